This design comes from an exercise in tuning for small area, a short achievable clock period and few clock cycles on the open sky130 flow, not from production work.
RTL that was checked went through simulation tests only; none was proved equivalent to the original.
The runs stand in the order in which they began. Some may have run side by side, so a run need not build on the results above it, and the first need not be the original design.
Some runs may be left out. An edit can pass the tests and still lose a function that they never use.
No functional check of the RTL was part of runs 1, 3 to 16, 27, 32, 35 and 36.
No activity file was given, so power comes from the tool's default toggle rates.

## design/flow/run.sh

```bash
#!/bin/bash
# synth_recipe.tcl (not shown) runs the flow's synth.tcl, then flattens the netlist and writes it again
# the make line also repeats each setting of config.mk as NAME=value (left out here)
make -C /OpenROAD-flow-scripts/flow DESIGN_CONFIG=/design/flow/config.mk WORK_HOME=/design/flow/orfs CLKGATE_MAP_FILE= SYNTH_SCRIPT=/design/flow/synth_recipe.tcl finish
```

## design/flow/config.mk

```make
export PLATFORM = sky130hd
export DESIGN_NAME = bitrat_enc
export DESIGN_NICKNAME = bitrat_enc
export VERILOG_FILES = /design/flow/design.v
export SDC_FILE = /design/flow/constraint.sdc
export NUM_CORES = 4
export LEC_CHECK = 0
export CAP_MARGIN = 20
export CORE_MARGIN = 2
export CORE_UTILIZATION = 40
export SLEW_MARGIN = 20
```

## design/flow/constraint.sdc

```tcl
create_clock -name core_clock -period 5.0 [get_ports {clk}]
set_input_delay 1.0000 -clock core_clock [delete_from_list [all_inputs] [get_ports {clk}]]
set_output_delay 1.0000 -clock core_clock [all_outputs]
set_load 0.01 [all_outputs]
```

## design/flow/design.v

```verilog
module bitrat_enc (
    input  wire        clk,
    input  wire        rst,         
    input  wire        start,
    input  wire        prev_bit,
    input  wire [12:0] len,         
    output wire [11:0] in_addr,
    input  wire [7:0]  in_data,
    output reg         out_we,
    output reg  [12:0] out_addr,
    output reg  [7:0]  out_data,
    output wire        busy,
    output reg         done,
    output reg  [7:0]  cmask,
    output reg  [3:0]  maskw,
    output reg  [12:0] count,
    output reg         last
);
    localparam [3:0] S_IDLE = 4'd0,
                     S_RD   = 4'd1,   
                     S_PROC = 4'd2,   
                     S_GEND = 4'd3,   
                     S_BEND = 4'd4,   
                     S_ERD  = 4'd5,   
                     S_EWR  = 4'd6,   
                     S_PEND = 4'd7,   
                     S_SEND = 4'd8,   
                     S_FIN  = 4'd9;
    reg [3:0]  state;
    reg [12:0] len_r;
    reg [11:0] icur;      
    reg [12:0] ocur;      
    reg        mbit;      
    reg [7:0]  gmask;
    reg [12:0] gpos;
    reg [3:0]  bmask;
    reg [12:0] bpos;
    reg [7:0]  pmask;
    reg [12:0] ppos;
    reg [7:0]  smask;
    reg [12:0] spos;
    reg [7:0]  cm;
    reg [4:0]  ecnt;
    assign busy    = (state != S_IDLE);
    assign in_addr = (state == S_ERD) ? {icur[11:5], ecnt} : icur;
    wire last_byte = ({1'b0, icur} == len_r - 13'd1);
    wire full_pair = ({1'b0, icur[11:6], 6'b0} + 13'd64) <= len_r;
    wire grp_start = (icur[2:0] == 3'd0);
    wire blk_start = (icur[4:0] == 5'd0);
    wire pair_start = (icur[5:0] == 6'd0);
    wire sec_start = (icur[8:0] == 9'd0);
    wire grp_end   = (icur[2:0] == 3'd7) || last_byte;
    wire blk_end   = full_pair && (icur[4:0] == 5'd31);
    wire pair_end  = (icur[5:0] == 6'd63) || last_byte;
    wire sec_end   = (icur[8:0] == 9'h1FF) || last_byte;
    wire [12:0] o_sec  = ocur;
    wire [12:0] o_pair = o_sec  + {12'd0, sec_start};
    wire [12:0] o_grp  = o_pair + {12'd0, pair_start};
    wire [12:0] o_lit  = o_grp  + {12'd0, grp_start};
    wire        is_lit   = (in_data != {8{mbit}});
    wire [7:0]  gm_base  = grp_start ? 8'd0 : gmask;
    wire [7:0]  gm_bit   = 8'h80 >> icur[2:0];
    wire        g_pres   = (gmask != 8'd0);
    wire        p_pres   = (pmask != 8'd0);
    wire        s_pres   = (smask != 8'd0);
    wire [12:0] blk_len  = ocur - bpos;
    wire        escape   = (blk_len > 13'd32);
    wire [3:0]  bm_eff   = escape ? 4'hF : bmask;
    wire [12:0] len_up   = len_r + 13'd511;
    always @(posedge clk) begin
        if (rst) begin
            state    <= S_IDLE;
            done     <= 1'b0;
            out_we   <= 1'b0;
            out_addr <= 13'd0;
            out_data <= 8'd0;
            cmask    <= 8'd0;
            maskw    <= 4'd0;
            count    <= 13'd0;
            last     <= 1'b0;
            len_r    <= 13'd0;
            icur     <= 12'd0;
            ocur     <= 13'd0;
            mbit     <= 1'b0;
            gmask    <= 8'd0;
            gpos     <= 13'd0;
            bmask    <= 4'd0;
            bpos     <= 13'd0;
            pmask    <= 8'd0;
            ppos     <= 13'd0;
            smask    <= 8'd0;
            spos     <= 13'd0;
            cm       <= 8'd0;
            ecnt     <= 5'd0;
        end else begin
            done   <= 1'b0;
            out_we <= 1'b0;
            case (state)
                S_IDLE: begin
                    if (start) begin
                        len_r <= len;
                        mbit  <= prev_bit;
                        icur  <= 12'd0;
                        ocur  <= 13'd0;
                        cm    <= 8'd0;
                        state <= (len == 13'd0) ? S_FIN : S_RD;
                    end
                end
                S_RD: state <= S_PROC;
                S_PROC: begin
                    if (sec_start) begin
                        spos  <= o_sec;
                        smask <= 8'd0;
                    end
                    if (pair_start) begin
                        ppos  <= o_pair;
                        pmask <= 8'd0;
                    end
                    if (blk_start) begin
                        bpos  <= o_grp;
                        bmask <= 4'd0;
                    end
                    if (grp_start)
                        gpos <= o_grp;
                    if (is_lit) begin
                        out_we   <= 1'b1;
                        out_addr <= o_lit;
                        out_data <= in_data;
                        gmask    <= gm_base | gm_bit;
                        mbit     <= in_data[0];
                        ocur     <= o_lit + 13'd1;
                    end else begin
                        gmask    <= gm_base;
                        ocur     <= o_lit;
                    end
                    if (grp_end) begin
                        state <= S_GEND;
                    end else begin
                        icur  <= icur + 12'd1;
                        state <= S_RD;
                    end
                end
                S_GEND: begin
                    if (g_pres) begin
                        out_we   <= 1'b1;
                        out_addr <= gpos;
                        out_data <= gmask;
                    end else begin
                        ocur <= gpos;
                    end
                    if (full_pair)
                        bmask <= bmask | ({3'd0, g_pres} << (2'd3 - icur[4:3]));
                    else
                        pmask <= pmask | ({7'd0, g_pres} << (3'd7 - icur[5:3]));
                    if (blk_end) begin
                        state <= S_BEND;
                    end else if (pair_end) begin
                        state <= S_PEND;
                    end else begin
                        icur  <= icur + 12'd1;
                        state <= S_RD;
                    end
                end
                S_BEND: begin
                    if (icur[5])
                        pmask <= pmask | {4'd0, bm_eff};
                    else
                        pmask <= pmask | {bm_eff, 4'd0};
                    if (escape) begin
                        out_we   <= 1'b1;
                        out_addr <= bpos;
                        out_data <= 8'h00;
                        ecnt     <= 5'd0;
                        state    <= S_ERD;
                    end else if (pair_end) begin
                        state <= S_PEND;
                    end else begin
                        icur  <= icur + 12'd1;
                        state <= S_RD;
                    end
                end
                S_ERD: state <= S_EWR;
                S_EWR: begin
                    out_we   <= 1'b1;
                    out_addr <= bpos + 13'd1 + {8'd0, ecnt};
                    out_data <= in_data;
                    ecnt     <= ecnt + 5'd1;
                    if (ecnt == 5'd31) begin
                        ocur <= bpos + 13'd33;
                        if (pair_end) begin
                            state <= S_PEND;
                        end else begin
                            icur  <= icur + 12'd1;
                            state <= S_RD;
                        end
                    end else begin
                        state <= S_ERD;
                    end
                end
                S_PEND: begin
                    if (p_pres) begin
                        out_we   <= 1'b1;
                        out_addr <= ppos;
                        out_data <= pmask;
                    end else begin
                        ocur <= ppos;
                    end
                    smask <= smask | ({7'd0, p_pres} << (3'd7 - icur[8:6]));
                    if (sec_end) begin
                        state <= S_SEND;
                    end else begin
                        icur  <= icur + 12'd1;
                        state <= S_RD;
                    end
                end
                S_SEND: begin
                    if (s_pres) begin
                        out_we   <= 1'b1;
                        out_addr <= spos;
                        out_data <= smask;
                    end else begin
                        ocur <= spos;
                    end
                    cm <= cm | ({7'd0, s_pres} << (3'd7 - icur[11:9]));
                    if (last_byte) begin
                        state <= S_FIN;
                    end else begin
                        icur  <= icur + 12'd1;
                        state <= S_RD;
                    end
                end
                S_FIN: begin
                    count <= ocur;
                    cmask <= cm;
                    maskw <= len_up[12:9];
                    last  <= mbit;
                    done  <= 1'b1;
                    state <= S_IDLE;
                end
                default: state <= S_IDLE;
            endcase
        end
    end
endmodule
```

==> run_results.csv, run 1 <==
group,metric,value,unit
route,met1Wirelength,16200,µm
floorplan,core_region_area,27930,µm²
job,maxCapViolations,0,
setup_path,crit_slowest_cell,"o311a_1",
global_route,grt_pass1_vias,10270,
route,first_pass_iters,5,
sta,tns,0,ns
logic_synthesis,mappedNetlistArea,11390,µm²
cts,root_buffer,"clkbuf_16",
cts,numCtsBuffers,17,
logic_synthesis,syn_area_per_cell,7.624,µm²
route,drt_iter0_drc,889,
route,avgRoutedWirePerCell,19.09,µm
final_layout,area_growth,15.99,%
floorplan,die_w,172.8,µm
final_layout,final_cell_mix,"254 x nand2_1, 185 x dfxtp_1, 169 x nor2_1, 123 x a21oi_1, 85 x clkdlybuf4s50_1",
sta,min_period_over_period,0.9159,
cts,cts_tree,"done",
placed_design,hpwl,27730,µm
setup_path,path_delay_family,"simple AND/OR/NAND/NOR gates",
logic_synthesis,ys_types,88,
placed_design,dpl_cell_area,12540,µm²
route,viasPerCell,5.711,
pwr,ir_drop,216.2,µV
global_route,grt_max_degree,64,
logic_synthesis,synthCells,1494,
setup_path,path_depth,17,
floorplan,rows,61,
setup_path,r2r_slack,0.42,ns
logic_synthesis,ys_seq_area_frac,0.3251,
route,ant_nets,0,
pwr,p_leak,4.547,nW
global_route,grt_pass1_wl,57310,µm
cts,clock_sinks,185,
final_layout,stdcell_area,13210,µm²
final_layout,final_layout_size_suffix_gt1_frac,0.07427,
placed_design,place_congestion,0.9146,
setup_path,cp-end-kind,"register",
route,drc,0,
route,wl_met2,17370,µm
min_path,hp-class,"reg -> reg",
cts,cts-hold-fix-buffers,0,
cts,htreeDepth,4,
logic_synthesis,synth_warnings,1,
sta,rsz0062_at_grt,"no",
route,drt-total-wl,36510,µm
placed_design,io_buffers,86,
setup_path,crit_chain,"inv_1 -> ha_1 -> nand2_1 -> nor4_2 -> and3b_1 -> ha_1 -> ha_2 -> nand2_1 -> o31ai_1 -> a31oi_1 -> or2_0 -> o311a_1 -> nor4_1 -> xor2_1 -> o221ai_1 -> mux2i_1 -> nor2_1",
global_route,antenna_found_initial,0,
logic_synthesis,synth_ff_type,"dfxtp_1",
final_layout,final_common_cell,"nand2_1",
status,outcome,"complete, no violations",
sta,hold-worst-slack,0.4562,ns
sta,min_period,4.580,ns
logic_synthesis,synth_edf_count,0,
sta,maxSlewViolCount,0,
final_layout,n_antenna_cell,0,
route,wl_met3,1753,µm
sta,timing.fmax,218.4,MHz
setup_path,worstPathRequired,5.31,ns
sta,relSlewSlack,0.4076,
setup_path,worst-r2r-cell-count,17,
cts,clock_latency,0.45,ns
sta,finClkSkew,0.01796,ns
sta,finalHoldViolCount,0,
logic_synthesis,syn-num-nets,1566,
logic_synthesis,ys_async_sr_fraction,0,
cts,cts_setup_buffers,0,
route,highest_layer,"met4",
pwr,pwr_density_cell,266.9,nW/µm²
sta,setup_viol,0,
floorplan,die_area,29840,µm²
sta,tightest_slew,0.8771,ns
setup_path,crit_buf_inv,1,
floorplan,die_h,172.8,µm
setup_path,path_class,"reg -> reg",
setup_path,max_stage_delay,0.45,ns
global_route,grt_util_all_layers,0.2400,
route,via_count,10930,
floorplan,io_pins,87,
setup_path,crit_arrival,4.89,ns
cts,clockBufferDepth,2,
setup_path,critPathLaunchType,"register",
min_path,whs_path_depth,2,
global_route,grt_overflow,0,
floorplan,start_util,0.4078,
setup_path,cp_max_fo,12,
final_layout,final_net_count,1594,
logic_synthesis,ys_ff_latch,185,
cts,cts.clk_slew.worst_paths,0.07,ns
[cells in the mapped netlist (5+ instances only)]
cell type | n | area share
a211oi_1 | 38 | 0.025
nor3_1 | 40 | 0.018
buf_4 | 9 | 0.0059
mux2i_1 | 13 | 0.011
a21o_1 | 8 | 0.0053
a222oi_1 | 8 | 0.0070
a221oi_1 | 19 | 0.015
nand2_1 | 254 | 0.084
a22oi_1 | 25 | 0.016
o21ai_0 | 38 | 0.017
a21oi_1 | 123 | 0.054
a311oi_1 | 13 | 0.010
nor2b_1 | 9 | 0.0049
inv_1 | 41 | 0.014
nor4_1 | 20 | 0.011
nand3b_1 | 8 | 0.0053
and2_1 | 12 | 0.0066
nand2b_1 | 9 | 0.0049
or3_1 | 12 | 0.0066
xnor2_1 | 65 | 0.050
buf_2 | 6 | 0.0026
dfxtp_1 | 185 | 0.33
nand4b_1 | 5 | 0.0038
clkbuf_1 | 97 | 0.032
o21a_1 | 8 | 0.0053
or2_2 | 7 | 0.0038
xor2_1 | 26 | 0.020
nor2_1 | 170 | 0.056
nand3_1 | 39 | 0.017
and3_1 | 8 | 0.0044
ha_1 | 45 | 0.049
a32oi_1 | 5 | 0.0038
nand4_1 | 15 | 0.0082
o31ai_1 | 5 | 0.0033
a31oi_1 | 15 | 0.0082
[logic make-up (layout without fill, tap and decap cells)]
family	after synthesis	in the layout	share of synthesized area
DFF	185	185	0.3251
adders and majority gates	47	47	0.05294
AOI/OAI and AO/OA	364	364	0.2214
buffers and inverters	158	199	0.05701
muxes	14	14	0.01241
and+or+nand+nor	633	633	0.2570
xor gates and xnor gates	93	93	0.07403
[layer usage]
| layer | GRT usage | up-vias |
|---|---|---|
| li1 | - | 5359 |
| met1 | 0.3126 | 5205 |
| met2 | 0.4031 | 301 |
| met3 | 0.03452 | 60 |
| met4 | 0.09040 | 0 |
| met5 | 0 | - |
[where the power goes]
group | leakage, nW | internal (mW) | total [mW] | switching (mW)
logic | 2.74 | 0.220 | 0.559 | 0.339
registers | 1.49 | 1.50 | 1.54 | 0.0357
clock network | 0.308 | 0.740 | 1.43 | 0.689
[what timing repair did]
action                                 CTS  global route
setup endpoints to repair                0             8
gates resized for setup                  0             5
endpoints found under the hold margin    0             0
[through the flow]
stage,power [mW],instances,util,setup slack (ns)
final,3.527,1913,0.4730,0.4204
after global routing,3.666,1913,0.4730,0.04262
after CTS,3.556,1913,0.4717,0.2980
after detailed placement,2.125,1881,0.4488,0.3281
after global placement,2.122,1881,0.4488,0.3974
after floorplan,1.947,1494,-,0.7263
[sequential cells by signal (all words and copies together), names as in the netlist, named ones only]
signal	count
mbit	1
done	1
out_addr	13
ppos	13
ecnt	5
out_we	1
len_r	13
last	1
gmask	6
bmask	4
gpos	13
spos	13
ocur	13
icur	12
cm	8
smask	8
bpos	13
maskw	4
count	13
pmask	8
state	4
cmask	8
out_data	8
[final cells by class]
cell class / count / area (µm²)
clock inverter: 14 / 201.4
fill: 2859 / 14720
tap: 378 / 473.0
inverter: 43 / 161.4
multi-input combinational: 1151 / 7091
timing repair buffer: 124 / 1144
sequential: 185 / 3704
clock buffer: 18 / 439.2
[path summary, 6_finish.rpt]
| kind | startpoint | endpoint |
|---|---|---|
| max reg2reg | icur[0]$_SDFFE_PP0P_ | out_addr[11]$_SDFFE_PP0P_ |
| min | spos[4]$_SDFFE_PP0P_ | spos[4]$_SDFFE_PP0P_ |
| min reg2reg | spos[4]$_SDFFE_PP0P_ | spos[4]$_SDFFE_PP0P_ |
| max | icur[0]$_SDFFE_PP0P_ | out_addr[11]$_SDFFE_PP0P_ |
[worst min-delay path, cell delays in order (launching register included)]
cell	delay, ns
dfxtp_1	0.31
nand2_1	0.05
a21oi_1	0.05
==> inputs of run 2 (changes only) <==
==> design/flow/design.v (replaced) <==
module bitrat_enc (
    input  wire        clk,
    input  wire        rst,         
    input  wire        start,
    input  wire        prev_bit,
    input  wire [12:0] len,         
    output wire [11:0] in_addr,
    input  wire [7:0]  in_data,
    output reg         out_we,
    output reg  [12:0] out_addr,
    output reg  [7:0]  out_data,
    output wire        busy,
    output reg         done,
    output wire [7:0]  cmask,
    output wire [3:0]  maskw,
    output wire [12:0] count,
    output wire        last
);
    localparam [2:0] S_IDLE = 3'd0,
                     S_B2   = 3'd1,   
                     S_B1   = 3'd2,   
                     S_RUN  = 3'd3,   
                     S_GW   = 3'd4,   
                     S_PW   = 3'd5,   
                     S_SW   = 3'd6;   
    reg [2:0]  st;
    reg [12:0] lm1;       
    reg [11:0] icur;      
    reg [7:0]  d;
    reg        mbit;      
    reg        mode;      
    reg [12:0] ocur;      
    reg [12:0] gpos, ppos, spos;
    reg        p_act, s_act;      
    reg [7:0]  gmask, pmask, smask, cm;
    reg [5:0]  ln;        
    reg [12:0] ocur_b;    
    reg        p_act_b, s_act_b, mbit_b;
    assign busy    = (st != S_IDLE);
    assign in_addr = icur + ((st == S_B2) ? 12'd0 : (st == S_B1) ? 12'd1 : 12'd2);
    assign count   = ocur;
    assign cmask   = cm;
    assign last    = mbit;
    assign maskw   = lm1[12:9] + 4'd1;
    wire last_byte  = (icur == lm1[11:0]);
    wire full_pair  = (icur[11:6] != lm1[11:6]) || (lm1[5:0] == 6'h3F);
    wire grp_start  = (icur[2:0] == 3'd0);
    wire blk_start  = (icur[4:0] == 5'd0);
    wire pair_start = (icur[5:0] == 6'd0);
    wire sec_start  = (icur[8:0] == 9'd0);
    wire grp_end    = (icur[2:0] == 3'd7) || last_byte;
    wire blk_end    = full_pair && (icur[4:0] == 5'd31);
    wire pair_end   = (icur[5:0] == 6'd63) || last_byte;
    wire sec_end    = (icur[8:0] == 9'h1FF) || last_byte;
    wire esc_mode   = mode && full_pair;
    wire [7:0] gm_base = grp_start  ? 8'd0 : gmask;
    wire [7:0] pm_base = pair_start ? 8'd0 : pmask;
    wire [7:0] sm_base = sec_start  ? 8'd0 : smask;
    wire [5:0] ln_base = blk_start  ? 6'd0 : ln;
    wire       g_has   = |gm_base;
    wire       p_has   = pair_start ? 1'b0 : p_act;
    wire       s_has   = sec_start  ? 1'b0 : s_act;
    wire       lit     = (d != {8{mbit}});
    wire [7:0] gm_next = gm_base | (lit ? (8'h80 >> icur[2:0]) : 8'd0);
    wire       wr      = esc_mode || lit;
    wire       ng      = esc_mode ? blk_start : (lit && !g_has);
    wire       np      = wr && !p_has;
    wire       ns      = wr && !s_has;
    wire [1:0] koff    = ns ? 2'd3 : np ? 2'd2 : ng ? 2'd1 : 2'd0;
    wire [12:0] waddr  = ocur + {11'd0, koff};
    wire [5:0] ln_next = ln_base + {5'd0, lit} + {5'd0, lit && !g_has};
    wire       esc     = (ln_next > 6'd32);
    wire       mism    = blk_end && (mode != esc);
    wire       p_act_n = p_has || wr;
    wire       s_act_n = s_has || wr;
    wire       gw      = grp_end && (esc_mode ? (blk_end && esc) : lit);
    wire [7:0] pm_grp  = (grp_end && (gm_next != 8'd0)) ? (8'h80 >> icur[5:3]) : 8'd0;
    wire [7:0] pm_esc  = (blk_end && esc_mode && esc) ? (icur[5] ? 8'h0F : 8'hF0) : 8'd0;
    wire [7:0] sm_bit  = (pair_end && p_act_n) ? (8'h80 >> icur[8:6]) : 8'd0;
    wire [7:0] cm_bit  = (sec_end && s_act_n) ? (8'h80 >> icur[11:9]) : 8'd0;
    wire pw_run = pair_end && p_act_n;
    wire sw_run = sec_end && s_act_n;
    wire pw_st  = pair_end && p_act;
    wire sw_st  = sec_end && s_act;
    always @(posedge clk) begin
        if (rst) begin
            st     <= S_IDLE;
            done   <= 1'b0;
            out_we <= 1'b0;
        end else begin
            done   <= 1'b0;
            out_we <= 1'b0;
            if (st != S_GW && st != S_PW && st != S_SW)
                d <= in_data;
            case (st)
                S_IDLE: begin
                    if (start) begin
                        lm1  <= len - 13'd1;
                        mbit <= prev_bit;
                        mode <= 1'b0;
                        icur <= 12'd0;
                        ocur <= 13'd0;
                        cm   <= 8'd0;
                        if (len == 13'd0)
                            done <= 1'b1;
                        else
                            st <= S_B2;
                    end
                end
                S_B2: st <= S_B1;
                S_B1: st <= S_RUN;
                S_RUN: begin
                    if (blk_start && full_pair) begin
                        ocur_b  <= ocur;
                        p_act_b <= p_has;
                        s_act_b <= s_has;
                        mbit_b  <= mbit;
                    end
                    if (ns) spos <= ocur;
                    if (np) ppos <= ocur + {12'd0, ns};
                    if (ng) gpos <= ocur + {11'd0, ns, np && !ns};
                    gmask <= gm_next;
                    ln    <= ln_next;
                    pmask <= pm_base | pm_grp | pm_esc;
                    out_we   <= wr || (!esc_mode && g_has);
                    out_addr <= wr ? waddr : gpos;
                    out_data <= wr ? d : gm_base;
                    if (mism) begin
                        mode  <= ~mode;
                        icur  <= {icur[11:5], 5'd0};
                        ocur  <= ocur_b;
                        p_act <= p_act_b;
                        s_act <= s_act_b;
                        mbit  <= mbit_b;
                        st    <= S_B2;
                    end else begin
                        if (lit) mbit <= d[0];
                        if (wr) ocur <= waddr + 13'd1;
                        p_act <= p_act_n;
                        s_act <= s_act_n;
                        smask <= sm_base | sm_bit;
                        cm    <= cm | cm_bit;
                        if (gw) begin
                            st <= S_GW;
                        end else if (pw_run) begin
                            st <= S_PW;
                        end else if (sw_run) begin
                            st <= S_SW;
                        end else if (last_byte) begin
                            done <= 1'b1;
                            st   <= S_IDLE;
                        end else begin
                            icur <= icur + 12'd1;
                        end
                    end
                end
                S_GW: begin
                    out_we   <= 1'b1;
                    out_addr <= gpos;
                    out_data <= esc_mode ? 8'h00 : gmask;
                    if (pw_st) begin
                        st <= S_PW;
                    end else if (sw_st) begin
                        st <= S_SW;
                    end else if (last_byte) begin
                        done <= 1'b1;
                        st   <= S_IDLE;
                    end else begin
                        icur <= icur + 12'd1;
                        st   <= S_RUN;
                    end
                end
                S_PW: begin
                    out_we   <= 1'b1;
                    out_addr <= ppos;
                    out_data <= pmask;
                    if (sw_st) begin
                        st <= S_SW;
                    end else if (last_byte) begin
                        done <= 1'b1;
                        st   <= S_IDLE;
                    end else begin
                        icur <= icur + 12'd1;
                        st   <= S_RUN;
                    end
                end
                S_SW: begin
                    out_we   <= 1'b1;
                    out_addr <= spos;
                    out_data <= smask;
                    if (last_byte) begin
                        done <= 1'b1;
                        st   <= S_IDLE;
                    end else begin
                        icur <= icur + 12'd1;
                        st   <= S_RUN;
                    end
                end
                default: st <= S_IDLE;
            endcase
        end
    end
endmodule
==> run 2 against run 1 <==
  * Cell area decreased by 15%
  * Maximum frequency fell by 1.9%
  * Die area fell by 18%
  * Still clean
  * Clock skew down 0.0085 ns
  * Count of clock-buffer cells in the layout is 1 lower
  * Clock power decreased by about 10%
  * Largest cell class is now registers
  * Register-to-register slack lost 0.09 ns
  * Highest routed layer unchanged
  * Sequential power grew 12%
  * Non-clock buffer count rose by 1
==> run_results.csv, run 2 <==
group,metric,value,unit
status,outcome,"complete, no violations",
sta,hold-worst-slack,0.5605,ns
logic_synthesis,syn_area_per_cell,10.49,µm²
sta,tns,0,ns
cts,cts.clk_slew.worst_paths,0.07,ns
sta,tightest_slew,1.005,ns
pwr,ir_drop,167.2,µV
sta,rsz0062_at_grt,"no",
global_route,met1_usage,0.3079,
final_layout,final_core_util,0.4934,
logic_synthesis,synth_top_cell_by_area,"edfxtp_1",
route,drt_iter0_drc,719,
placed_design,io_buffers,86,
sta,relSlewSlack,0.3282,
job,maxCapViolations,0,
route,viasPerCell,5.421,
setup_path,worstPathRequired,5.25,ns
logic_synthesis,synth_area_leaders,"edfxtp_1 53%, nor2_1 4.4%, xnor2_1 4.3%, xor2_1 4.1%, nand2_1 3.5%",
logic_synthesis,ys_async_sr_fraction,0,
route,via_count,7074,
setup_path,cp_max_fo,9,
logic_synthesis,synth_ff_type,"edfxtp_1",
final_layout,final_layout_size_suffix_gt1_frac,0.09879,
logic_synthesis,mappedNetlistArea,9329,µm²
placed_design,hpwl,17370,µm
logic_synthesis,ys_types,64,
cts,numCtsBuffers,17,
logic_synthesis,ys_ff_latch,169,
pwr,pwr_density_cell,334.4,nW/µm²
cts,clockBufferDepth,2,
final_layout,final_cell_mix,"164 x edfxtp_1, 109 x nor2_1, 86 x nand2_1, 86 x clkdlybuf4s50_1, 58 x a21oi_1",
sta,min_period,4.670,ns
cts,cts_tree,"done",
logic_synthesis,synthCells,889,
sta,finalHoldViolCount,0,
global_route,busiest_layer,"met1",
global_route,grtUsageMet3,0.03129,
floorplan,core_region_area,22780,µm²
route,drc,0,
sta,min_period_over_period,0.9340,
route,avgRoutedWirePerCell,18.62,µm
final_layout,n_antenna_cell,0,
floorplan,die_h,156.7,µm
route,drt-total-wl,24290,µm
setup_path,crit_arrival,4.92,ns
global_route,grt_max_degree,38,
logic_synthesis,synthTopCellsByCount,"164 x edfxtp_1, 110 x nor2_1, 86 x nand2_1",
global_route,grt_pass1_vias,6633,
sta,timing.fmax,214.1,MHz
setup_path,critPathLaunchType,"register",
min_path,hp-class,"reg -> reg",
floorplan,start_util,0.4096,
sta,maxSlewViolCount,0,
logic_synthesis,yosys.area.top_type_share,0.5279,
logic_synthesis,synth_warnings,1,
setup_path,worst-r2r-cell-count,20,
global_route,grt_util_all_layers,0.2034,
cts,root_buffer,"clkbuf_16",
cts,clock_latency,0.43,ns
setup_path,path_class,"reg -> reg",
pwr,p_leak,4.035,nW
cts,cts-hold-fix-buffers,0,
sta,setup_viol,0,
global_route,grt_pass1_wl,38070,µm
final_layout,final_net_count,1028,
global_route,antenna_found_initial,0,
logic_synthesis,synth_edf_count,164,
final_layout,final_common_cell,"edfxtp_1",
logic_synthesis,syn-num-nets,938,
route,ant_nets,0,
sta,finClkSkew,0.009456,ns
logic_synthesis,synth.most_common_cell,"edfxtp_1",
global_route,grt_use_met2,0.2972,
floorplan,rows,55,
setup_path,cp-end-kind,"register",
route,first_pass_iters,5,
min_path,whs_path_depth,1,
cts,htreeDepth,4,
final_layout,area_growth,20.47,%
global_route,grt_overflow,0,
floorplan,io_pins,87,
logic_synthesis,ys_seq_area_frac,0.5386,
cts,clock_sinks,169,
floorplan,die_area,24560,µm²
floorplan,die_w,156.7,µm
placed_design,place_congestion,0.8868,
[run 2: cell types whose count changed after synthesis, moves of 18 or more]
cell and change:
nor2_1 -60, a211oi_1 -36, a21oi_1 -64, edfxtp_1 +164
dfxtp_1 -180, ha_1 -25, nand2_1 -168, xnor2_1 -19
clkbuf_1 -51, xor2_1 +18, a221oi_1 -19
[run 2: critical path, cell delays in order, from the launching register on]
cell and delay [ns]:
edfxtp_1 0.51, inv_1 0.19, ha_1 0.29, or4b_4 0.58
or2_1 0.26, buf_4 0.18, nor2_8 0.10, nand2_4 0.08
nand2_4 0.09, nand2_1 0.13, o21ai_0 0.13, ha_1 0.24
fa_1 0.26, buf_4 0.17, nand2_1 0.07, xnor2_1 0.24
nand3_1 0.18, nor3_1 0.31, nand3b_1 0.14, xnor2_1 0.14
o21ai_0 0.21
[run 2: final timing paths]
check	end	slack (ns)	start
max	ocur[11]$_SDFFCE_PN0P_	0.33	icur[1]$_DFFE_PP_
min	s_act$_DFFE_PP_	0.56	s_act_b$_DFFE_PP_
max reg2reg	ocur[11]$_SDFFCE_PN0P_	0.33	icur[1]$_DFFE_PP_
min reg2reg	s_act$_DFFE_PP_	0.56	s_act_b$_DFFE_PP_
[run 2: logic make-up after synthesis]
| logic type | Yosys count | share of synthesized area |
|---|---|---|
| mux | 22 | 0.02548 |
| xor+xnor | 90 | 0.08450 |
| buf+inv | 88 | 0.03809 |
| simple gates | 313 | 0.1564 |
| flops | 169 | 0.5386 |
| compound gates | 182 | 0.1204 |
| fa+ha+maj | 25 | 0.03648 |
[run 2: where the power goes]
group | switching (mW) | internal [mW] | total, mW
Combinational | 0.422 | 0.322 | 0.745
Clock | 0.588 | 0.695 | 1.28
Sequential | 0.0797 | 1.65 | 1.73
Total | 1.09 | 2.67 | 3.76
[run 2: area by class of cell]
class                           count  area, µm²
Multi-Input combinational cell    632       3978
Timing Repair Buffer              125       1154
Clock buffer                       17      425.4
Tap cell                          313      391.6
Fill cell                        2103      11540
Sequential cell                   169       5025
Inverter                           34      127.6
Clock inverter                     15      137.6
[run 2: repair_timing]
action                     in CTS  in global routing
gates resized for setup         0                  1
setup endpoints to repair       0                  1
setup buffers                   0                  0
[run 2: stage by stage]
stage | std cells | setup slack (ns) | area (µm²) | total power, mW
2_1_floorplan | 889 | 0.6734 | 9329 | 2.187
3_3_place_gp | 1273 | 0.5598 | 10670 | 2.495
3_5_place_dp | 1273 | 0.3975 | 10670 | 2.497
4_1_cts | 1305 | 0.2865 | 11230 | 3.780
5_1_grt | 1305 | 0.01289 | 11240 | 3.910
6_report | 1305 | 0.3300 | 11240 | 3.758
[run 2: metal layers]
| metal | up-vias | share of wire |
|---|---|---|
| met5 | - | 0 |
| met4 | 0 | 0.020 |
| met3 | 30 | 0.070 |
| met2 | 289 | 0.43 |
| met1 | 3356 | 0.48 |
| li1 | 3399 | - |
Testbench counts for the RTL of run 2, summed over its fixed seeds: cycles 346,406.
==> inputs of run 3 (changes only) <==
--- a/design/flow/design.v
+++ b/design/flow/design.v
@@ -27,6 +27,7 @@
     reg [12:0] lm1;       
     reg [11:0] icur;      
     reg [7:0]  d;
+    reg        d00, dff;          
     reg        mbit;      
     reg        mode;      
     reg [12:0] ocur;      
@@ -60,16 +61,21 @@
     wire       g_has   = |gm_base;
     wire       p_has   = pair_start ? 1'b0 : p_act;
     wire       s_has   = sec_start  ? 1'b0 : s_act;
-    wire       lit     = (d != {8{mbit}});
+    wire       lit     = mbit ? !dff : !d00;
     wire [7:0] gm_next = gm_base | (lit ? (8'h80 >> icur[2:0]) : 8'd0);
     wire       wr      = esc_mode || lit;
     wire       ng      = esc_mode ? blk_start : (lit && !g_has);
     wire       np      = wr && !p_has;
     wire       ns      = wr && !s_has;
-    wire [1:0] koff    = ns ? 2'd3 : np ? 2'd2 : ng ? 2'd1 : 2'd0;
-    wire [12:0] waddr  = ocur + {11'd0, koff};
+    wire [12:0] o1     = ocur + 13'd1;
+    wire [12:0] o2     = ocur + 13'd2;
+    wire [12:0] o3     = ocur + 13'd3;
+    wire [12:0] o4     = ocur + 13'd4;
+    wire [12:0] waddr  = ns ? o3 : np ? o2 : ng ? o1 : ocur;
+    wire [12:0] onext  = ns ? o4 : np ? o3 : ng ? o2 : o1;
     wire [5:0] ln_next = ln_base + {5'd0, lit} + {5'd0, lit && !g_has};
-    wire       esc     = (ln_next > 6'd32);
+    wire       esc     = (ln_base > 6'd32) ||
+                         (lit && ((ln_base >= 6'd32) || (!g_has && ln_base >= 6'd31)));
     wire       mism    = blk_end && (mode != esc);
     wire       p_act_n = p_has || wr;
     wire       s_act_n = s_has || wr;
@@ -90,8 +96,11 @@
         end else begin
             done   <= 1'b0;
             out_we <= 1'b0;
-            if (st != S_GW && st != S_PW && st != S_SW)
-                d <= in_data;
+            if (st != S_GW && st != S_PW && st != S_SW) begin
+                d   <= in_data;
+                d00 <= (in_data == 8'h00);
+                dff <= (in_data == 8'hFF);
+            end
             case (st)
                 S_IDLE: begin
                     if (start) begin
@@ -117,8 +126,8 @@
                         mbit_b  <= mbit;
                     end
                     if (ns) spos <= ocur;
-                    if (np) ppos <= ocur + {12'd0, ns};
-                    if (ng) gpos <= ocur + {11'd0, ns, np && !ns};
+                    if (np) ppos <= ns ? o1 : ocur;
+                    if (ng) gpos <= ns ? o2 : np ? o1 : ocur;
                     gmask <= gm_next;
                     ln    <= ln_next;
                     pmask <= pm_base | pm_grp | pm_esc;
@@ -135,7 +144,7 @@
                         st    <= S_B2;
                     end else begin
                         if (lit) mbit <= d[0];
-                        if (wr) ocur <= waddr + 13'd1;
+                        if (wr) ocur <= onext;
                         p_act <= p_act_n;
                         s_act <= s_act_n;
                         smask <= sm_base | sm_bit;
==> run 3 against run 2 <==
  * Utilization is 1.8 points lower
  * Synthesized cell count is 13% higher
  * Global-route usage is 1.8 points higher
  * Maximum frequency is 12% higher
  * Critical path type is now reg -> out
  * Sequential power is 2% higher
  * Clock power is 7% higher
  * Critical endpoint is now in_addr[11]
  * Cell area is 5.9% higher
==> run_results.csv, run 3 <==
group,metric,value,unit
status,outcome,"complete, no violations",
route,ant_nets,0,
logic_synthesis,synth.most_common_cell,"edfxtp_1",
placed_design,place_congestion,0.9353,
cts,cts_setup_buffers,0,
setup_path,worstPathRequired,4.00,ns
logic_synthesis,synth_top_cell_by_area,"edfxtp_1",
route,drt-total-wl,29440,µm
logic_synthesis,mappedNetlistArea,10170,µm²
route,drc,0,
pwr,p_leak,3.979,nW
floorplan,rows,58,
setup_path,r2r_slack,0.86,ns
floorplan,die_h,163.4,µm
job,maxCapViolations,0,
sta,relSlewSlack,0.2651,
sta,rsz0062_at_grt,"no",
final_layout,final_layout_size_suffix_gt1_frac,0.07951,
final_layout,final_common_cell,"edfxtp_1",
setup_path,cp-end-kind,"output port",
cts,clock_latency,0.44,ns
logic_synthesis,ys_async_sr_fraction,0,
global_route,grt_util_all_layers,0.2218,
sta,timing.fmax,240.8,MHz
logic_synthesis,synth_ff_type,"edfxtp_1",
setup_path,path_class,"reg -> out",
route,drt_iter0_drc,956,
final_layout,area_growth,17.12,%
global_route,grt_max_degree,42,
logic_synthesis,ys_types,81,
final_layout,n_antenna_cell,0,
logic_synthesis,synthTopCellsByCount,"166 x edfxtp_1, 103 x nor2_1, 95 x nand2_1",
global_route,antenna_found_initial,0,
logic_synthesis,synth_warnings,1,
setup_path,max_stage_delay,0.55,ns
setup_path,crit_arrival,3.15,ns
global_route,grt_pass1_vias,7678,
cts,clock_sinks,171,
floorplan,io_pins,87,
sta,finClkSkew,0.01157,ns
placed_design,dpl_cell_area,11310,µm²
floorplan,die_w,163.4,µm
final_layout,final_net_count,1101,
setup_path,crit_buf_inv,2,
setup_path,cp_max_fo,7,
sta,setup_viol,0,
setup_path,critPathLaunchType,"register",
logic_synthesis,ys_ff_latch,171,
logic_synthesis,yosys.area.top_type_share,0.4903,
logic_synthesis,syn-num-nets,1050,
floorplan,core_region_area,25040,µm²
global_route,grt_pass1_wl,45420,µm
logic_synthesis,syn_area_per_cell,10.12,µm²
route,viasPerCell,5.897,
logic_synthesis,synthCells,1005,
cts,root_buffer,"clkbuf_16",
cts,cts-hold-fix-buffers,0,
floorplan,die_area,26710,µm²
cts,cts_resized,0,
pwr,pwr_density_cell,328.9,nW/µm²
cts,htreeDepth,4,
sta,maxSlewViolCount,0,
sta,min_period,4.152,ns
sta,finalHoldViolCount,0,
cts,numCtsBuffers,17,
pwr,ir_drop,165.4,µV
route,via_count,8250,
sta,tightest_slew,1.094,ns
final_layout,stdcell_area,11910,µm²
sta,min_period_over_period,0.8305,
setup_path,path_delay_family,"simple AND/OR/NAND/NOR gates",
min_path,hp-class,"reg -> reg",
cts,cts_tree,"done",
floorplan,start_util,0.4060,
setup_path,crit_chain,"nand2b_1 -> a21oi_1 -> inv_1 -> ha_1 -> a21o_1 -> nand2_1 -> nor3_1 -> xor2_1 -> clkdlybuf4s50_1",
final_layout,final_cell_mix,"166 x edfxtp_1, 101 x nor2_1, 95 x nand2_1, 86 x clkdlybuf4s50_1, 69 x a21oi_1",
cts,cts.clk_slew.worst_paths,0.07,ns
cts,clockBufferDepth,2,
route,first_pass_iters,5,
placed_design,io_buffers,86,
setup_path,crit_slowest_cell,"clkdlybuf4s50_1",
placed_design,hpwl,20300,µm
global_route,grt_overflow,0,
sta,tns,0,ns
logic_synthesis,synth_area_leaders,"edfxtp_1 49%, xnor2_1 4.9%, nor2_1 3.8%, nand2_1 3.5%, a21oi_1 3.4%",
logic_synthesis,ys_seq_area_frac,0.5002,
route,avgRoutedWirePerCell,21.05,µm
logic_synthesis,synth_edf_count,166,
run 3: area by class of cell:
type | count | area [µm²]
Sequential cell | 171 | 5085
Clock inverter | 13 | 167.7
Tap cell | 330 | 412.9
Clock buffer | 19 | 432.9
Fill cell | 2291 | 13130
Inverter | 26 | 97.59
Timing Repair Buffer | 105 | 1003
Multi-Input combinational cell | 735 | 4707
run 3: report_power, final:
part	leakage [nW]	switching (mW)	total, mW	internal, mW
combinational	2.13	0.463	0.777	0.314
clock	0.284	0.580	1.37	0.791
sequential	1.57	0.100	1.77	1.67
run 3: stage by stage:
stage	hold WS [ns]	std cells	util	setup WS [ns]	power [mW]
after floorplan	0.5186	1005	-	1.511	2.258
after global placement	0.5277	1367	0.4516	1.066	2.554
after detailed placement	0.5493	1367	0.4516	0.8832	2.563
after CTS	0.5645	1399	0.4756	0.7935	3.924
after global routing	0.5736	1399	0.4756	0.6028	4.058
final	0.5577	1399	0.4756	0.8476	3.917
run 3: worst register-to-register path, stage by stage (launching register included):
cell	delay, ns
edfxtp_1	0.50
inv_1	0.20
ha_1	0.25
nor4b_4	0.46
nand2_2	0.31
nand2_4	0.22
inv_2	0.13
o32a_1	0.42
o21bai_1	0.22
nor2_1	0.23
a21oi_1	0.11
nor3_1	0.74
run 3: final timing paths:
path | from | to | depth (start not counted)
setup reg to reg | icur[1]$_DFFE_PP_ | icur[5]$_DFFE_PP_ | 11
hold reg to reg | ocur_b[1]$_DFFE_PP_ | ocur[1]$_SDFFCE_PN0P_ | 1
hold / removal | ocur_b[1]$_DFFE_PP_ | ocur[1]$_SDFFCE_PN0P_ | 1
setup / recovery | st[1]$_SDFFE_PP0P_ | in_addr[11] | 9
run 3: routing by layer:
metal  global-route usage  routed length [µm]
met1               0.3394               14120
met2               0.3201               12600
met3              0.04038                2164
met4              0.06034                 560
met5                    0                   0
run 3: cell families after synthesis:
| group | Yosys count | synth area share |
|---|---|---|
| and+or+nand+nor | 353 | 0.1663 |
| DFF | 171 | 0.5002 |
| muxes | 21 | 0.02437 |
| AOI/OAI and AO/OA | 255 | 0.1700 |
| buffers and inverters | 99 | 0.03902 |
| adders and majority gates | 20 | 0.02609 |
| xor gates and xnor gates | 86 | 0.07409 |
==> inputs of run 4 (changes only) <==
--- a/design/flow/config.mk
+++ b/design/flow/config.mk
@@ -5,7 +5,9 @@
 export SDC_FILE = /design/flow/constraint.sdc
 export NUM_CORES = 4
 export LEC_CHECK = 0
+export ABC_CLOCK_PERIOD_IN_PS = 2000
 export CAP_MARGIN = 20
 export CORE_MARGIN = 2
 export CORE_UTILIZATION = 40
+export SETUP_SLACK_MARGIN = 2.5
 export SLEW_MARGIN = 20
==> run 4 against run 3 <==
  * Register-to-register slack improved by 0.95 ns
  * Worst setup slack improved by 0.91 ns
  * Cell area grew 31%
  * Utilization increased by 15 points
  * Largest cell class is now multi-input gates
  * Die area is the same
  * Global-route usage is 3.6 points higher
  * Largest power group unchanged
==> run_results.csv, run 4 <==
group,metric,value,unit
status,outcome,"complete, no violations",
floorplan,rows,58,
logic_synthesis,synth_ff_type,"edfxtp_1",
global_route,antenna_found_initial,1,
route,first_pass_iters,6,
pwr,internal-power,2.969,mW
setup_path,cp-end-kind,"output port",
placed_design,dp.cells,1364,
route,via_count,10010,
floorplan,die_w,163.4,µm
setup_path,crit_path_end,"in_addr[8]",
route,drt_iter0_drc,1267,
cts,root_buffer,"clkbuf_16",
sta,min_period,3.240,ns
logic_synthesis,mappedNetlistArea,10170,µm²
pwr,switching_share,0.3294,
floorplan,start_util,0.4060,
floorplan,core_region_area,25040,µm²
logic_synthesis,synth.most_common_cell,"edfxtp_1",
cts,cts_tree,"done",
route,viasPerCell,6.220,
logic_synthesis,synthTopCellsByCount,"166 x edfxtp_1, 103 x nor2_1, 95 x nand2_1",
pwr,switching_power,1.458,mW
logic_synthesis,ys_seq_area_frac,0.5002,
logic_synthesis,ys_types,81,
cts,cts.clk_slew.worst_paths,0.07,ns
logic_synthesis,synth_edf_count,166,
pwr,pwr_density_cell,284.2,nW/µm²
global_route,grt_use_met2,0.3916,
min_path,hp-class,"reg -> reg",
floorplan,die_area,26710,µm²
sta,finalHoldViolCount,0,
logic_synthesis,synthCells,1005,
route,drc,0,
setup_path,worst-r2r-cell-count,14,
route,drt-total-wl,39280,µm
pwr,pwr-share-comb,0.308,
global_route,grt_max_degree,34,
logic_synthesis,syn_area_per_cell,10.12,µm²
sta,tightest_slew,1.161,ns
final_layout,final_common_cell,"edfxtp_1",
setup_path,critPathLaunchType,"register",
sta,maxSlewViolCount,0,
min_path,whs_path_depth,1,
global_route,grt_pass1_vias,9061,
sta,rsz0062_at_grt,"yes",
route,ant_nets,0,
placed_design,hpwl,19780,µm
setup_path,cp_max_fo,5,
pwr,ir_drop,196.2,µV
cts,cts-hold-fix-buffers,0,
final_layout,final_core_util,0.6222,
cts,numCtsBuffers,17,
cts,clock_latency,0.45,ns
sta,timing.fmax,308.6,MHz
placed_design,place_congestion,0.8957,
final_layout,n_antenna_cell,0,
job,maxCapViolations,0,
logic_synthesis,synth_area_leaders,"edfxtp_1 49%, xnor2_1 4.9%, nor2_1 3.8%, nand2_1 3.5%, a21oi_1 3.4%",
setup_path,worstPathRequired,4.00,ns
global_route,grtUsageMet3,0.05841,
sta,finClkSkew,0.009799,ns
global_route,grt_overflow,0,
logic_synthesis,synth_warnings,1,
route,avgRoutedWirePerCell,24.40,µm
setup_path,crit_path_start,"st[0]$_SDFFE_PP0P_",
cts,htreeDepth,4,
final_layout,area_growth,53.23,%
setup_path,rr_startpoint,"icur[0]$_DFFE_PP_",
global_route,busiest_layer,"met2",
sta,tns,0,ns
logic_synthesis,ys_async_sr_fraction,0,
sta,relSlewSlack,0.2260,
floorplan,die_h,163.4,µm
placed_design,io_buffers,86,
cts,clock_sinks,171,
final_layout,final_layout_size_suffix_gt1_frac,0.4148,
final_layout,final_net_count,1312,
logic_synthesis,syn-num-nets,1050,
logic_synthesis,synth_top_cell_by_area,"edfxtp_1",
setup_path,path_class,"reg -> out",
sta,setup_viol,0,
floorplan,io_pins,87,
global_route,met1_usage,0.3542,
cts,clockBufferDepth,2,
setup_path,crit_arrival,2.24,ns
global_route,grt_util_all_layers,0.2579,
final_layout,final_cell_mix,"166 x edfxtp_1, 123 x buf_4, 76 x buf_6, 73 x nand2_1, 64 x nor2_1",
global_route,grt_pass1_wl,52240,µm
sta,min_period_over_period,0.6480,
pwr,p_leak,5.701,nW
logic_synthesis,ys_ff_latch,171,
pwr,pwr-share-clk,0.304,
setup_path,r2r_slack,1.81,ns
pwr,seqPwrFrac,0.388,
final_layout,final_cells,1610,
logic_synthesis,yosys.area.top_type_share,0.4903,
setup_path,r2r_end,"ocur[3]$_SDFFCE_PN0P_",
==> run 4: cell families (layout without fill, tap and decap cells) <==
group	count (synthesis)	in the layout	share of synthesized area
multiplexers	21	21	0.02437
XOR/XNOR	86	86	0.07409
AND/OR/NAND/NOR	353	355	0.1663
adder cells (fa/ha/maj)	20	20	0.02609
buffers and inverters	99	371	0.03902
AO/OA/AOI/OAI	255	256	0.1700
flip-flops	171	171	0.5002
==> run 4: power by group through the flow <==
stage / Combinational, mW / Clock [mW] / Sequential, mW
finish: 1.36 / 1.35 / 1.72
global route: 1.42 / 1.40 / 1.72
CTS: 1.14 / 1.34 / 1.71
detailed placement: 0.780 / 0 / 1.82
global placement: 0.774 / 0 / 1.82
floorplan: 0.578 / 0 / 1.74
==> run 4: cell type report <==
| cell class | instances | area (µm²) |
|---|---|---|
| Multi-Input combinational cell | 738 | 6248 |
| Timing Repair Buffer | 313 | 3120 |
| Tap cell | 330 | 412.9 |
| Fill cell | 1856 | 9459 |
| Clock inverter | 15 | 151.4 |
| Inverter | 26 | 122.6 |
| Clock buffer | 17 | 425.4 |
| Sequential cell | 171 | 5096 |
==> run 4: repair_timing <==
action | in CTS | in global routing
resized for setup | 305 | 162
setup buffers | 156 | 45
setup endpoints to repair | 313 | 251
cloned | 7 | 6
pin swaps | 88 | 119
==> run 4: worst min path at each step <==
stage                   startpoint                    end  slack, ns
6_report       ocur_b[1]$_DFFE_PP_  ocur[1]$_SDFFCE_PN0P_       0.54
5_1_grt        ocur_b[1]$_DFFE_PP_  ocur[1]$_SDFFCE_PN0P_       0.58
4_1_cts        ocur_b[1]$_DFFE_PP_  ocur[1]$_SDFFCE_PN0P_       0.55
3_5_place_dp   ocur_b[1]$_DFFE_PP_  ocur[1]$_SDFFCE_PN0P_       0.53
3_3_place_gp   ocur_b[1]$_DFFE_PP_  ocur[1]$_SDFFCE_PN0P_       0.52
2_1_floorplan  ocur_b[1]$_DFFE_PP_  ocur[1]$_SDFFCE_PN0P_       0.52
==> run 4: stage by stage <==
step	total power, mW	hold slack (ns)	cell area [µm²]	setup slack, ns
floorplan	2.323	0.5186	10550	2.003
global placement	2.592	0.5250	11560	1.209
detailed placement	2.599	0.5307	11560	1.144
CTS	4.196	0.5475	14460	1.768
global route	4.539	0.5849	15580	1.677
finish	4.427	0.5439	15580	1.760
==> run 4: routing by layer <==
metal,share of wire,routed length [µm],up-vias
met2,0.45,17510,771
met1,0.39,15370,4779
li1,-,-,4268
met3,0.11,4211,196
met5,0,0,-
met4,0.056,2188,0
==> run 4: worst max-delay path: stages, from the launching register on <==
cell	delay, ns
dfxtp_4	0.38
nor3b_2	0.16
ha_2	0.20
inv_2	0.04
fa_2	0.40
nor2_4	0.16
nand4_1	0.15
xnor2_2	0.16
buf_2	0.14
==> inputs of run 5 (changes only) <==
--- a/design/flow/design.v
+++ b/design/flow/design.v
@@ -26,6 +26,7 @@
     reg [2:0]  st;
     reg [12:0] lm1;       
     reg [11:0] icur;      
+    reg [11:0] raddr;     
     reg [7:0]  d;
     reg        d00, dff;          
     reg        mbit;      
@@ -38,7 +39,7 @@
     reg [12:0] ocur_b;    
     reg        p_act_b, s_act_b, mbit_b;
     assign busy    = (st != S_IDLE);
-    assign in_addr = icur + ((st == S_B2) ? 12'd0 : (st == S_B1) ? 12'd1 : 12'd2);
+    assign in_addr = raddr;
     assign count   = ocur;
     assign cmask   = cm;
     assign last    = mbit;
@@ -88,6 +89,12 @@
     wire sw_run = sec_end && s_act_n;
     wire pw_st  = pair_end && p_act;
     wire sw_st  = sec_end && s_act;
+    wire fin_run = gw || pw_run || sw_run || last_byte;
+    wire fin_st  = (st == S_GW) ? (pw_st || sw_st || last_byte) :
+                   (st == S_PW) ? (sw_st || last_byte) : last_byte;
+    wire adv     = (st == S_B2) || (st == S_B1) ||
+                   ((st == S_RUN) && !mism && !fin_run) ||
+                   ((st == S_GW || st == S_PW || st == S_SW) && !fin_st);
     always @(posedge clk) begin
         if (rst) begin
             st     <= S_IDLE;
@@ -101,6 +108,7 @@
                 d00 <= (in_data == 8'h00);
                 dff <= (in_data == 8'hFF);
             end
+            if (adv) raddr <= raddr + 12'd1;
             case (st)
                 S_IDLE: begin
                     if (start) begin
@@ -108,6 +116,7 @@
                         mbit <= prev_bit;
                         mode <= 1'b0;
                         icur <= 12'd0;
+                        raddr <= 12'd0;
                         ocur <= 13'd0;
                         cm   <= 8'd0;
                         if (len == 13'd0)
@@ -137,6 +146,7 @@
                     if (mism) begin
                         mode  <= ~mode;
                         icur  <= {icur[11:5], 5'd0};
+                        raddr <= {icur[11:5], 5'd0};
                         ocur  <= ocur_b;
                         p_act <= p_act_b;
                         s_act <= s_act_b;
==> design/flow/config.mk (replaced) <==
export PLATFORM = sky130hd
export DESIGN_NAME = bitrat_enc
export DESIGN_NICKNAME = bitrat_enc
export VERILOG_FILES = /design/flow/design.v
export SDC_FILE = /design/flow/constraint.sdc
export NUM_CORES = 4
export LEC_CHECK = 0
export ABC_CLOCK_PERIOD_IN_PS = 2500
export CAP_MARGIN = 20
export CORE_MARGIN = 2
export CORE_UTILIZATION = 40
export SETUP_SLACK_MARGIN = 1.8
export SLEW_MARGIN = 20
==> run 5 against run 4 <==
  * Still clean
  * Sequential share of layout area is 8.9 points higher
  * Final cell count fell by 8.1%
  * Flip-flop and latch count rose by 12
  * Global-route usage fell by 4.1 points
  * Critical path depth grew 2
  * Clock power is essentially flat
  * Synthesized cell count grew 0.90%
  * Synthesized area rose by 2.4%
  * Clock skew increased by 0.0032 ns
  * Power fell by 7.6%
  * Largest cell class is now registers
  * Largest power group unchanged
==> run_results.csv, run 5 <==
group,metric,value,unit
sta,setup_viol,0,
sta,relSlewSlack,0.3577,
logic_synthesis,synth_edf_count,178,
sta,min_period,3.182,ns
route,avgRoutedWirePerCell,20.06,µm
logic_synthesis,synth_warnings,1,
route,drt-total-wl,29680,µm
floorplan,rows,59,
sta,tns,0,ns
logic_synthesis,synth_area_leaders,"edfxtp_1 51%, xnor2_1 4.0%, nor2_1 3.6%, a21oi_1 3.5%, nand2_1 3.4%",
final_layout,final_layout_size_suffix_gt1_frac,0.1661,
placed_design,dp_slack,1.067,ns
final_layout,final_cell_mix,"178 x edfxtp_1, 93 x nor2_1, 90 x nand2_1, 86 x clkdlybuf4s50_1, 69 x buf_4",
setup_path,critPathLaunchType,"register",
setup_path,cp-end-kind,"register",
logic_synthesis,mappedNetlistArea,10400,µm²
cts,clockBufferDepth,2,
final_layout,final_net_count,1174,
logic_synthesis,synth_ff_type,"edfxtp_1",
sta,timing.fmax,314.3,MHz
cts,htreeDepth,4,
status,outcome,"complete, no violations",
final_layout,ff_latch_area,5445,µm²
sta,hold-worst-slack,0.5675,ns
pwr,ir_drop,194.2,µV
setup_path,worst-r2r-cell-count,10,
logic_synthesis,synthTopCellsByCount,"178 x edfxtp_1, 99 x nor2_1, 93 x nand2_1",
global_route,grt_util_all_layers,0.2174,
min_path,hold_path.startpoint,"pmask[6]$_DFFE_PP_",
cts,cts.clk_slew.worst_paths,0.07,ns
sta,tightest_slew,0.9599,ns
logic_synthesis,synth.most_common_cell,"edfxtp_1",
final_layout,multi_input_area,4971,µm²
sta,finClkSkew,0.01301,ns
final_layout,n_antenna_cell,0,
placed_design,dp.cells,1385,
global_route,antenna_found_initial,0,
cts,clock_sinks,183,
setup_path,rr_startpoint,"icur[1]$_DFFE_PP_",
route,drc,0,
setup_path,r2r_end,"icur[8]$_DFFE_PP_",
final_layout,final_common_cell,"edfxtp_1",
pwr,pwr_density_cell,312.7,nW/µm²
global_route,grt_max_degree,42,
logic_synthesis,ys_types,75,
setup_path,crit_arrival,3.34,ns
floorplan,die_area,27320,µm²
route,via_count,8587,
logic_synthesis,syn-num-nets,1057,
min_path,worstHoldEndpoint,"pmask[6]$_DFFE_PP_",
sta,min_period_over_period,0.6363,
job,maxCapViolations,0,
pwr,p_leak,4.487,nW
cts,clock_latency,0.45,ns
final_layout,area_growth,25.70,%
sta,rsz0062_at_grt,"yes",
placed_design,place_congestion,0.9065,
cts,cts-hold-fix-buffers,0,
placed_design,hpwl,19710,µm
global_route,grt_pass1_vias,7809,
setup_path,cp_max_fo,30,
setup_path,path_class,"reg -> reg",
floorplan,core_region_area,25760,µm²
setup_path,r2r_slack,1.82,ns
sta,finalHoldViolCount,0,
logic_synthesis,synthCells,1014,
logic_synthesis,ys_seq_area_frac,0.5233,
sta,maxSlewViolCount,0,
floorplan,die_h,165.3,µm
min_path,hp-class,"reg -> reg",
pwr,fin_total_pwr,4.090,mW
logic_synthesis,ys_async_sr_fraction,0,
floorplan,io_pins,87,
route,drt_iter0_drc,876,
global_route,grt_pass1_wl,45080,µm
placed_design,io_buffers,86,
floorplan,start_util,0.4039,
cts,numCtsBuffers,17,
logic_synthesis,yosys.area.top_type_share,0.5137,
sta,setup_ws,1.818,ns
final_layout,final_core_util,0.5076,
global_route,grt_overflow,0,
min_path,whs_path_depth,1,
logic_synthesis,ys_ff_latch,183,
logic_synthesis,synth_top_cell_by_area,"edfxtp_1",
route,first_pass_iters,6,
setup_path,worstPathRequired,5.16,ns
final_layout,stdcell_area,13080,µm²
cts,root_buffer,"clkbuf_16",
logic_synthesis,syn_area_per_cell,10.26,µm²
route,viasPerCell,5.806,
placed_design,dpl_cell_area,11690,µm²
cts,cts_tree,"done",
floorplan,die_w,165.3,µm
route,ant_nets,0,
final_layout,fillers,2269,
final_layout,final_cells,1479,
-- run 5: changes by cell type in the layout (fill, tap and decap cells not counted), sizes merged, moves of 9 or more --
cell and change:
dlygate4sd2 -9, clkdlybuf4s50 +29, o21ai +16, nand3 +14, edfxtp +12, xnor2 -9
buf -155
-- run 5: how the worst max path moves through the flow --
stage                                   endpoint              start  slack (ns)
after detailed placement  ocur[10]$_SDFFCE_PN0P_     mbit$_DFFE_PP_        1.07
after global routing          icur[10]$_DFFE_PP_  icur[0]$_DFFE_PP_        1.71
after floorplan                spos[0]$_DFFE_PP_  icur[1]$_DFFE_PP_        1.68
final                          icur[8]$_DFFE_PP_  icur[1]$_DFFE_PP_        1.82
after CTS                  out_addr[0]$_DFFE_PP_  icur[9]$_DFFE_PP_        1.77
after global placement    ocur[12]$_SDFFCE_PN0P_     mbit$_DFFE_PP_        1.15
-- run 5: metal layers --
metal,vias up,GRT usage,wire (µm),share of wire
met5,-,0,0,0
met1,4201,0.3130,13460,0.45
met3,30,0.04196,2028,0.068
met4,0,0.05217,364,0.012
li1,4016,-,-,-
met2,340,0.3384,13820,0.47
-- run 5: cells by family (layout without fill, tap and decap cells) --
group / after synthesis / after routing / synth area share
simple gates: 344 / 344 / 0.1540
compound gates: 268 / 269 / 0.1697
flops: 183 / 183 / 0.5233
buf+inv: 93 / 222 / 0.03439
xor+xnor: 81 / 81 / 0.06818
mux: 27 / 27 / 0.02802
fa+ha+maj: 18 / 18 / 0.02237
-- run 5: worst max-delay path, cell delays in order (launching register included) --
cell and delay, ns:
edfxtp_1 0.43, inv_2 0.11, ha_4 0.15, or4b_4 0.55, o311ai_4 0.13, o41a_1 0.30, mux2i_4 0.38, buf_6 0.29
a21oi_1 0.15, nor3_4 0.21, buf_4 0.18
-- run 5: layout make-up --
cell class              count  area share
flip-flops and latches    183      0.4163
multi-input cells         739      0.3801
repair buffers            167      0.1191
clock buffers              17     0.03253
well taps                 335     0.03205
clock inverters            15     0.01205
inverters                  23    0.007845
-- run 5: what timing repair did --
item	in CTS	in global routing
cloned	1	1
pin swaps	9	18
resized for setup	31	39
endpoints found under the setup margin	122	105
setup buffers	23	36
-- run 5: power breakdown --
part           switching (mW)  internal (mW)
clock network           0.677          0.669
registers               0.102           1.80
logic                   0.474          0.369
total                    1.25           2.84
==> inputs of run 6 (changes only) <==
==> design/flow/config.mk (replaced) <==
export PLATFORM = sky130hd
export DESIGN_NAME = bitrat_enc
export DESIGN_NICKNAME = bitrat_enc
export VERILOG_FILES = /design/flow/design.v
export SDC_FILE = /design/flow/constraint.sdc
export NUM_CORES = 4
export LEC_CHECK = 0
export CAP_MARGIN = 20
export CORE_MARGIN = 2
export CORE_UTILIZATION = 40
export SLEW_MARGIN = 20
==> run 6 against run 5 <==
  * Still clean
  * Worst setup slack got worse by 1.2 ns
  * Count of clock-buffer cells in the layout unchanged
  * Global-route usage decreased by 0.30 points
  * Worst hold slack got worse by 0.0041 ns
==> run_results.csv, run 6 <==
group,metric,value,unit
status,outcome,"complete, no violations",
cts,cts_tree,"done",
sta,setup_viol,0,
logic_synthesis,synth_warnings,1,
setup_path,rr_startpoint,"icur[0]$_DFFE_PP_",
logic_synthesis,yosys.area.top_type_share,0.5137,
logic_synthesis,synth_ff_type,"edfxtp_1",
global_route,grt_pass1_wl,44510,µm
route,drt_iter0_drc,929,
placed_design,hpwl,19850,µm
sta,finClkSkew,0.01208,ns
final_layout,final_cells,1420,
sta,relSlewSlack,0.3495,
logic_synthesis,ys_types,75,
logic_synthesis,synthTopCellsByCount,"178 x edfxtp_1, 99 x nor2_1, 93 x nand2_1",
logic_synthesis,synth.most_common_cell,"edfxtp_1",
placed_design,dp.cells,1388,
setup_path,r2r_end,"icur[11]$_DFFE_PP_",
cts,numCtsBuffers,17,
sta,setup_ws,0.6564,ns
placed_design,dpl_cell_area,11640,µm²
logic_synthesis,synth_area_leaders,"edfxtp_1 51%, xnor2_1 4.0%, nor2_1 3.6%, a21oi_1 3.5%, nand2_1 3.4%",
setup_path,path_depth,11,
pwr,pwr_density_cell,322.9,nW/µm²
logic_synthesis,ys_ff_latch,183,
route,drc,0,
placed_design,io_buffers,86,
logic_synthesis,syn-num-nets,1057,
final_layout,stdcell_area,12200,µm²
cts,clock_sinks,183,
route,drt-total-wl,28210,µm
placed_design,dp_slack,0.7065,ns
sta,min_period,4.344,ns
logic_synthesis,synthCells,1014,
setup_path,max_stage_delay,0.70,ns
route,ant_nets,0,
setup_path,crit_slowest_cell,"nor3_1",
route,avgRoutedWirePerCell,19.87,µm
final_layout,n_antenna_cell,0,
global_route,grt_util_all_layers,0.2143,
setup_path,crit_chain,"inv_1 -> ha_1 -> or4b_1 -> o21ai_0 -> buf_4 -> inv_1 -> o32ai_1 -> o21a_1 -> and2_1 -> a21oi_1 -> nor3_1",
min_path,hp-class,"reg -> reg",
logic_synthesis,synth_top_cell_by_area,"edfxtp_1",
sta,rsz0062_at_grt,"no",
floorplan,die_w,165.3,µm
setup_path,crit_path_start,"icur[0]$_DFFE_PP_",
placed_design,place_congestion,0.9239,
global_route,grt_pass1_vias,7765,
final_layout,final_common_cell,"edfxtp_1",
sta,tightest_slew,0.9734,ns
setup_path,r2r_slack,0.66,ns
pwr,ir_drop,136.6,µV
sta,tns,0,ns
setup_path,worst-r2r-cell-count,11,
cts,cts-hold-fix-buffers,0,
pwr,p_leak,4.112,nW
setup_path,crit_top_cell,"inv_1",
setup_path,cp-end-kind,"register",
cts,cts.clk_slew.worst_paths,0.07,ns
route,first_pass_iters,6,
final_layout,final_layout_size_suffix_gt1_frac,0.07834,
setup_path,worstPathRequired,5.06,ns
setup_path,path_class,"reg -> reg",
sta,min_period_over_period,0.8687,
setup_path,crit_buf_inv,3,
cts,root_buffer,"clkbuf_16",
floorplan,die_h,165.3,µm
logic_synthesis,ys_async_sr_fraction,0,
setup_path,crit_arrival,4.41,ns
logic_synthesis,synth_edf_count,178,
pwr,fin_total_pwr,3.940,mW
logic_synthesis,ys_seq_area_frac,0.5233,
route,via_count,8220,
floorplan,io_pins,87,
floorplan,die_area,27320,µm²
sta,maxSlewViolCount,0,
route,viasPerCell,5.789,
setup_path,critPathLaunchType,"register",
logic_synthesis,mappedNetlistArea,10400,µm²
cts,htreeDepth,4,
setup_path,crit_path_end,"icur[11]$_DFFE_PP_",
final_layout,final_net_count,1115,
floorplan,core_region_area,25760,µm²
final_layout,final_cell_mix,"178 x edfxtp_1, 97 x nor2_1, 93 x nand2_1, 86 x clkdlybuf4s50_1, 72 x a21oi_1",
cts,cts_setup_buffers,0,
global_route,grt_max_degree,42,
setup_path,cp_max_fo,11,
global_route,antenna_found_initial,0,
floorplan,start_util,0.4039,
floorplan,rows,59,
final_layout,fillers,2348,
sta,finalHoldViolCount,0,
job,maxCapViolations,0,
global_route,grt_overflow,0,
cts,clockBufferDepth,2,
logic_synthesis,syn_area_per_cell,10.26,µm²
cts,clock_latency,0.44,ns
sta,timing.fmax,230.2,MHz
final_layout,area_growth,17.29,%
setup_path,path_delay_family,"simple AND/OR/NAND/NOR gates",
cts,cts_resized,0,
-- run 6: cell count changes in the layout (fill, tap and decap cells not counted), sizes merged --
cell           before  now
clkdlybuf4s15       1    0
clkinvlp            4    3
buf                80   23
inv                28   30
clkinv              6    5
o22a                3    2
-- run 6: cells by family after synthesis --
| group | after synthesis | share of synthesized area |
|---|---|---|
| compound gates | 268 | 0.1697 |
| xor+xnor | 81 | 0.06818 |
| fa+ha+maj | 18 | 0.02237 |
| buf+inv | 93 | 0.03439 |
| flops | 183 | 0.5233 |
| mux | 27 | 0.02802 |
| simple gates | 344 | 0.1540 |
-- run 6: worst min path at each step --
stage,start,to,slack [ns],cells after the start
finish,pmask[4]$_DFFE_PP_,pmask[4]$_DFFE_PP_,0.56,1
global route,mbit$_DFFE_PP_,mbit_b$_DFFE_PP_,0.59,0
CTS,ocur_b[9]$_DFFE_PP_,ocur[9]$_SDFFCE_PN0P_,0.56,2
detailed placement,ocur_b[9]$_DFFE_PP_,ocur[9]$_SDFFCE_PN0P_,0.54,2
global placement,mbit$_DFFE_PP_,mbit_b$_DFFE_PP_,0.54,0
floorplan,ocur_b[9]$_DFFE_PP_,ocur[9]$_SDFFCE_PN0P_,0.50,2
-- run 6: per-stage QoR --
| stage | util | hold WS, ns |
|---|---|---|
| finish | 0.4737 | 0.5634 |
| global route | 0.4737 | 0.5892 |
| CTS | 0.4737 | 0.5606 |
| detailed placement | 0.4519 | 0.5422 |
| global placement | 0.4519 | 0.5449 |
| floorplan | - | 0.4963 |
-- run 6: power by group --
part | internal [mW] | leakage, nW | switching (mW)
clock network | 0.658 | 0.269 | 0.651
logic | 0.302 | 2.16 | 0.415
registers | 1.80 | 1.68 | 0.116
total | 2.76 | 4.11 | 1.18
-- run 6: layout make-up --
cell class	instances	area [µm²]	area share
Tap cell	335	419.2	0.03434
Timing Repair Buffer	109	1033	0.08468
Clock buffer	17	425.4	0.03486
Inverter	23	88.84	0.007279
Clock inverter	15	136.4	0.01117
Sequential cell	183	5445	0.4462
Multi-Input combinational cell	738	4656	0.3815
-- run 6: layer usage --
| layer | GRT usage | part of all wire |
|---|---|---|
| met1 | 0.3111 | 0.47 |
| met2 | 0.3258 | 0.45 |
| met3 | 0.03971 | 0.063 |
| met4 | 0.06482 | 0.019 |
| met5 | 0 | 0 |
==> inputs of run 7 (changes only) <==
==> design/flow/design.v (replaced) <==
module bitrat_enc (
    input  wire        clk,
    input  wire        rst,         
    input  wire        start,
    input  wire        prev_bit,
    input  wire [12:0] len,         
    output reg  [11:0] in_addr,
    input  wire [7:0]  in_data,
    output reg         out_we,
    output reg  [12:0] out_addr,
    output reg  [7:0]  out_data,
    output reg         busy,
    output reg         done,
    output reg  [7:0]  cmask,
    output reg  [3:0]  maskw,
    output wire [12:0] count,
    output wire        last
);
    localparam [2:0] S_IDLE = 3'd0,
                     S_B2   = 3'd1,   
                     S_B1   = 3'd2,   
                     S_RUN  = 3'd3,   
                     S_GW   = 3'd4,   
                     S_PW   = 3'd5,   
                     S_SW   = 3'd6,   
                     S_RB   = 3'd7;   
    reg [2:0]  st;
    reg [11:0] lm1;       
    reg [11:0] icur;      
    reg        lastb;     
    reg        fullp;     
    reg [7:0]  d;
    reg        d00, dff;  
    reg        mbit;      
    reg        mode;      
    reg [12:0] ocur;      
    reg [12:0] gpos, ppos, spos;
    reg        p_act, s_act;      
    reg [7:0]  gmask, pmask, smask;
    reg [5:0]  ln;        
    reg [12:0] ocur_b;    
    reg        p_act_b, s_act_b, mbit_b;
    assign count = ocur;
    assign last  = mbit;
    wire grp_start  = (icur[2:0] == 3'd0);
    wire blk_start  = (icur[4:0] == 5'd0);
    wire pair_start = (icur[5:0] == 6'd0);
    wire sec_start  = (icur[8:0] == 9'd0);
    wire grp_end    = (icur[2:0] == 3'd7) || lastb;
    wire blk_end    = fullp && (icur[4:0] == 5'd31);
    wire pair_end   = (icur[5:0] == 6'd63) || lastb;
    wire sec_end    = (icur[8:0] == 9'h1FF) || lastb;
    wire esc_mode   = mode && fullp;
    wire [7:0] gm_base = grp_start  ? 8'd0 : gmask;
    wire [7:0] pm_base = pair_start ? 8'd0 : pmask;
    wire [7:0] sm_base = sec_start  ? 8'd0 : smask;
    wire [5:0] ln_base = blk_start  ? 6'd0 : ln;
    wire       g_has   = |gm_base;
    wire       p_has   = pair_start ? 1'b0 : p_act;
    wire       s_has   = sec_start  ? 1'b0 : s_act;
    wire       lit     = mbit ? !dff : !d00;
    wire [7:0] gm_next = gm_base | (lit ? (8'h80 >> icur[2:0]) : 8'd0);
    wire       wr      = esc_mode || lit;
    wire       ng      = esc_mode ? blk_start : (lit && !g_has);
    wire       np      = wr && !p_has;
    wire       ns      = wr && !s_has;
    wire [12:0] o1     = ocur + 13'd1;
    wire [12:0] o2     = ocur + 13'd2;
    wire [12:0] o3     = ocur + 13'd3;
    wire [12:0] o4     = ocur + 13'd4;
    wire [12:0] waddr  = ns ? o3 : np ? o2 : ng ? o1 : ocur;
    wire [12:0] onext  = ns ? o4 : np ? o3 : ng ? o2 : o1;
    wire [5:0] ln_next = ln_base + {5'd0, lit} + {5'd0, lit && !g_has};
    wire       esc     = (ln_base > 6'd32) ||
                         (lit && ((ln_base >= 6'd32) || (!g_has && ln_base >= 6'd31)));
    wire       mism    = blk_end && (mode != esc);
    wire       p_act_n = p_has || wr;
    wire       s_act_n = s_has || wr;
    wire       gw      = grp_end && (esc_mode ? blk_end : lit);
    wire [7:0] pm_grp  = (grp_end && (gm_next != 8'd0)) ? (8'h80 >> icur[5:3]) : 8'd0;
    wire [7:0] pm_esc  = (blk_end && esc_mode && esc) ? (icur[5] ? 8'h0F : 8'hF0) : 8'd0;
    wire [7:0] sm_bit  = (pair_end && p_act_n && !mism) ? (8'h80 >> icur[8:6]) : 8'd0;
    wire [7:0] cm_bit  = (sec_end && s_act_n && !mism) ? (8'h80 >> icur[11:9]) : 8'd0;
    wire pw_run  = pair_end && p_act_n;
    wire sw_run  = sec_end && s_act_n;
    wire pw_st   = pair_end && p_act;
    wire sw_st   = sec_end && s_act;
    wire fin_run = gw || pw_run || sw_run || lastb;
    wire fin_st  = (st == S_GW) ? (pw_st || sw_st || lastb) :
                   (st == S_PW) ? (sw_st || lastb) : lastb;
    wire stall   = (st == S_GW) || (st == S_PW) || (st == S_SW);
    wire step    = ((st == S_RUN) && !fin_run) || (stall && !fin_st);
    wire [11:0] inext   = icur + 12'd1;
    wire [6:0]  base_hi = icur[11:5] - {6'd0, (icur[4:0] == 5'd0)};
    always @(posedge clk) begin
        if (rst) begin
            st     <= S_IDLE;
            busy   <= 1'b0;
            done   <= 1'b0;
            out_we <= 1'b0;
        end else begin
            done   <= 1'b0;
            out_we <= 1'b0;
            if (!stall) begin
                d   <= in_data;
                d00 <= (in_data == 8'h00);
                dff <= (in_data == 8'hFF);
            end
            if (step || st == S_B2 || st == S_B1)
                in_addr <= in_addr + 12'd1;
            if (step) begin
                icur  <= inext;
                lastb <= (inext == lm1);
                fullp <= (inext[11:6] != lm1[11:6]) || (lm1[5:0] == 6'h3F);
            end
            case (st)
                S_IDLE: begin
                    if (start) begin
                        lm1     <= len[11:0] - 12'd1;
                        maskw   <= len[12:9] + {3'd0, (len[8:0] != 9'd0)};
                        lastb   <= (len == 13'd1);
                        fullp   <= (len[12:6] != 7'd0);
                        mbit    <= prev_bit;
                        mode    <= 1'b0;
                        icur    <= 12'd0;
                        in_addr <= 12'd0;
                        ocur    <= 13'd0;
                        cmask   <= 8'd0;
                        if (len == 13'd0) begin
                            done <= 1'b1;
                        end else begin
                            busy <= 1'b1;
                            st   <= S_B2;
                        end
                    end
                end
                S_B2: st <= S_B1;
                S_B1: st <= S_RUN;
                S_RB: begin
                    icur    <= {base_hi, 5'd0};
                    in_addr <= {base_hi, 5'd0};
                    lastb   <= 1'b0;
                    fullp   <= 1'b1;
                    mode    <= ~mode;
                    ocur    <= ocur_b;
                    p_act   <= p_act_b;
                    s_act   <= s_act_b;
                    mbit    <= mbit_b;
                    st      <= S_B2;
                end
                S_RUN: begin
                    if (blk_start && fullp) begin
                        ocur_b  <= ocur;
                        p_act_b <= p_has;
                        s_act_b <= s_has;
                        mbit_b  <= mbit;
                    end
                    if (ns) spos <= ocur;
                    if (np) ppos <= ns ? o1 : ocur;
                    if (ng) gpos <= ns ? o2 : np ? o1 : ocur;
                    if (lit) mbit <= d[0];
                    if (wr) ocur <= onext;
                    gmask <= gm_next;
                    ln    <= ln_next;
                    p_act <= p_act_n;
                    s_act <= s_act_n;
                    pmask <= pm_base | pm_grp | pm_esc;
                    smask <= sm_base | sm_bit;
                    cmask <= cmask | cm_bit;
                    out_we   <= wr || (!esc_mode && g_has);
                    out_addr <= wr ? waddr : gpos;
                    out_data <= wr ? d : gm_base;
                    if (mism) begin
                        st <= S_RB;
                    end else if (gw) begin
                        st <= S_GW;
                    end else if (pw_run) begin
                        st <= S_PW;
                    end else if (sw_run) begin
                        st <= S_SW;
                    end else if (lastb) begin
                        done <= 1'b1;
                        busy <= 1'b0;
                        st   <= S_IDLE;
                    end
                end
                S_GW: begin
                    out_we   <= 1'b1;
                    out_addr <= gpos;
                    out_data <= esc_mode ? 8'h00 : gmask;
                    if (pw_st) begin
                        st <= S_PW;
                    end else if (sw_st) begin
                        st <= S_SW;
                    end else if (lastb) begin
                        done <= 1'b1;
                        busy <= 1'b0;
                        st   <= S_IDLE;
                    end else begin
                        st   <= S_RUN;
                    end
                end
                S_PW: begin
                    out_we   <= 1'b1;
                    out_addr <= ppos;
                    out_data <= pmask;
                    if (sw_st) begin
                        st <= S_SW;
                    end else if (lastb) begin
                        done <= 1'b1;
                        busy <= 1'b0;
                        st   <= S_IDLE;
                    end else begin
                        st   <= S_RUN;
                    end
                end
                S_SW: begin
                    out_we   <= 1'b1;
                    out_addr <= spos;
                    out_data <= smask;
                    if (lastb) begin
                        done <= 1'b1;
                        busy <= 1'b0;
                        st   <= S_IDLE;
                    end else begin
                        st   <= S_RUN;
                    end
                end
                default: st <= S_IDLE;
            endcase
        end
    end
endmodule
--- a/design/flow/config.mk
+++ b/design/flow/config.mk
@@ -5,7 +5,9 @@
 export SDC_FILE = /design/flow/constraint.sdc
 export NUM_CORES = 4
 export LEC_CHECK = 0
+export ABC_CLOCK_PERIOD_IN_PS = 2500
 export CAP_MARGIN = 20
 export CORE_MARGIN = 2
 export CORE_UTILIZATION = 40
+export SETUP_SLACK_MARGIN = 2.2
 export SLEW_MARGIN = 20
==> run 7 against run 6 <==
  * Still clean
  * Critical path depth up 1
  * Global-route usage up 2.8 points
  * Sequential power up 2%
  * Synthesized cell count up 8.9%
  * Highest routed layer unchanged
==> run_results.csv, run 7 <==
group,metric,value,unit
sta,setup_ws,1.961,ns
placed_design,dp_slack,1.200,ns
cts,clockBufferDepth,2,
final_layout,final_layout_size_suffix_gt1_frac,0.2817,
logic_synthesis,synthMuxAreaShare,0.02100,
logic_synthesis,synthSimpleGateAreaFrac,0.1606,
logic_synthesis,ys_seq_area_frac,0.5041,
route,avgRoutedWirePerCell,21.75,µm
sta,finClkSkew,0.01512,ns
route,drc,0,
cts,cts_tree,"done",
final_layout,final_net_count,1359,
logic_synthesis,synth_area_leaders,"edfxtp_1 49%, xnor2_1 4.0%, nand2_1 4.0%, nor2_1 3.8%, xor2_1 3.5%",
cts,htreeDepth,4,
sta,tns,0,ns
logic_synthesis,synth_comb_area_leader,"compound AO/OA/AOI/OAI gates",
floorplan,core_region_area,27630,µm²
logic_synthesis,synth_edf_count,183,
global_route,grt_max_degree,32,
final_layout,final_core_util,0.5562,
final_layout,fillers,2333,
global_route,grt_pass1_vias,9350,
job,maxCapViolations,0,
route,ant_nets,0,
placed_design,dpl_cell_area,12410,µm²
global_route,grt_overflow,0,
cts,cts-hold-fix-buffers,0,
status,outcome,"complete, no violations",
logic_synthesis,ys_ff_latch,189,
logic_synthesis,synth_ff_type,"edfxtp_1",
floorplan,io_pins,87,
pwr,ir_drop,196.2,µV
logic_synthesis,syn-num-nets,1152,
floorplan,rows,61,
logic_synthesis,yosys.area.top_type_share,0.4933,
final_layout,final_cell_mix,"183 x edfxtp_1, 126 x buf_4, 103 x nand2_1, 96 x nor2_1, 82 x clkdlybuf4s50_1",
logic_synthesis,synth-compound-area-share,0.1724,
logic_synthesis,synth_xor_area_frac,0.07548,
sta,min_period_over_period,0.6078,
cts,cts.clk_slew.worst_paths,0.08,ns
sta,relSlewSlack,0.3141,
floorplan,die_area,29200,µm²
route,drt-total-wl,37020,µm
cts,numCtsBuffers,17,
placed_design,io_buffers,86,
route,via_count,10240,
final_layout,stdcell_area,15370,µm²
placed_design,place_congestion,0.9205,
pwr,fin_total_pwr,4.576,mW
setup_path,critPathLaunchType,"register",
sta,maxSlewViolCount,0,
sta,min_period,3.039,ns
pwr,pwr_density_cell,297.7,nW/µm²
global_route,grt_pass1_wl,53820,µm
cts,clock_sinks,189,
floorplan,die_w,170.9,µm
final_layout,final_common_cell,"edfxtp_1",
pwr,p_leak,5.502,nW
min_path,hp-class,"reg -> reg",
setup_path,worstPathRequired,5.20,ns
sta,rsz0062_at_grt,"yes",
final_layout,area_growth,37.96,%
sta,finalHoldViolCount,0,
cts,clock_latency,0.46,ns
sta,tightest_slew,1.025,ns
logic_synthesis,synthTopCellsByCount,"183 x edfxtp_1, 118 x nand2_1, 112 x nor2_1",
logic_synthesis,ys_async_sr_fraction,0,
sta,timing.fmax,329.0,MHz
setup_path,r2r_slack,1.96,ns
route,first_pass_iters,6,
route,drt_iter0_drc,1323,
setup_path,path_class,"reg -> reg",
final_layout,n_antenna_cell,0,
floorplan,start_util,0.4032,
route,viasPerCell,6.019,
logic_synthesis,ys_types,79,
setup_path,cp-end-kind,"register",
floorplan,die_h,170.9,µm
sta,setup_viol,0,
logic_synthesis,synth_top_cell_by_area,"edfxtp_1",
setup_path,cp_max_fo,5,
logic_synthesis,synthAdderAreaFrac,0.02651,
logic_synthesis,synth.most_common_cell,"edfxtp_1",
global_route,grt_util_all_layers,0.2420,
logic_synthesis,synthCells,1104,
logic_synthesis,syn_area_per_cell,10.09,µm²
cts,root_buffer,"clkbuf_16",
logic_synthesis,mappedNetlistArea,11140,µm²
logic_synthesis,synth_warnings,1,
placed_design,hpwl,22260,µm
global_route,antenna_found_initial,0,
setup_path,crit_arrival,3.24,ns
run 7: changes by cell type after synthesis, sizes merged, moves of 9 or more:
cell,previous run,this run
clkbuf,62,53
nand3,47,35
buf,8,23
nor2,99,114
nand2,93,119
mux2i,20,11
xor2,33,45
inv,22,33
o22ai,7,23
run 7: what timing repair did:
item | in CTS | in global routing
endpoints found under the hold margin | 0 | 0
gates resized for setup | 133 | 112
pin swaps | 46 | 81
gates cloned | 3 | 0
setup buffers | 94 | 59
setup endpoints to repair | 177 | 158
run 7: power by group:
part / leakage, nW / switching [mW] / internal (mW)
combinational: 3.46 / 0.674 / 0.551
clock: 0.292 / 0.723 / 0.676
sequential: 1.75 / 0.0968 / 1.86
run 7: worst max-delay path, stage by stage (launching register included):
cell        delay (ns)
edfxtp_1          0.44
inv_2             0.11
ha_4              0.13
or4b_4            0.55
o21ai_4           0.23
clkinvlp_4        0.24
buf_6             0.18
buf_6             0.11
o22ai_4           0.21
a21oi_2           0.11
a21oi_2           0.25
xnor2_1           0.16
o21ai_1           0.08
run 7: path summary, 6_finish.rpt:
path,cells after the start,from,endpoint
worst max-delay path,12,icur[1]$_DFFE_PN_,ocur[5]$_DFFE_PP_
worst min-delay path,2,busy$_SDFFE_PP0P_,busy$_SDFFE_PP0P_
worst max register to register,12,icur[1]$_DFFE_PN_,ocur[5]$_DFFE_PP_
worst min register to register,2,busy$_SDFFE_PP0P_,busy$_SDFFE_PP0P_
run 7: final cells by class:
cell class	count	area (µm²)	share of cell area
well taps	378	473.0	0.03077
repair buffers	263	2510	0.1633
clock inverters	15	171.4	0.01115
flip-flops and latches	189	5617	0.3655
clock buffers	17	425.4	0.02768
inverters	33	162.7	0.01058
multi-input cells	807	6010	0.3910
run 7: logic make-up after synthesis:
group                    Yosys count
buffers and inverters            109
XOR/XNOR                          96
multiplexers                      22
adder cells (fa/ha/maj)           23
AO/OA/AOI/OAI                    286
flip-flops                       189
AND/OR/NAND/NOR                  379
run 7: routing by layer:
metal  global-route usage  share of wire
met5                    0              0
met2               0.3644           0.45
met1               0.3503           0.42
met3              0.03794          0.092
met4              0.09396          0.036
run 7: metrics by stage:
stage | hold slack, ns | std cells
2_1_floorplan | 0.4896 | 1104
3_3_place_gp | 0.4616 | 1514
3_5_place_dp | 0.4831 | 1514
4_1_cts | 0.4987 | 1643
5_1_grt | 0.5271 | 1702
6_report | 0.4900 | 1702
==> inputs of run 8 (changes only) <==
==> design/flow/config.mk (replaced) <==
export PLATFORM = sky130hd
export DESIGN_NAME = bitrat_enc
export DESIGN_NICKNAME = bitrat_enc
export VERILOG_FILES = /design/flow/design.v
export SDC_FILE = /design/flow/constraint.sdc
export NUM_CORES = 4
export LEC_CHECK = 0
export ABC_CLOCK_PERIOD_IN_PS = 2000
export CAP_MARGIN = 20
export CORE_MARGIN = 2
export CORE_UTILIZATION = 40
export SETUP_SLACK_MARGIN = 2.5
export SLEW_MARGIN = 20
==> run 8 against run 7 <==
  * Critical endpoint is now ocur[6]$_DFFE_PP_
  * First-iteration DRC count down 1.5%
  * Count of clock-buffer cells in the layout unchanged
  * Cell area up 6.1%
  * Largest power group unchanged
  * Still clean
  * Utilization up 3.4 points
==> run_results.csv, run 8 <==
group,metric,value,unit
logic_synthesis,ys_async_sr_fraction,0,
route,ant_nets,0,
cts,htreeDepth,4,
cts,clock_latency,0.46,ns
placed_design,io_buffers,86,
cts,numCtsBuffers,17,
logic_synthesis,synth.most_common_cell,"edfxtp_1",
floorplan,io_pins,87,
sta,tightest_slew,1.019,ns
logic_synthesis,ys_seq_area_frac,0.5041,
logic_synthesis,synth_warnings,1,
final_layout,ff_latch_area,5617,µm²
sta,finClkSkew,0.01778,ns
status,outcome,"complete, no violations",
route,avgRoutedWirePerCell,22.96,µm
global_route,met1_usage,0.3696,
route,drt_iter0_drc,1303,
logic_synthesis,synth_area_leaders,"edfxtp_1 49%, xnor2_1 4.0%, nand2_1 4.0%, nor2_1 3.8%, xor2_1 3.5%",
global_route,grt_overflow,0,
setup_path,crit_arrival,3.27,ns
pwr,p_leak,5.820,nW
global_route,grtUsageMet3,0.04094,
floorplan,die_h,170.9,µm
pwr,ir_drop,208.1,µV
final_layout,final_common_cell,"edfxtp_1",
logic_synthesis,synthTopCellsByCount,"183 x edfxtp_1, 118 x nand2_1, 112 x nor2_1",
global_route,grt_pass1_wl,58420,µm
route,drc,0,
logic_synthesis,syn_area_per_cell,10.09,µm²
setup_path,path_delay_family,"simple AND/OR/NAND/NOR gates",
setup_path,crit_chain,"inv_2 -> ha_4 -> or4b_4 -> buf_6 -> o21ai_4 -> buf_6 -> buf_6 -> buf_4 -> nand3_1 -> o21ai_2 -> nor3_2 -> a211o_1 -> nor2_1",
logic_synthesis,synthCells,1104,
min_path,hp-class,"reg -> reg",
cts,cts.clk_slew.worst_paths,0.08,ns
placed_design,place_congestion,0.9019,
global_route,grt_util_all_layers,0.2618,
route,via_count,10750,
sta,maxSlewViolCount,0,
floorplan,die_area,29200,µm²
global_route,grt_pass1_vias,10120,
sta,timing.fmax,338.2,MHz
route,drt-total-wl,40250,µm
sta,rsz0062_at_grt,"yes",
sta,relSlewSlack,0.3207,
floorplan,die_w,170.9,µm
floorplan,start_util,0.4032,
cts,clock_sinks,189,
placed_design,dpl_cell_area,12630,µm²
setup_path,max_stage_delay,0.50,ns
setup_path,cp-end-kind,"register",
final_layout,stdcell_area,16310,µm²
cts,clockBufferDepth,2,
logic_synthesis,mappedNetlistArea,11140,µm²
logic_synthesis,syn-num-nets,1152,
setup_path,crit_slowest_cell,"or4b_4",
logic_synthesis,ys_ff_latch,189,
final_layout,final_net_count,1410,
global_route,grt_max_degree,33,
final_layout,final_cell_mix,"183 x edfxtp_1, 134 x buf_4, 95 x nand2_1, 83 x nor2_1, 77 x clkdlybuf4s50_1",
placed_design,hpwl,22600,µm
route,first_pass_iters,9,
global_route,busiest_layer,"met2",
global_route,antenna_found_initial,1,
job,maxCapViolations,0,
final_layout,final_core_util,0.5903,
setup_path,worstPathRequired,5.32,ns
final_layout,fillers,2177,
final_layout,final_layout_size_suffix_gt1_frac,0.3593,
sta,min_period_over_period,0.5914,
cts,root_buffer,"clkbuf_16",
setup_path,cp_max_fo,3,
final_layout,area_growth,46.41,%
global_route,grt_use_met2,0.4015,
sta,tns,0,ns
final_layout,n_antenna_cell,0,
sta,min_period,2.957,ns
floorplan,rows,61,
setup_path,crit_top_cell,"buf_6",
cts,cts_tree,"done",
logic_synthesis,yosys.area.top_type_share,0.4933,
logic_synthesis,synth_edf_count,183,
final_layout,multi_input_area,6394,µm²
logic_synthesis,synth_top_cell_by_area,"edfxtp_1",
sta,finalHoldViolCount,0,
sta,setup_viol,0,
setup_path,path_class,"reg -> reg",
floorplan,core_region_area,27630,µm²
pwr,pwr_density_cell,292.6,nW/µm²
route,viasPerCell,6.132,
logic_synthesis,ys_types,79,
logic_synthesis,synth_ff_type,"edfxtp_1",
setup_path,crit_buf_inv,5,
setup_path,critPathLaunchType,"register",
[run 8: cell count changes in the layout (fill, tap and decap cells not counted), moves of 8 or more]
cell     previous run  this run
o21ai_2             6        16
o21ai_0            47        31
nand3_1            29        20
buf_4             126       134
nand2_1           103        95
buf_6              38        70
a21oi_1            59        50
nor2_1             96        83
[run 8: path summary, 6_finish.rpt]
check | start | endpoint | slack [ns] | cells after the start
worst max-delay path | icur[0]$_DFFE_PN_ | ocur[6]$_DFFE_PP_ | 2.04 | 13
worst min-delay path | busy$_SDFFE_PP0P_ | busy$_SDFFE_PP0P_ | 0.49 | 2
worst max register to register | icur[0]$_DFFE_PN_ | ocur[6]$_DFFE_PP_ | 2.04 | 13
worst min register to register | busy$_SDFFE_PP0P_ | busy$_SDFFE_PP0P_ | 0.49 | 2
[run 8: final cells by class]
type | instances | area share
timing repair buffer | 313 | 0.1882
clock buffer | 17 | 0.02608
tap | 378 | 0.02900
sequential | 189 | 0.3444
multi-input combinational | 808 | 0.3920
clock inverter | 15 | 0.01059
inverter | 33 | 0.009743
[run 8: stage by stage]
stage | cells | worst slack, ns | total power [mW] | hold slack (ns)
floorplan | 1104 | 2.081 | 2.544 | 0.4941
global placement | 1520 | 1.380 | 2.840 | 0.4649
detailed placement | 1520 | 1.366 | 2.848 | 0.4791
CTS | 1706 | 2.104 | 4.571 | 0.4976
global route | 1753 | 1.964 | 4.921 | 0.5194
finish | 1753 | 2.043 | 4.773 | 0.4920
[run 8: routing by layer]
layer  wire length [µm]  part of all wire
met1              16510              0.41
met3               3904             0.097
met5                  0                 0
met2              18140              0.45
met4               1697             0.042
[run 8: report_power, final]
part / internal, mW / total [mW] / switching, mW
sequential: 1.85 / 1.94 / 0.0835
combinational: 0.636 / 1.39 / 0.757
clock: 0.719 / 1.44 / 0.722
total: 3.21 / 4.77 / 1.56
[run 8: timing repair]
item                                    CTS  global route
endpoints found under the setup margin  220           207
setup buffers                           149            45
cloned                                    5             2
resized for setup                       252           116
hold buffers                              0             0
pin swaps                                92            86
[run 8: cells by family after synthesis]
family                   count (synthesis)  synth area share
AO/OA/AOI/OAI                          286            0.1724
XOR/XNOR                                96           0.07548
adder cells (fa/ha/maj)                 23           0.02651
buffers and inverters                  109           0.03987
flip-flops                             189            0.5041
multiplexers                            22           0.02100
AND/OR/NAND/NOR                        379            0.1606
[run 8: tightest hold or removal path, delay by kind of cell, from the launching register on]
kind            cells  cell delay [ns]
flops               1             0.33
compound gates      1             0.06
simple gates        1             0.06
==> inputs of run 9 (changes only) <==
--- a/design/flow/design.v
+++ b/design/flow/design.v
@@ -29,39 +29,35 @@
     reg [11:0] icur;      
     reg        lastb;     
     reg        fullp;     
+    reg        f_gs, f_bs, f_ps, f_ss;       
+    reg        f_ge, f_be, f_pe, f_se;       
     reg [7:0]  d;
     reg        d00, dff;  
     reg        mbit;      
     reg        mode;      
     reg [12:0] ocur;      
     reg [12:0] gpos, ppos, spos;
-    reg        p_act, s_act;      
+    reg        g_has, p_has, s_has;    
+    reg        pend_pw, pend_sw;       
     reg [7:0]  gmask, pmask, smask;
     reg [5:0]  ln;        
     reg [12:0] ocur_b;    
-    reg        p_act_b, s_act_b, mbit_b;
+    reg        p_has_b, s_has_b, mbit_b;
     assign count = ocur;
     assign last  = mbit;
-    wire grp_start  = (icur[2:0] == 3'd0);
-    wire blk_start  = (icur[4:0] == 5'd0);
-    wire pair_start = (icur[5:0] == 6'd0);
-    wire sec_start  = (icur[8:0] == 9'd0);
-    wire grp_end    = (icur[2:0] == 3'd7) || lastb;
-    wire blk_end    = fullp && (icur[4:0] == 5'd31);
-    wire pair_end   = (icur[5:0] == 6'd63) || lastb;
-    wire sec_end    = (icur[8:0] == 9'h1FF) || lastb;
-    wire esc_mode   = mode && fullp;
-    wire [7:0] gm_base = grp_start  ? 8'd0 : gmask;
-    wire [7:0] pm_base = pair_start ? 8'd0 : pmask;
-    wire [7:0] sm_base = sec_start  ? 8'd0 : smask;
-    wire [5:0] ln_base = blk_start  ? 6'd0 : ln;
-    wire       g_has   = |gm_base;
-    wire       p_has   = pair_start ? 1'b0 : p_act;
-    wire       s_has   = sec_start  ? 1'b0 : s_act;
+    wire grp_end  = f_ge || lastb;
+    wire blk_end  = fullp && f_be;
+    wire pair_end = f_pe || lastb;
+    wire sec_end  = f_se || lastb;
+    wire esc_mode = mode && fullp;
+    wire [7:0] gm_base = f_gs ? 8'd0 : gmask;
+    wire [7:0] pm_base = f_ps ? 8'd0 : pmask;
+    wire [7:0] sm_base = f_ss ? 8'd0 : smask;
+    wire [5:0] ln_base = f_bs ? 6'd0 : ln;
     wire       lit     = mbit ? !dff : !d00;
     wire [7:0] gm_next = gm_base | (lit ? (8'h80 >> icur[2:0]) : 8'd0);
     wire       wr      = esc_mode || lit;
-    wire       ng      = esc_mode ? blk_start : (lit && !g_has);
+    wire       ng      = esc_mode ? f_bs : (lit && !g_has);
     wire       np      = wr && !p_has;
     wire       ns      = wr && !s_has;
     wire [12:0] o1     = ocur + 13'd1;
@@ -83,15 +79,13 @@
     wire [7:0] cm_bit  = (sec_end && s_act_n && !mism) ? (8'h80 >> icur[11:9]) : 8'd0;
     wire pw_run  = pair_end && p_act_n;
     wire sw_run  = sec_end && s_act_n;
-    wire pw_st   = pair_end && p_act;
-    wire sw_st   = sec_end && s_act;
     wire fin_run = gw || pw_run || sw_run || lastb;
-    wire fin_st  = (st == S_GW) ? (pw_st || sw_st || lastb) :
-                   (st == S_PW) ? (sw_st || lastb) : lastb;
+    wire fin_st  = (st == S_GW) ? (pend_pw || pend_sw || lastb) :
+                   (st == S_PW) ? (pend_sw || lastb) : lastb;
     wire stall   = (st == S_GW) || (st == S_PW) || (st == S_SW);
     wire step    = ((st == S_RUN) && !fin_run) || (stall && !fin_st);
     wire [11:0] inext   = icur + 12'd1;
-    wire [6:0]  base_hi = icur[11:5] - {6'd0, (icur[4:0] == 5'd0)};
+    wire [6:0]  base_hi = icur[11:5] - {6'd0, f_bs};
     always @(posedge clk) begin
         if (rst) begin
             st     <= S_IDLE;
@@ -101,6 +95,8 @@
         end else begin
             done   <= 1'b0;
             out_we <= 1'b0;
+            out_addr <= wr ? waddr : gpos;
+            out_data <= wr ? d : gm_base;
             if (!stall) begin
                 d   <= in_data;
                 d00 <= (in_data == 8'h00);
@@ -112,6 +108,14 @@
                 icur  <= inext;
                 lastb <= (inext == lm1);
                 fullp <= (inext[11:6] != lm1[11:6]) || (lm1[5:0] == 6'h3F);
+                f_gs  <= (icur[2:0] == 3'd7);
+                f_bs  <= (icur[4:0] == 5'd31);
+                f_ps  <= (icur[5:0] == 6'd63);
+                f_ss  <= (icur[8:0] == 9'h1FF);
+                f_ge  <= (icur[2:0] == 3'd6);
+                f_be  <= (icur[4:0] == 5'd30);
+                f_pe  <= (icur[5:0] == 6'd62);
+                f_se  <= (icur[8:0] == 9'h1FE);
             end
             case (st)
                 S_IDLE: begin
@@ -120,6 +124,17 @@
                         maskw   <= len[12:9] + {3'd0, (len[8:0] != 9'd0)};
                         lastb   <= (len == 13'd1);
                         fullp   <= (len[12:6] != 7'd0);
+                        f_gs    <= 1'b1;
+                        f_bs    <= 1'b1;
+                        f_ps    <= 1'b1;
+                        f_ss    <= 1'b1;
+                        f_ge    <= 1'b0;
+                        f_be    <= 1'b0;
+                        f_pe    <= 1'b0;
+                        f_se    <= 1'b0;
+                        g_has   <= 1'b0;
+                        p_has   <= 1'b0;
+                        s_has   <= 1'b0;
                         mbit    <= prev_bit;
                         mode    <= 1'b0;
                         icur    <= 12'd0;
@@ -141,18 +156,27 @@
                     in_addr <= {base_hi, 5'd0};
                     lastb   <= 1'b0;
                     fullp   <= 1'b1;
+                    f_gs    <= 1'b1;
+                    f_bs    <= 1'b1;
+                    f_ps    <= !base_hi[0];
+                    f_ss    <= (base_hi[3:0] == 4'd0);
+                    f_ge    <= 1'b0;
+                    f_be    <= 1'b0;
+                    f_pe    <= 1'b0;
+                    f_se    <= 1'b0;
                     mode    <= ~mode;
                     ocur    <= ocur_b;
-                    p_act   <= p_act_b;
-                    s_act   <= s_act_b;
+                    g_has   <= 1'b0;
+                    p_has   <= p_has_b;
+                    s_has   <= s_has_b;
                     mbit    <= mbit_b;
                     st      <= S_B2;
                 end
                 S_RUN: begin
-                    if (blk_start && fullp) begin
+                    if (f_bs && fullp) begin
                         ocur_b  <= ocur;
-                        p_act_b <= p_has;
-                        s_act_b <= s_has;
+                        p_has_b <= p_has;
+                        s_has_b <= s_has;
                         mbit_b  <= mbit;
                     end
                     if (ns) spos <= ocur;
@@ -160,16 +184,17 @@
                     if (ng) gpos <= ns ? o2 : np ? o1 : ocur;
                     if (lit) mbit <= d[0];
                     if (wr) ocur <= onext;
-                    gmask <= gm_next;
-                    ln    <= ln_next;
-                    p_act <= p_act_n;
-                    s_act <= s_act_n;
-                    pmask <= pm_base | pm_grp | pm_esc;
-                    smask <= sm_base | sm_bit;
-                    cmask <= cmask | cm_bit;
-                    out_we   <= wr || (!esc_mode && g_has);
-                    out_addr <= wr ? waddr : gpos;
-                    out_data <= wr ? d : gm_base;
+                    gmask   <= gm_next;
+                    ln      <= ln_next;
+                    g_has   <= !grp_end && (g_has || lit);
+                    p_has   <= !pair_end && p_act_n;
+                    s_has   <= !sec_end && s_act_n;
+                    pend_pw <= pw_run;
+                    pend_sw <= sw_run;
+                    pmask   <= pm_base | pm_grp | pm_esc;
+                    smask   <= sm_base | sm_bit;
+                    cmask   <= cmask | cm_bit;
+                    out_we  <= wr || (!esc_mode && g_has);
                     if (mism) begin
                         st <= S_RB;
                     end else if (gw) begin
@@ -188,9 +213,9 @@
                     out_we   <= 1'b1;
                     out_addr <= gpos;
                     out_data <= esc_mode ? 8'h00 : gmask;
-                    if (pw_st) begin
+                    if (pend_pw) begin
                         st <= S_PW;
-                    end else if (sw_st) begin
+                    end else if (pend_sw) begin
                         st <= S_SW;
                     end else if (lastb) begin
                         done <= 1'b1;
@@ -204,7 +229,7 @@
                     out_we   <= 1'b1;
                     out_addr <= ppos;
                     out_data <= pmask;
-                    if (sw_st) begin
+                    if (pend_sw) begin
                         st <= S_SW;
                     end else if (lastb) begin
                         done <= 1'b1;
==> design/flow/config.mk (replaced) <==
export PLATFORM = sky130hd
export DESIGN_NAME = bitrat_enc
export DESIGN_NICKNAME = bitrat_enc
export VERILOG_FILES = /design/flow/design.v
export SDC_FILE = /design/flow/constraint.sdc
export NUM_CORES = 4
export LEC_CHECK = 0
export ABC_CLOCK_PERIOD_IN_PS = 2500
export CAP_MARGIN = 20
export CORE_MARGIN = 2
export CORE_UTILIZATION = 40
export SETUP_SLACK_MARGIN = 1.5
export SLEW_MARGIN = 20
==> run 9 against run 8 <==
  * Utilization down 12 points
  * Still clean on timing, DRC and antenna
  * Final cell count down 9.2%
  * Via count down 13%
  * Non-clock buffer count down 211
  * Largest cell class is now registers
  * Worst setup slack worse by 0.22 ns
  * Flip-flop and latch count up 11
  * Maximum frequency down 7.0%
  * Die area up 4.3%
  * Synthesized cell count up 4.3%
  * Cell area down 18%
==> run_results.csv, run 9 <==
group,metric,value,unit
status,outcome,"complete, no violations",
global_route,grt_overflow,0,
sta,finClkSkew,0.01190,ns
logic_synthesis,ys_seq_area_frac,0.5110,
pwr,pwr-share-comb,0.169,
final_layout,ff_latch_area,5948,µm²
global_route,grt_pass1_wl,52230,µm
sta,timing.fmax,314.3,MHz
sta,tightest_slew,1.032,ns
cts,clockBufferDepth,2,
floorplan,die_h,174.6,µm
setup_path,cp-end-kind,"register",
setup_path,critPathLaunchType,"register",
floorplan,start_util,0.4054,
final_layout,final_common_cell,"edfxtp_1",
logic_synthesis,synthAdderAreaFrac,0.02645,
job,maxCapViolations,0,
logic_synthesis,ys_async_sr_fraction,0,
logic_synthesis,syn_area_per_cell,10.11,µm²
pwr,pwr_density_cell,324.0,nW/µm²
global_route,grt_pass1_vias,8895,
floorplan,die_area,30470,µm²
placed_design,io_buffers,86,
floorplan,io_pins,87,
logic_synthesis,synthCells,1151,
logic_synthesis,synth_top_cell_by_area,"edfxtp_1",
logic_synthesis,synthMuxAreaShare,0.02366,
final_layout,fillers,2694,
sta,rsz0062_at_grt,"no",
route,ant_nets,0,
sta,finalHoldViolCount,0,
route,first_pass_iters,6,
logic_synthesis,synth_xor_area_frac,0.06775,
logic_synthesis,yosys.area.top_type_share,0.5007,
sta,min_period,3.181,ns
placed_design,place_congestion,0.9246,
sta,maxSlewViolCount,0,
sta,setup_viol,0,
logic_synthesis,syn-num-nets,1200,
cts,cts_resized,0,
logic_synthesis,synth_comb_area_leader,"simple AND/OR/NAND/NOR gates",
sta,relSlewSlack,0.2945,
logic_synthesis,synthSimpleGateAreaFrac,0.1654,
pwr,fin_total_pwr,4.356,mW
route,drt-total-wl,33000,µm
route,drt_iter0_drc,1251,
cts,root_buffer,"clkbuf_16",
setup_path,cp_max_fo,20,
floorplan,core_region_area,28700,µm²
global_route,grt_max_degree,57,
cts,clock_sinks,200,
logic_synthesis,ys_ff_latch,200,
pwr,seqPwrFrac,0.481,
logic_synthesis,ys_types,76,
min_path,hp-class,"reg -> reg",
cts,numCtsBuffers,17,
sta,min_period_over_period,0.6363,
final_layout,final_net_count,1243,
logic_synthesis,synth.most_common_cell,"edfxtp_1",
logic_synthesis,synth_warnings,1,
floorplan,rows,62,
setup_path,crit_arrival,3.35,ns
cts,clock_latency,0.44,ns
pwr,internal-power,3.117,mW
route,viasPerCell,5.888,
pwr,switching_power,1.239,mW
cts,htreeDepth,4,
pwr,ir_drop,211.8,µV
cts,cts-hold-fix-buffers,0,
cts,cts.clk_slew.worst_paths,0.07,ns
route,drc,0,
pwr,pwr-share-clk,0.350,
logic_synthesis,mappedNetlistArea,11630,µm²
final_layout,multi_input_area,5219,µm²
global_route,grt_util_all_layers,0.2180,
global_route,antenna_found_initial,0,
route,avgRoutedWirePerCell,20.74,µm
logic_synthesis,synthTopCellsByCount,"194 x edfxtp_1, 118 x nand2_1, 96 x nor2_1",
pwr,p_leak,4.528,nW
floorplan,die_w,174.6,µm
cts,cts_tree,"done",
setup_path,path_class,"reg -> reg",
logic_synthesis,synth_ff_type,"edfxtp_1",
final_layout,final_cell_mix,"194 x edfxtp_1, 117 x nand2_1, 95 x nor2_1, 86 x clkdlybuf4s50_1, 74 x a21oi_1",
placed_design,hpwl,23150,µm
route,via_count,9368,
final_layout,final_layout_size_suffix_gt1_frac,0.06711,
cts,cts_setup_buffers,0,
logic_synthesis,synth-compound-area-share,0.1622,
sta,tns,0,ns
final_layout,area_growth,15.53,%
pwr,switching_share,0.2845,
logic_synthesis,synth_area_leaders,"edfxtp_1 50%, xnor2_1 5.2%, nand2_1 3.8%, a21oi_1 3.2%, nor2_1 3.1%",
setup_path,worstPathRequired,5.17,ns
final_layout,n_antenna_cell,0,
logic_synthesis,synth_edf_count,194,
[run 9: critical path, stage by stage (launching register included)]
cell	delay (ns)
edfxtp_1	0.44
mux2i_2	0.17
buf_4	0.22
inv_1	0.41
a21oi_1	0.31
a2111oi_0	0.88
nor3_1	0.20
xnor2_1	0.19
a21oi_1	0.08
[run 9: worst paths after layout]
kind / from / endpoint / slack (ns) / depth (start not counted)
setup / recovery: mbit$_DFFE_PP_ / ocur[6]$_DFFE_PP_ / 1.82 / 8
hold / removal: ocur_b[7]$_DFFE_PP_ / ocur[7]$_DFFE_PP_ / 0.53 / 2
setup reg to reg: mbit$_DFFE_PP_ / ocur[6]$_DFFE_PP_ / 1.82 / 8
hold reg to reg: ocur_b[7]$_DFFE_PP_ / ocur[7]$_DFFE_PP_ / 0.53 / 2
[run 9: stage by stage]
stage | util | area, µm² | hold WS, ns | std cells | setup WS (ns)
final | 0.4683 | 13440 | 0.5281 | 1591 | 1.819
after floorplan | - | 11640 | 0.4963 | 1151 | 1.576
after global placement | 0.4454 | 12780 | 0.5076 | 1559 | 1.575
after CTS | 0.4682 | 13440 | 0.5267 | 1591 | 1.623
after detailed placement | 0.4459 | 12800 | 0.5078 | 1559 | 1.531
after global routing | 0.4683 | 13440 | 0.5681 | 1591 | 1.723
[run 9: cell type report]
| class | count | area share |
|---|---|---|
| Clock buffer | 17 | 0.03165 |
| Clock inverter | 15 | 0.01601 |
| Inverter | 45 | 0.01285 |
| Multi-Input combinational cell | 828 | 0.3883 |
| Sequential cell | 200 | 0.4425 |
| Tap cell | 384 | 0.03574 |
| Timing Repair Buffer | 102 | 0.07298 |
[run 9: routing by layer]
metal | routed length, µm | up-vias | GRT usage
met4 | 374 | 0 | 0.04792
met3 | 2815 | 31 | 0.04134
met1 | 15630 | 4537 | 0.3369
met5 | 0 | - | 0
met2 | 14180 | 424 | 0.3155
li1 | - | 4376 | -
[run 9: power by group through the flow]
stage                     clock (mW)  combinational [mW]  sequential (mW)
after floorplan                    0               0.499             2.06
after global placement             0               0.719             2.13
after detailed placement           0               0.728             2.13
after CTS                       1.54               0.731             2.09
after global routing            1.60               0.807             2.11
final                           1.52               0.736             2.10
[run 9: kinds of logic after synthesis]
family | after synthesis
compound gates | 289
xor+xnor | 90
fa+ha+maj | 24
buf+inv | 123
flops | 200
mux | 26
simple gates | 399
==> inputs of run 10 (changes only) <==
==> design/flow/config.mk (replaced) <==
export PLATFORM = sky130hd
export DESIGN_NAME = bitrat_enc
export DESIGN_NICKNAME = bitrat_enc
export VERILOG_FILES = /design/flow/design.v
export SDC_FILE = /design/flow/constraint.sdc
export NUM_CORES = 4
export LEC_CHECK = 0
export ABC_CLOCK_PERIOD_IN_PS = 2000
export CAP_MARGIN = 20
export CORE_MARGIN = 2
export CORE_UTILIZATION = 40
export SETUP_SLACK_MARGIN = 0
export SLEW_MARGIN = 20
==> run 10 against run 9 <==
  * Critical path depth unchanged
  * Flip-flop and latch count stayed put
  * Utilization decreased by 0.26 points
  * Via count is 0.38% higher
  * Clock power down 11%
  * Critical endpoint unchanged
  * Largest power group unchanged
==> run_results.csv, run 10 <==
group,metric,value,unit
status,outcome,"complete, no violations",
route,met1Wirelength,15600,µm
logic_synthesis,synth_top_cell_by_area,"edfxtp_1",
floorplan,die_h,174.6,µm
cts,cts.clk_slew.worst_paths,0.07,ns
global_route,grt_overflow,0,
cts,numCtsBuffers,17,
logic_synthesis,syn_area_per_cell,10.11,µm²
route,via_count,9404,
setup_path,worstPathRequired,5.16,ns
route,drc,0,
pwr,pwr_density_cell,313.8,nW/µm²
cts,cts_setup_buffers,0,
sta,tightest_slew,1.038,ns
sta,hold-worst-slack,0.5346,ns
setup_path,critPathLaunchType,"register",
route,viasPerCell,5.911,
setup_path,cp-end-kind,"register",
final_layout,stdcell_area,13370,µm²
logic_synthesis,ys_ff_latch,200,
route,avgRoutedWirePerCell,20.79,µm
sta,finalHoldViolCount,0,
floorplan,start_util,0.4054,
logic_synthesis,syn-num-nets,1200,
global_route,grt_pass1_wl,52140,µm
pwr,p_leak,4.487,nW
setup_path,path_class,"reg -> reg",
route,drt_iter0_drc,1126,
setup_path,rr_startpoint,"mbit$_DFFE_PP_",
logic_synthesis,synth-compound-area-share,0.1622,
pwr,internal-power,2.963,mW
logic_synthesis,synth_edf_count,194,
logic_synthesis,mappedNetlistArea,11630,µm²
floorplan,die_w,174.6,µm
floorplan,io_pins,87,
logic_synthesis,synthMuxAreaShare,0.02366,
pwr,ir_drop,218.3,µV
final_layout,final_layout_size_suffix_gt1_frac,0.06545,
cts,clockBufferDepth,2,
logic_synthesis,ys_types,76,
sta,tns,0,ns
route,first_pass_iters,6,
logic_synthesis,synthAdderAreaFrac,0.02645,
sta,maxSlewViolCount,0,
sta,rsz0062_at_grt,"no",
final_layout,fillers,2771,
sta,min_period_over_period,0.6191,
route,wl_met2,14070,µm
logic_synthesis,synth_warnings,1,
setup_path,cp_max_fo,20,
min_path,hp-class,"reg -> reg",
logic_synthesis,yosys.area.top_type_share,0.5007,
logic_synthesis,synth.most_common_cell,"edfxtp_1",
cts,clock_sinks,200,
logic_synthesis,synth_xor_area_frac,0.06775,
cts,clock_latency,0.44,ns
setup_path,worst-r2r-cell-count,8,
global_route,antenna_found_initial,0,
final_layout,multi_input_area,5216,µm²
placed_design,place_congestion,0.9198,
route,drt-total-wl,33070,µm
logic_synthesis,ys_seq_area_frac,0.5110,
pwr,switching_power,1.231,mW
min_path,worstHoldEndpoint,"mbit_b$_DFFE_PP_",
setup_path,crit_chain,"mux2i_2 -> buf_4 -> inv_1 -> a21oi_1 -> a2111oi_0 -> nor3_1 -> xnor2_1 -> a21oi_1",
placed_design,io_buffers,86,
cts,cts_tree,"done",
global_route,grt_pass1_vias,8823,
sta,setup_viol,0,
placed_design,hpwl,23160,µm
final_layout,final_net_count,1244,
final_layout,final_common_cell,"edfxtp_1",
final_layout,ff_latch_area,5947,µm²
route,ant_nets,0,
pwr,pwr-share-comb,0.177,
final_layout,final_cells,1591,
placed_design,dp.cells,1560,
sta,min_period,3.095,ns
logic_synthesis,synth_comb_area_leader,"simple AND/OR/NAND/NOR gates",
final_layout,final_core_util,0.4657,
final_layout,n_antenna_cell,0,
floorplan,die_area,30470,µm²
cts,cts-hold-fix-buffers,0,
pwr,pwr-share-clk,0.325,
setup_path,crit_top_cell,"a21oi_1",
cts,root_buffer,"clkbuf_16",
logic_synthesis,synth_area_leaders,"edfxtp_1 50%, xnor2_1 5.2%, nand2_1 3.8%, a21oi_1 3.2%, nor2_1 3.1%",
setup_path,r2r_slack,1.90,ns
route,highest_layer,"met4",
logic_synthesis,synthSimpleGateAreaFrac,0.1654,
global_route,grt_max_degree,57,
placed_design,dpl_cell_area,12800,µm²
setup_path,r2r_end,"ocur[6]$_DFFE_PP_",
floorplan,rows,62,
logic_synthesis,ys_async_sr_fraction,0,
logic_synthesis,synthCells,1151,
global_route,grt_util_all_layers,0.2181,
cts,htreeDepth,4,
min_path,whs_path_depth,0,
setup_path,crit_arrival,3.25,ns
setup_path,path_delay_family,"compound AO/OA/AOI/OAI gates",
floorplan,core_region_area,28700,µm²
final_layout,area_growth,14.88,%
pwr,seqPwrFrac,0.498,
final_layout,final_cell_mix,"194 x edfxtp_1, 118 x nand2_1, 95 x nor2_1, 86 x clkdlybuf4s50_1, 74 x a21oi_1",
setup_path,max_stage_delay,0.79,ns
cts,cts_resized,0,
job,maxCapViolations,0,
sta,timing.fmax,323.1,MHz
sta,relSlewSlack,0.3025,
min_path,hold_path.startpoint,"mbit$_DFFE_PP_",
sta,finClkSkew,0.01414,ns
route,wl_met3,2848,µm
setup_path,crit_slowest_cell,"a2111oi_0",
logic_synthesis,synthTopCellsByCount,"194 x edfxtp_1, 118 x nand2_1, 96 x nor2_1",
setup_path,crit_buf_inv,2,
logic_synthesis,synth_ff_type,"edfxtp_1",
pwr,switching_share,0.2936,
==> run 10: worst reg2reg max path: stages, from the launching register on <==
cell and delay (ns):
edfxtp_1 0.44, mux2i_2 0.17, buf_4 0.22, inv_1 0.45, a21oi_1 0.29, a2111oi_0 0.79
nor3_1 0.16, xnor2_1 0.21, a21oi_1 0.09
==> run 10: logic make-up after synthesis <==
kind of cell,Yosys count
buffers and inverters,123
and+or+nand+nor,399
AOI/OAI and AO/OA,289
muxes,26
DFF,200
adders and majority gates,24
xor gates and xnor gates,90
==> run 10: metal layers <==
| layer | vias up | global-route usage |
|---|---|---|
| li1 | 4369 | - |
| met1 | 4549 | 0.3356 |
| met2 | 445 | 0.3097 |
| met3 | 41 | 0.04506 |
| met4 | 0 | 0.05833 |
| met5 | - | 0 |
==> run 10: worst max path at each step <==
stage	slack, ns	cells past startpoint	to	from
after floorplan	1.42	3	ocur[10]$_DFFE_PP_	rst
after global placement	1.68	7	maskw[2]$_DFFE_PP_	len[3]
after detailed placement	1.65	5	ocur_b[10]$_DFFE_PP_	rst
after CTS	1.95	8	ocur[6]$_DFFE_PP_	mbit$_DFFE_PP_
after global routing	1.64	8	ocur[6]$_DFFE_PP_	mbit$_DFFE_PP_
final	1.90	8	ocur[6]$_DFFE_PP_	mbit$_DFFE_PP_
==> run 10: cell type report <==
| class | count | area share |
|---|---|---|
| clock buffers | 17 | 0.03183 |
| repair buffers | 103 | 0.07395 |
| well taps | 384 | 0.03594 |
| inverters | 45 | 0.01264 |
| flip-flops and latches | 200 | 0.4449 |
| multi-input cells | 828 | 0.3902 |
| clock inverters | 14 | 0.01048 |
==> run 10: power by group through the flow <==
stage | clock network (mW) | registers (mW) | logic [mW]
final | 1.36 | 2.09 | 0.742
after global routing | 1.44 | 2.11 | 0.815
after CTS | 1.38 | 2.09 | 0.738
after detailed placement | 0 | 2.12 | 0.734
after global placement | 0 | 2.12 | 0.726
after floorplan | 0 | 2.06 | 0.499
==> run 10: per-stage QoR <==
step | power (mW) | worst slack, ns
after global routing | 4.359 | 1.642
after floorplan | 2.562 | 1.417
after detailed placement | 2.858 | 1.654
after CTS | 4.210 | 1.950
final | 4.194 | 1.905
after global placement | 2.849 | 1.678
==> inputs of run 11 (changes only) <==
==> design/flow/design.v (replaced) <==
module bitrat_enc (
    input  wire        clk,
    input  wire        rst,         
    input  wire        start,
    input  wire        prev_bit,
    input  wire [12:0] len,         
    output reg  [11:0] in_addr,
    input  wire [7:0]  in_data,
    output reg         out_we,
    output reg  [12:0] out_addr,
    output reg  [7:0]  out_data,
    output reg         busy,
    output reg         done,
    output reg  [7:0]  cmask,
    output reg  [3:0]  maskw,
    output wire [12:0] count,
    output wire        last
);
    localparam [2:0] S_IDLE = 3'd0,
                     S_B2   = 3'd1,   
                     S_B1   = 3'd2,   
                     S_RUN  = 3'd3,   
                     S_GW   = 3'd4,   
                     S_PW   = 3'd5,   
                     S_SW   = 3'd6,   
                     S_RB   = 3'd7;   
    reg [2:0]  st;
    reg [11:0] lm1;       
    reg [11:0] icur;      
    reg        lastb;     
    reg        fullp;     
    reg        f_gs, f_bs, f_ps, f_ss;       
    reg        f_ge, f_be, f_pe, f_se;       
    reg [7:0]  d;
    reg        d00, dff;  
    reg        mbit;      
    reg        mode;      
    reg [12:0] ocur;      
    reg [12:0] gpos, ppos, spos;
    reg        g_has, p_has, s_has;    
    reg        pend_pw, pend_sw;       
    reg [7:0]  gmask, pmask, smask;
    reg [5:0]  ln;        
    reg [12:0] ocur_b;    
    reg        p_has_b, s_has_b, mbit_b;
    assign count = ocur;
    assign last  = mbit;
    wire grp_end  = f_ge || lastb;
    wire blk_end  = fullp && f_be;
    wire pair_end = f_pe || lastb;
    wire sec_end  = f_se || lastb;
    wire esc_mode = mode && fullp;
    wire [7:0] gm_base = f_gs ? 8'd0 : gmask;
    wire [7:0] pm_base = f_ps ? 8'd0 : pmask;
    wire [7:0] sm_base = f_ss ? 8'd0 : smask;
    wire [5:0] ln_base = f_bs ? 6'd0 : ln;
    wire       lit     = mbit ? !dff : !d00;
    wire [7:0] gm_next = gm_base | (lit ? (8'h80 >> icur[2:0]) : 8'd0);
    wire       wr      = esc_mode || lit;
    wire       ng      = esc_mode ? f_bs : (lit && !g_has);
    wire       np      = wr && !p_has;
    wire       ns      = wr && !s_has;
    wire [12:0] o1     = ocur + 13'd1;
    wire [12:0] o2     = ocur + 13'd2;
    wire [12:0] o3     = ocur + 13'd3;
    wire [12:0] o4     = ocur + 13'd4;
    wire [12:0] waddr  = ns ? o3 : np ? o2 : ng ? o1 : ocur;
    wire [12:0] onext  = ns ? o4 : np ? o3 : ng ? o2 : o1;
    wire [5:0] ln_next = ln_base + {5'd0, lit} + {5'd0, lit && !g_has};
    wire       esc     = (ln_base > 6'd32) ||
                         (lit && ((ln_base >= 6'd32) || (!g_has && ln_base >= 6'd31)));
    wire [5:0] ln_max  = (icur[4:3] == 2'd0) ? 6'd5  :
                         (icur[4:3] == 2'd1) ? 6'd14 :
                         (icur[4:3] == 2'd2) ? 6'd23 : 6'd32;
    wire       mism    = fullp && (mode ? (f_ge && (ln_next <= ln_max)) : esc);
    wire       p_act_n = p_has || wr;
    wire       s_act_n = s_has || wr;
    wire       gw      = grp_end && (esc_mode ? blk_end : lit);
    wire [7:0] pm_grp  = (grp_end && (gm_next != 8'd0)) ? (8'h80 >> icur[5:3]) : 8'd0;
    wire [7:0] pm_esc  = (blk_end && esc_mode && esc) ? (icur[5] ? 8'h0F : 8'hF0) : 8'd0;
    wire [7:0] sm_bit  = (pair_end && p_act_n && !mism) ? (8'h80 >> icur[8:6]) : 8'd0;
    wire [7:0] cm_bit  = (sec_end && s_act_n && !mism) ? (8'h80 >> icur[11:9]) : 8'd0;
    wire pw_run  = pair_end && p_act_n;
    wire sw_run  = sec_end && s_act_n;
    wire fin_run = gw || pw_run || sw_run || lastb;
    wire fin_st  = (st == S_GW) ? (pend_pw || pend_sw || lastb) :
                   (st == S_PW) ? (pend_sw || lastb) : lastb;
    wire stall   = (st == S_GW) || (st == S_PW) || (st == S_SW);
    wire step    = ((st == S_RUN) && !fin_run) || (stall && !fin_st);
    wire [11:0] inext   = icur + 12'd1;
    wire [6:0]  base_hi = icur[11:5] - {6'd0, f_bs};
    reg [2:0] st_n;
    reg       fin_n;      
    always @(*) begin
        st_n  = st;
        fin_n = 1'b0;
        case (st)
            S_IDLE: if (start && len != 13'd0) st_n = S_B2;
            S_B2:   st_n = S_B1;
            S_B1:   st_n = S_RUN;
            S_RB:   st_n = S_B2;
            S_RUN: begin
                if (mism)        st_n = S_RB;
                else if (gw)     st_n = S_GW;
                else if (pw_run) st_n = S_PW;
                else if (sw_run) st_n = S_SW;
                else if (lastb)  fin_n = 1'b1;
            end
            S_GW: begin
                if (pend_pw)      st_n = S_PW;
                else if (pend_sw) st_n = S_SW;
                else if (lastb)   fin_n = 1'b1;
                else              st_n = S_RUN;
            end
            S_PW: begin
                if (pend_sw)    st_n = S_SW;
                else if (lastb) fin_n = 1'b1;
                else            st_n = S_RUN;
            end
            S_SW: begin
                if (lastb) fin_n = 1'b1;
                else       st_n = S_RUN;
            end
            default: st_n = S_IDLE;
        endcase
        if (fin_n) st_n = S_IDLE;
    end
    always @(posedge clk) begin
        if (rst) begin
            st     <= S_IDLE;
            busy   <= 1'b0;
            done   <= 1'b0;
            out_we <= 1'b0;
        end else begin
            st     <= st_n;
            busy   <= (st_n != S_IDLE);
            done   <= fin_n || (st == S_IDLE && start && len == 13'd0);
            out_we <= ((st == S_RUN) && (wr || (!esc_mode && g_has))) || stall;
        end
    end
    always @(posedge clk) begin
        case (st)
            S_GW: begin
                out_addr <= gpos;
                out_data <= esc_mode ? 8'h00 : gmask;
            end
            S_PW: begin
                out_addr <= ppos;
                out_data <= pmask;
            end
            S_SW: begin
                out_addr <= spos;
                out_data <= smask;
            end
            default: begin
                out_addr <= wr ? waddr : gpos;
                out_data <= wr ? d : gm_base;
            end
        endcase
        if (!stall) begin
            d   <= in_data;
            d00 <= (in_data == 8'h00);
            dff <= (in_data == 8'hFF);
        end
        if (step || st == S_B2 || st == S_B1)
            in_addr <= in_addr + 12'd1;
        if (step) begin
            icur  <= inext;
            lastb <= (inext == lm1);
            fullp <= (inext[11:6] != lm1[11:6]) || (lm1[5:0] == 6'h3F);
            f_gs  <= (icur[2:0] == 3'd7);
            f_bs  <= (icur[4:0] == 5'd31);
            f_ps  <= (icur[5:0] == 6'd63);
            f_ss  <= (icur[8:0] == 9'h1FF);
            f_ge  <= (icur[2:0] == 3'd6);
            f_be  <= (icur[4:0] == 5'd30);
            f_pe  <= (icur[5:0] == 6'd62);
            f_se  <= (icur[8:0] == 9'h1FE);
        end
        case (st)
            S_IDLE: begin
                if (start) begin
                    lm1     <= len[11:0] - 12'd1;
                    maskw   <= len[12:9] + {3'd0, (len[8:0] != 9'd0)};
                    lastb   <= (len == 13'd1);
                    fullp   <= (len[12:6] != 7'd0);
                    f_gs    <= 1'b1;
                    f_bs    <= 1'b1;
                    f_ps    <= 1'b1;
                    f_ss    <= 1'b1;
                    f_ge    <= 1'b0;
                    f_be    <= 1'b0;
                    f_pe    <= 1'b0;
                    f_se    <= 1'b0;
                    g_has   <= 1'b0;
                    p_has   <= 1'b0;
                    s_has   <= 1'b0;
                    mbit    <= prev_bit;
                    mode    <= 1'b0;
                    icur    <= 12'd0;
                    in_addr <= 12'd0;
                    ocur    <= 13'd0;
                    cmask   <= 8'd0;
                end
            end
            S_RB: begin
                icur    <= {base_hi, 5'd0};
                in_addr <= {base_hi, 5'd0};
                lastb   <= 1'b0;
                fullp   <= 1'b1;
                f_gs    <= 1'b1;
                f_bs    <= 1'b1;
                f_ps    <= !base_hi[0];
                f_ss    <= (base_hi[3:0] == 4'd0);
                f_ge    <= 1'b0;
                f_be    <= 1'b0;
                f_pe    <= 1'b0;
                f_se    <= 1'b0;
                mode    <= ~mode;
                ocur    <= ocur_b;
                g_has   <= 1'b0;
                p_has   <= p_has_b;
                s_has   <= s_has_b;
                mbit    <= mbit_b;
            end
            S_RUN: begin
                if (f_bs && fullp) begin
                    ocur_b  <= ocur;
                    p_has_b <= p_has;
                    s_has_b <= s_has;
                    mbit_b  <= mbit;
                end
                if (ns) spos <= ocur;
                if (np) ppos <= ns ? o1 : ocur;
                if (ng) gpos <= ns ? o2 : np ? o1 : ocur;
                if (lit) mbit <= d[0];
                if (wr) ocur <= onext;
                gmask   <= gm_next;
                ln      <= ln_next;
                g_has   <= !grp_end && (g_has || lit);
                p_has   <= !pair_end && p_act_n;
                s_has   <= !sec_end && s_act_n;
                pend_pw <= pw_run;
                pend_sw <= sw_run;
                pmask   <= pm_base | pm_grp | pm_esc;
                smask   <= sm_base | sm_bit;
                cmask   <= cmask | cm_bit;
            end
            default: ;
        endcase
    end
endmodule
==> design/flow/config.mk (replaced) <==
export PLATFORM = sky130hd
export DESIGN_NAME = bitrat_enc
export DESIGN_NICKNAME = bitrat_enc
export VERILOG_FILES = /design/flow/design.v
export SDC_FILE = /design/flow/constraint.sdc
export NUM_CORES = 4
export LEC_CHECK = 0
export ABC_CLOCK_PERIOD_IN_PS = 1500
export CAP_MARGIN = 20
export CORE_MARGIN = 2
export CORE_UTILIZATION = 40
export SETUP_SLACK_MARGIN = 2.0
export SLEW_MARGIN = 20
==> run 11 against run 10 <==
  * Power decreased by 7.2%
  * Clock power increased by 7%
  * Critical endpoint is now st[0]$_SDFF_PP0_
  * Via count increased by 3.4%
  * Worst hold slack got worse by 0.033 ns
  * Sequential power decreased by 9%
  * Non-clock buffer count increased by 42
  * Combinational power decreased by 28%
  * Largest power group unchanged
  * Register-to-register slack got worse by 0.55 ns
  * Die area decreased by 3.0%
  * Flip-flop and latch count unchanged
  * Routed wire length increased by 3.2%
  * Highest routed layer unchanged
  * Critical path depth increased by 9
==> run_results.csv, run 11 <==
group,metric,value,unit
floorplan,core_region_area,27780,µm²
sta,rsz0062_at_grt,"yes",
route,via_count,9723,
route,first_pass_iters,5,
floorplan,io_pins,87,
cts,htreeDepth,4,
pwr,pwr_density_cell,284.8,nW/µm²
logic_synthesis,synth_warnings,1,
route,avgRoutedWirePerCell,20.56,µm
final_layout,final_cells,1660,
logic_synthesis,synth_edf_count,139,
final_layout,final_common_cell,"edfxtp_1",
cts,clockBufferDepth,2,
final_layout,n_antenna_cell,0,
route,drc,0,
placed_design,io_buffers,86,
cts,cts.clk_slew.worst_paths,0.09,ns
floorplan,start_util,0.4061,
route,viasPerCell,5.857,
logic_synthesis,syn_area_per_cell,9.569,µm²
global_route,grt_pass1_vias,9043,
global_route,grt_pass1_wl,52550,µm
global_route,grt_max_degree,40,
route,drt-total-wl,34130,µm
final_layout,area_growth,21.07,%
final_layout,final_layout_size_suffix_gt1_frac,0.1186,
final_layout,final_net_count,1331,
logic_synthesis,synth_top_cell_by_area,"edfxtp_1",
cts,numCtsBuffers,17,
logic_synthesis,ys_ff_latch,200,
sta,hold-worst-slack,0.5019,ns
min_path,hp-class,"reg -> reg",
setup_path,cp-end-kind,"register",
setup_path,worstPathRequired,5.40,ns
pwr,internal-power,2.797,mW
logic_synthesis,ys_types,68,
route,drt_iter0_drc,1078,
cts,clock_sinks,200,
sta,finalHoldViolCount,0,
global_route,grt_overflow,0,
sta,timing.fmax,274.4,MHz
cts,clock_latency,0.46,ns
pwr,seqPwrFrac,0.492,
logic_synthesis,syn-num-nets,1241,
job,maxCapViolations,0,
floorplan,die_area,29570,µm²
placed_design,place_congestion,0.9247,
final_layout,stdcell_area,13660,µm²
placed_design,hpwl,22920,µm
setup_path,cp_max_fo,5,
final_layout,fillers,2630,
placed_design,dp_slack,1.021,ns
logic_synthesis,ys_async_sr_fraction,0,
placed_design,dpl_cell_area,12520,µm²
logic_synthesis,mappedNetlistArea,11280,µm²
logic_synthesis,yosys.area.top_type_share,0.3700,
setup_path,crit_arrival,4.04,ns
floorplan,rows,61,
floorplan,die_w,171.9,µm
logic_synthesis,synth.most_common_cell,"edfxtp_1",
pwr,fin_total_pwr,3.890,mW
sta,setup_viol,0,
sta,min_period,3.645,ns
setup_path,r2r_slack,1.36,ns
sta,relSlewSlack,0.2694,
cts,root_buffer,"clkbuf_16",
sta,maxSlewViolCount,0,
logic_synthesis,synthTopCellsByCount,"139 x edfxtp_1, 118 x nand2_1, 103 x nor2_1",
global_route,antenna_found_initial,0,
pwr,pwr-share-comb,0.136,
floorplan,die_h,171.9,µm
placed_design,dp.cells,1589,
setup_path,critPathLaunchType,"register",
sta,finClkSkew,0.01578,ns
cts,cts_tree,"done",
setup_path,path_class,"reg -> reg",
global_route,grt_util_all_layers,0.2318,
pwr,p_leak,4.772,nW
sta,tightest_slew,1.093,ns
pwr,ir_drop,204.3,µV
sta,setup_ws,1.355,ns
route,ant_nets,0,
logic_synthesis,ys_seq_area_frac,0.4782,
pwr,pwr-share-clk,0.372,
pwr,switching_power,1.093,mW
final_layout,final_cell_mix,"139 x edfxtp_1, 116 x nand2_1, 99 x nor2_1, 86 x clkdlybuf4s50_1, 85 x a21oi_1",
pwr,switching_share,0.2810,
logic_synthesis,synthCells,1179,
status,outcome,"complete, no violations",
logic_synthesis,synth_area_leaders,"edfxtp_1 37%, dfxtp_1 11%, xnor2_1 4.9%, ha_1 4.0%, nand2_1 3.9%",
final_layout,final_core_util,0.4917,
sta,min_period_over_period,0.7289,
logic_synthesis,synth_ff_type,"edfxtp_1",
sta,tns,0,ns
## run 11: cell count changes after synthesis, sizes merged, moves of 7 or more
cell / before / now
o22ai: 35 / 27
and3: 16 / 7
a221o: 0 / 10
edfxtp: 194 / 139
nor4: 15 / 8
dfxtp: 6 / 61
ha: 23 / 36
a21oi: 74 / 86
o21ai: 63 / 70
mux2i: 14 / 6
xor2: 21 / 39
## run 11: per-layer routing
metal  vias to the layer above  part of all wire  GRT usage
met1                      4736              0.47     0.3463
met5                         -                 0          0
met4                         0             0.016    0.06102
li1                       4502                 -          -
met2                       445              0.43     0.3421
met3                        40             0.086    0.04578
## run 11: path summary, 6_finish.rpt
kind,start,to,cells past startpoint
max,mbit$_DFFE_PP_,st[0]$_SDFF_PP0_,17
min,in_addr[11]$_DFF_P_,in_addr[11]$_DFF_P_,2
max reg2reg,mbit$_DFFE_PP_,st[0]$_SDFF_PP0_,17
min reg2reg,in_addr[11]$_DFF_P_,in_addr[11]$_DFF_P_,2
## run 11: logic make-up after synthesis
logic type | count (synthesis) | synth area share
and+or+nand+nor | 390 | 0.1652
AOI/OAI and AO/OA | 307 | 0.1730
DFF | 200 | 0.4782
buffers and inverters | 125 | 0.04425
xor gates and xnor gates | 102 | 0.07918
adders and majority gates | 37 | 0.04170
muxes | 18 | 0.01841
## run 11: timing repair
item,CTS,global route
hold buffers,0,0
endpoints found under the setup margin,69,52
gates resized for setup,18,25
pin swaps,14,11
setup buffers,9,28
gates cloned,1,1
## run 11: cell type report
cell class,instances,area [µm²],area share
multi-input cells,854,5612,0.4108
flip-flops and latches,200,5396,0.3951
repair buffers,145,1369,0.1002
well taps,378,473.0,0.03462
clock buffers,17,425.4,0.03114
inverters,50,202.7,0.01484
clock inverters,15,176.4,0.01292
repair inverters,1,5.005,0.0003664
## run 11: power groups by stage
stage          sequential [mW]  clock [mW]  combinational [mW]
2_1_floorplan             1.93           0               0.293
3_3_place_gp              1.96           0               0.466
3_5_place_dp              1.96           0               0.471
4_1_cts                   1.92        1.46               0.479
5_1_grt                   1.92        1.52               0.574
6_report                  1.91        1.45               0.531
## run 11: critical path: stages, from the launching register on
cell	delay (ns)
edfxtp_1	0.42
mux2i_4	0.27
buf_12	0.13
buf_12	0.10
nand2b_4	0.05
fa_2	0.37
inv_2	0.09
nand3_2	0.08
xor2_1	0.15
nor2_1	0.17
ha_1	0.29
buf_6	0.13
nand4_1	0.11
a21oi_2	0.05
o32a_1	0.38
a2bb2oi_4	0.20
a221o_1	0.39
and3b_1	0.22
==> inputs of run 12 (changes only) <==
--- a/design/flow/config.mk
+++ b/design/flow/config.mk
@@ -9,5 +9,5 @@
 export CAP_MARGIN = 20
 export CORE_MARGIN = 2
 export CORE_UTILIZATION = 40
-export SETUP_SLACK_MARGIN = 2.0
+export SETUP_SLACK_MARGIN = 0
 export SLEW_MARGIN = 20
==> run 12 against run 11 <==
  * Cell area down 4.1%
  * Register-to-register slack worse by 0.36 ns
  * Worst hold slack better by 0.012 ns
  * Clock power about the same
  * Highest routed layer unchanged
==> run_results.csv, run 12 <==
group,metric,value,unit
floorplan,io_pins,87,
pwr,ir_drop,229.2,µV
logic_synthesis,synth_warnings,1,
global_route,grt_pass1_vias,8892,
setup_path,r2r_end,"smask[0]$_DFFE_PP_",
setup_path,worst-r2r-cell-count,17,
final_layout,area_growth,16.06,%
setup_path,crit_buf_inv,3,
global_route,grt_max_degree,39,
placed_design,dp_slack,1.009,ns
final_layout,final_common_cell,"edfxtp_1",
logic_synthesis,synth_ff_type,"edfxtp_1",
global_route,grt_util_all_layers,0.2242,
pwr,pwr-share-comb,0.124,
placed_design,place_congestion,0.8788,
sta,finalHoldViolCount,0,
pwr,switching_share,0.2760,
cts,cts_setup_buffers,0,
final_layout,ff_latch_area,5395,µm²
logic_synthesis,synthTopCellsByCount,"139 x edfxtp_1, 118 x nand2_1, 103 x nor2_1",
setup_path,cp_max_fo,15,
floorplan,die_w,171.9,µm
logic_synthesis,synth_xor_area_frac,0.07918,
pwr,internal-power,2.766,mW
logic_synthesis,synth_area_leaders,"edfxtp_1 37%, dfxtp_1 11%, xnor2_1 4.9%, ha_1 4.0%, nand2_1 3.9%",
logic_synthesis,yosys.area.top_type_share,0.3700,
setup_path,crit_chain,"mux2i_4 -> buf_4 -> nand2b_1 -> fa_1 -> inv_1 -> ha_1 -> nand3_1 -> xor2_1 -> nor2_1 -> ha_1 -> nand4_1 -> a21oi_1 -> o32a_1 -> a2bb2oi_1 -> buf_4 -> nand2_1 -> o32ai_1",
sta,rsz0062_at_grt,"no",
pwr,switching_power,1.054,mW
placed_design,io_buffers,86,
setup_path,crit_arrival,4.26,ns
route,avgRoutedWirePerCell,20.09,µm
setup_path,rr_startpoint,"mbit$_DFFE_PP_",
sta,timing.fmax,249.5,MHz
logic_synthesis,ys_types,68,
min_path,hp-class,"reg -> reg",
placed_design,hpwl,22820,µm
cts,htreeDepth,4,
logic_synthesis,ys_seq_area_frac,0.4782,
logic_synthesis,synthAdderAreaFrac,0.04170,
setup_path,cp-end-kind,"register",
route,first_pass_iters,6,
cts,cts-hold-fix-buffers,0,
floorplan,core_region_area,27780,µm²
pwr,fin_total_pwr,3.820,mW
setup_path,crit_slowest_cell,"edfxtp_1",
route,drc,0,
logic_synthesis,synth.most_common_cell,"edfxtp_1",
global_route,grt_overflow,0,
final_layout,final_layout_size_suffix_gt1_frac,0.06260,
logic_synthesis,synth_edf_count,139,
job,maxCapViolations,0,
route,viasPerCell,5.747,
floorplan,die_area,29570,µm²
logic_synthesis,mappedNetlistArea,11280,µm²
placed_design,dp.cells,1592,
sta,tightest_slew,1.069,ns
setup_path,r2r_slack,0.99,ns
cts,clock_latency,0.45,ns
pwr,p_leak,4.534,nW
cts,cts_tree,"done",
route,drt_iter0_drc,990,
floorplan,start_util,0.4061,
logic_synthesis,syn_area_per_cell,9.569,µm²
logic_synthesis,synthCells,1179,
logic_synthesis,synth_comb_area_leader,"compound AO/OA/AOI/OAI gates",
setup_path,max_stage_delay,0.45,ns
route,drt-total-wl,32630,µm
cts,cts.clk_slew.worst_paths,0.08,ns
cts,root_buffer,"clkbuf_16",
final_layout,final_cells,1624,
cts,clockBufferDepth,2,
logic_synthesis,ys_ff_latch,200,
floorplan,rows,61,
cts,numCtsBuffers,17,
setup_path,critPathLaunchType,"register",
final_layout,fillers,2693,
floorplan,die_h,171.9,µm
route,ant_nets,0,
pwr,pwr-share-clk,0.373,
sta,relSlewSlack,0.2810,
final_layout,final_cell_mix,"139 x edfxtp_1, 118 x nand2_1, 102 x nor2_1, 86 x a21oi_1, 86 x clkdlybuf4s50_1",
sta,tns,0,ns
logic_synthesis,ys_async_sr_fraction,0,
sta,setup_viol,0,
sta,min_period_over_period,0.8016,
sta,min_period,4.008,ns
route,via_count,9333,
pwr,seqPwrFrac,0.503,
min_path,worstHoldEndpoint,"in_addr[1]$_DFF_P_",
setup_path,worstPathRequired,5.26,ns
cts,clock_sinks,200,
setup_path,path_class,"reg -> reg",
final_layout,multi_input_area,5396,µm²
logic_synthesis,synthMuxAreaShare,0.01841,
min_path,hold_path.startpoint,"in_addr[1]$_DFF_P_",
logic_synthesis,syn-num-nets,1241,
logic_synthesis,synth_top_cell_by_area,"edfxtp_1",
setup_path,path_delay_family,"adder cells",
logic_synthesis,synth-compound-area-share,0.1730,
logic_synthesis,synthSimpleGateAreaFrac,0.1652,
sta,setup_ws,0.9920,ns
cts,cts_resized,0,
pwr,pwr_density_cell,291.8,nW/µm²
final_layout,final_net_count,1295,
status,outcome,"complete, no violations",
global_route,grt_pass1_wl,50630,µm
sta,maxSlewViolCount,0,
global_route,antenna_found_initial,0,
min_path,whs_path_depth,2,
sta,finClkSkew,0.01627,ns
final_layout,n_antenna_cell,0,
run 12: kinds of logic after synthesis:
group	count (synthesis)
simple gates	390
compound gates	307
flops	200
buf+inv	125
xor+xnor	102
fa+ha+maj	37
mux	18
run 12: per-layer routing:
layer | track usage | part of all wire
met3 | 0.04852 | 0.075
met2 | 0.3314 | 0.44
met4 | 0.06869 | 0.022
met1 | 0.3276 | 0.47
met5 | 0 | 0
run 12: power groups by stage:
stage	clock network [mW]	logic [mW]	registers (mW)
3_5_place_dp	0	0.467	1.96
2_1_floorplan	0	0.290	1.93
4_1_cts	1.44	0.470	1.92
6_report	1.43	0.473	1.92
5_1_grt	1.51	0.515	1.93
3_3_place_gp	0	0.464	1.96
run 12: how the worst max path moves through the flow:
stage                   start                      to  cells past startpoint
6_report       mbit$_DFFE_PP_      smask[0]$_DFFE_PP_                     17
3_5_place_dp   mbit$_DFFE_PP_      smask[5]$_DFFE_PP_                     17
3_3_place_gp   mbit$_DFFE_PP_        st[0]$_SDFF_PP0_                     17
5_1_grt        mbit$_DFFE_PP_      smask[5]$_DFFE_PP_                     17
4_1_cts        mbit$_DFFE_PP_      smask[5]$_DFFE_PP_                     17
2_1_floorplan  mbit$_DFFE_PP_  cmask[3]$_SDFFCE_PN0P_                     17
run 12: worst min-delay path, delay by kind of cell (launching register included):
family          cells  cell delay [ns]
flops               1             0.34
simple gates        1             0.07
compound gates      1             0.05
run 12: cell type report:
type | instances | share of cell area
clock buffer | 17 | 0.03249
tap | 378 | 0.03612
inverter | 50 | 0.01433
clock inverter | 15 | 0.01338
timing repair buffer | 110 | 0.07950
sequential | 200 | 0.4120
multi-input combinational | 854 | 0.4121
run 12: through the flow:
| stage | hold slack, ns | util | area [µm²] |
|---|---|---|---|
| after floorplan | 0.4533 | - | 11280 |
| after global placement | 0.5000 | 0.4495 | 12490 |
| after detailed placement | 0.4968 | 0.4495 | 12490 |
| after CTS | 0.5188 | 0.4711 | 13090 |
| after global routing | 0.5399 | 0.4713 | 13090 |
| final | 0.5135 | 0.4713 | 13090 |
==> inputs of run 13 (changes only) <==
--- a/design/flow/design.v
+++ b/design/flow/design.v
@@ -32,7 +32,7 @@
     reg        f_gs, f_bs, f_ps, f_ss;       
     reg        f_ge, f_be, f_pe, f_se;       
     reg [7:0]  d;
-    reg        d00, dff;  
+    reg        lit;       
     reg        mbit;      
     reg        mode;      
     reg [12:0] ocur;      
@@ -54,7 +54,7 @@
     wire [7:0] pm_base = f_ps ? 8'd0 : pmask;
     wire [7:0] sm_base = f_ss ? 8'd0 : smask;
     wire [5:0] ln_base = f_bs ? 6'd0 : ln;
-    wire       lit     = mbit ? !dff : !d00;
+    wire       m_next  = (st == S_RUN && lit) ? d[0] : mbit;
     wire [7:0] gm_next = gm_base | (lit ? (8'h80 >> icur[2:0]) : 8'd0);
     wire       wr      = esc_mode || lit;
     wire       ng      = esc_mode ? f_bs : (lit && !g_has);
@@ -159,8 +159,7 @@
         endcase
         if (!stall) begin
             d   <= in_data;
-            d00 <= (in_data == 8'h00);
-            dff <= (in_data == 8'hFF);
+            lit <= m_next ? (in_data != 8'hFF) : (in_data != 8'h00);
         end
         if (step || st == S_B2 || st == S_B1)
             in_addr <= in_addr + 12'd1;
--- a/design/flow/config.mk
+++ b/design/flow/config.mk
@@ -5,7 +5,7 @@
 export SDC_FILE = /design/flow/constraint.sdc
 export NUM_CORES = 4
 export LEC_CHECK = 0
-export ABC_CLOCK_PERIOD_IN_PS = 1500
+export ABC_CLOCK_PERIOD_IN_PS = 2000
 export CAP_MARGIN = 20
 export CORE_MARGIN = 2
 export CORE_UTILIZATION = 40
==> run 13 against run 12 <==
  * Synthesized area fell by 4.2%
  * Utilization fell by 0.13 points
  * Critical endpoint unchanged
  * Worst hold slack got worse by 0.057 ns
  * Die area fell by 4.1%
==> run_results.csv, run 13 <==
group,metric,value,unit
status,outcome,"complete, no violations",
global_route,grt_pass1_wl,47480,µm
route,viasPerCell,5.887,
cts,cts_tree,"done",
sta,min_period,3.985,ns
final_layout,fillers,2532,
min_path,whs_path_depth,2,
logic_synthesis,ys_types,71,
pwr,ir_drop,184.2,µV
floorplan,die_area,28350,µm²
logic_synthesis,synth_ff_type,"edfxtp_1",
floorplan,core_region_area,26730,µm²
logic_synthesis,ys_ff_latch,199,
final_layout,n_antenna_cell,0,
logic_synthesis,mappedNetlistArea,10810,µm²
route,drt_iter0_drc,943,
logic_synthesis,yosys.area.top_type_share,0.3834,
global_route,grt_max_degree,38,
floorplan,die_h,168.4,µm
final_layout,final_cell_mix,"138 x edfxtp_1, 86 x clkdlybuf4s50_1, 85 x nor2_1, 84 x nand2_1, 70 x o21ai_0",
setup_path,crit_buf_inv,1,
setup_path,path_class,"reg -> reg",
global_route,grt_util_all_layers,0.2149,
route,avgRoutedWirePerCell,20.30,µm
cts,clockBufferDepth,2,
pwr,p_leak,4.455,nW
final_layout,ff_latch_area,5365,µm²
logic_synthesis,synth_area_leaders,"edfxtp_1 38%, dfxtp_1 11%, ha_1 4.2%, xor2_1 3.6%, xnor2_1 3.6%",
global_route,grt_pass1_vias,8230,
setup_path,crit_arrival,4.18,ns
setup_path,path_depth,14,
cts,clock_latency,0.45,ns
cts,cts_resized,0,
setup_path,crit_slowest_cell,"edfxtp_1",
pwr,pwr_density_cell,291.6,nW/µm²
route,ant_nets,0,
setup_path,path_delay_family,"compound AO/OA/AOI/OAI gates",
min_path,hp-class,"reg -> reg",
floorplan,die_w,168.4,µm
logic_synthesis,ys_seq_area_frac,0.4964,
global_route,antenna_found_initial,0,
final_layout,stdcell_area,12560,µm²
final_layout,multi_input_area,5017,µm²
logic_synthesis,ys_async_sr_fraction,0,
cts,cts.clk_slew.worst_paths,0.07,ns
logic_synthesis,synth.most_common_cell,"edfxtp_1",
cts,numCtsBuffers,17,
sta,tightest_slew,1.087,ns
route,first_pass_iters,7,
route,via_count,8783,
cts,clock_sinks,199,
setup_path,crit_chain,"nand2b_1 -> fa_1 -> inv_1 -> ha_1 -> nand3_1 -> xor2_1 -> nor2_1 -> ha_1 -> nand4_1 -> a21oi_1 -> o32a_1 -> o32a_1 -> and3_1 -> a32o_1",
setup_path,cp_max_fo,14,
sta,finClkSkew,0.01325,ns
global_route,grt_overflow,0,
sta,tns,0,ns
cts,htreeDepth,4,
placed_design,dpl_cell_area,11980,µm²
setup_path,cp-end-kind,"register",
logic_synthesis,synthCells,1076,
placed_design,io_buffers,86,
floorplan,start_util,0.4044,
logic_synthesis,syn_area_per_cell,10.05,µm²
logic_synthesis,synth_warnings,1,
sta,rsz0062_at_grt,"no",
setup_path,worst-r2r-cell-count,14,
final_layout,final_layout_size_suffix_gt1_frac,0.07472,
setup_path,worstPathRequired,5.19,ns
floorplan,rows,60,
sta,finalHoldViolCount,0,
placed_design,place_congestion,0.8816,
placed_design,hpwl,21330,µm
cts,cts_setup_buffers,0,
sta,timing.fmax,250.9,MHz
job,maxCapViolations,0,
pwr,fin_total_pwr,3.663,mW
logic_synthesis,synth_top_cell_by_area,"edfxtp_1",
logic_synthesis,syn-num-nets,1138,
setup_path,critPathLaunchType,"register",
route,drt-total-wl,30290,µm
cts,root_buffer,"clkbuf_16",
final_layout,final_net_count,1200,
cts,cts-hold-fix-buffers,0,
logic_synthesis,synth_edf_count,138,
sta,min_period_over_period,0.7970,
sta,relSlewSlack,0.2747,
logic_synthesis,synthTopCellsByCount,"138 x edfxtp_1, 86 x nor2_1, 84 x nand2_1",
final_layout,final_common_cell,"edfxtp_1",
sta,maxSlewViolCount,0,
setup_path,max_stage_delay,0.62,ns
route,drc,0,
sta,setup_viol,0,
final_layout,area_growth,16.22,%
floorplan,io_pins,87,
[run 13: changes by cell type after synthesis, moves of 7 or more]
cell      delta
and3_1      +16
clkbuf_1     -9
xnor2_1     -19
nand2_1     -34
nor2_1      -17
inv_1        -7
nor2b_1      -7
a211oi_1     -9
a21oi_1     -20
a222oi_1     +8
[run 13: cell families after synthesis]
family	synth area share
and+or+nand+nor	0.1565
buffers and inverters	0.03970
adders and majority gates	0.04352
xor gates and xnor gates	0.07212
AOI/OAI and AO/OA	0.1707
DFF	0.4964
muxes	0.02107
[run 13: metrics by stage]
step / instances / setup slack (ns) / hold slack, ns / utilization
finish: 1492 / 1.015 / 0.4564 / 0.4700
global route: 1492 / 0.7668 / 0.4869 / 0.4700
CTS: 1492 / 1.043 / 0.4576 / 0.4700
detailed placement: 1460 / 1.073 / 0.4474 / 0.4483
global placement: 1460 / 1.135 / 0.4483 / 0.4483
floorplan: 1076 / 1.558 / 0.4206 / -
[run 13: worst register-to-register path, stage by stage, from the launching register on]
cell and delay, ns:
edfxtp_1 0.62, nand2b_1 0.24, fa_1 0.46, inv_1 0.09, ha_1 0.19, nand3_1 0.10
xor2_1 0.15, nor2_1 0.18, ha_1 0.28, nand4_1 0.12, a21oi_1 0.05, o32a_1 0.36
o32a_1 0.35, and3_1 0.30, a32o_1 0.26
[run 13: where the power goes]
| group | internal (mW) | switching (mW) | leakage [nW] |
|---|---|---|---|
| sequential | 1.82 | 0.0740 | 1.81 |
| combinational | 0.178 | 0.212 | 2.36 |
| clock | 0.718 | 0.659 | 0.284 |
[run 13: area by class of cell]
cell class	count	share of cell area
flip-flops and latches	199	0.4271
inverters	43	0.01285
multi-input cells	771	0.3994
clock buffers	19	0.03526
well taps	341	0.03396
clock inverters	13	0.01096
repair buffers	106	0.08048
[run 13: path summary, 6_finish.rpt]
path / slack, ns / startpoint / endpoint
worst max-delay path: 1.01 / lit$_DFFE_PN_ / smask[0]$_DFFE_PP_
worst min-delay path: 0.46 / f_be$_DFF_P_ / f_be$_DFF_P_
worst max register to register: 1.01 / lit$_DFFE_PN_ / smask[0]$_DFFE_PP_
worst min register to register: 0.46 / f_be$_DFF_P_ / f_be$_DFF_P_
[run 13: metal layers]
layer | part of all wire | global-route usage
met1 | 0.48 | 0.3251
met2 | 0.43 | 0.3194
met3 | 0.074 | 0.03550
met4 | 0.015 | 0.05397
met5 | 0 | 0
==> inputs of run 14 (changes only) <==
--- a/design/flow/design.v
+++ b/design/flow/design.v
@@ -25,8 +25,7 @@
                      S_SW   = 3'd6,   
                      S_RB   = 3'd7;   
     reg [2:0]  st;
-    reg [11:0] lm1;       
-    reg [11:0] icur;      
+    reg [12:0] lenr;      
     reg        lastb;     
     reg        fullp;     
     reg        f_gs, f_bs, f_ps, f_ss;       
@@ -41,10 +40,10 @@
     reg        pend_pw, pend_sw;       
     reg [7:0]  gmask, pmask, smask;
     reg [5:0]  ln;        
-    reg [12:0] ocur_b;    
     reg        p_has_b, s_has_b, mbit_b;
     assign count = ocur;
     assign last  = mbit;
+    wire [11:0] icur    = in_addr - 12'd2;
     wire grp_end  = f_ge || lastb;
     wire blk_end  = fullp && f_be;
     wire pair_end = f_pe || lastb;
@@ -72,7 +71,9 @@
     wire [5:0] ln_max  = (icur[4:3] == 2'd0) ? 6'd5  :
                          (icur[4:3] == 2'd1) ? 6'd14 :
                          (icur[4:3] == 2'd2) ? 6'd23 : 6'd32;
-    wire       mism    = fullp && (mode ? (f_ge && (ln_next <= ln_max)) : esc);
+    wire       fits    = lit ? (g_has ? (ln_base < ln_max) : (ln_base + 6'd2 <= ln_max))
+                             : (ln_base <= ln_max);       
+    wire       mism    = fullp && (mode ? (f_ge && fits) : esc);
     wire       p_act_n = p_has || wr;
     wire       s_act_n = s_has || wr;
     wire       gw      = grp_end && (esc_mode ? blk_end : lit);
@@ -87,7 +88,6 @@
                    (st == S_PW) ? (pend_sw || lastb) : lastb;
     wire stall   = (st == S_GW) || (st == S_PW) || (st == S_SW);
     wire step    = ((st == S_RUN) && !fin_run) || (stall && !fin_st);
-    wire [11:0] inext   = icur + 12'd1;
     wire [6:0]  base_hi = icur[11:5] - {6'd0, f_bs};
     reg [2:0] st_n;
     reg       fin_n;      
@@ -164,22 +164,22 @@
         if (step || st == S_B2 || st == S_B1)
             in_addr <= in_addr + 12'd1;
         if (step) begin
-            icur  <= inext;
-            lastb <= (inext == lm1);
-            fullp <= (inext[11:6] != lm1[11:6]) || (lm1[5:0] == 6'h3F);
-            f_gs  <= (icur[2:0] == 3'd7);
-            f_bs  <= (icur[4:0] == 5'd31);
-            f_ps  <= (icur[5:0] == 6'd63);
-            f_ss  <= (icur[8:0] == 9'h1FF);
-            f_ge  <= (icur[2:0] == 3'd6);
-            f_be  <= (icur[4:0] == 5'd30);
-            f_pe  <= (icur[5:0] == 6'd62);
-            f_se  <= (icur[8:0] == 9'h1FE);
+            lastb <= (in_addr == lenr[11:0]);
+            if (in_addr[5:0] == 6'd1)
+                fullp <= ({1'b0, in_addr[11:6]} < lenr[12:6]);
+            f_gs  <= (in_addr[2:0] == 3'd1);
+            f_bs  <= (in_addr[4:0] == 5'd1);
+            f_ps  <= (in_addr[5:0] == 6'd1);
+            f_ss  <= (in_addr[8:0] == 9'd1);
+            f_ge  <= (in_addr[2:0] == 3'd0);
+            f_be  <= (in_addr[4:0] == 5'd0);
+            f_pe  <= (in_addr[5:0] == 6'd0);
+            f_se  <= (in_addr[8:0] == 9'd0);
         end
         case (st)
             S_IDLE: begin
                 if (start) begin
-                    lm1     <= len[11:0] - 12'd1;
+                    lenr    <= len;
                     maskw   <= len[12:9] + {3'd0, (len[8:0] != 9'd0)};
                     lastb   <= (len == 13'd1);
                     fullp   <= (len[12:6] != 7'd0);
@@ -196,14 +196,12 @@
                     s_has   <= 1'b0;
                     mbit    <= prev_bit;
                     mode    <= 1'b0;
-                    icur    <= 12'd0;
                     in_addr <= 12'd0;
                     ocur    <= 13'd0;
                     cmask   <= 8'd0;
                 end
             end
             S_RB: begin
-                icur    <= {base_hi, 5'd0};
                 in_addr <= {base_hi, 5'd0};
                 lastb   <= 1'b0;
                 fullp   <= 1'b1;
@@ -216,7 +214,8 @@
                 f_pe    <= 1'b0;
                 f_se    <= 1'b0;
                 mode    <= ~mode;
-                ocur    <= ocur_b;
+                ocur    <= (mode ? gpos : ocur) -
+                           ((mode ? 6'd0 : ln) + {5'd0, !s_has_b} + {5'd0, !p_has_b});
                 g_has   <= 1'b0;
                 p_has   <= p_has_b;
                 s_has   <= s_has_b;
@@ -224,7 +223,6 @@
             end
             S_RUN: begin
                 if (f_bs && fullp) begin
-                    ocur_b  <= ocur;
                     p_has_b <= p_has;
                     s_has_b <= s_has;
                     mbit_b  <= mbit;
==> run 14 against run 13 <==
  * Global-route usage is 1.2 points higher
  * Routed wire length is 6.5% higher
  * Maximum frequency is 4.1% lower
  * Worst setup slack worse by 0.17 ns
  * Cell area is 0.48% higher
  * Sequential power is 6% lower
  * Still clean
  * Largest power group unchanged
  * Final cell count is 4.6% higher
  * Count of clock-buffer cells in the layout stayed put
  * Die area is 0.48% higher
  * Via count is 4.6% higher
==> run_results.csv, run 14 <==
group,metric,value,unit
pwr,pwr_density_cell,337.2,nW/µm²
pwr,pwr-share-clk,0.318,
sta,finClkSkew,0.01117,ns
final_layout,final_cell_mix,"126 x edfxtp_1, 95 x nor2_1, 90 x nand2_1, 86 x clkdlybuf4s50_1, 71 x inv_1",
placed_design,dpl_cell_area,12040,µm²
route,via_count,9186,
pwr,fin_total_pwr,4.256,mW
global_route,grt_util_all_layers,0.2272,
logic_synthesis,syn-num-nets,1230,
placed_design,io_buffers,86,
global_route,antenna_found_initial,0,
setup_path,r2r_end,"smask[4]$_DFFE_PP_",
sta,relSlewSlack,0.3203,
logic_synthesis,ys_async_sr_fraction,0,
global_route,grt_max_degree,29,
global_route,grt_pass1_wl,50270,µm
cts,clock_latency,0.44,ns
route,viasPerCell,5.888,
cts,cts.clk_slew.worst_paths,0.07,ns
cts,cts_setup_buffers,0,
placed_design,place_congestion,0.9006,
setup_path,cp_max_fo,20,
sta,setup_viol,0,
final_layout,final_layout_size_suffix_gt1_frac,0.06645,
sta,tns,0,ns
setup_path,max_stage_delay,0.62,ns
setup_path,crit_arrival,4.40,ns
logic_synthesis,synth_warnings,1,
floorplan,die_w,168.8,µm
floorplan,die_area,28490,µm²
pwr,seqPwrFrac,0.415,
sta,hold-worst-slack,0.4732,ns
setup_path,crit_slowest_cell,"nand3_1",
floorplan,die_h,168.8,µm
sta,finalHoldViolCount,0,
logic_synthesis,synth_ff_type,"edfxtp_1",
sta,rsz0062_at_grt,"no",
sta,min_period,4.154,ns
job,maxCapViolations,0,
route,first_pass_iters,5,
logic_synthesis,synth_edf_count,126,
setup_path,rr_startpoint,"in_addr[3]$_DFF_P_",
cts,clockBufferDepth,2,
sta,maxSlewViolCount,0,
pwr,ir_drop,170.9,µV
logic_synthesis,mappedNetlistArea,10860,µm²
route,drt_iter0_drc,1004,
sta,tightest_slew,1.020,ns
logic_synthesis,synth_top_cell_by_area,"edfxtp_1",
pwr,switching_share,0.3374,
floorplan,io_pins,87,
logic_synthesis,synth_area_leaders,"edfxtp_1 35%, dfxtp_1 9.0%, ha_1 6.0%, xnor2_1 4.0%, xor2_1 3.4%",
setup_path,crit_chain,"nor3_1 -> xor2_1 -> ha_1 -> inv_1 -> ha_1 -> nand3_1 -> o311a_1 -> a2bb2oi_1 -> nand3_1 -> o32ai_1",
setup_path,worstPathRequired,5.24,ns
logic_synthesis,synthCells,1149,
setup_path,crit_path_start,"in_addr[3]$_DFF_P_",
final_layout,multi_input_area,5544,µm²
logic_synthesis,synthTopCellsByCount,"126 x edfxtp_1, 95 x nor2_1, 90 x nand2_1",
cts,cts_tree,"done",
floorplan,rows,60,
final_layout,fillers,2571,
setup_path,worst-r2r-cell-count,10,
setup_path,cp-end-kind,"register",
route,ant_nets,0,
route,avgRoutedWirePerCell,20.68,µm
logic_synthesis,synth.most_common_cell,"edfxtp_1",
final_layout,area_growth,16.21,%
placed_design,hpwl,23220,µm
final_layout,stdcell_area,12620,µm²
floorplan,start_util,0.4053,
sta,timing.fmax,240.7,MHz
logic_synthesis,ys_types,78,
logic_synthesis,syn_area_per_cell,9.453,µm²
global_route,grt_pass1_vias,8811,
min_path,whs_path_depth,2,
status,outcome,"complete, no violations",
pwr,p_leak,4.780,nW
pwr,internal-power,2.820,mW
logic_synthesis,yosys.area.top_type_share,0.3483,
cts,numCtsBuffers,17,
setup_path,critPathLaunchType,"register",
setup_path,crit_path_end,"smask[4]$_DFFE_PP_",
final_layout,ff_latch_area,4765,µm²
setup_path,path_class,"reg -> reg",
route,drt-total-wl,32260,µm
cts,htreeDepth,4,
logic_synthesis,ys_seq_area_frac,0.4387,
cts,cts-hold-fix-buffers,0,
final_layout,final_common_cell,"edfxtp_1",
pwr,pwr-share-comb,0.267,
cts,clock_sinks,175,
cts,root_buffer,"clkbuf_16",
floorplan,core_region_area,26800,µm²
final_layout,n_antenna_cell,0,
pwr,switching_power,1.436,mW
min_path,hp-class,"reg -> reg",
final_layout,final_net_count,1287,
cts,cts_resized,0,
global_route,grt_overflow,0,
route,drc,0,
sta,min_period_over_period,0.8308,
logic_synthesis,ys_ff_latch,175,
setup_path,r2r_slack,0.85,ns
final_layout,final_cells,1560,
placed_design,dp.cells,1528,
[run 14: changes by cell type after synthesis, sizes merged, moves of 13 or more]
cell	change
ha	+16
inv	+33
mux2i	+13
nor2b	+13
[run 14: cells by family after synthesis]
kind of cell,synth area share
buffers and inverters,0.05172
flip-flops,0.4387
XOR/XNOR,0.07338
AO/OA/AOI/OAI,0.1775
multiplexers,0.03087
AND/OR/NAND/NOR,0.1606
adder cells (fa/ha/maj),0.06727
[run 14: layout make-up]
cell class	count	share of cell area
multi-input combinational	828	0.4392
sequential	175	0.3775
timing repair buffer	107	0.08069
clock buffer	19	0.03678
tap	341	0.03380
inverter	77	0.02290
clock inverter	13	0.009120
[run 14: stage by stage]
step | setup slack (ns) | util
final | 0.8462 | 0.4710
after global routing | 0.5342 | 0.4710
after CTS | 0.8902 | 0.4708
after detailed placement | 0.9744 | 0.4492
after global placement | 1.132 | 0.4492
after floorplan | 0.4813 | -
[run 14: critical path: cells and delay by family, from the launching register on]
kind	cells	cell delay, ns
fa+ha+maj	2	0.61
xor+xnor	1	0.43
simple gates	3	1.29
compound gates	3	1.06
buf+inv	1	0.08
flops	1	0.47
[run 14: worst min path at each step]
stage,from,to,slack (ns)
floorplan,f_be$_DFF_P_,f_be$_DFF_P_,0.43
global placement,f_be$_DFF_P_,f_be$_DFF_P_,0.46
detailed placement,f_be$_DFF_P_,f_be$_DFF_P_,0.46
CTS,f_be$_DFF_P_,f_be$_DFF_P_,0.47
global route,f_be$_DFF_P_,f_be$_DFF_P_,0.49
finish,f_be$_DFF_P_,f_be$_DFF_P_,0.47
[run 14: layer usage]
metal | share of wire | vias to the layer above | GRT usage | wire (µm)
met5 | 0 | - | 0 | 0
met4 | 0.020 | 0 | 0.06972 | 643
met3 | 0.080 | 44 | 0.04232 | 2583
met2 | 0.45 | 418 | 0.3498 | 14370
met1 | 0.45 | 4395 | 0.3249 | 14660
li1 | - | 4329 | - | -
[run 14: power by group through the flow]
stage / sequential [mW] / combinational [mW] / clock [mW]
floorplan: 1.75 / 0.763 / 0
global placement: 1.80 / 1.10 / 0
detailed placement: 1.80 / 1.11 / 0
CTS: 1.77 / 1.12 / 1.36
global route: 1.78 / 1.26 / 1.42
finish: 1.77 / 1.14 / 1.35
==> inputs of run 15 (changes only) <==
--- a/design/flow/design.v
+++ b/design/flow/design.v
@@ -68,9 +68,9 @@
     wire [5:0] ln_next = ln_base + {5'd0, lit} + {5'd0, lit && !g_has};
     wire       esc     = (ln_base > 6'd32) ||
                          (lit && ((ln_base >= 6'd32) || (!g_has && ln_base >= 6'd31)));
-    wire [5:0] ln_max  = (icur[4:3] == 2'd0) ? 6'd5  :
-                         (icur[4:3] == 2'd1) ? 6'd14 :
-                         (icur[4:3] == 2'd2) ? 6'd23 : 6'd32;
+    wire [5:0] ln_max  = (in_addr[4:3] == 2'd1) ? 6'd5  :
+                         (in_addr[4:3] == 2'd2) ? 6'd14 :
+                         (in_addr[4:3] == 2'd3) ? 6'd23 : 6'd32;
     wire       fits    = lit ? (g_has ? (ln_base < ln_max) : (ln_base + 6'd2 <= ln_max))
                              : (ln_base <= ln_max);       
     wire       mism    = fullp && (mode ? (f_ge && fits) : esc);
@@ -78,7 +78,7 @@
     wire       s_act_n = s_has || wr;
     wire       gw      = grp_end && (esc_mode ? blk_end : lit);
     wire [7:0] pm_grp  = (grp_end && (gm_next != 8'd0)) ? (8'h80 >> icur[5:3]) : 8'd0;
-    wire [7:0] pm_esc  = (blk_end && esc_mode && esc) ? (icur[5] ? 8'h0F : 8'hF0) : 8'd0;
+    wire [7:0] pm_esc  = (blk_end && esc_mode && esc) ? (in_addr[5] ? 8'hF0 : 8'h0F) : 8'd0;
     wire [7:0] sm_bit  = (pair_end && p_act_n && !mism) ? (8'h80 >> icur[8:6]) : 8'd0;
     wire [7:0] cm_bit  = (sec_end && s_act_n && !mism) ? (8'h80 >> icur[11:9]) : 8'd0;
     wire pw_run  = pair_end && p_act_n;
--- a/design/flow/config.mk
+++ b/design/flow/config.mk
@@ -9,5 +9,5 @@
 export CAP_MARGIN = 20
 export CORE_MARGIN = 2
 export CORE_UTILIZATION = 40
-export SETUP_SLACK_MARGIN = 0
+export SETUP_SLACK_MARGIN = 2.1
 export SLEW_MARGIN = 20
==> run 15 against run 14 <==
  * Still clean on timing, DRC and antenna
  * Largest cell class unchanged
  * Global-route usage increased by 0.42 points
  * Critical path depth is 3 higher
  * Worst setup slack improved by 0.81 ns
  * Power is 67% higher
  * Highest routed layer unchanged
  * Utilization rose by 2.8 points
  * Non-clock buffer count is 41 higher
  * Flip-flop and latch count is the same
  * Final cell count is 1.4% lower
  * Critical endpoint is now ocur[10]$_DFFE_PP_
  * Count of clock-buffer cells in the layout is 2 lower
==> run_results.csv, run 15 <==
group,metric,value,unit
route,drt-total-wl,32950,µm
global_route,grt_pass1_wl,50620,µm
logic_synthesis,ys_seq_area_frac,0.4437,
logic_synthesis,synth_warnings,1,
logic_synthesis,yosys.area.top_type_share,0.3523,
cts,cts-hold-fix-buffers,0,
route,via_count,9231,
placed_design,dpl_cell_area,11850,µm²
floorplan,rows,59,
global_route,grt_pass1_vias,8880,
sta,tns,0,ns
placed_design,io_buffers,86,
logic_synthesis,ys_async_sr_fraction,0,
floorplan,start_util,0.4098,
setup_path,path_class,"reg -> reg",
global_route,grt_util_all_layers,0.2315,
sta,setup_ws,1.653,ns
logic_synthesis,synthTopCellsByCount,"126 x edfxtp_1, 89 x nand2_1, 72 x nor2_1",
global_route,grt_overflow,0,
final_layout,final_cells,1538,
sta,timing.fmax,298.8,MHz
final_layout,fillers,2367,
setup_path,worstPathRequired,5.18,ns
logic_synthesis,synthCells,1098,
placed_design,dp.cells,1460,
sta,finalHoldViolCount,0,
placed_design,dp_slack,1.323,ns
min_path,hp-class,"reg -> reg",
final_layout,final_cell_mix,"126 x edfxtp_1, 88 x nand2_1, 86 x clkdlybuf4s50_1, 70 x nor2_1, 56 x buf_4",
route,viasPerCell,6.002,
pwr,pwr_density_cell,544.5,nW/µm²
global_route,grt_max_degree,51,
route,drt_iter0_drc,966,
logic_synthesis,synth_area_leaders,"edfxtp_1 35%, dfxtp_1 9.1%, ha_1 5.0%, xnor2_1 3.2%, xor2_1 3.2%",
placed_design,place_congestion,0.8742,
final_layout,n_antenna_cell,0,
floorplan,die_h,167.9,µm
floorplan,die_area,28170,µm²
route,drc,0,
setup_path,crit_arrival,3.53,ns
cts,clock_latency,0.45,ns
final_layout,area_growth,21.69,%
sta,maxSlewViolCount,0,
route,ant_nets,0,
route,first_pass_iters,5,
logic_synthesis,mappedNetlistArea,10740,µm²
sta,min_period,3.347,ns
logic_synthesis,syn-num-nets,1170,
floorplan,io_pins,87,
sta,min_period_over_period,0.6694,
cts,htreeDepth,4,
final_layout,final_net_count,1262,
cts,cts_tree,"done",
pwr,p_leak,4.862,nW
setup_path,cp-end-kind,"register",
cts,clock_sinks,175,
cts,root_buffer,"clkbuf_16",
route,avgRoutedWirePerCell,21.42,µm
sta,rsz0062_at_grt,"yes",
floorplan,die_w,167.9,µm
cts,cts.clk_slew.worst_paths,0.08,ns
global_route,antenna_found_initial,0,
setup_path,critPathLaunchType,"register",
sta,tightest_slew,0.9605,ns
logic_synthesis,synth_top_cell_by_area,"edfxtp_1",
logic_synthesis,syn_area_per_cell,9.781,µm²
final_layout,final_common_cell,"edfxtp_1",
final_layout,stdcell_area,13070,µm²
logic_synthesis,synth_edf_count,126,
logic_synthesis,ys_types,85,
cts,numCtsBuffers,17,
final_layout,final_layout_size_suffix_gt1_frac,0.1480,
pwr,ir_drop,269.1,µV
sta,relSlewSlack,0.3573,
floorplan,core_region_area,26210,µm²
status,outcome,"complete, no violations",
placed_design,hpwl,22520,µm
sta,finClkSkew,0.01559,ns
sta,setup_viol,0,
logic_synthesis,ys_ff_latch,175,
job,maxCapViolations,0,
logic_synthesis,synth.most_common_cell,"edfxtp_1",
logic_synthesis,synth_ff_type,"edfxtp_1",
cts,clockBufferDepth,2,
setup_path,cp_max_fo,6,
-- run 15: report_power, final --
part / leakage, nW / switching (mW) / internal [mW] / total, mW
Combinational: 2.98 / 1.90 / 1.46 / 3.35
Sequential: 1.60 / 0.374 / 2.00 / 2.37
Clock: 0.291 / 0.672 / 0.715 / 1.39
-- run 15: logic make-up after synthesis --
logic type | Yosys count | share of synthesized area
compound gates | 282 | 0.1853
xor+xnor | 78 | 0.06361
fa+ha+maj | 47 | 0.05756
buf+inv | 141 | 0.05255
flops | 175 | 0.4437
mux | 35 | 0.03472
simple gates | 340 | 0.1626
-- run 15: layout make-up --
class	count	area, µm²	area share
clock buffers	17	425.4	0.03255
clock inverters	15	173.9	0.01331
inverters	64	251.5	0.01924
multi-input cells	784	5648	0.4322
flip-flops and latches	175	4785	0.3661
well taps	335	419.2	0.03207
repair buffers	148	1366	0.1045
-- run 15: worst max-delay path, cell delays in order, from the launching register on --
cell	delay, ns
edfxtp_1	0.50
o21a_1	0.25
fa_1	0.53
inv_2	0.04
fa_2	0.36
inv_2	0.07
fa_2	0.21
nor2b_2	0.05
o31a_1	0.26
o31a_1	0.31
buf_4	0.16
nor2_2	0.08
xor2_1	0.16
o22ai_1	0.09
-- run 15: layer usage --
layer / wire length [µm] / GRT usage / share of wire / vias to the layer above
li1: - / - / - / 4284
met1: 14850 / 0.3251 / 0.45 / 4471
met2: 14850 / 0.3579 / 0.45 / 400
met3: 2369 / 0.04419 / 0.072 / 76
met4: 879 / 0.08204 / 0.027 / 0
met5: 0 / 0 / 0 / -
-- run 15: path summary, 6_finish.rpt --
kind                                          from                  to  slack (ns)  cells past startpoint
worst max-delay path            mode$_SDFFCE_PN0P_  ocur[10]$_DFFE_PP_        1.65                     13
worst min-delay path                  f_ge$_DFF_P_        f_ge$_DFF_P_        0.49                      2
worst max register to register  mode$_SDFFCE_PN0P_  ocur[10]$_DFFE_PP_        1.65                     13
worst min register to register        f_ge$_DFF_P_        f_ge$_DFF_P_        0.49                      2
-- run 15: stage by stage --
stage,power (mW),utilization,hold WS [ns]
floorplan,4.340,-,0.4206
global placement,5.330,0.4521,0.4670
detailed placement,5.342,0.4521,0.4753
CTS,6.850,0.4854,0.4861
global route,7.507,0.4987,0.5193
finish,7.115,0.4987,0.4913
-- run 15: what timing repair did --
item / CTS / global route
cloned: 1 / 1
gates resized for setup: 26 / 40
pin swaps: 9 / 14
setup buffers: 21 / 23
setup endpoints to repair: 87 / 66
==> inputs of run 16 (changes only) <==
--- a/design/flow/config.mk
+++ b/design/flow/config.mk
@@ -9,5 +9,5 @@
 export CAP_MARGIN = 20
 export CORE_MARGIN = 2
 export CORE_UTILIZATION = 40
-export SETUP_SLACK_MARGIN = 2.1
+export SETUP_SLACK_MARGIN = 1.6
 export SLEW_MARGIN = 20
==> run 16 against run 15 <==
  * Via count is 3.0% lower
  * Count of clock-buffer cells in the layout rose by 1
  * Die area is the same
  * First-iteration DRC count shrank 0.93%
  * Largest cell class unchanged
  * Worst hold slack got worse by 0.012 ns
  * Clock skew down 0.0031 ns
  * Register-to-register slack better by 0.02 ns
  * Worst setup slack improved by 0.016 ns
  * Critical endpoint is now ocur[12]$_DFFE_PP_
  * Synthesized area is the same
  * Still clean on timing, DRC and antenna
==> run_results.csv, run 16 <==
group,metric,value,unit
status,outcome,"complete, no violations",
sta,timing.fmax,300.2,MHz
placed_design,hpwl,22210,µm
setup_path,crit_arrival,3.51,ns
logic_synthesis,ys_seq_area_frac,0.4437,
floorplan,die_area,28170,µm²
logic_synthesis,ys_types,85,
final_layout,final_common_cell,"edfxtp_1",
cts,cts.clk_slew.worst_paths,0.07,ns
floorplan,die_h,167.9,µm
global_route,grt_max_degree,51,
sta,finalHoldViolCount,0,
sta,min_period,3.331,ns
pwr,ir_drop,226.3,µV
cts,htreeDepth,4,
global_route,grt_util_all_layers,0.2230,
cts,numCtsBuffers,17,
final_layout,final_cells,1498,
cts,clockBufferDepth,2,
global_route,grt_pass1_wl,48780,µm
logic_synthesis,synth_area_leaders,"edfxtp_1 35%, dfxtp_1 9.1%, ha_1 5.0%, xnor2_1 3.2%, xor2_1 3.2%",
pwr,internal-power,3.977,mW
logic_synthesis,synthTopCellsByCount,"126 x edfxtp_1, 89 x nand2_1, 72 x nor2_1",
logic_synthesis,synth_edf_count,126,
pwr,pwr_density_cell,539.6,nW/µm²
floorplan,rows,59,
setup_path,worstPathRequired,5.18,ns
pwr,switching_share,0.4107,
setup_path,r2r_end,"ocur[12]$_DFFE_PP_",
global_route,grt_overflow,0,
pwr,switching_power,2.772,mW
floorplan,die_w,167.9,µm
route,via_count,8955,
route,drt_iter0_drc,957,
route,drt-total-wl,31320,µm
pwr,seqPwrFrac,0.348,
pwr,pwr-share-clk,0.200,
logic_synthesis,synth.most_common_cell,"edfxtp_1",
sta,maxSlewViolCount,0,
min_path,hp-class,"reg -> reg",
final_layout,final_layout_size_suffix_gt1_frac,0.08684,
sta,rsz0062_at_grt,"yes",
logic_synthesis,synth_top_cell_by_area,"edfxtp_1",
logic_synthesis,syn_area_per_cell,9.781,µm²
placed_design,dp.cells,1460,
route,first_pass_iters,5,
cts,clock_sinks,175,
final_layout,final_cell_mix,"126 x edfxtp_1, 89 x nand2_1, 86 x clkdlybuf4s50_1, 71 x nor2_1, 56 x inv_1",
sta,tightest_slew,0.8783,ns
cts,cts-hold-fix-buffers,0,
setup_path,cp_max_fo,4,
logic_synthesis,syn-num-nets,1170,
route,viasPerCell,5.978,
sta,hold-worst-slack,0.4794,ns
logic_synthesis,yosys.area.top_type_share,0.3523,
route,avgRoutedWirePerCell,20.91,µm
final_layout,final_net_count,1222,
setup_path,rr_startpoint,"s_has_b$_DFFE_PP_",
min_path,whs_path_depth,2,
placed_design,place_congestion,0.8547,
sta,min_period_over_period,0.6661,
setup_path,critPathLaunchType,"register",
final_layout,area_growth,16.46,%
min_path,worstHoldEndpoint,"f_be$_DFF_P_",
sta,finClkSkew,0.01250,ns
cts,clock_latency,0.44,ns
logic_synthesis,synthCells,1098,
setup_path,crit_slowest_cell,"fa_1",
floorplan,core_region_area,26210,µm²
logic_synthesis,synth_warnings,1,
logic_synthesis,synth_ff_type,"edfxtp_1",
floorplan,start_util,0.4098,
floorplan,io_pins,87,
cts,cts_tree,"done",
cts,root_buffer,"clkbuf_16",
pwr,pwr-share-comb,0.451,
logic_synthesis,ys_ff_latch,175,
setup_path,r2r_slack,1.67,ns
sta,tns,0,ns
setup_path,cp-end-kind,"register",
sta,relSlewSlack,0.4123,
setup_path,crit_chain,"inv_2 -> ha_4 -> fa_1 -> inv_1 -> fa_2 -> inv_2 -> fa_2 -> nor2b_1 -> o31a_1 -> o31a_1 -> nor3b_2 -> xor2_1 -> o22ai_1",
global_route,grt_pass1_vias,8387,
logic_synthesis,mappedNetlistArea,10740,µm²
min_path,hold_path.startpoint,"f_be$_DFF_P_",
job,maxCapViolations,0,
route,ant_nets,0,
route,drc,0,
placed_design,io_buffers,86,
final_layout,fillers,2443,
setup_path,worst-r2r-cell-count,13,
setup_path,path_class,"reg -> reg",
pwr,p_leak,4.620,nW
final_layout,n_antenna_cell,0,
global_route,antenna_found_initial,0,
setup_path,max_stage_delay,0.53,ns
logic_synthesis,ys_async_sr_fraction,0,
sta,setup_viol,0,
## run 16: changes by cell type in the layout (fill, tap and decap cells not counted), moves of 3 or more
cell and delta:
dfxtp_1 +8, buf_4 -32, inv_6 +4, ha_1 +3, buf_6 -4, dfxtp_4 -4
nor2b_1 +4, dfxtp_2 -4
## run 16: area by class of cell
cell class,instances,area [µm²],share of cell area
Tap cell,335,419.2,0.03351
Inverter,64,240.2,0.01921
Timing Repair Buffer,110,1041,0.08323
Sequential cell,175,4765,0.3810
Multi-Input combinational cell,782,5468,0.4372
Clock buffer,18,429.2,0.03431
Clock inverter,14,145.1,0.01160
## run 16: worst max path at each step
| stage | slack [ns] | end | depth (start not counted) | startpoint |
|---|---|---|---|---|
| 2_1_floorplan | 1.54 | ocur[12]$_DFFE_PP_ | 15 | mode$_SDFFCE_PN0P_ |
| 3_3_place_gp | 1.21 | in_addr[9]$_DFF_P_ | 7 | start |
| 3_5_place_dp | 1.07 | in_addr[9]$_DFF_P_ | 7 | start |
| 4_1_cts | 1.64 | ocur[12]$_DFFE_PP_ | 13 | s_has_b$_DFFE_PP_ |
| 5_1_grt | 1.50 | ocur[12]$_DFFE_PP_ | 13 | s_has_b$_DFFE_PP_ |
| 6_report | 1.67 | ocur[12]$_DFFE_PP_ | 13 | s_has_b$_DFFE_PP_ |
## run 16: what timing repair did
action,4_1_cts,5_1_grt
setup buffers,3,3
endpoints found under the setup margin,13,17
resized for setup,2,8
pin swaps,0,5
## run 16: power groups by stage
stage               Sequential, mW  Combinational (mW)  Clock (mW)
global route                  2.39                3.36        1.42
CTS                           2.34                3.00        1.37
global placement              2.39                2.93           0
detailed placement            2.39                2.95           0
floorplan                     2.23                2.11           0
finish                        2.35                3.05        1.35
## run 16: kinds of logic after synthesis
group | synth area share
compound gates | 0.1853
fa+ha+maj | 0.05756
buf+inv | 0.05255
xor+xnor | 0.06361
mux | 0.03472
flops | 0.4437
simple gates | 0.1626
## run 16: critical path, delay by kind of cell, from the launching register on
family,cells,cell delay (ns)
compound gates,3,0.70
simple gates,2,0.27
buf+inv,3,0.23
flops,1,0.40
xor+xnor,1,0.16
fa+ha+maj,4,1.32
## run 16: stage by stage
step	utilization	total power [mW]	instance area, µm²	setup WS (ns)
global placement	0.4521	5.317	11850	1.213
finish	0.4773	6.749	12510	1.669
detailed placement	0.4521	5.337	11850	1.067
floorplan	-	4.339	10780	1.543
global route	0.4773	7.171	12510	1.501
CTS	0.4752	6.707	12450	1.638
## run 16: metal layers
| metal | global-route usage | share of wire | up-vias |
|---|---|---|---|
| met3 | 0.04937 | 0.077 | 32 |
| met1 | 0.3170 | 0.46 | 4331 |
| li1 | - | - | 4199 |
| met2 | 0.3476 | 0.45 | 393 |
| met5 | 0 | 0 | - |
| met4 | 0.05217 | 0.013 | 0 |
==> inputs of run 17 (changes only) <==
--- a/design/flow/design.v
+++ b/design/flow/design.v
@@ -40,10 +40,26 @@
     reg        pend_pw, pend_sw;       
     reg [7:0]  gmask, pmask, smask;
     reg [5:0]  ln;        
+    reg [12:0] ocur_b;
     reg        p_has_b, s_has_b, mbit_b;
     assign count = ocur;
     assign last  = mbit;
-    wire [11:0] icur    = in_addr - 12'd2;
+    function [10:0] inc11(input [10:0] x);
+        integer i;
+        for (i = 0; i < 11; i = i + 1)
+            inc11[i] = x[i] ^ ((x & ((11'd1 << i) - 11'd1)) == ((11'd1 << i) - 11'd1));
+    endfunction
+    function [11:0] inc12(input [11:0] x);
+        integer i;
+        for (i = 0; i < 12; i = i + 1)
+            inc12[i] = x[i] ^ ((x & ((12'd1 << i) - 12'd1)) == ((12'd1 << i) - 12'd1));
+    endfunction
+    function [10:0] dec11(input [10:0] x);
+        integer i;
+        for (i = 0; i < 11; i = i + 1)
+            dec11[i] = x[i] ^ ((x & ((11'd1 << i) - 11'd1)) == 11'd0);
+    endfunction
+    wire [11:0] icur    = {dec11(in_addr[11:1]), in_addr[0]};
     wire grp_end  = f_ge || lastb;
     wire blk_end  = fullp && f_be;
     wire pair_end = f_pe || lastb;
@@ -59,20 +75,27 @@
     wire       ng      = esc_mode ? f_bs : (lit && !g_has);
     wire       np      = wr && !p_has;
     wire       ns      = wr && !s_has;
-    wire [12:0] o1     = ocur + 13'd1;
-    wire [12:0] o2     = ocur + 13'd2;
-    wire [12:0] o3     = ocur + 13'd3;
-    wire [12:0] o4     = ocur + 13'd4;
+    wire [10:0] oh1    = inc11(ocur[12:2]);
+    wire [1:0]  ol     = ocur[1:0];
+    wire [12:0] o1     = {(ol == 2'd3) ? oh1 : ocur[12:2], ol + 2'd1};
+    wire [12:0] o2     = {ol[1]        ? oh1 : ocur[12:2], ol + 2'd2};
+    wire [12:0] o3     = {(ol != 2'd0) ? oh1 : ocur[12:2], ol + 2'd3};
+    wire [12:0] o4     = {oh1, ol};
     wire [12:0] waddr  = ns ? o3 : np ? o2 : ng ? o1 : ocur;
     wire [12:0] onext  = ns ? o4 : np ? o3 : ng ? o2 : o1;
     wire [5:0] ln_next = ln_base + {5'd0, lit} + {5'd0, lit && !g_has};
     wire       esc     = (ln_base > 6'd32) ||
                          (lit && ((ln_base >= 6'd32) || (!g_has && ln_base >= 6'd31)));
-    wire [5:0] ln_max  = (in_addr[4:3] == 2'd1) ? 6'd5  :
-                         (in_addr[4:3] == 2'd2) ? 6'd14 :
-                         (in_addr[4:3] == 2'd3) ? 6'd23 : 6'd32;
-    wire       fits    = lit ? (g_has ? (ln_base < ln_max) : (ln_base + 6'd2 <= ln_max))
-                             : (ln_base <= ln_max);       
+    wire [1:0] inc     = lit ? (g_has ? 2'd1 : 2'd2) : 2'd0;
+    wire [1:0] q       = in_addr[4:3];
+    wire       fits    = (q == 2'd1) ? ((inc == 2'd0) ? (ln_base <= 6'd5)  :
+                                        (inc == 2'd1) ? (ln_base <= 6'd4)  : (ln_base <= 6'd3))  :
+                         (q == 2'd2) ? ((inc == 2'd0) ? (ln_base <= 6'd14) :
+                                        (inc == 2'd1) ? (ln_base <= 6'd13) : (ln_base <= 6'd12)) :
+                         (q == 2'd3) ? ((inc == 2'd0) ? (ln_base <= 6'd23) :
+                                        (inc == 2'd1) ? (ln_base <= 6'd22) : (ln_base <= 6'd21)) :
+                                       ((inc == 2'd0) ? (ln_base <= 6'd32) :
+                                        (inc == 2'd1) ? (ln_base <= 6'd31) : (ln_base <= 6'd30));
     wire       mism    = fullp && (mode ? (f_ge && fits) : esc);
     wire       p_act_n = p_has || wr;
     wire       s_act_n = s_has || wr;
@@ -162,7 +185,7 @@
             lit <= m_next ? (in_data != 8'hFF) : (in_data != 8'h00);
         end
         if (step || st == S_B2 || st == S_B1)
-            in_addr <= in_addr + 12'd1;
+            in_addr <= inc12(in_addr);
         if (step) begin
             lastb <= (in_addr == lenr[11:0]);
             if (in_addr[5:0] == 6'd1)
@@ -214,8 +237,7 @@
                 f_pe    <= 1'b0;
                 f_se    <= 1'b0;
                 mode    <= ~mode;
-                ocur    <= (mode ? gpos : ocur) -
-                           ((mode ? 6'd0 : ln) + {5'd0, !s_has_b} + {5'd0, !p_has_b});
+                ocur    <= ocur_b;
                 g_has   <= 1'b0;
                 p_has   <= p_has_b;
                 s_has   <= s_has_b;
@@ -223,6 +245,7 @@
             end
             S_RUN: begin
                 if (f_bs && fullp) begin
+                    ocur_b  <= ocur;
                     p_has_b <= p_has;
                     s_has_b <= s_has;
                     mbit_b  <= mbit;
==> run 17 against run 16 <==
  * Clock skew is 0.0031 ns higher
  * Register-to-register slack better by 0.11 ns
  * Sequential share of layout area up 5.3 points
  * Die area decreased by 5.6%
  * Non-clock buffer count shrank 9
  * Utilization shrank 0.26 points
  * Count of clock-buffer cells in the layout is the same
  * Still clean on timing, DRC and antenna
  * Synthesized cell count is 9.4% lower
  * Synthesized area is 5.7% lower
  * Cell area down 5.0%
  * Critical path depth down 2
  * Critical endpoint is now in_addr[10]$_DFF_P_
==> run_results.csv, run 17 <==
group,metric,value,unit
floorplan,core_region_area,25040,µm²
sta,setup_viol,0,
floorplan,die_area,26600,µm²
setup_path,crit_buf_inv,1,
floorplan,die_w,163.1,µm
logic_synthesis,mappedNetlistArea,10120,µm²
floorplan,rows,58,
setup_path,max_stage_delay,0.50,ns
setup_path,critPathLaunchType,"register",
setup_path,worstPathRequired,5.32,ns
placed_design,dp_slack,1.730,ns
cts,clock_sinks,188,
global_route,grt_pass1_wl,44940,µm
final_layout,final_net_count,1110,
cts,cts-hold-fix-buffers,0,
cts,cts.clk_slew.worst_paths,0.07,ns
status,outcome,"complete, no violations",
sta,finalHoldViolCount,0,
final_layout,n_antenna_cell,0,
setup_path,cp_max_fo,6,
pwr,ir_drop,220.9,µV
sta,rsz0062_at_grt,"no",
logic_synthesis,yosys.area.top_type_share,0.4123,
floorplan,die_h,163.1,µm
global_route,grt_pass1_vias,7659,
job,maxCapViolations,0,
logic_synthesis,synth_top_cell_by_area,"edfxtp_1",
sta,setup_ws,1.784,ns
sta,tightest_slew,0.9617,ns
logic_synthesis,syn-num-nets,1049,
final_layout,fillers,2377,
logic_synthesis,synth_edf_count,139,
final_layout,ff_latch_area,5155,µm²
sta,relSlewSlack,0.3565,
sta,finClkSkew,0.01558,ns
logic_synthesis,ys_types,77,
route,drc,0,
logic_synthesis,synthCells,995,
placed_design,io_buffers,86,
logic_synthesis,synth.most_common_cell,"edfxtp_1",
route,viasPerCell,5.791,
logic_synthesis,synthTopCellsByCount,"139 x edfxtp_1, 84 x nand2_1, 79 x nor2_1",
route,avgRoutedWirePerCell,20.46,µm
setup_path,crit_slowest_cell,"or4b_1",
route,via_count,8101,
min_path,hp-class,"reg -> reg",
setup_path,path_class,"reg -> reg",
sta,min_period,3.216,ns
logic_synthesis,ys_seq_area_frac,0.5091,
floorplan,io_pins,87,
sta,timing.fmax,310.9,MHz
cts,clockBufferDepth,2,
floorplan,start_util,0.4044,
logic_synthesis,synth_warnings,1,
setup_path,path_depth,11,
global_route,grt_util_all_layers,0.2200,
sta,min_period_over_period,0.6432,
route,ant_nets,0,
setup_path,worst-r2r-cell-count,11,
final_layout,final_common_cell,"edfxtp_1",
sta,tns,0,ns
pwr,p_leak,4.219,nW
min_path,worstHoldEndpoint,"out_data[2]$_DFF_P_",
cts,htreeDepth,4,
logic_synthesis,synth_area_leaders,"edfxtp_1 41%, dfxtp_1 9.7%, ha_1 3.6%, a21oi_1 3.6%, nand2_1 3.1%",
placed_design,place_congestion,0.8886,
setup_path,crit_chain,"inv_1 -> ha_1 -> or3b_1 -> or3_1 -> nor2_1 -> ha_2 -> nand3_1 -> or4b_1 -> xor2_1 -> a221oi_1 -> a31oi_1",
route,drt_iter0_drc,822,
logic_synthesis,ys_async_sr_fraction,0,
logic_synthesis,ys_ff_latch,188,
setup_path,r2r_slack,1.78,ns
min_path,hold_path.startpoint,"gmask[2]$_DFFE_PP_",
pwr,pwr_density_cell,539.6,nW/µm²
final_layout,multi_input_area,4572,µm²
sta,maxSlewViolCount,0,
logic_synthesis,syn_area_per_cell,10.18,µm²
global_route,grt_max_degree,35,
min_path,whs_path_depth,2,
setup_path,path_delay_family,"simple AND/OR/NAND/NOR gates",
cts,numCtsBuffers,17,
placed_design,dpl_cell_area,11280,µm²
cts,cts_tree,"done",
route,drt-total-wl,28620,µm
cts,root_buffer,"clkbuf_16",
placed_design,hpwl,20130,µm
global_route,grt_overflow,0,
logic_synthesis,synth_ff_type,"edfxtp_1",
route,first_pass_iters,5,
global_route,antenna_found_initial,0,
final_layout,final_cell_mix,"139 x edfxtp_1, 86 x clkdlybuf4s50_1, 84 x nand2_1, 78 x nor2_1, 71 x a21oi_1",
setup_path,crit_arrival,3.54,ns
final_layout,final_layout_size_suffix_gt1_frac,0.07671,
final_layout,stdcell_area,11880,µm²
setup_path,r2r_end,"in_addr[10]$_DFF_P_",
setup_path,rr_startpoint,"in_addr[1]$_DFF_P_",
cts,clock_latency,0.45,ns
final_layout,area_growth,17.36,%
setup_path,cp-end-kind,"register",
[run 17: cell types whose count changed after synthesis, moves of 14 or more]
| cell | delta |
|---|---|
| a21oi_1 | +22 |
| inv_1 | -22 |
| o21ai_1 | +19 |
| nor2b_1 | -15 |
| ha_1 | -14 |
[run 17: worst max path at each step]
| stage | start | end | slack [ns] |
|---|---|---|---|
| after floorplan | in_addr[1]$_DFF_P_ | in_addr[10]$_DFF_P_ | 2.12 |
| after global placement | in_addr[1]$_DFF_P_ | in_addr[10]$_DFF_P_ | 1.77 |
| after detailed placement | len[11] | busy$_SDFF_PP0_ | 1.73 |
| after CTS | in_addr[1]$_DFF_P_ | in_addr[10]$_DFF_P_ | 1.73 |
| after global routing | in_addr[2]$_DFF_P_ | in_addr[10]$_DFF_P_ | 1.60 |
| final | in_addr[1]$_DFF_P_ | in_addr[10]$_DFF_P_ | 1.78 |
[run 17: through the flow]
stage | utilization | hold WS [ns] | total power, mW | cells
finish | 0.4746 | 0.4830 | 6.412 | 1399
global route | 0.4746 | 0.5136 | 6.785 | 1399
global placement | 0.4506 | 0.4750 | 4.983 | 1367
CTS | 0.4744 | 0.4867 | 6.408 | 1399
floorplan | - | 0.4244 | 4.054 | 995
detailed placement | 0.4506 | 0.4749 | 5.002 | 1367
[run 17: final cells by class]
class,instances,share of cell area
flip-flops and latches,188,0.4338
multi-input cells,702,0.3848
repair buffers,101,0.08192
clock buffers,18,0.03612
well taps,330,0.03475
inverters,46,0.01453
clock inverters,14,0.01411
[run 17: tightest hold or removal path: cells and delay by family (launching register included)]
| kind | cells | cell delay (ns) |
|---|---|---|
| flip-flops | 1 | 0.34 |
| AO/OA/AOI/OAI | 1 | 0.06 |
| AND/OR/NAND/NOR | 1 | 0.06 |
[run 17: repair_timing]
item | in CTS | in global routing
endpoints found under the setup margin | 0 | 9
setup buffers | 0 | 0
resized for setup | 0 | 2
hold endpoints to repair | 0 | 0
[run 17: power breakdown]
group	switching [mW]	leakage (nW)	internal [mW]
combinational	1.52	2.22	1.03
clock	0.611	0.288	0.788
sequential	0.349	1.71	2.11
[run 17: cell families (layout without fill, tap and decap cells)]
family,after synthesis,in the layout,share of synthesized area
buf+inv,105,179,0.04016
mux,33,33,0.03423
simple gates,298,298,0.1463
flops,188,188,0.5091
compound gates,285,285,0.1850
xor+xnor,57,57,0.04931
fa+ha+maj,29,29,0.03584
[run 17: per-layer routing]
layer | up-vias | part of all wire | GRT usage
li1 | 3861 | - | -
met1 | 3912 | 0.49 | 0.3321
met2 | 294 | 0.44 | 0.3268
met3 | 34 | 0.062 | 0.03631
met4 | 0 | 0.016 | 0.05752
met5 | - | 0 | 0
Testbench counts for the RTL of run 17, summed over its fixed seeds: cycles 340,412.
==> inputs of run 18 (changes only) <==
--- a/design/flow/design.v
+++ b/design/flow/design.v
@@ -54,6 +54,11 @@
         for (i = 0; i < 12; i = i + 1)
             inc12[i] = x[i] ^ ((x & ((12'd1 << i) - 12'd1)) == ((12'd1 << i) - 12'd1));
     endfunction
+    function [6:0] dec7(input [6:0] x);
+        integer i;
+        for (i = 0; i < 7; i = i + 1)
+            dec7[i] = x[i] ^ ((x & ((7'd1 << i) - 7'd1)) == 7'd0);
+    endfunction
     function [10:0] dec11(input [10:0] x);
         integer i;
         for (i = 0; i < 11; i = i + 1)
@@ -73,16 +78,12 @@
     wire [7:0] gm_next = gm_base | (lit ? (8'h80 >> icur[2:0]) : 8'd0);
     wire       wr      = esc_mode || lit;
     wire       ng      = esc_mode ? f_bs : (lit && !g_has);
-    wire       np      = wr && !p_has;
-    wire       ns      = wr && !s_has;
     wire [10:0] oh1    = inc11(ocur[12:2]);
     wire [1:0]  ol     = ocur[1:0];
     wire [12:0] o1     = {(ol == 2'd3) ? oh1 : ocur[12:2], ol + 2'd1};
     wire [12:0] o2     = {ol[1]        ? oh1 : ocur[12:2], ol + 2'd2};
-    wire [12:0] o3     = {(ol != 2'd0) ? oh1 : ocur[12:2], ol + 2'd3};
-    wire [12:0] o4     = {oh1, ol};
-    wire [12:0] waddr  = ns ? o3 : np ? o2 : ng ? o1 : ocur;
-    wire [12:0] onext  = ns ? o4 : np ? o3 : ng ? o2 : o1;
+    wire [12:0] waddr  = ng ? o1 : ocur;
+    wire [12:0] onext  = ng ? o2 : o1;
     wire [5:0] ln_next = ln_base + {5'd0, lit} + {5'd0, lit && !g_has};
     wire       esc     = (ln_base > 6'd32) ||
                          (lit && ((ln_base >= 6'd32) || (!g_has && ln_base >= 6'd31)));
@@ -106,12 +107,12 @@
     wire [7:0] cm_bit  = (sec_end && s_act_n && !mism) ? (8'h80 >> icur[11:9]) : 8'd0;
     wire pw_run  = pair_end && p_act_n;
     wire sw_run  = sec_end && s_act_n;
-    wire fin_run = gw || pw_run || sw_run || lastb;
-    wire fin_st  = (st == S_GW) ? (pend_pw || pend_sw || lastb) :
-                   (st == S_PW) ? (pend_sw || lastb) : lastb;
+    wire fin_run = gw || pw_run || sec_end;
+    wire fin_st  = (st == S_GW) ? (pend_pw || sec_end) :
+                   (st == S_PW) ? sec_end : lastb;
     wire stall   = (st == S_GW) || (st == S_PW) || (st == S_SW);
     wire step    = ((st == S_RUN) && !fin_run) || (stall && !fin_st);
-    wire [6:0]  base_hi = icur[11:5] - {6'd0, f_bs};
+    wire [6:0]  base_hi = (in_addr[4:0] < 5'd3) ? dec7(in_addr[11:5]) : in_addr[11:5];
     reg [2:0] st_n;
     reg       fin_n;      
     always @(*) begin
@@ -123,22 +124,19 @@
             S_B1:   st_n = S_RUN;
             S_RB:   st_n = S_B2;
             S_RUN: begin
-                if (mism)        st_n = S_RB;
-                else if (gw)     st_n = S_GW;
-                else if (pw_run) st_n = S_PW;
-                else if (sw_run) st_n = S_SW;
-                else if (lastb)  fin_n = 1'b1;
+                if (mism)         st_n = S_RB;
+                else if (gw)      st_n = S_GW;
+                else if (pw_run)  st_n = S_PW;
+                else if (sec_end) st_n = S_SW;
             end
             S_GW: begin
                 if (pend_pw)      st_n = S_PW;
-                else if (pend_sw) st_n = S_SW;
-                else if (lastb)   fin_n = 1'b1;
+                else if (sec_end) st_n = S_SW;
                 else              st_n = S_RUN;
             end
             S_PW: begin
-                if (pend_sw)    st_n = S_SW;
-                else if (lastb) fin_n = 1'b1;
-                else            st_n = S_RUN;
+                if (sec_end) st_n = S_SW;
+                else         st_n = S_RUN;
             end
             S_SW: begin
                 if (lastb) fin_n = 1'b1;
@@ -158,7 +156,8 @@
             st     <= st_n;
             busy   <= (st_n != S_IDLE);
             done   <= fin_n || (st == S_IDLE && start && len == 13'd0);
-            out_we <= ((st == S_RUN) && (wr || (!esc_mode && g_has))) || stall;
+            out_we <= ((st == S_RUN) && (wr || (!esc_mode && g_has))) ||
+                      (st == S_GW) || (st == S_PW) || (st == S_SW && pend_sw);
         end
     end
     always @(posedge clk) begin
@@ -220,7 +219,9 @@
                     mbit    <= prev_bit;
                     mode    <= 1'b0;
                     in_addr <= 12'd0;
-                    ocur    <= 13'd0;
+                    spos    <= 13'd0;
+                    ppos    <= 13'd1;
+                    ocur    <= (len == 13'd0) ? 13'd0 : 13'd2;
                     cmask   <= 8'd0;
                 end
             end
@@ -250,9 +251,7 @@
                     s_has_b <= s_has;
                     mbit_b  <= mbit;
                 end
-                if (ns) spos <= ocur;
-                if (np) ppos <= ns ? o1 : ocur;
-                if (ng) gpos <= ns ? o2 : np ? o1 : ocur;
+                if (ng) gpos <= ocur;
                 if (lit) mbit <= d[0];
                 if (wr) ocur <= onext;
                 gmask   <= gm_next;
@@ -266,6 +265,27 @@
                 smask   <= sm_base | sm_bit;
                 cmask   <= cmask | cm_bit;
             end
+            S_PW: begin
+                if (!sec_end) begin
+                    ppos <= ocur;
+                    ocur <= o1;
+                end
+            end
+            S_SW: begin
+                if (lastb) begin
+                    ocur <= !pend_sw ? spos : !pend_pw ? ppos : ocur;
+                end else if (pend_sw) begin
+                    if (pend_pw) begin
+                        spos <= ocur;
+                        ppos <= o1;
+                        ocur <= o2;
+                    end else begin
+                        spos <= ppos;
+                        ppos <= ocur;
+                        ocur <= o1;
+                    end
+                end
+            end
             default: ;
         endcase
     end
--- a/design/flow/config.mk
+++ b/design/flow/config.mk
@@ -9,5 +9,5 @@
 export CAP_MARGIN = 20
 export CORE_MARGIN = 2
 export CORE_UTILIZATION = 40
-export SETUP_SLACK_MARGIN = 1.6
+export SETUP_SLACK_MARGIN = 2.4
 export SLEW_MARGIN = 20
==> run 18 against run 17 <==
  * Still clean on timing, DRC and antenna
  * Synthesized cell count increased by 2.6%
  * Sequential share of layout area down 2.2 points
  * Combinational power decreased by 46%
  * Worst hold slack worse by 0.0044 ns
  * Count of clock-buffer cells in the layout increased by 3
  * Die area rose by 3.7%
  * Flip-flop and latch count stayed put
  * Cell area up 6.4%
  * Final cell count up 4.2%
==> run_results.csv, run 18 <==
group,metric,value,unit
final_layout,ff_latch_area,5207,µm²
final_layout,multi_input_area,4961,µm²
pwr,p_leak,4.610,nW
logic_synthesis,synth_ff_type,"edfxtp_1",
cts,htreeDepth,4,
logic_synthesis,synth_area_leaders,"edfxtp_1 41%, dfxtp_1 8.8%, ha_1 3.7%, nand2_1 3.6%, nor2_1 3.4%",
setup_path,cp-end-kind,"register",
final_layout,final_common_cell,"edfxtp_1",
logic_synthesis,ys_async_sr_fraction,0,
logic_synthesis,syn_area_per_cell,10.29,µm²
final_layout,final_cell_mix,"142 x edfxtp_1, 98 x nand2_1, 89 x nor2_1, 85 x clkdlybuf4s50_1, 54 x a21oi_1",
global_route,grt_pass1_vias,8168,
cts,cts-hold-fix-buffers,0,
floorplan,die_area,27580,µm²
setup_path,crit_chain,"buf_4 -> a21oi_4 -> inv_4 -> nor2_2 -> a22oi_4 -> nand2_2 -> and3_1 -> o32a_1",
logic_synthesis,synthTopCellsByCount,"142 x edfxtp_1, 100 x nand2_1, 94 x nor2_1",
sta,setup_viol,0,
global_route,grt_overflow,0,
placed_design,place_congestion,0.8480,
sta,finalHoldViolCount,0,
route,drt-total-wl,31290,µm
route,first_pass_iters,6,
global_route,antenna_found_initial,0,
logic_synthesis,yosys.area.top_type_share,0.4058,
logic_synthesis,synth.most_common_cell,"edfxtp_1",
cts,clockBufferDepth,2,
cts,clock_sinks,188,
setup_path,rr_startpoint,"st[1]$_SDFF_PP0_",
logic_synthesis,synthAdderAreaFrac,0.03881,
final_layout,n_antenna_cell,0,
logic_synthesis,synth_comb_area_leader,"compound AO/OA/AOI/OAI gates",
sta,min_period,2.659,ns
logic_synthesis,synthSimpleGateAreaFrac,0.1493,
sta,hold-worst-slack,0.4786,ns
cts,cts.clk_slew.worst_paths,0.07,ns
route,avgRoutedWirePerCell,21.46,µm
sta,finClkSkew,0.01270,ns
final_layout,area_growth,20.35,%
floorplan,die_h,166.1,µm
setup_path,path_class,"reg -> reg",
sta,rsz0062_at_grt,"yes",
floorplan,rows,59,
global_route,grt_max_degree,29,
cts,cts_tree,"done",
route,drc,0,
setup_path,crit_path_start,"st[1]$_SDFF_PP0_",
floorplan,die_w,166.1,µm
sta,tightest_slew,1.056,ns
cts,clock_latency,0.44,ns
setup_path,critPathLaunchType,"register",
cts,root_buffer,"clkbuf_16",
logic_synthesis,ys_types,88,
logic_synthesis,synth-compound-area-share,0.1928,
min_path,hp-class,"reg -> reg",
setup_path,crit_slowest_cell,"dfxtp_4",
setup_path,worstPathRequired,5.20,ns
logic_synthesis,synthCells,1021,
global_route,grt_pass1_wl,47800,µm
logic_synthesis,synth_warnings,1,
sta,tns,0,ns
sta,relSlewSlack,0.2951,
floorplan,start_util,0.4056,
logic_synthesis,syn-num-nets,1078,
route,drt_iter0_drc,928,
global_route,grt_util_all_layers,0.2213,
sta,min_period_over_period,0.5318,
job,maxCapViolations,0,
placed_design,hpwl,20710,µm
logic_synthesis,synth_top_cell_by_area,"edfxtp_1",
setup_path,cp_max_fo,22,
final_layout,fillers,2388,
logic_synthesis,synth_xor_area_frac,0.04251,
setup_path,crit_arrival,2.86,ns
sta,timing.fmax,376.1,MHz
route,ant_nets,0,
logic_synthesis,ys_seq_area_frac,0.4934,
cts,numCtsBuffers,17,
pwr,pwr_density_cell,380.0,nW/µm²
floorplan,core_region_area,25910,µm²
logic_synthesis,synth_edf_count,142,
route,viasPerCell,5.921,
route,via_count,8633,
final_layout,final_net_count,1167,
setup_path,max_stage_delay,0.53,ns
floorplan,io_pins,87,
min_path,hold_path.startpoint,"s_has$_DFFE_PP_",
status,outcome,"complete, no violations",
sta,maxSlewViolCount,0,
logic_synthesis,mappedNetlistArea,10510,µm²
logic_synthesis,ys_ff_latch,188,
placed_design,io_buffers,86,
final_layout,final_layout_size_suffix_gt1_frac,0.1336,
pwr,ir_drop,152.9,µV
logic_synthesis,synthMuxAreaShare,0.03774,
==> run 18: cell types whose count changed after synthesis, moves of 11 or more <==
cell	change
mux2i_1	+14
nand2_1	+16
a21oi_1	-16
buf_2	+18
o22ai_1	-15
nor2_1	+15
clkbuf_1	-16
o21a_1	+11
o21ai_1	-12
==> run 18: critical path, delay by kind of cell, from the launching register on <==
family,cells,cell delay (ns)
AO/OA/AOI/OAI,3,0.83
flip-flops,1,0.53
buffers and inverters,2,0.52
AND/OR/NAND/NOR,3,0.51
==> run 18: cells by family after synthesis <==
| group | after synthesis |
|---|---|
| xor gates and xnor gates | 51 |
| AOI/OAI and AO/OA | 274 |
| muxes | 39 |
| DFF | 188 |
| adders and majority gates | 32 |
| buffers and inverters | 112 |
| and+or+nand+nor | 325 |
==> run 18: what timing repair did <==
action                     in CTS  in global routing
setup endpoints to repair     142                 54
gates resized for setup        27                 28
setup buffers                  19                 12
pin swaps                       0                  3
cloned                          0                  1
==> run 18: layout make-up <==
type / count / area share
Multi-Input combinational cell: 721 / 0.3923
Tap cell: 335 / 0.03314
Timing Repair Buffer: 137 / 0.1018
Sequential cell: 188 / 0.4118
Clock inverter: 11 / 0.008211
Clock buffer: 21 / 0.03809
Inverter: 45 / 0.01474
==> run 18: per-stage QoR <==
| stage | total power [mW] | cell area [µm²] | instances | util | setup slack, ns |
|---|---|---|---|---|---|
| final | 4.806 | 12650 | 1458 | 0.4881 | 2.341 |
| after global routing | 5.023 | 12650 | 1458 | 0.4881 | 2.256 |
| after CTS | 4.766 | 12430 | 1445 | 0.4796 | 2.286 |
| after detailed placement | 3.342 | 11630 | 1394 | 0.4488 | 1.798 |
| after global placement | 3.333 | 11630 | 1394 | 0.4488 | 1.882 |
| after floorplan | 2.864 | 10510 | 1021 | - | 2.439 |
==> run 18: worst paths after layout <==
kind                                         endpoint  slack [ns]  depth (start not counted)
worst max register to register  in_addr[11]$_DFFE_PP_        2.34                          8
worst min-delay path                s_has_b$_DFFE_PP_        0.48                          0
worst min register to register      s_has_b$_DFFE_PP_        0.48                          0
worst max-delay path            in_addr[11]$_DFFE_PP_        2.34                          8
==> run 18: power by group <==
part	switching [mW]	total, mW	internal, mW
Clock	0.629	1.38	0.750
Sequential	0.149	2.04	1.89
Combinational	0.806	1.39	0.582
==> run 18: metal layers <==
metal / global-route usage / vias to the layer above / wire [µm]
met1: 0.3241 / 4171 / 14470
met5: 0 / - / 0
met2: 0.3361 / 402 / 13710
met4: 0.05558 / 0 / 521
li1: - / 4013 / -
met3: 0.04457 / 47 / 2593
Testbench counts for the RTL of run 18, summed over its fixed seeds: cycles 340,437.
==> inputs of run 19 (changes only) <==
--- a/design/flow/config.mk
+++ b/design/flow/config.mk
@@ -9,5 +9,5 @@
 export CAP_MARGIN = 20
 export CORE_MARGIN = 2
 export CORE_UTILIZATION = 40
-export SETUP_SLACK_MARGIN = 2.4
+export SETUP_SLACK_MARGIN = 2.7
 export SLEW_MARGIN = 20
==> run 19 against run 18 <==
  * Worst setup slack improved by 0.33 ns
  * Routed wire length rose by 5.8%
  * Clock power fell by 9%
  * Via count rose by 4.1%
  * Sequential power barely moved
  * Critical endpoint is now ocur[0]$_DFFE_PP_
  * Largest cell class is now multi-input gates
==> run_results.csv, run 19 <==
group,metric,value,unit
job,maxCapViolations,0,
final_layout,n_antenna_cell,0,
setup_path,critPathLaunchType,"input port",
pwr,fin_total_pwr,4.898,mW
logic_synthesis,synth_ff_type,"edfxtp_1",
pwr,pwr-share-clk,0.258,
pwr,switching_share,0.3390,
final_layout,final_cell_mix,"142 x edfxtp_1, 96 x nand2_1, 88 x nor2_1, 86 x buf_4, 53 x a21oi_1",
cts,cts_tree,"done",
route,first_pass_iters,6,
placed_design,dp_slack,1.831,ns
cts,clock_sinks,188,
cts,htreeDepth,4,
placed_design,io_buffers,86,
sta,setup_viol,0,
logic_synthesis,syn_area_per_cell,10.29,µm²
final_layout,final_net_count,1221,
setup_path,cp-end-kind,"register",
pwr,internal-power,3.237,mW
route,drt-total-wl,33120,µm
route,ant_nets,0,
setup_path,rr_startpoint,"lit$_DFFE_PN_",
sta,tightest_slew,1.100,ns
logic_synthesis,synth_warnings,1,
sta,hold-worst-slack,0.4839,ns
floorplan,die_area,27580,µm²
min_path,hold_path.startpoint,"s_has$_DFFE_PP_",
logic_synthesis,synth_xor_area_frac,0.04251,
setup_path,r2r_end,"smask[1]$_DFFE_PP_",
sta,setup_ws,2.673,ns
global_route,antenna_found_initial,0,
sta,maxSlewViolCount,0,
floorplan,core_region_area,25910,µm²
global_route,grt_overflow,0,
min_path,hp-class,"reg -> reg",
final_layout,final_common_cell,"edfxtp_1",
sta,rsz0062_at_grt,"yes",
logic_synthesis,synthTopCellsByCount,"142 x edfxtp_1, 100 x nand2_1, 94 x nor2_1",
route,avgRoutedWirePerCell,21.90,µm
route,drc,0,
sta,relSlewSlack,0.2612,
setup_path,r2r_slack,2.72,ns
final_layout,final_layout_size_suffix_gt1_frac,0.1963,
setup_path,worst-r2r-cell-count,7,
pwr,switching_power,1.660,mW
logic_synthesis,synthCells,1021,
sta,finalHoldViolCount,0,
logic_synthesis,synth-compound-area-share,0.1928,
sta,min_period_over_period,0.4655,
logic_synthesis,ys_types,88,
floorplan,rows,59,
route,viasPerCell,5.946,
min_path,whs_path_depth,0,
global_route,grt_pass1_wl,50160,µm
final_layout,area_growth,27.35,%
pwr,ir_drop,206.6,µV
logic_synthesis,synth_edf_count,142,
global_route,grt_util_all_layers,0.2325,
logic_synthesis,synthMuxAreaShare,0.03774,
cts,clockBufferDepth,2,
placed_design,place_congestion,0.8890,
pwr,p_leak,5.241,nW
route,drt_iter0_drc,980,
logic_synthesis,synth_top_cell_by_area,"edfxtp_1",
cts,numCtsBuffers,17,
floorplan,die_w,166.1,µm
pwr,pwr-share-comb,0.328,
final_layout,final_core_util,0.5165,
pwr,seqPwrFrac,0.414,
floorplan,die_h,166.1,µm
logic_synthesis,mappedNetlistArea,10510,µm²
floorplan,start_util,0.4056,
logic_synthesis,synth_comb_area_leader,"compound AO/OA/AOI/OAI gates",
sta,timing.fmax,429.7,MHz
pwr,pwr_density_cell,366.0,nW/µm²
cts,cts.clk_slew.worst_paths,0.07,ns
min_path,worstHoldEndpoint,"s_has_b$_DFFE_PP_",
setup_path,path_class,"in -> reg",
sta,tns,0,ns
logic_synthesis,ys_async_sr_fraction,0,
logic_synthesis,synthAdderAreaFrac,0.03881,
global_route,grt_max_degree,27,
setup_path,worstPathRequired,5.15,ns
setup_path,crit_arrival,2.48,ns
cts,root_buffer,"clkbuf_16",
logic_synthesis,ys_ff_latch,188,
floorplan,io_pins,87,
logic_synthesis,synthSimpleGateAreaFrac,0.1493,
setup_path,cp_max_fo,13,
placed_design,hpwl,20880,µm
logic_synthesis,syn-num-nets,1078,
logic_synthesis,synth_area_leaders,"edfxtp_1 41%, dfxtp_1 8.8%, ha_1 3.7%, nand2_1 3.6%, nor2_1 3.4%",
global_route,grt_pass1_vias,8591,
cts,clock_latency,0.44,ns
logic_synthesis,synth.most_common_cell,"edfxtp_1",
sta,min_period,2.327,ns
status,outcome,"complete, no violations",
logic_synthesis,yosys.area.top_type_share,0.4058,
route,via_count,8991,
sta,finClkSkew,0.01028,ns
logic_synthesis,ys_seq_area_frac,0.4934,
-- run 19: changes by cell type in the layout (fill, tap and decap cells not counted), moves of 5 or more --
cell,previous run,this run
buf_12,1,8
buf_4,46,86
dlygate4sd2_1,0,47
dlymetal6s2s_1,1,16
clkdlybuf4s50_1,85,22
clkinvlp_4,0,7
dfxtp_2,9,2
dfxtp_4,3,11
ha_4,1,6
-- run 19: how the worst max path moves through the flow --
stage                            start                     to  cells after the start
floorplan            ocur[3]$_DFFE_PP_     ocur[10]$_DFFE_PP_                     10
global placement                 start     in_addr[7]$_DFF_P_                      7
detailed placement               start     in_addr[7]$_DFF_P_                      7
CTS                      lastb$_DFF_P_  in_addr[11]$_DFFE_PP_                      7
global route        in_addr[2]$_DFF_P_     pmask[2]$_DFFE_PP_                      8
finish                           start      ocur[0]$_DFFE_PP_                      5
-- run 19: metal layers --
layer	global-route usage	vias to the layer above	part of all wire
met3	0.03742	36	0.074
li1	-	4134	-
met1	0.3379	4423	0.46
met2	0.3596	398	0.45
met4	0.06654	0	0.012
met5	0	-	0
-- run 19: critical path, stage by stage --
cell             delay [ns]
clkdlybuf4s50_1        0.59
inv_1                  0.09
a2bb2oi_1              0.22
o311a_4                0.41
and2_1                 0.17
-- run 19: metrics by stage --
stage,std cells,instance area [µm²]
floorplan,1021,10550
global placement,1391,11640
detailed placement,1391,11640
finish,1512,13380
global route,1512,13380
CTS,1475,12880
-- run 19: power groups by stage --
| stage | registers, mW | clock network, mW | logic [mW] |
|---|---|---|---|
| 2_1_floorplan | 2.06 | 0 | 0.811 |
| 6_report | 2.03 | 1.26 | 1.61 |
| 3_5_place_dp | 2.12 | 0 | 1.23 |
| 4_1_cts | 2.03 | 1.27 | 1.44 |
| 5_1_grt | 2.04 | 1.34 | 1.73 |
| 3_3_place_gp | 2.12 | 0 | 1.23 |
-- run 19: cell type report --
class	instances	area, µm²
fillers	2360	12530
multi-input cells	722	5234
flip-flops and latches	188	5229
repair buffers	188	1767
clock buffers	22	454.2
well taps	335	419.2
inverters	45	202.7
clock inverters	10	68.82
repair inverters	2	8.758
-- run 19: kinds of logic after synthesis --
| family | Yosys count |
|---|---|
| XOR/XNOR | 51 |
| multiplexers | 39 |
| buffers and inverters | 112 |
| AO/OA/AOI/OAI | 274 |
| AND/OR/NAND/NOR | 325 |
| flip-flops | 188 |
| adder cells (fa/ha/maj) | 32 |
-- run 19: repair_timing --
action | CTS | global route
hold buffers | 0 | 0
gates resized for setup | 137 | 58
setup endpoints to repair | 199 | 73
pin swaps | 12 | 21
gates cloned | 2 | 2
setup buffers | 50 | 35
==> inputs of run 20 (changes only) <==
==> design/flow/design.v: back to that of run 17 <==
--- a/design/flow/config.mk
+++ b/design/flow/config.mk
@@ -9,5 +9,5 @@
 export CAP_MARGIN = 20
 export CORE_MARGIN = 2
 export CORE_UTILIZATION = 40
-export SETUP_SLACK_MARGIN = 2.7
+export SETUP_SLACK_MARGIN = 2.2
 export SLEW_MARGIN = 20
==> run 20 against run 19 <==
  * Synthesized area shrank 3.7%
  * Final cell count shrank 5.4%
  * Maximum frequency shrank 16%
  * Register-to-register slack lost 0.49 ns
  * Sequential share of layout area grew 3.2 points
  * Routed wire length shrank 12%
  * Non-clock buffer count shrank 56
  * Highest routed layer unchanged
  * Combinational power grew 75%
  * Utilization shrank 2.9 points
==> run_results.csv, run 20 <==
group,metric,value,unit
setup_path,crit_chain,"inv_4 -> ha_4 -> or3b_4 -> or3_4 -> nor2_4 -> ha_4 -> nand3_1 -> or4b_4 -> xor2_1 -> a221oi_1 -> a31oi_1",
logic_synthesis,synth_edf_count,139,
cts,numCtsBuffers,17,
global_route,grt_overflow,0,
global_route,grt_util_all_layers,0.2197,
setup_path,critPathLaunchType,"register",
cts,root_buffer,"clkbuf_16",
pwr,pwr_density_cell,534.9,nW/µm²
route,drc,0,
global_route,grt_max_degree,49,
logic_synthesis,synthCells,995,
final_layout,area_growth,20.66,%
floorplan,core_region_area,25040,µm²
setup_path,cp-end-kind,"register",
logic_synthesis,synthTopCellsByCount,"139 x edfxtp_1, 84 x nand2_1, 79 x nor2_1",
placed_design,dpl_cell_area,11290,µm²
floorplan,die_w,163.1,µm
final_layout,final_net_count,1141,
cts,cts_tree,"done",
logic_synthesis,synth_area_leaders,"edfxtp_1 41%, dfxtp_1 9.7%, ha_1 3.6%, a21oi_1 3.6%, nand2_1 3.1%",
setup_path,crit_arrival,3.09,ns
job,maxCapViolations,0,
logic_synthesis,synth.most_common_cell,"edfxtp_1",
setup_path,crit_slowest_cell,"or4b_4",
setup_path,path_delay_family,"simple AND/OR/NAND/NOR gates",
floorplan,die_area,26600,µm²
cts,clock_latency,0.44,ns
cts,clockBufferDepth,2,
logic_synthesis,mappedNetlistArea,10120,µm²
logic_synthesis,syn_area_per_cell,10.18,µm²
final_layout,final_cell_mix,"139 x edfxtp_1, 86 x clkdlybuf4s50_1, 83 x nand2_1, 76 x nor2_1, 71 x a21oi_1",
sta,tightest_slew,1.019,ns
sta,maxSlewViolCount,0,
logic_synthesis,ys_seq_area_frac,0.5091,
pwr,seqPwrFrac,0.368,
setup_path,cp_max_fo,5,
setup_path,crit_top_cell,"ha_4",
floorplan,die_h,163.1,µm
sta,rsz0062_at_grt,"yes",
logic_synthesis,synth_ff_type,"edfxtp_1",
final_layout,n_antenna_cell,0,
pwr,ir_drop,224.8,µV
route,viasPerCell,5.797,
sta,tns,0,ns
cts,cts.clk_slew.worst_paths,0.07,ns
logic_synthesis,syn-num-nets,1049,
pwr,switching_share,0.3896,
cts,clock_sinks,188,
route,ant_nets,0,
logic_synthesis,yosys.area.top_type_share,0.4123,
route,first_pass_iters,5,
global_route,antenna_found_initial,0,
min_path,hp-class,"reg -> reg",
sta,min_period_over_period,0.5540,
cts,htreeDepth,4,
route,via_count,8290,
global_route,grt_pass1_vias,7569,
logic_synthesis,ys_ff_latch,188,
sta,setup_viol,0,
global_route,grt_pass1_wl,44590,µm
sta,finalHoldViolCount,0,
route,drt_iter0_drc,848,
pwr,internal-power,3.988,mW
placed_design,place_congestion,0.9180,
setup_path,max_stage_delay,0.48,ns
setup_path,worstPathRequired,5.32,ns
floorplan,io_pins,87,
status,outcome,"complete, no violations",
logic_synthesis,synth_top_cell_by_area,"edfxtp_1",
sta,min_period,2.770,ns
floorplan,start_util,0.4044,
pwr,pwr-share-clk,0.203,
logic_synthesis,ys_async_sr_fraction,0,
placed_design,hpwl,20100,µm
setup_path,path_class,"reg -> reg",
sta,finClkSkew,0.01146,ns
pwr,switching_power,2.546,mW
placed_design,io_buffers,86,
setup_path,crit_buf_inv,1,
final_layout,stdcell_area,12220,µm²
sta,relSlewSlack,0.3180,
floorplan,rows,58,
pwr,p_leak,4.370,nW
route,avgRoutedWirePerCell,20.31,µm
logic_synthesis,synth_warnings,1,
logic_synthesis,ys_types,77,
pwr,pwr-share-comb,0.430,
sta,timing.fmax,361.0,MHz
route,drt-total-wl,29050,µm
final_layout,final_common_cell,"edfxtp_1",
final_layout,final_layout_size_suffix_gt1_frac,0.1264,
[run 20: cell type report]
class | count | area [µm²]
fillers | 2297 | 12820
clock inverters | 15 | 137.6
repair buffers | 132 | 1210
flip-flops and latches | 188 | 5166
inverters | 46 | 182.7
clock buffers | 17 | 425.4
well taps | 330 | 412.9
multi-input cells | 702 | 4682
[run 20: path summary, 6_finish.rpt]
path | start | end | slack, ns | cells after the start
worst max register to register | in_addr[1]$_DFF_P_ | in_addr[10]$_DFF_P_ | 2.23 | 11
worst max-delay path | in_addr[1]$_DFF_P_ | in_addr[10]$_DFF_P_ | 2.23 | 11
worst min register to register | gmask[2]$_DFFE_PP_ | out_data[2]$_DFF_P_ | 0.48 | 2
worst min-delay path | gmask[2]$_DFFE_PP_ | out_data[2]$_DFF_P_ | 0.48 | 2
[run 20: power by group through the flow]
stage | Combinational, mW | Clock, mW | Sequential (mW)
after floorplan | 1.70 | 0 | 2.37
after global placement | 2.50 | 0 | 2.48
after detailed placement | 2.51 | 0 | 2.49
after CTS | 2.64 | 1.35 | 2.43
after global routing | 3.06 | 1.40 | 2.44
final | 2.81 | 1.33 | 2.40
[run 20: per-stage QoR]
step / hold slack [ns] / util / power (mW) / worst slack [ns] / std cells
finish: 0.4849 / 0.4880 / 6.534 / 2.230 / 1430
global route: 0.4991 / 0.4880 / 6.900 / 2.157 / 1430
CTS: 0.4857 / 0.4792 / 6.421 / 2.180 / 1410
detailed placement: 0.4706 / 0.4510 / 4.996 / 1.723 / 1367
global placement: 0.4775 / 0.4510 / 4.984 / 1.819 / 1367
floorplan: 0.4244 / - / 4.066 / 2.203 / 995
[run 20: metal layers]
| metal | routed length [µm] | global-route usage |
|---|---|---|
| met1 | 13720 | 0.3282 |
| met5 | 0 | 0 |
| met3 | 1929 | 0.03403 |
| met2 | 12980 | 0.3309 |
| met4 | 412 | 0.06034 |
[run 20: cell families (layout without fill, tap and decap cells)]
kind of cell | after synthesis | count (layout) | synth area share
compound gates | 285 | 285 | 0.1850
xor+xnor | 57 | 57 | 0.04931
fa+ha+maj | 29 | 29 | 0.03584
buf+inv | 105 | 210 | 0.04016
flops | 188 | 188 | 0.5091
mux | 33 | 33 | 0.03423
simple gates | 298 | 298 | 0.1463
[run 20: tightest hold or removal path: cells and delay by family, from the launching register on]
| family | cells | cell delay [ns] |
|---|---|---|
| flops | 1 | 0.35 |
| simple gates | 1 | 0.05 |
| compound gates | 1 | 0.06 |
[run 20: repair_timing]
item,4_1_cts,5_1_grt
pin swaps,4,3
resized for setup,17,21
setup buffers,11,20
hold endpoints to repair,0,0
hold buffers,0,0
setup endpoints to repair,48,26
Testbench counts for the RTL of run 20, summed over its fixed seeds: cycles 340,412.
==> inputs of run 21 (changes only) <==
==> design/flow/design.v: back to that of run 18 <==
--- a/design/flow/config.mk
+++ b/design/flow/config.mk
@@ -9,5 +9,5 @@
 export CAP_MARGIN = 20
 export CORE_MARGIN = 2
 export CORE_UTILIZATION = 40
-export SETUP_SLACK_MARGIN = 2.2
+export SETUP_SLACK_MARGIN = 3.3
 export SLEW_MARGIN = 20
==> run 21 against run 20 <==
  * Global-route usage grew 4.0 points
  * Cell area grew 34%
  * Via count grew 25%
  * Sequential share of layout area shrank 10 points
  * Final cell count grew 17%
  * Largest cell class is now multi-input gates
  * Count of clock-buffer cells in the layout grew 1
  * Still clean on timing, DRC and antenna
  * Utilization grew 14 points
  * Clock skew grew 0.0032 ns
  * Flip-flop and latch count is the same
==> run_results.csv, run 21 <==
group,metric,value,unit
pwr,pwr_density_cell,349.7,nW/µm²
route,ant_nets,0,
floorplan,core_region_area,25910,µm²
job,maxCapViolations,0,
logic_synthesis,synth_ff_type,"edfxtp_1",
cts,clockBufferDepth,2,
sta,setup_viol,0,
global_route,met1_usage,0.3739,
sta,finalHoldViolCount,0,
global_route,grtUsageMet3,0.03885,
sta,rsz0062_at_grt,"yes",
logic_synthesis,ys_async_sr_fraction,0,
cts,clock_sinks,188,
logic_synthesis,synth_area_leaders,"edfxtp_1 41%, dfxtp_1 8.8%, ha_1 3.7%, nand2_1 3.6%, nor2_1 3.4%",
floorplan,die_h,166.1,µm
logic_synthesis,syn_area_per_cell,10.29,µm²
pwr,internal-power,3.661,mW
pwr,ir_drop,248.9,µV
setup_path,cp-end-kind,"register",
route,via_count,10400,
logic_synthesis,mappedNetlistArea,10510,µm²
logic_synthesis,ys_seq_area_frac,0.4934,
setup_path,crit_arrival,2.51,ns
pwr,p_leak,6.521,nW
sta,tns,0,ns
sta,timing.fmax,433.7,MHz
cts,numCtsBuffers,17,
global_route,grt_pass1_vias,9528,
pwr,switching_share,0.3582,
floorplan,rows,59,
setup_path,critPathLaunchType,"register",
global_route,busiest_layer,"met2",
sta,min_period_over_period,0.4611,
global_route,antenna_found_initial,0,
final_layout,final_net_count,1380,
pwr,pwr-share-clk,0.238,
sta,finClkSkew,0.01470,ns
setup_path,path_class,"reg -> reg",
min_path,hp-class,"reg -> reg",
global_route,grt_use_met2,0.4045,
route,drc,0,
setup_path,path_delay_family,"simple AND/OR/NAND/NOR gates",
floorplan,die_area,27580,µm²
pwr,pwr-share-comb,0.406,
sta,maxSlewViolCount,0,
logic_synthesis,synthTopCellsByCount,"142 x edfxtp_1, 100 x nand2_1, 94 x nor2_1",
sta,relSlewSlack,0.4715,
logic_synthesis,synth.most_common_cell,"edfxtp_1",
sta,tightest_slew,0.7905,ns
global_route,grt_util_all_layers,0.2598,
cts,cts.clk_slew.worst_paths,0.08,ns
global_route,grt_overflow,0,
final_layout,area_growth,55.24,%
floorplan,die_w,166.1,µm
setup_path,cp_max_fo,2,
setup_path,worstPathRequired,5.21,ns
floorplan,start_util,0.4056,
final_layout,final_core_util,0.6296,
cts,root_buffer,"clkbuf_16",
pwr,switching_power,2.044,mW
route,drt_iter0_drc,1162,
cts,clock_latency,0.45,ns
logic_synthesis,ys_types,88,
route,drt-total-wl,40240,µm
cts,cts_tree,"done",
final_layout,final_layout_size_suffix_gt1_frac,0.4678,
setup_path,crit_buf_inv,0,
final_layout,final_cell_mix,"144 x buf_4, 142 x edfxtp_1, 93 x buf_6, 77 x nor2_1, 73 x nand2_1",
route,first_pass_iters,5,
setup_path,max_stage_delay,0.47,ns
route,viasPerCell,6.221,
placed_design,place_congestion,0.8580,
final_layout,n_antenna_cell,0,
logic_synthesis,ys_ff_latch,188,
logic_synthesis,synth_top_cell_by_area,"edfxtp_1",
floorplan,io_pins,87,
placed_design,hpwl,21210,µm
logic_synthesis,synthCells,1021,
logic_synthesis,synth_warnings,1,
status,outcome,"complete, no violations",
cts,htreeDepth,4,
setup_path,crit_chain,"ha_2 -> and3_4 -> and4_4 -> and2_4 -> ha_4 -> mux2i_1 -> nor2_1 -> a221o_1 -> o21a_1",
placed_design,io_buffers,86,
setup_path,crit_slowest_cell,"edfxtp_1",
global_route,grt_pass1_wl,55800,µm
pwr,seqPwrFrac,0.356,
logic_synthesis,syn-num-nets,1078,
logic_synthesis,synth_edf_count,142,
global_route,grt_max_degree,29,
sta,min_period,2.306,ns
logic_synthesis,yosys.area.top_type_share,0.4058,
route,avgRoutedWirePerCell,24.08,µm
final_layout,final_common_cell,"buf_4",
==> run 21: cell types whose count changed in the layout (fill, tap and decap cells not counted), sizes merged, moves of 14 or more <==
cell / before / now
a21oi: 72 / 58
buf: 46 / 320
clkdlybuf4s50: 86 / 6
mux2i: 20 / 34
nand2: 84 / 105
nor2: 79 / 96
o21ai: 67 / 50
o22ai: 27 / 11
==> run 21: worst reg2reg max path, stage by stage, from the launching register on <==
cell and delay, ns:
edfxtp_1 0.47, ha_2 0.23, and3_4 0.19, and4_4 0.21, and2_4 0.16, ha_4 0.20, mux2i_1 0.12, nor2_1 0.05
a221o_1 0.26, o21a_1 0.16
==> run 21: per-layer routing <==
layer / share of wire / routed length (µm)
met3: 0.11 / 4369
met2: 0.46 / 18390
met5: 0 / 0
met4: 0.037 / 1492
met1: 0.40 / 15980
==> run 21: worst paths after layout <==
kind	start	to	slack, ns	depth (start not counted)
min reg2reg	f_be$_DFF_P_	f_be$_DFF_P_	0.49	2
max	ocur[2]$_DFFE_PP_	ocur[10]$_DFFE_PP_	2.69	9
min	f_be$_DFF_P_	f_be$_DFF_P_	0.49	2
max reg2reg	ocur[2]$_DFFE_PP_	ocur[10]$_DFFE_PP_	2.69	9
==> run 21: area by class of cell <==
type	instances	area, µm²
repair inverters	2	32.53
clock inverters	14	131.4
flip-flops and latches	188	5248
clock buffers	18	439.2
multi-input cells	726	6331
repair buffers	343	3476
inverters	45	237.7
well taps	335	419.2
fillers	1921	9597
==> run 21: logic make-up after synthesis <==
logic type | Yosys count | synth area share
buf+inv | 112 | 0.04548
xor+xnor | 51 | 0.04251
compound gates | 274 | 0.1928
flops | 188 | 0.4934
mux | 39 | 0.03774
fa+ha+maj | 32 | 0.03881
simple gates | 325 | 0.1493
==> run 21: what timing repair did <==
action	4_1_cts	5_1_grt
hold endpoints to repair	0	0
setup buffers	159	79
gates cloned	11	4
resized for setup	490	196
setup endpoints to repair	333	270
pin swaps	63	113
hold buffers	0	0
==> run 21: per-stage QoR <==
| stage | setup WS [ns] | total power, mW | area, µm² | cells | hold WS, ns |
|---|---|---|---|---|---|
| after global routing | 2.621 | 5.902 | 16310 | 1671 | 0.5065 |
| after detailed placement | 1.913 | 3.486 | 12050 | 1386 | 0.4485 |
| after floorplan | 2.574 | 3.022 | 11150 | 1021 | 0.4272 |
| after CTS | 2.726 | 5.211 | 14680 | 1588 | 0.4735 |
| after global placement | 2.007 | 3.478 | 12050 | 1386 | 0.4357 |
| final | 2.694 | 5.705 | 16310 | 1671 | 0.4941 |
==> run 21: power groups by stage <==
stage | clock network [mW] | logic, mW | registers (mW)
6_report | 1.36 | 2.32 | 2.03
5_1_grt | 1.42 | 2.44 | 2.04
4_1_cts | 1.36 | 1.84 | 2.02
3_5_place_dp | 0 | 1.36 | 2.13
3_3_place_gp | 0 | 1.35 | 2.13
2_1_floorplan | 0 | 0.954 | 2.07
Testbench counts for the RTL of run 21, summed over its fixed seeds: cycles 340,437.
==> inputs of run 22 (changes only) <==
--- a/design/flow/config.mk
+++ b/design/flow/config.mk
@@ -9,5 +9,5 @@
 export CAP_MARGIN = 20
 export CORE_MARGIN = 2
 export CORE_UTILIZATION = 40
-export SETUP_SLACK_MARGIN = 3.3
+export SETUP_SLACK_MARGIN = 3.0
 export SLEW_MARGIN = 20
==> run 22 against run 21 <==
  * Highest routed layer is now met5
  * Maximum frequency is 0.36% lower
  * Flip-flop and latch count stayed put
  * Utilization is 5.8 points lower
  * Register-to-register slack hardly changed
  * Critical path type unchanged
  * Synthesized area stayed put
  * Global-route usage is 0.74 points lower
  * Clock skew hardly changed
  * Worst hold slack worse by 0.011 ns
  * Routed wire length is 9.9% lower
  * Count of clock-buffer cells in the layout is 1 higher
==> run_results.csv, run 22 <==
group,metric,value,unit
status,outcome,"complete, no violations",
logic_synthesis,synth_ff_type,"edfxtp_1",
setup_path,path_depth,9,
pwr,p_leak,5.797,nW
route,drt-total-wl,36250,µm
logic_synthesis,yosys.area.top_type_share,0.4058,
setup_path,crit_slowest_cell,"edfxtp_1",
floorplan,io_pins,87,
setup_path,cp-end-kind,"register",
final_layout,final_layout_size_suffix_gt1_frac,0.3771,
placed_design,dpl_cell_area,11840,µm²
placed_design,io_buffers,86,
sta,hold-worst-slack,0.4833,ns
cts,root_buffer,"clkbuf_16",
route,drc,0,
logic_synthesis,ys_seq_area_frac,0.4934,
cts,clockBufferDepth,2,
logic_synthesis,synth_edf_count,142,
setup_path,max_stage_delay,0.47,ns
logic_synthesis,ys_types,88,
setup_path,worstPathRequired,5.20,ns
global_route,antenna_found_initial,1,
setup_path,critPathLaunchType,"register",
setup_path,crit_chain,"ha_2 -> and3_4 -> and4_4 -> and2_4 -> ha_4 -> mux2i_1 -> nor2_1 -> a221o_1 -> o21a_1",
pwr,ir_drop,213.7,µV
sta,tns,0,ns
cts,cts.clk_slew.worst_paths,0.07,ns
logic_synthesis,synthTopCellsByCount,"142 x edfxtp_1, 100 x nand2_1, 94 x nor2_1",
logic_synthesis,synthCells,1021,
logic_synthesis,ys_async_sr_fraction,0,
placed_design,hpwl,21060,µm
floorplan,rows,59,
floorplan,die_w,166.1,µm
logic_synthesis,synth.most_common_cell,"edfxtp_1",
setup_path,crit_buf_inv,0,
logic_synthesis,synth_top_cell_by_area,"edfxtp_1",
job,maxCapViolations,0,
setup_path,r2r_slack,2.69,ns
global_route,grt_pass1_vias,9065,
final_layout,area_growth,41.01,%
route,first_pass_iters,6,
final_layout,stdcell_area,14820,µm²
logic_synthesis,syn_area_per_cell,10.29,µm²
logic_synthesis,synth_warnings,1,
placed_design,dp_slack,1.975,ns
logic_synthesis,syn-num-nets,1078,
setup_path,path_delay_family,"simple AND/OR/NAND/NOR gates",
floorplan,die_area,27580,µm²
min_path,hold_path.startpoint,"s_has$_DFFE_PP_",
route,drt_iter0_drc,1143,
route,viasPerCell,6.062,
final_layout,ff_latch_area,5238,µm²
setup_path,r2r_end,"ocur[10]$_DFFE_PP_",
cts,htreeDepth,4,
min_path,hp-class,"reg -> reg",
setup_path,rr_startpoint,"ocur[2]$_DFFE_PP_",
sta,min_period_over_period,0.4628,
final_layout,final_common_cell,"edfxtp_1",
logic_synthesis,synth_area_leaders,"edfxtp_1 41%, dfxtp_1 8.8%, ha_1 3.7%, nand2_1 3.6%, nor2_1 3.4%",
sta,tightest_slew,0.9016,ns
route,via_count,9650,
route,ant_nets,0,
floorplan,die_h,166.1,µm
sta,setup_ws,2.686,ns
sta,rsz0062_at_grt,"yes",
cts,clock_latency,0.44,ns
setup_path,path_class,"reg -> reg",
global_route,grt_overflow,0,
route,avgRoutedWirePerCell,22.77,µm
final_layout,final_cells,1592,
global_route,grt_max_degree,32,
final_layout,final_net_count,1302,
sta,finalHoldViolCount,0,
sta,min_period,2.314,ns
sta,timing.fmax,432.2,MHz
cts,clock_sinks,188,
sta,setup_viol,0,
cts,numCtsBuffers,17,
final_layout,multi_input_area,5957,µm²
placed_design,place_congestion,0.8693,
sta,maxSlewViolCount,0,
setup_path,cp_max_fo,2,
logic_synthesis,ys_ff_latch,188,
sta,finClkSkew,0.01423,ns
min_path,whs_path_depth,0,
min_path,worstHoldEndpoint,"s_has_b$_DFFE_PP_",
floorplan,start_util,0.4056,
final_layout,n_antenna_cell,0,
logic_synthesis,mappedNetlistArea,10510,µm²
floorplan,core_region_area,25910,µm²
placed_design,dp.cells,1391,
final_layout,final_cell_mix,"142 x edfxtp_1, 129 x buf_4, 90 x nand2_1, 82 x nor2_1, 50 x a21oi_1",
global_route,grt_pass1_wl,54140,µm
cts,cts_tree,"done",
global_route,grt_util_all_layers,0.2524,
setup_path,crit_arrival,2.51,ns
final_layout,fillers,2151,
setup_path,worst-r2r-cell-count,9,
pwr,pwr_density_cell,361.0,nW/µm²
cts,cts-hold-fix-buffers,0,
sta,relSlewSlack,0.3967,
-- run 22: changes by cell type in the layout (fill, tap and decap cells not counted), sizes merged, moves of 5 or more --
| cell | delta |
|---|---|
| buf | -100 |
| clkdlybuf4s50 | +5 |
| clkbuf | +16 |
| clkdlybuf4s15 | +5 |
| clkinv | -5 |
-- run 22: power breakdown --
group | internal, mW | switching, mW
logic | 0.867 | 1.09
registers | 1.89 | 0.130
clock network | 0.742 | 0.629
total | 3.50 | 1.85
-- run 22: worst max path at each step --
| stage | start | end | slack, ns |
|---|---|---|---|
| 6_report | ocur[2]$_DFFE_PP_ | ocur[10]$_DFFE_PP_ | 2.69 |
| 5_1_grt | ocur[2]$_DFFE_PP_ | ocur[10]$_DFFE_PP_ | 2.61 |
| 4_1_cts | ocur[2]$_DFFE_PP_ | ocur[10]$_DFFE_PP_ | 2.71 |
| 3_5_place_dp | st[1]$_SDFF_PP0_ | ocur_b[11]$_DFFE_PP_ | 1.97 |
| 3_3_place_gp | st[1]$_SDFF_PP0_ | ocur_b[11]$_DFFE_PP_ | 2.04 |
| 2_1_floorplan | ocur[3]$_DFFE_PP_ | ocur[10]$_DFFE_PP_ | 2.57 |
-- run 22: per-layer routing --
layer	vias to the layer above	global-route usage	share of wire
met5	-	0	0.00036
met4	2	0.08544	0.030
met3	82	0.05458	0.092
met2	538	0.3803	0.45
met1	4718	0.3611	0.43
li1	4310	-	-
-- run 22: layout make-up --
class,count,area share
clock buffers,19,0.02922
repair buffers,268,0.1630
clock inverters,12,0.009457
multi-input cells,725,0.4020
inverters,45,0.01452
flip-flops and latches,188,0.3535
well taps,335,0.02829
-- run 22: cell families (layout without fill, tap and decap cells) --
family,count (synthesis),after routing,synth area share
fa+ha+maj,32,32,0.03881
xor+xnor,51,51,0.04251
flops,188,188,0.4934
compound gates,274,275,0.1928
simple gates,325,328,0.1493
mux,39,39,0.03774
buf+inv,112,344,0.04548
-- run 22: stage by stage --
| step | utilization | total power, mW |
|---|---|---|
| after CTS | 0.5461 | 5.168 |
| after floorplan | - | 2.954 |
| after global placement | 0.4569 | 3.427 |
| after global routing | 0.5719 | 5.554 |
| after detailed placement | 0.4569 | 3.431 |
| final | 0.5719 | 5.349 |
-- run 22: timing repair --
action / CTS / global route
endpoints found under the setup margin: 286 / 163
gates resized for setup: 418 / 109
setup buffers: 121 / 39
pin swaps: 44 / 66
gates cloned: 9 / 1
==> inputs of run 23 (changes only) <==
==> design/flow/flow/run.sh (new file) <==
#!/bin/bash
# Standard layout, with the port buffers made from the smallest buffer
# (buf_1) instead of the default choice; repair may still resize them.
set -euo pipefail
echo 'export BUFFER_PORTS_ARGS = -buffer_cell sky130_fd_sc_hd__buf_1' >> config.mk
bash standard.sh finish > standard.log 2>&1
==> design/flow/standard.sh (new file) <==
#!/bin/bash
# synth_recipe.tcl (not shown) runs the flow's synth.tcl, then flattens the netlist and writes it again
# the make line also repeats each setting of config.mk as NAME=value (left out here)
make -C /OpenROAD-flow-scripts/flow DESIGN_CONFIG=/design/flow/config.mk WORK_HOME=/design/flow/orfs CLKGATE_MAP_FILE= SYNTH_SCRIPT=/design/flow/synth_recipe.tcl "${@:-finish}"
--- a/design/flow/config.mk
+++ b/design/flow/config.mk
@@ -9,5 +9,6 @@
 export CAP_MARGIN = 20
 export CORE_MARGIN = 2
 export CORE_UTILIZATION = 40
-export SETUP_SLACK_MARGIN = 3.0
+export SETUP_SLACK_MARGIN = 2.7
 export SLEW_MARGIN = 20
+export BUFFER_PORTS_ARGS = -buffer_cell sky130_fd_sc_hd__buf_1
removed: design/flow/run.sh
==> run 23 against run 22 <==
  * Still clean
  * Power down 7.3%
  * Sequential power barely moved
  * Synthesized cell count stayed put
  * Cell area is 13% lower
  * Synthesized area stayed put
  * Critical endpoint unchanged
==> run_results.csv, run 23 <==
group,metric,value,unit
pwr,p_leak,4.652,nW
pwr,fin_total_pwr,4.958,mW
global_route,antenna_found_initial,0,
sta,setup_viol,0,
logic_synthesis,synth_ff_type,"edfxtp_1",
route,ant_nets,0,
sta,min_period_over_period,0.4735,
setup_path,worstPathRequired,5.20,ns
final_layout,final_net_count,1205,
route,via_count,8892,
setup_path,crit_path_end,"ocur[10]$_DFFE_PP_",
final_layout,n_antenna_cell,0,
min_path,hp-class,"reg -> reg",
setup_path,critPathLaunchType,"register",
setup_path,worst-r2r-cell-count,9,
route,drc,0,
cts,cts-hold-fix-buffers,0,
global_route,grt_max_degree,41,
setup_path,r2r_slack,2.63,ns
logic_synthesis,synth_edf_count,142,
logic_synthesis,syn-num-nets,1078,
job,maxCapViolations,0,
logic_synthesis,synth_top_cell_by_area,"edfxtp_1",
sta,hold-worst-slack,0.4837,ns
logic_synthesis,ys_async_sr_fraction,0,
pwr,pwr_density_cell,385.9,nW/µm²
final_layout,final_cell_mix,"142 x edfxtp_1, 98 x nand2_1, 87 x nor2_1, 86 x buf_1, 72 x buf_4",
sta,tightest_slew,1.000,ns
cts,clock_sinks,188,
final_layout,final_common_cell,"edfxtp_1",
cts,clockBufferDepth,2,
final_layout,area_growth,22.26,%
setup_path,crit_arrival,2.57,ns
cts,cts_tree,"done",
route,avgRoutedWirePerCell,21.50,µm
final_layout,fillers,2357,
pwr,ir_drop,148.1,µV
global_route,grt_pass1_vias,8206,
logic_synthesis,ys_types,88,
sta,finalHoldViolCount,0,
route,first_pass_iters,7,
floorplan,start_util,0.4056,
logic_synthesis,synthTopCellsByCount,"142 x edfxtp_1, 100 x nand2_1, 94 x nor2_1",
logic_synthesis,synth.most_common_cell,"edfxtp_1",
sta,tns,0,ns
cts,clock_latency,0.44,ns
placed_design,hpwl,20530,µm
logic_synthesis,yosys.area.top_type_share,0.4058,
floorplan,die_area,27580,µm²
route,drt_iter0_drc,974,
setup_path,crit_path_start,"ocur[2]$_DFFE_PP_",
cts,root_buffer,"clkbuf_16",
floorplan,rows,59,
global_route,grt_util_all_layers,0.2246,
global_route,grt_overflow,0,
setup_path,path_class,"reg -> reg",
logic_synthesis,synth_area_leaders,"edfxtp_1 41%, dfxtp_1 8.8%, ha_1 3.7%, nand2_1 3.6%, nor2_1 3.4%",
final_layout,final_core_util,0.4959,
floorplan,io_pins,87,
sta,relSlewSlack,0.3331,
logic_synthesis,syn_area_per_cell,10.29,µm²
logic_synthesis,synthCells,1021,
cts,numCtsBuffers,17,
cts,htreeDepth,4,
logic_synthesis,synth_warnings,1,
sta,min_period,2.368,ns
cts,cts.clk_slew.worst_paths,0.08,ns
placed_design,io_buffers,86,
sta,timing.fmax,422.4,MHz
route,viasPerCell,5.944,
final_layout,final_layout_size_suffix_gt1_frac,0.1998,
status,outcome,"complete, no violations",
logic_synthesis,mappedNetlistArea,10510,µm²
sta,maxSlewViolCount,0,
floorplan,core_region_area,25910,µm²
placed_design,place_congestion,0.8526,
setup_path,rr_startpoint,"ocur[2]$_DFFE_PP_",
min_path,hold_path.startpoint,"s_has$_DFFE_PP_",
route,drt-total-wl,32170,µm
logic_synthesis,ys_ff_latch,188,
sta,rsz0062_at_grt,"yes",
floorplan,die_w,166.1,µm
sta,finClkSkew,0.01057,ns
setup_path,cp-end-kind,"register",
logic_synthesis,ys_seq_area_frac,0.4934,
setup_path,r2r_end,"ocur[10]$_DFFE_PP_",
floorplan,die_h,166.1,µm
setup_path,cp_max_fo,4,
global_route,grt_pass1_wl,48360,µm
[run 23: report_power, final]
group          total [mW]  internal, mW  switching [mW]
clock network        1.40         0.750           0.653
logic                1.50         0.617           0.887
registers            2.05          1.89           0.158
total                4.96          3.26            1.70
[run 23: cell type report]
cell class	instances	area [µm²]	area share
Multi-Input combinational cell	724	5344	0.4159
Tap cell	335	419.2	0.03262
Clock inverter	14	162.7	0.01266
Timing Repair Buffer	172	1081	0.08414
Clock buffer	18	429.2	0.03340
Inverter	45	192.7	0.01500
Sequential cell	188	5220	0.4063
[run 23: through the flow]
step | setup WS, ns | cell area (µm²) | std cells
after detailed placement | 1.700 | 11080 | 1389
after global routing | 2.558 | 12850 | 1496
after global placement | 1.718 | 11080 | 1389
after floorplan | 2.574 | 10550 | 1021
after CTS | 2.658 | 12220 | 1450
final | 2.632 | 12850 | 1496
[run 23: logic make-up after synthesis]
group,share of synthesized area
compound gates,0.1928
buf+inv,0.04548
flops,0.4934
xor+xnor,0.04251
mux,0.03774
simple gates,0.1493
fa+ha+maj,0.03881
[run 23: per-layer routing]
layer	share of wire	vias up	GRT usage
met5	0	-	0
met4	0.017	0	0.06389
met3	0.090	43	0.04695
met2	0.44	441	0.3338
met1	0.45	4312	0.3312
li1	-	4096	-
[run 23: worst max-delay path, cell delays in order, from the launching register on]
cell and delay (ns):
edfxtp_1 0.48, ha_2 0.24, and3_4 0.18, and4_4 0.20, and2_4 0.17, ha_4 0.23, mux2i_1 0.13, nor2_1 0.05
a221o_1 0.27, o21a_1 0.17
[run 23: worst min path at each step]
stage                              to  slack, ns  cells after the start
global route        s_has_b$_DFFE_PP_       0.50                      0
finish              s_has_b$_DFFE_PP_       0.48                      0
global placement    s_has_b$_DFFE_PP_       0.45                      0
floorplan           s_has_b$_DFFE_PP_       0.43                      0
CTS                 s_has_b$_DFFE_PP_       0.48                      0
detailed placement  s_has_b$_DFFE_PP_       0.46                      0
[run 23: what timing repair did]
action	CTS	global route
pin swaps	11	26
endpoints found under the setup margin	222	100
resized for setup	76	53
setup buffers	28	44
gates cloned	1	2
==> inputs of run 24 (changes only) <==
--- a/design/flow/config.mk
+++ b/design/flow/config.mk
@@ -5,7 +5,7 @@
 export SDC_FILE = /design/flow/constraint.sdc
 export NUM_CORES = 4
 export LEC_CHECK = 0
-export ABC_CLOCK_PERIOD_IN_PS = 2000
+export ABC_CLOCK_PERIOD_IN_PS = 2600
 export CAP_MARGIN = 20
 export CORE_MARGIN = 2
 export CORE_UTILIZATION = 40
==> run 24 against run 23 <==
  * Count of clock-buffer cells in the layout unchanged
  * Routed wire length unchanged
  * Combinational power hardly changed
  * Still clean on timing, DRC and antenna
  * Sequential power hardly changed
  * Clock skew is the same
  * Final cell count stayed put
  * Power is the same
  * Sequential share of layout area did not move
  * Maximum frequency unchanged
==> run_results.csv, run 24 <==
group,metric,value,unit
route,via_count,8892,
route,viasPerCell,5.944,
cts,htreeDepth,4,
cts,clock_sinks,188,
final_layout,final_cell_mix,"142 x edfxtp_1, 98 x nand2_1, 87 x nor2_1, 86 x buf_1, 72 x buf_4",
final_layout,n_antenna_cell,0,
floorplan,io_pins,87,
cts,numCtsBuffers,17,
sta,tightest_slew,1.000,ns
sta,timing.fmax,422.4,MHz
global_route,grt_pass1_wl,48360,µm
sta,relSlewSlack,0.3331,
logic_synthesis,synth_comb_area_leader,"compound AO/OA/AOI/OAI gates",
placed_design,hpwl,20530,µm
placed_design,io_buffers,86,
setup_path,max_stage_delay,0.48,ns
logic_synthesis,synth_warnings,1,
global_route,grt_util_all_layers,0.2246,
floorplan,rows,59,
setup_path,worstPathRequired,5.20,ns
min_path,hp-class,"reg -> reg",
sta,rsz0062_at_grt,"yes",
route,ant_nets,0,
logic_synthesis,synthTopCellsByCount,"142 x edfxtp_1, 100 x nand2_1, 94 x nor2_1",
logic_synthesis,ys_async_sr_fraction,0,
cts,clockBufferDepth,2,
sta,finalHoldViolCount,0,
min_path,whs_path_depth,0,
route,drt-total-wl,32170,µm
setup_path,cp-end-kind,"register",
setup_path,critPathLaunchType,"register",
setup_path,crit_chain,"ha_2 -> and3_4 -> and4_4 -> and2_4 -> ha_4 -> mux2i_1 -> nor2_1 -> a221o_1 -> o21a_1",
min_path,worstHoldEndpoint,"s_has_b$_DFFE_PP_",
setup_path,rr_startpoint,"ocur[2]$_DFFE_PP_",
logic_synthesis,synth-compound-area-share,0.1928,
logic_synthesis,synthAdderAreaFrac,0.03881,
sta,min_period_over_period,0.4735,
sta,maxSlewViolCount,0,
floorplan,start_util,0.4056,
logic_synthesis,synth.most_common_cell,"edfxtp_1",
logic_synthesis,mappedNetlistArea,10510,µm²
placed_design,dp.cells,1389,
logic_synthesis,synthMuxAreaShare,0.03774,
logic_synthesis,ys_seq_area_frac,0.4934,
final_layout,fillers,2357,
global_route,grt_max_degree,41,
setup_path,worst-r2r-cell-count,9,
placed_design,place_congestion,0.8526,
route,avgRoutedWirePerCell,21.50,µm
logic_synthesis,synth_xor_area_frac,0.04251,
logic_synthesis,synth_top_cell_by_area,"edfxtp_1",
global_route,grt_overflow,0,
pwr,pwr_density_cell,385.9,nW/µm²
logic_synthesis,yosys.area.top_type_share,0.4058,
logic_synthesis,syn_area_per_cell,10.29,µm²
route,first_pass_iters,7,
pwr,fin_total_pwr,4.958,mW
logic_synthesis,ys_types,88,
logic_synthesis,synth_ff_type,"edfxtp_1",
setup_path,crit_slowest_cell,"edfxtp_1",
pwr,ir_drop,148.1,µV
floorplan,die_area,27580,µm²
setup_path,r2r_slack,2.63,ns
cts,clock_latency,0.44,ns
route,drt_iter0_drc,974,
global_route,grt_pass1_vias,8206,
setup_path,cp_max_fo,4,
logic_synthesis,syn-num-nets,1078,
sta,finClkSkew,0.01057,ns
logic_synthesis,synth_area_leaders,"edfxtp_1 41%, dfxtp_1 8.8%, ha_1 3.7%, nand2_1 3.6%, nor2_1 3.4%",
sta,setup_viol,0,
cts,cts.clk_slew.worst_paths,0.08,ns
final_layout,final_cells,1496,
job,maxCapViolations,0,
final_layout,area_growth,22.26,%
setup_path,r2r_end,"ocur[10]$_DFFE_PP_",
sta,tns,0,ns
floorplan,die_w,166.1,µm
logic_synthesis,synthCells,1021,
sta,min_period,2.368,ns
logic_synthesis,synth_edf_count,142,
floorplan,die_h,166.1,µm
global_route,antenna_found_initial,0,
route,drc,0,
setup_path,path_class,"reg -> reg",
final_layout,final_net_count,1205,
cts,root_buffer,"clkbuf_16",
cts,cts_tree,"done",
logic_synthesis,synthSimpleGateAreaFrac,0.1493,
final_layout,final_layout_size_suffix_gt1_frac,0.1998,
logic_synthesis,ys_ff_latch,188,
floorplan,core_region_area,25910,µm²
final_layout,final_common_cell,"edfxtp_1",
setup_path,crit_arrival,2.57,ns
min_path,hold_path.startpoint,"s_has$_DFFE_PP_",
pwr,p_leak,4.652,nW
status,outcome,"complete, no violations",
run 24: cell counts after synthesis:
No cell type changed its count.
run 24: layer usage:
metal,wire length (µm),global-route usage,up-vias
li1,-,-,4096
met1,14540,0.3312,4312
met2,14190,0.3338,441
met3,2883,0.04695,43
met4,560,0.06389,0
met5,0,0,-
run 24: how the worst max path moves through the flow:
stage | from | endpoint | slack [ns] | depth (start not counted)
final | ocur[2]$_DFFE_PP_ | ocur[10]$_DFFE_PP_ | 2.63 | 9
after global routing | ocur[2]$_DFFE_PP_ | ocur[10]$_DFFE_PP_ | 2.56 | 9
after floorplan | ocur[3]$_DFFE_PP_ | ocur[10]$_DFFE_PP_ | 2.57 | 10
after CTS | ocur[2]$_DFFE_PP_ | ocur[10]$_DFFE_PP_ | 2.66 | 9
after global placement | st[0]$_SDFF_PP0_ | lit$_DFFE_PN_ | 1.72 | 7
after detailed placement | st[0]$_SDFF_PP0_ | ocur_b[10]$_DFFE_PP_ | 1.70 | 3
run 24: final cells by class:
cell class                      count  area, µm²  share of cell area
Clock buffer                       18      429.2             0.03340
Clock inverter                     14      162.7             0.01266
Inverter                           45      192.7             0.01500
Multi-Input combinational cell    724       5344              0.4159
Sequential cell                   188       5220              0.4063
Tap cell                          335      419.2             0.03262
Timing Repair Buffer              172       1081             0.08414
run 24: cell families after synthesis:
kind of cell | Yosys count
and+or+nand+nor | 325
DFF | 188
muxes | 39
AOI/OAI and AO/OA | 274
xor gates and xnor gates | 51
buffers and inverters | 112
adders and majority gates | 32
run 24: critical path, delay by kind of cell, from the launching register on:
kind / cells / cell delay [ns]
adders and majority gates: 2 / 0.47
DFF: 1 / 0.48
muxes: 1 / 0.13
and+or+nand+nor: 4 / 0.60
AOI/OAI and AO/OA: 2 / 0.44
run 24: stage by stage:
stage | hold slack, ns | utilization | area [µm²] | setup WS [ns]
3_5_place_dp | 0.4564 | 0.4278 | 11080 | 1.700
6_report | 0.4837 | 0.4959 | 12850 | 2.632
4_1_cts | 0.4815 | 0.4715 | 12220 | 2.658
2_1_floorplan | 0.4272 | - | 10550 | 2.574
5_1_grt | 0.4976 | 0.4959 | 12850 | 2.558
3_3_place_gp | 0.4524 | 0.4278 | 11080 | 1.718
run 24: timing repair:
action / CTS / global route
setup buffers: 28 / 44
endpoints found under the setup margin: 222 / 100
hold buffers: 0 / 0
gates cloned: 1 / 2
hold endpoints to repair: 0 / 0
pin swaps: 11 / 26
resized for setup: 76 / 53
run 24: report_power, final:
group	total (mW)	internal (mW)	switching [mW]
registers	2.05	1.89	0.158
logic	1.50	0.617	0.887
clock network	1.40	0.750	0.653
total	4.96	3.26	1.70
==> inputs of run 25 (changes only) <==
==> design/flow/config.mk (replaced) <==
export PLATFORM = sky130hd
export DESIGN_NAME = bitrat_enc
export DESIGN_NICKNAME = bitrat_enc
export VERILOG_FILES = /design/flow/design.v
export SDC_FILE = /design/flow/constraint.sdc
export NUM_CORES = 4
export LEC_CHECK = 0
export ABC_CLOCK_PERIOD_IN_PS = 2000
export CAP_MARGIN = 20
export CORE_MARGIN = 2
export CORE_UTILIZATION = 60
export SETUP_SLACK_MARGIN = 2.7
export SLEW_MARGIN = 20
export BUFFER_PORTS_ARGS = -buffer_cell sky130_fd_sc_hd__buf_1
==> run 25 against run 24 <==
  * Utilization increased by 24 points
  * Global-route usage increased by 11 points
  * Routed wire length decreased by 3.2%
  * Power decreased by 1.0%
  * Worst hold slack got worse by 0.0093 ns
  * Register-to-register slack improved by 0.03 ns
  * Count of clock-buffer cells in the layout decreased by 1
  * Combinational power about the same
  * Highest routed layer unchanged
  * Sequential power about the same
  * Largest power group unchanged
  * Critical path depth unchanged
  * Synthesized area unchanged
==> run_results.csv, run 25 <==
group,metric,value,unit
status,outcome,"complete, no violations",
sta,rsz0062_at_grt,"yes",
pwr,pwr_density_cell,388.0,nW/µm²
floorplan,rows,48,
final_layout,fillers,1221,
job,maxCapViolations,0,
setup_path,path_depth,9,
setup_path,path_class,"reg -> reg",
logic_synthesis,ys_ff_latch,188,
final_layout,final_layout_size_suffix_gt1_frac,0.1945,
logic_synthesis,synthTopCellsByCount,"142 x edfxtp_1, 100 x nand2_1, 94 x nor2_1",
sta,min_period_over_period,0.4669,
cts,clockBufferDepth,2,
sta,min_period,2.335,ns
logic_synthesis,synth_edf_count,142,
route,viasPerCell,6.535,
floorplan,die_area,18590,µm²
logic_synthesis,synth_ff_type,"edfxtp_1",
logic_synthesis,synth_area_leaders,"edfxtp_1 41%, dfxtp_1 8.8%, ha_1 3.7%, nand2_1 3.6%, nor2_1 3.4%",
setup_path,worst-r2r-cell-count,9,
final_layout,area_growth,20.37,%
setup_path,max_stage_delay,0.44,ns
placed_design,io_buffers,86,
final_layout,final_cell_mix,"142 x edfxtp_1, 94 x nand2_1, 88 x nor2_1, 86 x buf_1, 70 x buf_4",
sta,setup_viol,0,
cts,cts_tree,"done",
cts,clock_latency,0.45,ns
logic_synthesis,synthMuxAreaShare,0.03774,
global_route,grt_pass1_wl,45910,µm
pwr,p_leak,4.695,nW
setup_path,path_delay_family,"compound AO/OA/AOI/OAI gates",
pwr,ir_drop,331.6,µV
sta,tightest_slew,0.8626,ns
sta,timing.fmax,428.3,MHz
setup_path,crit_buf_inv,3,
logic_synthesis,synthCells,1021,
route,via_count,9045,
placed_design,place_congestion,0.9059,
cts,numCtsBuffers,17,
route,drt-total-wl,31130,µm
final_layout,final_common_cell,"edfxtp_1",
setup_path,worstPathRequired,5.19,ns
floorplan,io_pins,87,
setup_path,cp-end-kind,"register",
sta,tns,0,ns
cts,clock_sinks,188,
logic_synthesis,synthSimpleGateAreaFrac,0.1493,
route,drc,0,
logic_synthesis,yosys.area.top_type_share,0.4058,
cts,cts.clk_slew.worst_paths,0.07,ns
setup_path,crit_arrival,2.52,ns
global_route,grt_overflow,0,
logic_synthesis,ys_types,88,
logic_synthesis,synth.most_common_cell,"edfxtp_1",
floorplan,start_util,0.6097,
logic_synthesis,synth_warnings,1,
logic_synthesis,ys_seq_area_frac,0.4934,
logic_synthesis,synthAdderAreaFrac,0.03881,
cts,htreeDepth,4,
setup_path,crit_chain,"buf_4 -> buf_4 -> a21o_4 -> o22ai_4 -> nand4_4 -> buf_4 -> a21oi_2 -> o22a_1 -> a21oi_1",
route,avgRoutedWirePerCell,22.49,µm
route,drt_iter0_drc,994,
global_route,antenna_found_initial,0,
logic_synthesis,syn_area_per_cell,10.29,µm²
logic_synthesis,synth_comb_area_leader,"compound AO/OA/AOI/OAI gates",
final_layout,final_cells,1384,
logic_synthesis,ys_async_sr_fraction,0,
sta,finClkSkew,0.007876,ns
global_route,grt_max_degree,36,
global_route,grt_util_all_layers,0.3296,
setup_path,crit_slowest_cell,"edfxtp_1",
logic_synthesis,synth-compound-area-share,0.1928,
logic_synthesis,mappedNetlistArea,10510,µm²
global_route,grt_pass1_vias,8011,
final_layout,final_net_count,1201,
min_path,hp-class,"reg -> reg",
floorplan,core_region_area,17240,µm²
setup_path,cp_max_fo,12,
route,ant_nets,0,
placed_design,hpwl,20340,µm
setup_path,crit_top_cell,"buf_4",
min_path,whs_path_depth,0,
logic_synthesis,synth_top_cell_by_area,"edfxtp_1",
route,first_pass_iters,6,
setup_path,critPathLaunchType,"register",
logic_synthesis,synth_xor_area_frac,0.04251,
placed_design,dp.cells,1279,
sta,relSlewSlack,0.4249,
sta,maxSlewViolCount,0,
logic_synthesis,syn-num-nets,1078,
sta,finalHoldViolCount,0,
floorplan,die_h,136.3,µm
cts,root_buffer,"clkbuf_16",
floorplan,die_w,136.3,µm
-- run 25: cell counts after synthesis --
No cell type changed its count.
-- run 25: kinds of logic after synthesis --
group           after synthesis
compound gates              274
xor+xnor                     51
fa+ha+maj                    32
buf+inv                     112
flops                       188
mux                          39
simple gates                325
-- run 25: what timing repair did --
item                                    in CTS  in global routing
pin swaps                                    7                 24
gates cloned                                 0                  5
endpoints found under the setup margin     189                 77
hold buffers                                 0                  0
setup buffers                               32                 34
resized for setup                           69                 57
-- run 25: through the flow --
step             util  hold WS (ns)  total power [mW]  instance area, µm²  worst slack (ns)
5_1_grt        0.7336        0.4909             5.103               12640             2.589
4_1_cts        0.6988        0.4661             4.716               12040             2.696
2_1_floorplan       -        0.4272             2.868               10550             2.574
3_5_place_dp   0.6349        0.4588             3.228               10940             1.881
3_3_place_gp   0.6349        0.4383             3.218               10940             2.012
6_report       0.7339        0.4744             4.908               12650             2.665
-- run 25: cell type report --
type	count	area, µm²	area share
Antenna cell	2	5.005	0.0003956
Inverter	45	197.7	0.01563
Sequential cell	188	5228	0.4133
Multi-Input combinational cell	724	5323	0.4208
Clock inverter	15	147.6	0.01167
Clock buffer	17	425.4	0.03363
Timing Repair Buffer	168	1042	0.08239
Tap cell	225	281.5	0.02226
-- run 25: final timing paths --
path / startpoint / to / slack [ns]
setup / recovery: lit$_DFFE_PN_ / in_addr[10]$_DFFE_PP_ / 2.67
hold / removal: s_has$_DFFE_PP_ / s_has_b$_DFFE_PP_ / 0.47
setup reg to reg: lit$_DFFE_PN_ / in_addr[10]$_DFFE_PP_ / 2.67
hold reg to reg: s_has$_DFFE_PP_ / s_has_b$_DFFE_PP_ / 0.47
-- run 25: report_power, final --
part	switching, mW	total (mW)	internal (mW)	leakage, nW
sequential	0.156	2.05	1.89	1.75
combinational	0.909	1.52	0.609	2.66
clock	0.678	1.34	0.663	0.283
-- run 25: metal layers --
metal  track usage  share of wire  vias up
li1              -              -     4102
met1        0.4939           0.44     4360
met2        0.4788           0.44      526
met3       0.07718           0.10       57
met4       0.08970          0.023        0
met5             0              0        -
==> inputs of run 26 (changes only) <==
==> design/flow/config.mk (replaced) <==
export PLATFORM = sky130hd
export DESIGN_NAME = bitrat_enc
export DESIGN_NICKNAME = bitrat_enc
export VERILOG_FILES = /design/flow/design.v
export SDC_FILE = /design/flow/constraint.sdc
export NUM_CORES = 4
export LEC_CHECK = 0
export CAP_MARGIN = 20
export CORE_MARGIN = 2
export CORE_UTILIZATION = 70
export SETUP_SLACK_MARGIN = 2.7
export SLEW_MARGIN = 20
export BUFFER_PORTS_ARGS = -buffer_cell sky130_fd_sc_hd__buf_1
==> run 26 against run 25 <==
  * Still clean
  * Maximum frequency shrank 0.81%
  * Clock power is 6% higher
  * Sequential share of layout area is 0.30 points higher
  * Clock skew rose by 0.0024 ns
  * Register-to-register slack worse by 0.02 ns
  * Worst setup slack got worse by 0.019 ns
  * Synthesized cell count stayed put
  * Combinational power fell by 3%
  * Flip-flop and latch count did not move
  * Via count increased by 5.2%
  * First-iteration DRC count up 66%
  * Routed wire length is 3.3% higher
  * Critical path type unchanged
==> run_results.csv, run 26 <==
group,metric,value,unit
route,drt_iter0_drc,1649,
sta,timing.fmax,424.8,MHz
sta,min_period_over_period,0.4708,
cts,clockBufferDepth,2,
pwr,switching_power,1.699,mW
sta,maxSlewViolCount,0,
setup_path,path_class,"reg -> reg",
cts,root_buffer,"clkbuf_16",
global_route,antenna_found_initial,1,
min_path,hp-class,"reg -> reg",
logic_synthesis,synthCells,1021,
logic_synthesis,ys_seq_area_frac,0.4934,
logic_synthesis,ys_types,88,
route,met1Wirelength,12010,µm
pwr,fin_total_pwr,4.962,mW
logic_synthesis,synth_ff_type,"edfxtp_1",
logic_synthesis,synth_top_cell_by_area,"edfxtp_1",
floorplan,rows,44,
floorplan,io_pins,87,
cts,cts-hold-fix-buffers,0,
final_layout,n_antenna_cell,0,
logic_synthesis,synth_area_leaders,"edfxtp_1 41%, dfxtp_1 8.8%, ha_1 3.7%, nand2_1 3.6%, nor2_1 3.4%",
logic_synthesis,ys_async_sr_fraction,0,
status,outcome,"complete, no violations",
sta,rsz0062_at_grt,"yes",
global_route,grt_max_degree,45,
floorplan,die_w,126.5,µm
setup_path,path_delay_family,"compound AO/OA/AOI/OAI gates",
final_layout,final_cell_mix,"142 x edfxtp_1, 96 x nand2_1, 88 x nor2_1, 86 x buf_1, 62 x buf_4",
cts,htreeDepth,4,
global_route,grt_pass1_wl,46380,µm
placed_design,hpwl,19680,µm
logic_synthesis,synth_edf_count,142,
route,ant_nets,0,
sta,finClkSkew,0.01025,ns
floorplan,die_h,126.5,µm
route,drc,0,
floorplan,core_region_area,14590,µm²
floorplan,die_area,16010,µm²
logic_synthesis,synthTopCellsByCount,"142 x edfxtp_1, 100 x nand2_1, 94 x nor2_1",
global_route,grt_overflow,0,
setup_path,max_stage_delay,0.49,ns
cts,clock_sinks,188,
route,avgRoutedWirePerCell,24.13,µm
logic_synthesis,syn_area_per_cell,10.29,µm²
route,via_count,9513,
pwr,pwr_density_cell,394.9,nW/µm²
setup_path,cp-end-kind,"register",
cts,cts_tree,"done",
pwr,ir_drop,312.4,µV
setup_path,crit_chain,"buf_6 -> buf_8 -> buf_4 -> a2111oi_2 -> o41ai_2 -> a221o_4 -> nand2_8 -> buf_4 -> o21a_1",
global_route,grt_pass1_vias,8335,
sta,tns,0,ns
final_layout,final_net_count,1193,
logic_synthesis,mappedNetlistArea,10510,µm²
setup_path,critPathLaunchType,"register",
logic_synthesis,yosys.area.top_type_share,0.4058,
pwr,p_leak,4.643,nW
placed_design,place_congestion,0.9301,
job,maxCapViolations,0,
route,highest_layer,"met4",
pwr,switching_share,0.3425,
route,drt-total-wl,32160,µm
sta,min_period,2.354,ns
route,wl_met2,14290,µm
sta,tightest_slew,0.8599,ns
setup_path,crit_top_cell,"buf_4",
pwr,pwr-share-clk,0.286,
cts,clock_latency,0.44,ns
setup_path,crit_buf_inv,4,
setup_path,crit_slowest_cell,"a221o_4",
route,first_pass_iters,6,
cts,cts.clk_slew.worst_paths,0.07,ns
pwr,internal-power,3.262,mW
placed_design,io_buffers,86,
cts,numCtsBuffers,17,
pwr,pwr-share-comb,0.297,
final_layout,area_growth,19.55,%
logic_synthesis,syn-num-nets,1078,
floorplan,start_util,0.7203,
setup_path,worstPathRequired,5.36,ns
sta,finalHoldViolCount,0,
sta,setup_viol,0,
global_route,grt_util_all_layers,0.3742,
route,wl_met3,4599,µm
route,viasPerCell,7.137,
setup_path,cp_max_fo,8,
setup_path,crit_arrival,2.72,ns
pwr,seqPwrFrac,0.417,
sta,relSlewSlack,0.4246,
logic_synthesis,ys_ff_latch,188,
sta,hold-worst-slack,0.4561,ns
final_layout,final_common_cell,"edfxtp_1",
final_layout,final_layout_size_suffix_gt1_frac,0.1897,
logic_synthesis,synth.most_common_cell,"edfxtp_1",
logic_synthesis,synth_warnings,1,
[run 26: cell types whose count changed in the layout (fill, tap and decap cells not counted), sizes merged, moves of 2 or more]
cell,before,now
clkinv,7,4
buf,167,158
clkinvlp,3,6
bufinv,0,3
inv,50,45
diode,2,0
[run 26: repair_timing]
| item | 4_1_cts | 5_1_grt |
|---|---|---|
| gates resized for setup | 81 | 51 |
| setup endpoints to repair | 231 | 98 |
| setup buffers | 30 | 31 |
| cloned | 3 | 2 |
| pin swaps | 12 | 23 |
[run 26: worst paths after layout]
check	slack, ns	cells after the start	from	end
min reg2reg	0.46	0	s_has$_DFFE_PP_	s_has_b$_DFFE_PP_
max reg2reg	2.65	9	lit$_DFFE_PN_	st[2]$_SDFF_PP0_
max	2.65	9	lit$_DFFE_PN_	st[2]$_SDFF_PP0_
min	0.46	0	s_has$_DFFE_PP_	s_has_b$_DFFE_PP_
[run 26: layout make-up]
cell class / count / area (µm²)
repair buffers: 158 / 929.6
multi-input cells: 726 / 5373
well taps: 184 / 230.2
fillers: 762 / 2026
clock buffers: 19 / 442.9
clock inverters: 13 / 162.7
flip-flops and latches: 188 / 5230
inverters: 45 / 195.2
[run 26: logic make-up after synthesis]
| family | Yosys count | share of synthesized area |
|---|---|---|
| AOI/OAI and AO/OA | 274 | 0.1928 |
| xor gates and xnor gates | 51 | 0.04251 |
| adders and majority gates | 32 | 0.03881 |
| buffers and inverters | 112 | 0.04548 |
| DFF | 188 | 0.4934 |
| muxes | 39 | 0.03774 |
| and+or+nand+nor | 325 | 0.1493 |
[run 26: worst register-to-register path: stages (launching register included)]
cell	delay (ns)
edfxtp_1	0.42
buf_6	0.16
buf_8	0.13
buf_4	0.14
a2111oi_2	0.36
o41ai_2	0.11
a221o_4	0.49
nand2_8	0.15
buf_4	0.14
o21a_1	0.17
[run 26: routing by layer]
| layer | vias up | global-route usage |
|---|---|---|
| met4 | 0 | 0.1454 |
| met3 | 130 | 0.08899 |
| met1 | 4452 | 0.5472 |
| met5 | - | 0 |
| met2 | 846 | 0.5448 |
| li1 | 4085 | - |
[run 26: power by group through the flow]
stage	Clock, mW	Combinational [mW]	Sequential [mW]
6_report	1.42	1.47	2.07
5_1_grt	1.47	1.56	2.08
4_1_cts	1.41	1.28	2.06
3_5_place_dp	0	1.09	2.13
3_3_place_gp	0	1.07	2.12
2_1_floorplan	0	0.811	2.06
[run 26: through the flow]
step | setup slack, ns | utilization | cell area, µm² | cells
after floorplan | 2.574 | - | 10550 | 1021
after global placement | 1.740 | 0.7450 | 10870 | 1235
after detailed placement | 1.645 | 0.7450 | 10870 | 1235
after CTS | 2.664 | 0.8254 | 12040 | 1300
after global routing | 2.584 | 0.8611 | 12560 | 1333
final | 2.646 | 0.8611 | 12560 | 1333
==> inputs of run 27 (changes only) <==
--- a/design/flow/design.v
+++ b/design/flow/design.v
@@ -35,6 +35,7 @@
     reg        mbit;      
     reg        mode;      
     reg [12:0] ocur;      
+    reg [10:0] oh1r;      
     reg [12:0] gpos, ppos, spos;
     reg        g_has, p_has, s_has;    
     reg        pend_pw, pend_sw;       
@@ -78,7 +79,10 @@
     wire [7:0] gm_next = gm_base | (lit ? (8'h80 >> icur[2:0]) : 8'd0);
     wire       wr      = esc_mode || lit;
     wire       ng      = esc_mode ? f_bs : (lit && !g_has);
-    wire [10:0] oh1    = inc11(ocur[12:2]);
+    wire [10:0] oh1    = oh1r;
+    wire        c1     = (ocur[1:0] == 2'd3);    
+    wire        c2     = ocur[1];                
+    wire [10:0] oh1_up = inc11(oh1r);
     wire [1:0]  ol     = ocur[1:0];
     wire [12:0] o1     = {(ol == 2'd3) ? oh1 : ocur[12:2], ol + 2'd1};
     wire [12:0] o2     = {ol[1]        ? oh1 : ocur[12:2], ol + 2'd2};
@@ -103,8 +107,8 @@
     wire       gw      = grp_end && (esc_mode ? blk_end : lit);
     wire [7:0] pm_grp  = (grp_end && (gm_next != 8'd0)) ? (8'h80 >> icur[5:3]) : 8'd0;
     wire [7:0] pm_esc  = (blk_end && esc_mode && esc) ? (in_addr[5] ? 8'hF0 : 8'h0F) : 8'd0;
-    wire [7:0] sm_bit  = (pair_end && p_act_n && !mism) ? (8'h80 >> icur[8:6]) : 8'd0;
-    wire [7:0] cm_bit  = (sec_end && s_act_n && !mism) ? (8'h80 >> icur[11:9]) : 8'd0;
+    wire [7:0] sm_bit  = (pair_end && p_act_n) ? (8'h80 >> icur[8:6]) : 8'd0;
+    wire [7:0] cm_bit  = (sec_end && s_act_n) ? (8'h80 >> icur[11:9]) : 8'd0;
     wire pw_run  = pair_end && p_act_n;
     wire sw_run  = sec_end && s_act_n;
     wire fin_run = gw || pw_run || sec_end;
@@ -222,6 +226,7 @@
                     spos    <= 13'd0;
                     ppos    <= 13'd1;
                     ocur    <= (len == 13'd0) ? 13'd0 : 13'd2;
+                    oh1r    <= 11'd1;
                     cmask   <= 8'd0;
                 end
             end
@@ -239,6 +244,9 @@
                 f_se    <= 1'b0;
                 mode    <= ~mode;
                 ocur    <= ocur_b;
+                oh1r    <= inc11(ocur_b[12:2]);
+                smask   <= smask & ~(8'h80 >> base_hi[3:1]);
+                cmask   <= cmask & ~(8'h80 >> base_hi[6:4]);
                 g_has   <= 1'b0;
                 p_has   <= p_has_b;
                 s_has   <= s_has_b;
@@ -254,6 +262,7 @@
                 if (ng) gpos <= ocur;
                 if (lit) mbit <= d[0];
                 if (wr) ocur <= onext;
+                if (wr && (ng ? c2 : c1)) oh1r <= oh1_up;
                 gmask   <= gm_next;
                 ln      <= ln_next;
                 g_has   <= !grp_end && (g_has || lit);
@@ -269,6 +278,7 @@
                 if (!sec_end) begin
                     ppos <= ocur;
                     ocur <= o1;
+                    if (c1) oh1r <= oh1_up;
                 end
             end
             S_SW: begin
@@ -279,10 +289,12 @@
                         spos <= ocur;
                         ppos <= o1;
                         ocur <= o2;
+                        if (c2) oh1r <= oh1_up;
                     end else begin
                         spos <= ppos;
                         ppos <= ocur;
                         ocur <= o1;
+                        if (c1) oh1r <= oh1_up;
                     end
                 end
             end
==> run 27 against run 26 <==
  * Utilization fell by 1.1 points
  * Largest power group unchanged
  * Flip-flop and latch count is 11 higher
  * Non-clock buffer count grew 18
  * Synthesized area is 8.4% higher
  * Final cell count rose by 12%
  * Combinational power decreased by 39%
  * Maximum frequency down 1.1%
  * Die area up 8.1%
  * Synthesized cell count grew 12%
  * Routed wire length grew 13%
  * Critical endpoint is now ocur[9]$_DFFE_PP_
  * Register-to-register slack worse by 0.03 ns
  * Worst hold slack improved by 0.026 ns
==> run_results.csv, run 27 <==
group,metric,value,unit
logic_synthesis,synthAdderAreaFrac,0.04020,
route,ant_nets,0,
global_route,antenna_found_initial,1,
floorplan,io_pins,87,
cts,htreeDepth,4,
floorplan,rows,46,
pwr,p_leak,4.942,nW
setup_path,cp-end-kind,"register",
pwr,pwr-share-comb,0.211,
logic_synthesis,syn-num-nets,1204,
route,first_pass_iters,9,
status,outcome,"complete, no violations",
logic_synthesis,synth_comb_area_leader,"compound AO/OA/AOI/OAI gates",
pwr,switching_share,0.3131,
floorplan,start_util,0.7171,
logic_synthesis,synth_top_cell_by_area,"edfxtp_1",
pwr,pwr-share-clk,0.308,
floorplan,die_h,131.6,µm
floorplan,die_w,131.6,µm
setup_path,worstPathRequired,5.32,ns
sta,relSlewSlack,0.1487,
sta,maxSlewViolCount,0,
sta,rsz0062_at_grt,"yes",
final_layout,final_cell_mix,"150 x edfxtp_1, 105 x nand2_1, 102 x nor2_1, 86 x buf_1, 77 x buf_4",
floorplan,core_region_area,15890,µm²
sta,tightest_slew,1.272,ns
route,drc,0,
sta,min_period_over_period,0.4760,
sta,timing.fmax,420.2,MHz
min_path,hp-class,"reg -> reg",
final_layout,area_growth,18.56,%
setup_path,crit_slowest_cell,"nor3_1",
setup_path,crit_arrival,2.70,ns
global_route,grt_pass1_vias,9677,
logic_synthesis,synth.most_common_cell,"edfxtp_1",
sta,min_period,2.380,ns
logic_synthesis,ys_async_sr_fraction,0,
cts,cts_tree,"done",
pwr,ir_drop,233.6,µV
logic_synthesis,synth_warnings,1,
floorplan,die_area,17310,µm²
logic_synthesis,synthSimpleGateAreaFrac,0.1641,
placed_design,hpwl,21920,µm
sta,setup_viol,0,
sta,finalHoldViolCount,0,
cts,cts.clk_slew.worst_paths,0.08,ns
pwr,internal-power,2.929,mW
logic_synthesis,synth_ff_type,"edfxtp_1",
setup_path,critPathLaunchType,"register",
global_route,grt_pass1_wl,53390,µm
cts,clockBufferDepth,2,
cts,clock_sinks,199,
final_layout,final_net_count,1322,
placed_design,io_buffers,86,
global_route,grt_util_all_layers,0.3949,
setup_path,path_class,"reg -> reg",
final_layout,fillers,900,
logic_synthesis,mappedNetlistArea,11390,µm²
route,drt_iter0_drc,1882,
logic_synthesis,syn_area_per_cell,9.966,µm²
pwr,seqPwrFrac,0.480,
logic_synthesis,yosys.area.top_type_share,0.3954,
final_layout,final_common_cell,"edfxtp_1",
logic_synthesis,ys_ff_latch,199,
setup_path,cp_max_fo,22,
sta,tns,0,ns
cts,clock_latency,0.44,ns
global_route,grt_overflow,0,
logic_synthesis,synthMuxAreaShare,0.04855,
route,avgRoutedWirePerCell,24.49,µm
job,maxCapViolations,0,
cts,root_buffer,"clkbuf_16",
logic_synthesis,ys_types,84,
logic_synthesis,synthTopCellsByCount,"150 x edfxtp_1, 109 x nor2_1, 108 x nand2_1",
logic_synthesis,synth-compound-area-share,0.1874,
pwr,pwr_density_cell,315.7,nW/µm²
logic_synthesis,synth_xor_area_frac,0.03229,
cts,numCtsBuffers,17,
sta,finClkSkew,0.01060,ns
global_route,grt_max_degree,48,
logic_synthesis,ys_seq_area_frac,0.4815,
route,via_count,10540,
final_layout,final_layout_size_suffix_gt1_frac,0.1758,
route,drt-total-wl,36500,µm
logic_synthesis,synth_area_leaders,"edfxtp_1 40%, dfxtp_1 8.6%, mux2i_1 4.7%, ha_1 3.8%, nor2_1 3.6%",
route,viasPerCell,7.077,
logic_synthesis,synthCells,1143,
pwr,switching_power,1.335,mW
placed_design,place_congestion,0.9525,
logic_synthesis,synth_edf_count,150,
final_layout,n_antenna_cell,0,
setup_path,max_stage_delay,0.65,ns
pwr,fin_total_pwr,4.264,mW
setup_path,crit_chain,"buf_8 -> inv_1 -> nand3_4 -> nor3_1 -> a21oi_4 -> a21oi_1 -> o21a_1",
[run 27: cell types whose count changed after synthesis, moves of 11 or more]
cell and change:
o32ai_1 -12, nor2_1 +15, nand3_1 +17, nor3_1 +24, mux2i_1 +19, o211ai_1 +15, and2_1 -11
[run 27: repair_timing]
item	CTS	global route
setup buffers	29	45
cloned	2	2
hold buffers	0	0
gates resized for setup	65	51
pin swaps	9	14
setup endpoints to repair	214	127
[run 27: cells by family after synthesis]
kind of cell / count (synthesis)
adders and majority gates: 36
muxes: 55
buffers and inverters: 116
DFF: 199
AOI/OAI and AO/OA: 301
and+or+nand+nor: 394
xor gates and xnor gates: 42
[run 27: per-layer routing]
metal  wire, µm  global-route usage
met5         12                   0
met4       1058              0.1171
met3       5585              0.1335
met2      16030              0.5812
met1      13810              0.5582
[run 27: final cells by class]
| class | instances | area (µm²) | area share |
|---|---|---|---|
| Inverter | 37 | 192.7 | 0.01427 |
| Timing Repair inverter | 1 | 8.758 | 0.0006485 |
| Tap cell | 216 | 270.3 | 0.02001 |
| Sequential cell | 199 | 5517 | 0.4085 |
| Multi-Input combinational cell | 829 | 5823 | 0.4312 |
| Clock buffer | 17 | 425.4 | 0.03150 |
| Timing Repair Buffer | 176 | 1149 | 0.08505 |
| Clock inverter | 15 | 120.1 | 0.008894 |
[run 27: path summary, 6_finish.rpt]
kind                     from           endpoint  slack (ns)  depth (start not counted)
min              f_be$_DFF_P_       f_be$_DFF_P_        0.48                          2
max reg2reg  st[0]$_SDFF_PP0_  ocur[9]$_DFFE_PP_        2.62                          7
min reg2reg      f_be$_DFF_P_       f_be$_DFF_P_        0.48                          2
max          st[0]$_SDFF_PP0_  ocur[9]$_DFFE_PP_        2.62                          7
[run 27: stage by stage]
| step | worst slack (ns) | instance area, µm² | utilization | hold slack [ns] | instances |
|---|---|---|---|---|---|
| finish | 2.620 | 13510 | 0.8502 | 0.4817 | 1490 |
| global route | 2.578 | 13510 | 0.8502 | 0.4962 | 1490 |
| CTS | 2.613 | 12920 | 0.8131 | 0.4770 | 1443 |
| detailed placement | 1.561 | 11770 | 0.7410 | 0.4684 | 1380 |
| global placement | 1.698 | 11770 | 0.7410 | 0.4408 | 1380 |
| floorplan | 2.703 | 11460 | - | 0.4281 | 1143 |
[run 27: critical path: cells and delay by family (launching register included)]
family	cells	cell delay, ns
buffers and inverters	2	0.45
AND/OR/NAND/NOR	2	0.89
AO/OA/AOI/OAI	3	0.51
flip-flops	1	0.39
[run 27: power by group through the flow]
| stage | sequential [mW] | combinational, mW | clock (mW) |
|---|---|---|---|
| 2_1_floorplan | 2.04 | 0.490 | 0 |
| 3_3_place_gp | 2.08 | 0.664 | 0 |
| 3_5_place_dp | 2.08 | 0.675 | 0 |
| 4_1_cts | 2.04 | 0.773 | 1.30 |
| 5_1_grt | 2.05 | 0.960 | 1.37 |
| 6_report | 2.05 | 0.901 | 1.31 |
==> inputs of run 28 (changes only) <==
==> design/flow/design.v: back to that of run 18 <==
--- a/design/flow/config.mk
+++ b/design/flow/config.mk
@@ -8,6 +8,7 @@
 export CAP_MARGIN = 20
 export CORE_MARGIN = 2
 export CORE_UTILIZATION = 70
+export CTS_BUF_LIST = sky130_fd_sc_hd__clkbuf_8
 export SETUP_SLACK_MARGIN = 2.7
 export SLEW_MARGIN = 20
 export BUFFER_PORTS_ARGS = -buffer_cell sky130_fd_sc_hd__buf_1
==> run 28 against run 27 <==
  * Highest routed layer is now met4
  * Via count decreased by 10%
  * Utilization increased by 0.21 points
  * Die area down 7.5%
  * Critical path depth did not move
  * Critical path type unchanged
==> run_results.csv, run 28 <==
group,metric,value,unit
status,outcome,"complete, no violations",
setup_path,crit_arrival,2.58,ns
logic_synthesis,ys_types,88,
floorplan,die_h,126.5,µm
cts,clockBufferDepth,2,
final_layout,fillers,802,
logic_synthesis,synthAdderAreaFrac,0.03881,
pwr,pwr_density_cell,374.5,nW/µm²
logic_synthesis,synth_ff_type,"edfxtp_1",
logic_synthesis,ys_ff_latch,188,
min_path,hold_path.startpoint,"s_has$_DFFE_PP_",
route,via_count,9492,
placed_design,place_congestion,0.9301,
final_layout,final_core_util,0.8523,
logic_synthesis,synthTopCellsByCount,"142 x edfxtp_1, 100 x nand2_1, 94 x nor2_1",
sta,rsz0062_at_grt,"yes",
final_layout,n_antenna_cell,0,
sta,finalHoldViolCount,0,
sta,setup_ws,2.639,ns
logic_synthesis,synthCells,1021,
pwr,internal-power,3.005,mW
sta,hold-worst-slack,0.4694,ns
placed_design,io_buffers,86,
final_layout,final_net_count,1206,
pwr,seqPwrFrac,0.438,
min_path,hp-class,"reg -> reg",
cts,root_buffer,"clkbuf_8",
cts,clock_sinks,188,
setup_path,crit_chain,"buf_6 -> nand3b_1 -> a211oi_1 -> or3_1 -> a221o_2 -> nand2_4 -> o41ai_4",
floorplan,core_region_area,14590,µm²
sta,relSlewSlack,0.4132,
floorplan,io_pins,87,
global_route,grt_pass1_wl,47050,µm
route,first_pass_iters,10,
placed_design,dp_slack,1.645,ns
pwr,pwr-share-clk,0.232,
setup_path,crit_path_start,"lit$_DFFE_PN_",
placed_design,dpl_cell_area,10870,µm²
route,drt_iter0_drc,1702,
setup_path,worstPathRequired,5.22,ns
global_route,grt_util_all_layers,0.3791,
global_route,grt_max_degree,44,
floorplan,start_util,0.7203,
job,maxCapViolations,0,
pwr,switching_power,1.651,mW
logic_synthesis,synth_edf_count,142,
final_layout,final_layout_size_suffix_gt1_frac,0.1988,
final_layout,stdcell_area,12430,µm²
logic_synthesis,yosys.area.top_type_share,0.4058,
pwr,p_leak,4.580,nW
cts,htreeDepth,4,
pwr,switching_share,0.3546,
global_route,grt_pass1_vias,8531,
route,drt-total-wl,31890,µm
floorplan,die_area,16010,µm²
route,viasPerCell,7.052,
pwr,ir_drop,297.3,µV
global_route,antenna_found_initial,0,
pwr,pwr-share-comb,0.329,
setup_path,critPathLaunchType,"register",
final_layout,final_cell_mix,"142 x edfxtp_1, 96 x nand2_1, 87 x nor2_1, 86 x buf_1, 73 x buf_4",
setup_path,cp-end-kind,"register",
logic_synthesis,syn-num-nets,1078,
logic_synthesis,synth-compound-area-share,0.1928,
sta,min_period_over_period,0.4721,
setup_path,path_delay_family,"compound AO/OA/AOI/OAI gates",
global_route,grt_overflow,0,
sta,timing.fmax,423.6,MHz
sta,min_period,2.361,ns
final_layout,area_growth,18.32,%
sta,setup_viol,0,
floorplan,die_w,126.5,µm
logic_synthesis,synth_comb_area_leader,"compound AO/OA/AOI/OAI gates",
logic_synthesis,synth_area_leaders,"edfxtp_1 41%, dfxtp_1 8.8%, ha_1 3.7%, nand2_1 3.6%, nor2_1 3.4%",
cts,cts-hold-fix-buffers,0,
setup_path,crit_slowest_cell,"edfxtp_1",
sta,maxSlewViolCount,0,
setup_path,path_class,"reg -> reg",
route,avgRoutedWirePerCell,23.69,µm
placed_design,dp.cells,1235,
sta,tightest_slew,0.8801,ns
logic_synthesis,syn_area_per_cell,10.29,µm²
final_layout,final_common_cell,"edfxtp_1",
logic_synthesis,synth_xor_area_frac,0.04251,
pwr,fin_total_pwr,4.657,mW
setup_path,cp_max_fo,8,
logic_synthesis,synth.most_common_cell,"edfxtp_1",
floorplan,rows,44,
logic_synthesis,ys_async_sr_fraction,0,
cts,clock_latency,0.48,ns
sta,tns,0,ns
route,ant_nets,0,
route,drc,0,
sta,finClkSkew,0.01603,ns
setup_path,max_stage_delay,0.54,ns
cts,numCtsBuffers,17,
logic_synthesis,ys_seq_area_frac,0.4934,
final_layout,final_cells,1346,
logic_synthesis,synth_warnings,1,
logic_synthesis,synth_top_cell_by_area,"edfxtp_1",
placed_design,hpwl,19680,µm
cts,cts_tree,"done",
logic_synthesis,synthMuxAreaShare,0.03774,
cts,cts.clk_slew.worst_paths,0.10,ns
setup_path,rr_startpoint,"lit$_DFFE_PN_",
logic_synthesis,mappedNetlistArea,10510,µm²
setup_path,crit_buf_inv,1,
logic_synthesis,synthSimpleGateAreaFrac,0.1493,
run 28: cell count changes in the layout (fill, tap and decap cells not counted), sizes merged, moves of 10 or more:
cell / delta
o32ai: +12
o211ai: -15
o41ai: +10
mux2i: -19
nor3: -22
nand3: -17
and2: +10
nor2: -17
run 28: timing repair:
| item | in CTS | in global routing |
|---|---|---|
| setup buffers | 47 | 30 |
| pin swaps | 15 | 16 |
| resized for setup | 91 | 34 |
| cloned | 1 | 1 |
| setup endpoints to repair | 236 | 84 |
run 28: power groups by stage:
stage	clock (mW)	combinational, mW	sequential (mW)
finish	1.08	1.53	2.04
global route	1.13	1.62	2.06
CTS	1.07	1.36	2.05
detailed placement	0	1.09	2.13
global placement	0	1.07	2.12
floorplan	0	0.811	2.06
run 28: final timing paths:
path,cells after the start,end,slack [ns]
min reg2reg,0,s_has_b$_DFFE_PP_,0.47
min,0,s_has_b$_DFFE_PP_,0.47
max,7,cmask[7]$_SDFFCE_PN0P_,2.64
max reg2reg,7,cmask[7]$_SDFFCE_PN0P_,2.64
run 28: per-layer routing:
| metal | up-vias | track usage | routed length (µm) |
|---|---|---|---|
| li1 | 4087 | - | - |
| met1 | 4426 | 0.5404 | 12050 |
| met2 | 832 | 0.5574 | 14130 |
| met3 | 147 | 0.1008 | 4439 |
| met4 | 0 | 0.1519 | 1271 |
| met5 | - | 0 | 0 |
run 28: area by class of cell:
| cell class | count | area (µm²) | share of cell area |
|---|---|---|---|
| flip-flops and latches | 188 | 5219 | 0.4197 |
| well taps | 184 | 230.2 | 0.01851 |
| repair buffers | 175 | 1104 | 0.08875 |
| multi-input cells | 722 | 5270 | 0.4238 |
| clock buffers | 18 | 247.7 | 0.01992 |
| inverters | 45 | 197.7 | 0.01590 |
| clock inverters | 14 | 166.4 | 0.01338 |
run 28: kinds of logic (layout without fill, tap and decap cells):
group	Yosys count	in the layout
AND/OR/NAND/NOR	325	326
AO/OA/AOI/OAI	274	274
flip-flops	188	188
buffers and inverters	112	252
XOR/XNOR	51	51
multiplexers	39	39
adder cells (fa/ha/maj)	32	32
Testbench counts for the RTL of run 28, summed over its fixed seeds: cycles 340,437.
==> inputs of run 29 (changes only) <==
--- a/design/flow/config.mk
+++ b/design/flow/config.mk
@@ -8,7 +8,6 @@
 export CAP_MARGIN = 20
 export CORE_MARGIN = 2
 export CORE_UTILIZATION = 70
-export CTS_BUF_LIST = sky130_fd_sc_hd__clkbuf_8
-export SETUP_SLACK_MARGIN = 2.7
+export SETUP_SLACK_MARGIN = 2.5
 export SLEW_MARGIN = 20
 export BUFFER_PORTS_ARGS = -buffer_cell sky130_fd_sc_hd__buf_1
==> run 29 against run 28 <==
  * Still clean on timing, DRC and antenna
  * Routed wire length is 7.7% lower
  * Sequential power is 2% higher
  * Utilization is 4.5 points lower
  * Worst hold slack better by 0.015 ns
  * Non-clock buffer count is 59 lower
  * Clock power is about 30% higher
  * Via count is 6.2% lower
  * Global-route usage is 1.2 points lower
  * Flip-flop and latch count stayed put
  * Maximum frequency is 6.4% lower
  * Largest cell class is now registers
  * Largest power group unchanged
==> run_results.csv, run 29 <==
group,metric,value,unit
logic_synthesis,mappedNetlistArea,10510,µm²
route,ant_nets,0,
setup_path,path_class,"reg -> reg",
global_route,grt_util_all_layers,0.3668,
logic_synthesis,yosys.area.top_type_share,0.4058,
cts,htreeDepth,4,
logic_synthesis,ys_types,88,
route,drt_iter0_drc,1381,
logic_synthesis,synthCells,1021,
cts,cts.clk_slew.worst_paths,0.07,ns
final_layout,final_cells,1286,
global_route,antenna_found_initial,0,
sta,tightest_slew,0.9037,ns
placed_design,dp.cells,1241,
logic_synthesis,ys_ff_latch,188,
floorplan,rows,44,
sta,finClkSkew,0.007064,ns
pwr,ir_drop,286.7,µV
cts,root_buffer,"clkbuf_16",
logic_synthesis,ys_seq_area_frac,0.4934,
setup_path,r2r_slack,2.48,ns
setup_path,critPathLaunchType,"register",
logic_synthesis,ys_async_sr_fraction,0,
sta,maxSlewViolCount,0,
min_path,hp-class,"reg -> reg",
route,via_count,8908,
sta,finalHoldViolCount,0,
logic_synthesis,synth_area_leaders,"edfxtp_1 41%, dfxtp_1 8.8%, ha_1 3.7%, nand2_1 3.6%, nor2_1 3.4%",
floorplan,die_area,16010,µm²
route,viasPerCell,6.927,
route,first_pass_iters,8,
logic_synthesis,synth_ff_type,"edfxtp_1",
global_route,grt_pass1_vias,8111,
sta,min_period,2.521,ns
sta,setup_viol,0,
final_layout,fillers,913,
sta,min_period_over_period,0.5041,
sta,tns,0,ns
route,drc,0,
logic_synthesis,synth_warnings,1,
sta,relSlewSlack,0.3929,
logic_synthesis,synth.most_common_cell,"edfxtp_1",
pwr,pwr_density_cell,402.2,nW/µm²
cts,numCtsBuffers,17,
cts,clock_latency,0.44,ns
logic_synthesis,syn-num-nets,1078,
global_route,grt_pass1_wl,45280,µm
floorplan,start_util,0.7203,
final_layout,final_common_cell,"edfxtp_1",
job,maxCapViolations,0,
logic_synthesis,synth_top_cell_by_area,"edfxtp_1",
final_layout,ff_latch_area,5202,µm²
logic_synthesis,syn_area_per_cell,10.29,µm²
cts,cts_tree,"done",
route,avgRoutedWirePerCell,22.89,µm
final_layout,final_layout_size_suffix_gt1_frac,0.1189,
setup_path,worstPathRequired,5.16,ns
cts,clockBufferDepth,2,
placed_design,place_congestion,0.9339,
floorplan,die_w,126.5,µm
final_layout,final_net_count,1146,
final_layout,area_growth,12.08,%
cts,clock_sinks,188,
final_layout,final_cell_mix,"142 x edfxtp_1, 100 x nand2_1, 92 x nor2_1, 86 x buf_1, 56 x a21oi_1",
floorplan,core_region_area,14590,µm²
status,outcome,"complete, no violations",
final_layout,n_antenna_cell,0,
pwr,p_leak,4.271,nW
floorplan,io_pins,87,
setup_path,crit_arrival,2.68,ns
sta,rsz0062_at_grt,"yes",
placed_design,io_buffers,86,
placed_design,hpwl,19670,µm
floorplan,die_h,126.5,µm
global_route,grt_max_degree,44,
setup_path,cp_max_fo,43,
logic_synthesis,synthTopCellsByCount,"142 x edfxtp_1, 100 x nand2_1, 94 x nor2_1",
logic_synthesis,synth_edf_count,142,
sta,timing.fmax,396.7,MHz
final_layout,final_core_util,0.8074,
final_layout,multi_input_area,4996,µm²
cts,cts-hold-fix-buffers,0,
setup_path,cp-end-kind,"register",
global_route,grt_overflow,0,
route,drt-total-wl,29440,µm
run 29: cell type report:
| type | instances | share of cell area |
|---|---|---|
| flip-flops and latches | 188 | 0.4417 |
| multi-input cells | 721 | 0.4242 |
| repair buffers | 116 | 0.04685 |
| clock buffers | 20 | 0.04249 |
| well taps | 184 | 0.01955 |
| inverters | 45 | 0.01519 |
| clock inverters | 12 | 0.01009 |
run 29: worst max-delay path: stages, from the launching register on:
cell and delay [ns]:
dfxtp_1 0.46, buf_6 0.37, fa_1 0.47, o21ai_0 0.35, o311a_4 0.41, and2_1 0.17
run 29: final timing paths:
path	from	to	cells after the start
setup reg to reg	st[2]$_SDFF_PP0_	ocur[0]$_DFFE_PP_	5
hold / removal	s_has$_DFFE_PP_	s_has_b$_DFFE_PP_	0
setup / recovery	st[2]$_SDFF_PP0_	ocur[0]$_DFFE_PP_	5
hold reg to reg	s_has$_DFFE_PP_	s_has_b$_DFFE_PP_	0
run 29: kinds of logic after synthesis:
logic type,synth area share
simple gates,0.1493
compound gates,0.1928
flops,0.4934
buf+inv,0.04548
xor+xnor,0.04251
mux,0.03774
fa+ha+maj,0.03881
run 29: timing repair:
action | in CTS | in global routing
gates resized for setup | 23 | 26
endpoints found under the setup margin | 140 | 58
setup buffers | 10 | 3
pin swaps | 1 | 0
run 29: per-stage QoR:
stage	total power [mW]	cell area (µm²)	hold WS [ns]	worst slack [ns]
floorplan	2.866	10520	0.4272	2.505
global placement	3.204	10900	0.4644	1.973
detailed placement	3.225	10900	0.4512	1.951
CTS	4.646	11650	0.4838	2.494
global route	4.906	11780	0.4925	2.377
finish	4.738	11780	0.4848	2.479
run 29: power by group:
part | switching [mW] | leakage [nW] | internal, mW
logic | 0.789 | 2.22 | 0.463
registers | 0.193 | 1.75 | 1.89
clock network | 0.614 | 0.306 | 0.786
total | 1.60 | 4.27 | 3.14
run 29: per-layer routing:
metal	GRT usage	wire length (µm)	vias up
met2	0.5310	12990	655
met4	0.1403	1012	0
met3	0.08056	3630	93
met1	0.5444	11800	4195
met5	0	0	-
li1	-	-	3965
==> inputs of run 30 (changes only) <==
--- a/design/flow/config.mk
+++ b/design/flow/config.mk
@@ -8,6 +8,6 @@
 export CAP_MARGIN = 20
 export CORE_MARGIN = 2
 export CORE_UTILIZATION = 70
-export SETUP_SLACK_MARGIN = 2.5
+export SETUP_SLACK_MARGIN = 2.4
 export SLEW_MARGIN = 20
 export BUFFER_PORTS_ARGS = -buffer_cell sky130_fd_sc_hd__buf_1
==> run 30 against run 29 <==
  * Synthesized cell count unchanged
  * Routed wire length fell by 0.81%
  * Via count is 0.58% lower
  * Maximum frequency down 1.4%
  * Sequential share of layout area is 0.47 points higher
  * Highest routed layer unchanged
  * Global-route usage is 0.76 points lower
  * Sequential power about the same
==> run_results.csv, run 30 <==
group,metric,value,unit
status,outcome,"complete, no violations",
setup_path,worstPathRequired,5.19,ns
sta,setup_ws,2.443,ns
global_route,antenna_found_initial,0,
global_route,grt_overflow,0,
logic_synthesis,synthCells,1021,
setup_path,crit_path_start,"st[0]$_SDFF_PP0_",
sta,tightest_slew,1.004,ns
global_route,grt_pass1_vias,7998,
cts,htreeDepth,4,
global_route,grt_pass1_wl,44430,µm
cts,numCtsBuffers,17,
sta,relSlewSlack,0.3308,
min_path,hp-class,"reg -> reg",
route,via_count,8856,
final_layout,final_layout_size_suffix_gt1_frac,0.1014,
setup_path,r2r_end,"ocur[12]$_DFFE_PP_",
floorplan,core_region_area,14590,µm²
route,first_pass_iters,6,
floorplan,die_area,16010,µm²
logic_synthesis,ys_async_sr_fraction,0,
route,ant_nets,0,
cts,clock_sinks,188,
pwr,pwr_density_cell,399.3,nW/µm²
cts,cts-hold-fix-buffers,0,
logic_synthesis,synth_top_cell_by_area,"edfxtp_1",
floorplan,io_pins,87,
logic_synthesis,ys_seq_area_frac,0.4934,
route,avgRoutedWirePerCell,22.83,µm
pwr,fin_total_pwr,4.656,mW
logic_synthesis,synth_area_leaders,"edfxtp_1 41%, dfxtp_1 8.8%, ha_1 3.7%, nand2_1 3.6%, nor2_1 3.4%",
cts,clockBufferDepth,2,
logic_synthesis,synth_warnings,1,
floorplan,rows,44,
route,viasPerCell,6.924,
placed_design,dp_slack,1.820,ns
pwr,ir_drop,254.3,µV
sta,maxSlewViolCount,0,
sta,timing.fmax,391.0,MHz
setup_path,crit_arrival,2.75,ns
sta,min_period_over_period,0.5115,
setup_path,r2r_slack,2.44,ns
setup_path,cp-end-kind,"register",
logic_synthesis,syn-num-nets,1078,
logic_synthesis,syn_area_per_cell,10.29,µm²
setup_path,path_class,"reg -> reg",
placed_design,hpwl,19490,µm
job,maxCapViolations,0,
final_layout,multi_input_area,4922,µm²
final_layout,final_common_cell,"edfxtp_1",
logic_synthesis,synth.most_common_cell,"edfxtp_1",
sta,tns,0,ns
cts,cts_tree,"done",
setup_path,crit_path_end,"ocur[12]$_DFFE_PP_",
final_layout,stdcell_area,11660,µm²
setup_path,worst-r2r-cell-count,7,
logic_synthesis,yosys.area.top_type_share,0.4058,
final_layout,fillers,922,
placed_design,dpl_cell_area,10870,µm²
route,drc,0,
global_route,grt_util_all_layers,0.3592,
final_layout,n_antenna_cell,0,
setup_path,rr_startpoint,"st[0]$_SDFF_PP0_",
route,drt-total-wl,29200,µm
placed_design,io_buffers,86,
sta,min_period,2.557,ns
route,drt_iter0_drc,1473,
sta,rsz0062_at_grt,"yes",
sta,finalHoldViolCount,0,
logic_synthesis,ys_types,88,
final_layout,final_core_util,0.7992,
logic_synthesis,mappedNetlistArea,10510,µm²
final_layout,area_growth,10.95,%
min_path,hold_path.startpoint,"f_be$_DFF_P_",
pwr,p_leak,4.189,nW
setup_path,critPathLaunchType,"register",
placed_design,place_congestion,0.9388,
sta,setup_viol,0,
floorplan,start_util,0.7203,
final_layout,final_net_count,1139,
cts,cts.clk_slew.worst_paths,0.07,ns
sta,finClkSkew,0.009708,ns
final_layout,ff_latch_area,5205,µm²
logic_synthesis,synth_edf_count,142,
logic_synthesis,synth_ff_type,"edfxtp_1",
logic_synthesis,synthTopCellsByCount,"142 x edfxtp_1, 100 x nand2_1, 94 x nor2_1",
min_path,whs_path_depth,2,
floorplan,die_w,126.5,µm
final_layout,final_cell_mix,"142 x edfxtp_1, 98 x nand2_1, 93 x nor2_1, 86 x buf_1, 55 x a21oi_1",
cts,clock_latency,0.44,ns
floorplan,die_h,126.5,µm
setup_path,cp_max_fo,30,
logic_synthesis,ys_ff_latch,188,
cts,root_buffer,"clkbuf_16",
global_route,grt_max_degree,38,
run 30: cell counts after synthesis:
No cell type changed its count.
run 30: layout make-up:
cell class,instances,share of cell area
clock buffers,25,0.04614
clock inverters,7,0.006331
inverters,45,0.01588
multi-input cells,721,0.4221
flip-flops and latches,188,0.4464
well taps,184,0.01974
repair buffers,109,0.04335
run 30: timing repair:
item	4_1_cts	5_1_grt
cloned	0	0
setup buffers	7	1
endpoints found under the setup margin	151	54
hold endpoints to repair	0	0
resized for setup	14	29
pin swaps	0	1
run 30: stage by stage:
step                instances  hold WS [ns]
finish                   1279        0.4965
global route             1279        0.4974
CTS                      1278        0.4805
detailed placement       1239        0.4655
global placement         1239        0.4628
floorplan                1021        0.4272
run 30: kinds of logic after synthesis:
kind of cell / Yosys count / synth area share
muxes: 39 / 0.03774
AOI/OAI and AO/OA: 274 / 0.1928
and+or+nand+nor: 325 / 0.1493
adders and majority gates: 32 / 0.03881
buffers and inverters: 112 / 0.04548
DFF: 188 / 0.4934
xor gates and xnor gates: 51 / 0.04251
run 30: where the power goes:
part           internal, mW  switching [mW]
Combinational         0.431           0.758
Sequential             1.89           0.186
Clock                 0.801           0.587
run 30: layer usage:
| layer | GRT usage | part of all wire |
|---|---|---|
| met1 | 0.5329 | 0.41 |
| met2 | 0.5266 | 0.45 |
| met3 | 0.08393 | 0.12 |
| met4 | 0.1176 | 0.024 |
| met5 | 0 | 0 |
run 30: worst min-delay path by stage:
stage / end / slack [ns]
finish: f_be$_DFF_P_ / 0.50
global route: s_has_b$_DFFE_PP_ / 0.50
CTS: s_has_b$_DFFE_PP_ / 0.48
detailed placement: s_has_b$_DFFE_PP_ / 0.47
global placement: f_be$_DFF_P_ / 0.46
floorplan: s_has_b$_DFFE_PP_ / 0.43
run 30: critical path, stage by stage (launching register included):
cell      delay [ns]
dfxtp_1         0.31
buf_4           0.32
nand2b_1        0.57
nor2_1          0.24
buf_4           0.24
a31oi_1         0.25
o221ai_1        0.16
o21a_1          0.22
==> inputs of run 31 (changes only) <==
--- a/design/flow/config.mk
+++ b/design/flow/config.mk
@@ -8,6 +8,6 @@
 export CAP_MARGIN = 20
 export CORE_MARGIN = 2
 export CORE_UTILIZATION = 70
-export SETUP_SLACK_MARGIN = 2.4
+export SETUP_SLACK_MARGIN = 2.6
 export SLEW_MARGIN = 20
 export BUFFER_PORTS_ARGS = -buffer_cell sky130_fd_sc_hd__buf_1
==> run 31 against run 30 <==
  * Combinational power grew 16%
  * Largest power group unchanged
  * Still clean
  * Critical endpoint is now in_addr[11]$_DFFE_PP_
  * Routed wire length grew 4.7%
  * Sequential power is essentially flat
  * Power grew 2.6%
==> run_results.csv, run 31 <==
group,metric,value,unit
logic_synthesis,synth_warnings,1,
logic_synthesis,synth.most_common_cell,"edfxtp_1",
setup_path,critPathLaunchType,"register",
setup_path,crit_path_start,"st[2]$_SDFF_PP0_",
setup_path,r2r_slack,2.63,ns
cts,cts.clk_slew.worst_paths,0.07,ns
route,viasPerCell,6.980,
route,avgRoutedWirePerCell,23.31,µm
logic_synthesis,synthCells,1021,
final_layout,final_common_cell,"edfxtp_1",
route,via_count,9158,
setup_path,cp_max_fo,22,
pwr,fin_total_pwr,4.777,mW
floorplan,start_util,0.7203,
global_route,grt_pass1_wl,45010,µm
floorplan,io_pins,87,
cts,numCtsBuffers,17,
min_path,hp-class,"reg -> reg",
route,drc,0,
logic_synthesis,ys_seq_area_frac,0.4934,
cts,clock_latency,0.44,ns
sta,rsz0062_at_grt,"yes",
global_route,grt_overflow,0,
logic_synthesis,yosys.area.top_type_share,0.4058,
setup_path,rr_startpoint,"st[2]$_SDFF_PP0_",
placed_design,hpwl,19280,µm
pwr,p_leak,4.394,nW
placed_design,place_congestion,0.9267,
global_route,grt_max_degree,34,
sta,setup_viol,0,
final_layout,final_cell_mix,"142 x edfxtp_1, 95 x nand2_1, 88 x nor2_1, 86 x buf_1, 53 x a21oi_1",
sta,finalHoldViolCount,0,
logic_synthesis,synth_area_leaders,"edfxtp_1 41%, dfxtp_1 8.8%, ha_1 3.7%, nand2_1 3.6%, nor2_1 3.4%",
status,outcome,"complete, no violations",
cts,root_buffer,"clkbuf_16",
setup_path,crit_arrival,2.55,ns
route,ant_nets,0,
final_layout,area_growth,15.23,%
cts,clock_sinks,188,
cts,htreeDepth,4,
floorplan,rows,44,
route,drt-total-wl,30580,µm
logic_synthesis,syn-num-nets,1078,
job,maxCapViolations,0,
floorplan,die_area,16010,µm²
logic_synthesis,mappedNetlistArea,10510,µm²
floorplan,die_w,126.5,µm
sta,min_period_over_period,0.4732,
sta,relSlewSlack,0.3592,
pwr,pwr_density_cell,394.5,nW/µm²
sta,tns,0,ns
logic_synthesis,ys_ff_latch,188,
logic_synthesis,synth_ff_type,"edfxtp_1",
setup_path,path_class,"reg -> reg",
placed_design,io_buffers,86,
pwr,ir_drop,287.0,µV
setup_path,cp-end-kind,"register",
sta,tightest_slew,0.9538,ns
sta,min_period,2.366,ns
final_layout,fillers,865,
logic_synthesis,ys_types,88,
floorplan,core_region_area,14590,µm²
global_route,antenna_found_initial,0,
cts,cts_tree,"done",
setup_path,worst-r2r-cell-count,9,
final_layout,final_layout_size_suffix_gt1_frac,0.1516,
final_layout,n_antenna_cell,0,
logic_synthesis,synthTopCellsByCount,"142 x edfxtp_1, 100 x nand2_1, 94 x nor2_1",
route,drt_iter0_drc,1327,
floorplan,die_h,126.5,µm
route,first_pass_iters,6,
logic_synthesis,syn_area_per_cell,10.29,µm²
logic_synthesis,synth_edf_count,142,
logic_synthesis,ys_async_sr_fraction,0,
global_route,grt_pass1_vias,8134,
cts,clockBufferDepth,2,
setup_path,worstPathRequired,5.19,ns
final_layout,final_net_count,1172,
sta,timing.fmax,422.7,MHz
logic_synthesis,synth_top_cell_by_area,"edfxtp_1",
global_route,grt_util_all_layers,0.3612,
setup_path,r2r_end,"in_addr[11]$_DFFE_PP_",
sta,finClkSkew,0.01187,ns
sta,maxSlewViolCount,0,
setup_path,crit_path_end,"in_addr[11]$_DFFE_PP_",
==> run 31: cell count changes in the layout (fill, tap and decap cells not counted), sizes merged <==
cell      before  now
clkinvlp       4    2
buf          108  141
nand2        102  103
clkbuf        26   27
==> run 31: logic make-up (layout without fill, tap and decap cells) <==
group	after synthesis	in the layout	share of synthesized area
compound gates	274	274	0.1928
xor+xnor	51	51	0.04251
fa+ha+maj	32	32	0.03881
buf+inv	112	218	0.04548
flops	188	188	0.4934
mux	39	39	0.03774
simple gates	325	326	0.1493
==> run 31: through the flow <==
stage	instance area, µm²	utilization	std cells	hold slack [ns]	worst slack [ns]
floorplan	10540	-	1021	0.4272	2.574
global placement	10890	0.7465	1239	0.4560	1.902
global route	12110	0.8300	1312	0.5053	2.519
CTS	11750	0.8054	1288	0.4804	2.568
detailed placement	10890	0.7465	1239	0.4464	1.876
finish	12110	0.8300	1312	0.4808	2.634
==> run 31: power breakdown <==
part           internal, mW  total [mW]  switching, mW
Combinational         0.521        1.38          0.856
Clock                 0.744        1.32          0.573
Sequential             1.90        2.08          0.187
Total                  3.16        4.78           1.62
==> run 31: repair_timing <==
action	CTS	global route
endpoints found under the setup margin	193	67
gates cloned	0	1
hold endpoints to repair	0	0
pin swaps	5	11
setup buffers	17	23
gates resized for setup	50	40
hold buffers	0	0
==> run 31: worst min path at each step <==
stage / startpoint / endpoint / slack [ns] / depth (start not counted)
floorplan: s_has$_DFFE_PP_ / s_has_b$_DFFE_PP_ / 0.43 / 0
global placement: f_be$_DFF_P_ / f_be$_DFF_P_ / 0.46 / 2
detailed placement: s_has$_DFFE_PP_ / s_has_b$_DFFE_PP_ / 0.45 / 0
CTS: s_has$_DFFE_PP_ / s_has_b$_DFFE_PP_ / 0.48 / 0
global route: s_has$_DFFE_PP_ / s_has_b$_DFFE_PP_ / 0.51 / 0
finish: s_has$_DFFE_PP_ / s_has_b$_DFFE_PP_ / 0.48 / 0
==> run 31: critical path: stages, from the launching register on <==
cell and delay [ns]:
dfxtp_4 0.41, buf_6 0.19, inv_4 0.12, a21oi_4 0.06, inv_4 0.19, nor2_2 0.09
a22oi_4 0.29, nand2_2 0.22, and3_1 0.22, o32a_1 0.32
==> run 31: routing by layer <==
metal,wire length [µm],global-route usage,vias to the layer above
met2,13470,0.5278,720
met4,1115,0.1267,0
li1,-,-,4026
met5,0,0,-
met3,3904,0.09026,90
met1,12090,0.5289,4322
==> run 31: layout make-up <==
class / count / area, µm² / share of cell area
Clock buffer: 27 / 504.2 / 0.04164
Clock inverter: 5 / 56.30 / 0.004650
Inverter: 45 / 190.2 / 0.01571
Multi-Input combinational cell: 722 / 5147 / 0.4251
Sequential cell: 188 / 5215 / 0.4307
Tap cell: 184 / 230.2 / 0.01901
Timing Repair Buffer: 141 / 765.7 / 0.06324
==> inputs of run 32 (changes only) <==
--- a/design/flow/design.v
+++ b/design/flow/design.v
@@ -103,8 +103,8 @@
     wire       gw      = grp_end && (esc_mode ? blk_end : lit);
     wire [7:0] pm_grp  = (grp_end && (gm_next != 8'd0)) ? (8'h80 >> icur[5:3]) : 8'd0;
     wire [7:0] pm_esc  = (blk_end && esc_mode && esc) ? (in_addr[5] ? 8'hF0 : 8'h0F) : 8'd0;
-    wire [7:0] sm_bit  = (pair_end && p_act_n && !mism) ? (8'h80 >> icur[8:6]) : 8'd0;
-    wire [7:0] cm_bit  = (sec_end && s_act_n && !mism) ? (8'h80 >> icur[11:9]) : 8'd0;
+    wire [7:0] sm_bit  = (pair_end && p_act_n) ? (8'h80 >> icur[8:6]) : 8'd0;
+    wire [7:0] cm_bit  = (sec_end && s_act_n) ? (8'h80 >> icur[11:9]) : 8'd0;
     wire pw_run  = pair_end && p_act_n;
     wire sw_run  = sec_end && s_act_n;
     wire fin_run = gw || pw_run || sec_end;
@@ -239,6 +239,8 @@
                 f_se    <= 1'b0;
                 mode    <= ~mode;
                 ocur    <= ocur_b;
+                smask   <= smask & ~(8'h80 >> base_hi[3:1]);
+                cmask   <= cmask & ~(8'h80 >> base_hi[6:4]);
                 g_has   <= 1'b0;
                 p_has   <= p_has_b;
                 s_has   <= s_has_b;
==> run 32 against run 31 <==
  * Register-to-register slack worse by 0.099 ns
  * Flip-flop and latch count unchanged
  * Via count up 7.8%
  * Critical path type unchanged
  * Worst setup slack worse by 0.099 ns
  * Final cell count up 5.4%
  * First-iteration DRC count up 48%
  * Routed wire length up 6.7%
  * Count of clock-buffer cells in the layout down 8
  * Worst hold slack better by 0.012 ns
  * Largest power group is now combinational cells
  * Non-clock buffer count up 19
==> run_results.csv, run 32 <==
group,metric,value,unit
sta,hold-worst-slack,0.4930,ns
setup_path,cp_max_fo,5,
global_route,grt_overflow,0,
global_route,antenna_found_initial,0,
global_route,grt_pass1_wl,48540,µm
floorplan,io_pins,87,
logic_synthesis,ys_types,81,
logic_synthesis,syn_area_per_cell,9.944,µm²
job,maxCapViolations,0,
cts,clock_sinks,188,
logic_synthesis,synthCells,1070,
route,via_count,9871,
min_path,whs_path_depth,0,
placed_design,dp_slack,1.459,ns
logic_synthesis,synth_area_leaders,"edfxtp_1 39%, dfxtp_1 9.2%, ha_1 3.5%, nand2_1 3.5%, o21ai_0 3.4%",
logic_synthesis,synth_warnings,1,
final_layout,final_layout_size_suffix_gt1_frac,0.1707,
sta,finalHoldViolCount,0,
route,drc,0,
logic_synthesis,synth_ff_type,"edfxtp_1",
pwr,pwr_density_cell,576.2,nW/µm²
setup_path,path_class,"reg -> reg",
global_route,grt_util_all_layers,0.3943,
cts,cts_tree,"done",
floorplan,die_w,127.3,µm
setup_path,crit_arrival,2.66,ns
route,drt-total-wl,32650,µm
global_route,grt_max_degree,36,
final_layout,area_growth,17.92,%
placed_design,hpwl,20740,µm
logic_synthesis,yosys.area.top_type_share,0.3923,
logic_synthesis,ys_async_sr_fraction,0,
final_layout,final_cell_mix,"139 x edfxtp_1, 92 x nand2_1, 86 x nor2_1, 86 x buf_1, 67 x buf_4",
logic_synthesis,synthTopCellsByCount,"139 x edfxtp_1, 98 x nand2_1, 89 x nor2_1",
floorplan,die_h,127.3,µm
placed_design,place_congestion,0.9495,
status,outcome,"complete, no violations",
logic_synthesis,ys_seq_area_frac,0.4845,
logic_synthesis,synth.most_common_cell,"edfxtp_1",
logic_synthesis,synth_top_cell_by_area,"edfxtp_1",
setup_path,cp-end-kind,"register",
sta,setup_ws,2.536,ns
cts,numCtsBuffers,17,
cts,root_buffer,"clkbuf_16",
sta,maxSlewViolCount,0,
sta,timing.fmax,405.8,MHz
logic_synthesis,synth_edf_count,139,
floorplan,die_area,16200,µm²
logic_synthesis,syn-num-nets,1127,
sta,finClkSkew,0.01060,ns
final_layout,fillers,904,
sta,min_period_over_period,0.4929,
min_path,hp-class,"reg -> reg",
floorplan,start_util,0.7078,
floorplan,core_region_area,15030,µm²
pwr,p_leak,4.521,nW
cts,cts.clk_slew.worst_paths,0.07,ns
final_layout,final_core_util,0.8346,
sta,setup_viol,0,
pwr,ir_drop,435.6,µV
route,drt_iter0_drc,1961,
sta,relSlewSlack,0.4184,
route,avgRoutedWirePerCell,23.61,µm
final_layout,n_antenna_cell,0,
setup_path,worst-r2r-cell-count,9,
cts,clockBufferDepth,2,
cts,htreeDepth,4,
logic_synthesis,ys_ff_latch,188,
route,first_pass_iters,8,
logic_synthesis,mappedNetlistArea,10640,µm²
sta,tightest_slew,0.8723,ns
placed_design,io_buffers,86,
global_route,grt_pass1_vias,8648,
sta,min_period,2.464,ns
route,viasPerCell,7.137,
floorplan,rows,45,
sta,rsz0062_at_grt,"yes",
sta,tns,0,ns
cts,clock_latency,0.44,ns
final_layout,final_common_cell,"edfxtp_1",
setup_path,worstPathRequired,5.20,ns
setup_path,critPathLaunchType,"register",
final_layout,final_net_count,1239,
route,ant_nets,0,
run 32: changes by cell type after synthesis, sizes merged, moves of 9 or more:
cell	delta
nor2b	+10
o21a	-11
nor3	+13
o21ai	+26
nand3	+15
o41ai	-10
and2	-9
run 32: layout make-up:
class                      instances  area [µm²]  area share
clock inverter                    13       186.4     0.01486
timing repair inverter             1       5.005   0.0003989
tap                              188       235.2     0.01875
sequential                       188        5187      0.4134
timing repair buffer             160       914.6     0.07290
inverter                          45       188.9     0.01506
multi-input combinational        769        5376      0.4285
clock buffer                      19       452.9     0.03610
run 32: cells by family (layout without fill, tap and decap cells):
group,Yosys count,in the layout,synth area share
AO/OA/AOI/OAI,306,306,0.1999
XOR/XNOR,51,51,0.04198
adder cells (fa/ha/maj),32,32,0.03904
buffers and inverters,113,238,0.04468
flip-flops,188,188,0.4845
multiplexers,37,37,0.03563
AND/OR/NAND/NOR,343,343,0.1543
run 32: repair_timing:
item | CTS | global route
hold buffers | 0 | 0
resized for setup | 56 | 48
cloned | 1 | 0
pin swaps | 9 | 15
setup buffers | 34 | 27
setup endpoints to repair | 216 | 81
run 32: worst max-delay path, stage by stage (launching register included):
cell,delay [ns]
dfxtp_4,0.36
clkinvlp_4,0.13
ha_4,0.19
a2111oi_4,0.30
buf_6,0.18
buf_4,0.11
nand2_2,0.10
xnor2_4,0.18
or3_4,0.39
a32o_1,0.26
run 32: final timing paths:
path,start,to,slack [ns]
worst max-delay path,in_addr[2]$_DFF_P_,cmask[5]$_DFFE_PP_,2.54
worst min-delay path,s_has$_DFFE_PP_,s_has_b$_DFFE_PP_,0.49
worst max register to register,in_addr[2]$_DFF_P_,cmask[5]$_DFFE_PP_,2.54
worst min register to register,s_has$_DFFE_PP_,s_has_b$_DFFE_PP_,0.49
run 32: power by group:
group | internal [mW] | total (mW) | switching (mW) | leakage (nW)
sequential | 2.13 | 2.49 | 0.364 | 1.74
combinational | 1.30 | 3.27 | 1.97 | 2.47
clock | 0.867 | 1.47 | 0.601 | 0.312
total | 4.30 | 7.23 | 2.93 | 4.52
run 32: per-stage QoR:
stage | std cells | area [µm²] | power (mW)
final | 1383 | 12550 | 7.229
after global routing | 1383 | 12550 | 7.501
after CTS | 1356 | 12130 | 6.751
after detailed placement | 1289 | 11030 | 4.930
after global placement | 1289 | 11030 | 4.879
after floorplan | 1070 | 10680 | 4.188
run 32: layer usage:
| layer | track usage | wire length [µm] | part of all wire | up-vias |
|---|---|---|---|---|
| met1 | 0.5812 | 12700 | 0.39 | 4610 |
| li1 | - | - | - | 4268 |
| met4 | 0.1183 | 945 | 0.029 | 0 |
| met3 | 0.1210 | 4936 | 0.15 | 105 |
| met5 | 0 | 0 | 0 | - |
| met2 | 0.5656 | 14070 | 0.43 | 888 |
==> inputs of run 33 (changes only) <==
--- a/design/flow/design.v
+++ b/design/flow/design.v
@@ -103,8 +103,8 @@
     wire       gw      = grp_end && (esc_mode ? blk_end : lit);
     wire [7:0] pm_grp  = (grp_end && (gm_next != 8'd0)) ? (8'h80 >> icur[5:3]) : 8'd0;
     wire [7:0] pm_esc  = (blk_end && esc_mode && esc) ? (in_addr[5] ? 8'hF0 : 8'h0F) : 8'd0;
-    wire [7:0] sm_bit  = (pair_end && p_act_n) ? (8'h80 >> icur[8:6]) : 8'd0;
-    wire [7:0] cm_bit  = (sec_end && s_act_n) ? (8'h80 >> icur[11:9]) : 8'd0;
+    wire [7:0] sm_bit  = (pair_end && p_act_n && !mism) ? (8'h80 >> icur[8:6]) : 8'd0;
+    wire [7:0] cm_bit  = (sec_end && s_act_n && !mism) ? (8'h80 >> icur[11:9]) : 8'd0;
     wire pw_run  = pair_end && p_act_n;
     wire sw_run  = sec_end && s_act_n;
     wire fin_run = gw || pw_run || sec_end;
@@ -239,8 +239,6 @@
                 f_se    <= 1'b0;
                 mode    <= ~mode;
                 ocur    <= ocur_b;
-                smask   <= smask & ~(8'h80 >> base_hi[3:1]);
-                cmask   <= cmask & ~(8'h80 >> base_hi[6:4]);
                 g_has   <= 1'b0;
                 p_has   <= p_has_b;
                 s_has   <= s_has_b;
--- a/design/flow/config.mk
+++ b/design/flow/config.mk
@@ -7,7 +7,7 @@
 export LEC_CHECK = 0
 export CAP_MARGIN = 20
 export CORE_MARGIN = 2
-export CORE_UTILIZATION = 70
+export CORE_UTILIZATION = 80
 export SETUP_SLACK_MARGIN = 2.6
 export SLEW_MARGIN = 20
 export BUFFER_PORTS_ARGS = -buffer_cell sky130_fd_sc_hd__buf_1
==> run 33 against run 32 <==
  * The run now fails in global routing (5_1_grt)
  * Synthesized area is 1.2% lower
  * Synthesized cell count shrank 4.6%
==> run_results.csv, run 33 <==
group,metric,value,unit
status,outcome,"stopped before the end",
status,stop_stage,"global routing (5_1_grt)",
status,firstError,"[ERROR GRT-0232] Routing congestion too high. Check the congestion heatmap in the GUI.",
logic_synthesis,yosys.area.top_type_share,0.4058,
cts,root_buffer,"clkbuf_16",
placed_design,io_buffers,86,
logic_synthesis,ys_ff_latch,188,
placed_design,place_congestion,0.9667,
floorplan,die_h,118.6,µm
cts,numCtsBuffers,17,
global_route,grt_max_degree,47,
global_route,antenna_found_initial,3,
floorplan,die_w,118.6,µm
global_route,grt_overflow,60,
logic_synthesis,syn_area_per_cell,10.29,µm²
cts,htreeDepth,4,
sta,postGrtWorstEndpoint,"f_ps$_DFF_P_/D",
logic_synthesis,syn-num-nets,1078,
global_route,grt_util_all_layers,0.7958,
sta,endpoint_type,"sequential cell input",
placed_design,dpl_cell_area,10880,µm²
floorplan,rows,41,
logic_synthesis,synthTopCellsByCount,"142 x edfxtp_1, 100 x nand2_1, 94 x nor2_1",
placed_design,hpwl,20270,µm
logic_synthesis,ys_types,88,
cts,cts-hold-fix-buffers,0,
logic_synthesis,synth_edf_count,142,
cts,clock_sinks,188,
logic_synthesis,synthCells,1021,
logic_synthesis,synth_area_leaders,"edfxtp_1 41%, dfxtp_1 8.8%, ha_1 3.7%, nand2_1 3.6%, nor2_1 3.4%",
logic_synthesis,mappedNetlistArea,10510,µm²
logic_synthesis,synth.most_common_cell,"edfxtp_1",
floorplan,io_pins,87,
placed_design,dp_slack,1.493,ns
logic_synthesis,ys_async_sr_fraction,0,
cts,clockBufferDepth,2,
logic_synthesis,synth_ff_type,"edfxtp_1",
logic_synthesis,synth_warnings,1,
floorplan,start_util,0.8260,
logic_synthesis,synth_top_cell_by_area,"edfxtp_1",
logic_synthesis,ys_seq_area_frac,0.4934,
-- run 33: cell types whose count changed after synthesis, sizes merged, moves of 9 or more --
cell   previous run  this run
o21ai            76        50
nand3            43        28
nor3             25        12
o21a              3        14
nor2b            16         6
o41ai             1        11
and2              8        17
-- run 33: worst min path at each step --
stage	start	endpoint	slack (ns)	depth (start not counted)
2_1_floorplan	s_has$_DFFE_PP_	s_has_b$_DFFE_PP_	0.43	0
3_5_place_dp	s_has$_DFFE_PP_	s_has_b$_DFFE_PP_	0.44	0
3_3_place_gp	f_be$_DFF_P_	f_be$_DFF_P_	0.45	2
4_1_cts	s_has$_DFFE_PP_	s_has_b$_DFFE_PP_	0.48	0
-- run 33: metal layers --
metal	overflow	GRT usage
met1	2	0.8295
met2	29	0.9310
met3	0	0.6622
met4	29	0.7560
met5	0	0.2500
-- run 33: power groups by stage --
stage | sequential (mW) | clock, mW | combinational [mW]
2_1_floorplan | 2.06 | 0 | 0.810
3_3_place_gp | 2.10 | 0 | 1.06
3_5_place_dp | 2.11 | 0 | 1.11
4_1_cts | 2.07 | 1.30 | 1.23
-- run 33: stage by stage --
stage,util,std cells
3_3_place_gp,0.8548,1227
4_1_cts,0.9247,1277
3_5_place_dp,0.8548,1227
2_1_floorplan,-,1021
-- run 33: kinds of logic after synthesis --
kind of cell / Yosys count / synth area share
adders and majority gates: 32 / 0.03881
and+or+nand+nor: 325 / 0.1493
AOI/OAI and AO/OA: 274 / 0.1928
xor gates and xnor gates: 51 / 0.04251
DFF: 188 / 0.4934
buffers and inverters: 112 / 0.04548
muxes: 39 / 0.03774
-- run 33: repair_timing --
item	CTS
setup endpoints to repair	186
pin swaps	5
cloned	1
setup buffers	17
resized for setup	55
Testbench counts for the RTL of run 33, summed over its fixed seeds: cycles 340,437.
==> inputs of run 34 (changes only) <==
--- a/design/flow/config.mk
+++ b/design/flow/config.mk
@@ -7,7 +7,8 @@
 export LEC_CHECK = 0
 export CAP_MARGIN = 20
 export CORE_MARGIN = 2
-export CORE_UTILIZATION = 80
+export CORE_UTILIZATION = 70
 export SETUP_SLACK_MARGIN = 2.6
 export SLEW_MARGIN = 20
+export TNS_END_PERCENT = 20
 export BUFFER_PORTS_ARGS = -buffer_cell sky130_fd_sc_hd__buf_1
==> run 34 against run 33 <==
  * The run now finishes clean
  * Synthesized area unchanged
  * Synthesized cell count unchanged
==> run_results.csv, run 34 <==
group,metric,value,unit
final_layout,final_layout_size_suffix_gt1_frac,0.1501,
floorplan,die_h,126.5,µm
global_route,grt_pass1_vias,8015,
setup_path,worstPathRequired,5.29,ns
sta,finClkSkew,0.009356,ns
job,maxCapViolations,0,
route,via_count,9143,
setup_path,critPathLaunchType,"register",
min_path,worstHoldEndpoint,"s_has_b$_DFFE_PP_",
sta,min_period,2.532,ns
sta,tightest_slew,1.024,ns
setup_path,max_stage_delay,0.56,ns
cts,htreeDepth,4,
final_layout,final_common_cell,"edfxtp_1",
final_layout,final_core_util,0.8295,
logic_synthesis,ys_types,88,
setup_path,crit_buf_inv,1,
cts,cts-hold-fix-buffers,0,
cts,cts.clk_slew.worst_paths,0.07,ns
final_layout,final_cells,1310,
logic_synthesis,syn_area_per_cell,10.29,µm²
route,ant_nets,0,
final_layout,final_cell_mix,"142 x edfxtp_1, 98 x nand2_1, 90 x nor2_1, 86 x buf_1, 54 x a21oi_1",
setup_path,worst-r2r-cell-count,7,
global_route,antenna_found_initial,0,
pwr,pwr_density_cell,397.4,nW/µm²
logic_synthesis,yosys.area.top_type_share,0.4058,
logic_synthesis,synth_warnings,1,
final_layout,n_antenna_cell,0,
floorplan,core_region_area,14590,µm²
final_layout,fillers,830,
route,viasPerCell,6.979,
route,drc,0,
floorplan,rows,44,
logic_synthesis,syn-num-nets,1078,
placed_design,place_congestion,0.9388,
final_layout,area_growth,15.16,%
setup_path,path_class,"reg -> reg",
placed_design,io_buffers,86,
logic_synthesis,ys_ff_latch,188,
setup_path,cp_max_fo,8,
sta,setup_viol,0,
setup_path,crit_arrival,2.83,ns
logic_synthesis,synth.most_common_cell,"edfxtp_1",
global_route,grt_overflow,0,
cts,root_buffer,"clkbuf_16",
route,first_pass_iters,6,
sta,rsz0062_at_grt,"yes",
pwr,fin_total_pwr,4.809,mW
placed_design,hpwl,19490,µm
logic_synthesis,ys_seq_area_frac,0.4934,
sta,timing.fmax,394.9,MHz
setup_path,path_delay_family,"simple AND/OR/NAND/NOR gates",
setup_path,crit_chain,"and2_1 -> o21ai_4 -> buf_4 -> and2_1 -> nand2_1 -> xor2_1 -> a221oi_1",
logic_synthesis,ys_async_sr_fraction,0,
cts,clock_latency,0.44,ns
sta,relSlewSlack,0.3176,
global_route,grt_pass1_wl,44540,µm
sta,maxSlewViolCount,0,
status,outcome,"complete, no violations",
floorplan,io_pins,87,
floorplan,start_util,0.7203,
final_layout,stdcell_area,12100,µm²
setup_path,cp-end-kind,"register",
sta,min_period_over_period,0.5064,
global_route,grt_max_degree,38,
logic_synthesis,synth_ff_type,"edfxtp_1",
logic_synthesis,mappedNetlistArea,10510,µm²
min_path,hp-class,"reg -> reg",
cts,cts_tree,"done",
route,drt-total-wl,30580,µm
sta,tns,0,ns
min_path,whs_path_depth,0,
logic_synthesis,synth_area_leaders,"edfxtp_1 41%, dfxtp_1 8.8%, ha_1 3.7%, nand2_1 3.6%, nor2_1 3.4%",
pwr,ir_drop,259.5,µV
setup_path,crit_slowest_cell,"edfxtp_1",
sta,finalHoldViolCount,0,
setup_path,r2r_slack,2.47,ns
pwr,p_leak,4.404,nW
setup_path,rr_startpoint,"mode$_SDFFCE_PN0P_",
setup_path,r2r_end,"out_addr[9]$_DFF_P_",
logic_synthesis,synthCells,1021,
floorplan,die_w,126.5,µm
cts,clock_sinks,188,
placed_design,dpl_cell_area,10870,µm²
placed_design,dp.cells,1239,
cts,clockBufferDepth,2,
cts,numCtsBuffers,17,
logic_synthesis,synth_edf_count,142,
floorplan,die_area,16010,µm²
logic_synthesis,synth_top_cell_by_area,"edfxtp_1",
logic_synthesis,synthTopCellsByCount,"142 x edfxtp_1, 100 x nand2_1, 94 x nor2_1",
min_path,hold_path.startpoint,"s_has$_DFFE_PP_",
route,drt_iter0_drc,1624,
route,avgRoutedWirePerCell,23.34,µm
global_route,grt_util_all_layers,0.3609,
final_layout,final_net_count,1170,
setup_path,crit_top_cell,"and2_1",
## run 34: cell counts after synthesis
No cell type changed its count.
## run 34: routing by layer
metal | share of wire | GRT usage | wire length, µm
met1 | 0.39 | 0.5346 | 12060
met2 | 0.45 | 0.5291 | 13790
met3 | 0.13 | 0.08520 | 3836
met4 | 0.029 | 0.1189 | 887
met5 | 0 | 0 | 0
## run 34: timing repair
item,in CTS,in global routing
hold endpoints to repair,0,0
resized for setup,33,49
setup buffers,7,30
pin swaps,0,13
endpoints found under the setup margin,181,109
gates cloned,0,2
## run 34: worst max-delay path by stage
stage | startpoint | to | depth (start not counted)
2_1_floorplan | ocur[3]$_DFFE_PP_ | ocur[10]$_DFFE_PP_ | 10
3_3_place_gp | st[2]$_SDFF_PP0_ | ocur[0]$_DFFE_PP_ | 5
3_5_place_dp | lit$_DFFE_PN_ | in_addr[11]$_DFFE_PP_ | 6
4_1_cts | in_addr[4]$_DFF_P_ | cmask[3]$_SDFFCE_PN0P_ | 7
5_1_grt | pend_sw$_DFFE_PP_ | ocur[12]$_DFFE_PP_ | 5
6_report | mode$_SDFFCE_PN0P_ | out_addr[9]$_DFF_P_ | 7
## run 34: through the flow
stage	hold slack, ns	setup slack [ns]
global placement	0.4628	1.900
detailed placement	0.4655	1.820
global route	0.4974	2.429
floorplan	0.4272	2.439
finish	0.4968	2.468
CTS	0.4805	2.512
## run 34: cell families after synthesis
group                      count (synthesis)  share of synthesized area
and+or+nand+nor                          325                     0.1493
AOI/OAI and AO/OA                        274                     0.1928
DFF                                      188                     0.4934
buffers and inverters                    112                    0.04548
xor gates and xnor gates                  51                    0.04251
muxes                                     39                    0.03774
adders and majority gates                 32                    0.03881
## run 34: worst register-to-register path: stages (launching register included)
cell	delay, ns
edfxtp_1	0.56
and2_1	0.31
o21ai_4	0.26
buf_4	0.19
and2_1	0.32
nand2_1	0.12
xor2_1	0.15
a221oi_1	0.48
## run 34: cell type report
class                      count  area (µm²)  share of cell area
sequential                   188        5213              0.4307
clock buffer                  25       538.0             0.04446
clock inverter                 7       73.82            0.006100
inverter                      45       196.4             0.01623
tap                          184       230.2             0.01902
multi-input combinational    723        5101              0.4215
timing repair buffer         138       749.5             0.06193
## run 34: power by group
group	internal, mW	switching [mW]	total (mW)
combinational	0.516	0.822	1.34
clock	0.801	0.588	1.39
sequential	1.90	0.186	2.08
total	3.21	1.60	4.81
==> inputs of run 35 (changes only) <==
--- a/design/flow/design.v
+++ b/design/flow/design.v
@@ -16,15 +16,23 @@
     output wire [12:0] count,
     output wire        last
 );
-    localparam [2:0] S_IDLE = 3'd0,
-                     S_B2   = 3'd1,   
-                     S_B1   = 3'd2,   
-                     S_RUN  = 3'd3,   
-                     S_GW   = 3'd4,   
-                     S_PW   = 3'd5,   
-                     S_SW   = 3'd6,   
-                     S_RB   = 3'd7;   
-    reg [2:0]  st;
+    localparam I_IDLE = 0,
+               I_B2   = 1,   
+               I_B1   = 2,   
+               I_RUN  = 3,   
+               I_GW   = 4,   
+               I_PW   = 5,   
+               I_SW   = 6,   
+               I_RB   = 7;   
+    localparam [7:0] S_IDLE = 8'd1 << I_IDLE,
+                     S_B2   = 8'd1 << I_B2,
+                     S_B1   = 8'd1 << I_B1,
+                     S_RUN  = 8'd1 << I_RUN,
+                     S_GW   = 8'd1 << I_GW,
+                     S_PW   = 8'd1 << I_PW,
+                     S_SW   = 8'd1 << I_SW,
+                     S_RB   = 8'd1 << I_RB;
+    reg [7:0]  st;
     reg [12:0] lenr;      
     reg        lastb;     
     reg        fullp;     
@@ -74,7 +82,7 @@
     wire [7:0] pm_base = f_ps ? 8'd0 : pmask;
     wire [7:0] sm_base = f_ss ? 8'd0 : smask;
     wire [5:0] ln_base = f_bs ? 6'd0 : ln;
-    wire       m_next  = (st == S_RUN && lit) ? d[0] : mbit;
+    wire       m_next  = (st[I_RUN] && lit) ? d[0] : mbit;
     wire [7:0] gm_next = gm_base | (lit ? (8'h80 >> icur[2:0]) : 8'd0);
     wire       wr      = esc_mode || lit;
     wire       ng      = esc_mode ? f_bs : (lit && !g_has);
@@ -108,37 +116,37 @@
     wire pw_run  = pair_end && p_act_n;
     wire sw_run  = sec_end && s_act_n;
     wire fin_run = gw || pw_run || sec_end;
-    wire fin_st  = (st == S_GW) ? (pend_pw || sec_end) :
-                   (st == S_PW) ? sec_end : lastb;
-    wire stall   = (st == S_GW) || (st == S_PW) || (st == S_SW);
-    wire step    = ((st == S_RUN) && !fin_run) || (stall && !fin_st);
+    wire fin_st  = st[I_GW] ? (pend_pw || sec_end) :
+                   st[I_PW] ? sec_end : lastb;
+    wire stall   = st[I_GW] || st[I_PW] || st[I_SW];
+    wire step    = (st[I_RUN] && !fin_run) || (stall && !fin_st);
     wire [6:0]  base_hi = (in_addr[4:0] < 5'd3) ? dec7(in_addr[11:5]) : in_addr[11:5];
-    reg [2:0] st_n;
+    reg [7:0] st_n;
     reg       fin_n;      
     always @(*) begin
         st_n  = st;
         fin_n = 1'b0;
-        case (st)
-            S_IDLE: if (start && len != 13'd0) st_n = S_B2;
-            S_B2:   st_n = S_B1;
-            S_B1:   st_n = S_RUN;
-            S_RB:   st_n = S_B2;
-            S_RUN: begin
+        case (1'b1)
+            st[I_IDLE]: if (start && len != 13'd0) st_n = S_B2;
+            st[I_B2]:   st_n = S_B1;
+            st[I_B1]:   st_n = S_RUN;
+            st[I_RB]:   st_n = S_B2;
+            st[I_RUN]: begin
                 if (mism)         st_n = S_RB;
                 else if (gw)      st_n = S_GW;
                 else if (pw_run)  st_n = S_PW;
                 else if (sec_end) st_n = S_SW;
             end
-            S_GW: begin
+            st[I_GW]: begin
                 if (pend_pw)      st_n = S_PW;
                 else if (sec_end) st_n = S_SW;
                 else              st_n = S_RUN;
             end
-            S_PW: begin
+            st[I_PW]: begin
                 if (sec_end) st_n = S_SW;
                 else         st_n = S_RUN;
             end
-            S_SW: begin
+            st[I_SW]: begin
                 if (lastb) fin_n = 1'b1;
                 else       st_n = S_RUN;
             end
@@ -154,23 +162,23 @@
             out_we <= 1'b0;
         end else begin
             st     <= st_n;
-            busy   <= (st_n != S_IDLE);
-            done   <= fin_n || (st == S_IDLE && start && len == 13'd0);
-            out_we <= ((st == S_RUN) && (wr || (!esc_mode && g_has))) ||
-                      (st == S_GW) || (st == S_PW) || (st == S_SW && pend_sw);
+            busy   <= !st_n[I_IDLE];
+            done   <= fin_n || (st[I_IDLE] && start && len == 13'd0);
+            out_we <= (st[I_RUN] && (wr || (!esc_mode && g_has))) ||
+                      st[I_GW] || st[I_PW] || (st[I_SW] && pend_sw);
         end
     end
     always @(posedge clk) begin
-        case (st)
-            S_GW: begin
+        case (1'b1)
+            st[I_GW]: begin
                 out_addr <= gpos;
                 out_data <= esc_mode ? 8'h00 : gmask;
             end
-            S_PW: begin
+            st[I_PW]: begin
                 out_addr <= ppos;
                 out_data <= pmask;
             end
-            S_SW: begin
+            st[I_SW]: begin
                 out_addr <= spos;
                 out_data <= smask;
             end
@@ -183,7 +191,7 @@
             d   <= in_data;
             lit <= m_next ? (in_data != 8'hFF) : (in_data != 8'h00);
         end
-        if (step || st == S_B2 || st == S_B1)
+        if (step || st[I_B2] || st[I_B1])
             in_addr <= inc12(in_addr);
         if (step) begin
             lastb <= (in_addr == lenr[11:0]);
@@ -198,8 +206,8 @@
             f_pe  <= (in_addr[5:0] == 6'd0);
             f_se  <= (in_addr[8:0] == 9'd0);
         end
-        case (st)
-            S_IDLE: begin
+        case (1'b1)
+            st[I_IDLE]: begin
                 if (start) begin
                     lenr    <= len;
                     maskw   <= len[12:9] + {3'd0, (len[8:0] != 9'd0)};
@@ -225,7 +233,7 @@
                     cmask   <= 8'd0;
                 end
             end
-            S_RB: begin
+            st[I_RB]: begin
                 in_addr <= {base_hi, 5'd0};
                 lastb   <= 1'b0;
                 fullp   <= 1'b1;
@@ -244,7 +252,7 @@
                 s_has   <= s_has_b;
                 mbit    <= mbit_b;
             end
-            S_RUN: begin
+            st[I_RUN]: begin
                 if (f_bs && fullp) begin
                     ocur_b  <= ocur;
                     p_has_b <= p_has;
@@ -265,13 +273,13 @@
                 smask   <= sm_base | sm_bit;
                 cmask   <= cmask | cm_bit;
             end
-            S_PW: begin
+            st[I_PW]: begin
                 if (!sec_end) begin
                     ppos <= ocur;
                     ocur <= o1;
                 end
             end
-            S_SW: begin
+            st[I_SW]: begin
                 if (lastb) begin
                     ocur <= !pend_sw ? spos : !pend_pw ? ppos : ocur;
                 end else if (pend_sw) begin
--- a/design/flow/config.mk
+++ b/design/flow/config.mk
@@ -8,7 +8,6 @@
 export CAP_MARGIN = 20
 export CORE_MARGIN = 2
 export CORE_UTILIZATION = 70
-export SETUP_SLACK_MARGIN = 2.6
+export SETUP_SLACK_MARGIN = 2.8
 export SLEW_MARGIN = 20
-export TNS_END_PERCENT = 20
 export BUFFER_PORTS_ARGS = -buffer_cell sky130_fd_sc_hd__buf_1
==> run 35 against run 34 <==
  * Combinational power hardly changed
  * Routed wire length is 21% higher
  * Sequential share of layout area is 3.1 points lower
  * Worst setup slack better by 0.098 ns
  * Power is 0.34% lower
  * Die area is 2.3% higher
  * Cell area is 10% higher
  * Flip-flop and latch count is 5 higher
  * Non-clock buffer count is 54 higher
  * Critical path depth stayed put
==> run_results.csv, run 35 <==
group,metric,value,unit
pwr,fin_total_pwr,4.792,mW
placed_design,io_buffers,86,
sta,setup_viol,0,
global_route,grt_overflow,0,
job,maxCapViolations,0,
logic_synthesis,syn_area_per_cell,9.697,µm²
floorplan,die_h,127.9,µm
pwr,p_leak,4.946,nW
logic_synthesis,mappedNetlistArea,10750,µm²
route,ant_nets,0,
status,outcome,"complete, no violations",
cts,htreeDepth,4,
sta,min_period_over_period,0.4868,
sta,tightest_slew,0.7958,ns
sta,maxSlewViolCount,0,
setup_path,cp-end-kind,"register",
sta,tns,0,ns
sta,min_period,2.434,ns
route,avgRoutedWirePerCell,25.58,µm
floorplan,die_area,16370,µm²
sta,finalHoldViolCount,0,
cts,clock_sinks,193,
setup_path,path_class,"reg -> reg",
cts,cts-hold-fix-buffers,0,
logic_synthesis,synthCells,1109,
logic_synthesis,synthTopCellsByCount,"142 x edfxtp_1, 109 x nand2_1, 102 x nor2_1",
logic_synthesis,ys_seq_area_frac,0.4914,
global_route,antenna_found_initial,0,
sta,rsz0062_at_grt,"yes",
route,drc,0,
floorplan,start_util,0.7127,
logic_synthesis,syn-num-nets,1165,
final_layout,final_core_util,0.8834,
logic_synthesis,synth_warnings,1,
floorplan,core_region_area,15090,µm²
placed_design,hpwl,20260,µm
cts,clock_latency,0.45,ns
logic_synthesis,synth_top_cell_by_area,"edfxtp_1",
logic_synthesis,ys_async_sr_fraction,0,
final_layout,final_cell_mix,"142 x edfxtp_1, 102 x nand2_1, 93 x nor2_1, 83 x buf_1, 83 x buf_4",
floorplan,die_w,127.9,µm
logic_synthesis,yosys.area.top_type_share,0.3965,
final_layout,final_net_count,1305,
pwr,pwr_density_cell,359.5,nW/µm²
sta,timing.fmax,410.9,MHz
final_layout,final_common_cell,"edfxtp_1",
min_path,hp-class,"reg -> reg",
cts,root_buffer,"clkbuf_16",
setup_path,critPathLaunchType,"register",
setup_path,crit_arrival,2.75,ns
global_route,grt_pass1_vias,9069,
logic_synthesis,synth_ff_type,"edfxtp_1",
route,viasPerCell,7.261,
floorplan,io_pins,87,
logic_synthesis,synth_area_leaders,"edfxtp_1 40%, dfxtp_1 9.5%, nand2_1 3.8%, ha_1 3.6%, nor2_1 3.6%",
route,first_pass_iters,8,
final_layout,area_growth,23.96,%
final_layout,multi_input_area,5577,µm²
pwr,ir_drop,355.3,µV
cts,cts.clk_slew.worst_paths,0.07,ns
cts,numCtsBuffers,17,
cts,clockBufferDepth,2,
logic_synthesis,synth_edf_count,142,
route,via_count,10530,
placed_design,place_congestion,0.9451,
route,drt_iter0_drc,2170,
logic_synthesis,ys_ff_latch,193,
logic_synthesis,synth.most_common_cell,"edfxtp_1",
setup_path,worstPathRequired,5.32,ns
global_route,grt_pass1_wl,50820,µm
route,drt-total-wl,37090,µm
global_route,grt_util_all_layers,0.4078,
final_layout,final_layout_size_suffix_gt1_frac,0.2306,
sta,relSlewSlack,0.4675,
global_route,grt_max_degree,60,
final_layout,fillers,712,
cts,cts_tree,"done",
final_layout,ff_latch_area,5331,µm²
floorplan,rows,45,
setup_path,cp_max_fo,8,
final_layout,n_antenna_cell,0,
sta,finClkSkew,0.01201,ns
logic_synthesis,ys_types,80,
## run 35: changes by cell type after synthesis, sizes merged, moves of 10 or more
cell,change
a21oi,+14
and2,-12
clkbuf,+13
inv,+21
nor3,+19
o22ai,+19
o41ai,-11
or3,+13
xor2,-10
## run 35: timing repair
item                       in CTS  in global routing
setup buffers                  61                 30
resized for setup             103                 80
cloned                          1                  2
setup endpoints to repair     199                 77
pin swaps                      28                 27
## run 35: path summary, 6_finish.rpt
path,start,endpoint,slack (ns),cells past startpoint
hold reg to reg,gmask[6]$_DFFE_PP_,out_data[6]$_DFF_P_,0.48,2
setup reg to reg,lit$_DFFE_PN_,fullp$_DFF_P_,2.57,7
hold / removal,gmask[6]$_DFFE_PP_,out_data[6]$_DFF_P_,0.48,2
setup / recovery,lit$_DFFE_PN_,fullp$_DFF_P_,2.57,7
## run 35: power by group
part           leakage (nW)  internal [mW]  switching, mW
registers              1.80           1.88          0.118
logic                  2.86          0.528          0.831
clock network         0.294          0.765          0.669
## run 35: routing by layer
metal / vias to the layer above / part of all wire / GRT usage
met3: 215 / 0.16 / 0.1035
met4: 0 / 0.045 / 0.1299
met2: 1111 / 0.44 / 0.6087
met1: 4830 / 0.35 / 0.5911
met5: - / 0 / 0
li1: 4372 / - / -
## run 35: kinds of logic (layout without fill, tap and decap cells)
group	after synthesis	count (layout)	synth area share
XOR/XNOR	47	47	0.03828
AND/OR/NAND/NOR	370	370	0.1637
AO/OA/AOI/OAI	298	299	0.1886
flip-flops	193	193	0.4914
buffers and inverters	139	291	0.05236
adder cells (fa/ha/maj)	31	31	0.03607
multiplexers	31	31	0.02955
## run 35: critical path: stages (launching register included)
cell and delay (ns):
edfxtp_1 0.52, buf_4 0.21, a211oi_4 0.27, o21ai_4 0.12, o31a_4 0.44, nor3_4 0.30
mux2i_1 0.31, a22oi_1 0.12
## run 35: metrics by stage
stage | setup slack, ns | hold WS [ns] | area [µm²] | cells
final | 2.566 | 0.4797 | 13330 | 1450
after floorplan | 2.473 | 0.4251 | 10890 | 1109
after global routing | 2.507 | 0.5131 | 13330 | 1450
after global placement | 2.104 | 0.4613 | 11240 | 1324
after detailed placement | 1.997 | 0.4654 | 11240 | 1324
after CTS | 2.677 | 0.4818 | 12750 | 1418
## run 35: area by class of cell
cell class,instances,area share
multi-input cells,778,0.4183
repair buffers,192,0.09696
clock buffers,19,0.03567
inverters,67,0.02084
flip-flops and latches,193,0.3999
clock inverters,13,0.01061
well taps,188,0.01765
==> inputs of run 36 (changes only) <==
--- a/design/flow/config.mk
+++ b/design/flow/config.mk
@@ -8,6 +8,6 @@
 export CAP_MARGIN = 20
 export CORE_MARGIN = 2
 export CORE_UTILIZATION = 70
-export SETUP_SLACK_MARGIN = 2.8
+export SETUP_SLACK_MARGIN = 2.6
 export SLEW_MARGIN = 20
 export BUFFER_PORTS_ARGS = -buffer_cell sky130_fd_sc_hd__buf_1
==> run 36 against run 35 <==
  * Synthesized cell count stayed put
  * Combinational power down 14%
  * Sequential power is essentially flat
  * Die area is the same
  * Worst setup slack worse by 0.023 ns
  * Critical path depth fell by 3
  * Routed wire length down 15%
  * Global-route usage decreased by 3.0 points
  * First-iteration DRC count decreased by 16%
  * Register-to-register slack is essentially flat
  * Power fell by 5.4%
  * Sequential share of layout area rose by 2.1 points
  * Critical endpoint is now count[2]
==> run_results.csv, run 36 <==
group,metric,value,unit
status,outcome,"complete, no violations",
setup_path,cp-end-kind,"output port",
logic_synthesis,synth.most_common_cell,"edfxtp_1",
route,via_count,9702,
setup_path,r2r_end,"ocur[0]$_SDFFCE_PP0P_",
global_route,grt_pass1_wl,47390,µm
sta,min_period_over_period,0.4913,
route,avgRoutedWirePerCell,22.44,µm
final_layout,area_growth,17.36,%
floorplan,die_h,127.9,µm
cts,clockBufferDepth,2,
placed_design,place_congestion,0.9655,
sta,rsz0062_at_grt,"yes",
setup_path,crit_slowest_cell,"edfxtp_1",
sta,setup_viol,0,
logic_synthesis,ys_seq_area_frac,0.4914,
sta,tightest_slew,1.016,ns
global_route,busiest_layer,"met2",
sta,relSlewSlack,0.3229,
global_route,grt_overflow,0,
logic_synthesis,synth_warnings,1,
sta,tns,0,ns
logic_synthesis,synth_edf_count,142,
setup_path,crit_top_cell,"buf_4",
logic_synthesis,yosys.area.top_type_share,0.3965,
setup_path,crit_chain,"buf_4 -> buf_4 -> buf_4 -> buf_1",
sta,min_period,2.456,ns
logic_synthesis,mappedNetlistArea,10750,µm²
cts,cts.clk_slew.worst_paths,0.07,ns
setup_path,critPathLaunchType,"register",
global_route,grtUsageMet3,0.1131,
pwr,p_leak,4.662,nW
sta,timing.fmax,407.1,MHz
final_layout,n_antenna_cell,0,
min_path,hold_path.startpoint,"gmask[7]$_DFFE_PP_",
cts,clock_sinks,193,
min_path,worstHoldEndpoint,"out_data[7]$_DFF_P_",
placed_design,io_buffers,86,
floorplan,die_w,127.9,µm
floorplan,start_util,0.7127,
pwr,fin_total_pwr,4.534,mW
global_route,met1_usage,0.5517,
final_layout,final_layout_size_suffix_gt1_frac,0.1757,
cts,htreeDepth,4,
floorplan,rows,45,
sta,hold-worst-slack,0.4808,ns
floorplan,io_pins,87,
sta,maxSlewViolCount,0,
sta,finalHoldViolCount,0,
setup_path,cp_max_fo,8,
min_path,hp-class,"reg -> reg",
placed_design,hpwl,20000,µm
floorplan,core_region_area,15090,µm²
pwr,ir_drop,294.5,µV
logic_synthesis,synth_top_cell_by_area,"edfxtp_1",
setup_path,rr_startpoint,"lit$_DFFE_PN_",
route,drc,0,
logic_synthesis,synth_ff_type,"edfxtp_1",
sta,finClkSkew,0.01146,ns
logic_synthesis,ys_async_sr_fraction,0,
cts,clock_latency,0.44,ns
global_route,antenna_found_initial,0,
logic_synthesis,synth_area_leaders,"edfxtp_1 40%, dfxtp_1 9.5%, nand2_1 3.8%, ha_1 3.6%, nor2_1 3.6%",
min_path,whs_path_depth,2,
route,drt_iter0_drc,1815,
route,ant_nets,0,
global_route,grt_pass1_vias,8570,
cts,root_buffer,"clkbuf_16",
job,maxCapViolations,0,
setup_path,max_stage_delay,0.43,ns
logic_synthesis,synthTopCellsByCount,"142 x edfxtp_1, 109 x nand2_1, 102 x nor2_1",
setup_path,worstPathRequired,4.00,ns
final_layout,final_common_cell,"edfxtp_1",
logic_synthesis,ys_ff_latch,193,
route,viasPerCell,6.871,
route,drt-total-wl,31690,µm
global_route,grt_max_degree,44,
logic_synthesis,synthCells,1109,
setup_path,r2r_slack,2.57,ns
floorplan,die_area,16370,µm²
setup_path,path_class,"reg -> out",
global_route,grt_util_all_layers,0.3775,
logic_synthesis,syn_area_per_cell,9.697,µm²
setup_path,crit_arrival,1.46,ns
route,first_pass_iters,7,
pwr,pwr_density_cell,359.3,nW/µm²
final_layout,final_cell_mix,"142 x edfxtp_1, 103 x nand2_1, 96 x nor2_1, 86 x buf_1, 70 x a21oi_1",
logic_synthesis,ys_types,80,
logic_synthesis,syn-num-nets,1165,
setup_path,worst-r2r-cell-count,7,
cts,cts_tree,"done",
global_route,grt_use_met2,0.5606,
final_layout,final_core_util,0.8364,
final_layout,final_net_count,1267,
cts,numCtsBuffers,17,
-- run 36: cell counts after synthesis --
Identical to the previous run, type by type.
-- run 36: cell families (layout without fill, tap and decap cells) --
| kind of cell | Yosys count | count (layout) | synth area share |
|---|---|---|---|
| buf+inv | 139 | 253 | 0.05236 |
| xor+xnor | 47 | 47 | 0.03828 |
| flops | 193 | 193 | 0.4914 |
| compound gates | 298 | 299 | 0.1886 |
| fa+ha+maj | 31 | 31 | 0.03607 |
| mux | 31 | 31 | 0.02955 |
| simple gates | 370 | 370 | 0.1637 |
-- run 36: worst max path at each step --
stage | startpoint | slack, ns | cells past startpoint | endpoint
finish | ocur[2]$_SDFFCE_PP0P_ | 2.54 | 4 | count[2]
global route | st[0]$_SDFF_PP1_ | 2.47 | 7 | st[3]$_SDFFE_PP0P_
CTS | start | 2.46 | 8 | lastb$_DFF_P_
detailed placement | start | 1.55 | 8 | lastb$_DFF_P_
global placement | start | 1.69 | 8 | in_addr[11]$_DFFE_PP_
floorplan | len[1] | 2.47 | 6 | maskw[2]$_DFFE_PP_
-- run 36: timing repair --
action / 4_1_cts / 5_1_grt
hold buffers: 0 / 0
setup buffers: 24 / 28
gates cloned: 0 / 1
gates resized for setup: 40 / 81
pin swaps: 2 / 29
endpoints found under the setup margin: 132 / 69
-- run 36: cell type report --
cell class	count	area [µm²]
multi-input cells	778	5316
flip-flops and latches	193	5315
fillers	907	2469
repair buffers	154	915.9
clock buffers	17	425.4
inverters	67	267.8
well taps	188	235.2
clock inverters	15	145.1
-- run 36: power breakdown --
part / leakage, nW / switching (mW) / total (mW) / internal, mW
Sequential: 1.79 / 0.126 / 2.01 / 1.88
Clock: 0.281 / 0.649 / 1.35 / 0.704
Combinational: 2.59 / 0.700 / 1.17 / 0.472
-- run 36: per-stage QoR --
step           setup WS [ns]  instance area, µm²  std cells
6_report               2.544               12620       1412
5_1_grt                2.471               12620       1412
4_1_cts                2.458               12070       1383
3_5_place_dp           1.546               11190       1327
3_3_place_gp           1.689               11190       1327
2_1_floorplan          2.473               10810       1109
-- run 36: worst max-delay path: cells and delay by family (launching register included) --
kind                   cells  cell delay, ns
DFF                        1            0.43
buffers and inverters      4            0.59
-- run 36: per-layer routing --
layer / routed length, µm / share of wire / vias up
li1: - / - / 4298
met1: 12370 / 0.39 / 4591
met2: 14290 / 0.45 / 705
met3: 4305 / 0.14 / 108
met4: 719 / 0.023 / 0
met5: 0 / 0 / -
==> inputs of run 37 (changes only) <==
==> design/flow/design.v: back to that of run 18 <==
==> design/flow/flow/run.sh (replaced) <==
#!/bin/bash
# Standard layout, with two changes: the port buffers are made from the
# smallest buffer (buf_1) instead of the default choice (repair may still
# resize them), and adders are left to ABC instead of being mapped to
# ripple chains of half/full adder cells before it.
set -euo pipefail
echo 'export BUFFER_PORTS_ARGS = -buffer_cell sky130_fd_sc_hd__buf_1' >> config.mk
echo 'export ADDER_MAP_FILE =' >> config.mk
bash standard.sh finish > standard.log 2>&1
--- a/design/flow/config.mk
+++ b/design/flow/config.mk
@@ -11,3 +11,4 @@
 export SETUP_SLACK_MARGIN = 2.6
 export SLEW_MARGIN = 20
 export BUFFER_PORTS_ARGS = -buffer_cell sky130_fd_sc_hd__buf_1
+export ADDER_MAP_FILE =
==> run 37 against run 36 <==
  * Still clean on timing, DRC and antenna
  * First-iteration DRC count fell by 9.3%
  * Cell area is 6.3% lower
  * Worst hold slack worse by 0.021 ns
  * Synthesized area down 4.7%
  * Register-to-register slack about the same
  * Critical endpoint is now ppos[3]$_DFFE_PP_
  * Highest routed layer unchanged
==> run_results.csv, run 37 <==
group,metric,value,unit
floorplan,rows,44,
floorplan,die_h,125,µm
final_layout,final_cell_mix,"142 x edfxtp_1, 103 x nor2_1, 86 x buf_1, 85 x nand2_1, 73 x o21ai_0",
global_route,grt_pass1_vias,8779,
setup_path,cp_max_fo,43,
cts,clockBufferDepth,2,
route,viasPerCell,7.159,
sta,hold-worst-slack,0.4597,ns
logic_synthesis,ys_types,82,
global_route,grt_max_degree,44,
setup_path,crit_arrival,2.53,ns
final_layout,final_common_cell,"edfxtp_1",
logic_synthesis,synth_warnings,1,
cts,cts_tree,"done",
route,drt_iter0_drc,1646,
cts,htreeDepth,4,
sta,relSlewSlack,0.3978,
placed_design,hpwl,19880,µm
cts,cts-hold-fix-buffers,0,
sta,setup_viol,0,
logic_synthesis,synthTopCellsByCount,"142 x edfxtp_1, 109 x nor2_1, 86 x nand2_1",
pwr,p_leak,4.156,nW
setup_path,crit_slowest_cell,"nor2_2",
setup_path,max_stage_delay,0.42,ns
setup_path,cp-end-kind,"register",
sta,timing.fmax,413.9,MHz
sta,finClkSkew,0.008831,ns
sta,min_period,2.416,ns
setup_path,path_class,"reg -> reg",
logic_synthesis,synth_ff_type,"edfxtp_1",
final_layout,area_growth,15.33,%
logic_synthesis,syn-num-nets,1076,
sta,min_period_over_period,0.4832,
placed_design,dp.cells,1261,
pwr,pwr_density_cell,395.2,nW/µm²
route,drc,0,
setup_path,critPathLaunchType,"register",
final_layout,n_antenna_cell,0,
global_route,grt_pass1_wl,48300,µm
pwr,fin_total_pwr,4.671,mW
final_layout,final_cells,1338,
global_route,grt_overflow,0,
placed_design,dp_slack,1.856,ns
sta,maxSlewViolCount,0,
logic_synthesis,syn_area_per_cell,9.751,µm²
logic_synthesis,mappedNetlistArea,10250,µm²
status,outcome,"complete, no violations",
placed_design,place_congestion,0.9306,
logic_synthesis,synthCells,1051,
cts,cts.clk_slew.worst_paths,0.07,ns
floorplan,die_area,15630,µm²
placed_design,dpl_cell_area,10630,µm²
logic_synthesis,synth_top_cell_by_area,"edfxtp_1",
final_layout,fillers,874,
final_layout,final_net_count,1166,
logic_synthesis,ys_async_sr_fraction,0,
floorplan,core_region_area,14420,µm²
cts,clock_sinks,188,
sta,finalHoldViolCount,0,
job,maxCapViolations,0,
logic_synthesis,ys_ff_latch,188,
global_route,antenna_found_initial,0,
logic_synthesis,synth_area_leaders,"edfxtp_1 42%, dfxtp_1 9.0%, nor2_1 4.0%, o21ai_0 3.7%, a21oi_1 3.4%",
final_layout,multi_input_area,4812,µm²
global_route,grt_util_all_layers,0.3955,
floorplan,die_w,125,µm
route,first_pass_iters,9,
route,ant_nets,0,
setup_path,crit_chain,"clkbuf_8 -> nand2b_1 -> nor2_2 -> nor2_1 -> o31ai_2 -> buf_4",
final_layout,ff_latch_area,5201,µm²
cts,root_buffer,"clkbuf_16",
min_path,hp-class,"reg -> reg",
logic_synthesis,yosys.area.top_type_share,0.4161,
logic_synthesis,ys_seq_area_frac,0.5059,
logic_synthesis,synth.most_common_cell,"edfxtp_1",
pwr,ir_drop,275.0,µV
sta,setup_ws,2.584,ns
route,avgRoutedWirePerCell,23.72,µm
logic_synthesis,synth_edf_count,142,
sta,tns,0,ns
final_layout,stdcell_area,11820,µm²
sta,rsz0062_at_grt,"yes",
final_layout,final_core_util,0.8195,
placed_design,io_buffers,86,
cts,numCtsBuffers,17,
route,via_count,9579,
floorplan,start_util,0.7105,
route,drt-total-wl,31730,µm
floorplan,io_pins,87,
sta,tightest_slew,0.8963,ns
final_layout,final_layout_size_suffix_gt1_frac,0.1412,
setup_path,worstPathRequired,5.12,ns
cts,clock_latency,0.44,ns
-- run 37: cell count changes in the layout (fill, tap and decap cells not counted), moves of 9 or more --
cell | previous run | this run
ha_1 | 24 | 0
or3_1 | 13 | 3
buf_6 | 12 | 3
xor2_1 | 14 | 24
nand2_1 | 103 | 85
o22ai_2 | 13 | 2
o21ai_0 | 53 | 73
inv_1 | 59 | 31
o31ai_1 | 1 | 16
-- run 37: path summary, 6_finish.rpt --
kind / startpoint / end / slack [ns] / cells past startpoint
setup / recovery: st[1]$_SDFF_PP0_ / ppos[3]$_DFFE_PP_ / 2.58 / 6
setup reg to reg: st[1]$_SDFF_PP0_ / ppos[3]$_DFFE_PP_ / 2.58 / 6
hold reg to reg: f_be$_DFF_P_ / f_be$_DFF_P_ / 0.46 / 2
hold / removal: f_be$_DFF_P_ / f_be$_DFF_P_ / 0.46 / 2
-- run 37: report_power, final --
group	total (mW)	leakage (nW)	switching, mW	internal (mW)
Combinational	1.24	2.13	0.773	0.463
Clock	1.31	0.282	0.599	0.716
Sequential	2.12	1.74	0.227	1.89
Total	4.67	4.16	1.60	3.07
-- run 37: logic make-up after synthesis --
family,Yosys count,share of synthesized area
and+or+nand+nor,349,0.1666
DFF,188,0.5059
adders and majority gates,2,0.001953
muxes,25,0.02490
xor gates and xnor gates,54,0.04615
buffers and inverters,116,0.04737
AOI/OAI and AO/OA,317,0.2071
-- run 37: cell type report --
type | instances | area share
Multi-Input combinational cell | 748 | 0.4071
Inverter | 37 | 0.01291
Sequential cell | 188 | 0.4400
Clock buffer | 23 | 0.04298
Timing Repair Buffer | 147 | 0.07177
Tap cell | 184 | 0.01948
Timing Repair inverter | 2 | 0.0008468
Clock inverter | 9 | 0.004869
-- run 37: timing repair --
item	CTS	global route
setup buffers	18	23
pin swaps	1	4
resized for setup	39	33
setup endpoints to repair	123	59
cloned	3	1
-- run 37: layer usage --
layer | global-route usage | wire length [µm] | vias up
li1 | - | - | 4128
met1 | 0.5648 | 11720 | 4448
met2 | 0.5997 | 14240 | 881
met3 | 0.09756 | 4715 | 122
met4 | 0.1353 | 1060 | 0
met5 | 0 | 0 | -
-- run 37: worst max-delay path: cells and delay by family (launching register included) --
family | cells | cell delay [ns]
buffers and inverters | 2 | 0.60
AO/OA/AOI/OAI | 1 | 0.24
AND/OR/NAND/NOR | 3 | 0.92
flip-flops | 1 | 0.34
Testbench counts for the RTL of run 37, summed over its fixed seeds: cycles 340,437.
==> inputs of run 38 (changes only) <==
--- a/design/flow/config.mk
+++ b/design/flow/config.mk
@@ -8,7 +8,7 @@
 export CAP_MARGIN = 20
 export CORE_MARGIN = 2
 export CORE_UTILIZATION = 70
-export SETUP_SLACK_MARGIN = 2.6
+export SETUP_SLACK_MARGIN = 2.9
 export SLEW_MARGIN = 20
 export BUFFER_PORTS_ARGS = -buffer_cell sky130_fd_sc_hd__buf_1
 export ADDER_MAP_FILE =
==> run 38 against run 37 <==
  * Largest power group unchanged
  * Clock power up 6%
  * Maximum frequency down 9.7%
  * Flip-flop and latch count unchanged
  * Die area unchanged
  * Worst hold slack better by 0.057 ns
  * Count of clock-buffer cells in the layout unchanged
  * Non-clock buffer count up 103
  * Still clean
==> run_results.csv, run 38 <==
group,metric,value,unit
logic_synthesis,synthSimpleGateAreaFrac,0.1666,
logic_synthesis,synth_edf_count,142,
pwr,switching_power,2.087,mW
route,avgRoutedWirePerCell,32.88,µm
global_route,grt_pass1_vias,9942,
cts,clock_sinks,188,
pwr,seqPwrFrac,0.380,
placed_design,io_buffers,86,
logic_synthesis,synth.most_common_cell,"edfxtp_1",
sta,rsz0062_at_grt,"yes",
final_layout,stdcell_area,13610,µm²
cts,cts-hold-fix-buffers,0,
setup_path,max_stage_delay,0.44,ns
logic_synthesis,ys_seq_area_frac,0.5059,
sta,relSlewSlack,0.4132,
logic_synthesis,ys_async_sr_fraction,0,
sta,min_period_over_period,0.5349,
logic_synthesis,yosys.area.top_type_share,0.4161,
global_route,antenna_found_initial,0,
cts,cts_tree,"done",
final_layout,final_layout_size_suffix_gt1_frac,0.2857,
logic_synthesis,synthMuxAreaShare,0.02491,
pwr,internal-power,3.414,mW
setup_path,path_delay_family,"compound AO/OA/AOI/OAI gates",
setup_path,crit_top_cell,"buf_6",
setup_path,crit_buf_inv,5,
status,outcome,"complete, no violations",
sta,tightest_slew,0.8802,ns
logic_synthesis,synth_top_cell_by_area,"edfxtp_1",
sta,setup_viol,0,
logic_synthesis,mappedNetlistArea,10250,µm²
cts,htreeDepth,4,
cts,numCtsBuffers,17,
pwr,pwr-share-comb,0.366,
setup_path,crit_slowest_cell,"edfxtp_1",
logic_synthesis,synth_warnings,1,
global_route,grt_pass1_wl,56260,µm
logic_synthesis,synth_ff_type,"edfxtp_1",
setup_path,crit_chain,"buf_6 -> buf_12 -> buf_6 -> a21boi_4 -> o22ai_4 -> buf_6 -> buf_6 -> nand4_1 -> a21oi_2 -> nor2b_4 -> o31a_1",
route,ant_nets,0,
route,viasPerCell,8.346,
pwr,fin_total_pwr,5.500,mW
global_route,grt_max_degree,42,
sta,tns,0,ns
setup_path,critPathLaunchType,"register",
logic_synthesis,syn-num-nets,1076,
setup_path,crit_arrival,3.05,ns
final_layout,n_antenna_cell,0,
cts,clockBufferDepth,2,
global_route,grt_overflow,0,
cts,root_buffer,"clkbuf_16",
final_layout,final_common_cell,"edfxtp_1",
final_layout,area_growth,32.77,%
logic_synthesis,synthCells,1051,
floorplan,die_area,15630,µm²
route,via_count,12050,
route,drt_iter0_drc,3618,
route,drc,0,
floorplan,rows,44,
setup_path,cp-end-kind,"register",
logic_synthesis,ys_ff_latch,188,
route,drt-total-wl,47480,µm
logic_synthesis,synth_xor_area_frac,0.04615,
placed_design,dp.cells,1255,
floorplan,core_region_area,14420,µm²
sta,min_period,2.674,ns
setup_path,worstPathRequired,5.38,ns
pwr,p_leak,4.930,nW
floorplan,start_util,0.7105,
sta,timing.fmax,373.9,MHz
cts,cts.clk_slew.worst_paths,0.07,ns
final_layout,final_cell_mix,"142 x edfxtp_1, 117 x buf_4, 97 x nor2_1, 79 x nand2_1, 78 x buf_1",
logic_synthesis,synth_area_leaders,"edfxtp_1 42%, dfxtp_1 9.0%, nor2_1 4.0%, o21ai_0 3.7%, a21oi_1 3.4%",
logic_synthesis,synth_comb_area_leader,"compound AO/OA/AOI/OAI gates",
logic_synthesis,synthTopCellsByCount,"142 x edfxtp_1, 109 x nor2_1, 86 x nand2_1",
min_path,hp-class,"reg -> reg",
global_route,grt_util_all_layers,0.4648,
cts,clock_latency,0.46,ns
floorplan,die_w,125,µm
setup_path,path_class,"reg -> reg",
pwr,switching_share,0.3794,
pwr,pwr-share-clk,0.253,
placed_design,place_congestion,0.9599,
floorplan,io_pins,87,
route,first_pass_iters,17,
logic_synthesis,synth-compound-area-share,0.2071,
pwr,pwr_density_cell,404.2,nW/µm²
sta,finalHoldViolCount,0,
final_layout,final_net_count,1272,
job,maxCapViolations,0,
placed_design,hpwl,19430,µm
placed_design,dpl_cell_area,10640,µm²
logic_synthesis,syn_area_per_cell,9.751,µm²
pwr,ir_drop,319.2,µV
floorplan,die_h,125,µm
final_layout,final_cells,1444,
sta,hold-worst-slack,0.5165,ns
logic_synthesis,synthAdderAreaFrac,0.001953,
setup_path,cp_max_fo,4,
logic_synthesis,ys_types,82,
sta,maxSlewViolCount,0,
sta,finClkSkew,0.01759,ns
-- run 38: cell counts after synthesis --
No cell type changed its count.
-- run 38: per-layer routing --
| layer | share of wire | global-route usage |
|---|---|---|
| met4 | 0.12 | 0.2353 |
| met2 | 0.40 | 0.6947 |
| met5 | 0.0013 | 0 |
| met1 | 0.30 | 0.6201 |
| met3 | 0.19 | 0.1429 |
-- run 38: power by group through the flow --
stage / sequential, mW / combinational (mW) / clock, mW
after CTS: 2.06 / 1.45 / 1.34
after global placement: 2.15 / 1.04 / 0
after floorplan: 2.04 / 0.846 / 0
after global routing: 2.08 / 2.02 / 1.41
after detailed placement: 2.16 / 1.06 / 0
final: 2.09 / 2.02 / 1.39
-- run 38: kinds of logic (layout without fill, tap and decap cells) --
| group | Yosys count | after routing |
|---|---|---|
| buf+inv | 116 | 321 |
| simple gates | 349 | 351 |
| xor+xnor | 54 | 54 |
| flops | 188 | 188 |
| mux | 25 | 25 |
| compound gates | 317 | 319 |
| fa+ha+maj | 2 | 2 |
-- run 38: cell type report --
type,count,area (µm²)
Clock buffer,23,499.2
Inverter,37,161.4
Fill cell,400,817.0
Timing Repair inverter,2,10.01
Multi-Input combinational cell,751,5396
Clock inverter,9,85.08
Sequential cell,188,5235
Tap cell,184,230.2
Timing Repair Buffer,250,1989
-- run 38: worst paths after layout --
path | start | end | slack, ns | cells after the start
hold / removal | s_has$_DFFE_PP_ | s_has_b$_DFFE_PP_ | 0.52 | 0
hold reg to reg | s_has$_DFFE_PP_ | s_has_b$_DFFE_PP_ | 0.52 | 0
setup / recovery | lit$_DFFE_PN_ | in_addr[6]$_DFF_P_ | 2.33 | 11
setup reg to reg | lit$_DFFE_PN_ | in_addr[6]$_DFF_P_ | 2.33 | 11
-- run 38: timing repair --
item	CTS	global route
endpoints found under the setup margin	256	120
cloned	8	4
setup buffers	93	52
gates resized for setup	148	117
pin swaps	34	52
-- run 38: worst reg2reg max path: cells and delay by family (launching register included) --
family                 cells  cell delay [ns]
AOI/OAI and AO/OA          4             1.06
buffers and inverters      5             0.66
DFF                        1             0.44
and+or+nand+nor            2             0.45
-- run 38: through the flow --
| stage | setup slack [ns] | util |
|---|---|---|
| 3_5_place_dp | 1.586 | 0.7379 |
| 4_1_cts | 2.765 | 0.8759 |
| 6_report | 2.326 | 0.9434 |
| 3_3_place_gp | 1.737 | 0.7379 |
| 2_1_floorplan | 2.626 | - |
| 5_1_grt | 2.328 | 0.9434 |
==> inputs of run 39 (changes only) <==
--- a/design/flow/config.mk
+++ b/design/flow/config.mk
@@ -8,7 +8,7 @@
 export CAP_MARGIN = 20
 export CORE_MARGIN = 2
 export CORE_UTILIZATION = 70
-export SETUP_SLACK_MARGIN = 2.9
+export SETUP_SLACK_MARGIN = 2.7
 export SLEW_MARGIN = 20
 export BUFFER_PORTS_ARGS = -buffer_cell sky130_fd_sc_hd__buf_1
 export ADDER_MAP_FILE =
==> run 39 against run 38 <==
  * Global-route usage fell by 7.8 points
  * Die area did not move
  * Critical endpoint is now cmask[4]$_SDFFCE_PN0P_
  * Critical path type unchanged
  * Utilization fell by 11 points
  * Maximum frequency rose by 12%
  * Largest power group unchanged
  * Routed wire length fell by 33%
  * Via count fell by 20%
==> run_results.csv, run 39 <==
group,metric,value,unit
setup_path,cp-end-kind,"register",
logic_synthesis,syn-num-nets,1076,
sta,rsz0062_at_grt,"yes",
final_layout,final_common_cell,"edfxtp_1",
logic_synthesis,synthCells,1051,
setup_path,worst-r2r-cell-count,8,
setup_path,r2r_end,"cmask[4]$_SDFFCE_PN0P_",
sta,min_period,2.377,ns
floorplan,start_util,0.7105,
sta,setup_ws,2.623,ns
logic_synthesis,ys_seq_area_frac,0.5059,
sta,tns,0,ns
final_layout,fillers,854,
setup_path,crit_buf_inv,3,
sta,setup_viol,0,
placed_design,hpwl,19850,µm
placed_design,dp.cells,1258,
cts,htreeDepth,4,
final_layout,final_cells,1351,
floorplan,core_region_area,14420,µm²
cts,clockBufferDepth,2,
sta,finalHoldViolCount,0,
min_path,worstHoldEndpoint,"f_be$_DFF_P_",
cts,cts.clk_slew.worst_paths,0.07,ns
global_route,antenna_found_initial,0,
logic_synthesis,synthTopCellsByCount,"142 x edfxtp_1, 109 x nor2_1, 86 x nand2_1",
placed_design,io_buffers,86,
placed_design,dp_slack,1.895,ns
logic_synthesis,synth_ff_type,"edfxtp_1",
setup_path,r2r_slack,2.62,ns
setup_path,crit_slowest_cell,"edfxtp_1",
logic_synthesis,yosys.area.top_type_share,0.4161,
floorplan,die_area,15630,µm²
global_route,grt_pass1_vias,8536,
setup_path,crit_path_start,"g_has$_SDFFCE_PN0P_",
final_layout,final_core_util,0.8355,
cts,cts_tree,"done",
floorplan,io_pins,87,
pwr,pwr_density_cell,391.6,nW/µm²
global_route,grt_pass1_wl,47210,µm
setup_path,cp_max_fo,7,
setup_path,path_delay_family,"simple AND/OR/NAND/NOR gates",
final_layout,final_layout_size_suffix_gt1_frac,0.1654,
logic_synthesis,synth_edf_count,142,
logic_synthesis,synth_top_cell_by_area,"edfxtp_1",
route,drc,0,
min_path,hold_path.startpoint,"f_be$_DFF_P_",
logic_synthesis,synth_area_leaders,"edfxtp_1 42%, dfxtp_1 9.0%, nor2_1 4.0%, o21ai_0 3.7%, a21oi_1 3.4%",
route,ant_nets,0,
pwr,p_leak,4.259,nW
sta,relSlewSlack,0.3029,
sta,min_period_over_period,0.4755,
cts,clock_latency,0.45,ns
cts,cts-hold-fix-buffers,0,
setup_path,crit_chain,"buf_4 -> nor4b_2 -> o21a_1 -> nor3b_4 -> buf_12 -> buf_4 -> nor4_1 -> o21a_1",
route,via_count,9658,
logic_synthesis,syn_area_per_cell,9.751,µm²
setup_path,worstPathRequired,5.21,ns
sta,finClkSkew,0.009237,ns
sta,hold-worst-slack,0.4607,ns
min_path,whs_path_depth,2,
min_path,hp-class,"reg -> reg",
setup_path,crit_arrival,2.59,ns
placed_design,place_congestion,0.9478,
final_layout,final_cell_mix,"142 x edfxtp_1, 102 x nor2_1, 86 x buf_1, 84 x nand2_1, 72 x o21ai_0",
route,viasPerCell,7.149,
sta,maxSlewViolCount,0,
setup_path,critPathLaunchType,"register",
setup_path,path_class,"reg -> reg",
logic_synthesis,ys_ff_latch,188,
cts,clock_sinks,188,
route,drt-total-wl,31860,µm
final_layout,final_net_count,1179,
global_route,grt_util_all_layers,0.3873,
final_layout,n_antenna_cell,0,
logic_synthesis,ys_async_sr_fraction,0,
floorplan,die_h,125,µm
global_route,grt_max_degree,35,
logic_synthesis,synth.most_common_cell,"edfxtp_1",
logic_synthesis,mappedNetlistArea,10250,µm²
sta,timing.fmax,420.6,MHz
final_layout,area_growth,17.59,%
route,avgRoutedWirePerCell,23.58,µm
status,outcome,"complete, no violations",
floorplan,die_w,125,µm
cts,root_buffer,"clkbuf_16",
route,drt_iter0_drc,1741,
logic_synthesis,ys_types,82,
pwr,ir_drop,327.8,µV
job,maxCapViolations,0,
floorplan,rows,44,
setup_path,rr_startpoint,"g_has$_SDFFCE_PN0P_",
sta,tightest_slew,1.046,ns
logic_synthesis,synth_warnings,1,
global_route,grt_overflow,0,
route,first_pass_iters,14,
cts,numCtsBuffers,17,
setup_path,max_stage_delay,0.52,ns
run 39: cell counts after synthesis:
No cell type changed its count.
run 39: cell families after synthesis:
logic type | count (synthesis) | share of synthesized area
multiplexers | 25 | 0.02490
flip-flops | 188 | 0.5059
AO/OA/AOI/OAI | 317 | 0.2071
buffers and inverters | 116 | 0.04737
AND/OR/NAND/NOR | 349 | 0.1666
XOR/XNOR | 54 | 0.04615
adder cells (fa/ha/maj) | 2 | 0.001953
run 39: tightest hold or removal path, cell delays in order, from the launching register on:
cell and delay [ns]:
dfxtp_1 0.31, nand2_1 0.05, a21oi_1 0.05
run 39: what timing repair did:
action	CTS	global route
pin swaps	3	9
cloned	3	2
resized for setup	66	35
setup buffers	29	27
setup endpoints to repair	149	88
hold endpoints to repair	0	0
run 39: power breakdown:
| part | internal (mW) | total [mW] | switching, mW |
|---|---|---|---|
| Combinational | 0.505 | 1.30 | 0.792 |
| Clock | 0.693 | 1.29 | 0.597 |
| Sequential | 1.89 | 2.13 | 0.238 |
| Total | 3.09 | 4.72 | 1.63 |
run 39: through the flow:
step | total power, mW | instance area, µm²
after floorplan | 2.867 | 10290
after CTS | 4.564 | 11650
after detailed placement | 3.213 | 10610
after global placement | 3.191 | 10610
after global routing | 4.859 | 12050
final | 4.719 | 12050
run 39: how the worst max path moves through the flow:
stage                                   to  depth (start not counted)  slack, ns
global placement              f_ss$_DFF_P_                          7       1.97
floorplan                ocur[1]$_DFFE_PP_                          3       2.63
finish              cmask[4]$_SDFFCE_PN0P_                          8       2.62
global route        cmask[4]$_SDFFCE_PN0P_                          8       2.53
CTS                     ocur[11]$_DFFE_PP_                          6       2.59
detailed placement   in_addr[11]$_DFFE_PP_                          6       1.89
run 39: area by class of cell:
cell class / count / area [µm²] / share of cell area
flip-flops and latches: 188 / 5207 / 0.4321
multi-input cells: 747 / 4877 / 0.4047
repair buffers: 161 / 1022 / 0.08482
clock buffers: 23 / 489.2 / 0.04059
well taps: 184 / 230.2 / 0.01910
inverters: 37 / 152.6 / 0.01267
clock inverters: 9 / 62.56 / 0.005191
repair inverters: 2 / 10.01 / 0.0008306
run 39: routing by layer:
metal | global-route usage | routed length, µm
met1 | 0.5623 | 12060
met2 | 0.5847 | 14090
met3 | 0.08644 | 4485
met4 | 0.1307 | 1183
met5 | 0 | 38

separate check: timing with driven ports:
How much do the figures lean on ideal ports? The routed layouts below were timed once more, with nothing changed but the port constraints.
Step 1 sets driving cells, clkbuf_16 on the clock port and buf_2 on the other inputs (assumed; they add their load-dependent delay and slew).
Step 2 adds t to the input delays and takes it off the output delays; t is the mean of the earliest and latest rising clock arrival at the registers after step 1. Input paths then give back, and output paths get back, about the clock's delay inside the block.
a / b / c = ideal ports / drivers / drivers and shift; a / b = the first two.
run	t, ns	slack for setup (ns)	latest minus earliest clock arrival (ns)	worst data-port slew with drivers (ns)
run 1	0.490	0.420 / 0.420 / 0.420	0.018 / 0.019	0.04
run 2	0.478	0.330 / 0.330 / 0.330	0.010 / 0.010	0.03
run 3	0.480	0.848 / 0.801 / 0.864	0.011 / 0.012	0.05
run 4	0.487	1.760 / 1.713 / 1.778	0.010 / 0.009	0.04
run 5	0.488	1.818 / 1.818 / 1.611	0.013 / 0.013	0.03
run 6	0.485	0.656 / 0.656 / 0.656	0.013 / 0.013	0.04
run 7	0.498	1.961 / 1.961 / 1.794	0.016 / 0.015	0.04
run 8	0.502	2.043 / 2.043 / 1.846	0.018 / 0.018	0.04
run 9	0.486	1.819 / 1.819 / 1.529	0.013 / 0.014	0.05
run 10	0.484	1.905 / 1.905 / 1.622	0.014 / 0.014	0.05
run 11	0.499	1.355 / 1.355 / 1.355	0.016 / 0.016	0.04
run 12	0.491	0.992 / 0.992 / 0.992	0.017 / 0.017	0.04
run 13	0.485	1.015 / 1.015 / 1.015	0.015 / 0.014	0.04
run 14	0.484	0.846 / 0.846 / 0.846	0.012 / 0.012	0.04
run 15	0.495	1.653 / 1.653 / 1.653	0.017 / 0.017	0.04
run 16	0.487	1.669 / 1.669 / 1.345	0.014 / 0.015	0.04
run 17	0.484	1.784 / 1.784 / 1.695	0.017 / 0.017	0.04
run 18	0.483	2.341 / 2.341 / 2.087	0.013 / 0.014	0.05
run 19	0.480	2.673 / 2.674 / 2.194	0.012 / 0.012	0.05
run 20	0.486	2.230 / 2.210 / 1.821	0.012 / 0.011	0.04
run 21	0.496	2.694 / 2.694 / 2.508	0.015 / 0.015	0.05
run 22	0.481	2.686 / 2.686 / 2.544	0.016 / 0.015	0.05
run 23	0.487	2.632 / 2.632 / 2.350	0.011 / 0.012	0.06
run 24	0.487	2.632 / 2.632 / 2.350	0.011 / 0.012	0.06
run 25	0.492	2.665 / 2.637 / 2.401	0.010 / 0.011	0.08
run 26	0.484	2.646 / 2.639 / 2.422	0.011 / 0.011	0.03
run 27	0.484	2.620 / 2.620 / 2.267	0.010 / 0.011	0.04
run 28	0.516	2.639 / 2.639 / 2.392	0.016 / 0.016	0.03
run 29	0.480	2.479 / 2.479 / 2.291	0.009 / 0.010	0.06
run 30	0.479	2.443 / 2.443 / 2.354	0.011 / 0.011	0.05
run 31	0.480	2.634 / 2.634 / 2.221	0.012 / 0.012	0.03
run 32	0.487	2.536 / 2.536 / 2.276	0.011 / 0.011	0.03
run 34	0.479	2.468 / 2.468 / 2.350	0.012 / 0.012	0.06
run 35	0.493	2.566 / 2.566 / 2.267	0.013 / 0.013	0.03
run 36	0.481	2.544 / 2.500 / 2.117	0.011 / 0.012	0.04
run 37	0.477	2.584 / 2.584 / 2.327	0.009 / 0.009	0.03
run 38	0.500	2.326 / 2.326 / 2.152	0.018 / 0.018	0.04
run 39	0.491	2.623 / 2.623 / 2.360	0.009 / 0.009	0.03
After both steps setup and hold are still met in every run listed. The setup slack of run 19, which loses most, moves by +0.001 ns with the drivers and by -0.479 ns with both steps.
